Context: an optimization exercise on an open-source flow, tuned for small area and a short achievable clock period. The choices shown serve that exercise and are no tape-out recipe.
At most, simulation tests tie the RTL to the original design; equivalence was not proved.
The runs stand in the order in which they began. Some may have run side by side, so a run need not build on the results above it, and the first need not be the original design.
Not every run is shown, and edits may drop behaviour that the tests do not exercise.
No functional check of the RTL was part of runs 3 to 7, 10, 11, 20 and 22.
Power is estimated from default activity; no workload was simulated.

**flow/config.mk**
```make
export PLATFORM = sky130hd
export DESIGN_NAME = minifloat_unit
export DESIGN_NICKNAME = minifloat_unit
export VERILOG_FILES = /design/flow/design.v
export SDC_FILE = /design/flow/constraint.sdc
export NUM_CORES = 4
export LEC_CHECK = 0
export CAP_MARGIN = 20
export CORE_MARGIN = 2
export CORE_UTILIZATION = 40
export SLEW_MARGIN = 20
```
**flow/constraint.sdc**
```tcl
create_clock -name core_clock -period 15.0 [get_ports {clk}]
set_input_delay 3.0000 -clock core_clock [delete_from_list [all_inputs] [get_ports {clk}]]
set_output_delay 3.0000 -clock core_clock [all_outputs]
set_load 0.01 [all_outputs]
```
**flow/run.sh**
```bash
#!/bin/bash
# synth_recipe.tcl (not shown) runs the flow's synth.tcl, then flattens the netlist and writes it again
# the make line also repeats each setting of config.mk as NAME=value (left out here)
make -C /OpenROAD-flow-scripts/flow DESIGN_CONFIG=/design/flow/config.mk WORK_HOME=/design/flow/orfs CLKGATE_MAP_FILE= SYNTH_SCRIPT=/design/flow/synth_recipe.tcl finish
```
**flow/design.v**
```verilog
module mf_normalize #(
    parameter EW = 8,    
    parameter MW = 24    
) (
    input  wire [EW-1:0] e_in,
    input  wire [MW-1:0] m_in,
    output reg  [2:0]    e_out,
    output reg  [3:0]    m_out
);
    reg [EW-1:0] e;
    reg [MW-1:0] m;
    reg          sat;
    integer      i;
    always @* begin
        e   = e_in;
        m   = m_in;
        sat = (e_in >= 7);
        for (i = 0; i < 7; i = i + 1) begin
            if (!sat && (m > 15)) begin
                if (e == 0) begin
                    sat = 1'b1;
                end else begin
                    e = e - 1'b1;
                    m = m >> 1;
                end
            end
        end
        if (sat) begin
            e_out = 3'd7;
            m_out = 4'd0;
        end else begin
            e_out = e[2:0];
            m_out = m[3:0];
        end
    end
endmodule
module mf_adder (
    input  wire [7:0] a,
    input  wire [7:0] b,
    output reg  [7:0] y
);
    wire       sa = a[7];
    wire       sb = b[7];
    wire [2:0] ea = a[6:4];
    wire [2:0] eb = b[6:4];
    wire [3:0] ma = a[3:0];
    wire [3:0] mb = b[3:0];
    wire [2:0]  ex = (ea > eb) ? ea : eb;
    wire [10:0] xa = (ea < eb) ? ({7'd0, ma} << (eb - ea)) : {7'd0, ma};
    wire [10:0] xb = (eb < ea) ? ({7'd0, mb} << (ea - eb)) : {7'd0, mb};
    wire        same_sign = (sa == sb);
    wire        a_larger  = (xa > xb);
    wire        tie       = (xa == xb);
    wire [10:0] msum  = xa + xb;
    wire [10:0] mdiff = a_larger ? (xa - xb) : (xb - xa);
    wire [10:0] mraw  = same_sign ? msum : mdiff;
    wire        sres  = same_sign ? sa : (a_larger ? sa : sb);
    wire [2:0] en;
    wire [3:0] mn;
    mf_normalize #(.EW(3), .MW(11)) u_norm (
        .e_in (ex),
        .m_in (mraw),
        .e_out(en),
        .m_out(mn)
    );
    always @* begin
        if (!same_sign && tie)
            y = 8'h00;
        else
            y = {sres, en, mn};
    end
endmodule
module mf_multiplier (
    input  wire [7:0] a,
    input  wire [7:0] b,
    output reg  [7:0] y
);
    wire       s    = a[7] ^ b[7];
    wire [3:0] esum = {1'b0, a[6:4]} + {1'b0, b[6:4]};    
    wire [7:0] p    = a[3:0] * b[3:0];                    
    wire       under = (esum < 4'd2);
    wire [3:0] ebias = esum - 4'd2;                       
    wire [2:0] en;
    wire [3:0] mn;
    mf_normalize #(.EW(4), .MW(8)) u_norm (
        .e_in (ebias),
        .m_in (p),
        .e_out(en),
        .m_out(mn)
    );
    always @* begin
        if (under)
            y = {s, 7'd0};
        else
            y = {s, en, mn};
    end
endmodule
module mf_converter (
    input  wire [7:0]  v,           
    input  wire [31:0] f,           
    output reg  [31:0] to_f32,
    output reg  [7:0]  exact_y,
    output wire        exact_absent,
    output reg  [7:0]  approx_y
);
    wire       vs = v[7];
    wire [2:0] ve = v[6:4];
    wire [3:0] vm = v[3:0];
    reg  [1:0] p;            
    reg  [7:0] xexp;
    reg  [22:0] frac;
    always @* begin
        if (vm[3])      p = 2'd3;
        else if (vm[2]) p = 2'd2;
        else if (vm[1]) p = 2'd1;
        else            p = 2'd0;
        xexp = 8'd125 + {5'd0, ve} + {6'd0, p};
        frac = {19'd0, vm & ~(4'd1 << p)} << (5'd23 - {3'd0, p});
        if (vm == 4'd0)
            to_f32 = {vs, 31'd0};
        else
            to_f32 = {vs, xexp, frac};
    end
    wire        fs = f[31];
    wire [7:0]  fx = f[30:23];
    wire [22:0] ff = f[22:0];
    wire [23:0] dm = (fx == 8'd0) ? {1'b0, ff} : {1'b1, ff};
    wire signed [10:0] de = (fx == 8'd0) ? -11'sd147 : ($signed({3'b000, fx}) - 11'sd148);
    wire        is_zero = (dm == 24'd0);
    reg [4:0]  tz;           
    integer    i;
    always @* begin
        tz = 5'd0;
        for (i = 23; i >= 0; i = i - 1)
            if (dm[i]) tz = i[4:0];
    end
    wire [23:0]        mo  = dm >> tz;                           
    wire signed [10:0] ebo = de + $signed({6'd0, tz});           
    wire               neg = ebo[10];
    wire [2:0] xe;
    wire [3:0] xm;
    mf_normalize #(.EW(8), .MW(24)) u_norm_exact (
        .e_in (ebo[7:0]),
        .m_in (mo),
        .e_out(xe),
        .m_out(xm)
    );
    assign exact_absent = !is_zero && neg;
    always @* begin
        if (is_zero)
            exact_y = {fs, 7'd0};
        else
            exact_y = {fs, xe, xm};
    end
    wire [10:0] rsh = -ebo;                                      
    wire [23:0] ma  = neg ? ((rsh > 11'd23) ? 24'd0 : (mo >> rsh[4:0])) : mo;
    wire [7:0]  ea  = neg ? 8'd0 : ebo[7:0];
    wire [2:0] ae;
    wire [3:0] am;
    mf_normalize #(.EW(8), .MW(24)) u_norm_approx (
        .e_in (ea),
        .m_in (ma),
        .e_out(ae),
        .m_out(am)
    );
    always @* begin
        if (is_zero)
            approx_y = {fs, 7'd0};
        else
            approx_y = {fs, ae, am};
    end
endmodule
module minifloat_unit (
    input  wire        clk,
    input  wire [4:0]  op,
    input  wire [31:0] a,
    input  wire [31:0] b,
    output reg  [31:0] y,
    output reg  [1:0]  st
);
    localparam OP_ZERO     = 5'd0;
    localparam OP_ONE      = 5'd1;
    localparam OP_PACK     = 5'd2;
    localparam OP_SBIT     = 5'd3;
    localparam OP_EXPF     = 5'd4;
    localparam OP_SIGF     = 5'd5;
    localparam OP_ISNEG    = 5'd6;
    localparam OP_ISNNEG   = 5'd7;
    localparam OP_SGN      = 5'd8;
    localparam OP_EQ       = 5'd9;
    localparam OP_NORM     = 5'd10;
    localparam OP_NEG      = 5'd11;
    localparam OP_ADD      = 5'd12;
    localparam OP_SUB      = 5'd13;
    localparam OP_MUL      = 5'd14;
    localparam OP_TOF32    = 5'd15;
    localparam OP_XFROMF32 = 5'd16;
    localparam OP_AFROMF32 = 5'd17;
    localparam ST_OK      = 2'd0;
    localparam ST_ABSENT  = 2'd1;
    localparam ST_ILLEGAL = 2'd2;
    reg [4:0]  op_q;
    reg [31:0] a_q;
    reg [31:0] b_q;
    always @(posedge clk) begin
        op_q <= op;
        a_q  <= a;
        b_q  <= b;
    end
    wire [7:0] va = a_q[7:0];
    wire [7:0] vb = b_q[7:0];
    wire [2:0] norm_e;
    wire [3:0] norm_m;
    mf_normalize #(.EW(8), .MW(24)) u_norm (
        .e_in (a_q[31:24]),
        .m_in (a_q[23:0]),
        .e_out(norm_e),
        .m_out(norm_m)
    );
    wire [7:0] add_b = (op_q == OP_SUB) ? (vb ^ 8'h80) : vb;
    wire [7:0] add_y;
    mf_adder u_add (
        .a(va),
        .b(add_b),
        .y(add_y)
    );
    wire [7:0] mul_y;
    mf_multiplier u_mul (
        .a(va),
        .b(vb),
        .y(mul_y)
    );
    wire [31:0] tof32_y;
    wire [7:0]  xfrom_y;
    wire        xfrom_absent;
    wire [7:0]  afrom_y;
    mf_converter u_conv (
        .v           (va),
        .f           (a_q),
        .to_f32      (tof32_y),
        .exact_y     (xfrom_y),
        .exact_absent(xfrom_absent),
        .approx_y    (afrom_y)
    );
    reg [31:0] y_d;
    reg [1:0]  st_d;
    always @* begin
        y_d  = 32'd0;
        st_d = ST_OK;
        case (op_q)
            OP_ZERO:     y_d = 32'd0;
            OP_ONE:      y_d = 32'h21;
            OP_PACK:     y_d = {24'd0, a_q[16], a_q[10:8], a_q[3:0]};
            OP_SBIT:     y_d = {31'd0, va[7]};
            OP_EXPF:     y_d = {29'd0, va[6:4]};
            OP_SIGF:     y_d = {28'd0, va[3:0]};
            OP_ISNEG:    y_d = {31'd0, va[7]};
            OP_ISNNEG:   y_d = {31'd0, ~va[7]};
            OP_SGN:      y_d = (va[6:0] == 7'd0) ? 32'd0 : (va[7] ? 32'hFF : 32'h01);
            OP_EQ:       y_d = {31'd0, (va == vb)};
            OP_NORM:     y_d = {24'd0, 1'b0, norm_e, norm_m};
            OP_NEG:      y_d = {24'd0, va ^ 8'h80};
            OP_ADD:      y_d = {24'd0, add_y};
            OP_SUB:      y_d = {24'd0, add_y};
            OP_MUL:      y_d = {24'd0, mul_y};
            OP_TOF32:    y_d = tof32_y;
            OP_XFROMF32: begin
                if (xfrom_absent) begin
                    y_d  = 32'd0;
                    st_d = ST_ABSENT;
                end else begin
                    y_d = {24'd0, xfrom_y};
                end
            end
            OP_AFROMF32: y_d = {24'd0, afrom_y};
            default: begin
                y_d  = 32'd0;
                st_d = ST_ILLEGAL;
            end
        endcase
    end
    always @(posedge clk) begin
        y  <= y_d;
        st <= st_d;
    end
endmodule
```
==> metrics.md, run 1 <==
| Metric | Value |
|---|---|
| Die width | `226 um` |
| Share of layout cells above drive strength 1 | `10.7%` |
| Placer Congestion | `1.04` |
| Slew headroom | `23.4%` |
| Clock buffer count from CTS | `9` |
| Ys flop type | `dfxtp_1` |
| Crit path launch type | `register` |
| H-tree levels | `3` |
| Crit path max-delay cell type | `fa_2` |
| Worst-Skew Late Latency | `0.37 ns` |
| Power per cell area | `155 mW/mm2` |
| Seq/Total Area, Yosys | `6.59%` |
| CTS Root Cell | `clkbuf_16` |
| Synth-to-Final Area Change | `10.5%` |
| Worst IR drop on VDD | `0.265 mV` |
| Via density per instance | `6.59` |
| Classification of the worst setup path | `register to register` |
| Synth area leader | `ha_1` |
| Reg2Reg Launch Point | `b_q[5]` |
| Req. time, crit path | `15.24 ns` |
| Final Setup Violations | `0` |
| HPWL after detailed placement | `64300 um` |
| Die Height | `226 um` |
| Top cells by count, synth | `341 x nor2_1, 300 x nand2_1, 189 x a21oi_1` |
| EDFF count, synth | `0` |
| Synth top area cells | `ha_1 7.6%, dfxtp_1 6.6%, nor2_1 6.5%` |
| Antenna violations before repair | `0` |
| Number of DRC markers in iteration 0 | `2873` |
| Shortest period the worst path allows | `14.02 ns` |
| Avg Inst Size Synth | `6.67 um2` |
| Clk sinks | `65` |
| Final ANT Viol Nets | `0` |
| Synth async-reset ratio | `0%` |
| Worst slew pin tran | `1.14 ns` |
| DRC Markers | `0` |
| Worst Hold Margin | `0.574 ns` |
| Crit share post-route | `93.4%` |
| Pleak | `8.73 nW` |
| Fmax | `0.0713 GHz` |
| Hold Fails Final Rpt | `0` |
| Overflow after GRT | `0` |
| Post-synth top area share | `7.60%` |
| Min-delay worst type | `register to register` |
| Wire length of the first global-routing pass | `128000 um` |
| Synthesized area | `0.0197 mm2` |
| Synth Register Bits | `65` |
| CP endpoint kind | `register` |
| Yosys warning total | `7` |
| Finished Core Util | `44.7%` |
| R2R Setup Slk | `0.98 ns` |
| Min-delay src | `op_q[4]` |
| Starting Density | `40.4%` |
| Max Root-Sink Buffers | `2` |
| Hold EP | `st[1]` |
| Arrival @ worst endpoint | `14.26 ns` |
| I/O Pins | `104` |
| R2R depth | `58` |
| Most Frequent Cell on Critical Path | `ha_1` |
| Number of I/O port buffers | `67` |
| Origin of the worst setup path | `b_q[5]` |
| Hold path depth | `1` |
| Number of nets in the layout | `3185` |
| CTS tree | `done` |
| Total track usage | `31.3%` |
| DR WL/cell | `22.5 um` |
| Final slew viol count | `0` |
| Core Area | `0.0488 mm2` |
| Most common cell in the netlist | `nor2_1` |
| Std cell rows | `81` |
| Cells after Synth | `2961` |
| Via count | `24100` |
| Post-CTS Repair Setup Buffers | `0` |
| Clock-pin slew on the worst setup and hold paths | `0.07 ns` |
| Vias in the first global route | `22400` |
| Final WL | `82200 um` |
| Unique masters post-synth | `120` |
| DR pass1 iterations | `6` |
| Pin count of the biggest net entering global routing | `45` |
| DIE AREA | `0.0512 mm2` |
| RR Endpoint | `y[1]` |
| Max stage delay on crit path | `0.71 ns` |
| Clk_skew | `0.0182 ns` |
| Status | `complete, no violations` |
| Max Cap Viol | `0` |
| Total Power | `3.38 mW` |
| Largest fanout on the critical path | `10` |
[state kept, by name, indices dropped and copies added, names as in the netlist]
register  cells
st            2
a_q          32
b_q           8
y            18
op_q          5
[final cells by class]
class | instances | area [um2]
clock inverters | 7 | 85.1
well taps | 664 | 831
repair buffers | 197 | 1660
flip-flops and latches | 65 | 1300
clock buffers | 9 | 225
inverters | 147 | 552
fillers | 5099 | 27000
diodes | 2 | 5.00
multi-input cells | 2563 | 17200
[how the worst max path moves through the flow]
stage | slack [ns] | depth (start not counted) | endpoint
finish | 0.98 | 58 | y[1]
global route | -0.01 | 65 | y[1]
CTS | 0.46 | 58 | y[1]
detailed placement | 0.55 | 58 | y[1]
global placement | 0.86 | 62 | y[0]
floorplan | 0.04 | 67 | y[1]
[worst max-delay path: cells and delay by family, from the launching register on]
| kind | cells | cell delay [ns] |
|---|---|---|
| mux | 7 | 2.17 |
| fa+ha+maj | 12 | 3.33 |
| simple gates | 15 | 2.44 |
| buf+inv | 5 | 0.83 |
| compound gates | 19 | 4.69 |
| flops | 1 | 0.43 |
[layout by cell type (no fill, tap or decap), types with 38 or more instances in the layout]
cell	n
nand2_1	299
ha_1	120
dfxtp_1	65
mux2i_1	120
buf_4	128
nand3_1	93
inv_1	141
nand4_1	38
o211ai_1	51
mux2_2	49
a211oi_1	47
clkdlybuf4s50_1	67
and3_1	40
nor2_1	340
o21ai_0	148
a21oi_1	187
nor4_1	51
nor3_1	121
xnor2_1	54
[stage by stage]
step | worst slack [ns] | setup TNS, ns | instances | instance area [um2]
6_report | 0.984 | 0 | 3654 | 21800
4_1_cts | 0.455 | 0 | 3651 | 21700
2_1_floorplan | 0.0358 | 0 | 2972 | 19800
3_3_place_gp | 0.858 | 0 | 3635 | 21400
3_5_place_dp | 0.546 | 0 | 3635 | 21400
5_1_grt | -0.0103 | -0.0103 | 3652 | 21800
[logic make-up after synthesis]
| family | count (synthesis) | synth area share (%) |
|---|---|---|
| adder cells (fa/ha/maj) | 132 | 8.82 |
| other | 1 | 0.0190 |
| AND/OR/NAND/NOR | 1231 | 31.0 |
| AO/OA/AOI/OAI | 939 | 33.8 |
| flip-flops | 65 | 6.59 |
| XOR/XNOR | 74 | 3.28 |
| multiplexers | 175 | 9.31 |
| buffers and inverters | 344 | 7.24 |
[report_power, final]
group	total (mW)	internal, mW	switching [mW]	leakage, nW
clock	0.228	0.132	0.0963	0.153
sequential	0.215	0.187	0.0276	0.543
combinational	2.93	1.23	1.71	8.03
[per-layer routing]
| metal | routed length, um | track usage, % |
|---|---|---|
| met5 | 0 | 0 |
| met4 | 4100 | 14.5 |
| met3 | 7100 | 4.92 |
| met2 | 36000 | 50.1 |
| met1 | 35000 | 41.2 |
[timing repair]
item,4_1_cts,5_1_grt
resized for setup,0,17
hold buffers,0,0
endpoints found under the hold margin,0,0
setup endpoints to repair,0,7
==> run 2, diff against run 1 <==
==> flow/design.v (replaced) <==
module mf_normalize (
    input  wire [7:0]  e_in,
    input  wire [23:0] m_in,
    output wire [6:0]  y         
);
    wire       big = (e_in[7:3] != 5'd0) || (e_in[2:0] == 3'd7) || (m_in[23:10] != 14'd0);
    wire [9:0] m   = m_in[9:0];
    reg  [2:0] k;
    reg  [3:0] mo;
    always @* begin
        casez (m)
            10'b1?????????: begin k = 3'd6; mo = m[9:6]; end
            10'b01????????: begin k = 3'd5; mo = m[8:5]; end
            10'b001???????: begin k = 3'd4; mo = m[7:4]; end
            10'b0001??????: begin k = 3'd3; mo = m[6:3]; end
            10'b00001?????: begin k = 3'd2; mo = m[5:2]; end
            10'b000001????: begin k = 3'd1; mo = m[4:1]; end
            default:        begin k = 3'd0; mo = m[3:0]; end
        endcase
    end
    wire sat = big || (k > e_in[2:0]);
    assign y = sat ? 7'h70 : {e_in[2:0] - k, mo};
endmodule
module mf_adder (
    input  wire [7:0] a,
    input  wire [7:0] b,
    output wire [7:0] y
);
    wire       sa = a[7];
    wire       sb = b[7];
    wire [2:0] ea = a[6:4];
    wire [2:0] eb = b[6:4];
    wire [3:0] ma = a[3:0];
    wire [3:0] mb = b[3:0];
    wire       a_ge = (ea >= eb);
    wire [2:0] E    = a_ge ? ea : eb;
    wire [2:0] d    = a_ge ? (ea - eb) : (eb - ea);
    wire [3:0] ml   = a_ge ? ma : mb;           
    wire [3:0] ms   = a_ge ? mb : ma;           
    wire [10:0] xs  = {7'd0, ms} << d;
    wire [10:0] xl  = {7'd0, ml};
    wire [10:0] xa  = a_ge ? xl : xs;
    wire [10:0] xb  = a_ge ? xs : xl;
    wire        same = (sa == sb);
    wire        agt  = (xa > xb);
    wire        tie  = (xa == xb);
    wire [10:0] x    = same ? (xa + xb) : (agt ? (xa - xb) : (xb - xa));
    wire        s    = same ? sa : (agt ? sa : sb);
    reg  [2:0] k;
    reg  [3:0] mo;
    always @* begin
        casez (x)
            11'b1??????????: begin k = 3'd7; mo = x[10:7]; end
            11'b01?????????: begin k = 3'd6; mo = x[9:6]; end
            11'b001????????: begin k = 3'd5; mo = x[8:5]; end
            11'b0001???????: begin k = 3'd4; mo = x[7:4]; end
            11'b00001??????: begin k = 3'd3; mo = x[6:3]; end
            11'b000001?????: begin k = 3'd2; mo = x[5:2]; end
            11'b0000001????: begin k = 3'd1; mo = x[4:1]; end
            default:         begin k = 3'd0; mo = x[3:0]; end
        endcase
    end
    wire sat = (E == 3'd7) || (k > E);
    assign y = (!same && tie) ? 8'h00 : (sat ? {s, 7'h70} : {s, E - k, mo});
endmodule
module mf_multiplier (
    input  wire [7:0] a,
    input  wire [7:0] b,
    output wire [7:0] y
);
    wire       s    = a[7] ^ b[7];
    wire [3:0] esum = {1'b0, a[6:4]} + {1'b0, b[6:4]};
    wire [7:0] p    = a[3:0] * b[3:0];
    reg  [2:0] k;
    reg  [3:0] mo;
    always @* begin
        casez (p)
            8'b1???????: begin k = 3'd4; mo = p[7:4]; end
            8'b01??????: begin k = 3'd3; mo = p[6:3]; end
            8'b001?????: begin k = 3'd2; mo = p[5:2]; end
            8'b0001????: begin k = 3'd1; mo = p[4:1]; end
            default:     begin k = 3'd0; mo = p[3:0]; end
        endcase
    end
    wire [3:0] e2  = esum - 4'd2 - {1'b0, k};    
    wire under = (esum < 4'd2);
    wire sat   = (esum > 4'd8) || (esum < {1'b0, k} + 4'd2);
    assign y = under ? {s, 7'd0} : (sat ? {s, 7'h70} : {s, e2[2:0], mo});
endmodule
module mf_converter (
    input  wire [7:0]  v,
    input  wire [31:0] f,
    output wire [11:0] to_f32_hi,   
    output wire [7:0]  exact_y,
    output wire        exact_absent,
    output wire [7:0]  approx_y
);
    wire       vs = v[7];
    wire [2:0] ve = v[6:4];
    wire [3:0] vm = v[3:0];
    reg  [1:0] p;
    reg  [2:0] fr;
    always @* begin
        casez (vm)
            4'b1???: begin p = 2'd3; fr = vm[2:0]; end
            4'b01??: begin p = 2'd2; fr = {vm[1:0], 1'b0}; end
            4'b001?: begin p = 2'd1; fr = {vm[0], 2'b0}; end
            default: begin p = 2'd0; fr = 3'd0; end
        endcase
    end
    wire [7:0] xexp = 8'd125 + {5'd0, ve} + {6'd0, p};
    assign to_f32_hi = (vm == 4'd0) ? {vs, 11'd0} : {vs, xexp, fr};
    wire        fs  = f[31];
    wire [7:0]  fx  = f[30:23];
    wire [22:0] ff  = f[22:0];
    wire [3:0]  top = {1'b1, ff[22:20]};
    reg  [4:0]  t;                  
    integer     i;
    always @* begin
        t = 5'd23;
        for (i = 22; i >= 0; i = i - 1)
            if (ff[i]) t = i[4:0];
    end
    wire       xz   = (fx == 8'd0);
    wire       fz   = (ff == 23'd0);
    wire [8:0] q    = {1'b0, fx} + {4'd0, t};            
    wire       low  = (q < 9'd148);
    wire       high = (q > 9'd154);
    wire [2:0] eb   = q[2:0] - 3'd4;                       
    wire       tge  = (t >= 5'd20);
    wire [1:0] tsh  = t[1:0];                              
    wire [3:0] mt   = top >> tsh;
    wire [9:0] e2f  = {1'b0, q} + {5'd0, t} - 10'd168;     
    wire       e2n  = e2f[9];
    reg  [6:0] ry;                   
    reg        rsat;
    always @* begin
        rsat = high;
        if (tge) ry = {eb, mt};
        else begin
            ry = {e2f[2:0], top};
            if (e2n) rsat = 1'b1;
        end
    end
    wire [6:0] inr = rsat ? 7'h70 : ry;
    assign exact_absent = xz ? !fz : low;
    assign exact_y      = xz ? {fs, 7'd0} : {fs, inr};
    wire [1:0] ash = 2'd0 - fx[1:0];                       
    wire       ain = (fx <= 8'd128);
    wire [3:0] am  = (fx < 8'd125) ? 4'd0 : (top >> ash);
    wire [6:0] alo = ain ? {3'd0, am} : 7'h70;
    assign approx_y = xz ? {fs, 7'd0} : (low ? {fs, alo} : {fs, inr});
endmodule
module minifloat_unit (
    input  wire        clk,
    input  wire [4:0]  op,
    input  wire [31:0] a,
    input  wire [31:0] b,
    output wire [31:0] y,
    output wire [1:0]  st
);
    reg [4:0]  op_q;
    reg [31:0] a_q;
    reg [7:0]  b_q;
    always @(posedge clk) begin
        op_q <= op;
        a_q  <= a;
        b_q  <= b[7:0];
    end
    wire [7:0] va = a_q[7:0];
    wire [7:0] vb = b_q;
    wire [6:0] norm_y;
    mf_normalize u_norm (.e_in(a_q[31:24]), .m_in(a_q[23:0]), .y(norm_y));
    wire [7:0] add_y;
    mf_adder u_add (.a(va), .b({vb[7] ^ op_q[0], vb[6:0]}), .y(add_y));
    wire [7:0] mul_y;
    mf_multiplier u_mul (.a(va), .b(vb), .y(mul_y));
    wire [11:0] tof_hi;
    wire [7:0]  xfrom_y;
    wire        xfrom_absent;
    wire [7:0]  afrom_y;
    mf_converter u_conv (
        .v           (va),
        .f           (a_q),
        .to_f32_hi   (tof_hi),
        .exact_y     (xfrom_y),
        .exact_absent(xfrom_absent),
        .approx_y    (afrom_y)
    );
    reg [7:0]  lo_d;
    reg [11:0] hi_d;
    reg [1:0]  st_d;
    always @* begin
        lo_d = 8'd0;
        hi_d = 12'd0;
        st_d = 2'd0;
        case (op_q)
            5'd0:  lo_d = 8'd0;
            5'd1:  lo_d = 8'h21;
            5'd2:  lo_d = {a_q[16], a_q[10:8], a_q[3:0]};
            5'd3:  lo_d = {7'd0, va[7]};
            5'd4:  lo_d = {5'd0, va[6:4]};
            5'd5:  lo_d = {4'd0, va[3:0]};
            5'd6:  lo_d = {7'd0, va[7]};
            5'd7:  lo_d = {7'd0, ~va[7]};
            5'd8:  lo_d = (va[6:0] == 7'd0) ? 8'd0 : (va[7] ? 8'hFF : 8'h01);
            5'd9:  lo_d = {7'd0, (va == vb)};
            5'd10: lo_d = {1'b0, norm_y};
            5'd11: lo_d = va ^ 8'h80;
            5'd12: lo_d = add_y;
            5'd13: lo_d = add_y;
            5'd14: lo_d = mul_y;
            5'd15: hi_d = tof_hi;
            5'd16: begin
                if (xfrom_absent) st_d = 2'd1;
                else              lo_d = xfrom_y;
            end
            5'd17: lo_d = afrom_y;
            default: st_d = 2'd2;
        endcase
    end
    reg [7:0]  lo_q;
    reg [8:0]  hi_q;      
    reg [1:0]  st_q;
    always @(posedge clk) begin
        lo_q <= lo_d;
        hi_q <= {hi_d[11:10], hi_d[9], hi_d[5:0]};
        st_q <= st_d;
    end
    assign y  = {hi_q[8:7], {4{hi_q[6]}}, hi_q[5:0], 12'd0, lo_q};
    assign st = st_q;
endmodule
==> metrics.md, run 2 <==
| Metric | Value |
|---|---|
| R2R Setup Slk | `6.39 ns (+5.41 ns)` |
| Synth Register Bits | `64 (-1.5%)` |
| DRC Markers | `0 (unchanged)` |
| Via count | `6945 (-71%)` |
| DR pass1 iterations | `8 (+2)` |
| Number of nets in the layout | `1140 (-64%)` |
| Placer Congestion | `0.933 (-10%)` |
| Commonest non-fill, non-tap cells in the layout | `110 x nor2_1, 77 x a21oi_1, 76 x ha_1, 72 x nand2_1, 71 x inv_1` |
| Vias in the first global route | `6562 (-71%)` |
| Final slew viol count | `0 (unchanged)` |
| Max reg flops | `32 (unchanged)` |
| Unique masters post-synth | `87 (-28%)` |
| Synth-to-Final Area Change | `15.9%` |
| I/O Pins | `104 (unchanged)` |
| Hold Fails Final Rpt | `0 (unchanged)` |
| Max Root-Sink Buffers | `2 (unchanged)` |
| Pin count of the biggest net entering global routing | `34 (-24%)` |
| Wire length of the first global-routing pass | `33700 um (-74%)` |
| Synth async-reset ratio | `0% (unchanged)` |
| Yosys warning total | `5 (-2)` |
| H-tree levels | `3 (unchanged)` |
| Arrival @ worst endpoint | `8.84 ns (-5.42 ns)` |
| Std cell rows | `48 (-41%)` |
| Clk sinks | `64 (-1.5%)` |
| Max Cap Viol | `0 (unchanged)` |
| CTS resizes | `0 (unchanged)` |
| Post-CTS Repair Setup Buffers | `0 (unchanged)` |
| Total Power | `0.981 mW (-71%)` |
| Die Height | `137 um (-39%)` |
| Met2 wire length | `9940 um (-72%)` |
| Power per cell area | `120 mW/mm2 (-23%)` |
| Antenna violations before repair | `0 (unchanged)` |
| Final WL | `20800 um (-75%)` |
| Post-synth top area share | `18.1% (+11 points)` |
| Share of layout cells above drive strength 1 | `6.30% (-4.4 points)` |
| ANT cells | `0 (-2)` |
| Synth top area cells | `dfxtp_1 18%, ha_1 13%, nor2_1 5.8%` |
| Req. time, crit path | `15.23 ns (about the same)` |
| HPWL after detailed placement | `16600 um (-74%)` |
| Cells after Synth | `932 (-69%)` |
| Via density per instance | `5.74 (-13%)` |
| Final ANT Viol Nets | `0 (unchanged)` |
| Synth area leader | `dfxtp_1` |
| WL met1 | `9040 um (-74%)` |
| Clock-pin slew on the worst setup and hold paths | `0.06 ns (about the same)` |
| Synthesized area | `0.00707 mm2 (-64%)` |
| Crit share post-route | `57.4% (-36 points)` |
| Fmax | `0.116 GHz (+63%)` |
| Shortest period the worst path allows | `8.61 ns (-5.41 ns)` |
| Number of I/O port buffers | `67 (unchanged)` |
| CTS Root Cell | `clkbuf_16` |
| Slew headroom | `39.9% (+17 points)` |
| Overflow after GRT | `0 (unchanged)` |
| Clock buffer count from CTS | `9 (unchanged)` |
| Largest fanout on the critical path | `17 (+7)` |
| CP endpoint kind | `register` |
| DR WL/cell | `17.2 um (-23%)` |
| Classification of the worst setup path | `register to register` |
| Met3 Wirelength | `1160 um (-84%)` |
| Biggest regs | `a_q (32), hi_q (9)` |
| Final Setup Violations | `0 (unchanged)` |
| Status | `complete, no violations` |
| Number of DRC markers in iteration 0 | `575 (-80%)` |
| Worst IR drop on VDD | `0.106 mV (-60%)` |
| Seq/Total Area, Yosys | `18.1% (+12 points)` |
| Hold Buf Count CTS | `0 (unchanged)` |
| Die width | `137 um (-39%)` |
| EDFF count, synth | `0 (unchanged)` |
| Avg Inst Size Synth | `7.58 um2 (+14%)` |
| Commonest non-fill, non-tap cell in the layout | `nor2_1` |
| CTS tree | `done` |
| Pleak | `3.53 nW (-60%)` |
| DIE AREA | `0.0187 mm2 (-63%)` |
| Most flop-heavy register | `a_q` |
| Core Area | `0.0173 mm2 (-65%)` |
| Max Used Layer | `met4` |
| Worst slew pin tran | `0.895 ns (-0.244 ns)` |
| RSZ-0062 raised after global routing | `false` |
| Min-delay worst type | `register to register` |
| Clk_skew | `0.00902 ns (-0.00918 ns)` |
| Most common cell in the netlist | `nor2_1` |
| Total track usage | `23.1% (-8.2 points)` |
| Worst-Skew Late Latency | `0.35 ns (-0.02 ns)` |
| Top cells by count, synth | `110 x nor2_1, 77 x a21oi_1, 76 x ha_1` |
| Starting Density | `40.8% (+0.42 points)` |
| TNS Setup | `0 ns (unchanged)` |
| Ys flop type | `dfxtp_1` |
| Crit path launch type | `register` |
[run 2: layout make-up]
cell class              instances  area [um2]
multi-input cells             758        5280
clock inverters                 7         124
fillers                      1782        9110
well taps                     225         282
repair buffers                 74         723
flip-flops and latches         64        1280
clock buffers                   9         225
inverters                      72         270
[run 2: metal layers]
metal  up-vias  GRT usage, %
li1       3410             -
met5         -             0
met4         0          9.74
met1      3248          29.6
met3        52          3.07
met2       235          39.0
[run 2: path summary, 6_finish.rpt]
check,cells after the start,startpoint,to
max reg2reg,24,a_q[4],lo_q[5]
min,1,op_q[4],st_q[1]
min reg2reg,1,op_q[4],st_q[1]
max,24,a_q[4],lo_q[5]
[run 2: cells by family after synthesis]
group | Yosys count | share of synthesized area (%)
xor+xnor | 34 | 4.43
mux | 19 | 3.70
buf+inv | 121 | 7.69
fa+ha+maj | 91 | 17.7
flops | 64 | 18.1
simple gates | 338 | 23.8
compound gates | 264 | 24.5
other cells | 1 | 0.0531
[run 2: stage by stage]
step,util (%),area (um2),setup slack (ns),hold WS [ns],instances
3_3_place_gp,45.3,7840,6.53,0.577,1193
4_1_cts,47.3,8190,6.46,0.585,1209
5_1_grt,47.3,8190,5.92,0.626,1209
2_1_floorplan,-,7110,8.19,0.481,943
3_5_place_dp,45.3,7840,6.51,0.577,1193
6_report,47.3,8190,6.39,0.587,1209
[run 2: critical path: stages, from the launching register on]
cell	delay, ns
dfxtp_1	0.66
inv_1	0.28
ha_1	0.76
nor2b_2	0.17
o21ai_4	0.53
mux4_2	0.65
o32ai_1	0.74
ha_1	0.42
nor2_1	0.12
nor2_1	0.05
o21bai_1	0.35
nand2_1	0.18
a21oi_2	0.61
nor3_1	0.14
or3_1	0.39
nand3_1	0.10
a21boi_1	0.50
nor2b_4	0.07
a221o_1	0.37
ha_1	0.18
inv_1	0.08
fa_1	0.42
o21ai_0	0.22
nand4_1	0.16
or2_2	0.32
[run 2: where the power goes]
group	internal (mW)	leakage, nW	total (mW)	switching, mW
clock network	0.164	0.167	0.245	0.0811
logic	0.217	2.83	0.542	0.326
registers	0.180	0.535	0.194	0.0136
==> run 3, diff against run 2 <==
==> flow/design.v (replaced) <==
module mf_normalize (
    input  wire [2:0] e_in,
    input  wire [9:0] m_in,
    input  wire       sat_in,
    output wire [6:0] y         
);
    reg [2:0] k;
    reg [3:0] mo;
    always @* begin
        casez (m_in)
            10'b1?????????: begin k = 3'd6; mo = m_in[9:6]; end
            10'b01????????: begin k = 3'd5; mo = m_in[8:5]; end
            10'b001???????: begin k = 3'd4; mo = m_in[7:4]; end
            10'b0001??????: begin k = 3'd3; mo = m_in[6:3]; end
            10'b00001?????: begin k = 3'd2; mo = m_in[5:2]; end
            10'b000001????: begin k = 3'd1; mo = m_in[4:1]; end
            default:        begin k = 3'd0; mo = m_in[3:0]; end
        endcase
    end
    wire sat = sat_in || (e_in == 3'd7) || (k > e_in);
    assign y = sat ? 7'h70 : {e_in - k, mo};
endmodule
module mf_adder (
    input  wire [7:0] a,
    input  wire [7:0] b,
    output wire [2:0] e,        
    output wire [9:0] m,        
    output wire       s,        
    output wire       zero      
);
    wire       sa = a[7];
    wire       sb = b[7];
    wire [2:0] ea = a[6:4];
    wire [2:0] eb = b[6:4];
    wire [3:0] ma = a[3:0];
    wire [3:0] mb = b[3:0];
    wire       a_ge = (ea >= eb);
    wire [2:0] d    = a_ge ? (ea - eb) : (eb - ea);
    wire [3:0] ml   = a_ge ? ma : mb;           
    wire [3:0] ms   = a_ge ? mb : ma;           
    wire       sl   = a_ge ? sa : sb;
    wire       ss   = a_ge ? sb : sa;
    wire [10:0] xs  = {7'd0, ms} << d;
    wire        same = (sa == sb);
    wire        sgt  = (xs[10:4] != 7'd0) || (xs[3:0] > ml);    
    wire        tie  = (xs[10:4] == 7'd0) && (xs[3:0] == ml);
    wire [9:0]  sum  = xs[9:0] + {6'd0, ml};
    wire [9:0]  dif1 = xs[9:0] - {6'd0, ml};
    wire [3:0]  dif2 = ml - xs[3:0];
    assign e    = a_ge ? ea : eb;
    assign m    = same ? sum : (sgt ? dif1 : {6'd0, dif2});
    assign s    = same ? sa : (sgt ? ss : sl);
    assign zero = !same && tie;
endmodule
module mf_multiplier (
    input  wire [7:0] a,
    input  wire [7:0] b,
    output wire [2:0] e,        
    output wire [7:0] p,        
    output wire       sat,      
    output wire       under,    
    output wire       s
);
    wire [3:0] esum = {1'b0, a[6:4]} + {1'b0, b[6:4]};
    assign s     = a[7] ^ b[7];
    assign p     = a[3:0] * b[3:0];
    assign under = (esum < 4'd2);
    assign sat   = (esum > 4'd8);
    assign e     = esum[2:0] - 3'd2;
endmodule
module mf_converter (
    input  wire [7:0]  v,
    input  wire [31:0] f,
    output wire [11:0] to_f32_hi,   
    output wire [7:0]  exact_y,
    output wire        exact_absent,
    output wire [7:0]  approx_y
);
    wire       vs = v[7];
    wire [2:0] ve = v[6:4];
    wire [3:0] vm = v[3:0];
    reg  [1:0] p;
    reg  [2:0] fr;
    always @* begin
        casez (vm)
            4'b1???: begin p = 2'd3; fr = vm[2:0]; end
            4'b01??: begin p = 2'd2; fr = {vm[1:0], 1'b0}; end
            4'b001?: begin p = 2'd1; fr = {vm[0], 2'b0}; end
            default: begin p = 2'd0; fr = 3'd0; end
        endcase
    end
    wire [7:0] xexp = 8'd125 + {5'd0, ve} + {6'd0, p};
    assign to_f32_hi = (vm == 4'd0) ? {vs, 11'd0} : {vs, xexp, fr};
    wire        fs  = f[31];
    wire [7:0]  fx  = f[30:23];
    wire [22:0] ff  = f[22:0];
    wire [3:0]  top = {1'b1, ff[22:20]};
    reg  [4:0]  t;                  
    integer     i;
    always @* begin
        t = 5'd23;
        for (i = 22; i >= 0; i = i - 1)
            if (ff[i]) t = i[4:0];
    end
    wire       xz   = (fx == 8'd0);
    wire       fz   = (ff == 23'd0);
    wire       xlo  = (fx < 8'd125);               
    wire       xhi  = (fx > 8'd147);               
    wire [4:0] u    = fx[4:0] + 5'd3;              
    wire [5:0] qp   = {1'b0, u} + {1'b0, t};       
    wire       low  = xlo || (!xhi && (qp < 6'd23));
    wire       high = xhi || (qp > 6'd29);
    wire [2:0] eb   = qp[2:0] + 3'd1;              
    wire       tge  = (t >= 5'd20);
    wire [3:0] mt   = top >> t[1:0];               
    wire [2:0] c    = 3'd4 - t[2:0];               
    wire [3:0] e2   = {1'b0, eb} - {1'b0, c};      
    wire       e2ok = (t >= 5'd14) && !e2[3];
    wire [6:0] inr  = (high || !(tge || e2ok)) ? 7'h70 : (tge ? {eb, mt} : {e2[2:0], top});
    assign exact_absent = xz ? !fz : low;
    assign exact_y      = xz ? {fs, 7'd0} : {fs, inr};
    wire [1:0] ash = 2'd0 - fx[1:0];               
    wire [6:0] alo = xlo ? 7'd0 : ((fx <= 8'd128) ? {3'd0, top >> ash} : 7'h70);
    assign approx_y = xz ? {fs, 7'd0} : (low ? {fs, alo} : {fs, inr});
endmodule
module minifloat_unit (
    input  wire        clk,
    input  wire [4:0]  op,
    input  wire [31:0] a,
    input  wire [31:0] b,
    output wire [31:0] y,
    output wire [1:0]  st
);
    reg [4:0]  op_q;
    reg [31:0] a_q;
    reg [7:0]  b_q;
    always @(posedge clk) begin
        op_q <= op;
        a_q  <= a;
        b_q  <= b[7:0];
    end
    wire [7:0] va = a_q[7:0];
    wire [7:0] vb = b_q;
    wire op_norm = (op_q == 5'd10);
    wire op_mul  = (op_q == 5'd14);
    wire [2:0] add_e;
    wire [9:0] add_m;
    wire       add_s, add_zero;
    mf_adder u_add (.a(va), .b({vb[7] ^ op_q[0], vb[6:0]}),
                    .e(add_e), .m(add_m), .s(add_s), .zero(add_zero));
    wire [2:0] mul_e;
    wire [7:0] mul_p;
    wire       mul_sat, mul_under, mul_s;
    mf_multiplier u_mul (.a(va), .b(vb), .e(mul_e), .p(mul_p), .sat(mul_sat),
                         .under(mul_under), .s(mul_s));
    wire norm_big = (a_q[31:27] != 5'd0) || (a_q[23:10] != 14'd0);
    wire [2:0] n_e   = op_norm ? a_q[26:24] : (op_mul ? mul_e : add_e);
    wire [9:0] n_m   = op_norm ? a_q[9:0]   : (op_mul ? {2'd0, mul_p} : add_m);
    wire       n_sat = op_norm ? norm_big   : (op_mul && mul_sat);
    wire [6:0] n_y;
    mf_normalize u_norm (.e_in(n_e), .m_in(n_m), .sat_in(n_sat), .y(n_y));
    wire [11:0] tof_hi;
    wire [7:0]  xfrom_y;
    wire        xfrom_absent;
    wire [7:0]  afrom_y;
    mf_converter u_conv (
        .v           (va),
        .f           (a_q),
        .to_f32_hi   (tof_hi),
        .exact_y     (xfrom_y),
        .exact_absent(xfrom_absent),
        .approx_y    (afrom_y)
    );
    reg [7:0]  lo_d;
    reg [11:0] hi_d;
    reg [1:0]  st_d;
    always @* begin
        lo_d = 8'd0;
        hi_d = 12'd0;
        st_d = 2'd0;
        case (op_q)
            5'd0:  lo_d = 8'd0;
            5'd1:  lo_d = 8'h21;
            5'd2:  lo_d = {a_q[16], a_q[10:8], a_q[3:0]};
            5'd3:  lo_d = {7'd0, va[7]};
            5'd4:  lo_d = {5'd0, va[6:4]};
            5'd5:  lo_d = {4'd0, va[3:0]};
            5'd6:  lo_d = {7'd0, va[7]};
            5'd7:  lo_d = {7'd0, ~va[7]};
            5'd8:  lo_d = (va[6:0] == 7'd0) ? 8'd0 : (va[7] ? 8'hFF : 8'h01);
            5'd9:  lo_d = {7'd0, (va == vb)};
            5'd10: lo_d = {1'b0, n_y};
            5'd11: lo_d = va ^ 8'h80;
            5'd12, 5'd13: lo_d = add_zero ? 8'd0 : {add_s, n_y};
            5'd14: lo_d = mul_under ? {mul_s, 7'd0} : {mul_s, n_y};
            5'd15: hi_d = tof_hi;
            5'd16: begin
                if (xfrom_absent) st_d = 2'd1;
                else              lo_d = xfrom_y;
            end
            5'd17: lo_d = afrom_y;
            default: st_d = 2'd2;
        endcase
    end
    reg [7:0]  lo_q;
    reg [8:0]  hi_q;      
    reg [1:0]  st_q;
    always @(posedge clk) begin
        lo_q <= lo_d;
        hi_q <= {hi_d[11:10], hi_d[9], hi_d[5:0]};
        st_q <= st_d;
    end
    assign y  = {hi_q[8:7], {4{hi_q[6]}}, hi_q[5:0], 12'd0, lo_q};
    assign st = st_q;
endmodule
==> flow/flow/run.sh (new file) <==
#!/bin/bash
# Standard layout, with repair_timing aiming for a shorter period than the
# 15 ns clock: its setup margin is raised so that the resizer works on the
# datapath instead of stopping as soon as the 15 ns constraint is met.
set -euo pipefail
bash standard.sh SETUP_SLACK_MARGIN=11 finish > make_finish.log 2>&1
==> flow/standard.sh (new file) <==
#!/bin/bash
# synth_recipe.tcl (not shown) runs the flow's synth.tcl, then flattens the netlist and writes it again
# the make line also repeats each setting of config.mk as NAME=value (left out here)
make -C /OpenROAD-flow-scripts/flow DESIGN_CONFIG=/design/flow/config.mk WORK_HOME=/design/flow/orfs CLKGATE_MAP_FILE= SYNTH_SCRIPT=/design/flow/synth_recipe.tcl "${@:-finish}"
removed: flow/run.sh
==> metrics.md, run 3 <==
| Metric | Value |
|---|---|
| Number of nets in the layout | `992 (-13%)` |
| Met2 usage | `41.0% (+2.0 points)` |
| CP endpoint kind | `register` |
| Min-delay worst type | `register to register` |
| Die Height | `126 um (-8.3%)` |
| Biggest regs | `a_q (32), hi_q (9)` |
| Std cell rows | `44 (-8.3%)` |
| Max Root-Sink Buffers | `2 (unchanged)` |
| Commonest non-fill, non-tap cell in the layout | `nor2_1` |
| Number of I/O port buffers | `67 (unchanged)` |
| Hold Buf Count CTS | `0 (unchanged)` |
| Wire length of the first global-routing pass | `31300 um (-7.1%)` |
| Hold Fails Final Rpt | `0 (unchanged)` |
| Max Cap Viol | `0 (unchanged)` |
| M1 GR Usage | `31.5% (+1.8 points)` |
| Unique masters post-synth | `78 (-10%)` |
| Most common cell in the netlist | `nor2_1` |
| Req. time, crit path | `15.25 ns (+0.02 ns)` |
| Top Usage Layer GRT | `met2` |
| Share of layout cells above drive strength 1 | `23.1% (+17 points)` |
| Synth async-reset ratio | `0% (unchanged)` |
| Synth Register Bits | `64 (unchanged)` |
| Classification of the worst setup path | `register to register` |
| H-tree levels | `3 (unchanged)` |
| Worst IR drop on VDD | `0.0681 mV (-36%)` |
| DR WL/cell | `19.0 um (+10%)` |
| Finished Core Util | `55.0% (+7.7 points)` |
| Placed Area | `0.00676 mm2 (-14%)` |
| Synth area leader | `dfxtp_1` |
| DIE AREA | `0.0158 mm2 (-16%)` |
| Ys flop type | `dfxtp_1` |
| Met3 Usage GRT | `2.95% (-0.12 points)` |
| Seq/Total Area, Yosys | `21.7% (+3.5 points)` |
| Avg Inst Size Synth | `7.97 um2 (+5.1%)` |
| Die width | `126 um (-8.3%)` |
| DR pass1 iterations | `5 (-3)` |
| EDFF count, synth | `0 (unchanged)` |
| CTS Root Cell | `clkbuf_16` |
| Final ANT Viol Nets | `0 (unchanged)` |
| Crit path max-delay cell type | `or4_4` |
| Antenna violations before repair | `0 (unchanged)` |
| Crit share post-route | `36.3% (-21 points)` |
| Pin count of the biggest net entering global routing | `30 (-12%)` |
| Synthesized area | `0.00591 mm2 (-16%)` |
| Clk sinks | `64 (unchanged)` |
| Via count | `6091 (-12%)` |
| DRC Markers | `0 (unchanged)` |
| Worst-Skew Late Latency | `0.34 ns (about the same)` |
| RSZ-0062 raised after global routing | `true` |
| Synth top area cells | `dfxtp_1 22%, ha_1 12%, fa_1 4.7%` |
| Max reg flops | `32 (unchanged)` |
| Starting Density | `40.8% (about the same)` |
| Worst Hold Margin | `0.519 ns (-0.0686 ns)` |
| Cells after Synth | `742 (-20%)` |
| ANT cells | `0 (unchanged)` |
| Fmax | `0.183 GHz (+58%)` |
| Crit path launch type | `register` |
| I/O Pins | `104 (unchanged)` |
| Most flop-heavy register | `a_q` |
| Commonest non-fill, non-tap cells in the layout | `65 x nor2_1, 60 x buf_4, 52 x dfxtp_1, 51 x inv_1, 49 x nand2_1` |
| Slew headroom | `24.9% (-15 points)` |
| Total track usage | `24.8% (+1.7 points)` |
| Vias in the first global route | `6005 (-8.5%)` |
| Final WL | `19700 um (-5.4%)` |
| Power per cell area | `111 mW/mm2 (-7.2%)` |
| Clock-pin slew on the worst setup and hold paths | `0.06 ns (about the same)` |
| CTS tree | `done` |
| Largest fanout on the critical path | `7 (-10)` |
| Shortest period the worst path allows | `5.45 ns (-3.16 ns)` |
| Top cells by count, synth | `71 x nor2_1, 64 x dfxtp_1, 62 x inv_1` |
| Placer Congestion | `0.937 (+0.53%)` |
| TNS Setup | `0 ns (unchanged)` |
| HPWL after detailed placement | `14500 um (-12%)` |
| Status | `complete, no violations` |
| Synth-to-Final Area Change | `34.7%` |
| Final slew viol count | `0 (unchanged)` |
| Number of DRC markers in iteration 0 | `486 (-15%)` |
| Via density per instance | `5.86 (+2.0%)` |
| Final Setup Violations | `0 (unchanged)` |
| Core Area | `0.0145 mm2 (-16%)` |
| Clock buffer count from CTS | `9 (unchanged)` |
| Fin area | `0.00797 mm2 (-2.7%)` |
| Arrival @ worst endpoint | `5.70 ns (-3.14 ns)` |
| Pleak | `3.42 nW (-3.3%)` |
| Clk_skew | `0.00951 ns (+0.000488 ns)` |
| Worst slew pin tran | `1.09 ns (+0.200 ns)` |
| Post-synth top area share | `21.7% (+3.5 points)` |
| Overflow after GRT | `0 (unchanged)` |
| Max stage delay on crit path | `0.43 ns (-0.33 ns)` |
| Yosys warning total | `3 (-2)` |
-- run 3: changes by cell type after synthesis, moves of 6 or more --
cell,before,now
a21oi_1,77,53
ha_1,76,57
o21ai_0,53,24
inv_1,71,62
nand2_1,72,50
o31ai_1,5,13
nor3_1,28,16
xnor2_1,25,12
nand4_1,12,6
nor2_1,110,71
nand3_1,28,18
a211oi_1,7,13
-- run 3: through the flow --
stage / total power [mW] / cells / worst slack, ns
after floorplan: 0.467 / 753 / 9.55
after global placement: 0.548 / 962 / 8.58
after detailed placement: 0.553 / 962 / 8.56
after CTS: 0.847 / 1025 / 9.49
after global routing: 0.939 / 1040 / 9.34
final: 0.886 / 1040 / 9.55
-- run 3: routing by layer --
metal  part of all wire, %  routed length (um)  vias up
met4                   4.6                 909        0
met5                     0                   0        -
met2                    47                9330      241
met3                   4.8                 949       52
li1                      -                   -     2892
met1                    43                8530     2906
-- run 3: area by class of cell --
class / instances / area [um2]
Multi-Input combinational cell: 583 / 4720
Clock buffer: 9 / 225
Tap cell: 184 / 230
Sequential cell: 64 / 1310
Fill cell: 1338 / 6510
Inverter: 63 / 248
Timing Repair Buffer: 130 / 1130
Clock inverter: 7 / 103
-- run 3: kinds of logic (layout without fill, tap and decap cells) --
group	count (synthesis)	count (layout)	synth area share (%)
and+or+nand+nor	243	243	20.8
DFF	64	64	21.7
xor gates and xnor gates	21	21	3.11
adders and majority gates	71	71	16.8
muxes	19	19	4.02
other	1	12	0.0634
buffers and inverters	107	209	8.15
AOI/OAI and AO/OA	216	217	25.4
-- run 3: final timing paths --
| check | startpoint | end | slack (ns) | cells after the start |
|---|---|---|---|---|
| setup reg to reg | a_q[4] | lo_q[0] | 9.55 | 27 |
| hold / removal | a_q[31] | lo_q[7] | 0.52 | 2 |
| setup / recovery | a_q[4] | lo_q[0] | 9.55 | 27 |
| hold reg to reg | a_q[31] | lo_q[7] | 0.52 | 2 |
-- run 3: repair_timing --
item	4_1_cts	5_1_grt
cloned	1	0
setup buffers	46	15
endpoints found under the setup margin	30	13
hold endpoints to repair	0	0
gates resized for setup	92	43
pin swaps	28	33
-- run 3: report_power, final --
group	internal (mW)	leakage, nW	switching [mW]
clock network	0.147	0.157	0.0845
logic	0.218	2.72	0.243
registers	0.180	0.537	0.0132
total	0.545	3.42	0.341
-- run 3: critical path, delay by kind of cell (launching register included) --
kind	cells	cell delay, ns
muxes	1	0.19
buffers and inverters	4	0.30
adders and majority gates	3	0.65
and+or+nand+nor	7	1.66
DFF	1	0.37
AOI/OAI and AO/OA	12	2.18
==> run 4, diff against run 3 <==
--- a/flow/design.v
+++ b/flow/design.v
@@ -22,33 +22,22 @@
 endmodule
 module mf_adder (
-    input  wire [7:0] a,
-    input  wire [7:0] b,
-    output wire [2:0] e,        
+    input  wire [7:0] l,
+    input  wire [7:0] s,
+    input  wire [2:0] d,
     output wire [9:0] m,        
-    output wire       s,        
+    output wire       sign,     
     output wire       zero      
 );
-    wire       sa = a[7];
-    wire       sb = b[7];
-    wire [2:0] ea = a[6:4];
-    wire [2:0] eb = b[6:4];
-    wire [3:0] ma = a[3:0];
-    wire [3:0] mb = b[3:0];
-    wire       a_ge = (ea >= eb);
-    wire [2:0] d    = a_ge ? (ea - eb) : (eb - ea);
-    wire [3:0] ml   = a_ge ? ma : mb;           
-    wire [3:0] ms   = a_ge ? mb : ma;           
-    wire       sl   = a_ge ? sa : sb;
-    wire       ss   = a_ge ? sb : sa;
-    wire [10:0] xs  = {7'd0, ms} << d;
-    wire        same = (sa == sb);
-    wire        sgt  = (xs[10:4] != 7'd0) || (xs[3:0] > ml);    
-    wire        tie  = (xs[10:4] == 7'd0) && (xs[3:0] == ml);
+    wire [3:0]  ml = l[3:0];
+    wire [10:0] xs = {7'd0, s[3:0]} << d;
+    wire        same = (l[7] == s[7]);
+    wire        hi0  = (xs[10:4] == 7'd0);
+    wire        sgt  = !hi0 || (xs[3:0] > ml);       
+    wire        tie  = hi0 && (xs[3:0] == ml);
     wire [9:0]  sum  = xs[9:0] + {6'd0, ml};
     wire [9:0]  dif1 = xs[9:0] - {6'd0, ml};
     wire [3:0]  dif2 = ml - xs[3:0];
-    assign e    = a_ge ? ea : eb;
     assign m    = same ? sum : (sgt ? dif1 : {6'd0, dif2});
-    assign s    = same ? sa : (sgt ? ss : sl);
+    assign sign = same ? l[7] : (sgt ? s[7] : l[7]);
     assign zero = !same && tie;
 endmodule
@@ -71,5 +60,8 @@
 module mf_converter (
     input  wire [7:0]  v,
-    input  wire [31:0] f,
+    input  wire        fs,          
+    input  wire [7:0]  fx,          
+    input  wire [2:0]  ftop,        
+    input  wire [4:0]  t,           
     output wire [11:0] to_f32_hi,   
     output wire [7:0]  exact_y,
@@ -92,17 +84,7 @@
     wire [7:0] xexp = 8'd125 + {5'd0, ve} + {6'd0, p};
     assign to_f32_hi = (vm == 4'd0) ? {vs, 11'd0} : {vs, xexp, fr};
-    wire        fs  = f[31];
-    wire [7:0]  fx  = f[30:23];
-    wire [22:0] ff  = f[22:0];
-    wire [3:0]  top = {1'b1, ff[22:20]};
-    reg  [4:0]  t;                  
-    integer     i;
-    always @* begin
-        t = 5'd23;
-        for (i = 22; i >= 0; i = i - 1)
-            if (ff[i]) t = i[4:0];
-    end
+    wire [3:0] top  = {1'b1, ftop};
     wire       xz   = (fx == 8'd0);
-    wire       fz   = (ff == 23'd0);
+    wire       fz   = (t == 5'd23);
     wire       xlo  = (fx < 8'd125);               
     wire       xhi  = (fx > 8'd147);               
@@ -124,4 +106,15 @@
     assign approx_y = xz ? {fs, 7'd0} : (low ? {fs, alo} : {fs, inr});
 endmodule
+module mf_tz (
+    input  wire [22:0] f,
+    output reg  [4:0]  t
+);
+    integer i;
+    always @* begin
+        t = 5'd23;
+        for (i = 22; i >= 0; i = i - 1)
+            if (f[i]) t = i[4:0];
+    end
+endmodule
 module minifloat_unit (
     input  wire        clk,
@@ -132,21 +125,38 @@
     output wire [1:0]  st
 );
+    wire       addsub = (op[4:1] == 4'b0110);
+    wire [7:0] bn     = {b[7] ^ (addsub & op[0]), b[6:0]};
+    wire       a_lt   = (a[6:4] < b[6:4]);
+    wire       swap   = addsub & a_lt;
+    wire [2:0] dd     = a_lt ? (b[6:4] - a[6:4]) : (a[6:4] - b[6:4]);
+    wire [4:0] tz;
+    mf_tz u_tz (.f(a[22:0]), .t(tz));
     reg [4:0]  op_q;
-    reg [31:0] a_q;
-    reg [7:0]  b_q;
+    reg [7:0]  p_q;        
+    reg [7:0]  q_q;        
+    reg [2:0]  d_q;        
+    reg [11:0] ahi_q;      
+    reg [2:0]  amid_q;     
+    reg        a16_q;      
+    reg        or_q;       
+    reg [4:0]  tz_q;       
     always @(posedge clk) begin
-        op_q <= op;
-        a_q  <= a;
-        b_q  <= b[7:0];
-    end
-    wire [7:0] va = a_q[7:0];
-    wire [7:0] vb = b_q;
+        op_q   <= op;
+        p_q    <= swap ? bn : a[7:0];
+        q_q    <= swap ? a[7:0] : bn;
+        d_q    <= dd;
+        ahi_q  <= a[31:20];
+        amid_q <= a[10:8];
+        a16_q  <= a[16];
+        or_q   <= |a[19:11];
+        tz_q   <= tz;
+    end
+    wire [7:0] va = p_q;
+    wire [7:0] vb = q_q;
     wire op_norm = (op_q == 5'd10);
     wire op_mul  = (op_q == 5'd14);
-    wire [2:0] add_e;
     wire [9:0] add_m;
     wire       add_s, add_zero;
-    mf_adder u_add (.a(va), .b({vb[7] ^ op_q[0], vb[6:0]}),
-                    .e(add_e), .m(add_m), .s(add_s), .zero(add_zero));
+    mf_adder u_add (.l(va), .s(vb), .d(d_q), .m(add_m), .sign(add_s), .zero(add_zero));
     wire [2:0] mul_e;
     wire [7:0] mul_p;
@@ -154,8 +164,8 @@
     mf_multiplier u_mul (.a(va), .b(vb), .e(mul_e), .p(mul_p), .sat(mul_sat),
                          .under(mul_under), .s(mul_s));
-    wire norm_big = (a_q[31:27] != 5'd0) || (a_q[23:10] != 14'd0);
-    wire [2:0] n_e   = op_norm ? a_q[26:24] : (op_mul ? mul_e : add_e);
-    wire [9:0] n_m   = op_norm ? a_q[9:0]   : (op_mul ? {2'd0, mul_p} : add_m);
-    wire       n_sat = op_norm ? norm_big   : (op_mul && mul_sat);
+    wire norm_big = (ahi_q[11:7] != 5'd0) || (ahi_q[3:0] != 4'd0) || or_q || amid_q[2];
+    wire [2:0] n_e   = op_norm ? ahi_q[6:4] : (op_mul ? mul_e : va[6:4]);
+    wire [9:0] n_m   = op_norm ? {amid_q[1:0], va} : (op_mul ? {2'd0, mul_p} : add_m);
+    wire       n_sat = op_norm ? norm_big : (op_mul && mul_sat);
     wire [6:0] n_y;
     mf_normalize u_norm (.e_in(n_e), .m_in(n_m), .sat_in(n_sat), .y(n_y));
@@ -166,5 +176,8 @@
     mf_converter u_conv (
         .v           (va),
-        .f           (a_q),
+        .fs          (ahi_q[11]),
+        .fx          (ahi_q[10:3]),
+        .ftop        (ahi_q[2:0]),
+        .t           (tz_q),
         .to_f32_hi   (tof_hi),
         .exact_y     (xfrom_y),
@@ -182,5 +195,5 @@
             5'd0:  lo_d = 8'd0;
             5'd1:  lo_d = 8'h21;
-            5'd2:  lo_d = {a_q[16], a_q[10:8], a_q[3:0]};
+            5'd2:  lo_d = {a16_q, amid_q, va[3:0]};
             5'd3:  lo_d = {7'd0, va[7]};
             5'd4:  lo_d = {5'd0, va[6:4]};
==> flow/flow/run.sh (replaced) <==
#!/bin/bash
# Own layout flow: the standard ORFS flow (standard.sh) with three changes.
#  1. Synthesis is synth_recipe.tcl unchanged except that ABC maps the logic
#     with flow/abc.script (registers, flattening and renaming as standard).
#  2. Ports are buffered with sky130_fd_sc_hd__buf_1 instead of the delay
#     buffer buffer_ports picks by default.
#  3. repair_timing aims at a setup margin of MARGIN ns, so that it works on
#     the datapath rather than stopping once the 15 ns clock is met.
# Each tool's full output stays in orfs/logs/; make's own output goes to
# make_finish.log in this folder.
set -euo pipefail
HERE=$(pwd)
MARGIN=$(cat flow/margin.txt)
{
  echo "proc abc {args} {"
  echo "  set i [lsearch -exact \$args -script]"
  echo "  if {\$i >= 0} { lset args [expr {\$i + 1}] $HERE/flow/abc.script }"
  echo "  yosys abc {*}\$args"
  echo "}"
  cat synth_recipe.tcl
} > my_synth.tcl
bash standard.sh SYNTH_SCRIPT=$HERE/my_synth.tcl SETUP_SLACK_MARGIN=$MARGIN \
  "BUFFER_PORTS_ARGS=-buffer_cell sky130_fd_sc_hd__buf_1" finish > make_finish.log 2>&1
==> flow/flow/abc.script (new file) <==
strash
balance
 rewrite
 refactor
 balance
 rewrite
 rewrite -z
 balance
 refactor -z
 rewrite -z
 balance
balance
 rewrite
 refactor
 balance
 rewrite
 rewrite -z
 balance
 refactor -z
 rewrite -z
 balance
dch -f
map -B 0.9
topo
buffer -c
upsize -c
dnsize -c
==> flow/flow/margin.txt (new file) <==
11
==> metrics.md, run 4 <==
| Metric | Value |
|---|---|
| Status | `complete, no violations` |
| Max Cap Viol | `0 (unchanged)` |
| Power per cell area | `112 mW/mm2 (+0.88%)` |
| Hold Buf Count CTS | `0 (unchanged)` |
| Clock share of power | `27.6% (+1.5 points)` |
| Synth Register Bits | `65 (+1.6%)` |
| Std cell rows | `43 (-2.3%)` |
| CTS Root Cell | `clkbuf_16` |
| Classification of the worst setup path | `register to register` |
| Core Area | `0.0140 mm2 (-3.4%)` |
| Fin area | `0.00698 mm2 (-12%)` |
| Number of DRC markers in iteration 0 | `407 (-16%)` |
| Slew headroom | `39.9% (+15 points)` |
| Placer Congestion | `0.932 (-0.61%)` |
| CP top delay family | `adder cells` |
| Seq pwr share | `25.4% (+3.5 points)` |
| Commonest non-fill, non-tap cell in the layout | `nand2_1` |
| Crit path launch type | `register` |
| Crit path max-delay cell type | `fa_1` |
| CTS tree | `done` |
| Worst IR drop on VDD | `0.0681 mV (about the same)` |
| DIE AREA | `0.0154 mm2 (-2.3%)` |
| Share of total power in combinational logic | `47.0% (-5.0 points)` |
| Final ANT Viol Nets | `0 (unchanged)` |
| ANT cells | `0 (unchanged)` |
| Clk sinks | `65 (+1.6%)` |
| Wire length of the first global-routing pass | `27700 um (-11%)` |
| Total track usage | `23.3% (-1.6 points)` |
| Via density per instance | `5.16 (-12%)` |
| Worst Hold Margin | `0.584 ns (+0.0652 ns)` |
| Sw Ratio | `41.2% (+2.8 points)` |
| Die Height | `124 um (-1.1%)` |
| Die width | `124 um (-1.1%)` |
| Worst-Skew Late Latency | `0.35 ns (about the same)` |
| Avg Inst Size Synth | `6.75 um2 (-15%)` |
| Share of layout cells above drive strength 1 | `15.4% (-7.7 points)` |
| Number of nets in the layout | `1090 (+9.9%)` |
| Clock buffer count from CTS | `9 (unchanged)` |
| Biggest regs | `ahi_q (12), hi_q (9)` |
| Overflow after GRT | `0 (unchanged)` |
| Antenna violations before repair | `0 (unchanged)` |
| Final slew viol count | `0 (unchanged)` |
| Synth-to-Final Area Change | `21.0%` |
| DR pass1 iterations | `5 (unchanged)` |
| Via count | `5856 (-3.9%)` |
| Req. time, crit path | `15.17 ns (-0.08 ns)` |
| RSZ-0062 raised after global routing | `true` |
| Synth area leader | `dfxtp_1` |
| Top cells by count, synth | `174 x nand2_1, 141 x inv_1, 82 x nor2_1` |
| H-tree levels | `3 (unchanged)` |
| Max Root-Sink Buffers | `2 (unchanged)` |
| Arrival @ worst endpoint | `4.52 ns (-1.18 ns)` |
| Max reg flops | `12 (-63%)` |
| HPWL after detailed placement | `13000 um (-11%)` |
| DRC Markers | `0 (unchanged)` |
| Most Frequent Cell on Critical Path | `nand2_1` |
| Seq/Total Area, Yosys | `22.5% (+0.87 points)` |
| Buf/Inv on CP | `3 (-1)` |
| Commonest non-fill, non-tap cells in the layout | `165 x nand2_1, 136 x inv_1, 77 x nor2_1, 63 x buf_1, 54 x dfxtp_1` |
| Worst slew pin tran | `0.899 ns (-0.196 ns)` |
| Clk_skew | `0.00963 ns (+0.000124 ns)` |
| Pin count of the biggest net entering global routing | `13 (-57%)` |
| Pleak | `3.45 nW (+0.99%)` |
| Pint | `0.460 mW (-16%)` |
| DP Cell Count | `1091 (+13%)` |
| Starting Density | `41.3% (+0.44 points)` |
| Final Setup Violations | `0 (unchanged)` |
| Crit share post-route | `29.0% (-7.4 points)` |
| Synthesized area | `0.00577 mm2 (-2.3%)` |
| Total Power | `0.783 mW (-12%)` |
| Ys flop type | `dfxtp_1` |
| Clock-pin slew on the worst setup and hold paths | `0.06 ns (about the same)` |
| Synth top area cells | `dfxtp_1 23%, ha_1 13%, nand2_1 11%` |
| Sw Pwr | `0.323 mW (-5.2%)` |
| Hold Fails Final Rpt | `0 (unchanged)` |
| TNS Setup | `0 ns (unchanged)` |
| Largest fanout on the critical path | `8 (+1)` |
| R2R Setup Slk | `10.65 ns (+1.10 ns)` |
| Unique masters post-synth | `55 (-29%)` |
| Shortest period the worst path allows | `4.35 ns (-1.10 ns)` |
| Placed Area | `0.00621 mm2 (-8.1%)` |
| Synth async-reset ratio | `0% (unchanged)` |
| Cells after Synth | `856 (+15%)` |
| Min-delay worst type | `register to register` |
| Yosys warning total | `4 (+1)` |
| Fmax | `0.230 GHz (+25%)` |
| I/O Pins | `104 (unchanged)` |
| Most flop-heavy register | `ahi_q` |
| EDFF count, synth | `0 (unchanged)` |
| Vias in the first global route | `5546 (-7.6%)` |
| Most common cell in the netlist | `nand2_1` |
| CP endpoint kind | `register` |
| Number of I/O port buffers | `67 (unchanged)` |
| DR WL/cell | `14.9 um (-22%)` |
| Cell Count, Final, Fillers Out | `1135 (+9.1%)` |
| Post-synth top area share | `22.5% (+0.87 points)` |
| Max stage delay on crit path | `0.53 ns (+0.10 ns)` |
| Final WL | `16900 um (-14%)` |
## run 4: final cells by class
type | count | area, um2
fill | 1487 | 7000
multi-input combinational | 629 | 4070
sequential | 65 | 1330
inverter | 152 | 574
timing repair buffer | 93 | 474
clock buffer | 12 | 256
tap | 180 | 225
clock inverter | 4 | 51.3
## run 4: power groups by stage
stage | Clock [mW] | Combinational [mW] | Sequential, mW
floorplan | 0 | 0.251 | 0.198
global placement | 0 | 0.315 | 0.204
detailed placement | 0 | 0.316 | 0.204
CTS | 0.221 | 0.338 | 0.198
global route | 0.230 | 0.414 | 0.201
finish | 0.216 | 0.368 | 0.199
## run 4: worst paths after layout
path | start | end | cells after the start
worst max register to register | p_q[0] | lo_q[5] | 26
worst min-delay path | p_q[3] | hi_q[1] | 2
worst min register to register | p_q[3] | hi_q[1] | 2
worst max-delay path | p_q[0] | lo_q[5] | 26
## run 4: cells by family after synthesis
| family | count (synthesis) | synth area share, % |
|---|---|---|
| simple gates | 392 | 31.2 |
| fa+ha+maj | 70 | 16.7 |
| other cells | 1 | 0.0649 |
| compound gates | 136 | 14.5 |
| buf+inv | 176 | 12.5 |
| flops | 65 | 22.5 |
| mux | 2 | 0.347 |
| xor+xnor | 14 | 2.12 |
## run 4: routing by layer
layer / GRT usage (%) / vias to the layer above / share of wire, %
met4: 10.3 / 0 / 3.3
met1: 31.6 / 2642 / 47
met2: 36.0 / 193 / 45
met3: 4.03 / 44 / 4.4
li1: - / 2977 / -
met5: 0 / - / 0
## run 4: worst register-to-register path, cell delays in order, from the launching register on
cell and delay (ns):
dfxtp_4 0.36, nand2_4 0.05, fa_1 0.53, inv_1 0.05
fa_1 0.50, inv_1 0.07, fa_2 0.40, o21ai_1 0.19
a21oi_2 0.08, a21oi_1 0.16, nor2_1 0.06, nand2_1 0.15
nand2_4 0.10, nor2_2 0.18, nand3_2 0.13, nand2_2 0.10
nor2_4 0.05, ha_4 0.26, a21oi_2 0.05, nor2_1 0.09
nor2_1 0.05, nor3_1 0.15, nand2_1 0.09, inv_2 0.10
nand2_1 0.06, nand2_1 0.06, o2111ai_1 0.11
## run 4: timing repair
item / in CTS / in global routing
setup buffers: 16 / 9
endpoints found under the hold margin: 0 / 0
endpoints found under the setup margin: 27 / 26
gates resized for setup: 33 / 38
gates cloned: 3 / 0
pin swaps: 7 / 13
## run 4: per-stage QoR
| stage | setup slack [ns] | utilization [%] |
|---|---|---|
| after floorplan | 10.88 | - |
| after global placement | 10.06 | 44.4 |
| after detailed placement | 10.03 | 44.4 |
| after CTS | 10.75 | 48.5 |
| after global routing | 10.44 | 49.9 |
| final | 10.65 | 49.9 |
==> run 5, diff against run 4 <==
--- a/flow/flow/abc.script
+++ b/flow/flow/abc.script
@@ -20,6 +20,16 @@
  rewrite -z
  balance
+balance
+ rewrite
+ refactor
+ balance
+ rewrite
+ rewrite -z
+ balance
+ refactor -z
+ rewrite -z
+ balance
 dch -f
-map -B 0.9
+map -a
 topo
 buffer -c
==> metrics.md, run 5 <==
| Metric | Value |
|---|---|
| Status | `complete, no violations` |
| Worst slew pin tran | `0.683 ns (-0.216 ns)` |
| Worst IR drop on VDD | `0.0658 mV (-3.4%)` |
| Placer Congestion | `0.959 (+2.9%)` |
| Avg Inst Size Synth | `7.10 um2 (+5.3%)` |
| Crit path launch type | `register` |
| Crit share post-route | `30.1% (+1.1 points)` |
| Clk_skew | `0.0147 ns (+0.00510 ns)` |
| CTS tree | `done` |
| Hold Fails Final Rpt | `0 (unchanged)` |
| Shortest period the worst path allows | `4.51 ns (+0.162 ns)` |
| Max reg flops | `12 (unchanged)` |
| Via count | `5459 (-6.8%)` |
| Synth Register Bits | `65 (unchanged)` |
| Seq/Total Area, Yosys | `23.7% (+1.2 points)` |
| ANT cells | `0 (unchanged)` |
| Hold path depth | `2 (unchanged)` |
| Die Height | `121 um (-2.4%)` |
| Final slew viol count | `0 (unchanged)` |
| I/O Pins | `104 (unchanged)` |
| Number of nets in the layout | `1012 (-7.2%)` |
| R2R Setup Slk | `10.49 ns (-0.16 ns)` |
| Share of layout cells above drive strength 1 | `17.9% (+2.5 points)` |
| Synth async-reset ratio | `0% (unchanged)` |
| Top cells by count, synth | `128 x inv_1, 91 x nand2_1, 88 x nor2_1` |
| Total track usage | `22.2% (-1.0 points)` |
| R2R depth | `24 (-7.7%)` |
| CTS Root Cell | `clkbuf_16` |
| EDFF count, synth | `0 (unchanged)` |
| Synth-to-Final Area Change | `21.7%` |
| Synthesized area | `0.00549 mm2 (-4.9%)` |
| Classification of the worst setup path | `register to register` |
| Min-delay worst type | `register to register` |
| Starting Density | `41.1% (-0.15 points)` |
| Pin count of the biggest net entering global routing | `12 (-1)` |
| Most flop-heavy register | `ahi_q` |
| Max Root-Sink Buffers | `2 (unchanged)` |
| Slew headroom | `54.5% (+15 points)` |
| Clock buffer count from CTS | `9 (unchanged)` |
| Commonest non-fill, non-tap cell in the layout | `inv_1` |
| Number of DRC markers in iteration 0 | `455 (+12%)` |
| DR WL/cell | `15.0 um (+1.2%)` |
| Vias in the first global route | `5128 (-7.5%)` |
| Pleak | `3.02 nW (-12%)` |
| Commonest non-fill, non-tap cells in the layout | `121 x inv_1, 85 x nand2_1, 76 x nor2_1, 64 x buf_1, 57 x dfxtp_1` |
| Req. time, crit path | `15.25 ns (+0.08 ns)` |
| Ys flop type | `dfxtp_1` |
| Std cell rows | `42 (-2.3%)` |
| CP endpoint kind | `register` |
| Overflow after GRT | `0 (unchanged)` |
| Origin of the worst setup path | `q_q[3]` |
| Power per cell area | `108 mW/mm2 (-4.0%)` |
| Max Cap Viol | `0 (unchanged)` |
| Final ANT Viol Nets | `0 (unchanged)` |
| Synth area leader | `dfxtp_1` |
| TNS Setup | `0 ns (unchanged)` |
| DRC Markers | `0 (unchanged)` |
| Antenna violations before repair | `0 (unchanged)` |
| Post-synth top area share | `23.7% (+1.2 points)` |
| Die width | `121 um (-2.4%)` |
| RR Endpoint | `lo_q[2]` |
| HPWL after detailed placement | `12200 um (-5.7%)` |
| Fmax | `0.222 GHz (-3.6%)` |
| Wire length of the first global-routing pass | `25300 um (-8.6%)` |
| Cells after Synth | `773 (-9.7%)` |
| Core Area | `0.0133 mm2 (-4.6%)` |
| Synth top area cells | `dfxtp_1 24%, ha_1 13%, inv_1 8.8%` |
| Via density per instance | `5.19 (+0.58%)` |
| Cell Count, Final, Fillers Out | `1052 (-7.3%)` |
| Biggest regs | `ahi_q (12), hi_q (9)` |
| Largest fanout on the critical path | `4 (-4)` |
| DIE AREA | `0.0147 mm2 (-4.8%)` |
| Reg2Reg Launch Point | `q_q[3]` |
| End point of the critical path | `lo_q[2]` |
| Clock-pin slew on the worst setup and hold paths | `0.05 ns (about the same)` |
| Number of I/O port buffers | `67 (unchanged)` |
| Most common cell in the netlist | `inv_1` |
| Clk sinks | `65 (unchanged)` |
| RSZ-0062 raised after global routing | `true` |
| Worst-Skew Late Latency | `0.34 ns (about the same)` |
| H-tree levels | `3 (unchanged)` |
| Yosys warning total | `4 (unchanged)` |
| DP Cell Count | `1003 (-8.1%)` |
| Final Setup Violations | `0 (unchanged)` |
| Min-delay src | `op_q[1]` |
| Final WL | `15800 um (-6.2%)` |
| Unique masters post-synth | `57 (+3.6%)` |
| Arrival @ worst endpoint | `4.76 ns (+0.24 ns)` |
| DR pass1 iterations | `7 (+2)` |
[run 5: timing repair]
item,in CTS,in global routing
cloned,3,0
hold buffers,0,0
setup buffers,24,7
pin swaps,16,16
endpoints found under the setup margin,27,27
gates resized for setup,32,37
[run 5: how the worst min path moves through the flow]
| stage | to |
|---|---|
| detailed placement | st_q[1] |
| CTS | st_q[1] |
| floorplan | lo_q[5] |
| global route | st_q[1] |
| finish | st_q[1] |
| global placement | st_q[1] |
[run 5: metal layers]
layer,GRT usage [%],vias up,share of wire (%)
met5,0,-,0
met4,8.84,0,2.8
met3,3.67,31,6.3
met2,36.7,184,46
met1,28.8,2476,45
li1,-,2768,-
[run 5: logic make-up (layout without fill, tap and decap cells)]
group | count (synthesis) | after routing | share of synthesized area, %
DFF | 65 | 65 | 23.7
and+or+nand+nor | 272 | 275 | 22.4
buffers and inverters | 169 | 258 | 12.9
adders and majority gates | 70 | 70 | 17.6
AOI/OAI and AO/OA | 179 | 179 | 20.6
other | 1 | 12 | 0.0683
muxes | 2 | 2 | 0.365
xor gates and xnor gates | 15 | 15 | 2.39
[run 5: stage by stage]
| stage | utilization (%) | instance area (um2) | power (mW) | hold WS (ns) | worst slack [ns] |
|---|---|---|---|---|---|
| 3_5_place_dp | 44.2 | 5900 | 0.480 | 0.578 | 9.99 |
| 5_1_grt | 50.1 | 6680 | 0.770 | 0.606 | 10.20 |
| 6_report | 50.1 | 6680 | 0.720 | 0.592 | 10.49 |
| 3_3_place_gp | 44.2 | 5900 | 0.479 | 0.582 | 10.02 |
| 2_1_floorplan | - | 5630 | 0.415 | 0.466 | 10.68 |
| 4_1_cts | 48.7 | 6500 | 0.702 | 0.588 | 10.49 |
[run 5: power breakdown]
part	leakage [nW]	switching, mW	internal, mW
Clock	0.144	0.0716	0.123
Sequential	0.544	0.0139	0.184
Combinational	2.33	0.202	0.125
[run 5: final cells by class]
type / instances / area [um2]
fillers: 1361 / 6670
well taps: 176 / 220
inverters: 145 / 558
repair buffers: 98 / 502
clock buffers: 12 / 267
multi-input cells: 553 / 3790
clock inverters: 3 / 15.0
flip-flops and latches: 65 / 1330
[run 5: worst max-delay path, stage by stage, from the launching register on]
cell	delay, ns
dfxtp_4	0.35
nand2_2	0.05
fa_1	0.54
inv_2	0.04
fa_1	0.57
ha_1	0.23
a21oi_1	0.14
o21ai_1	0.09
buf_4	0.14
buf_4	0.12
nor2_1	0.11
o32ai_2	0.12
nor2_1	0.43
nand2_4	0.12
nor3_4	0.26
inv_2	0.07
buf_4	0.13
buf_4	0.12
buf_4	0.12
buf_4	0.12
buf_4	0.12
buf_4	0.12
nor2_2	0.09
o221ai_2	0.12
o2111ai_2	0.10
==> run 6, diff against run 5 <==
--- a/flow/flow/run.sh
+++ b/flow/flow/run.sh
@@ -5,5 +5,6 @@
 #  2. Ports are buffered with sky130_fd_sc_hd__buf_1 instead of the delay
 #     buffer buffer_ports picks by default.
-#  3. repair_timing aims at a setup margin of MARGIN ns, so that it works on
+#  3. Yosys maps adders to plain gates for ABC (no full/half-adder cells).
+#  4. repair_timing aims at a setup margin of MARGIN ns, so that it works on
 #     the datapath rather than stopping once the 15 ns clock is met.
 # Each tool's full output stays in orfs/logs/; make's own output goes to
@@ -21,3 +22,3 @@
 } > my_synth.tcl
 bash standard.sh SYNTH_SCRIPT=$HERE/my_synth.tcl SETUP_SLACK_MARGIN=$MARGIN \
-  "BUFFER_PORTS_ARGS=-buffer_cell sky130_fd_sc_hd__buf_1" finish > make_finish.log 2>&1
+  "BUFFER_PORTS_ARGS=-buffer_cell sky130_fd_sc_hd__buf_1" ADDER_MAP_FILE= finish > make_finish.log 2>&1
--- a/flow/flow/abc.script
+++ b/flow/flow/abc.script
@@ -20,16 +20,6 @@
  rewrite -z
  balance
-balance
- rewrite
- refactor
- balance
- rewrite
- rewrite -z
- balance
- refactor -z
- rewrite -z
- balance
 dch -f
-map -a
+map -B 0.9
 topo
 buffer -c
--- a/flow/config.mk
+++ b/flow/config.mk
@@ -10,2 +10,4 @@
 export CORE_UTILIZATION = 40
 export SLEW_MARGIN = 20
+export SYNTH_HIERARCHICAL = 1
+export SYNTH_MINIMUM_KEEP_SIZE = 0
==> metrics.md, run 6 <==
| Metric | Value |
|---|---|
| Status | `complete, no violations` |
| CP endpoint kind | `register` |
| Worst-Skew Late Latency | `0.34 ns (about the same)` |
| Fill count | `1741 (+28%)` |
| RSZ-0062 raised after global routing | `true` |
| Die width | `129 um (+6.8%)` |
| Classification of the worst setup path | `input port to register` |
| Cell Count, Final, Fillers Out | `1361 (+29%)` |
| Crit-path cells | `buf_6 > inv_2 > nand2_2 > nand2_1 > nand2_1 > nand2_1 > nand2_1 > nand2_1 > nand2_1 > nand2_1 > nand2_1 > nand2_1 > nand2_1 > nand2_1 > nand2_1 > nand2_1 > nand2_1 > nand2_1 > nand2_1 > nand2_1 > nand2_1 > nand2_1 > a21oi_2` |
| Hold Fails Final Rpt | `0 (unchanged)` |
| Min-delay src | `ahi_q[11]` |
| Vias in the first global route | `5989 (+17%)` |
| Core Area | `0.0153 mm2 (+15%)` |
| Synth-to-Final Area Change | `11.2%` |
| Power per cell area | `96.9 mW/mm2 (-10%)` |
| Std cell rows | `45 (+7.1%)` |
| Clk sinks | `65 (unchanged)` |
| Fmax | `0.251 GHz (+13%)` |
| Max Root-Sink Buffers | `2 (unchanged)` |
| HPWL after detailed placement | `13800 um (+13%)` |
| Yosys warning total | `10 (+6)` |
| Min-delay worst type | `register to register` |
| DP Cell Count | `1344 (+34%)` |
| WP depth | `23 (-4.2%)` |
| Total Power | `0.678 mW (-5.7%)` |
| Post-CTS Repair Setup Buffers | `0 (-100%)` |
| Avg Inst Size Synth | `5.82 um2 (-18%)` |
| Antenna violations before repair | `0 (unchanged)` |
| R2R depth | `27 (+13%)` |
| Worst slew pin tran | `0.599 ns (-0.0836 ns)` |
| Commonest non-fill, non-tap cell in the layout | `nand2_1` |
| Max reg flops | `12 (unchanged)` |
| DR pass1 iterations | `5 (-2)` |
| TNS Setup | `0 ns (unchanged)` |
| Hold EP | `lo_q[7]` |
| CP top delay family | `simple AND/OR/NAND/NOR gates` |
| Min setup slack post-route | `11.01 ns (+0.524 ns)` |
| Pleak | `3.69 nW (+22%)` |
| Wire length of the first global-routing pass | `28400 um (+12%)` |
| Worst IR drop on VDD | `0.0623 mV (-5.3%)` |
| I/O Pins | `104 (unchanged)` |
| R2R Setup Slk | `11.20 ns (+0.71 ns)` |
| H-tree levels | `3 (unchanged)` |
| Commonest non-fill, non-tap cells in the layout | `311 x nand2_1, 149 x inv_1, 115 x nor2_1, 103 x nand3_1, 64 x buf_1` |
| Final WL | `16900 um (+6.5%)` |
| Final Setup Violations | `0 (unchanged)` |
| Via count | `6534 (+20%)` |
| Crit path max-delay cell type | `a21oi_2` |
| Max Cap Viol | `0 (unchanged)` |
| Register Area | `0.00131 mm2 (-1.4%)` |
| Share of layout cells above drive strength 1 | `14.5% (-3.4 points)` |
| ANT cells | `0 (unchanged)` |
| DRC Markers | `0 (unchanged)` |
| Number of nets in the layout | `1215 (+20%)` |
| Final slew viol count | `0 (unchanged)` |
| Setup WS pre-CTS | `10.63 ns (+0.634 ns)` |
| Total track usage | `21.1% (-1.1 points)` |
| Clock buffer count from CTS | `9 (unchanged)` |
| Overflow after GRT | `0 (unchanged)` |
| Via density per instance | `4.80 (-7.5%)` |
| Most flop-heavy register | `ahi_q` |
| Arrival @ worst endpoint | `4.23 ns (-0.53 ns)` |
| Largest fanout on the critical path | `3 (-1)` |
| Number of DRC markers in iteration 0 | `379 (-17%)` |
| Max stage delay on crit path | `0.17 ns (-0.40 ns)` |
| Hold path depth | `2 (unchanged)` |
| Crit path launch type | `input port` |
| Synthesized area | `0.00629 mm2 (+15%)` |
| Hold Buf Count CTS | `0 (unchanged)` |
| Clk_skew | `0.0132 ns (-0.00156 ns)` |
| RR Endpoint | `lo_q[0]` |
| Met2 wire length | `6660 um (-8.5%)` |
| Placer Congestion | `0.914 (-4.7%)` |
| DIE AREA | `0.0168 mm2 (+14%)` |
| Multi-input logic area | `0.00411 mm2 (+8.4%)` |
| Pin count of the biggest net entering global routing | `29 (+17)` |
| Number of I/O port buffers | `67 (unchanged)` |
| Crit share post-route | `26.6% (-3.5 points)` |
| WL met1 | `8860 um (+25%)` |
| Slew headroom | `59.8% (+5.3 points)` |
| Die Height | `129 um (+6.8%)` |
| Most Frequent Cell on Critical Path | `nand2_1` |
| Req. time, crit path | `15.25 ns (about the same)` |
| Buf/Inv on CP | `2 (-8)` |
| Reg2Reg Launch Point | `q_q[1]` |
| Clock-pin slew on the worst setup and hold paths | `0.06 ns (about the same)` |
| DR WL/cell | `12.4 um (-18%)` |
| Max Used Layer | `met4` |
| CTS Root Cell | `clkbuf_16` |
| Met3 Wirelength | `1130 um (+12%)` |
| Cells after Synth | `1081 (+40%)` |
| CTS tree | `done` |
| Starting Density | `41.1% (about the same)` |
| Shortest period the worst path allows | `3.99 ns (-0.524 ns)` |
| Biggest regs | `ahi_q (12), hi_q (9)` |
| Final ANT Viol Nets | `0 (unchanged)` |
run 6: how the worst max path moves through the flow:
stage | startpoint | to | slack [ns]
CTS | a[21] | tz_q[0] | 10.99
floorplan | a[21] | tz_q[0] | 10.97
finish | a[21] | tz_q[0] | 11.01
detailed placement | op[2] | q_q[0] | 10.63
global placement | op[2] | p_q[4] | 10.63
global route | q_q[1] | lo_q[0] | 10.79
run 6: through the flow:
stage               utilization [%]  area [um2]  hold slack [ns]
floorplan                         -        6330            0.514
global placement               43.4        6650            0.607
detailed placement             43.4        6650            0.596
CTS                            45.4        6960            0.604
global route                   45.7        7000            0.640
finish                         45.7        7000            0.616
run 6: per-layer routing:
metal / up-vias / global-route usage [%]
li1: 3529 / -
met1: 2809 / 31.3
met2: 182 / 31.7
met3: 14 / 4.29
met4: 0 / 4.30
met5: - / 0
run 6: cell type report:
class / count / share of cell area, %
multi-input cells: 819 / 58.7
flip-flops and latches: 65 / 18.7
inverters: 182 / 10.7
repair buffers: 68 / 3.93
well taps: 211 / 3.77
clock buffers: 10 / 3.27
clock inverters: 6 / 0.947
run 6: timing repair:
item                                    4_1_cts  5_1_grt
endpoints found under the setup margin       10       14
resized for setup                             2       13
gates cloned                                  0        1
pin swaps                                     1        7
run 6: report_power, final:
part | internal (mW) | switching, mW
sequential | 0.184 | 0.0170
clock | 0.129 | 0.0802
combinational | 0.0919 | 0.176
run 6: tightest hold or removal path, stage by stage (launching register included):
cell,delay [ns]
dfxtp_1,0.39
nand2_1,0.07
nand4_1,0.11
==> run 7, diff against run 6 <==
--- a/flow/flow/abc.script
+++ b/flow/flow/abc.script
@@ -20,6 +20,16 @@
  rewrite -z
  balance
+balance
+ rewrite
+ refactor
+ balance
+ rewrite
+ rewrite -z
+ balance
+ refactor -z
+ rewrite -z
+ balance
 dch -f
-map -B 0.9
+map -a
 topo
 buffer -c
==> metrics.md, run 7 <==
| Metric | Value |
|---|---|
| Worst IR drop on VDD | `0.0792 mV (+27%)` |
| H-tree levels | `3 (unchanged)` |
| Crit path launch type | `input port` |
| Via count | `5975 (-8.6%)` |
| Antenna violations before repair | `0 (unchanged)` |
| Max stage delay on crit path | `0.15 ns (-0.02 ns)` |
| Hold Fails Final Rpt | `0 (unchanged)` |
| Worst slew pin tran | `0.604 ns (+0.00449 ns)` |
| Avg Inst Size Synth | `6.62 um2 (+14%)` |
| Final WL | `16200 um (-3.6%)` |
| CP top delay family | `compound AO/OA/AOI/OAI gates` |
| RR Endpoint | `lo_q[1]` |
| Final ANT Viol Nets | `0 (unchanged)` |
| CP endpoint kind | `register` |
| Buf/Inv on CP | `2 (unchanged)` |
| Pleak | `3.05 nW (-17%)` |
| Vias in the first global route | `5284 (-12%)` |
| Wire length of the first global-routing pass | `25300 um (-11%)` |
| HPWL after detailed placement | `11900 um (-14%)` |
| Placer Congestion | `0.904 (-1.1%)` |
| Fmax | `0.249 GHz (-0.80%)` |
| Crit-path cells | `buf_8 > inv_2 > a21oi_2 > o21bai_1 > a21oi_1 > o21bai_1 > a21oi_1 > o21bai_1 > a21oi_1 > o21bai_1 > a21oi_1 > o21bai_1 > a21oi_1` |
| Commonest non-fill, non-tap cell in the layout | `nor2_1` |
| Crit share post-route | `26.8% (+0.21 points)` |
| Starting Density | `41.2% (+0.12 points)` |
| Max Cap Viol | `0 (unchanged)` |
| Crit path max-delay cell type | `o21bai_1` |
| Req. time, crit path | `15.22 ns (-0.03 ns)` |
| Final slew viol count | `0 (unchanged)` |
| Total track usage | `20.9% (-0.22 points)` |
| End point of the critical path | `tz_q[0]` |
| Power per cell area | `102 mW/mm2 (+4.9%)` |
| Number of DRC markers in iteration 0 | `428 (+13%)` |
| Share of layout cells above drive strength 1 | `29.5% (+15 points)` |
| Worst Hold Margin | `0.582 ns (-0.0343 ns)` |
| Arrival @ worst endpoint | `4.23 ns (about the same)` |
| Max Root-Sink Buffers | `2 (unchanged)` |
| Clk sinks | `65 (unchanged)` |
| Worst-Skew Late Latency | `0.33 ns (about the same)` |
| DIE AREA | `0.0153 mm2 (-8.5%)` |
| Clk_skew | `0.00728 ns (-0.00590 ns)` |
| Core Area | `0.0139 mm2 (-9.0%)` |
| R2R depth | `34 (+26%)` |
| Std cell rows | `43 (-4.4%)` |
| Min-delay worst type | `register to register` |
| Final Setup Violations | `0 (unchanged)` |
| DR WL/cell | `14.0 um (+13%)` |
| Pin count of the biggest net entering global routing | `25 (-14%)` |
| I/O Pins | `104 (unchanged)` |
| Classification of the worst setup path | `input port to register` |
| Synth-to-Final Area Change | `24.6%` |
| Yosys warning total | `10 (unchanged)` |
| Status | `complete, no violations` |
| Shortest period the worst path allows | `4.02 ns (+0.0320 ns)` |
| DR pass1 iterations | `6 (+1)` |
| Clock-pin slew on the worst setup and hold paths | `0.05 ns (about the same)` |
| Slew headroom | `59.7% (-0.13 points)` |
| Clock buffer count from CTS | `9 (unchanged)` |
| Cells after Synth | `867 (-20%)` |
| Hold Buf Count CTS | `0 (unchanged)` |
| Synthesized area | `0.00574 mm2 (-8.7%)` |
| CTS tree | `done` |
| Fin area | `0.00715 mm2 (+2.2%)` |
| Die width | `124 um (-4.3%)` |
| Reg2Reg Launch Point | `q_q[0]` |
| R2R Setup Slk | `11.02 ns (-0.18 ns)` |
| WP depth | `13 (-43%)` |
| TNS Setup | `0 ns (unchanged)` |
| Via density per instance | `5.15 (+7.2%)` |
| Placed Area | `0.00606 mm2 (-8.9%)` |
| CTS Root Cell | `clkbuf_16` |
| Most flop-heavy register | `ahi_q` |
| Number of I/O port buffers | `67 (unchanged)` |
| Origin of the worst setup path | `a[21]` |
| ANT cells | `0 (unchanged)` |
| RSZ-0062 raised after global routing | `true` |
| Fill count | `1380 (-21%)` |
| Largest fanout on the critical path | `2 (-1)` |
| Total Power | `0.727 mW (+7.2%)` |
| Commonest non-fill, non-tap cells in the layout | `124 x nor2_1, 110 x nand2_1, 109 x inv_1, 60 x buf_1, 55 x dfxtp_1` |
| Overflow after GRT | `0 (unchanged)` |
| Number of nets in the layout | `1047 (-14%)` |
| DRC Markers | `0 (unchanged)` |
| Biggest regs | `ahi_q (12), hi_q (9)` |
| Max reg flops | `12 (unchanged)` |
| Die Height | `124 um (-4.3%)` |
run 7: changes by cell type in the layout (fill, tap and decap cells not counted), sizes merged, moves of 13 or more:
cell | before | now
inv | 176 | 153
a21oi | 45 | 60
a22oi | 0 | 22
nand2 | 353 | 133
buf | 67 | 108
o21ai | 52 | 71
nor2 | 141 | 169
nor3 | 8 | 21
nand3 | 128 | 20
run 7: worst min-delay path by stage:
| stage | slack (ns) | endpoint | cells after the start | from |
|---|---|---|---|---|
| after global routing | 0.62 | lo_q[7] | 2 | a16_q |
| after detailed placement | 0.56 | lo_q[7] | 2 | a16_q |
| after floorplan | 0.43 | lo_q[7] | 2 | a16_q |
| after CTS | 0.57 | lo_q[7] | 2 | a16_q |
| after global placement | 0.56 | lo_q[7] | 2 | a16_q |
| final | 0.58 | lo_q[7] | 2 | a16_q |
run 7: final cells by class:
class                      instances  area [um2]  area share [%]
clock buffer                      10         229            3.20
clock inverter                     5        56.3           0.787
inverter                         155         613            8.57
multi-input combinational        633        4060            56.8
sequential                        65        1330            18.6
tap                              180         225            3.15
timing repair buffer             113         638            8.92
run 7: metal layers:
| metal | GRT usage, % | part of all wire (%) |
|---|---|---|
| met1 | 29.4 | 47 |
| met2 | 32.3 | 46 |
| met3 | 3.62 | 4.4 |
| met4 | 6.96 | 2.2 |
| met5 | 0 | 0 |
run 7: per-stage QoR:
step	instances	setup WS [ns]	util, %
2_1_floorplan	878	10.92	-
3_3_place_gp	1098	10.37	43.5
3_5_place_dp	1098	10.37	43.5
4_1_cts	1119	10.91	46.5
5_1_grt	1161	10.74	51.3
6_report	1161	10.98	51.3
run 7: timing repair:
| item | 4_1_cts | 5_1_grt |
|---|---|---|
| resized for setup | 27 | 103 |
| endpoints found under the setup margin | 22 | 24 |
| pin swaps | 5 | 46 |
| cloned | 1 | 2 |
| setup buffers | 5 | 40 |
run 7: power by group:
part,internal (mW),switching (mW),leakage [nW]
Sequential,0.184,0.0158,0.544
Combinational,0.137,0.192,2.37
Clock,0.127,0.0713,0.139
run 7: worst min-delay path, cell delays in order (launching register included):
cell      delay (ns)
dfxtp_1         0.33
a221oi_1        0.09
nand4_1         0.12
==> run 8, diff against run 7 <==
==> flow/design.v (replaced) <==
module minifloat_unit (
    input  wire        clk,
    input  wire [4:0]  op,
    input  wire [31:0] a,
    input  wire [31:0] b,
    output wire [31:0] y,
    output wire [1:0]  st
);
    wire [7:0] p_d, q_d;
    wire [2:0] d_d;
    wire [4:0] tz_d;
    wire       or_d;
    mf_front u_front (.op(op), .a(a), .b(b[7:0]), .p(p_d), .q(q_d), .d(d_d),
                      .tz(tz_d), .or19_11(or_d));
    reg [4:0]  op_q;
    reg [7:0]  p_q;        
    reg [7:0]  q_q;        
    reg [2:0]  d_q;        
    reg [11:0] ahi_q;      
    reg [2:0]  amid_q;     
    reg        a16_q;      
    reg        or_q;       
    reg [4:0]  tz_q;       
    always @(posedge clk) begin
        op_q   <= op;
        p_q    <= p_d;
        q_q    <= q_d;
        d_q    <= d_d;
        ahi_q  <= a[31:20];
        amid_q <= a[10:8];
        a16_q  <= a[16];
        or_q   <= or_d;
        tz_q   <= tz_d;
    end
    wire [7:0] lo_d;
    wire [8:0] hi_d;
    wire [1:0] st_d;
    mf_core u_core (.op(op_q), .p(p_q), .q(q_q), .d(d_q), .ahi(ahi_q), .amid(amid_q),
                    .a16(a16_q), .or19_11(or_q), .tz(tz_q), .lo(lo_d), .hi(hi_d), .st(st_d));
    reg [7:0]  lo_q;
    reg [8:0]  hi_q;      
    reg [1:0]  st_q;
    always @(posedge clk) begin
        lo_q <= lo_d;
        hi_q <= hi_d;
        st_q <= st_d;
    end
    assign y  = {hi_q[8:7], {4{hi_q[6]}}, hi_q[5:0], 12'd0, lo_q};
    assign st = st_q;
endmodule
module mf_front (
    input  wire [4:0]  op,
    input  wire [31:0] a,
    input  wire [7:0]  b,
    output wire [7:0]  p,
    output wire [7:0]  q,
    output wire [2:0]  d,
    output wire [4:0]  tz,        
    output wire        or19_11
);
    wire       addsub = (op[4:1] == 4'b0110);
    wire [7:0] bn     = {b[7] ^ (addsub & op[0]), b[6:0]};
    wire       a_lt   = (a[6:4] < b[6:4]);
    wire       swap   = addsub & a_lt;
    assign p = swap ? bn : a[7:0];
    assign q = swap ? a[7:0] : bn;
    assign d = a_lt ? (b[6:4] - a[6:4]) : (a[6:4] - b[6:4]);
    assign or19_11 = |a[19:11];
    wire [31:0] g = {9'h1ff, a[22:0]};
    wire        z16 = ~|g[15:0];
    wire [15:0] h16 = z16 ? g[31:16] : g[15:0];
    wire        z8  = ~|h16[7:0];
    wire [7:0]  h8  = z8 ? h16[15:8] : h16[7:0];
    wire        z4  = ~|h8[3:0];
    wire [3:0]  h4  = z4 ? h8[7:4] : h8[3:0];
    wire        z2  = ~|h4[1:0];
    wire [1:0]  h2  = z2 ? h4[3:2] : h4[1:0];
    assign tz = {z16, z8, z4, z2, ~h2[0]};
endmodule
module mf_core (
    input  wire [4:0]  op,
    input  wire [7:0]  p,
    input  wire [7:0]  q,
    input  wire [2:0]  d,
    input  wire [11:0] ahi,       
    input  wire [2:0]  amid,      
    input  wire        a16,
    input  wire        or19_11,
    input  wire [4:0]  tz,
    output reg  [7:0]  lo,        
    output wire [8:0]  hi,        
    output reg  [1:0]  st
);
    wire op_norm = (op == 5'd10);
    wire op_mul  = (op == 5'd14);
    wire [3:0]  ml   = p[3:0];
    wire [10:0] xs   = {7'd0, q[3:0]} << d;
    wire        same = (p[7] == q[7]);
    wire        hi0  = (xs[10:4] == 7'd0);
    wire        sgt  = !hi0 || (xs[3:0] > ml);       
    wire        tie  = hi0 && (xs[3:0] == ml);
    wire [9:0]  sum  = xs[9:0] + {6'd0, ml};
    wire [9:0]  dif1 = xs[9:0] - {6'd0, ml};
    wire [3:0]  dif2 = ml - xs[3:0];
    wire [9:0]  add_m    = same ? sum : (sgt ? dif1 : {6'd0, dif2});
    wire        add_s    = same ? p[7] : (sgt ? q[7] : p[7]);
    wire        add_zero = !same && tie;
    wire [3:0] esum      = {1'b0, p[6:4]} + {1'b0, q[6:4]};
    wire       mul_s     = p[7] ^ q[7];
    wire [7:0] mul_p     = p[3:0] * q[3:0];
    wire       mul_under = (esum < 4'd2);
    wire       mul_sat   = (esum > 4'd8);
    wire [2:0] mul_e     = esum[2:0] - 3'd2;
    wire norm_big = (ahi[11:7] != 5'd0) || (ahi[3:0] != 4'd0) || or19_11 || amid[2];
    wire [2:0] n_e   = op_norm ? ahi[6:4] : (op_mul ? mul_e : p[6:4]);
    wire [9:0] n_m   = op_norm ? {amid[1:0], p} : (op_mul ? {2'd0, mul_p} : add_m);
    wire       n_sat = op_norm ? norm_big : (op_mul && mul_sat);
    reg  [2:0] k;
    reg  [3:0] mo;
    always @* begin
        casez (n_m)
            10'b1?????????: begin k = 3'd6; mo = n_m[9:6]; end
            10'b01????????: begin k = 3'd5; mo = n_m[8:5]; end
            10'b001???????: begin k = 3'd4; mo = n_m[7:4]; end
            10'b0001??????: begin k = 3'd3; mo = n_m[6:3]; end
            10'b00001?????: begin k = 3'd2; mo = n_m[5:2]; end
            10'b000001????: begin k = 3'd1; mo = n_m[4:1]; end
            default:        begin k = 3'd0; mo = n_m[3:0]; end
        endcase
    end
    wire       n_s = n_sat || (n_e == 3'd7) || (k > n_e);
    wire [6:0] n_y = n_s ? 7'h70 : {n_e - k, mo};
    wire       vs = p[7];
    wire [2:0] ve = p[6:4];
    wire [3:0] vm = p[3:0];
    reg  [1:0] lp;
    reg  [2:0] fr;
    always @* begin
        casez (vm)
            4'b1???: begin lp = 2'd3; fr = vm[2:0]; end
            4'b01??: begin lp = 2'd2; fr = {vm[1:0], 1'b0}; end
            4'b001?: begin lp = 2'd1; fr = {vm[0], 2'b0}; end
            default: begin lp = 2'd0; fr = 3'd0; end
        endcase
    end
    wire [7:0]  xexp   = 8'd125 + {5'd0, ve} + {6'd0, lp};
    wire [11:0] tof_hi = (vm == 4'd0) ? {vs, 11'd0} : {vs, xexp, fr};
    assign hi = (op == 5'd15) ? {tof_hi[11:10], tof_hi[9], tof_hi[5:0]} : 9'd0;
    wire       fs   = ahi[11];
    wire [7:0] fx   = ahi[10:3];
    wire [3:0] top  = {1'b1, ahi[2:0]};
    wire       xz   = (fx == 8'd0);
    wire       fz   = (tz == 5'd23);
    wire       xlo  = (fx < 8'd125);               
    wire       xhi  = (fx > 8'd147);               
    wire [4:0] u    = fx[4:0] + 5'd3;              
    wire [5:0] qp   = {1'b0, u} + {1'b0, tz};      
    wire       low  = xlo || (!xhi && (qp < 6'd23));
    wire       high = xhi || (qp > 6'd29);
    wire [2:0] eb   = qp[2:0] + 3'd1;              
    wire       tge  = (tz >= 5'd20);
    wire [3:0] mt   = top >> tz[1:0];              
    wire [2:0] c    = 3'd4 - tz[2:0];              
    wire [3:0] e2   = {1'b0, eb} - {1'b0, c};      
    wire       e2ok = (tz >= 5'd14) && !e2[3];
    wire [6:0] inr  = (high || !(tge || e2ok)) ? 7'h70 : (tge ? {eb, mt} : {e2[2:0], top});
    wire       xabs = xz ? !fz : low;
    wire [7:0] xy   = xz ? {fs, 7'd0} : {fs, inr};
    wire [1:0] ash  = 2'd0 - fx[1:0];              
    wire [6:0] alo  = xlo ? 7'd0 : ((fx <= 8'd128) ? {3'd0, top >> ash} : 7'h70);
    wire [7:0] ay   = xz ? {fs, 7'd0} : (low ? {fs, alo} : {fs, inr});
    always @* begin
        lo = 8'd0;
        st = 2'd0;
        case (op)
            5'd0:  lo = 8'd0;
            5'd1:  lo = 8'h21;
            5'd2:  lo = {a16, amid, p[3:0]};
            5'd3:  lo = {7'd0, p[7]};
            5'd4:  lo = {5'd0, p[6:4]};
            5'd5:  lo = {4'd0, p[3:0]};
            5'd6:  lo = {7'd0, p[7]};
            5'd7:  lo = {7'd0, ~p[7]};
            5'd8:  lo = (p[6:0] == 7'd0) ? 8'd0 : (p[7] ? 8'hFF : 8'h01);
            5'd9:  lo = {7'd0, (p == q)};
            5'd10: lo = {1'b0, n_y};
            5'd11: lo = p ^ 8'h80;
            5'd12, 5'd13: lo = add_zero ? 8'd0 : {add_s, n_y};
            5'd14: lo = mul_under ? {mul_s, 7'd0} : {mul_s, n_y};
            5'd15: lo = 8'd0;
            5'd16: begin
                if (xabs) st = 2'd1;
                else      lo = xy;
            end
            5'd17: lo = ay;
            default: st = 2'd2;
        endcase
    end
endmodule
==> flow/flow/abc.script (replaced) <==
strash
dch
map -B 0.9
topo
stime -c
buffer -c
upsize -c
dnsize -c
==> metrics.md, run 8 <==
| Metric | Value |
|---|---|
| Worst Hold Margin | `0.552 ns (-0.0298 ns)` |
| Number of DRC markers in iteration 0 | `451 (+5.4%)` |
| Req. time, crit path | `15.26 ns (+0.04 ns)` |
| WL met1 | `7770 um (+1.4%)` |
| Worst slew pin tran | `0.735 ns (+0.131 ns)` |
| Final slew viol count | `0 (unchanged)` |
| Std cell rows | `44 (+2.3%)` |
| Biggest regs | `ahi_q (12), hi_q (9)` |
| Reg2Reg Launch Point | `op_q[1]` |
| Post-synthesis adder-cell area fraction | `0%` |
| Slew headroom | `50.7% (-9.0 points)` |
| RSZ-0062 raised after global routing | `true` |
| Clk sinks | `65 (unchanged)` |
| Number of I/O port buffers | `67 (unchanged)` |
| Avg Inst Size Synth | `5.94 um2 (-10%)` |
| R2R Setup Slk | `11.63 ns (+0.61 ns)` |
| Simple-Gate Fraction of Synth Area | `48.9%` |
| Synthesized area | `0.00581 mm2 (+1.2%)` |
| Power per cell area | `98.0 mW/mm2 (-3.6%)` |
| Max Cap Viol | `0 (unchanged)` |
| Register Area | `0.00130 mm2 (-2.3%)` |
| CP endpoint kind | `register` |
| Commonest non-fill, non-tap cell in the layout | `nand2_1` |
| H-tree levels | `3 (unchanged)` |
| DR pass1 iterations | `7 (+1)` |
| Die width | `125 um (+0.57%)` |
| Crit path launch type | `input port` |
| Mux share of post-synthesis cell area | `0%` |
| Placer Congestion | `0.934 (+3.3%)` |
| Min-delay src | `op_q[4]` |
| Synth Register Bits | `65` |
| Via density per instance | `5.18 (+0.68%)` |
| Overflow after GRT | `0 (unchanged)` |
| Wire length of the first global-routing pass | `27500 um (+8.8%)` |
| XOR/XNOR share of the synthesized area | `1.81%` |
| Final ANT Viol Nets | `0 (unchanged)` |
| Final Setup Violations | `0 (unchanged)` |
| Met2 wire length | `7730 um (+3.0%)` |
| Largest family of logic cells by synthesized area | `simple AND/OR/NAND/NOR gates` |
| Max Root-Sink Buffers | `2 (unchanged)` |
| TNS Setup | `0 ns (unchanged)` |
| Die Height | `125 um (+0.57%)` |
| EDFF count, synth | `0` |
| DRC Markers | `0 (unchanged)` |
| Share of layout cells above drive strength 1 | `16.1% (-13 points)` |
| Post-synth top area share | `22.4%` |
| Fill count | `1497 (+8.5%)` |
| Vias in the first global route | `5881 (+11%)` |
| Crit share post-route | `28.2% (+1.4 points)` |
| Classification of the worst setup path | `input port to register` |
| Cell Count, Final, Fillers Out | `1233 (+6.2%)` |
| Most common cell in the netlist | `nand2_1` |
| Clk_skew | `0.0101 ns (+0.00286 ns)` |
| DP Cell Count | `1205 (+9.7%)` |
| Antenna violations before repair | `0 (unchanged)` |
| Met3 Wirelength | `910 um (+26%)` |
| Clock buffer count from CTS | `9 (unchanged)` |
| Fmax | `0.237 GHz (-4.9%)` |
| I/O Pins | `104 (unchanged)` |
| Yosys warning total | `8 (-2)` |
| Hold Fails Final Rpt | `0 (unchanged)` |
| Worst-Skew Late Latency | `0.32 ns (about the same)` |
| Clock-pin slew on the worst setup and hold paths | `0.06 ns (about the same)` |
| Final WL | `17000 um (+4.9%)` |
| Multi-input logic area | `0.00406 mm2 (about the same)` |
| DIE AREA | `0.0155 mm2 (+1.1%)` |
| Ys flop type | `dfxtp_1` |
| HPWL after detailed placement | `13500 um (+14%)` |
| Largest fanout on the critical path | `6 (+4)` |
| Via count | `6389 (+6.9%)` |
| CTS tree | `done` |
| Max reg flops | `12 (unchanged)` |
| Seq/Total Area, Yosys | `22.4%` |
| Total Power | `0.664 mW (-8.6%)` |
| Shortest period the worst path allows | `4.23 ns (+0.207 ns)` |
| DR WL/cell | `13.8 um (-1.2%)` |
| CTS Root Cell | `clkbuf_16` |
| Worst IR drop on VDD | `0.0887 mV (+12%)` |
| Commonest non-fill, non-tap cells in the layout | `260 x nand2_1, 108 x inv_1, 107 x nor2_1, 72 x nand3_1, 65 x dfxtp_1` |
| Min-delay worst type | `register to register` |
| Arrival @ worst endpoint | `4.49 ns (+0.26 ns)` |
| Synth async-reset ratio | `0%` |
| Compound-gate portion of the synthesized area | `14.6%` |
| Synth-to-Final Area Change | `16.6%` |
| Number of nets in the layout | `1114 (+6.4%)` |
| Pin count of the biggest net entering global routing | `29 (+16%)` |
| Origin of the worst setup path | `a[4]` |
| Top cells by count, synth | `269 x nand2_1, 117 x nor2_1, 111 x inv_1` |
| Synth area leader | `dfxtp_1` |
| Cells after Synth | `979 (+13%)` |
| Starting Density | `40.4% (-0.78 points)` |
| Max Used Layer | `met4` |
| Most flop-heavy register | `ahi_q` |
| Core Area | `0.0144 mm2 (+3.1%)` |
| Unique masters post-synth | `59` |
| ANT cells | `0 (unchanged)` |
| Status | `complete, no violations` |
| Synth top area cells | `dfxtp_1 22%, nand2_1 17%, nor2_1 7.6%` |
| Total track usage | `21.4% (+0.49 points)` |
| Pleak | `3.35 nW (+9.8%)` |
## run 8: area by class of cell
cell class	instances	area share [%]
Clock inverter	5	0.831
Inverter	125	7.00
Sequential cell	65	19.2
Multi-Input combinational cell	765	59.9
Tap cell	184	3.40
Clock buffer	11	3.43
Timing Repair Buffer	78	6.24
## run 8: final timing paths
check / depth (start not counted) / to
worst max-delay path: 12 / tz_q[1]
worst max register to register: 19 / lo_q[2]
worst min register to register: 2 / st_q[1]
worst min-delay path: 2 / st_q[1]
## run 8: kinds of logic (layout without fill, tap and decap cells)
kind of cell | after synthesis | after routing
DFF | 65 | 65
other | 1 | 12
xor gates and xnor gates | 12 | 12
AOI/OAI and AO/OA | 143 | 143
and+or+nand+nor | 597 | 598
buffers and inverters | 161 | 219
## run 8: modules after synthesis (local to each module, per instance)
| module | area (um2) | flops+latches | cells |
|---|---|---|---|
| mf_core | 3610 | 0 | 747 |
| minifloat_unit | 1420 | 65 | 81 |
| mf_front | 787 | 0 | 151 |
## run 8: routing by layer
layer,GRT usage (%),vias to the layer above
li1,-,3305
met5,0,-
met2,35.0,202
met4,8.86,0
met1,28.0,2837
met3,3.35,45
## run 8: metrics by stage
step	area [um2]	setup slack, ns	utilization [%]
5_1_grt	6780	10.68	47.2
3_5_place_dp	6170	10.33	43.0
2_1_floorplan	5940	10.66	-
3_3_place_gp	6170	10.35	43.0
6_report	6780	10.77	47.2
4_1_cts	6540	10.84	45.5
## run 8: repair_timing
action                     CTS  global route
gates resized for setup     20            47
hold buffers                 0             0
setup endpoints to repair   18            18
gates cloned                 0             1
setup buffers                3             8
pin swaps                   16            25
## run 8: power by group
part           internal, mW  total (mW)  switching, mW
clock                 0.128       0.202         0.0742
sequential            0.184       0.199         0.0155
combinational        0.0882       0.263          0.175
## run 8: worst max-delay path, stage by stage
cell,delay [ns]
buf_6,0.11
nor2_4,0.11
nand2_2,0.08
nor2_4,0.22
nand3_2,0.11
nand2_2,0.11
nor2_4,0.07
nand4_1,0.12
nand2_2,0.13
buf_6,0.14
a31oi_4,0.15
nor2b_1,0.15
==> run 9, diff against run 8 <==
==> flow/flow/abc.script (replaced) <==
strash
balance
 rewrite
 refactor
 balance
 rewrite
 rewrite -z
 balance
 refactor -z
 rewrite -z
 balance
balance
 rewrite
 refactor
 balance
 rewrite
 rewrite -z
 balance
 refactor -z
 rewrite -z
 balance
dch -f
map -B 0.9
topo
buffer -c
upsize -c
dnsize -c
==> metrics.md, run 9 <==
| Metric | Value |
|---|---|
| HPWL after detailed placement | `13000 um (-4.2%)` |
| Biggest regs | `ahi_q (12), hi_q (9)` |
| Req. time, crit path | `15.27 ns (about the same)` |
| Worst-Skew Late Latency | `0.34 ns (+0.02 ns)` |
| Final ANT Viol Nets | `0 (unchanged)` |
| Share of layout cells above drive strength 1 | `12.6% (-3.5 points)` |
| Clock share of power | `32.9% (+2.4 points)` |
| DRC Markers | `0 (unchanged)` |
| Buf/Inv on CP | `2 (unchanged)` |
| Synth Register Bits | `65 (unchanged)` |
| Crit share post-route | `26.1% (-2.1 points)` |
| Met3 Wirelength | `1120 um (+23%)` |
| Share of total power in combinational logic | `36.1% (-3.4 points)` |
| Avg Inst Size Synth | `5.98 um2 (+0.82%)` |
| Setup WS pre-CTS | `10.48 ns (+0.143 ns)` |
| Cell Count, Final, Fillers Out | `1155 (-6.3%)` |
| Clk sinks | `65 (unchanged)` |
| Fmax | `0.256 GHz (+8.0%)` |
| Largest fanout on the critical path | `8 (+2)` |
| Worst IR drop on VDD | `0.0615 mV (-31%)` |
| Sw Pwr | `0.250 mW (-5.3%)` |
| CTS Root Cell | `clkbuf_16` |
| Cells after Synth | `915 (-6.5%)` |
| Overflow after GRT | `0 (unchanged)` |
| Synth top area cells | `dfxtp_1 24%, nand2_1 18%, inv_1 7.9%` |
| Met2 wire length | `6800 um (-12%)` |
| Total Power | `0.638 mW (-3.9%)` |
| Crit path max-delay cell type | `nor2_4` |
| DR WL/cell | `13.7 um (-0.68%)` |
| Antenna violations before repair | `0 (unchanged)` |
| Most Frequent Cell on Critical Path | `nand2_2` |
| Sw Ratio | `39.2% (-0.57 points)` |
| Status | `complete, no violations` |
| Final slew viol count | `0 (unchanged)` |
| Reg2Reg Launch Point | `p_q[1]` |
| Max Root-Sink Buffers | `2 (unchanged)` |
| Placer Congestion | `0.921 (-1.4%)` |
| Ys flop type | `dfxtp_1` |
| Classification of the worst setup path | `input port to register` |
| Via count | `5990 (-6.2%)` |
| Min-delay src | `a16_q` |
| Clk_skew | `0.00601 ns (-0.00414 ns)` |
| Min-delay worst type | `register to register` |
| Starting Density | `41.2% (+0.74 points)` |
| Worst Hold Margin | `0.571 ns (+0.0187 ns)` |
| Slew headroom | `50.2% (-0.49 points)` |
| Origin of the worst setup path | `a[6]` |
| Max Used Layer | `met4` |
| Number of nets in the layout | `1044 (-6.3%)` |
| Die width | `121 um (-2.8%)` |
| CP top delay family | `simple AND/OR/NAND/NOR gates` |
| CTS tree | `done` |
| H-tree levels | `3 (unchanged)` |
| Worst slew pin tran | `0.744 ns (+0.00991 ns)` |
| Clock buffer count from CTS | `9 (unchanged)` |
| Min setup slack post-route | `11.09 ns (+0.314 ns)` |
| Commonest non-fill, non-tap cell in the layout | `nand2_1` |
| Crit-path cells | `clkbuf_4 > nor2_4 > nand2_2 > nor2_4 > nand2_2 > inv_2 > nand2_2 > nand2_2 > nor2_4 > nand3_1 > nand2_1 > a21oi_2` |
| Seq pwr share | `31.0% (+1.0 points)` |
| Total track usage | `22.3% (+0.92 points)` |
| EDFF count, synth | `0 (unchanged)` |
| Number of I/O port buffers | `67 (unchanged)` |
| Max reg flops | `12 (unchanged)` |
| Std cell rows | `42 (-4.5%)` |
| Most flop-heavy register | `ahi_q` |
| Final WL | `15900 um (-7.0%)` |
| Top cells by count, synth | `257 x nand2_1, 115 x inv_1, 92 x nor2_1` |
| Arrival @ worst endpoint | `4.19 ns (-0.30 ns)` |
| Final Setup Violations | `0 (unchanged)` |
| Max stage delay on crit path | `0.17 ns (-0.05 ns)` |
| Clock-pin slew on the worst setup and hold paths | `0.06 ns (about the same)` |
| Hold Fails Final Rpt | `0 (unchanged)` |
| Core Area | `0.0133 mm2 (-7.5%)` |
| Synth area leader | `dfxtp_1` |
| Most common cell in the netlist | `nand2_1` |
| Shortest period the worst path allows | `3.91 ns (-0.314 ns)` |
| TNS Setup | `0 ns (unchanged)` |
| RSZ-0062 raised after global routing | `false` |
| Commonest non-fill, non-tap cells in the layout | `251 x nand2_1, 114 x inv_1, 89 x nor2_1, 69 x nand3_1, 65 x dfxtp_1` |
| ANT cells | `0 (unchanged)` |
| CP endpoint kind | `register` |
| Post-synth top area share | `23.8% (+1.4 points)` |
| Crit path launch type | `input port` |
| Synthesized area | `0.00548 mm2 (-5.8%)` |
| Pint | `0.388 mW (-3.0%)` |
| DR pass1 iterations | `5 (-2)` |
| Vias in the first global route | `5174 (-12%)` |
| DP Cell Count | `1136 (-5.7%)` |
| Die Height | `121 um (-2.8%)` |
| Max Cap Viol | `0 (unchanged)` |
| Pin count of the biggest net entering global routing | `29 (unchanged)` |
| Wire length of the first global-routing pass | `25900 um (-6.1%)` |
| Power per cell area | `104 mW/mm2 (+5.7%)` |
| Yosys warning total | `8 (unchanged)` |
| Number of DRC markers in iteration 0 | `399 (-12%)` |
| I/O Pins | `104 (unchanged)` |
| WL met1 | `7720 um (-0.58%)` |
| Pleak | `3.05 nW (-9.2%)` |
| Unique masters post-synth | `50 (-15%)` |
| Seq/Total Area, Yosys | `23.8% (+1.4 points)` |
| DIE AREA | `0.0146 mm2 (-5.6%)` |
| Synth-to-Final Area Change | `12.5%` |
| Synth async-reset ratio | `0% (unchanged)` |
| Via density per instance | `5.19 (about the same)` |
==> run 9: cell types whose count changed in the layout (fill, tap and decap cells not counted), moves of 7 or more <==
cell,before,now
buf_1,50,64
nand2_1,260,251
buf_6,8,0
o21ai_0,50,34
a21oi_1,34,45
nor3_1,22,14
nor2_4,20,9
buf_4,12,2
nand2_2,38,31
nor2_1,107,89
==> run 9: per-module statistics from Yosys (local to each module, per instance) <==
module,cells inside,copies in the design
minifloat_unit,81,1
mf_core,700,1
mf_front,134,1
==> run 9: tightest hold or removal path, cell delays in order, from the launching register on <==
cell and delay (ns):
dfxtp_1 0.33, a221oi_1 0.08, o2111ai_1 0.12
==> run 9: final timing paths <==
kind,to,slack (ns),cells after the start
hold / removal,lo_q[7],0.57,2
hold reg to reg,lo_q[7],0.57,2
setup reg to reg,lo_q[6],11.72,23
setup / recovery,tz_q[0],11.09,12
==> run 9: stage by stage <==
step | util (%) | cell area [um2]
after floorplan | - | 5550
after global placement | 43.6 | 5790
after detailed placement | 43.6 | 5790
after CTS | 46.0 | 6120
after global routing | 46.3 | 6160
final | 46.3 | 6160
==> run 9: cell type report <==
| cell class | instances | area, um2 |
|---|---|---|
| multi-input combinational | 699 | 3570 |
| timing repair buffer | 69 | 273 |
| clock buffer | 9 | 225 |
| clock inverter | 7 | 77.6 |
| sequential | 65 | 1300 |
| fill | 1440 | 7140 |
| tap | 176 | 220 |
| inverter | 130 | 488 |
==> run 9: logic make-up after synthesis <==
logic type | count (synthesis) | share of synthesized area [%]
AND/OR/NAND/NOR | 525 | 44.8
XOR/XNOR | 12 | 1.92
adder cells (fa/ha/maj) | 1 | 0.183
buffers and inverters | 164 | 13.2
other | 1 | 0.0685
AO/OA/AOI/OAI | 147 | 16.1
flip-flops | 65 | 23.8
==> run 9: per-layer routing <==
| metal | vias to the layer above | GRT usage [%] |
|---|---|---|
| li1 | 3089 | - |
| met4 | 0 | 5.52 |
| met3 | 19 | 3.10 |
| met2 | 226 | 33.7 |
| met1 | 2656 | 33.2 |
| met5 | - | 0 |
==> run 9: power by group through the flow <==
| stage | combinational (mW) | sequential, mW | clock [mW] |
|---|---|---|---|
| 3_3_place_gp | 0.226 | 0.201 | 0 |
| 2_1_floorplan | 0.184 | 0.195 | 0 |
| 4_1_cts | 0.227 | 0.198 | 0.216 |
| 6_report | 0.230 | 0.198 | 0.210 |
| 3_5_place_dp | 0.226 | 0.201 | 0 |
| 5_1_grt | 0.262 | 0.199 | 0.225 |
==> run 9: timing repair <==
| action | CTS | global route |
|---|---|---|
| pin swaps | 1 | 6 |
| setup buffers | 1 | 0 |
| resized for setup | 2 | 13 |
| endpoints found under the setup margin | 10 | 17 |
| cloned | 0 | 2 |
| hold buffers | 0 | 0 |
| hold endpoints to repair | 0 | 0 |
==> run 10, diff against run 9 <==
--- a/flow/design.v
+++ b/flow/design.v
@@ -7,13 +7,15 @@
     output wire [1:0]  st
 );
-    wire [7:0] p_d, q_d;
+    wire [7:0] q_d;
+    wire       lt_d;
     wire [2:0] d_d;
     wire [4:0] tz_d;
     wire       or_d;
-    mf_front u_front (.op(op), .a(a), .b(b[7:0]), .p(p_d), .q(q_d), .d(d_d),
+    mf_front u_front (.op(op), .a(a), .b(b[7:0]), .q(q_d), .lt(lt_d), .d(d_d),
                       .tz(tz_d), .or19_11(or_d));
     reg [4:0]  op_q;
     reg [7:0]  p_q;        
     reg [7:0]  q_q;        
+    reg        lt_q;       
     reg [2:0]  d_q;        
     reg [11:0] ahi_q;      
@@ -24,6 +26,7 @@
     always @(posedge clk) begin
         op_q   <= op;
-        p_q    <= p_d;
+        p_q    <= a[7:0];
         q_q    <= q_d;
+        lt_q   <= lt_d;
         d_q    <= d_d;
         ahi_q  <= a[31:20];
@@ -36,5 +39,5 @@
     wire [8:0] hi_d;
     wire [1:0] st_d;
-    mf_core u_core (.op(op_q), .p(p_q), .q(q_q), .d(d_q), .ahi(ahi_q), .amid(amid_q),
+    mf_core u_core (.op(op_q), .p(p_q), .q(q_q), .lt(lt_q), .d(d_q), .ahi(ahi_q), .amid(amid_q),
                     .a16(a16_q), .or19_11(or_q), .tz(tz_q), .lo(lo_d), .hi(hi_d), .st(st_d));
     reg [7:0]  lo_q;
@@ -53,28 +56,38 @@
     input  wire [31:0] a,
     input  wire [7:0]  b,
-    output wire [7:0]  p,
-    output wire [7:0]  q,
-    output wire [2:0]  d,
+    output wire [7:0]  q,         
+    output wire        lt,        
+    output wire [2:0]  d,         
     output wire [4:0]  tz,        
     output wire        or19_11
 );
-    wire       addsub = (op[4:1] == 4'b0110);
-    wire [7:0] bn     = {b[7] ^ (addsub & op[0]), b[6:0]};
-    wire       a_lt   = (a[6:4] < b[6:4]);
-    wire       swap   = addsub & a_lt;
-    assign p = swap ? bn : a[7:0];
-    assign q = swap ? a[7:0] : bn;
-    assign d = a_lt ? (b[6:4] - a[6:4]) : (a[6:4] - b[6:4]);
+    assign q  = {b[7] ^ (op == 5'd13), b[6:0]};
+    assign lt = (a[6:4] < b[6:4]);
+    assign d  = lt ? (b[6:4] - a[6:4]) : (a[6:4] - b[6:4]);
     assign or19_11 = |a[19:11];
-    wire [31:0] g = {9'h1ff, a[22:0]};
-    wire        z16 = ~|g[15:0];
-    wire [15:0] h16 = z16 ? g[31:16] : g[15:0];
-    wire        z8  = ~|h16[7:0];
-    wire [7:0]  h8  = z8 ? h16[15:8] : h16[7:0];
-    wire        z4  = ~|h8[3:0];
-    wire [3:0]  h4  = z4 ? h8[7:4] : h8[3:0];
-    wire        z2  = ~|h4[1:0];
-    wire [1:0]  h2  = z2 ? h4[3:2] : h4[1:0];
-    assign tz = {z16, z8, z4, z2, ~h2[0]};
+    wire [23:0] g = {1'b1, a[22:0]};
+    wire [5:0]  z;                   
+    wire [11:0] l;                   
+    genvar i;
+    generate
+        for (i = 0; i < 6; i = i + 1) begin : grp
+            wire [3:0] w = g[4*i+3:4*i];
+            assign z[i]         = ~|w;
+            assign l[2*i+1]     = ~w[0] & ~w[1];
+            assign l[2*i]       = ~w[0] & (w[1] | ~w[2]);
+        end
+    endgenerate
+    wire [5:0] first = {z[4] & z[3] & z[2] & z[1] & z[0],
+                        ~z[4] & z[3] & z[2] & z[1] & z[0],
+                        ~z[3] & z[2] & z[1] & z[0],
+                        ~z[2] & z[1] & z[0],
+                        ~z[1] & z[0],
+                        ~z[0]};
+    assign tz[4]   = z[3] & z[2] & z[1] & z[0];
+    assign tz[3]   = z[1] & z[0] & ~(z[2] & z[3]);
+    assign tz[2]   = first[1] | first[3] | first[5];
+    assign tz[1:0] = ({2{first[0]}} & l[1:0])  | ({2{first[1]}} & l[3:2])  |
+                     ({2{first[2]}} & l[5:4])  | ({2{first[3]}} & l[7:6])  |
+                     ({2{first[4]}} & l[9:8])  | ({2{first[5]}} & l[11:10]);
 endmodule
 module mf_core (
@@ -82,4 +95,5 @@
     input  wire [7:0]  p,
     input  wire [7:0]  q,
+    input  wire        lt,
     input  wire [2:0]  d,
     input  wire [11:0] ahi,       
@@ -94,6 +108,8 @@
     wire op_norm = (op == 5'd10);
     wire op_mul  = (op == 5'd14);
-    wire [3:0]  ml   = p[3:0];
-    wire [10:0] xs   = {7'd0, q[3:0]} << d;
+    wire [7:0]  v_l   = lt ? q : p;                   
+    wire [7:0]  v_s  = lt ? p : q;                   
+    wire [3:0]  ml   = v_l[3:0];
+    wire [10:0] xs   = {7'd0, v_s[3:0]} << d;
     wire        same = (p[7] == q[7]);
     wire        hi0  = (xs[10:4] == 7'd0);
@@ -104,5 +120,5 @@
     wire [3:0]  dif2 = ml - xs[3:0];
     wire [9:0]  add_m    = same ? sum : (sgt ? dif1 : {6'd0, dif2});
-    wire        add_s    = same ? p[7] : (sgt ? q[7] : p[7]);
+    wire        add_s    = same ? p[7] : (sgt ? v_s[7] : v_l[7]);
     wire        add_zero = !same && tie;
     wire [3:0] esum      = {1'b0, p[6:4]} + {1'b0, q[6:4]};
@@ -113,5 +129,5 @@
     wire [2:0] mul_e     = esum[2:0] - 3'd2;
     wire norm_big = (ahi[11:7] != 5'd0) || (ahi[3:0] != 4'd0) || or19_11 || amid[2];
-    wire [2:0] n_e   = op_norm ? ahi[6:4] : (op_mul ? mul_e : p[6:4]);
+    wire [2:0] n_e   = op_norm ? ahi[6:4] : (op_mul ? mul_e : v_l[6:4]);
     wire [9:0] n_m   = op_norm ? {amid[1:0], p} : (op_mul ? {2'd0, mul_p} : add_m);
     wire       n_sat = op_norm ? norm_big : (op_mul && mul_sat);
==> flow/flow/margin.txt (replaced) <==
11.2
==> metrics.md, run 10 <==
| Metric | Value |
|---|---|
| Finished Core Util | `45.2% (-1.1 points)` |
| XOR/XNOR share of the synthesized area | `2.21% (+0.29 points)` |
| Top cells by count, synth | `255 x nand2_1, 132 x inv_1, 96 x nor2_1` |
| Met2 wire length | `7170 um (+5.4%)` |
| Synthesized area | `0.00556 mm2 (+1.5%)` |
| TNS Setup | `0 ns (unchanged)` |
| Power per cell area | `107 mW/mm2 (+2.8%)` |
| Share of total power in combinational logic | `37.2% (+1.1 points)` |
| R2R depth | `23 (unchanged)` |
| Max Used Layer | `met4` |
| CP endpoint kind | `output pin` |
| Die width | `122 um (+0.71%)` |
| Clk_skew | `0.00696 ns (+0.000952 ns)` |
| Avg Inst Size Synth | `5.99 um2 (about the same)` |
| Max stage delay on crit path | `0.36 ns (+0.19 ns)` |
| Pint | `0.401 mW (+3.4%)` |
| Reg2Reg Launch Point | `d_q[0]` |
| Cells after Synth | `928 (+1.4%)` |
| Buf/Inv on CP | `1 (-1)` |
| Wire length of the first global-routing pass | `25700 um (-0.80%)` |
| Post-synth top area share | `23.8% (about the same)` |
| Pin count of the biggest net entering global routing | `19 (-34%)` |
| CTS tree | `done` |
| Synth-to-Final Area Change | `11.7%` |
| Fin area | `0.00621 mm2 (+0.81%)` |
| Compound-gate portion of the synthesized area | `15.3% (-0.80 points)` |
| Total track usage | `21.7% (-0.66 points)` |
| Hold path depth | `2 (unchanged)` |
| Status | `complete, no violations` |
| Placed Area | `0.00583 mm2 (+0.56%)` |
| Vias in the first global route | `5441 (+5.2%)` |
| Crit share post-route | `25.4% (-0.66 points)` |
| Sw Pwr | `0.260 mW (+3.9%)` |
| Number of nets in the layout | `1052 (+0.77%)` |
| RSZ-0062 raised after global routing | `true` |
| Via density per instance | `5.03 (-3.0%)` |
| DP Cell Count | `1151 (+1.3%)` |
| Synth top area cells | `dfxtp_1 24%, nand2_1 17%, inv_1 8.9%` |
| Seq pwr share | `30.5% (-0.5 points)` |
| Commonest non-fill, non-tap cell in the layout | `nand2_1` |
| Met3 Wirelength | `808 um (-28%)` |
| Share of layout cells above drive strength 1 | `12.6% (about the same)` |
| Max Root-Sink Buffers | `2 (unchanged)` |
| Clock buffer count from CTS | `9 (unchanged)` |
| Min-delay worst type | `register to register` |
| Final WL | `15500 um (-2.1%)` |
| Fill count | `1492 (+3.6%)` |
| Simple-Gate Fraction of Synth Area | `44.0% (-0.84 points)` |
| Crit path max-delay cell type | `dfxtp_4` |
| Synth Register Bits | `66 (+1.5%)` |
| Worst-Skew Late Latency | `0.34 ns (about the same)` |
| DR pass1 iterations | `5 (unchanged)` |
| Starting Density | `40.5% (-0.68 points)` |
| Overflow after GRT | `0 (unchanged)` |
| RR Endpoint | `lo_q[3]` |
| Final ANT Viol Nets | `0 (unchanged)` |
| Post-CTS Repair Setup Buffers | `0 (-1)` |
| Number of DRC markers in iteration 0 | `464 (+16%)` |
| Post-synthesis adder-cell area fraction | `0.360% (+0.18 points)` |
| Synth area leader | `dfxtp_1` |
| Register Area | `0.00134 mm2 (+3.0%)` |
| Placer Congestion | `0.921 (about the same)` |
| Commonest non-fill, non-tap cells in the layout | `255 x nand2_1, 132 x inv_1, 96 x nor2_1, 74 x nand3_1, 55 x dfxtp_1` |
| EDFF count, synth | `0 (unchanged)` |
| Multi-input logic area | `0.00348 mm2 (-2.6%)` |
| DIE AREA | `0.0148 mm2 (+1.4%)` |
| Seq/Total Area, Yosys | `23.8% (about the same)` |
| Pleak | `3.18 nW (+4.5%)` |
| Total Power | `0.661 mW (+3.6%)` |
| Max reg flops | `12 (unchanged)` |
| Crit path launch type | `register` |
| CP top delay family | `flip-flops` |
| ANT cells | `0 (unchanged)` |
| Arrival @ worst endpoint | `0.81 ns (-3.38 ns)` |
| Max Cap Viol | `0 (unchanged)` |
| Unique masters post-synth | `55 (+10%)` |
| Biggest regs | `ahi_q (12), hi_q (9)` |
| Clk sinks | `66 (+1.5%)` |
| Worst IR drop on VDD | `0.0620 mV (+0.92%)` |
| Final Setup Violations | `0 (unchanged)` |
| R2R Setup Slk | `11.68 ns (-0.04 ns)` |
| Shortest period the worst path allows | `3.81 ns (-0.0993 ns)` |
| Classification of the worst setup path | `register to output pin` |
| DR WL/cell | `13.3 um (-3.1%)` |
| Antenna violations before repair | `0 (unchanged)` |
| Ys flop type | `dfxtp_1` |
| DRC Markers | `0 (unchanged)` |
| Cell Count, Final, Fillers Out | `1167 (+1.0%)` |
| Largest fanout on the critical path | `4 (-4)` |
| CTS Root Cell | `clkbuf_16` |
| Crit-path cells | `buf_6` |
| Clock share of power | `32.2% (-0.7 points)` |
| Hold Buf Count CTS | `0 (unchanged)` |
| WL met1 | `7200 um (-6.8%)` |
| H-tree levels | `3 (unchanged)` |
| Hold Fails Final Rpt | `0 (unchanged)` |
| HPWL after detailed placement | `12600 um (-2.6%)` |
| Core Area | `0.0137 mm2 (+3.2%)` |
| Origin of the worst setup path | `hi_q[6]` |
| Synth async-reset ratio | `0% (unchanged)` |
| Hold EP | `lo_q[7]` |
| Die Height | `122 um (+0.71%)` |
| Most flop-heavy register | `ahi_q` |
| Sw Ratio | `39.3% (+0.11 points)` |
| Mux share of post-synthesis cell area | `0% (unchanged)` |
| Via count | `5872 (-2.0%)` |
| Worst slew pin tran | `0.790 ns (+0.0460 ns)` |
| Yosys warning total | `8 (unchanged)` |
| Largest family of logic cells by synthesized area | `simple AND/OR/NAND/NOR gates` |
| Std cell rows | `43 (+2.4%)` |
| Slew headroom | `47.3% (-2.9 points)` |
| Min-delay src | `a16_q` |
| Fmax | `0.262 GHz (+2.6%)` |
| Most common cell in the netlist | `nand2_1` |
| Final slew viol count | `0 (unchanged)` |
| Req. time, crit path | `12.00 ns (-3.27 ns)` |
| Number of I/O port buffers | `67 (unchanged)` |
| Clock-pin slew on the worst setup and hold paths | `0.06 ns (about the same)` |
| I/O Pins | `104 (unchanged)` |
run 10: repair_timing:
action,4_1_cts,5_1_grt
gates resized for setup,14,27
endpoints found under the setup margin,12,25
pin swaps,0,0
run 10: worst max path at each step:
stage	endpoint	cells past startpoint
2_1_floorplan	d_q[2]	6
3_3_place_gp	tz_q[2]	7
3_5_place_dp	tz_q[3]	4
4_1_cts	y[29]	1
5_1_grt	y[28]	1
6_report	y[27]	1
run 10: metrics by stage:
| step | hold WS [ns] | setup slack (ns) |
|---|---|---|
| 3_3_place_gp | 0.526 | 11.01 |
| 6_report | 0.533 | 11.19 |
| 3_5_place_dp | 0.525 | 11.01 |
| 5_1_grt | 0.540 | 11.17 |
| 4_1_cts | 0.531 | 11.20 |
| 2_1_floorplan | 0.446 | 11.34 |
run 10: power by group through the flow:
stage / registers [mW] / clock network (mW) / logic (mW)
floorplan: 0.197 / 0 / 0.202
global placement: 0.205 / 0 / 0.242
detailed placement: 0.205 / 0 / 0.242
CTS: 0.201 / 0.216 / 0.244
global route: 0.203 / 0.224 / 0.283
finish: 0.202 / 0.213 / 0.246
run 10: cells by family after synthesis:
| family | after synthesis |
|---|---|
| AOI/OAI and AO/OA | 139 |
| DFF | 66 |
| other | 1 |
| xor gates and xnor gates | 14 |
| and+or+nand+nor | 528 |
| adders and majority gates | 2 |
| buffers and inverters | 178 |
run 10: area by class of cell:
type                    count  share of cell area (%)
repair buffers             69                    5.24
clock inverters             6                    1.05
well taps                 180                    3.63
clock buffers              10                    3.85
inverters                 141                    8.61
flip-flops and latches     66                    21.6
multi-input cells         695                    56.0
run 10: layer usage:
layer	vias up	track usage [%]
met5	-	0
met4	0	7.11
met3	28	2.72
met2	206	36.0
met1	2559	29.1
li1	3079	-
run 10: worst register-to-register path, cell delays in order, from the launching register on:
cell and delay (ns):
dfxtp_1 0.52, inv_1 0.17, nand3_1 0.17, nand2_1 0.07, nand2_1 0.06, nand3_1 0.11
nand2_2 0.14, nand2_2 0.08, nand2_1 0.12, nand3_2 0.11, nand2_1 0.10, nand2_1 0.05
o21ai_0 0.32, nand2_1 0.08, nand2_1 0.11, nand2_1 0.17, nand4_2 0.20, nand3_2 0.12
nand3_2 0.12, nand2_1 0.07, nand2_2 0.09, nand2_4 0.08, nand4_1 0.08, nand2_1 0.08
run 10: per-module statistics from Yosys (local to each module, per instance):
module	copies in the design	flip-flops and latches	cell area [um2]
minifloat_unit	1	66	1440
mf_front	1	0	517
mf_core	1	0	3600
==> run 11, diff against run 10 <==
==> flow/flow/run.sh (replaced) <==
#!/bin/bash
# Own layout flow: the standard ORFS flow (standard.sh) with these changes.
#  1. Synthesis is synth_recipe.tcl unchanged except that ABC maps the
#     request-stage module mf_front with flow/abc_front.script and the rest
#     with flow/abc.script (registers, flattening and renaming as standard).
#  2. Ports are buffered with sky130_fd_sc_hd__buf_1 instead of the delay
#     buffer buffer_ports picks by default.
#  3. Yosys maps adders to plain gates for ABC (no full/half-adder cells).
#  4. repair_timing aims at a setup margin of flow/margin.txt ns, so that it
#     works on the datapath rather than stopping once the 15 ns clock is met.
# Each tool's full output stays in orfs/logs/; make's own output goes to
# make_finish.log in this folder.
set -euo pipefail
HERE=$(pwd)
MARGIN=$(cat flow/margin.txt)
cat > my_synth.tcl <<EOT
proc abc {args} {
  set i [lsearch -exact \$args -script]
  set front \$args
  lset front [expr {\$i + 1}] $HERE/flow/abc_front.script
  yosys abc {*}\$front mf_front
  set rest \$args
  lset rest [expr {\$i + 1}] $HERE/flow/abc.script
  yosys abc {*}\$rest
}
EOT
cat synth_recipe.tcl >> my_synth.tcl
bash standard.sh SYNTH_SCRIPT=$HERE/my_synth.tcl SETUP_SLACK_MARGIN=$MARGIN \
  "BUFFER_PORTS_ARGS=-buffer_cell sky130_fd_sc_hd__buf_1" ADDER_MAP_FILE= finish > make_finish.log 2>&1
--- a/flow/flow/abc.script
+++ b/flow/flow/abc.script
@@ -23,5 +23,2 @@
 map -B 0.9
 topo
-buffer -c
-upsize -c
-dnsize -c
==> flow/flow/abc_front.script (new file) <==
strash
balance
 rewrite
 refactor
 balance
 rewrite
 rewrite -z
 balance
 refactor -z
 rewrite -z
 balance
balance
 rewrite
 refactor
 balance
 rewrite
 rewrite -z
 balance
 refactor -z
 rewrite -z
 balance
dch -f
map -B 0.9
topo
buffer -c
upsize -c
dnsize -c
==> metrics.md, run 11 <==
| Metric | Value |
|---|---|
| R2R Setup Slk | `11.55 ns (-0.13 ns)` |
| Most common cell in the netlist | `nand2_1` |
| Seq/Total Area, Yosys | `25.2% (+1.4 points)` |
| Hold Buf Count CTS | `0 (unchanged)` |
| Crit path launch type | `register` |
| Final WL | `15400 um (-0.62%)` |
| CTS tree | `done` |
| Commonest non-fill, non-tap cell in the layout | `nand2_1` |
| Share of layout cells above drive strength 1 | `10.4% (-2.2 points)` |
| Worst Hold Margin | `0.525 ns (-0.00804 ns)` |
| Crit-path cells | `buf_2` |
| CP top delay family | `flip-flops` |
| Arrival @ worst endpoint | `0.80 ns (about the same)` |
| Ys flop type | `dfxtp_1` |
| Core Area | `0.0127 mm2 (-7.3%)` |
| Std cell rows | `41 (-4.7%)` |
| Die Height | `118 um (-2.8%)` |
| Cells after Synth | `913 (-1.6%)` |
| Final slew viol count | `0 (unchanged)` |
| DRC Markers | `0 (unchanged)` |
| Final ANT Viol Nets | `0 (unchanged)` |
| DR pass1 iterations | `6 (+1)` |
| Placer Congestion | `0.899 (-2.3%)` |
| CTS Root Cell | `clkbuf_16` |
| H-tree levels | `3 (unchanged)` |
| Synth area leader | `dfxtp_1` |
| Clock buffer count from CTS | `9 (unchanged)` |
| Top cells by count, synth | `279 x nand2_1, 123 x clkinv_1, 103 x nor2_1` |
| Commonest non-fill, non-tap cells in the layout | `276 x nand2_1, 119 x clkinv_1, 97 x nor2_1, 84 x nand3_1, 51 x o21ai_0` |
| Worst slew pin tran | `0.780 ns (-0.0106 ns)` |
| Max reg flops | `12 (unchanged)` |
| Max stage delay on crit path | `0.34 ns (-0.02 ns)` |
| Biggest regs | `ahi_q (12), hi_q (9)` |
| Worst-Skew Late Latency | `0.34 ns (about the same)` |
| RSZ-0062 raised after global routing | `true` |
| Overflow after GRT | `0 (unchanged)` |
| Via count | `5862 (-0.17%)` |
| Pin count of the biggest net entering global routing | `19 (unchanged)` |
| Synth async-reset ratio | `0% (unchanged)` |
| Number of nets in the layout | `1060 (+0.76%)` |
| Vias in the first global route | `5330 (-2.0%)` |
| HPWL after detailed placement | `12500 um (-1.2%)` |
| Number of DRC markers in iteration 0 | `414 (-11%)` |
| CP endpoint kind | `output pin` |
| Clk_skew | `0.00440 ns (-0.00256 ns)` |
| DIE AREA | `0.0140 mm2 (-5.5%)` |
| Slew headroom | `46.7% (-0.64 points)` |
| Synth top area cells | `dfxtp_1 25%, nand2_1 20%, clkinv_1 8.8%` |
| Power per cell area | `109 mW/mm2 (+2.0%)` |
| Synthesized area | `0.00524 mm2 (-5.7%)` |
| Post-synth top area share | `25.2% (+1.4 points)` |
| Mux share of post-synthesis cell area | `0% (unchanged)` |
| Final Setup Violations | `0 (unchanged)` |
| Pleak | `2.81 nW (-12%)` |
| Crit path max-delay cell type | `dfxtp_2` |
| Min-delay worst type | `register to register` |
| Hold path depth | `2 (unchanged)` |
| TNS Setup | `0 ns (unchanged)` |
| Buf/Inv on CP | `1 (unchanged)` |
| Synth Register Bits | `66 (unchanged)` |
| Antenna violations before repair | `0 (unchanged)` |
| Classification of the worst setup path | `register to output pin` |
| Setup WS pre-CTS | `10.68 ns (-0.329 ns)` |
| Fmax | `0.263 GHz (+0.43%)` |
| Largest family of logic cells by synthesized area | `simple AND/OR/NAND/NOR gates` |
| Fill count | `1441 (-3.4%)` |
| Hold Fails Final Rpt | `0 (unchanged)` |
| Simple-Gate Fraction of Synth Area | `42.9% (-1.0 points)` |
| Starting Density | `41.2% (+0.70 points)` |
| DR WL/cell | `13.2 um (-0.62%)` |
| Synth-to-Final Area Change | `16.8%` |
| Avg Inst Size Synth | `5.74 um2 (-4.1%)` |
| Shortest period the worst path allows | `3.80 ns (-0.0163 ns)` |
| Worst IR drop on VDD | `0.0834 mV (+34%)` |
| Wire length of the first global-routing pass | `25700 um (about the same)` |
| Yosys warning total | `8 (unchanged)` |
| ANT cells | `0 (unchanged)` |
| Total track usage | `22.4% (+0.70 points)` |
| Status | `complete, no violations` |
| Number of I/O port buffers | `67 (unchanged)` |
| EDFF count, synth | `0 (unchanged)` |
| Crit share post-route | `25.3% (-0.11 points)` |
| Die width | `118 um (-2.8%)` |
| Min setup slack post-route | `11.20 ns (+0.0163 ns)` |
| Largest fanout on the critical path | `4 (unchanged)` |
| Unique masters post-synth | `46 (-16%)` |
| Max Cap Viol | `0 (unchanged)` |
| Req. time, crit path | `12.00 ns (about the same)` |
| Compound-gate portion of the synthesized area | `15.8% (+0.56 points)` |
| R2R depth | `25 (+8.7%)` |
| Post-synthesis adder-cell area fraction | `0.382% (+0.022 points)` |
| I/O Pins | `104 (unchanged)` |
| Hold EP | `st_q[1]` |
| RR Endpoint | `lo_q[5]` |
| Via density per instance | `5.02 (-0.17%)` |
| Most flop-heavy register | `ahi_q` |
| Clk sinks | `66 (unchanged)` |
| Max Root-Sink Buffers | `2 (unchanged)` |
| Min-delay src | `op_q[1]` |
| XOR/XNOR share of the synthesized area | `2.34% (+0.13 points)` |
| Clock-pin slew on the worst setup and hold paths | `0.05 ns (about the same)` |
| Reg2Reg Launch Point | `lt_q` |
==> run 11: cell count changes after synthesis, moves of 5 or more <==
cell,previous run,this run
buf_2,7,0
clkinv_1,2,123
inv_1,132,17
inv_2,6,1
nand2_1,255,279
nand2_2,23,3
nand3_1,74,88
nand3_2,14,0
nor2_1,96,103
nor2_2,10,5
o21ai_0,43,53
o21ai_1,8,2
==> run 11: worst max-delay path by stage <==
| stage | from | end | slack [ns] | depth (start not counted) |
|---|---|---|---|---|
| floorplan | b[4] | d_q[2] | 11.34 | 6 |
| global placement | lt_q | lo_q[5] | 10.65 | 25 |
| detailed placement | lt_q | lo_q[5] | 10.68 | 25 |
| CTS | hi_q[6] | y[27] | 11.20 | 1 |
| global route | p_q[0] | lo_q[6] | 11.15 | 23 |
| finish | hi_q[6] | y[27] | 11.20 | 1 |
==> run 11: routing by layer <==
| metal | GRT usage [%] | up-vias | wire length [um] |
|---|---|---|---|
| met2 | 33.7 | 170 | 6520 |
| met3 | 3.47 | 18 | 910 |
| li1 | - | 3117 | - |
| met4 | 4.84 | 0 | 199 |
| met5 | 0 | - | 0 |
| met1 | 33.3 | 2557 | 7790 |
==> run 11: cell families after synthesis <==
group                      count (synthesis)
AOI/OAI and AO/OA                        139
DFF                                       66
buffers and inverters                    163
xor gates and xnor gates                  14
and+or+nand+nor                          528
adders and majority gates                  2
other                                      1
==> run 11: worst reg2reg max path, delay by kind of cell (launching register included) <==
family / cells / cell delay [ns]
buffers and inverters: 1 / 0.14
DFF: 1 / 0.39
and+or+nand+nor: 24 / 2.82
==> run 11: what timing repair did <==
action	in CTS	in global routing
setup buffers	0	8
endpoints found under the setup margin	18	26
cloned	0	0
pin swaps	0	1
gates resized for setup	22	48
==> run 11: power by group <==
| group | switching [mW] | internal (mW) | total, mW |
|---|---|---|---|
| sequential | 0.0145 | 0.186 | 0.201 |
| combinational | 0.157 | 0.0797 | 0.237 |
| clock | 0.0774 | 0.150 | 0.227 |
==> run 11: final cells by class <==
class / instances / area, um2 / share of cell area (%)
clock inverter: 6 / 90.1 / 1.47
sequential: 66 / 1350 / 22.1
clock buffer: 10 / 239 / 3.90
timing repair buffer: 77 / 367 / 5.99
tap: 172 / 215 / 3.52
multi-input combinational: 695 / 3320 / 54.3
inverter: 141 / 534 / 8.73
==> run 11: per-stage QoR <==
stage	util [%]	std cells	instance area (um2)	power (mW)
after floorplan	-	924	5280	0.375
after global placement	44.0	1143	5600	0.424
after detailed placement	44.0	1143	5600	0.425
after CTS	46.8	1159	5960	0.654
after global routing	48.1	1167	6120	0.717
final	48.1	1167	6120	0.665
==> run 11: modules after synthesis, one instance, submodules excluded <==
module          flip-flops and latches  times used  cell area, um2  cells inside
mf_core                              0           1            3290           727
minifloat_unit                      66           1            1440            82
mf_front                             0           1             517           104
==> run 12, diff against run 11 <==
--- a/flow/design.v
+++ b/flow/design.v
@@ -7,16 +7,10 @@
     output wire [1:0]  st
 );
-    wire [7:0] q_d;
-    wire       lt_d;
-    wire [2:0] d_d;
-    wire [4:0] tz_d;
-    wire       or_d;
-    mf_front u_front (.op(op), .a(a), .b(b[7:0]), .q(q_d), .lt(lt_d), .d(d_d),
-                      .tz(tz_d), .or19_11(or_d));
+    wire [11:0] ahi_d;
+    wire [4:0]  tz_d;
+    wire        or_d;
+    mf_front u_front (.op(op), .a(a), .b(b[7:0]), .ahi(ahi_d), .tz(tz_d), .or19_11(or_d));
     reg [4:0]  op_q;
     reg [7:0]  p_q;        
-    reg [7:0]  q_q;        
-    reg        lt_q;       
-    reg [2:0]  d_q;        
     reg [11:0] ahi_q;      
     reg [2:0]  amid_q;     
@@ -27,8 +21,5 @@
         op_q   <= op;
         p_q    <= a[7:0];
-        q_q    <= q_d;
-        lt_q   <= lt_d;
-        d_q    <= d_d;
-        ahi_q  <= a[31:20];
+        ahi_q  <= ahi_d;
         amid_q <= a[10:8];
         a16_q  <= a[16];
@@ -39,5 +30,5 @@
     wire [8:0] hi_d;
     wire [1:0] st_d;
-    mf_core u_core (.op(op_q), .p(p_q), .q(q_q), .lt(lt_q), .d(d_q), .ahi(ahi_q), .amid(amid_q),
+    mf_core u_core (.op(op_q), .p(p_q), .q(ahi_q[11:4]), .lt(ahi_q[3]), .d(ahi_q[2:0]), .ahi(ahi_q), .amid(amid_q),
                     .a16(a16_q), .or19_11(or_q), .tz(tz_q), .lo(lo_d), .hi(hi_d), .st(st_d));
     reg [7:0]  lo_q;
@@ -56,13 +47,13 @@
     input  wire [31:0] a,
     input  wire [7:0]  b,
-    output wire [7:0]  q,         
-    output wire        lt,        
-    output wire [2:0]  d,         
+    output wire [11:0] ahi,       
     output wire [4:0]  tz,        
     output wire        or19_11
 );
-    assign q  = {b[7] ^ (op == 5'd13), b[6:0]};
-    assign lt = (a[6:4] < b[6:4]);
-    assign d  = lt ? (b[6:4] - a[6:4]) : (a[6:4] - b[6:4]);
+    wire       vv = (op == 5'd9) || (op[4:2] == 3'b011 && op[1:0] != 2'b11);
+    wire [7:0] q  = {b[7] ^ (op == 5'd13), b[6:0]};
+    wire       lt = (a[6:4] < b[6:4]);
+    wire [2:0] d  = lt ? (b[6:4] - a[6:4]) : (a[6:4] - b[6:4]);
+    assign ahi = vv ? {q, lt, d} : a[31:20];
     assign or19_11 = |a[19:11];
     wire [23:0] g = {1'b1, a[22:0]};
--- a/flow/flow/abc.script
+++ b/flow/flow/abc.script
@@ -23,2 +23,5 @@
 map -B 0.9
 topo
+buffer -c
+upsize -c
+dnsize -c
--- a/flow/config.mk
+++ b/flow/config.mk
@@ -8,5 +8,8 @@
 export CAP_MARGIN = 20
 export CORE_MARGIN = 2
-export CORE_UTILIZATION = 40
+export CORE_UTILIZATION = 55
+export CTS_BUF_LIST = sky130_fd_sc_hd__clkbuf_4 sky130_fd_sc_hd__clkbuf_8
+export CTS_CLUSTER_DIAMETER = 60
+export CTS_CLUSTER_SIZE = 24
 export SLEW_MARGIN = 20
 export SYNTH_HIERARCHICAL = 1
==> metrics.md, run 12 <==
| Metric | Value |
|---|---|
| Worst slew pin tran | `0.694 ns (-0.0857 ns)` |
| Ys flop type | `dfxtp_1` |
| Wire length of the first global-routing pass | `27300 um (+6.3%)` |
| Hold EP | `lo_q[7]` |
| Starting Density | `56.4% (+15 points)` |
| Clk_skew | `0.0123 ns (+0.00786 ns)` |
| Clk sinks | `54 (-18%)` |
| Shortest period the worst path allows | `3.82 ns (+0.0251 ns)` |
| Register Area | `0.00110 mm2 (-19%)` |
| R2R Setup Slk | `11.54 ns (about the same)` |
| Max Root-Sink Buffers | `2 (unchanged)` |
| HPWL after detailed placement | `13700 um (+9.6%)` |
| TNS Setup | `0 ns (unchanged)` |
| Slew headroom | `53.6% (+6.9 points)` |
| Synth top area cells | `nand2_1 20%, dfxtp_1 20%, inv_1 8.4%` |
| Via density per instance | `5.60 (+11%)` |
| Number of DRC markers in iteration 0 | `539 (+30%)` |
| Hold path depth | `3 (+1)` |
| Synthesized area | `0.00549 mm2 (+4.7%)` |
| Max Used Layer | `met4` |
| Total track usage | `31.0% (+8.7 points)` |
| Met2 wire length | `7510 um (+15%)` |
| Placer Congestion | `0.938 (+4.4%)` |
| Setup WS pre-CTS | `10.83 ns (+0.158 ns)` |
| Pleak | `3.12 nW (+11%)` |
| Vias in the first global route | `5815 (+9.1%)` |
| Crit path launch type | `register` |
| Number of nets in the layout | `1071 (+1.0%)` |
| Classification of the worst setup path | `register to output pin` |
| Synth Register Bits | `54 (-18%)` |
| Std cell rows | `36 (-12%)` |
| DIE AREA | `0.0108 mm2 (-23%)` |
| Seq pwr share | `32.3% (+2.1 points)` |
| Crit path max-delay cell type | `dfxtp_4` |
| ANT cells | `0 (unchanged)` |
| CTS tree | `done` |
| Buf/Inv on CP | `1 (unchanged)` |
| Largest fanout on the critical path | `4 (unchanged)` |
| Met3 Wirelength | `1500 um (+64%)` |
| Crit share post-route | `25.5% (+0.17 points)` |
| Min-delay worst type | `register to register` |
| Number of I/O port buffers | `67 (unchanged)` |
| Worst IR drop on VDD | `0.0808 mV (-3.1%)` |
| Crit-path cells | `buf_6` |
| Yosys warning total | `8 (unchanged)` |
| Overflow after GRT | `0 (unchanged)` |
| Seq/Total Area, Yosys | `19.7% (-5.5 points)` |
| Final slew viol count | `0 (unchanged)` |
| Clock buffer count from CTS | `5 (-4)` |
| Arrival @ worst endpoint | `0.82 ns (+0.02 ns)` |
| Min setup slack post-route | `11.18 ns (-0.0251 ns)` |
| Status | `complete, no violations` |
| Max reg flops | `12 (unchanged)` |
| Synth area leader | `nand2_1` |
| Via count | `6351 (+8.3%)` |
| Unique masters post-synth | `58 (+26%)` |
| I/O Pins | `104 (unchanged)` |
| Sw Pwr | `0.224 mW (-10%)` |
| R2R depth | `25 (unchanged)` |
| Power per cell area | `87.3 mW/mm2 (-20%)` |
| Pin count of the biggest net entering global routing | `26 (+7)` |
| Hold Fails Final Rpt | `0 (unchanged)` |
| Share of total power in combinational logic | `45.0% (+9.4 points)` |
| Max stage delay on crit path | `0.39 ns (+0.05 ns)` |
| Biggest regs | `ahi_q (12), hi_q (9)` |
| DR pass1 iterations | `5 (-1)` |
| Share of layout cells above drive strength 1 | `14.5% (+4.1 points)` |
| Most flop-heavy register | `ahi_q` |
| Core Area | `0.00973 mm2 (-24%)` |
| Fill count | `998 (-31%)` |
| EDFF count, synth | `0 (unchanged)` |
| Req. time, crit path | `12.00 ns (about the same)` |
| Max Cap Viol | `0 (unchanged)` |
| RR Endpoint | `lo_q[5]` |
| Hold Buf Count CTS | `0 (unchanged)` |
| WL met1 | `7380 um (-5.2%)` |
| Multi-input logic area | `0.00371 mm2 (+12%)` |
| Synth-to-Final Area Change | `9.79%` |
| WP depth | `1 (unchanged)` |
| Final ANT Viol Nets | `0 (unchanged)` |
| H-tree levels | `2 (-1)` |
| CP top delay family | `flip-flops` |
| CTS Root Cell | `clkbuf_8` |
| DP Cell Count | `1125 (-1.6%)` |
| Pint | `0.302 mW (-27%)` |
| Sw Ratio | `42.5% (+5.1 points)` |
| DRC Markers | `0 (unchanged)` |
| Post-synth top area share | `20.0% (-5.2 points)` |
| Synth async-reset ratio | `0% (unchanged)` |
| Fmax | `0.262 GHz (-0.66%)` |
| RSZ-0062 raised after global routing | `true` |
| Top cells by count, synth | `292 x nand2_1, 123 x inv_1, 86 x nor2_1` |
| CP endpoint kind | `output pin` |
| Min-delay src | `a16_q` |
| Clock-pin slew on the worst setup and hold paths | `0.10 ns (+0.05 ns)` |
| Avg Inst Size Synth | `5.82 um2 (+1.3%)` |
| Antenna violations before repair | `0 (unchanged)` |
| Final WL | `16900 um (+9.7%)` |
| Final Setup Violations | `0 (unchanged)` |
| DR WL/cell | `14.9 um (+13%)` |
| Reg2Reg Launch Point | `ahi_q[6]` |
| Die width | `104 um (-12%)` |
| Clock share of power | `22.7% (-12 points)` |
| Cell Count, Final, Fillers Out | `1135 (-2.7%)` |
| Worst-Skew Late Latency | `0.32 ns (-0.02 ns)` |
| Most common cell in the netlist | `nand2_1` |
| Commonest non-fill, non-tap cells in the layout | `292 x nand2_1, 123 x inv_1, 86 x nor2_1, 74 x nand3_1, 45 x buf_1` |
| Commonest non-fill, non-tap cell in the layout | `nand2_1` |
| Die Height | `104 um (-12%)` |
| Cells after Synth | `943 (+3.3%)` |
## run 12: cell types whose count changed after synthesis, sizes merged, moves of 5 or more
cell | previous run | this run
clkbuf | 0 | 5
clkinv | 123 | 1
dfxtp | 66 | 54
inv | 18 | 141
nand2 | 283 | 320
nor2 | 110 | 103
o21ai | 55 | 60
## run 12: power by group through the flow
| stage | Sequential (mW) | Clock, mW | Combinational (mW) |
|---|---|---|---|
| after global placement | 0.172 | 0 | 0.222 |
| after floorplan | 0.164 | 0 | 0.187 |
| after global routing | 0.171 | 0.126 | 0.265 |
| final | 0.170 | 0.119 | 0.236 |
| after detailed placement | 0.172 | 0 | 0.228 |
| after CTS | 0.169 | 0.121 | 0.230 |
## run 12: through the flow
stage                     instance area, um2  power (mW)  utilization [%]  hold slack (ns)
after floorplan                         5530       0.350                -            0.431
after CTS                               5950       0.520             61.2            0.592
after global placement                  5750       0.394             59.1            0.580
after global routing                    6020       0.562             61.9            0.638
final                                   6020       0.526             61.9            0.600
after detailed placement                5750       0.400             59.1            0.584
## run 12: cell type report
class	instances	area share (%)
Timing Repair Buffer	70	6.15
Clock buffer	6	1.37
Sequential cell	54	18.3
Clock inverter	2	0.997
Inverter	142	8.89
Tap cell	133	2.76
Multi-Input combinational cell	728	61.6
## run 12: cell families (layout without fill, tap and decap cells)
kind of cell / count (synthesis) / count (layout) / synth area share [%]
AO/OA/AOI/OAI: 142 / 142 / 16.2
other: 1 / 12 / 0.0684
AND/OR/NAND/NOR: 560 / 560 / 48.3
buffers and inverters: 172 / 220 / 13.5
XOR/XNOR: 13 / 13 / 2.08
adder cells (fa/ha/maj): 1 / 1 / 0.182
flip-flops: 54 / 54 / 19.7
## run 12: how the worst max path moves through the flow
| stage | from | to |
|---|---|---|
| after floorplan | op[1] | ahi_q[10] |
| after global placement | op[2] | ahi_q[9] |
| after detailed placement | op[2] | ahi_q[9] |
| after CTS | hi_q[6] | y[29] |
| after global routing | hi_q[6] | y[26] |
| final | hi_q[6] | y[26] |
## run 12: Yosys stat by module, one instance, submodules excluded
module / flops+latches / copies in the design / area (um2) / cells inside
mf_front: 0 / 1 / 644 / 134
minifloat_unit: 54 / 1 / 1200 / 70
mf_core: 0 / 1 / 3640 / 739
## run 12: repair_timing
action                     CTS  global route
gates resized for setup     18            28
setup endpoints to repair   20            25
setup buffers                2             0
pin swaps                    1             0
## run 12: metal layers
metal / up-vias / GRT usage (%)
met4: 0 / 11.7
met3: 44 / 5.33
met5: - / 0
met1: 2831 / 41.0
met2: 319 / 50.6
li1: 3157 / -
==> run 13, diff against run 12 <==
--- a/flow/flow/abc.script
+++ b/flow/flow/abc.script
@@ -22,4 +22,5 @@
 dch -f
 map -B 0.9
+amap
 topo
 buffer -c
==> metrics.md, run 13 <==
| Metric | Value |
|---|---|
| I/O Pins | `104 (unchanged)` |
| Overflow after GRT | `0 (unchanged)` |
| Vias in the first global route | `5647 (-2.9%)` |
| Synthesized area | `0.00489 mm2 (-11%)` |
| Share of layout cells above drive strength 1 | `23.6% (+9.1 points)` |
| Clk sinks | `54 (unchanged)` |
| Ys flop type | `dfxtp_1` |
| DR WL/cell | `17.8 um (+20%)` |
| Antenna violations before repair | `0 (unchanged)` |
| Commonest non-fill, non-tap cell in the layout | `nor2_1` |
| Crit path launch type | `register` |
| R2R Setup Slk | `10.45 ns (-1.09 ns)` |
| Synth Register Bits | `54 (unchanged)` |
| Number of nets in the layout | `947 (-12%)` |
| Fmax | `0.220 GHz (-16%)` |
| Seq/Total Area, Yosys | `22.1% (+2.4 points)` |
| Worst IR drop on VDD | `0.0508 mV (-37%)` |
| Final WL | `17600 um (+4.0%)` |
| Worst slew pin tran | `0.778 ns (+0.0833 ns)` |
| Synth top area cells | `dfxtp_1 22%, nor2_1 10%, inv_1 7.7%` |
| Crit path max-delay cell type | `dfxtp_4` |
| Hold path depth | `2 (-1)` |
| CP endpoint kind | `register` |
| Min setup slack post-route | `10.45 ns (-0.727 ns)` |
| HPWL after detailed placement | `12500 um (-8.3%)` |
| Post-synth top area share | `22.1% (+2.1 points)` |
| Most Frequent Cell on Critical Path | `nor2_2` |
| Total Power | `0.530 mW (+0.74%)` |
| Worst-Skew Late Latency | `0.30 ns (-0.02 ns)` |
| Placer Congestion | `0.997 (+6.2%)` |
| RSZ-0062 raised after global routing | `true` |
| Slew headroom | `48.2% (-5.4 points)` |
| CTS Root Cell | `clkbuf_8` |
| Shortest period the worst path allows | `4.55 ns (+0.727 ns)` |
| Die Height | `98.3 um (-5.3%)` |
| Unique masters post-synth | `70 (+21%)` |
| ANT cells | `0 (unchanged)` |
| EDFF count, synth | `0 (unchanged)` |
| Yosys warning total | `8 (unchanged)` |
| Reg2Reg Launch Point | `ahi_q[3]` |
| Finished Core Util | `70.2% (+8.3 points)` |
| Hold Fails Final Rpt | `0 (unchanged)` |
| Synth async-reset ratio | `0% (unchanged)` |
| Max stage delay on crit path | `0.41 ns (+0.02 ns)` |
| Setup WS pre-CTS | `9.90 ns (-0.938 ns)` |
| Final ANT Viol Nets | `0 (unchanged)` |
| Cells after Synth | `775 (-18%)` |
| Final Setup Violations | `0 (unchanged)` |
| Status | `complete, no violations` |
| Starting Density | `56.4% (about the same)` |
| Pin count of the biggest net entering global routing | `20 (-23%)` |
| Biggest regs | `ahi_q (12), hi_q (9)` |
| Synth-to-Final Area Change | `24.5%` |
| DRC Markers | `0 (unchanged)` |
| Die width | `98.3 um (-5.3%)` |
| TNS Setup | `0 ns (unchanged)` |
| Clock buffer count from CTS | `5 (unchanged)` |
| Final slew viol count | `0 (unchanged)` |
| Req. time, crit path | `15.18 ns (+3.18 ns)` |
| Most common cell in the netlist | `nor2_1` |
| Min-delay worst type | `register to register` |
| R2R depth | `26 (+4.0%)` |
| Buf/Inv on CP | `3 (+2)` |
| DR pass1 iterations | `5 (unchanged)` |
| Number of DRC markers in iteration 0 | `457 (-15%)` |
| Arrival @ worst endpoint | `4.73 ns (+3.91 ns)` |
| CP top delay family | `simple AND/OR/NAND/NOR gates` |
| Commonest non-fill, non-tap cells in the layout | `118 x nor2_1, 98 x inv_1, 83 x nand2_1, 50 x buf_1, 48 x o21ai_0` |
| Top cells by count, synth | `134 x nor2_1, 101 x inv_1, 87 x nand2_1` |
| Most flop-heavy register | `ahi_q` |
| H-tree levels | `2 (unchanged)` |
| RR Endpoint | `lo_q[4]` |
| Min-delay src | `amid_q[2]` |
| Classification of the worst setup path | `register to register` |
| Max reg flops | `12 (unchanged)` |
| Pleak | `2.56 nW (-18%)` |
| Clk_skew | `0.00470 ns (-0.00756 ns)` |
| Total track usage | `35.6% (+4.6 points)` |
| DIE AREA | `0.00967 mm2 (-10%)` |
| Synth area leader | `dfxtp_1` |
| Crit share post-route | `30.3% (+4.8 points)` |
| Std cell rows | `34 (-5.6%)` |
| Wire length of the first global-routing pass | `28100 um (+3.0%)` |
| Number of I/O port buffers | `67 (unchanged)` |
| Core Area | `0.00868 mm2 (-11%)` |
| Max Cap Viol | `0 (unchanged)` |
| Clock-pin slew on the worst setup and hold paths | `0.09 ns (about the same)` |
| CTS tree | `done` |
| Via density per instance | `6.19 (+11%)` |
| Largest fanout on the critical path | `8 (+4)` |
| Power per cell area | `86.9 mW/mm2 (-0.44%)` |
| Avg Inst Size Synth | `6.31 um2 (+8.5%)` |
| Via count | `6106 (-3.9%)` |
| Max Root-Sink Buffers | `2 (unchanged)` |
| Hold EP | `lo_q[6]` |
run 13: cell types whose count changed in the layout (fill, tap and decap cells not counted), moves of 12 or more:
| cell | delta |
|---|---|
| o22ai_1 | +19 |
| o21ai_0 | +12 |
| nand2_2 | -17 |
| nor2_1 | +32 |
| nand3_1 | -53 |
| nor3_1 | +12 |
| nand2_1 | -209 |
| a21oi_1 | +19 |
| inv_1 | -25 |
| buf_4 | +40 |
run 13: logic make-up after synthesis:
group | synth area share (%)
compound gates | 30.6
flops | 22.1
other cells | 0.0766
simple gates | 34.5
buf+inv | 12.6
xor+xnor | 0.179
run 13: Yosys stat by module (local to each module, per instance):
module          copies in the design  cells inside  cell area, um2  flops+latches
mf_core                            1           571            3050              0
mf_front                           1           134             644              0
minifloat_unit                     1            70            1200             54
run 13: final cells by class:
class                   instances  area (um2)
inverters                     114         449
clock inverters                 2        38.8
well taps                     108         135
multi-input cells             590        3610
fillers                       796        2580
clock buffers                   6        82.6
flip-flops and latches         54        1120
repair buffers                112         656
run 13: how the worst max path moves through the flow:
stage	cells past startpoint	endpoint	slack (ns)	from
after CTS	26	lo_q[4]	10.67	ahi_q[3]
after detailed placement	29	lo_q[4]	9.90	ahi_q[3]
after global placement	29	lo_q[4]	9.99	ahi_q[3]
after global routing	25	lo_q[1]	10.20	ahi_q[6]
final	26	lo_q[4]	10.45	ahi_q[3]
after floorplan	26	lo_q[4]	11.02	p_q[0]
run 13: timing repair:
action,CTS,global route
resized for setup,82,40
gates cloned,0,0
hold buffers,0,0
setup buffers,39,4
pin swaps,30,10
setup endpoints to repair,18,22
run 13: metal layers:
metal / up-vias / track usage (%) / routed length, um / share of wire (%)
met3: 69 / 4.87 / 1550 / 8.8
met4: 0 / 16.0 / 823 / 4.7
met1: 2775 / 46.6 / 7070 / 40
met2: 358 / 58.2 / 8150 / 46
li1: 2904 / - / - / -
met5: - / 0 / 0 / 0
run 13: through the flow:
step	instances	cell area [um2]	hold WS [ns]
finish	986	6090	0.550
global route	986	6090	0.589
CTS	982	5900	0.559
detailed placement	935	5200	0.538
global placement	935	5200	0.542
floorplan	786	5000	0.464
run 13: report_power, final:
| part | internal, mW | switching (mW) |
|---|---|---|
| Sequential | 0.152 | 0.0154 |
| Combinational | 0.102 | 0.158 |
| Clock | 0.0549 | 0.0474 |
| Total | 0.309 | 0.221 |
run 13: worst reg2reg max path: cells and delay by family, from the launching register on:
| kind | cells | cell delay (ns) |
|---|---|---|
| simple gates | 14 | 2.26 |
| compound gates | 9 | 1.41 |
| flops | 1 | 0.41 |
| buf+inv | 3 | 0.35 |
==> run 14, diff against run 13 <==
==> flow/flow/abc.script (replaced) <==
strash
dc2
balance
 resub -K 6
 rewrite
 resub -K 6 -N 2
 refactor
 resub -K 8
 balance
 resub -K 8 -N 2
 rewrite
 resub -K 10
 rewrite -z
 resub -K 10 -N 2
 balance
 resub -K 12
 refactor -z
 resub -K 12 -N 2
 rewrite -z
 balance
dc2
balance
 resub -K 6
 rewrite
 resub -K 6 -N 2
 refactor
 resub -K 8
 balance
 resub -K 8 -N 2
 rewrite
 resub -K 10
 rewrite -z
 resub -K 10 -N 2
 balance
 resub -K 12
 refactor -z
 resub -K 12 -N 2
 rewrite -z
 balance
dch -f
map -B 0.9
topo
==> metrics.md, run 14 <==
| Metric | Value |
|---|---|
| Status | `complete, no violations` |
| TNS Setup | `0 ns (unchanged)` |
| Max Cap Viol | `0 (unchanged)` |
| Power per cell area | `84.6 mW/mm2 (-2.7%)` |
| Unique masters post-synth | `48 (-31%)` |
| Vias in the first global route | `5691 (+0.78%)` |
| RSZ-0062 raised after global routing | `true` |
| Synth Register Bits | `54 (unchanged)` |
| DR pass1 iterations | `5 (unchanged)` |
| Biggest regs | `ahi_q (12), hi_q (9)` |
| Sw Pwr | `0.219 mW (-1.0%)` |
| Max reg flops | `12 (unchanged)` |
| Cells after Synth | `893 (+15%)` |
| Final Setup Violations | `0 (unchanged)` |
| Slew headroom | `48.6% (+0.40 points)` |
| Number of nets in the layout | `1048 (+11%)` |
| Share of layout cells above drive strength 1 | `11.8% (-12 points)` |
| Max Root-Sink Buffers | `2 (unchanged)` |
| Largest fanout on the critical path | `4 (-4)` |
| Worst-Skew Late Latency | `0.32 ns (+0.02 ns)` |
| Die Height | `99.0 um (+0.66%)` |
| Min setup slack post-route | `11.20 ns (+0.748 ns)` |
| Reg2Reg Launch Point | `ahi_q[3]` |
| Via count | `6147 (+0.67%)` |
| Top cells by count, synth | `284 x nand2_1, 115 x clkinv_1, 99 x nor2_1` |
| XOR/XNOR share of the synthesized area | `2.65% (+2.5 points)` |
| Die width | `99.0 um (+0.66%)` |
| Clk_skew | `0.0181 ns (+0.0134 ns)` |
| Post-synth top area share | `21.8% (-0.30 points)` |
| Synthesized area | `0.00496 mm2 (+1.4%)` |
| Pleak | `2.67 nW (+4.0%)` |
| Clock buffer count from CTS | `5 (unchanged)` |
| Crit-path cells | `buf_2` |
| Synth-to-Final Area Change | `15.1%` |
| R2R depth | `27 (+3.8%)` |
| Fmax | `0.263 GHz (+20%)` |
| Overflow after GRT | `0 (unchanged)` |
| Min-delay worst type | `register to register` |
| Buf/Inv on CP | `1 (-2)` |
| CTS tree | `done` |
| Hold path depth | `2 (unchanged)` |
| DIE AREA | `0.00980 mm2 (+1.3%)` |
| I/O Pins | `104 (unchanged)` |
| Multi-input logic area | `0.00341 mm2 (-5.7%)` |
| Worst IR drop on VDD | `0.0493 mV (-2.9%)` |
| Arrival @ worst endpoint | `0.80 ns (-3.93 ns)` |
| ANT cells | `0 (unchanged)` |
| Number of DRC markers in iteration 0 | `479 (+4.8%)` |
| Ys flop type | `dfxtp_1` |
| Req. time, crit path | `12.00 ns (-3.18 ns)` |
| Final WL | `16100 um (-8.8%)` |
| Mux share of post-synthesis cell area | `0.202% (+0.20 points)` |
| Hold Buf Count CTS | `0 (unchanged)` |
| Largest family of logic cells by synthesized area | `simple AND/OR/NAND/NOR gates` |
| Classification of the worst setup path | `register to output pin` |
| Synth async-reset ratio | `0% (unchanged)` |
| Simple-Gate Fraction of Synth Area | `45.8% (+11 points)` |
| RR Endpoint | `lo_q[6]` |
| Clk sinks | `54 (unchanged)` |
| Crit share post-route | `25.3% (-5.0 points)` |
| Synth area leader | `dfxtp_1` |
| EDFF count, synth | `0 (unchanged)` |
| Final ANT Viol Nets | `0 (unchanged)` |
| Total track usage | `32.7% (-2.8 points)` |
| Pin count of the biggest net entering global routing | `18 (-10%)` |
| Core Area | `0.00872 mm2 (+0.49%)` |
| Share of total power in combinational logic | `47.1% (-2.0 points)` |
| Wire length of the first global-routing pass | `26300 um (-6.5%)` |
| Sw Ratio | `45.2% (+3.5 points)` |
| Setup WS pre-CTS | `10.18 ns (+0.281 ns)` |
| CTS Root Cell | `clkbuf_8` |
| Final slew viol count | `0 (unchanged)` |
| CP endpoint kind | `output pin` |
| HPWL after detailed placement | `12400 um (-1.1%)` |
| Hold EP | `st_q[1]` |
| Pint | `0.265 mW (-14%)` |
| Hold Fails Final Rpt | `0 (unchanged)` |
| Yosys warning total | `8 (unchanged)` |
| H-tree levels | `2 (unchanged)` |
| Seq pwr share | `34.8% (+3.2 points)` |
| Commonest non-fill, non-tap cell in the layout | `nand2_1` |
| Worst slew pin tran | `0.762 ns (-0.0157 ns)` |
| Compound-gate portion of the synthesized area | `16.2% (-14 points)` |
| Synth top area cells | `dfxtp_1 22%, nand2_1 21%, clkinv_1 8.7%` |
| Clock share of power | `18.2% (-1.1 points)` |
| Register Area | `0.00112 mm2 (+0.22%)` |
| DR WL/cell | `14.8 um (-17%)` |
| Crit path launch type | `register` |
| Number of I/O port buffers | `67 (unchanged)` |
| Fill count | `860 (+8.0%)` |
| Crit path max-delay cell type | `dfxtp_2` |
| Most flop-heavy register | `ahi_q` |
| Antenna violations before repair | `0 (unchanged)` |
| Max stage delay on crit path | `0.36 ns (-0.05 ns)` |
| DRC Markers | `0 (unchanged)` |
| Post-synthesis adder-cell area fraction | `0% (unchanged)` |
| Seq/Total Area, Yosys | `21.8% (-0.30 points)` |
| R2R Setup Slk | `11.45 ns (+1.00 ns)` |
| Placer Congestion | `1.08 (+8.0%)` |
| Clock-pin slew on the worst setup and hold paths | `0.11 ns (+0.02 ns)` |
| Shortest period the worst path allows | `3.80 ns (-0.748 ns)` |
| Std cell rows | `34 (unchanged)` |
| CP top delay family | `flip-flops` |
| Commonest non-fill, non-tap cells in the layout | `283 x nand2_1, 109 x clkinv_1, 89 x nor2_1, 80 x nand3_1, 54 x o21ai_0` |
| Avg Inst Size Synth | `5.56 um2 (-12%)` |
| Starting Density | `56.9% (+0.50 points)` |
| Most common cell in the netlist | `nand2_1` |
| Min-delay src | `op_q[4]` |
| Via density per instance | `5.66 (-8.7%)` |
-- run 14: cell count changes after synthesis, sizes merged, moves of 11 or more --
| cell | delta |
|---|---|
| inv | -85 |
| clkinv | +112 |
| nand2 | +197 |
| o22ai | -25 |
| nor2 | -44 |
| nand3 | +62 |
| nor3 | -22 |
| xor2 | +11 |
| a21oi | -17 |
| nand4 | +16 |
-- run 14: power groups by stage --
stage               Combinational, mW  Sequential [mW]  Clock (mW)
floorplan                       0.151            0.167           0
global placement                0.190            0.171           0
detailed placement              0.196            0.172           0
CTS                             0.203            0.168      0.0892
global route                    0.257            0.169      0.0940
finish                          0.227            0.168      0.0877
-- run 14: how the worst max path moves through the flow --
stage | from | depth (start not counted) | to
floorplan | op[1] | 9 | ahi_q[10]
finish | hi_q[6] | 1 | y[28]
global route | ahi_q[3] | 27 | lo_q[6]
detailed placement | ahi_q[3] | 23 | lo_q[6]
CTS | hi_q[6] | 1 | y[26]
global placement | ahi_q[3] | 23 | lo_q[6]
-- run 14: Yosys stat by module, one instance, submodules excluded --
module,cells inside,times used
minifloat_unit,70,1
mf_front,134,1
mf_core,689,1
-- run 14: metrics by stage --
step	power [mW]	util (%)	area [um2]	hold slack (ns)	cells
floorplan	0.318	-	5000	0.430	904
global placement	0.361	60.3	5260	0.472	1062
detailed placement	0.368	60.3	5260	0.472	1062
CTS	0.460	62.5	5450	0.493	1074
global route	0.520	65.5	5710	0.546	1087
finish	0.483	65.5	5710	0.513	1087
-- run 14: what timing repair did --
item / CTS / global route
pin swaps: 2 / 6
gates resized for setup: 38 / 55
setup buffers: 4 / 13
endpoints found under the setup margin: 19 / 34
-- run 14: routing by layer --
metal	GRT usage (%)	wire [um]
met4	11.7	440
met1	42.1	6790
met5	0	0
met2	55.3	7490
met3	5.32	1340
-- run 14: area by class of cell --
cell class,instances,area share [%]
inverters,141,9.49
multi-input cells,692,59.6
repair buffers,84,7.23
clock buffers,6,1.34
flip-flops and latches,54,19.7
well taps,108,2.37
clock inverters,2,0.285
-- run 14: cells by family after synthesis --
group,Yosys count
simple gates,528
mux,1
compound gates,136
flops,54
buf+inv,158
xor+xnor,15
other cells,1
-- run 14: worst register-to-register path: stages (launching register included) --
cell and delay, ns:
dfxtp_4 0.38, buf_4 0.16, nand2_1 0.08, nand2_1 0.09
nand2_1 0.10, clkinv_1 0.11, nand3_1 0.12, nand2_1 0.11
nand2_1 0.10, nand3_1 0.11, nand3_2 0.12, nand4_1 0.16
nor2_2 0.21, nand3_1 0.09, nand2_1 0.07, nand2_1 0.09
a21oi_1 0.14, nor2_1 0.08, nor2_4 0.21, nand4_1 0.23
nand3_1 0.16, nand2_1 0.09, nand3_2 0.11, nand2_1 0.06
nand2_1 0.06, nand3_1 0.07, nand2_1 0.07, nand2_1 0.06
==> run 15, diff against run 14 <==
==> flow/flow/abc.script (replaced) <==
strash
balance
 rewrite
 refactor
 balance
 rewrite
 rewrite -z
 balance
 refactor -z
 rewrite -z
 balance
balance
 rewrite
 refactor
 balance
 rewrite
 rewrite -z
 balance
 refactor -z
 rewrite -z
 balance
dch -f
map -B 0.9
topo
==> flow/flow/margin.txt (replaced) <==
11.3
==> metrics.md, run 15 <==
| Metric | Value |
|---|---|
| Number of nets in the layout | `1085 (+3.5%)` |
| Seq/Total Area, Yosys | `21.1% (-0.65 points)` |
| Clock share of power | `17.9% (-0.3 points)` |
| Min setup slack post-route | `11.21 ns (+0.00950 ns)` |
| Via density per instance | `5.69 (+0.55%)` |
| Crit path launch type | `register` |
| Starting Density | `56.1% (-0.76 points)` |
| Max Cap Viol | `0 (unchanged)` |
| Die Height | `100 um (+1.4%)` |
| Avg Inst Size Synth | `5.50 um2 (-1.0%)` |
| Hold Fails Final Rpt | `0 (unchanged)` |
| Most common cell in the netlist | `nand2_1` |
| Clk_skew | `0.0121 ns (-0.00601 ns)` |
| Number of DRC markers in iteration 0 | `523 (+9.2%)` |
| Most flop-heavy register | `ahi_q` |
| Sw Ratio | `44.5% (-0.77 points)` |
| Wire length of the first global-routing pass | `25600 um (-2.4%)` |
| Shortest period the worst path allows | `3.79 ns (-0.00950 ns)` |
| Largest fanout on the critical path | `4 (unchanged)` |
| Synth top area cells | `nand2_1 23%, dfxtp_1 21%, nand3_1 8.5%` |
| Buf/Inv on CP | `1 (unchanged)` |
| Ys flop type | `dfxtp_1` |
| Crit-path cells | `buf_2` |
| Crit path max-delay cell type | `dfxtp_2` |
| Final slew viol count | `0 (unchanged)` |
| R2R depth | `11 (-59%)` |
| Req. time, crit path | `12.00 ns (about the same)` |
| Clock-pin slew on the worst setup and hold paths | `0.10 ns (about the same)` |
| Status | `complete, no violations` |
| Post-synth top area share | `23.3% (+1.6 points)` |
| Unique masters post-synth | `48 (unchanged)` |
| Setup WS pre-CTS | `10.64 ns (+0.466 ns)` |
| CTS tree | `done` |
| Final Setup Violations | `0 (unchanged)` |
| DR pass1 iterations | `5 (unchanged)` |
| CTS Root Cell | `clkbuf_8` |
| Worst slew pin tran | `0.549 ns (-0.213 ns)` |
| Final ANT Viol Nets | `0 (unchanged)` |
| Placer Congestion | `1.06 (-1.9%)` |
| Sw Pwr | `0.217 mW (-0.78%)` |
| Pleak | `2.82 nW (+5.8%)` |
| WP depth | `1 (unchanged)` |
| Synth-to-Final Area Change | `18.9%` |
| Pin count of the biggest net entering global routing | `26 (+8)` |
| Share of layout cells above drive strength 1 | `14.5% (+2.6 points)` |
| Fill count | `859 (-0.12%)` |
| Finished Core Util | `66.7% (+1.3 points)` |
| Worst-Skew Late Latency | `0.32 ns (about the same)` |
| Number of I/O port buffers | `67 (unchanged)` |
| Crit share post-route | `25.3% (-0.063 points)` |
| RSZ-0062 raised after global routing | `true` |
| CP top delay family | `flip-flops` |
| Synth async-reset ratio | `0% (unchanged)` |
| Die width | `100 um (+1.4%)` |
| TNS Setup | `0 ns (unchanged)` |
| Commonest non-fill, non-tap cell in the layout | `nand2_1` |
| ANT cells | `0 (unchanged)` |
| Clock buffer count from CTS | `5 (unchanged)` |
| Seq pwr share | `34.5% (-0.3 points)` |
| H-tree levels | `2 (unchanged)` |
| Antenna violations before repair | `0 (unchanged)` |
| Synth area leader | `nand2_1` |
| Cells after Synth | `930 (+4.1%)` |
| Biggest regs | `ahi_q (12), hi_q (9)` |
| Arrival @ worst endpoint | `0.79 ns (about the same)` |
| Slew headroom | `63.2% (+15 points)` |
| Power per cell area | `80.2 mW/mm2 (-5.2%)` |
| Synth Register Bits | `54 (unchanged)` |
| Total track usage | `31.5% (-1.2 points)` |
| Hold Buf Count CTS | `0 (unchanged)` |
| Top cells by count, synth | `318 x nand2_1, 116 x clkinv_1, 98 x nor2_1` |
| Max reg flops | `12 (unchanged)` |
| DIE AREA | `0.0101 mm2 (+2.9%)` |
| Max Root-Sink Buffers | `2 (unchanged)` |
| Share of total power in combinational logic | `47.6% (+0.5 points)` |
| Worst Hold Margin | `0.610 ns (+0.0977 ns)` |
| Overflow after GRT | `0 (unchanged)` |
| Classification of the worst setup path | `register to output pin` |
| Std cell rows | `35 (+2.9%)` |
| Pint | `0.271 mW (+2.4%)` |
| DR WL/cell | `14.6 um (-0.82%)` |
| Hold path depth | `2 (unchanged)` |
| Worst IR drop on VDD | `0.0563 mV (+14%)` |
| Vias in the first global route | `5523 (-3.0%)` |
| DRC Markers | `0 (unchanged)` |
| CP endpoint kind | `output pin` |
| Min-delay worst type | `register to register` |
| Max stage delay on crit path | `0.35 ns (about the same)` |
| Core Area | `0.00911 mm2 (+4.4%)` |
| I/O Pins | `104 (unchanged)` |
| Fmax | `0.264 GHz (+0.25%)` |
| Synthesized area | `0.00511 mm2 (+3.1%)` |
| Via count | `6408 (+4.2%)` |
| Clk sinks | `54 (unchanged)` |
| Final WL | `16500 um (+2.8%)` |
| HPWL after detailed placement | `12400 um (-0.12%)` |
| Commonest non-fill, non-tap cells in the layout | `297 x nand2_1, 113 x clkinv_1, 90 x nor2_1, 81 x nand3_1, 47 x o21ai_0` |
| Yosys warning total | `8 (unchanged)` |
| EDFF count, synth | `0 (unchanged)` |
run 15: per-stage QoR:
step                      cells  total power [mW]  instance area, um2
after floorplan             941             0.319                5170
after global placement     1104             0.362                5450
after detailed placement   1104             0.368                5450
after CTS                  1115             0.461                5670
after global routing       1127             0.523                6080
final                      1127             0.488                6080
run 15: path summary, 6_finish.rpt:
| check | from | to | slack [ns] |
|---|---|---|---|
| worst min-delay path | amid_q[1] | lo_q[5] | 0.61 |
| worst max-delay path | hi_q[6] | y[27] | 11.21 |
| worst min register to register | amid_q[1] | lo_q[5] | 0.61 |
| worst max register to register | op_q[1] | lo_q[5] | 11.47 |
run 15: final cells by class:
class	instances	area (um2)	area share [%]
tap	111	139	2.28
sequential	54	1120	18.5
timing repair inverter	1	6.26	0.103
clock inverter	2	17.5	0.288
clock buffer	6	82.6	1.36
inverter	142	561	9.22
timing repair buffer	83	541	8.89
multi-input combinational	728	3610	59.4
run 15: logic make-up (layout without fill, tap and decap cells):
family	Yosys count	in the layout	synth area share, %
buffers and inverters	159	234	13.0
adders and majority gates	1	1	0.196
other	1	12	0.0734
AOI/OAI and AO/OA	142	142	16.7
xor gates and xnor gates	13	13	2.23
and+or+nand+nor	560	560	46.6
DFF	54	54	21.1
run 15: power groups by stage:
| stage | clock [mW] | sequential [mW] | combinational (mW) |
|---|---|---|---|
| 3_3_place_gp | 0 | 0.169 | 0.193 |
| 3_5_place_dp | 0 | 0.170 | 0.198 |
| 5_1_grt | 0.0944 | 0.169 | 0.260 |
| 6_report | 0.0874 | 0.168 | 0.232 |
| 4_1_cts | 0.0887 | 0.167 | 0.206 |
| 2_1_floorplan | 0 | 0.166 | 0.152 |
run 15: timing repair:
action | CTS | global route
endpoints found under the setup margin | 40 | 42
cloned | 0 | 2
pin swaps | 2 | 12
setup buffers | 3 | 10
resized for setup | 55 | 90
run 15: modules after synthesis, one instance, submodules excluded:
module | cells | flip-flops and latches | times used
mf_core | 726 | 0 | 1
mf_front | 134 | 0 | 1
minifloat_unit | 70 | 54 | 1
run 15: layer usage:
metal / part of all wire, % / track usage, % / vias to the layer above
li1: - / - / 3192
met1: 44 / 43.8 / 2834
met2: 44 / 49.3 / 332
met3: 9.1 / 6.06 / 50
met4: 3.1 / 9.80 / 0
met5: 0 / 0 / -
run 15: worst min-delay path, cell delays in order, from the launching register on:
cell and delay [ns]:
dfxtp_1 0.39, a21oi_1 0.12, nand2_1 0.07
==> run 16, diff against run 15 <==
==> flow/flow/margin.txt (replaced) <==
11.2
==> metrics.md, run 16 <==
| Metric | Value |
|---|---|
| Commonest non-fill, non-tap cell in the layout | `nand2_1` |
| ANT cells | `0 (unchanged)` |
| Clk sinks | `54 (unchanged)` |
| Wire length of the first global-routing pass | `25000 um (-2.4%)` |
| Arrival @ worst endpoint | `0.78 ns (about the same)` |
| Hold EP | `hi_q[1]` |
| Min-delay worst type | `register to register` |
| Final slew viol count | `0 (unchanged)` |
| Clock share of power | `17.0% (-0.9 points)` |
| Mux share of post-synthesis cell area | `0% (unchanged)` |
| Max reg flops | `12 (unchanged)` |
| CTS tree | `done` |
| Top cells by count, synth | `318 x nand2_1, 116 x clkinv_1, 98 x nor2_1` |
| Total track usage | `30.5% (-1.0 points)` |
| EDFF count, synth | `0 (unchanged)` |
| Pin count of the biggest net entering global routing | `26 (unchanged)` |
| Biggest regs | `ahi_q (12), hi_q (9)` |
| Synthesized area | `0.00511 mm2 (unchanged)` |
| Crit share post-route | `25.2% (-0.099 points)` |
| Max Cap Viol | `0 (unchanged)` |
| Req. time, crit path | `12.00 ns (about the same)` |
| Sw Ratio | `44.7% (+0.19 points)` |
| RSZ-0062 raised after global routing | `true` |
| Die Height | `100 um (unchanged)` |
| Max stage delay on crit path | `0.32 ns (-0.03 ns)` |
| Via count | `6227 (-2.8%)` |
| TNS Setup | `0 ns (unchanged)` |
| Total Power | `0.464 mW (-4.8%)` |
| I/O Pins | `104 (unchanged)` |
| Yosys warning total | `8 (unchanged)` |
| DR WL/cell | `13.9 um (-5.1%)` |
| Post-synth top area share | `23.3% (unchanged)` |
| Placer Congestion | `1.03 (-2.4%)` |
| Share of layout cells above drive strength 1 | `9.94% (-4.5 points)` |
| Commonest non-fill, non-tap cells in the layout | `308 x nand2_1, 114 x clkinv_1, 93 x nor2_1, 84 x nand3_1, 50 x buf_1` |
| Hold Buf Count CTS | `0 (unchanged)` |
| Std cell rows | `35 (unchanged)` |
| Synth async-reset ratio | `0% (unchanged)` |
| CP endpoint kind | `output pin` |
| R2R depth | `26 (+15)` |
| Worst IR drop on VDD | `0.0622 mV (+11%)` |
| XOR/XNOR share of the synthesized area | `2.23% (unchanged)` |
| Number of nets in the layout | `1076 (-0.83%)` |
| Number of DRC markers in iteration 0 | `431 (-18%)` |
| Placed Area | `0.00543 mm2 (-0.37%)` |
| Unique masters post-synth | `48 (unchanged)` |
| Post-synthesis adder-cell area fraction | `0.196% (unchanged)` |
| Antenna violations before repair | `0 (unchanged)` |
| Worst slew pin tran | `0.623 ns (+0.0740 ns)` |
| Number of I/O port buffers | `67 (unchanged)` |
| Synth top area cells | `nand2_1 23%, dfxtp_1 21%, nand3_1 8.5%` |
| CTS Root Cell | `clkbuf_8` |
| RR Endpoint | `lo_q[5]` |
| Simple-Gate Fraction of Synth Area | `46.6% (unchanged)` |
| Worst-Skew Late Latency | `0.31 ns (about the same)` |
| Starting Density | `56.1% (unchanged)` |
| Final Setup Violations | `0 (unchanged)` |
| Core Area | `0.00911 mm2 (unchanged)` |
| Final ANT Viol Nets | `0 (unchanged)` |
| Synth-to-Final Area Change | `12.3%` |
| Reg2Reg Launch Point | `ahi_q[3]` |
| R2R Setup Slk | `11.51 ns (+0.04 ns)` |
| Worst Hold Margin | `0.609 ns (-0.00167 ns)` |
| Clock-pin slew on the worst setup and hold paths | `0.09 ns (about the same)` |
| Hold Fails Final Rpt | `0 (unchanged)` |
| Synth Register Bits | `54 (unchanged)` |
| Ys flop type | `dfxtp_1` |
| Status | `complete, no violations` |
| Min-delay src | `p_q[1]` |
| Clock buffer count from CTS | `5 (unchanged)` |
| Max Root-Sink Buffers | `2 (unchanged)` |
| Sw Pwr | `0.207 mW (-4.4%)` |
| Crit path launch type | `register` |
| Shortest period the worst path allows | `3.78 ns (-0.0149 ns)` |
| Most flop-heavy register | `ahi_q` |
| Avg Inst Size Synth | `5.50 um2 (unchanged)` |
| Synth area leader | `nand2_1` |
| Largest fanout on the critical path | `1 (-3)` |
| DRC Markers | `0 (unchanged)` |
| Seq pwr share | `36.0% (+1.5 points)` |
| HPWL after detailed placement | `12300 um (-1.1%)` |
| CP top delay family | `flip-flops` |
| Slew headroom | `58.3% (-4.9 points)` |
| Share of total power in combinational logic | `47.0% (-0.6 points)` |
| DR pass1 iterations | `5 (unchanged)` |
| Final WL | `15500 um (-5.9%)` |
| Compound-gate portion of the synthesized area | `16.7% (unchanged)` |
| Hold path depth | `2 (unchanged)` |
| Cells after Synth | `930 (unchanged)` |
| Crit path max-delay cell type | `dfxtp_1` |
| Fmax | `0.265 GHz (+0.39%)` |
| Pleak | `2.67 nW (-5.3%)` |
| Die width | `100 um (unchanged)` |
| Most common cell in the netlist | `nand2_1` |
| Power per cell area | `80.9 mW/mm2 (+0.76%)` |
| Clk_skew | `0.0107 ns (-0.00136 ns)` |
| Largest family of logic cells by synthesized area | `simple AND/OR/NAND/NOR gates` |
| Overflow after GRT | `0 (unchanged)` |
| Fin area | `0.00574 mm2 (-5.5%)` |
| Vias in the first global route | `5309 (-3.9%)` |
| Classification of the worst setup path | `register to output pin` |
| Seq/Total Area, Yosys | `21.1% (unchanged)` |
| H-tree levels | `2 (unchanged)` |
| Buf/Inv on CP | `1 (unchanged)` |
| DIE AREA | `0.0101 mm2 (unchanged)` |
| Pint | `0.257 mW (-5.1%)` |
| Via density per instance | `5.57 (-2.0%)` |
| Crit-path cells | `buf_1` |
## run 16: power by group through the flow
stage | combinational (mW) | clock, mW | sequential, mW
after floorplan | 0.152 | 0 | 0.166
after global placement | 0.192 | 0 | 0.169
after detailed placement | 0.196 | 0 | 0.170
after CTS | 0.200 | 0.0810 | 0.166
after global routing | 0.246 | 0.0865 | 0.168
final | 0.218 | 0.0791 | 0.167
## run 16: layout make-up
| type | instances | area, um2 |
|---|---|---|
| clock inverters | 2 | 13.8 |
| clock buffers | 5 | 68.8 |
| inverters | 142 | 542 |
| well taps | 111 | 139 |
| fillers | 919 | 3370 |
| flip-flops and latches | 54 | 1110 |
| repair buffers | 75 | 345 |
| multi-input cells | 728 | 3520 |
## run 16: Yosys stat by module (local to each module, per instance)
module          cells  times used
mf_core           726           1
minifloat_unit     70           1
mf_front          134           1
## run 16: per-layer routing
layer  routed length [um]  part of all wire [%]  global-route usage, %
met4                  341                   2.2                   8.54
met2                 6750                    43                   48.0
met5                    0                     0                      0
met3                 1370                   8.8                   3.76
met1                 7080                    46                   43.8
## run 16: stage by stage
stage	utilization, %	std cells	setup WS [ns]
5_1_grt	63.0	1117	11.17
4_1_cts	61.2	1114	11.21
3_3_place_gp	59.6	1104	10.72
6_report	63.0	1117	11.22
2_1_floorplan	-	941	11.25
3_5_place_dp	59.6	1104	10.62
## run 16: what timing repair did
action,CTS,global route
endpoints found under the setup margin,20,33
pin swaps,1,3
resized for setup,22,62
setup buffers,3,3
## run 16: cell families after synthesis
family,count (synthesis)
flip-flops,54
adder cells (fa/ha/maj),1
buffers and inverters,159
AO/OA/AOI/OAI,142
XOR/XNOR,13
AND/OR/NAND/NOR,560
other,1
## run 16: how the worst max path moves through the flow
stage	startpoint	end	slack, ns	cells after the start
after floorplan	op[1]	ahi_q[10]	11.25	9
after global placement	ahi_q[3]	lo_q[4]	10.72	25
after detailed placement	ahi_q[3]	lo_q[5]	10.62	25
after CTS	lo_q[7]	y[7]	11.21	1
after global routing	ahi_q[3]	lo_q[5]	11.17	26
final	st_q[1]	st[1]	11.22	1
==> run 17, diff against run 16 <==
==> flow/flow/margin.txt (replaced) <==
11.1
==> metrics.md, run 17 <==
| Metric | Value |
|---|---|
| Wire length of the first global-routing pass | `25000 um (-0.28%)` |
| Synth-to-Final Area Change | `11.0%` |
| Synth top area cells | `nand2_1 23%, dfxtp_1 21%, nand3_1 8.5%` |
| Cells after Synth | `930 (unchanged)` |
| Slew headroom | `49.0% (-9.3 points)` |
| Crit share post-route | `25.6% (+0.40 points)` |
| Top cells by count, synth | `318 x nand2_1, 116 x clkinv_1, 98 x nor2_1` |
| Crit-path cells | `buf_1` |
| Number of I/O port buffers | `67 (unchanged)` |
| Total track usage | `30.4% (-0.088 points)` |
| Shortest period the worst path allows | `3.84 ns (+0.0596 ns)` |
| Worst-Skew Late Latency | `0.31 ns (about the same)` |
| Post-synth top area share | `23.3% (unchanged)` |
| Overflow after GRT | `0 (unchanged)` |
| Number of DRC markers in iteration 0 | `451 (+4.6%)` |
| HPWL after detailed placement | `12300 um (unchanged)` |
| CTS tree | `done` |
| DIE AREA | `0.0101 mm2 (unchanged)` |
| DR WL/cell | `13.9 um (-0.29%)` |
| Final WL | `15500 um (-0.47%)` |
| Largest fanout on the critical path | `4 (+3)` |
| Crit path launch type | `register` |
| Power per cell area | `81.1 mW/mm2 (+0.31%)` |
| Synth Register Bits | `54 (unchanged)` |
| Status | `complete, no violations` |
| Final Setup Violations | `0 (unchanged)` |
| Min-delay worst type | `register to register` |
| Share of layout cells above drive strength 1 | `7.27% (-2.7 points)` |
| ANT cells | `0 (unchanged)` |
| Final ANT Viol Nets | `0 (unchanged)` |
| Std cell rows | `35 (unchanged)` |
| Synthesized area | `0.00511 mm2 (unchanged)` |
| Max reg flops | `12 (unchanged)` |
| Crit path max-delay cell type | `dfxtp_1` |
| Max Cap Viol | `0 (unchanged)` |
| CP top delay family | `flip-flops` |
| Synth async-reset ratio | `0% (unchanged)` |
| Vias in the first global route | `5288 (-0.40%)` |
| DR pass1 iterations | `6 (+1)` |
| Most flop-heavy register | `ahi_q` |
| Commonest non-fill, non-tap cells in the layout | `311 x nand2_1, 114 x clkinv_1, 93 x nor2_1, 85 x nand3_1, 67 x buf_1` |
| Hold Fails Final Rpt | `0 (unchanged)` |
| RSZ-0062 raised after global routing | `false` |
| Die Height | `100 um (unchanged)` |
| Req. time, crit path | `12.00 ns (about the same)` |
| Fin area | `0.00567 mm2 (-1.2%)` |
| DRC Markers | `0 (unchanged)` |
| Core Area | `0.00911 mm2 (unchanged)` |
| Final slew viol count | `0 (unchanged)` |
| H-tree levels | `2 (unchanged)` |
| Via count | `6281 (+0.87%)` |
| Commonest non-fill, non-tap cell in the layout | `nand2_1` |
| Buf/Inv on CP | `1 (unchanged)` |
| Die width | `100 um (unchanged)` |
| Starting Density | `56.1% (unchanged)` |
| Avg Inst Size Synth | `5.50 um2 (unchanged)` |
| Biggest regs | `ahi_q (12), hi_q (9)` |
| CTS Root Cell | `clkbuf_8` |
| Ys flop type | `dfxtp_1` |
| Most common cell in the netlist | `nand2_1` |
| EDFF count, synth | `0 (unchanged)` |
| Via density per instance | `5.63 (+1.0%)` |
| Yosys warning total | `8 (unchanged)` |
| Hold Buf Count CTS | `0 (unchanged)` |
| Seq/Total Area, Yosys | `21.1% (unchanged)` |
| Antenna violations before repair | `0 (unchanged)` |
| Clk sinks | `54 (unchanged)` |
| Pleak | `2.59 nW (-2.9%)` |
| Placed Area | `0.00543 mm2 (unchanged)` |
| Clock buffer count from CTS | `5 (unchanged)` |
| Classification of the worst setup path | `register to output pin` |
| Placer Congestion | `1.03 (unchanged)` |
| CP endpoint kind | `output pin` |
| Cell Count, Final, Fillers Out | `1115 (-0.18%)` |
| Pin count of the biggest net entering global routing | `26 (unchanged)` |
| Fmax | `0.261 GHz (-1.6%)` |
| Worst slew pin tran | `0.765 ns (+0.143 ns)` |
| Total Power | `0.460 mW (-0.91%)` |
| Max Root-Sink Buffers | `2 (unchanged)` |
| Synth area leader | `nand2_1` |
| Clock-pin slew on the worst setup and hold paths | `0.09 ns (about the same)` |
| TNS Setup | `0 ns (unchanged)` |
| Worst IR drop on VDD | `0.0621 mV (-0.24%)` |
| Unique masters post-synth | `48 (unchanged)` |
| Arrival @ worst endpoint | `0.84 ns (+0.06 ns)` |
| Max stage delay on crit path | `0.37 ns (+0.05 ns)` |
| I/O Pins | `104 (unchanged)` |
| Number of nets in the layout | `1074 (-0.19%)` |
| Clk_skew | `0.0114 ns (+0.000675 ns)` |
| DP Cell Count | `1104 (unchanged)` |
-- run 17: power breakdown --
part / switching (mW) / internal [mW] / total, mW / leakage, nW
clock network: 0.0471 / 0.0324 / 0.0795 / 0.0444
registers: 0.0149 / 0.152 / 0.167 / 0.451
logic: 0.144 / 0.0692 / 0.214 / 2.10
total: 0.206 / 0.254 / 0.460 / 2.59
-- run 17: final timing paths --
check | start | endpoint | cells past startpoint | slack, ns
max | hi_q[6] | y[28] | 1 | 11.16
max reg2reg | ahi_q[3] | lo_q[5] | 26 | 11.43
min reg2reg | p_q[1] | hi_q[1] | 2 | 0.61
min | p_q[1] | hi_q[1] | 2 | 0.61
-- run 17: per-module statistics from Yosys, one instance, submodules excluded --
module | copies in the design | area [um2]
mf_core | 1 | 3270
minifloat_unit | 1 | 1200
mf_front | 1 | 644
-- run 17: cell type report --
class / count / area, um2
Multi-Input combinational cell: 728 / 3500
Fill cell: 921 / 3440
Sequential cell: 54 / 1110
Inverter: 142 / 538
Timing Repair Buffer: 73 / 304
Tap cell: 111 / 139
Clock buffer: 5 / 68.8
Clock inverter: 2 / 13.8
-- run 17: timing repair --
item	CTS	global route
gates resized for setup	9	47
pin swaps	0	2
setup endpoints to repair	7	17
gates cloned	0	0
setup buffers	0	4
hold endpoints to repair	0	0
-- run 17: layer usage --
metal	track usage, %	wire length [um]	vias up
met5	0	0	-
met4	8.54	336	0
met3	3.76	1440	29
met2	47.5	6630	346
met1	44.0	7060	2737
li1	-	-	3169
-- run 17: cell families after synthesis --
family / count (synthesis) / share of synthesized area (%)
AND/OR/NAND/NOR: 560 / 46.6
buffers and inverters: 159 / 13.0
AO/OA/AOI/OAI: 142 / 16.7
flip-flops: 54 / 21.1
XOR/XNOR: 13 / 2.23
adder cells (fa/ha/maj): 1 / 0.196
other: 1 / 0.0734
-- run 17: stage by stage --
stage | hold slack [ns] | setup WS, ns | util [%]
finish | 0.608 | 11.16 | 62.3
global route | 0.640 | 11.07 | 62.3
CTS | 0.609 | 11.11 | 60.7
detailed placement | 0.586 | 10.62 | 59.6
global placement | 0.579 | 10.72 | 59.6
floorplan | 0.431 | 11.25 | -
==> run 18, diff against run 17 <==
==> flow/flow/abc.script (replaced) <==
strash
dc2
balance
 rewrite
 refactor
 balance
 rewrite
 rewrite -z
 balance
 refactor -z
 rewrite -z
 balance
&get -n
&deepsyn -T 120
&put
dch -f
map -B 0.9
topo
==> flow/flow/margin.txt (replaced) <==
11.2
==> metrics.md, run 18 <==
| Metric | Value |
|---|---|
| Crit-path cells | `buf_6` |
| Buf/Inv on CP | `1 (unchanged)` |
| Classification of the worst setup path | `register to output pin` |
| Std cell rows | `33 (-5.7%)` |
| DRC Markers | `0 (unchanged)` |
| Crit path launch type | `register` |
| Worst IR drop on VDD | `0.0491 mV (-21%)` |
| DR WL/cell | `15.0 um (+8.3%)` |
| CTS Root Cell | `clkbuf_8` |
| Largest fanout on the critical path | `4 (unchanged)` |
| Worst-Skew Late Latency | `0.31 ns (about the same)` |
| Max stage delay on crit path | `0.38 ns (about the same)` |
| Cells after Synth | `808 (-13%)` |
| Final ANT Viol Nets | `0 (unchanged)` |
| RSZ-0062 raised after global routing | `true` |
| Hold Buf Count CTS | `0 (unchanged)` |
| Die width | `95.7 um (-4.7%)` |
| R2R Setup Slk | `11.42 ns (about the same)` |
| Clock buffer count from CTS | `5 (unchanged)` |
| Max reg flops | `12 (unchanged)` |
| Post-synth top area share | `23.4% (about the same)` |
| Synth async-reset ratio | `0% (unchanged)` |
| HPWL after detailed placement | `11700 um (-4.6%)` |
| Total track usage | `33.1% (+2.7 points)` |
| Number of nets in the layout | `957 (-11%)` |
| Wire length of the first global-routing pass | `23700 um (-4.9%)` |
| Arrival @ worst endpoint | `0.81 ns (-0.03 ns)` |
| Overflow after GRT | `0 (unchanged)` |
| Via density per instance | `5.76 (+2.2%)` |
| Hold Fails Final Rpt | `0 (unchanged)` |
| Number of DRC markers in iteration 0 | `523 (+16%)` |
| Clk sinks | `54 (unchanged)` |
| Biggest regs | `ahi_q (12), hi_q (9)` |
| Final WL | `14900 um (-3.5%)` |
| DP Cell Count | `976 (-12%)` |
| Crit share post-route | `25.4% (-0.20 points)` |
| Min-delay src | `op_q[4]` |
| Share of layout cells above drive strength 1 | `12.4% (+5.1 points)` |
| Synth top area cells | `dfxtp_1 23%, nand2_1 20%, nand3_1 8.1%` |
| Placer Congestion | `0.985 (-4.4%)` |
| Min-delay worst type | `register to register` |
| Number of I/O port buffers | `67 (unchanged)` |
| Clock-pin slew on the worst setup and hold paths | `0.10 ns (about the same)` |
| Synthesized area | `0.00463 mm2 (-9.5%)` |
| Clk_skew | `0.00662 ns (-0.00475 ns)` |
| Origin of the worst setup path | `hi_q[6]` |
| Setup WS pre-CTS | `10.59 ns (-0.0331 ns)` |
| Antenna violations before repair | `0 (unchanged)` |
| Ys flop type | `dfxtp_1` |
| DR pass1 iterations | `5 (-1)` |
| Crit path max-delay cell type | `dfxtp_4` |
| Commonest non-fill, non-tap cell in the layout | `nand2_1` |
| Power per cell area | `82.8 mW/mm2 (+2.1%)` |
| DIE AREA | `0.00916 mm2 (-9.1%)` |
| Commonest non-fill, non-tap cells in the layout | `241 x nand2_1, 83 x clkinv_1, 78 x nor2_1, 71 x nand3_1, 49 x o21ai_0` |
| Synth Register Bits | `54 (unchanged)` |
| Max Cap Viol | `0 (unchanged)` |
| Synth area leader | `dfxtp_1` |
| Unique masters post-synth | `47 (-2.1%)` |
| Core Area | `0.00818 mm2 (-10%)` |
| Final Setup Violations | `0 (unchanged)` |
| Fill count | `816 (-11%)` |
| Final slew viol count | `0 (unchanged)` |
| Starting Density | `56.6% (+0.47 points)` |
| CP top delay family | `flip-flops` |
| Shortest period the worst path allows | `3.81 ns (-0.0300 ns)` |
| Synth-to-Final Area Change | `15.1%` |
| Avg Inst Size Synth | `5.73 um2 (+4.2%)` |
| EDFF count, synth | `0 (unchanged)` |
| Die Height | `95.7 um (-4.7%)` |
| Req. time, crit path | `12.00 ns (about the same)` |
| Yosys warning total | `8 (unchanged)` |
| Slew headroom | `47.2% (-1.8 points)` |
| Via count | `5717 (-9.0%)` |
| I/O Pins | `104 (unchanged)` |
| Status | `complete, no violations` |
| Max Root-Sink Buffers | `2 (unchanged)` |
| Fmax | `0.263 GHz (+0.79%)` |
| Min setup slack post-route | `11.19 ns (+0.0300 ns)` |
| Reg2Reg Launch Point | `op_q[2]` |
| Cell Count, Final, Fillers Out | `993 (-11%)` |
| ANT cells | `0 (unchanged)` |
| Seq/Total Area, Yosys | `23.4% (+2.2 points)` |
| TNS Setup | `0 ns (unchanged)` |
| Pin count of the biggest net entering global routing | `19 (-27%)` |
| H-tree levels | `2 (unchanged)` |
| Vias in the first global route | `5105 (-3.5%)` |
| Top cells by count, synth | `248 x nand2_1, 90 x clkinv_1, 82 x nor2_1` |
| Most common cell in the netlist | `nand2_1` |
| Worst slew pin tran | `0.772 ns (+0.00685 ns)` |
| Pleak | `2.37 nW (-8.8%)` |
| CTS tree | `done` |
| CP endpoint kind | `output pin` |
| Most flop-heavy register | `ahi_q` |
[run 18: modules after synthesis (local to each module, per instance)]
module | flops+latches | times used | area, um2 | cells inside
mf_core | 0 | 1 | 2790 | 604
minifloat_unit | 54 | 1 | 1200 | 70
mf_front | 0 | 1 | 644 | 134
[run 18: through the flow]
stage	utilization (%)	cell area (um2)	power, mW	hold slack [ns]
floorplan	-	4670	0.286	0.444
global placement	60.4	4930	0.323	0.488
detailed placement	60.4	4930	0.327	0.496
CTS	62.8	5130	0.430	0.515
global route	65.2	5330	0.472	0.551
finish	65.2	5330	0.441	0.522
[run 18: where the power goes]
group	internal, mW	switching [mW]	total, mW	leakage (nW)
registers	0.152	0.0148	0.166	0.454
clock network	0.0497	0.0496	0.0993	0.0504
logic	0.0588	0.117	0.175	1.86
total	0.260	0.181	0.441	2.37
[run 18: metal layers]
metal / routed length [um] / up-vias / global-route usage, %
met1: 6170 / 2546 / 41.3
met3: 1140 / 47 / 4.70
met2: 7070 / 297 / 56.5
met5: 0 / - / 0
met4: 536 / 0 / 14.9
li1: - / 2827 / -
[run 18: timing repair]
| item | 4_1_cts | 5_1_grt |
|---|---|---|
| gates resized for setup | 28 | 64 |
| endpoints found under the hold margin | 0 | 0 |
| endpoints found under the setup margin | 17 | 32 |
| pin swaps | 2 | 5 |
| setup buffers | 4 | 5 |
[run 18: cells by family after synthesis]
group           share of synthesized area, %
xor+xnor                                1.89
buf+inv                                 12.3
other cells                           0.0810
compound gates                          19.4
flops                                   23.4
simple gates                            43.0
[run 18: final timing paths]
| check | endpoint | depth (start not counted) |
|---|---|---|
| hold / removal | st_q[1] | 2 |
| setup reg to reg | lo_q[4] | 19 |
| setup / recovery | y[28] | 1 |
| hold reg to reg | st_q[1] | 2 |
[run 18: layout make-up]
type                    count  area [um2]  share of cell area, %
clock inverters             3        45.0                  0.845
inverters                 116         449                   8.43
well taps                 105         131                   2.47
repair buffers             78         394                   7.40
clock buffers               5        68.8                   1.29
flip-flops and latches     54        1120                   21.1
multi-input cells         632        3120                   58.5
==> run 19, diff against run 18 <==
--- a/flow/flow/abc.script
+++ b/flow/flow/abc.script
@@ -12,5 +12,5 @@
  balance
 &get -n
-&deepsyn -T 120
+&deepsyn -T 60
 &put
 dch -f
==> metrics.md, run 19 <==
| Metric | Value |
|---|---|
| Hold path depth | `2 (unchanged)` |
| Final ANT Viol Nets | `0 (unchanged)` |
| Buf/Inv on CP | `1 (unchanged)` |
| Worst Hold Margin | `0.522 ns (unchanged)` |
| Arrival @ worst endpoint | `0.81 ns (about the same)` |
| Max reg flops | `12 (unchanged)` |
| Crit path launch type | `register` |
| Commonest non-fill, non-tap cell in the layout | `nand2_1` |
| Post-synth top area share | `23.4% (unchanged)` |
| Slew headroom | `47.2% (unchanged)` |
| Commonest non-fill, non-tap cells in the layout | `241 x nand2_1, 83 x clkinv_1, 78 x nor2_1, 71 x nand3_1, 49 x o21ai_0` |
| Vias in the first global route | `5105 (unchanged)` |
| Synth async-reset ratio | `0% (unchanged)` |
| Share of total power in combinational logic | `39.8% (about the same)` |
| Cells after Synth | `808 (unchanged)` |
| Starting Density | `56.6% (unchanged)` |
| Crit-path cells | `buf_6` |
| Wire length of the first global-routing pass | `23700 um (unchanged)` |
| Pint | `0.260 mW (unchanged)` |
| Synth-to-Final Area Change | `15.1% (unchanged)` |
| Classification of the worst setup path | `register to output pin` |
| Clk sinks | `54 (unchanged)` |
| Number of DRC markers in iteration 0 | `523 (unchanged)` |
| Clock-pin slew on the worst setup and hold paths | `0.10 ns (about the same)` |
| CTS Root Cell | `clkbuf_8` |
| Crit share post-route | `25.4% (unchanged)` |
| Pleak | `2.37 nW (unchanged)` |
| CTS tree | `done` |
| Max Root-Sink Buffers | `2 (unchanged)` |
| Synth Register Bits | `54 (unchanged)` |
| Antenna violations before repair | `0 (unchanged)` |
| Die Height | `95.7 um (unchanged)` |
| Pin count of the biggest net entering global routing | `19 (unchanged)` |
| Number of I/O port buffers | `67 (unchanged)` |
| Crit path max-delay cell type | `dfxtp_4` |
| CP top delay family | `flip-flops` |
| DIE AREA | `0.00916 mm2 (unchanged)` |
| Shortest period the worst path allows | `3.81 ns (unchanged)` |
| Final WL | `14900 um (unchanged)` |
| Via density per instance | `5.76 (unchanged)` |
| Clock buffer count from CTS | `5 (unchanged)` |
| Number of nets in the layout | `957 (unchanged)` |
| EDFF count, synth | `0 (unchanged)` |
| Final slew viol count | `0 (unchanged)` |
| Die width | `95.7 um (unchanged)` |
| Hold Fails Final Rpt | `0 (unchanged)` |
| Synth top area cells | `dfxtp_1 23%, nand2_1 20%, nand3_1 8.1%` |
| DR pass1 iterations | `5 (unchanged)` |
| DR WL/cell | `15.0 um (unchanged)` |
| TNS Setup | `0 ns (unchanged)` |
| Reg2Reg Launch Point | `op_q[2]` |
| Max Cap Viol | `0 (unchanged)` |
| Hold EP | `st_q[1]` |
| Worst-Skew Late Latency | `0.31 ns (about the same)` |
| Via count | `5717 (unchanged)` |
| Sw Ratio | `41.0% (unchanged)` |
| WP depth | `1 (unchanged)` |
| Ys flop type | `dfxtp_1` |
| Status | `complete, no violations` |
| Req. time, crit path | `12.00 ns (about the same)` |
| Placer Congestion | `0.985 (unchanged)` |
| DRC Markers | `0 (unchanged)` |
| Top cells by count, synth | `248 x nand2_1, 90 x clkinv_1, 82 x nor2_1` |
| Power per cell area | `82.8 mW/mm2 (unchanged)` |
| Max stage delay on crit path | `0.38 ns (about the same)` |
| CP endpoint kind | `output pin` |
| ANT cells | `0 (unchanged)` |
| HPWL after detailed placement | `11700 um (unchanged)` |
| Avg Inst Size Synth | `5.73 um2 (unchanged)` |
| Yosys warning total | `8 (unchanged)` |
| Min-delay src | `op_q[4]` |
| Core Area | `0.00818 mm2 (unchanged)` |
| Sw Pwr | `0.181 mW (unchanged)` |
| Overflow after GRT | `0 (unchanged)` |
| I/O Pins | `104 (unchanged)` |
| Worst IR drop on VDD | `0.0491 mV (unchanged)` |
| Total track usage | `33.1% (unchanged)` |
| Biggest regs | `ahi_q (12), hi_q (9)` |
| Seq pwr share | `37.7% (about the same)` |
| Min-delay worst type | `register to register` |
| RR Endpoint | `lo_q[4]` |
| Clk_skew | `0.00662 ns (unchanged)` |
| Synth area leader | `dfxtp_1` |
| Share of layout cells above drive strength 1 | `12.4% (unchanged)` |
| R2R depth | `19 (unchanged)` |
| Clock share of power | `22.5% (about the same)` |
| Largest fanout on the critical path | `4 (unchanged)` |
| R2R Setup Slk | `11.42 ns (about the same)` |
| Fmax | `0.263 GHz (unchanged)` |
| Std cell rows | `33 (unchanged)` |
| H-tree levels | `2 (unchanged)` |
| Synthesized area | `0.00463 mm2 (unchanged)` |
| Most flop-heavy register | `ahi_q` |
| RSZ-0062 raised after global routing | `true` |
| Hold Buf Count CTS | `0 (unchanged)` |
| Final Setup Violations | `0 (unchanged)` |
| Worst slew pin tran | `0.772 ns (unchanged)` |
| Most common cell in the netlist | `nand2_1` |
| Seq/Total Area, Yosys | `23.4% (unchanged)` |
| Unique masters post-synth | `47 (unchanged)` |
[run 19: cell counts after synthesis]
Identical to the previous run, type by type.
[run 19: how the worst max path moves through the flow]
stage	startpoint	endpoint	slack, ns
floorplan	op[1]	ahi_q[10]	11.25
global placement	ahi_q[3]	lo_q[0]	10.68
detailed placement	ahi_q[5]	lo_q[0]	10.59
CTS	st_q[0]	st[0]	11.21
global route	ahi_q[7]	lo_q[4]	11.14
finish	hi_q[6]	y[28]	11.19
[run 19: metal layers]
metal | vias to the layer above | wire (um) | track usage (%)
met5 | - | 0 | 0
met4 | 0 | 536 | 14.9
met3 | 47 | 1140 | 4.70
met2 | 297 | 7070 | 56.5
met1 | 2546 | 6170 | 41.3
li1 | 2827 | - | -
[run 19: per-module statistics from Yosys (local to each module, per instance)]
module / cells / flip-flops and latches / times used
mf_core: 604 / 0 / 1
minifloat_unit: 70 / 54 / 1
mf_front: 134 / 0 / 1
[run 19: timing repair]
item / CTS / global route
endpoints found under the setup margin: 17 / 32
pin swaps: 2 / 5
setup buffers: 4 / 5
gates resized for setup: 28 / 64
[run 19: per-stage QoR]
stage	setup slack [ns]	cells	instance area (um2)	total power [mW]	util, %
6_report	11.19	993	5330	0.441	65.2
5_1_grt	11.14	993	5330	0.472	65.2
4_1_cts	11.21	988	5130	0.430	62.8
3_5_place_dp	10.59	976	4930	0.327	60.4
3_3_place_gp	10.68	976	4930	0.323	60.4
2_1_floorplan	11.25	819	4670	0.286	-
[run 19: kinds of logic after synthesis]
family,after synthesis,share of synthesized area (%)
AOI/OAI and AO/OA,149,19.4
buffers and inverters,133,12.3
DFF,54,23.4
other,1,0.0810
xor gates and xnor gates,10,1.89
and+or+nand+nor,461,43.0
[run 19: area by class of cell]
cell class | count | area [um2]
clock inverters | 3 | 45.0
clock buffers | 5 | 68.8
repair buffers | 78 | 394
well taps | 105 | 131
flip-flops and latches | 54 | 1120
fillers | 816 | 2850
inverters | 116 | 449
multi-input cells | 632 | 3120
[run 19: power by group through the flow]
| stage | Combinational (mW) | Sequential [mW] | Clock [mW] |
|---|---|---|---|
| final | 0.175 | 0.166 | 0.0993 |
| after floorplan | 0.120 | 0.165 | 0 |
| after global routing | 0.197 | 0.167 | 0.108 |
| after CTS | 0.163 | 0.166 | 0.101 |
| after detailed placement | 0.158 | 0.169 | 0 |
| after global placement | 0.154 | 0.169 | 0 |
[run 19: worst reg2reg max path: cells and delay by family, from the launching register on]
family,cells,cell delay [ns]
simple gates,15,1.79
flops,1,0.67
compound gates,1,0.09
buf+inv,3,0.91
==> run 20, diff against run 19 <==
--- a/flow/design.v
+++ b/flow/design.v
@@ -52,8 +52,7 @@
 );
     wire       vv = (op == 5'd9) || (op[4:2] == 3'b011 && op[1:0] != 2'b11);
-    wire [7:0] q  = {b[7] ^ (op == 5'd13), b[6:0]};
     wire       lt = (a[6:4] < b[6:4]);
     wire [2:0] d  = lt ? (b[6:4] - a[6:4]) : (a[6:4] - b[6:4]);
-    assign ahi = vv ? {q, lt, d} : a[31:20];
+    assign ahi = vv ? {b, lt, d} : a[31:20];
     assign or19_11 = |a[19:11];
     wire [23:0] g = {1'b1, a[22:0]};
@@ -103,5 +102,6 @@
     wire [3:0]  ml   = v_l[3:0];
     wire [10:0] xs   = {7'd0, v_s[3:0]} << d;
-    wire        same = (p[7] == q[7]);
+    wire        sb   = q[7] ^ (op == 5'd13);         
+    wire        same = (p[7] == sb);
     wire        hi0  = (xs[10:4] == 7'd0);
     wire        sgt  = !hi0 || (xs[3:0] > ml);       
@@ -111,5 +111,5 @@
     wire [3:0]  dif2 = ml - xs[3:0];
     wire [9:0]  add_m    = same ? sum : (sgt ? dif1 : {6'd0, dif2});
-    wire        add_s    = same ? p[7] : (sgt ? v_s[7] : v_l[7]);
+    wire        add_s    = same ? p[7] : ((sgt ^ lt) ? sb : p[7]);
     wire        add_zero = !same && tie;
     wire [3:0] esum      = {1'b0, p[6:4]} + {1'b0, q[6:4]};
==> metrics.md, run 20 <==
| Metric | Value |
|---|---|
| Status | `complete, no violations` |
| Crit path launch type | `register` |
| Power per cell area | `80.6 mW/mm2 (-2.7%)` |
| Setup WS pre-CTS | `10.31 ns (-0.277 ns)` |
| R2R Setup Slk | `11.50 ns (+0.08 ns)` |
| Ys flop type | `dfxtp_1` |
| Origin of the worst setup path | `hi_q[6]` |
| Biggest regs | `ahi_q (12), hi_q (9)` |
| Shortest period the worst path allows | `3.80 ns (-0.00610 ns)` |
| Max reg flops | `12 (unchanged)` |
| Req. time, crit path | `12.00 ns (about the same)` |
| Synth area leader | `dfxtp_1` |
| HPWL after detailed placement | `12100 um (+3.2%)` |
| Synthesized area | `0.00472 mm2 (+2.1%)` |
| Arrival @ worst endpoint | `0.80 ns (about the same)` |
| R2R depth | `25 (+6)` |
| Via count | `5835 (+2.1%)` |
| Clock buffer count from CTS | `5 (unchanged)` |
| DR pass1 iterations | `5 (unchanged)` |
| Largest fanout on the critical path | `4 (unchanged)` |
| Seq/Total Area, Yosys | `22.9% (-0.48 points)` |
| Worst slew pin tran | `0.745 ns (-0.0272 ns)` |
| Total track usage | `31.3% (-1.8 points)` |
| Worst IR drop on VDD | `0.0560 mV (+14%)` |
| Worst-Skew Late Latency | `0.32 ns (about the same)` |
| Max stage delay on crit path | `0.35 ns (-0.03 ns)` |
| H-tree levels | `2 (unchanged)` |
| Pin count of the biggest net entering global routing | `20 (+1)` |
| Core Area | `0.00826 mm2 (+1.0%)` |
| Die Height | `96.7 um (+1.0%)` |
| Min setup slack post-route | `11.20 ns (+0.00610 ns)` |
| Share of layout cells above drive strength 1 | `14.1% (+1.7 points)` |
| CTS Root Cell | `clkbuf_8` |
| DRC Markers | `0 (unchanged)` |
| Number of DRC markers in iteration 0 | `420 (-20%)` |
| Synth Register Bits | `54 (unchanged)` |
| Crit-path cells | `buf_2` |
| Yosys warning total | `8 (unchanged)` |
| Buf/Inv on CP | `1 (unchanged)` |
| Number of nets in the layout | `992 (+3.7%)` |
| Final WL | `15100 um (+1.6%)` |
| Reg2Reg Launch Point | `ahi_q[3]` |
| Finished Core Util | `66.4% (+1.2 points)` |
| Starting Density | `57.2% (+0.62 points)` |
| Hold Buf Count CTS | `0 (unchanged)` |
| Max Root-Sink Buffers | `2 (unchanged)` |
| Clk sinks | `54 (unchanged)` |
| Post-synth top area share | `22.9% (-0.48 points)` |
| DP Cell Count | `1005 (+3.0%)` |
| Antenna violations before repair | `0 (unchanged)` |
| Synth async-reset ratio | `0% (unchanged)` |
| Avg Inst Size Synth | `5.64 um2 (-1.5%)` |
| Fmax | `0.263 GHz (+0.16%)` |
| Crit path max-delay cell type | `dfxtp_2` |
| RR Endpoint | `lo_q[4]` |
| Most common cell in the netlist | `nand2_1` |
| Max Cap Viol | `0 (unchanged)` |
| DIE AREA | `0.00935 mm2 (+2.0%)` |
| Commonest non-fill, non-tap cell in the layout | `nand2_1` |
| Final slew viol count | `0 (unchanged)` |
| RSZ-0062 raised after global routing | `true` |
| Final Setup Violations | `0 (unchanged)` |
| Overflow after GRT | `0 (unchanged)` |
| Min-delay worst type | `register to register` |
| Pleak | `2.54 nW (+7.4%)` |
| Number of I/O port buffers | `67 (unchanged)` |
| Crit share post-route | `25.3% (-0.041 points)` |
| Final ANT Viol Nets | `0 (unchanged)` |
| Fill count | `789 (-3.3%)` |
| Slew headroom | `49.0% (+1.9 points)` |
| Synth-to-Final Area Change | `16.0%` |
| Placer Congestion | `0.978 (-0.71%)` |
| CP endpoint kind | `output pin` |
| Hold Fails Final Rpt | `0 (unchanged)` |
| Synth top area cells | `dfxtp_1 23%, nand2_1 22%, nand3_1 9.0%` |
| Via density per instance | `5.68 (-1.4%)` |
| Unique masters post-synth | `43 (-8.5%)` |
| Cells after Synth | `838 (+3.7%)` |
| Hold path depth | `2 (unchanged)` |
| Commonest non-fill, non-tap cells in the layout | `272 x nand2_1, 95 x clkinv_1, 75 x nand3_1, 62 x nor2_1, 45 x buf_1` |
| ANT cells | `0 (unchanged)` |
| TNS Setup | `0 ns (unchanged)` |
| Classification of the worst setup path | `register to output pin` |
| Wire length of the first global-routing pass | `24500 um (+3.1%)` |
| Clock-pin slew on the worst setup and hold paths | `0.11 ns (about the same)` |
| Most flop-heavy register | `ahi_q` |
| Die width | `96.7 um (+1.0%)` |
| End point of the critical path | `y[29]` |
| I/O Pins | `104 (unchanged)` |
| Vias in the first global route | `5207 (+2.0%)` |
| WP depth | `1 (unchanged)` |
| CTS tree | `done` |
| EDFF count, synth | `0 (unchanged)` |
| Std cell rows | `33 (unchanged)` |
| CP top delay family | `flip-flops` |
| Cell Count, Final, Fillers Out | `1028 (+3.5%)` |
| Top cells by count, synth | `281 x nand2_1, 102 x clkinv_1, 85 x nand3_1` |
| Clk_skew | `0.0135 ns (+0.00691 ns)` |
| DR WL/cell | `14.7 um (-1.9%)` |
==> run 20: changes by cell type after synthesis, moves of 6 or more <==
cell      change
nand2_1      +33
nand3_1      +10
inv_1         -9
nor2_1       -14
o21ai_1       +8
o21ai_0      -20
nand4_1       +7
clkinv_1     +12
inv_2         +8
a21oi_1       -6
==> run 20: routing by layer <==
| metal | up-vias | share of wire [%] | track usage [%] |
|---|---|---|---|
| li1 | 2929 | - | - |
| met1 | 2561 | 45 | 44.6 |
| met2 | 310 | 44 | 50.3 |
| met3 | 35 | 8.2 | 3.54 |
| met4 | 0 | 2.5 | 8.45 |
| met5 | - | 0 | 0 |
==> run 20: stage by stage <==
| step | hold slack, ns | instance area [um2] | power, mW |
|---|---|---|---|
| floorplan | 0.455 | 4770 | 0.291 |
| global placement | 0.537 | 5030 | 0.327 |
| detailed placement | 0.535 | 5030 | 0.332 |
| CTS | 0.543 | 5190 | 0.420 |
| finish | 0.546 | 5480 | 0.442 |
| global route | 0.576 | 5480 | 0.474 |
==> run 20: what timing repair did <==
item,in CTS,in global routing
setup endpoints to repair,15,29
gates resized for setup,31,70
pin swaps,0,8
setup buffers,0,15
==> run 20: worst min-delay path by stage <==
| stage | from | endpoint | slack (ns) |
|---|---|---|---|
| after global routing | op_q[4] | st_q[1] | 0.58 |
| after detailed placement | op_q[4] | st_q[1] | 0.53 |
| after global placement | op_q[4] | st_q[1] | 0.54 |
| after CTS | op_q[4] | st_q[1] | 0.54 |
| final | op_q[4] | st_q[1] | 0.55 |
| after floorplan | a16_q | lo_q[7] | 0.45 |
==> run 20: area by class of cell <==
class / instances / area [um2] / share of cell area, %
clock inverters: 3 / 26.3 / 0.479
multi-input cells: 651 / 3240 / 59.0
flip-flops and latches: 54 / 1120 / 20.4
clock buffers: 5 / 68.8 / 1.26
inverters: 127 / 497 / 9.06
repair buffers: 83 / 403 / 7.35
well taps: 105 / 131 / 2.40
==> run 20: logic make-up after synthesis <==
kind of cell,share of synthesized area (%)
simple gates,46.1
xor+xnor,2.04
compound gates,16.2
flops,22.9
other cells,0.0794
buf+inv,12.7
==> run 20: report_power, final <==
part / switching, mW / total [mW] / leakage, nW / internal, mW
clock network: 0.0535 / 0.0883 / 0.0495 / 0.0348
registers: 0.0141 / 0.165 / 0.454 / 0.151
logic: 0.125 / 0.188 / 2.04 / 0.0631
==> run 20: worst min-delay path, delay by kind of cell, from the launching register on <==
family	cells	cell delay, ns
compound gates	1	0.05
flops	1	0.38
buf+inv	1	0.09
==> run 20: modules after synthesis, one instance, submodules excluded <==
module | flip-flops and latches | cells | area (um2)
mf_core | 0 | 636 | 2910
mf_front | 0 | 132 | 617
minifloat_unit | 54 | 70 | 1200
==> run 21, diff against run 20 <==
--- a/flow/design.v
+++ b/flow/design.v
@@ -52,7 +52,8 @@
 );
     wire       vv = (op == 5'd9) || (op[4:2] == 3'b011 && op[1:0] != 2'b11);
+    wire [7:0] q  = {b[7] ^ (op == 5'd13), b[6:0]};
     wire       lt = (a[6:4] < b[6:4]);
     wire [2:0] d  = lt ? (b[6:4] - a[6:4]) : (a[6:4] - b[6:4]);
-    assign ahi = vv ? {b, lt, d} : a[31:20];
+    assign ahi = vv ? {q, lt, d} : a[31:20];
     assign or19_11 = |a[19:11];
     wire [23:0] g = {1'b1, a[22:0]};
@@ -102,6 +103,5 @@
     wire [3:0]  ml   = v_l[3:0];
     wire [10:0] xs   = {7'd0, v_s[3:0]} << d;
-    wire        sb   = q[7] ^ (op == 5'd13);         
-    wire        same = (p[7] == sb);
+    wire        same = (p[7] == q[7]);
     wire        hi0  = (xs[10:4] == 7'd0);
     wire        sgt  = !hi0 || (xs[3:0] > ml);       
@@ -111,5 +111,5 @@
     wire [3:0]  dif2 = ml - xs[3:0];
     wire [9:0]  add_m    = same ? sum : (sgt ? dif1 : {6'd0, dif2});
-    wire        add_s    = same ? p[7] : ((sgt ^ lt) ? sb : p[7]);
+    wire        add_s    = same ? p[7] : (sgt ? v_s[7] : v_l[7]);
     wire        add_zero = !same && tie;
     wire [3:0] esum      = {1'b0, p[6:4]} + {1'b0, q[6:4]};
--- a/flow/config.mk
+++ b/flow/config.mk
@@ -8,5 +8,5 @@
 export CAP_MARGIN = 20
 export CORE_MARGIN = 2
-export CORE_UTILIZATION = 55
+export CORE_UTILIZATION = 70
 export CTS_BUF_LIST = sky130_fd_sc_hd__clkbuf_4 sky130_fd_sc_hd__clkbuf_8
 export CTS_CLUSTER_DIAMETER = 60
==> metrics.md, run 21 <==
| Metric | Value |
|---|---|
| Number of I/O port buffers | `67 (unchanged)` |
| DR pass1 iterations | `9 (+4)` |
| Crit share post-route | `25.4% (+0.028 points)` |
| Worst IR drop on VDD | `0.0577 mV (+2.9%)` |
| Req. time, crit path | `12.00 ns (about the same)` |
| Via count | `6203 (+6.3%)` |
| Number of DRC markers in iteration 0 | `1008 (+140%)` |
| Total Power | `0.455 mW (+2.9%)` |
| Shortest period the worst path allows | `3.80 ns (+0.00420 ns)` |
| Final ANT Viol Nets | `0 (unchanged)` |
| Crit path launch type | `register` |
| Starting Density | `72.5% (+15 points)` |
| HPWL after detailed placement | `11300 um (-6.3%)` |
| Yosys warning total | `8 (unchanged)` |
| Synth async-reset ratio | `0% (unchanged)` |
| Placer Congestion | `1.06 (+8.5%)` |
| Commonest non-fill, non-tap cell in the layout | `nand2_1` |
| Hold path depth | `2 (unchanged)` |
| Synth top area cells | `dfxtp_1 23%, nand2_1 20%, nand3_1 8.1%` |
| Arrival @ worst endpoint | `0.80 ns (about the same)` |
| Clk sinks | `54 (unchanged)` |
| DIE AREA | `0.00728 mm2 (-22%)` |
| Fill count | `435 (-45%)` |
| Hold EP | `st_q[1]` |
| I/O Pins | `104 (unchanged)` |
| Clock-pin slew on the worst setup and hold paths | `0.10 ns (about the same)` |
| EDFF count, synth | `0 (unchanged)` |
| CP endpoint kind | `output pin` |
| Min setup slack post-route | `11.20 ns (-0.00420 ns)` |
| Crit-path cells | `buf_6` |
| Clk_skew | `0.0103 ns (-0.00322 ns)` |
| Most common cell in the netlist | `nand2_1` |
| Hold Fails Final Rpt | `0 (unchanged)` |
| Max Root-Sink Buffers | `2 (unchanged)` |
| TNS Setup | `0 ns (unchanged)` |
| Min-delay worst type | `register to register` |
| Synth Register Bits | `54 (unchanged)` |
| Core Area | `0.00639 mm2 (-23%)` |
| Reg2Reg Launch Point | `op_q[2]` |
| Min-delay src | `op_q[4]` |
| R2R Setup Slk | `11.38 ns (-0.12 ns)` |
| Register Area | `0.00113 mm2 (+0.56%)` |
| Max reg flops | `12 (unchanged)` |
| Max stage delay on crit path | `0.37 ns (+0.02 ns)` |
| Unique masters post-synth | `47 (+9.3%)` |
| Fmax | `0.263 GHz (-0.11%)` |
| Clock buffer count from CTS | `5 (unchanged)` |
| Hold Buf Count CTS | `0 (unchanged)` |
| CTS tree | `done` |
| Std cell rows | `29 (-12%)` |
| Share of layout cells above drive strength 1 | `13.7% (-0.39 points)` |
| Biggest regs | `ahi_q (12), hi_q (9)` |
| Ys flop type | `dfxtp_1` |
| Buf/Inv on CP | `1 (unchanged)` |
| Overflow after GRT | `0 (unchanged)` |
| Classification of the worst setup path | `register to output pin` |
| Number of nets in the layout | `967 (-2.5%)` |
| ANT cells | `0 (unchanged)` |
| Total track usage | `41.6% (+10 points)` |
| Power per cell area | `83.9 mW/mm2 (+4.1%)` |
| Final Setup Violations | `0 (unchanged)` |
| Die width | `85.3 um (-12%)` |
| Slew headroom | `46.2% (-2.8 points)` |
| Max Cap Viol | `0 (unchanged)` |
| Multi-input logic area | `0.00318 mm2 (-1.7%)` |
| DR WL/cell | `16.4 um (+11%)` |
| DP Cell Count | `946 (-5.9%)` |
| Antenna violations before repair | `0 (unchanged)` |
| Cells after Synth | `808 (-3.6%)` |
| Die Height | `85.3 um (-12%)` |
| Vias in the first global route | `5511 (+5.8%)` |
| Worst-Skew Late Latency | `0.32 ns (about the same)` |
| Synth area leader | `dfxtp_1` |
| Via density per instance | `6.36 (+12%)` |
| Top cells by count, synth | `248 x nand2_1, 90 x clkinv_1, 82 x nor2_1` |
| CTS Root Cell | `clkbuf_8` |
| DRC Markers | `0 (unchanged)` |
| Largest fanout on the critical path | `4 (unchanged)` |
| R2R depth | `19 (-24%)` |
| Wire length of the first global-routing pass | `24600 um (+0.37%)` |
| Post-synth top area share | `23.4% (+0.48 points)` |
| Cell Count, Final, Fillers Out | `975 (-5.2%)` |
| Most flop-heavy register | `ahi_q` |
| Worst Hold Margin | `0.504 ns (-0.0418 ns)` |
| RSZ-0062 raised after global routing | `true` |
| Synthesized area | `0.00463 mm2 (-2.1%)` |
| Synth-to-Final Area Change | `17.2%` |
| Setup WS pre-CTS | `10.64 ns (+0.334 ns)` |
| Status | `complete, no violations` |
| Avg Inst Size Synth | `5.73 um2 (+1.6%)` |
| Seq/Total Area, Yosys | `23.4% (+0.48 points)` |
| Pleak | `2.41 nW (-5.3%)` |
| RR Endpoint | `lo_q[4]` |
| Final slew viol count | `0 (unchanged)` |
| Pin count of the biggest net entering global routing | `19 (-5.0%)` |
| Final WL | `16000 um (+5.5%)` |
| Worst slew pin tran | `0.786 ns (+0.0410 ns)` |
| Crit path max-delay cell type | `dfxtp_4` |
| CP top delay family | `flip-flops` |
| H-tree levels | `2 (unchanged)` |
| Commonest non-fill, non-tap cells in the layout | `236 x nand2_1, 82 x clkinv_1, 78 x nor2_1, 66 x nand3_1, 52 x buf_1` |
## run 21: changes by cell type in the layout (fill, tap and decap cells not counted), sizes merged, moves of 3 or more
cell / change
nand2: -33
clkinv: -15
nor2: +15
o21ai: +15
buf: +10
nand3: -10
nand4: -7
a21oi: +6
clkbuf: -4
or2: -4
a31oi: -3
o211ai: -3
## run 21: worst max-delay path by stage
stage | start | endpoint | slack, ns | depth (start not counted)
2_1_floorplan | op[1] | ahi_q[10] | 11.25 | 9
3_3_place_gp | ahi_q[5] | lo_q[0] | 10.82 | 21
3_5_place_dp | ahi_q[5] | lo_q[5] | 10.64 | 22
4_1_cts | ahi_q[3] | lo_q[5] | 11.20 | 28
5_1_grt | p_q[1] | lo_q[4] | 11.17 | 25
6_report | hi_q[6] | y[28] | 11.20 | 1
## run 21: layer usage
metal	GRT usage [%]	vias up	part of all wire (%)
li1	-	2846	-
met1	50.2	2736	36
met2	71.0	477	47
met3	5.93	144	11
met4	22.9	0	6.9
met5	0	-	0
## run 21: what timing repair did
action / 4_1_cts / 5_1_grt
hold endpoints to repair: 0 / 0
gates resized for setup: 24 / 73
setup endpoints to repair: 15 / 21
pin swaps: 4 / 7
setup buffers: 5 / 16
## run 21: cell type report
type	count	share of cell area (%)
multi-input combinational	632	58.7
sequential	54	20.8
inverter	116	8.40
timing repair buffer	88	8.30
tap	77	1.78
clock buffer	6	1.41
clock inverter	2	0.692
## run 21: cell families after synthesis
group / count (synthesis) / share of synthesized area, %
compound gates: 149 / 19.4
xor+xnor: 10 / 1.89
buf+inv: 133 / 12.3
flops: 54 / 23.4
other cells: 1 / 0.0810
simple gates: 461 / 43.0
## run 21: Yosys stat by module, one instance, submodules excluded
module          flops+latches  cells
mf_core                     0    604
mf_front                    0    134
minifloat_unit             54     70
## run 21: through the flow
step / util [%] / instance area [um2]
floorplan: - / 4670
global placement: 76.5 / 4880
detailed placement: 76.5 / 4880
CTS: 79.6 / 5080
global route: 84.9 / 5420
finish: 84.9 / 5420
## run 21: where the power goes
group	switching, mW	internal, mW	leakage [nW]
logic	0.125	0.0614	1.90
clock network	0.0502	0.0517	0.0548
registers	0.0154	0.151	0.453
==> run 22, diff against run 21 <==
--- a/flow/design.v
+++ b/flow/design.v
@@ -57,5 +57,11 @@
     assign ahi = vv ? {q, lt, d} : a[31:20];
     assign or19_11 = |a[19:11];
-    wire [23:0] g = {1'b1, a[22:0]};
+    mf_tz u_tz (.f(a[22:0]), .t(tz));
+endmodule
+module mf_tz (
+    input  wire [22:0] f,
+    output wire [4:0]  t
+);
+    wire [23:0] g = {1'b1, f};
     wire [5:0]  z;                   
     wire [11:0] l;                   
@@ -75,8 +81,8 @@
                         ~z[1] & z[0],
                         ~z[0]};
-    assign tz[4]   = z[3] & z[2] & z[1] & z[0];
-    assign tz[3]   = z[1] & z[0] & ~(z[2] & z[3]);
-    assign tz[2]   = first[1] | first[3] | first[5];
-    assign tz[1:0] = ({2{first[0]}} & l[1:0])  | ({2{first[1]}} & l[3:2])  |
+    assign t[4]   = z[3] & z[2] & z[1] & z[0];
+    assign t[3]   = z[1] & z[0] & ~(z[2] & z[3]);
+    assign t[2]   = first[1] | first[3] | first[5];
+    assign t[1:0] = ({2{first[0]}} & l[1:0])  | ({2{first[1]}} & l[3:2])  |
                      ({2{first[2]}} & l[5:4])  | ({2{first[3]}} & l[7:6])  |
                      ({2{first[4]}} & l[9:8])  | ({2{first[5]}} & l[11:10]);
--- a/flow/flow/run.sh
+++ b/flow/flow/run.sh
@@ -2,5 +2,6 @@
 # Own layout flow: the standard ORFS flow (standard.sh) with these changes.
 #  1. Synthesis is synth_recipe.tcl unchanged except that ABC maps the
-#     request-stage module mf_front with flow/abc_front.script and the rest
+#     request-stage modules mf_front and mf_tz with flow/abc_front.script and
+#     the rest
 #     with flow/abc.script (registers, flattening and renaming as standard).
 #  2. Ports are buffered with sky130_fd_sc_hd__buf_1 instead of the delay
@@ -19,5 +20,5 @@
   set front \$args
   lset front [expr {\$i + 1}] $HERE/flow/abc_front.script
-  yosys abc {*}\$front mf_front
+  yosys abc {*}\$front mf_front mf_tz
   set rest \$args
   lset rest [expr {\$i + 1}] $HERE/flow/abc.script
--- a/flow/config.mk
+++ b/flow/config.mk
@@ -8,5 +8,5 @@
 export CAP_MARGIN = 20
 export CORE_MARGIN = 2
-export CORE_UTILIZATION = 70
+export CORE_UTILIZATION = 55
 export CTS_BUF_LIST = sky130_fd_sc_hd__clkbuf_4 sky130_fd_sc_hd__clkbuf_8
 export CTS_CLUSTER_DIAMETER = 60
==> metrics.md, run 22 <==
| Metric | Value |
|---|---|
| Pin count of the biggest net entering global routing | `19 (unchanged)` |
| Cells after Synth | `809 (+0.12%)` |
| Ys flop type | `dfxtp_1` |
| Yosys warning total | `8 (unchanged)` |
| Fmax | `0.264 GHz (+0.38%)` |
| Core Area | `0.00822 mm2 (+29%)` |
| Die width | `96.2 um (+13%)` |
| WP depth | `1 (unchanged)` |
| Number of DRC markers in iteration 0 | `459 (-54%)` |
| DIE AREA | `0.00926 mm2 (+27%)` |
| RSZ-0062 raised after global routing | `true` |
| Starting Density | `56.9% (-16 points)` |
| Max Cap Viol | `0 (unchanged)` |
| Max reg flops | `12 (unchanged)` |
| Largest fanout on the critical path | `4 (unchanged)` |
| Number of I/O port buffers | `67 (unchanged)` |
| Hold Buf Count CTS | `0 (unchanged)` |
| Hold Fails Final Rpt | `0 (unchanged)` |
| Placer Congestion | `1.00 (-5.4%)` |
| Setup WS pre-CTS | `10.60 ns (-0.0425 ns)` |
| Number of nets in the layout | `966 (-0.10%)` |
| Unique masters post-synth | `49 (+4.3%)` |
| Post-synthesis adder-cell area fraction | `0% (unchanged)` |
| Crit-path cells | `buf_2` |
| Min-delay worst type | `register to register` |
| Post-synth top area share | `23.1% (-0.26 points)` |
| Fill count | `815 (+87%)` |
| XOR/XNOR share of the synthesized area | `1.68% (-0.21 points)` |
| Final Setup Violations | `0 (unchanged)` |
| DR WL/cell | `15.4 um (-6.3%)` |
| Most common cell in the netlist | `nand2_1` |
| Vias in the first global route | `5085 (-7.7%)` |
| DP Cell Count | `976 (+3.2%)` |
| Wire length of the first global-routing pass | `24100 um (-1.8%)` |
| Via density per instance | `5.77 (-9.3%)` |
| Min setup slack post-route | `11.21 ns (+0.0144 ns)` |
| Crit path max-delay cell type | `dfxtp_2` |
| Clock buffer count from CTS | `5 (unchanged)` |
| Via count | `5781 (-6.8%)` |
| CTS Root Cell | `clkbuf_8` |
| Fin area | `0.00543 mm2 (+0.12%)` |
| Synth-to-Final Area Change | `16.1%` |
| Clk sinks | `54 (unchanged)` |
| Register Area | `0.00112 mm2 (-0.44%)` |
| Avg Inst Size Synth | `5.78 um2 (+0.98%)` |
| Arrival @ worst endpoint | `0.79 ns (about the same)` |
| Clk_skew | `0.00971 ns (-0.000600 ns)` |
| Seq/Total Area, Yosys | `23.1% (-0.26 points)` |
| DRC Markers | `0 (unchanged)` |
| Largest family of logic cells by synthesized area | `simple AND/OR/NAND/NOR gates` |
| Classification of the worst setup path | `register to output pin` |
| Cell Count, Final, Fillers Out | `1002 (+2.8%)` |
| Reg2Reg Launch Point | `p_q[0]` |
| Max stage delay on crit path | `0.35 ns (-0.02 ns)` |
| HPWL after detailed placement | `11800 um (+4.9%)` |
| Commonest non-fill, non-tap cell in the layout | `nand2_1` |
| Commonest non-fill, non-tap cells in the layout | `229 x nand2_1, 82 x clkinv_1, 77 x nor2_1, 70 x nand3_1, 48 x buf_1` |
| Synth top area cells | `dfxtp_1 23%, nand2_1 19%, nand3_1 8.1%` |
| Std cell rows | `33 (+14%)` |
| Final slew viol count | `0 (unchanged)` |
| Biggest regs | `ahi_q (12), hi_q (9)` |
| CP endpoint kind | `output pin` |
| Slew headroom | `51.6% (+5.3 points)` |
| Synth async-reset ratio | `0% (unchanged)` |
| I/O Pins | `104 (unchanged)` |
| Max Root-Sink Buffers | `2 (unchanged)` |
| Antenna violations before repair | `0 (unchanged)` |
| End point of the critical path | `y[26]` |
| Multi-input logic area | `0.00320 mm2 (+0.55%)` |
| Crit share post-route | `25.3% (-0.096 points)` |
| R2R Setup Slk | `11.54 ns (+0.16 ns)` |
| Origin of the worst setup path | `hi_q[6]` |
| Worst slew pin tran | `0.708 ns (-0.0782 ns)` |
| Most flop-heavy register | `ahi_q` |
| Share of layout cells above drive strength 1 | `14.4% (+0.68 points)` |
| Synthesized area | `0.00468 mm2 (+1.1%)` |
| Worst-Skew Late Latency | `0.32 ns (about the same)` |
| Worst IR drop on VDD | `0.0700 mV (+21%)` |
| H-tree levels | `2 (unchanged)` |
| Final ANT Viol Nets | `0 (unchanged)` |
| Synth area leader | `dfxtp_1` |
| ANT cells | `0 (unchanged)` |
| Mux share of post-synthesis cell area | `0% (unchanged)` |
| Status | `complete, no violations` |
| Req. time, crit path | `12.00 ns (about the same)` |
| Placed Area | `0.00497 mm2 (+1.8%)` |
| Overflow after GRT | `0 (unchanged)` |
| EDFF count, synth | `0 (unchanged)` |
| CP top delay family | `flip-flops` |
| Power per cell area | `83.3 mW/mm2 (-0.67%)` |
| DR pass1 iterations | `5 (-4)` |
| Shortest period the worst path allows | `3.79 ns (-0.0144 ns)` |
| Top cells by count, synth | `239 x nand2_1, 90 x clkinv_1, 82 x nor2_1` |
| RR Endpoint | `lo_q[4]` |
| R2R depth | `28 (+9)` |
| Die Height | `96.2 um (+13%)` |
| Total track usage | `33.7% (-8.0 points)` |
| Clock-pin slew on the worst setup and hold paths | `0.10 ns (about the same)` |
| Pleak | `2.44 nW (+1.4%)` |
| Synth Register Bits | `54 (unchanged)` |
| Simple-Gate Fraction of Synth Area | `43.5% (+0.52 points)` |
| CTS tree | `done` |
| Crit path launch type | `register` |
| Final WL | `15400 um (-3.7%)` |
| TNS Setup | `0 ns (unchanged)` |
| Buf/Inv on CP | `1 (unchanged)` |
| Compound-gate portion of the synthesized area | `19.6% (+0.16 points)` |
==> run 22: cell types whose count changed after synthesis, sizes merged, moves of 2 or more <==
cell / change
nor2: +4
a21oi: +3
o21ai: -3
inv: -2
nand2: -5
==> run 22: where the power goes <==
group / total [mW] / switching (mW) / internal, mW
Combinational: 0.184 / 0.121 / 0.0631
Sequential: 0.166 / 0.0146 / 0.152
Clock: 0.102 / 0.0502 / 0.0517
Total: 0.452 / 0.186 / 0.266
==> run 22: metrics by stage <==
stage | utilization [%] | total power, mW | hold WS (ns)
2_1_floorplan | - | 0.287 | 0.444
3_3_place_gp | 60.5 | 0.325 | 0.505
3_5_place_dp | 60.5 | 0.329 | 0.499
4_1_cts | 62.5 | 0.430 | 0.521
5_1_grt | 66.1 | 0.481 | 0.540
6_report | 66.1 | 0.452 | 0.527
==> run 22: worst min path at each step <==
stage / cells past startpoint / to / slack (ns) / startpoint
2_1_floorplan: 2 / st_q[1] / 0.44 / op_q[4]
3_3_place_gp: 2 / st_q[1] / 0.50 / op_q[4]
3_5_place_dp: 2 / st_q[1] / 0.50 / op_q[4]
4_1_cts: 2 / st_q[1] / 0.52 / op_q[4]
5_1_grt: 2 / st_q[1] / 0.54 / op_q[4]
6_report: 2 / st_q[1] / 0.53 / op_q[4]
==> run 22: cell families (layout without fill, tap and decap cells) <==
family,Yosys count,after routing
AOI/OAI and AO/OA,150,150
xor gates and xnor gates,9,9
buffers and inverters,131,208
DFF,54,54
other,1,12
and+or+nand+nor,464,464
==> run 22: area by class of cell <==
type	count	area share [%]
clock buffer	6	1.41
clock inverter	2	0.691
inverter	114	8.23
multi-input combinational	635	58.9
sequential	54	20.6
tap	105	2.42
timing repair buffer	86	7.70
==> run 22: Yosys stat by module, one instance, submodules excluded <==
| module | copies in the design | cells | area, um2 | flip-flops and latches |
|---|---|---|---|---|
| mf_core | 1 | 604 | 2790 | 0 |
| minifloat_unit | 1 | 70 | 1200 | 54 |
| mf_front | 1 | 72 | 355 | 0 |
| mf_tz | 1 | 63 | 340 | 0 |
==> run 22: layer usage <==
metal | routed length [um] | track usage (%)
met5 | 0 | 0
met4 | 571 | 15.4
met3 | 1120 | 5.25
met2 | 7280 | 58.2
met1 | 6420 | 40.8
==> run 22: timing repair <==
| action | 4_1_cts | 5_1_grt |
|---|---|---|
| resized for setup | 26 | 62 |
| setup endpoints to repair | 11 | 28 |
| setup buffers | 0 | 18 |
| pin swaps | 0 | 9 |
==> run 23, diff against run 22 <==
--- a/flow/design.v
+++ b/flow/design.v
@@ -57,11 +57,5 @@
     assign ahi = vv ? {q, lt, d} : a[31:20];
     assign or19_11 = |a[19:11];
-    mf_tz u_tz (.f(a[22:0]), .t(tz));
-endmodule
-module mf_tz (
-    input  wire [22:0] f,
-    output wire [4:0]  t
-);
-    wire [23:0] g = {1'b1, f};
+    wire [23:0] g = {1'b1, a[22:0]};
     wire [5:0]  z;                   
     wire [11:0] l;                   
@@ -81,8 +75,8 @@
                         ~z[1] & z[0],
                         ~z[0]};
-    assign t[4]   = z[3] & z[2] & z[1] & z[0];
-    assign t[3]   = z[1] & z[0] & ~(z[2] & z[3]);
-    assign t[2]   = first[1] | first[3] | first[5];
-    assign t[1:0] = ({2{first[0]}} & l[1:0])  | ({2{first[1]}} & l[3:2])  |
+    assign tz[4]   = z[3] & z[2] & z[1] & z[0];
+    assign tz[3]   = z[1] & z[0] & ~(z[2] & z[3]);
+    assign tz[2]   = first[1] | first[3] | first[5];
+    assign tz[1:0] = ({2{first[0]}} & l[1:0])  | ({2{first[1]}} & l[3:2])  |
                      ({2{first[2]}} & l[5:4])  | ({2{first[3]}} & l[7:6])  |
                      ({2{first[4]}} & l[9:8])  | ({2{first[5]}} & l[11:10]);
--- a/flow/flow/run.sh
+++ b/flow/flow/run.sh
@@ -2,6 +2,5 @@
 # Own layout flow: the standard ORFS flow (standard.sh) with these changes.
 #  1. Synthesis is synth_recipe.tcl unchanged except that ABC maps the
-#     request-stage modules mf_front and mf_tz with flow/abc_front.script and
-#     the rest
+#     request-stage module mf_front with flow/abc_front.script and the rest
 #     with flow/abc.script (registers, flattening and renaming as standard).
 #  2. Ports are buffered with sky130_fd_sc_hd__buf_1 instead of the delay
@@ -20,5 +19,5 @@
   set front \$args
   lset front [expr {\$i + 1}] $HERE/flow/abc_front.script
-  yosys abc {*}\$front mf_front mf_tz
+  yosys abc {*}\$front mf_front
   set rest \$args
   lset rest [expr {\$i + 1}] $HERE/flow/abc.script
--- a/flow/config.mk
+++ b/flow/config.mk
@@ -8,5 +8,5 @@
 export CAP_MARGIN = 20
 export CORE_MARGIN = 2
-export CORE_UTILIZATION = 55
+export CORE_UTILIZATION = 45
 export CTS_BUF_LIST = sky130_fd_sc_hd__clkbuf_4 sky130_fd_sc_hd__clkbuf_8
 export CTS_CLUSTER_DIAMETER = 60
==> metrics.md, run 23 <==
| Metric | Value |
|---|---|
| Status | `complete, no violations` |
| Vias in the first global route | `5142 (+1.1%)` |
| Min-delay worst type | `register to register` |
| Fill count | `1069 (+31%)` |
| Placer Congestion | `0.959 (-4.4%)` |
| Avg Inst Size Synth | `5.73 um2 (-0.97%)` |
| Overflow after GRT | `0 (unchanged)` |
| Pint | `0.265 mW (-0.68%)` |
| Hold path depth | `2 (unchanged)` |
| DRC Markers | `0 (unchanged)` |
| Synth-to-Final Area Change | `18.5%` |
| Max stage delay on crit path | `0.34 ns (about the same)` |
| Std cell rows | `37 (+12%)` |
| Final Setup Violations | `0 (unchanged)` |
| Hold Fails Final Rpt | `0 (unchanged)` |
| Share of layout cells above drive strength 1 | `15.0% (+0.64 points)` |
| Worst-Skew Late Latency | `0.32 ns (about the same)` |
| Pleak | `2.43 nW (-0.42%)` |
| Total track usage | `28.0% (-5.7 points)` |
| Seq/Total Area, Yosys | `23.4% (+0.26 points)` |
| Most flop-heavy register | `ahi_q` |
| DR WL/cell | `15.2 um (-0.84%)` |
| Number of DRC markers in iteration 0 | `438 (-4.6%)` |
| Sw Ratio | `41.3% (+0.17 points)` |
| R2R Setup Slk | `11.59 ns (+0.05 ns)` |
| Multi-input logic area | `0.00317 mm2 (-0.98%)` |
| Slew headroom | `54.4% (+2.8 points)` |
| DR pass1 iterations | `6 (+1)` |
| H-tree levels | `2 (unchanged)` |
| Shortest period the worst path allows | `3.78 ns (-0.0118 ns)` |
| I/O Pins | `104 (unchanged)` |
| Register Area | `0.00113 mm2 (+0.45%)` |
| Biggest regs | `ahi_q (12), hi_q (9)` |
| Max Cap Viol | `0 (unchanged)` |
| Min-delay src | `op_q[4]` |
| DIE AREA | `0.0111 mm2 (+20%)` |
| Cells after Synth | `808 (-0.12%)` |
| Antenna violations before repair | `0 (unchanged)` |
| EDFF count, synth | `0 (unchanged)` |
| Unique masters post-synth | `47 (-4.1%)` |
| DP Cell Count | `1006 (+3.1%)` |
| Ys flop type | `dfxtp_1` |
| Die width | `105 um (+9.5%)` |
| Final ANT Viol Nets | `0 (unchanged)` |
| Via density per instance | `5.40 (-6.4%)` |
| Cell Count, Final, Fillers Out | `1035 (+3.3%)` |
| Yosys warning total | `8 (unchanged)` |
| Synth async-reset ratio | `0% (unchanged)` |
| Via count | `5587 (-3.4%)` |
| Largest fanout on the critical path | `4 (unchanged)` |
| ANT cells | `0 (unchanged)` |
| RR Endpoint | `lo_q[4]` |
| Die Height | `105 um (+9.5%)` |
| Commonest non-fill, non-tap cells in the layout | `235 x nand2_1, 82 x clkinv_1, 78 x nor2_1, 67 x nand3_1, 49 x o21ai_0` |
| Crit-path cells | `buf_2` |
| Req. time, crit path | `12.00 ns (about the same)` |
| Max reg flops | `12 (unchanged)` |
| TNS Setup | `0 ns (unchanged)` |
| CTS Root Cell | `clkbuf_8` |
| Clock share of power | `22.4% (about the same)` |
| Total Power | `0.451 mW (-0.39%)` |
| Final slew viol count | `0 (unchanged)` |
| Buf/Inv on CP | `1 (unchanged)` |
| Synth Register Bits | `54 (unchanged)` |
| Crit share post-route | `25.2% (-0.079 points)` |
| Number of I/O port buffers | `67 (unchanged)` |
| Clk sinks | `54 (unchanged)` |
| Clock-pin slew on the worst setup and hold paths | `0.10 ns (about the same)` |
| Post-synth top area share | `23.4% (+0.26 points)` |
| Reg2Reg Launch Point | `ahi_q[11]` |
| CP endpoint kind | `output pin` |
| Synth top area cells | `dfxtp_1 23%, nand2_1 20%, nand3_1 8.1%` |
| Sw Pwr | `0.186 mW (about the same)` |
| Most common cell in the netlist | `nand2_1` |
| Wire length of the first global-routing pass | `24800 um (+2.8%)` |
| CP top delay family | `flip-flops` |
| Max Root-Sink Buffers | `2 (unchanged)` |
| Clock buffer count from CTS | `5 (unchanged)` |
| Crit path launch type | `register` |
| Synth area leader | `dfxtp_1` |
| Seq pwr share | `36.9% (+0.2 points)` |
| Worst IR drop on VDD | `0.0663 mV (-5.3%)` |
| Share of total power in combinational logic | `40.7% (about the same)` |
| Top cells by count, synth | `248 x nand2_1, 90 x clkinv_1, 82 x nor2_1` |
| Commonest non-fill, non-tap cell in the layout | `nand2_1` |
| R2R depth | `23 (-18%)` |
| Clk_skew | `0.0124 ns (+0.00264 ns)` |
| Power per cell area | `82.2 mW/mm2 (-1.3%)` |
| Number of nets in the layout | `968 (+0.21%)` |
| Crit path max-delay cell type | `dfxtp_2` |
| Arrival @ worst endpoint | `0.78 ns (about the same)` |
| Core Area | `0.0101 mm2 (+23%)` |
| CTS tree | `done` |
| Classification of the worst setup path | `register to output pin` |
| Fmax | `0.265 GHz (+0.31%)` |
| HPWL after detailed placement | `12400 um (+4.3%)` |
| Worst slew pin tran | `0.679 ns (-0.0286 ns)` |
| Starting Density | `45.6% (-11 points)` |
| Synthesized area | `0.00463 mm2 (-1.1%)` |
| Final WL | `15800 um (+2.4%)` |
| Hold EP | `st_q[1]` |
| Pin count of the biggest net entering global routing | `19 (unchanged)` |
| RSZ-0062 raised after global routing | `true` |
[run 23: power by group through the flow]
| stage | combinational, mW | clock (mW) | sequential (mW) |
|---|---|---|---|
| after detailed placement | 0.158 | 0 | 0.172 |
| after global placement | 0.157 | 0 | 0.171 |
| after global routing | 0.207 | 0.110 | 0.167 |
| after CTS | 0.163 | 0.102 | 0.169 |
| final | 0.183 | 0.101 | 0.166 |
| after floorplan | 0.120 | 0 | 0.165 |
[run 23: through the flow]
step	hold slack, ns	area, um2	utilization (%)	worst slack (ns)
2_1_floorplan	0.444	4670	-	11.25
3_3_place_gp	0.490	4970	49.0	10.58
3_5_place_dp	0.495	4970	49.0	10.44
4_1_cts	0.509	5170	51.0	11.20
5_1_grt	0.529	5480	54.1	11.15
6_report	0.508	5480	54.1	11.22
[run 23: routing by layer]
layer	track usage (%)	vias to the layer above	part of all wire, %
met4	10.4	0	3.3
met3	2.97	40	4.6
met2	50.8	195	49
met5	0	-	0
met1	33.7	2512	43
li1	-	2840	-
[run 23: worst max path at each step]
stage                  start        end  slack, ns  cells past startpoint
floorplan              op[1]  ahi_q[10]      11.25                      9
global route        ahi_q[5]    lo_q[4]      11.15                     27
global placement    ahi_q[3]    lo_q[0]      10.58                     23
detailed placement  ahi_q[3]    lo_q[0]      10.44                     23
finish               hi_q[6]      y[29]      11.22                      1
CTS                   p_q[2]    lo_q[4]      11.20                     21
[run 23: cells by family after synthesis]
group | Yosys count | share of synthesized area [%]
buffers and inverters | 133 | 12.3
other | 1 | 0.0810
AOI/OAI and AO/OA | 149 | 19.4
DFF | 54 | 23.4
xor gates and xnor gates | 10 | 1.89
and+or+nand+nor | 461 | 43.0
[run 23: layout make-up]
cell class / instances / area share [%]
clock buffer: 5 / 1.26
sequential: 54 / 20.5
inverter: 116 / 8.35
multi-input combinational: 632 / 57.8
clock inverter: 3 / 0.799
tap: 136 / 3.10
timing repair buffer: 89 / 8.17
[run 23: what timing repair did]
item	4_1_cts	5_1_grt
hold buffers	0	0
gates resized for setup	34	69
setup endpoints to repair	19	29
setup buffers	3	18
pin swaps	2	10
[run 23: modules after synthesis (local to each module, per instance)]
module / copies in the design / cells
minifloat_unit: 1 / 70
mf_front: 1 / 134
mf_core: 1 / 604
==> run 24, diff against run 23 <==
==> flow/flow/margin.txt (replaced) <==
11.25
--- a/flow/config.mk
+++ b/flow/config.mk
@@ -8,5 +8,5 @@
 export CAP_MARGIN = 20
 export CORE_MARGIN = 2
-export CORE_UTILIZATION = 45
+export CORE_UTILIZATION = 55
 export CTS_BUF_LIST = sky130_fd_sc_hd__clkbuf_4 sky130_fd_sc_hd__clkbuf_8
 export CTS_CLUSTER_DIAMETER = 60
==> metrics.md, run 24 <==
| Metric | Value |
|---|---|
| Status | `complete, no violations` |
| Clock buffer count from CTS | `5 (unchanged)` |
| Pint | `0.263 mW (-0.43%)` |
| Yosys warning total | `8 (unchanged)` |
| Min-delay worst type | `register to register` |
| Final ANT Viol Nets | `0 (unchanged)` |
| Number of nets in the layout | `959 (-0.93%)` |
| Min-delay src | `op_q[4]` |
| Antenna violations before repair | `0 (unchanged)` |
| I/O Pins | `104 (unchanged)` |
| DR WL/cell | `15.1 um (-1.1%)` |
| Synth area leader | `dfxtp_1` |
| DIE AREA | `0.00916 mm2 (-18%)` |
| Worst IR drop on VDD | `0.0491 mV (-26%)` |
| Worst slew pin tran | `0.735 ns (+0.0557 ns)` |
| Worst Hold Margin | `0.527 ns (+0.0193 ns)` |
| Worst-Skew Late Latency | `0.31 ns (about the same)` |
| Seq pwr share | `37.1% (+0.2 points)` |
| Commonest non-fill, non-tap cells in the layout | `237 x nand2_1, 82 x clkinv_1, 78 x nor2_1, 70 x nand3_1, 45 x o21ai_0` |
| Total track usage | `33.0% (+5.1 points)` |
| Final WL | `15000 um (-4.9%)` |
| Via count | `5734 (+2.6%)` |
| TNS Setup | `0 ns (unchanged)` |
| Avg Inst Size Synth | `5.73 um2 (unchanged)` |
| Most common cell in the netlist | `nand2_1` |
| Number of DRC markers in iteration 0 | `481 (+9.8%)` |
| Largest fanout on the critical path | `4 (unchanged)` |
| Power per cell area | `82.2 mW/mm2 (about the same)` |
| Max Cap Viol | `0 (unchanged)` |
| Max stage delay on crit path | `0.39 ns (+0.05 ns)` |
| Max Root-Sink Buffers | `2 (unchanged)` |
| Final slew viol count | `0 (unchanged)` |
| CTS Root Cell | `clkbuf_8` |
| Pin count of the biggest net entering global routing | `19 (unchanged)` |
| Share of layout cells above drive strength 1 | `13.7% (-1.3 points)` |
| CP endpoint kind | `output pin` |
| Clock-pin slew on the worst setup and hold paths | `0.10 ns (about the same)` |
| HPWL after detailed placement | `11700 um (-5.4%)` |
| Final Setup Violations | `0 (unchanged)` |
| Finished Core Util | `66.5% (+12 points)` |
| Core Area | `0.00818 mm2 (-19%)` |
| Sw Pwr | `0.184 mW (-1.3%)` |
| Arrival @ worst endpoint | `0.81 ns (+0.03 ns)` |
| Req. time, crit path | `12.00 ns (about the same)` |
| Pleak | `2.41 nW (-0.89%)` |
| Buf/Inv on CP | `1 (unchanged)` |
| Synth async-reset ratio | `0% (unchanged)` |
| Wire length of the first global-routing pass | `23700 um (-4.5%)` |
| ANT cells | `0 (unchanged)` |
| Most flop-heavy register | `ahi_q` |
| Clk sinks | `54 (unchanged)` |
| Via density per instance | `5.76 (+6.8%)` |
| Placer Congestion | `0.985 (+2.8%)` |
| Fmax | `0.262 GHz (-0.92%)` |
| RSZ-0062 raised after global routing | `true` |
| Crit path max-delay cell type | `dfxtp_4` |
| Die Height | `95.7 um (-9.2%)` |
| Post-synth top area share | `23.4% (unchanged)` |
| Origin of the worst setup path | `hi_q[6]` |
| Share of total power in combinational logic | `40.5% (-0.2 points)` |
| CTS tree | `done` |
| Slew headroom | `49.7% (-4.6 points)` |
| Hold Fails Final Rpt | `0 (unchanged)` |
| Classification of the worst setup path | `register to output pin` |
| Ys flop type | `dfxtp_1` |
| DP Cell Count | `976 (-3.0%)` |
| Crit-path cells | `buf_6` |
| Cell Count, Final, Fillers Out | `995 (-3.9%)` |
| Clock share of power | `22.4% (about the same)` |
| Synth Register Bits | `54 (unchanged)` |
| Top cells by count, synth | `248 x nand2_1, 90 x clkinv_1, 82 x nor2_1` |
| Crit path launch type | `register` |
| Fill count | `795 (-26%)` |
| Vias in the first global route | `5088 (-1.1%)` |
| Cells after Synth | `808 (unchanged)` |
| H-tree levels | `2 (unchanged)` |
| Overflow after GRT | `0 (unchanged)` |
| EDFF count, synth | `0 (unchanged)` |
| Std cell rows | `33 (-11%)` |
| DR pass1 iterations | `6 (unchanged)` |
| Synth top area cells | `dfxtp_1 23%, nand2_1 20%, nand3_1 8.1%` |
| Synth-to-Final Area Change | `17.5%` |
| Starting Density | `56.6% (+11 points)` |
| Sw Ratio | `41.1% (-0.21 points)` |
| Max reg flops | `12 (unchanged)` |
| Seq/Total Area, Yosys | `23.4% (unchanged)` |
| Commonest non-fill, non-tap cell in the layout | `nand2_1` |
| CP top delay family | `flip-flops` |
| Biggest regs | `ahi_q (12), hi_q (9)` |
| Clk_skew | `0.00785 ns (-0.00450 ns)` |
| Reg2Reg Launch Point | `op_q[2]` |
| Shortest period the worst path allows | `3.81 ns (+0.0352 ns)` |
| Number of I/O port buffers | `67 (unchanged)` |
| Unique masters post-synth | `47 (unchanged)` |
| DRC Markers | `0 (unchanged)` |
| Synthesized area | `0.00463 mm2 (unchanged)` |
| Die width | `95.7 um (-9.2%)` |
| Crit share post-route | `25.4% (+0.23 points)` |
[run 24: cell counts after synthesis]
Identical to the previous run, type by type.
[run 24: kinds of logic after synthesis]
logic type             Yosys count  synth area share (%)
flip-flops                      54                  23.4
XOR/XNOR                        10                  1.89
buffers and inverters          133                  12.3
AND/OR/NAND/NOR                461                  43.0
other                            1                0.0810
AO/OA/AOI/OAI                  149                  19.4
[run 24: worst paths after layout]
| path | slack [ns] | to | depth (start not counted) |
|---|---|---|---|
| max reg2reg | 11.47 | lo_q[4] | 19 |
| min reg2reg | 0.53 | st_q[1] | 2 |
| min | 0.53 | st_q[1] | 2 |
| max | 11.19 | y[28] | 1 |
[run 24: worst register-to-register path, stage by stage (launching register included)]
cell	delay [ns]
dfxtp_1	0.72
clkinvlp_4	0.45
nor2_2	0.43
clkinv_1	0.30
nor2_1	0.19
a21oi_1	0.09
nand2_1	0.07
clkinv_1	0.10
nand2_2	0.13
nor2_2	0.06
nand4_1	0.15
nand2_1	0.09
nand2_1	0.09
nand3_1	0.09
nand2_1	0.08
nand2_1	0.08
nand2_2	0.12
nand2_1	0.06
nand2_1	0.06
nand2_1	0.05
[run 24: power by group through the flow]
stage,registers [mW],logic (mW),clock network (mW)
floorplan,0.165,0.120,0
global placement,0.169,0.154,0
detailed placement,0.169,0.158,0
CTS,0.166,0.164,0.101
global route,0.167,0.203,0.108
finish,0.166,0.181,0.100
[run 24: modules after synthesis, one instance, submodules excluded]
module,cells inside,times used,flip-flops and latches,cell area [um2]
minifloat_unit,70,1,54,1200
mf_core,604,1,0,2790
mf_front,134,1,0,644
[run 24: routing by layer]
layer | up-vias | global-route usage [%] | wire length [um]
met5 | - | 0 | 0
met4 | 0 | 14.8 | 596
met3 | 50 | 4.62 | 1170
met2 | 299 | 56.5 | 7070
met1 | 2558 | 41.3 | 6150
li1 | 2827 | - | -
[run 24: per-stage QoR]
stage / setup WS (ns) / power (mW) / cell area, um2
finish: 11.19 / 0.447 / 5440
global route: 11.16 / 0.477 / 5440
CTS: 11.21 / 0.431 / 5160
detailed placement: 10.59 / 0.327 / 4930
global placement: 10.68 / 0.323 / 4930
floorplan: 11.25 / 0.286 / 4670
[run 24: final cells by class]
type | instances | area, um2 | share of cell area (%)
well taps | 105 | 131 | 2.42
flip-flops and latches | 54 | 1130 | 20.7
inverters | 116 | 453 | 8.33
clock inverters | 3 | 45.0 | 0.829
repair buffers | 80 | 474 | 8.72
multi-input cells | 632 | 3140 | 57.7
clock buffers | 5 | 68.8 | 1.27
[run 24: what timing repair did]
action,CTS,global route
gates resized for setup,46,69
endpoints found under the setup margin,38,41
setup buffers,4,7
gates cloned,0,0
hold buffers,0,0
pin swaps,2,6
hold endpoints to repair,0,0
==> run 25, diff against run 24 <==
==> flow/flow/margin.txt (replaced) <==
11.2
--- a/flow/config.mk
+++ b/flow/config.mk
@@ -10,6 +10,6 @@
 export CORE_UTILIZATION = 55
 export CTS_BUF_LIST = sky130_fd_sc_hd__clkbuf_4 sky130_fd_sc_hd__clkbuf_8
-export CTS_CLUSTER_DIAMETER = 60
-export CTS_CLUSTER_SIZE = 24
+export CTS_CLUSTER_DIAMETER = 100
+export CTS_CLUSTER_SIZE = 32
 export SLEW_MARGIN = 20
 export SYNTH_HIERARCHICAL = 1
==> metrics.md, run 25 <==
| Metric | Value |
|---|---|
| H-tree levels | `2 (unchanged)` |
| Power per cell area | `82.8 mW/mm2 (+0.70%)` |
| Final slew viol count | `0 (unchanged)` |
| Antenna violations before repair | `0 (unchanged)` |
| Commonest non-fill, non-tap cell in the layout | `nand2_1` |
| DRC Markers | `0 (unchanged)` |
| Fmax | `0.263 GHz (+0.19%)` |
| Min-delay src | `op_q[4]` |
| Die width | `95.7 um (unchanged)` |
| Clock-pin slew on the worst setup and hold paths | `0.10 ns (about the same)` |
| Shortest period the worst path allows | `3.81 ns (-0.00710 ns)` |
| Final ANT Viol Nets | `0 (unchanged)` |
| Worst IR drop on VDD | `0.0491 mV (about the same)` |
| Wire length of the first global-routing pass | `23700 um (+0.15%)` |
| TNS Setup | `0 ns (unchanged)` |
| Starting Density | `56.6% (unchanged)` |
| Hold Buf Count CTS | `0 (unchanged)` |
| Synth Register Bits | `54 (unchanged)` |
| Biggest regs | `ahi_q (12), hi_q (9)` |
| Core Area | `0.00818 mm2 (unchanged)` |
| Clk sinks | `54 (unchanged)` |
| Slew headroom | `47.2% (-2.6 points)` |
| Die Height | `95.7 um (unchanged)` |
| Ys flop type | `dfxtp_1` |
| Finished Core Util | `65.2% (-1.3 points)` |
| Share of layout cells above drive strength 1 | `12.4% (-1.3 points)` |
| Clk_skew | `0.00662 ns (-0.00124 ns)` |
| Fill count | `816 (+2.6%)` |
| Min-delay worst type | `register to register` |
| Max Root-Sink Buffers | `2 (unchanged)` |
| Avg Inst Size Synth | `5.73 um2 (unchanged)` |
| CP top delay family | `flip-flops` |
| Synthesized area | `0.00463 mm2 (unchanged)` |
| Max Cap Viol | `0 (unchanged)` |
| RSZ-0062 raised after global routing | `true` |
| Pleak | `2.37 nW (-1.8%)` |
| Crit path launch type | `register` |
| Crit path max-delay cell type | `dfxtp_4` |
| Synth area leader | `dfxtp_1` |
| Hold Fails Final Rpt | `0 (unchanged)` |
| Crit-path cells | `buf_6` |
| Std cell rows | `33 (unchanged)` |
| Reg2Reg Launch Point | `op_q[2]` |
| Total track usage | `33.1% (+0.049 points)` |
| Crit share post-route | `25.4% (-0.047 points)` |
| Origin of the worst setup path | `hi_q[6]` |
| Status | `complete, no violations` |
| Post-synth top area share | `23.4% (unchanged)` |
| Final WL | `14900 um (-0.53%)` |
| Max stage delay on crit path | `0.38 ns (about the same)` |
| Number of DRC markers in iteration 0 | `523 (+8.7%)` |
| Seq/Total Area, Yosys | `23.4% (unchanged)` |
| Via count | `5717 (-0.30%)` |
| Overflow after GRT | `0 (unchanged)` |
| CP endpoint kind | `output pin` |
| DR WL/cell | `15.0 um (-0.33%)` |
| Synth top area cells | `dfxtp_1 23%, nand2_1 20%, nand3_1 8.1%` |
| Pin count of the biggest net entering global routing | `19 (unchanged)` |
| Clock buffer count from CTS | `5 (unchanged)` |
| Number of nets in the layout | `957 (-0.21%)` |
| Largest fanout on the critical path | `4 (unchanged)` |
| Final Setup Violations | `0 (unchanged)` |
| Vias in the first global route | `5105 (+0.33%)` |
| Classification of the worst setup path | `register to output pin` |
| Synth-to-Final Area Change | `15.1%` |
| Yosys warning total | `8 (unchanged)` |
| DIE AREA | `0.00916 mm2 (unchanged)` |
| HPWL after detailed placement | `11700 um (unchanged)` |
| Most common cell in the netlist | `nand2_1` |
| ANT cells | `0 (unchanged)` |
| Worst slew pin tran | `0.772 ns (+0.0373 ns)` |
| Via density per instance | `5.76 (about the same)` |
| CTS tree | `done` |
| Req. time, crit path | `12.00 ns (about the same)` |
| DR pass1 iterations | `5 (-1)` |
| Unique masters post-synth | `47 (unchanged)` |
| Synth async-reset ratio | `0% (unchanged)` |
| Number of I/O port buffers | `67 (unchanged)` |
| Worst-Skew Late Latency | `0.31 ns (about the same)` |
| Commonest non-fill, non-tap cells in the layout | `241 x nand2_1, 83 x clkinv_1, 78 x nor2_1, 71 x nand3_1, 49 x o21ai_0` |
| EDFF count, synth | `0 (unchanged)` |
| Most flop-heavy register | `ahi_q` |
| Max reg flops | `12 (unchanged)` |
| CTS Root Cell | `clkbuf_8` |
| I/O Pins | `104 (unchanged)` |
| Cells after Synth | `808 (unchanged)` |
| Buf/Inv on CP | `1 (unchanged)` |
| Placer Congestion | `0.985 (unchanged)` |
| Top cells by count, synth | `248 x nand2_1, 90 x clkinv_1, 82 x nor2_1` |
| Arrival @ worst endpoint | `0.81 ns (about the same)` |
==> run 25: cell counts after synthesis <==
No cell type changed its count.
==> run 25: cells by family after synthesis <==
| logic type | after synthesis | share of synthesized area [%] |
|---|---|---|
| other cells | 1 | 0.0810 |
| compound gates | 149 | 19.4 |
| xor+xnor | 10 | 1.89 |
| buf+inv | 133 | 12.3 |
| simple gates | 461 | 43.0 |
| flops | 54 | 23.4 |
==> run 25: per-module statistics from Yosys, one instance, submodules excluded <==
module          cell area [um2]  cells
mf_core                    2790    604
minifloat_unit             1200     70
mf_front                    644    134
==> run 25: repair_timing <==
item	CTS	global route
setup endpoints to repair	17	32
setup buffers	4	5
pin swaps	2	5
gates resized for setup	28	64
endpoints found under the hold margin	0	0
==> run 25: final timing paths <==
check / endpoint / slack [ns] / cells past startpoint
worst max-delay path: y[28] / 11.19 / 1
worst min register to register: st_q[1] / 0.52 / 2
worst max register to register: lo_q[4] / 11.42 / 19
worst min-delay path: st_q[1] / 0.52 / 2
==> run 25: per-stage QoR <==
step                instance area [um2]  hold slack (ns)  cells  power (mW)  worst slack (ns)
floorplan                          4670            0.444    819       0.286             11.25
global placement                   4930            0.488    976       0.323             10.68
detailed placement                 4930            0.496    976       0.327             10.59
CTS                                5130            0.515    988       0.430             11.21
global route                       5330            0.551    993       0.472             11.14
finish                             5330            0.522    993       0.441             11.19
==> run 25: where the power goes <==
part | internal [mW] | switching [mW] | leakage (nW) | total [mW]
clock | 0.0497 | 0.0496 | 0.0504 | 0.0993
combinational | 0.0588 | 0.117 | 1.86 | 0.175
sequential | 0.152 | 0.0148 | 0.454 | 0.166
==> run 25: layout make-up <==
class,instances,area [um2],area share [%]
clock inverter,3,45.0,0.845
multi-input combinational,632,3120,58.5
clock buffer,5,68.8,1.29
inverter,116,449,8.43
tap,105,131,2.47
sequential,54,1120,21.1
timing repair buffer,78,394,7.40
==> run 25: layer usage <==
metal	vias to the layer above	wire length, um	part of all wire [%]	GRT usage, %
met3	47	1140	7.6	4.70
met4	0	536	3.6	14.9
met1	2546	6170	41	41.3
met2	297	7070	47	56.5
met5	-	0	0	0
li1	2827	-	-	-
==> run 25: worst reg2reg max path, stage by stage, from the launching register on <==
cell and delay, ns:
dfxtp_1 0.67, clkinv_1 0.51, nor2_2 0.47, clkinv_1 0.30, nor2_1 0.20, a21oi_1 0.09, nand2_1 0.07, clkinv_1 0.10
nand2_2 0.13, nor2_2 0.06, nand4_1 0.15, nand2_1 0.09, nand2_1 0.09, nand3_1 0.09, nand2_1 0.08, nand2_1 0.08
nand2_2 0.11, nand2_1 0.06, nand2_1 0.06, nand2_1 0.05
==> run 26, diff against run 25 <==
==> flow/flow/margin.txt (replaced) <==
11.18
--- a/flow/config.mk
+++ b/flow/config.mk
@@ -10,6 +10,6 @@
 export CORE_UTILIZATION = 55
 export CTS_BUF_LIST = sky130_fd_sc_hd__clkbuf_4 sky130_fd_sc_hd__clkbuf_8
-export CTS_CLUSTER_DIAMETER = 100
-export CTS_CLUSTER_SIZE = 32
+export CTS_CLUSTER_DIAMETER = 60
+export CTS_CLUSTER_SIZE = 24
 export SLEW_MARGIN = 20
 export SYNTH_HIERARCHICAL = 1
==> metrics.md, run 26 <==
| Metric | Value |
|---|---|
| Die Height | `95.7 um (unchanged)` |
| CP endpoint kind | `output pin` |
| Crit-path cells | `buf_6` |
| DIE AREA | `0.00916 mm2 (unchanged)` |
| Worst slew pin tran | `0.754 ns (-0.0182 ns)` |
| Hold Buf Count CTS | `0 (unchanged)` |
| EDFF count, synth | `0 (unchanged)` |
| DRC Markers | `0 (unchanged)` |
| Synth-to-Final Area Change | `14.8%` |
| Power per cell area | `83.3 mW/mm2 (+0.54%)` |
| CP top delay family | `flip-flops` |
| RSZ-0062 raised after global routing | `true` |
| Max reg flops | `12 (unchanged)` |
| Total track usage | `33.1% (about the same)` |
| Synth async-reset ratio | `0% (unchanged)` |
| Most flop-heavy register | `ahi_q` |
| Die width | `95.7 um (unchanged)` |
| Cells after Synth | `808 (unchanged)` |
| HPWL after detailed placement | `11700 um (unchanged)` |
| Pleak | `2.35 nW (-0.76%)` |
| Worst-Skew Late Latency | `0.31 ns (about the same)` |
| ANT cells | `0 (unchanged)` |
| Overflow after GRT | `0 (unchanged)` |
| Vias in the first global route | `5101 (-0.078%)` |
| Largest fanout on the critical path | `4 (unchanged)` |
| CTS tree | `done` |
| Total Power | `0.442 mW (+0.28%)` |
| Starting Density | `56.6% (unchanged)` |
| Commonest non-fill, non-tap cells in the layout | `241 x nand2_1, 83 x clkinv_1, 78 x nor2_1, 71 x nand3_1, 50 x buf_1` |
| Via count | `5727 (+0.17%)` |
| Core Area | `0.00818 mm2 (unchanged)` |
| Number of DRC markers in iteration 0 | `500 (-4.4%)` |
| Shortest period the worst path allows | `3.81 ns (+0.00140 ns)` |
| Unique masters post-synth | `47 (unchanged)` |
| Worst IR drop on VDD | `0.0492 mV (+0.11%)` |
| Classification of the worst setup path | `register to output pin` |
| Crit path launch type | `register` |
| Pin count of the biggest net entering global routing | `19 (unchanged)` |
| Simple-Gate Fraction of Synth Area | `43.0% (unchanged)` |
| H-tree levels | `2 (unchanged)` |
| Final WL | `14900 um (+0.15%)` |
| Seq/Total Area, Yosys | `23.4% (unchanged)` |
| Synthesized area | `0.00463 mm2 (unchanged)` |
| TNS Setup | `0 ns (unchanged)` |
| Final Setup Violations | `0 (unchanged)` |
| Max Root-Sink Buffers | `2 (unchanged)` |
| Fill count | `811 (-0.61%)` |
| Req. time, crit path | `12.00 ns (about the same)` |
| Mux share of post-synthesis cell area | `0% (unchanged)` |
| Largest family of logic cells by synthesized area | `simple AND/OR/NAND/NOR gates` |
| Commonest non-fill, non-tap cell in the layout | `nand2_1` |
| Synth Register Bits | `54 (unchanged)` |
| Std cell rows | `33 (unchanged)` |
| Register Area | `0.00111 mm2 (-0.78%)` |
| Antenna violations before repair | `0 (unchanged)` |
| Clock-pin slew on the worst setup and hold paths | `0.10 ns (about the same)` |
| Worst Hold Margin | `0.529 ns (+0.00717 ns)` |
| Wire length of the first global-routing pass | `23700 um (about the same)` |
| Placer Congestion | `0.985 (unchanged)` |
| Synth area leader | `dfxtp_1` |
| Share of layout cells above drive strength 1 | `11.0% (-1.4 points)` |
| Clock buffer count from CTS | `5 (unchanged)` |
| Post-synth top area share | `23.4% (unchanged)` |
| Crit path max-delay cell type | `dfxtp_4` |
| XOR/XNOR share of the synthesized area | `1.89% (unchanged)` |
| Via density per instance | `5.76 (about the same)` |
| Avg Inst Size Synth | `5.73 um2 (unchanged)` |
| DR WL/cell | `15.0 um (about the same)` |
| Number of I/O port buffers | `67 (unchanged)` |
| DR pass1 iterations | `7 (+2)` |
| Final ANT Viol Nets | `0 (unchanged)` |
| Slew headroom | `48.4% (+1.2 points)` |
| Crit share post-route | `25.4% (about the same)` |
| CTS Root Cell | `clkbuf_8` |
| Multi-input logic area | `0.00311 mm2 (-0.12%)` |
| Arrival @ worst endpoint | `0.81 ns (about the same)` |
| Number of nets in the layout | `958 (+0.10%)` |
| Clk_skew | `0.00862 ns (+0.00201 ns)` |
| Max stage delay on crit path | `0.38 ns (about the same)` |
| Final slew viol count | `0 (unchanged)` |
| I/O Pins | `104 (unchanged)` |
| Ys flop type | `dfxtp_1` |
| Compound-gate portion of the synthesized area | `19.4% (unchanged)` |
| Hold Fails Final Rpt | `0 (unchanged)` |
| Yosys warning total | `8 (unchanged)` |
| Min-delay worst type | `register to register` |
| Post-synthesis adder-cell area fraction | `0% (unchanged)` |
| Biggest regs | `ahi_q (12), hi_q (9)` |
| Fmax | `0.263 GHz (about the same)` |
| Finished Core Util | `65.0% (-0.17 points)` |
| Clk sinks | `54 (unchanged)` |
| Status | `complete, no violations` |
| Synth top area cells | `dfxtp_1 23%, nand2_1 20%, nand3_1 8.1%` |
| Most common cell in the netlist | `nand2_1` |
| Top cells by count, synth | `248 x nand2_1, 90 x clkinv_1, 82 x nor2_1` |
| Max Cap Viol | `0 (unchanged)` |
| Buf/Inv on CP | `1 (unchanged)` |
## run 26: changes by cell type in the layout (fill, tap and decap cells not counted), sizes merged
cell    previous run  this run
buf               64        66
clkbuf            19        18
## run 26: logic make-up after synthesis
kind of cell / after synthesis
xor gates and xnor gates: 10
buffers and inverters: 133
DFF: 54
AOI/OAI and AO/OA: 149
and+or+nand+nor: 461
other: 1
## run 26: path summary, 6_finish.rpt
kind | from | to | slack (ns) | cells past startpoint
worst max-delay path | hi_q[6] | y[28] | 11.19 | 1
worst min-delay path | op_q[4] | st_q[1] | 0.53 | 2
worst max register to register | op_q[2] | lo_q[4] | 11.40 | 19
worst min register to register | op_q[4] | st_q[1] | 0.53 | 2
## run 26: power breakdown
group	internal (mW)	switching [mW]
Combinational	0.0594	0.117
Sequential	0.151	0.0147
Clock	0.0497	0.0498
## run 26: what timing repair did
item                                    4_1_cts  5_1_grt
setup buffers                                 3        7
endpoints found under the setup margin       12       25
pin swaps                                     1        5
gates resized for setup                      22       56
## run 26: per-stage QoR
| step | cell area [um2] | setup slack [ns] | instances |
|---|---|---|---|
| after floorplan | 4670 | 11.25 | 819 |
| after global placement | 4930 | 10.68 | 976 |
| after detailed placement | 4930 | 10.59 | 976 |
| after CTS | 5120 | 11.18 | 987 |
| after global routing | 5310 | 11.14 | 994 |
| final | 5310 | 11.19 | 994 |
## run 26: area by class of cell
class / instances / share of cell area (%)
multi-input cells: 632 / 58.6
flip-flops and latches: 54 / 21.0
clock inverters: 3 / 0.848
repair buffers: 79 / 7.44
clock buffers: 5 / 1.30
inverters: 116 / 8.41
well taps: 105 / 2.47
## run 26: Yosys stat by module, one instance, submodules excluded
| module | cells inside | flops+latches | cell area (um2) | times used |
|---|---|---|---|---|
| mf_core | 604 | 0 | 2790 | 1 |
| mf_front | 134 | 0 | 644 | 1 |
| minifloat_unit | 70 | 54 | 1200 | 1 |
## run 26: per-layer routing
layer	vias to the layer above	track usage [%]	wire [um]
met5	-	0	0
met4	0	14.9	620
met3	57	4.70	1080
met2	296	56.4	7010
met1	2548	41.3	6220
li1	2826	-	-
==> run 27, diff against run 26 <==
==> flow/flow/margin.txt (replaced) <==
11.15
==> metrics.md, run 27 <==
| Metric | Value |
|---|---|
| Wire length of the first global-routing pass | `23600 um (-0.35%)` |
| DRC Markers | `0 (unchanged)` |
| Min-delay src | `op_q[4]` |
| Crit-path cells | `buf_2` |
| Hold path depth | `2 (unchanged)` |
| Top cells by count, synth | `248 x nand2_1, 90 x clkinv_1, 82 x nor2_1` |
| Fmax | `0.264 GHz (+0.45%)` |
| Largest fanout on the critical path | `4 (unchanged)` |
| Crit path launch type | `register` |
| Crit path max-delay cell type | `dfxtp_2` |
| Clk_skew | `0.00816 ns (-0.000459 ns)` |
| Total Power | `0.441 mW (-0.38%)` |
| DR pass1 iterations | `6 (-1)` |
| Arrival @ worst endpoint | `0.79 ns (-0.02 ns)` |
| Cells after Synth | `808 (unchanged)` |
| Slew headroom | `50.8% (+2.4 points)` |
| Hold Fails Final Rpt | `0 (unchanged)` |
| HPWL after detailed placement | `11700 um (unchanged)` |
| TNS Setup | `0 ns (unchanged)` |
| Post-synth top area share | `23.4% (unchanged)` |
| Number of DRC markers in iteration 0 | `526 (+5.2%)` |
| R2R Setup Slk | `11.44 ns (+0.04 ns)` |
| Die Height | `95.7 um (unchanged)` |
| R2R depth | `27 (+8)` |
| Via density per instance | `5.77 (about the same)` |
| Max Root-Sink Buffers | `2 (unchanged)` |
| Commonest non-fill, non-tap cells in the layout | `242 x nand2_1, 83 x clkinv_1, 78 x nor2_1, 71 x nand3_1, 62 x buf_1` |
| Overflow after GRT | `0 (unchanged)` |
| Final Setup Violations | `0 (unchanged)` |
| Hold EP | `st_q[1]` |
| Number of nets in the layout | `955 (-0.31%)` |
| Min-delay worst type | `register to register` |
| Worst IR drop on VDD | `0.0482 mV (-1.9%)` |
| Number of I/O port buffers | `67 (unchanged)` |
| Power per cell area | `84.0 mW/mm2 (+0.92%)` |
| Max Cap Viol | `0 (unchanged)` |
| Commonest non-fill, non-tap cell in the layout | `nand2_1` |
| Pleak | `2.29 nW (-2.5%)` |
| H-tree levels | `2 (unchanged)` |
| Synth Register Bits | `54 (unchanged)` |
| RR Endpoint | `lo_q[4]` |
| Buf/Inv on CP | `1 (unchanged)` |
| Via count | `5715 (-0.21%)` |
| Pin count of the biggest net entering global routing | `19 (unchanged)` |
| Clock buffer count from CTS | `5 (unchanged)` |
| Avg Inst Size Synth | `5.73 um2 (unchanged)` |
| CTS Root Cell | `clkbuf_8` |
| Unique masters post-synth | `47 (unchanged)` |
| Most flop-heavy register | `ahi_q` |
| Synth area leader | `dfxtp_1` |
| Starting Density | `56.6% (unchanged)` |
| Classification of the worst setup path | `register to output pin` |
| Share of layout cells above drive strength 1 | `9.26% (-1.8 points)` |
| I/O Pins | `104 (unchanged)` |
| Clk sinks | `54 (unchanged)` |
| Synth-to-Final Area Change | `13.4%` |
| Biggest regs | `ahi_q (12), hi_q (9)` |
| Clock-pin slew on the worst setup and hold paths | `0.10 ns (about the same)` |
| Die width | `95.7 um (unchanged)` |
| Std cell rows | `33 (unchanged)` |
| Yosys warning total | `8 (unchanged)` |
| Synthesized area | `0.00463 mm2 (unchanged)` |
| Worst Hold Margin | `0.531 ns (+0.00177 ns)` |
| Worst-Skew Late Latency | `0.31 ns (about the same)` |
| Max stage delay on crit path | `0.35 ns (-0.03 ns)` |
| DR WL/cell | `15.0 um (-0.19%)` |
| CTS tree | `done` |
| Placer Congestion | `0.985 (unchanged)` |
| Total track usage | `32.9% (-0.12 points)` |
| Shortest period the worst path allows | `3.79 ns (-0.0170 ns)` |
| Final WL | `14900 um (-0.49%)` |
| Final slew viol count | `0 (unchanged)` |
| Antenna violations before repair | `0 (unchanged)` |
| Final ANT Viol Nets | `0 (unchanged)` |
| Most common cell in the netlist | `nand2_1` |
| Synth async-reset ratio | `0% (unchanged)` |
| RSZ-0062 raised after global routing | `true` |
| Crit share post-route | `25.3% (-0.11 points)` |
| Req. time, crit path | `12.00 ns (about the same)` |
| Status | `complete, no violations` |
| Vias in the first global route | `5080 (-0.41%)` |
| Ys flop type | `dfxtp_1` |
| ANT cells | `0 (unchanged)` |
| Worst slew pin tran | `0.719 ns (-0.0348 ns)` |
| CP top delay family | `flip-flops` |
| Reg2Reg Launch Point | `p_q[2]` |
| CP endpoint kind | `output pin` |
| Max reg flops | `12 (unchanged)` |
| Seq/Total Area, Yosys | `23.4% (unchanged)` |
| Synth top area cells | `dfxtp_1 23%, nand2_1 20%, nand3_1 8.1%` |
| EDFF count, synth | `0 (unchanged)` |
| DIE AREA | `0.00916 mm2 (unchanged)` |
| Core Area | `0.00818 mm2 (unchanged)` |
## run 27: cell counts after synthesis
No cell type changed its count.
## run 27: worst max-delay path by stage
stage	from	to	slack, ns	depth (start not counted)
global route	ahi_q[4]	lo_q[4]	11.11	29
finish	hi_q[6]	y[26]	11.21	1
global placement	ahi_q[3]	lo_q[0]	10.68	20
floorplan	op[1]	ahi_q[10]	11.25	9
CTS	hi_q[6]	y[29]	11.15	1
detailed placement	ahi_q[5]	lo_q[0]	10.59	21
## run 27: layout make-up
type	count	area (um2)
inverters	116	445
well taps	105	131
clock buffers	5	68.8
multi-input cells	632	3110
fillers	822	2930
flip-flops and latches	54	1110
clock inverters	3	45.0
repair buffers	76	333
## run 27: worst register-to-register path: stages (launching register included)
cell	delay, ns
dfxtp_4	0.43
clkinvlp_4	0.14
nand2_1	0.10
nand3_1	0.10
nand2_1	0.06
nand2_1	0.08
and2_2	0.18
nand2_1	0.05
nand2_1	0.05
nand2_1	0.16
a21oi_4	0.23
nand4_1	0.22
nor2_4	0.21
nand2_1	0.07
nand3_1	0.09
nand2_1	0.14
nor2_2	0.20
nor2_1	0.09
nand4_1	0.14
nand2_1	0.09
nand2_1	0.09
nand3_1	0.09
nand2_1	0.08
nand2_1	0.08
nand2_2	0.11
nand2_1	0.06
nand2_1	0.06
nand2_1	0.05
## run 27: repair_timing
| action | CTS | global route |
|---|---|---|
| resized for setup | 21 | 37 |
| pin swaps | 0 | 4 |
| hold buffers | 0 | 0 |
| setup endpoints to repair | 8 | 21 |
| setup buffers | 0 | 7 |
## run 27: modules after synthesis (local to each module, per instance)
| module | copies in the design | cells |
|---|---|---|
| mf_front | 1 | 134 |
| minifloat_unit | 1 | 70 |
| mf_core | 1 | 604 |
## run 27: metal layers
metal,track usage (%),wire length (um),vias to the layer above
met5,0,0,-
met4,14.9,505,0
met3,4.70,1180,42
met2,56.1,7050,302
met1,41.2,6130,2548
li1,-,-,2823
## run 27: cells by family after synthesis
| kind of cell | Yosys count | share of synthesized area, % |
|---|---|---|
| XOR/XNOR | 10 | 1.89 |
| buffers and inverters | 133 | 12.3 |
| AO/OA/AOI/OAI | 149 | 19.4 |
| other | 1 | 0.0810 |
| flip-flops | 54 | 23.4 |
| AND/OR/NAND/NOR | 461 | 43.0 |
## run 27: power by group
part / internal [mW] / switching (mW) / total [mW] / leakage (nW)
clock network: 0.0497 / 0.0499 / 0.0996 / 0.0504
logic: 0.0580 / 0.117 / 0.175 / 1.79
registers: 0.151 / 0.0150 / 0.167 / 0.451
total: 0.259 / 0.182 / 0.441 / 2.29
## run 27: through the flow
stage | utilization [%] | instances | instance area [um2] | setup WS [ns]
2_1_floorplan | - | 819 | 4670 | 11.25
6_report | 64.2 | 991 | 5250 | 11.21
5_1_grt | 64.2 | 991 | 5250 | 11.11
3_3_place_gp | 60.4 | 976 | 4930 | 10.68
3_5_place_dp | 60.4 | 976 | 4930 | 10.59
4_1_cts | 62.3 | 984 | 5090 | 11.15
==> run 28, diff against run 27 <==
==> flow/flow/margin.txt (replaced) <==
11.0
==> metrics.md, run 28 <==
| Metric | Value |
|---|---|
| ANT cells | `0 (unchanged)` |
| Clock buffer count from CTS | `5 (unchanged)` |
| Std cell rows | `33 (unchanged)` |
| Max Root-Sink Buffers | `2 (unchanged)` |
| Crit path launch type | `register` |
| Hold Fails Final Rpt | `0 (unchanged)` |
| Finished Core Util | `63.3% (-0.83 points)` |
| Buf/Inv on CP | `1 (unchanged)` |
| Total track usage | `33.0% (about the same)` |
| Total Power | `0.437 mW (-0.80%)` |
| Req. time, crit path | `12.00 ns (about the same)` |
| Via count | `5612 (-1.8%)` |
| Vias in the first global route | `5066 (-0.28%)` |
| Clk_skew | `0.00581 ns (-0.00235 ns)` |
| Slew headroom | `48.9% (-1.9 points)` |
| Min setup slack post-route | `11.16 ns (-0.0526 ns)` |
| Synth top area cells | `dfxtp_1 23%, nand2_1 20%, nand3_1 8.1%` |
| Core Area | `0.00818 mm2 (unchanged)` |
| Final Setup Violations | `0 (unchanged)` |
| Post-synth top area share | `23.4% (unchanged)` |
| Max stage delay on crit path | `0.37 ns (+0.02 ns)` |
| Synth area leader | `dfxtp_1` |
| Worst Hold Margin | `0.517 ns (-0.0139 ns)` |
| Biggest regs | `ahi_q (12), hi_q (9)` |
| Setup WS pre-CTS | `10.59 ns (unchanged)` |
| Yosys warning total | `8 (unchanged)` |
| Power per cell area | `84.4 mW/mm2 (+0.50%)` |
| Classification of the worst setup path | `register to output pin` |
| Crit-path cells | `buf_1` |
| Top cells by count, synth | `248 x nand2_1, 90 x clkinv_1, 82 x nor2_1` |
| Synth-to-Final Area Change | `11.9%` |
| Unique masters post-synth | `47 (unchanged)` |
| Crit share post-route | `25.6% (+0.35 points)` |
| Synthesized area | `0.00463 mm2 (unchanged)` |
| Placer Congestion | `0.985 (unchanged)` |
| EDFF count, synth | `0 (unchanged)` |
| Worst-Skew Late Latency | `0.32 ns (about the same)` |
| DRC Markers | `0 (unchanged)` |
| Number of DRC markers in iteration 0 | `520 (-1.1%)` |
| Final slew viol count | `0 (unchanged)` |
| TNS Setup | `0 ns (unchanged)` |
| Avg Inst Size Synth | `5.73 um2 (unchanged)` |
| DP Cell Count | `976 (unchanged)` |
| Ys flop type | `dfxtp_1` |
| Die width | `95.7 um (unchanged)` |
| Wire length of the first global-routing pass | `23600 um (about the same)` |
| Final WL | `14600 um (-1.8%)` |
| Via density per instance | `5.68 (-1.5%)` |
| CP top delay family | `flip-flops` |
| Crit path max-delay cell type | `dfxtp_1` |
| Synth async-reset ratio | `0% (unchanged)` |
| Most common cell in the netlist | `nand2_1` |
| CTS Root Cell | `clkbuf_8` |
| Fin area | `0.00518 mm2 (-1.3%)` |
| Cells after Synth | `808 (unchanged)` |
| Pin count of the biggest net entering global routing | `19 (unchanged)` |
| HPWL after detailed placement | `11700 um (unchanged)` |
| Fill count | `828 (+0.73%)` |
| I/O Pins | `104 (unchanged)` |
| Worst IR drop on VDD | `0.0583 mV (+21%)` |
| Antenna violations before repair | `0 (unchanged)` |
| Die Height | `95.7 um (unchanged)` |
| Hold Buf Count CTS | `0 (unchanged)` |
| Pleak | `2.23 nW (-2.4%)` |
| Clock-pin slew on the worst setup and hold paths | `0.10 ns (about the same)` |
| Most flop-heavy register | `ahi_q` |
| Status | `complete, no violations` |
| Shortest period the worst path allows | `3.84 ns (+0.0526 ns)` |
| Overflow after GRT | `0 (unchanged)` |
| Clk sinks | `54 (unchanged)` |
| Number of nets in the layout | `952 (-0.31%)` |
| Commonest non-fill, non-tap cells in the layout | `246 x nand2_1, 86 x clkinv_1, 79 x nor2_1, 74 x nand3_1, 67 x buf_1` |
| Max reg flops | `12 (unchanged)` |
| Synth Register Bits | `54 (unchanged)` |
| Starting Density | `56.6% (unchanged)` |
| Cell Count, Final, Fillers Out | `988 (-0.30%)` |
| RSZ-0062 raised after global routing | `false` |
| Largest fanout on the critical path | `4 (unchanged)` |
| H-tree levels | `2 (unchanged)` |
| CTS tree | `done` |
| Commonest non-fill, non-tap cell in the layout | `nand2_1` |
| Worst slew pin tran | `0.747 ns (+0.0281 ns)` |
| Fmax | `0.260 GHz (-1.4%)` |
| Share of layout cells above drive strength 1 | `7.02% (-2.2 points)` |
| DR WL/cell | `14.8 um (-1.5%)` |
| Number of I/O port buffers | `67 (unchanged)` |
| Final ANT Viol Nets | `0 (unchanged)` |
| Max Cap Viol | `0 (unchanged)` |
| CP endpoint kind | `output pin` |
| Arrival @ worst endpoint | `0.84 ns (+0.05 ns)` |
| Placed Area | `0.00493 mm2 (unchanged)` |
| DIE AREA | `0.00916 mm2 (unchanged)` |
| Seq/Total Area, Yosys | `23.4% (unchanged)` |
| DR pass1 iterations | `5 (-1)` |
| Min-delay worst type | `register to register` |
run 28: routing by layer:
metal / vias to the layer above / GRT usage, % / wire (um) / part of all wire (%)
met5: - / 0 / 0 / 0
met3: 49 / 4.62 / 1060 / 7.3
met1: 2502 / 41.5 / 6150 / 42
met4: 0 / 14.4 / 578 / 4.0
met2: 252 / 56.1 / 6800 / 47
li1: 2809 / - / - / -
run 28: cells by family (layout without fill, tap and decap cells):
family	after synthesis	after routing	share of synthesized area [%]
buffers and inverters	133	197	12.3
flip-flops	54	54	23.4
XOR/XNOR	10	10	1.89
AND/OR/NAND/NOR	461	461	43.0
other	1	12	0.0810
AO/OA/AOI/OAI	149	149	19.4
run 28: per-module statistics from Yosys (local to each module, per instance):
module,cells,flops+latches
mf_front,134,0
minifloat_unit,70,54
mf_core,604,0
run 28: repair_timing:
item,CTS,global route
resized for setup,10,26
setup buffers,0,4
pin swaps,0,2
endpoints found under the setup margin,7,7
run 28: final cells by class:
type                    instances  area (um2)  area share (%)
well taps                     105         131            2.54
clock inverters                 3        45.0           0.870
inverters                     116         444            8.58
multi-input cells             632        3080            59.5
flip-flops and latches         54        1100            21.3
clock buffers                   5        68.8            1.33
repair buffers                 73         300            5.80
run 28: path summary, 6_finish.rpt:
kind | from | slack [ns] | end | depth (start not counted)
setup / recovery | hi_q[6] | 11.16 | y[28] | 1
hold / removal | op_q[4] | 0.52 | st_q[1] | 2
setup reg to reg | ahi_q[5] | 11.33 | lo_q[4] | 23
hold reg to reg | op_q[4] | 0.52 | st_q[1] | 2
run 28: where the power goes:
part | switching (mW) | total [mW] | internal, mW
Sequential | 0.0150 | 0.167 | 0.152
Clock | 0.0499 | 0.0996 | 0.0497
Combinational | 0.115 | 0.171 | 0.0565
Total | 0.179 | 0.437 | 0.258
==> run 29, diff against run 28 <==
==> flow/flow/margin.txt (replaced) <==
11.1
==> metrics.md, run 29 <==
| Metric | Value |
|---|---|
| Buf/Inv on CP | `1 (unchanged)` |
| Synth async-reset ratio | `0% (unchanged)` |
| Top cells by count, synth | `248 x nand2_1, 90 x clkinv_1, 82 x nor2_1` |
| DR pass1 iterations | `7 (+2)` |
| Met3 Usage GRT | `4.86% (+0.23 points)` |
| Max Root-Sink Buffers | `2 (unchanged)` |
| Number of nets in the layout | `953 (+0.11%)` |
| Min setup slack post-route | `11.19 ns (+0.0283 ns)` |
| Post-synth top area share | `23.4% (unchanged)` |
| Pleak | `2.26 nW (+1.2%)` |
| Starting Density | `56.6% (unchanged)` |
| H-tree levels | `2 (unchanged)` |
| Seq/Total Area, Yosys | `23.4% (unchanged)` |
| Max stage delay on crit path | `0.35 ns (-0.02 ns)` |
| Wire length of the first global-routing pass | `23700 um (+0.12%)` |
| Req. time, crit path | `12.00 ns (about the same)` |
| Max reg flops | `12 (unchanged)` |
| Crit share post-route | `25.4% (-0.19 points)` |
| I/O Pins | `104 (unchanged)` |
| Share of layout cells above drive strength 1 | `8.37% (+1.3 points)` |
| Vias in the first global route | `5070 (+0.079%)` |
| Most common cell in the netlist | `nand2_1` |
| Commonest non-fill, non-tap cell in the layout | `nand2_1` |
| Crit-path cells | `buf_1` |
| Synthesized area | `0.00463 mm2 (unchanged)` |
| Hold Buf Count CTS | `0 (unchanged)` |
| Yosys warning total | `8 (unchanged)` |
| Synth Register Bits | `54 (unchanged)` |
| CTS Root Cell | `clkbuf_8` |
| Max Cap Viol | `0 (unchanged)` |
| Top Usage Layer GRT | `met2` |
| Die Height | `95.7 um (unchanged)` |
| DRC Markers | `0 (unchanged)` |
| Final slew viol count | `0 (unchanged)` |
| Status | `complete, no violations` |
| M1 GR Usage | `41.4% (-0.097 points)` |
| Synth top area cells | `dfxtp_1 23%, nand2_1 20%, nand3_1 8.1%` |
| Clk sinks | `54 (unchanged)` |
| Worst Hold Margin | `0.522 ns (+0.00499 ns)` |
| Setup WS pre-CTS | `10.59 ns (unchanged)` |
| Total track usage | `33.0% (+0.033 points)` |
| HPWL after detailed placement | `11700 um (unchanged)` |
| Unique masters post-synth | `47 (unchanged)` |
| Placer Congestion | `0.985 (unchanged)` |
| Final WL | `14800 um (+1.3%)` |
| Overflow after GRT | `0 (unchanged)` |
| Largest fanout on the critical path | `4 (unchanged)` |
| ANT cells | `0 (unchanged)` |
| Via density per instance | `5.75 (+1.3%)` |
| Synth area leader | `dfxtp_1` |
| CP top delay family | `flip-flops` |
| DIE AREA | `0.00916 mm2 (unchanged)` |
| Via count | `5690 (+1.4%)` |
| Met2 usage | `56.4% (+0.29 points)` |
| Synth-to-Final Area Change | `12.7%` |
| Classification of the worst setup path | `register to output pin` |
| Final Setup Violations | `0 (unchanged)` |
| Avg Inst Size Synth | `5.73 um2 (unchanged)` |
| Pin count of the biggest net entering global routing | `19 (unchanged)` |
| Biggest regs | `ahi_q (12), hi_q (9)` |
| DR WL/cell | `14.9 um (+1.2%)` |
| Worst-Skew Late Latency | `0.31 ns (about the same)` |
| Ys flop type | `dfxtp_1` |
| Clock-pin slew on the worst setup and hold paths | `0.10 ns (about the same)` |
| CP endpoint kind | `output pin` |
| Number of I/O port buffers | `67 (unchanged)` |
| TNS Setup | `0 ns (unchanged)` |
| CTS tree | `done` |
| Power per cell area | `84.2 mW/mm2 (-0.33%)` |
| Std cell rows | `33 (unchanged)` |
| Crit path max-delay cell type | `dfxtp_2` |
| Die width | `95.7 um (unchanged)` |
| Arrival @ worst endpoint | `0.81 ns (-0.03 ns)` |
| Hold Fails Final Rpt | `0 (unchanged)` |
| Crit path launch type | `register` |
| Fmax | `0.262 GHz (+0.74%)` |
| Clk_skew | `0.00799 ns (+0.00218 ns)` |
| Final ANT Viol Nets | `0 (unchanged)` |
| Total Power | `0.439 mW (+0.40%)` |
| Cells after Synth | `808 (unchanged)` |
| Min-delay worst type | `register to register` |
| EDFF count, synth | `0 (unchanged)` |
| Worst IR drop on VDD | `0.0481 mV (-17%)` |
| Shortest period the worst path allows | `3.81 ns (-0.0283 ns)` |
| Core Area | `0.00818 mm2 (unchanged)` |
| Antenna violations before repair | `0 (unchanged)` |
| Most flop-heavy register | `ahi_q` |
| Number of DRC markers in iteration 0 | `491 (-5.6%)` |
| Worst slew pin tran | `0.747 ns (-0.000606 ns)` |
| RSZ-0062 raised after global routing | `true` |
| Commonest non-fill, non-tap cells in the layout | `244 x nand2_1, 83 x clkinv_1, 78 x nor2_1, 71 x nand3_1, 66 x buf_1` |
| Slew headroom | `48.9% (about the same)` |
| Clock buffer count from CTS | `5 (unchanged)` |
-- run 29: path summary, 6_finish.rpt --
kind         cells after the start       to  slack [ns]     from
min                              2  st_q[1]        0.52  op_q[4]
min reg2reg                      2  st_q[1]        0.52  op_q[4]
max                              1    y[28]       11.19  hi_q[6]
max reg2reg                     19  lo_q[4]       11.41  op_q[2]
-- run 29: report_power, final --
part           switching, mW  internal [mW]  total, mW
combinational          0.115         0.0571      0.173
sequential            0.0157          0.152      0.167
clock                 0.0493         0.0497     0.0990
total                  0.180          0.258      0.439
-- run 29: Yosys stat by module, one instance, submodules excluded --
module          area, um2  flip-flops and latches
mf_core              2790                       0
minifloat_unit       1200                      54
mf_front              644                       0
-- run 29: layout make-up --
cell class / count / area [um2]
Inverter: 116 / 445
Clock inverter: 3 / 45.0
Multi-Input combinational cell: 632 / 3110
Tap cell: 105 / 131
Sequential cell: 54 / 1110
Clock buffer: 5 / 68.8
Fill cell: 828 / 2960
Timing Repair Buffer: 74 / 313
-- run 29: cell families (layout without fill, tap and decap cells) --
| group | Yosys count | after routing | share of synthesized area [%] |
|---|---|---|---|
| AND/OR/NAND/NOR | 461 | 461 | 43.0 |
| AO/OA/AOI/OAI | 149 | 149 | 19.4 |
| buffers and inverters | 133 | 198 | 12.3 |
| flip-flops | 54 | 54 | 23.4 |
| XOR/XNOR | 10 | 10 | 1.89 |
| other | 1 | 12 | 0.0810 |
-- run 29: what timing repair did --
item / 4_1_cts / 5_1_grt
cloned: 0 / 0
setup endpoints to repair: 7 / 19
pin swaps: 0 / 4
setup buffers: 0 / 5
resized for setup: 17 / 31
-- run 29: per-layer routing --
metal	vias to the layer above	routed length (um)
met2	295	6910
met4	0	559
li1	2816	-
met1	2527	6270
met5	-	0
met3	52	1040
-- run 29: metrics by stage --
| step | cell area [um2] | util, % | cells |
|---|---|---|---|
| finish | 5220 | 63.8 | 989 |
| global route | 5220 | 63.8 | 989 |
| CTS | 5080 | 62.2 | 984 |
| detailed placement | 4930 | 60.4 | 976 |
| global placement | 4930 | 60.4 | 976 |
| floorplan | 4670 | - | 819 |
==> run 30, diff against run 29 <==
--- a/flow/config.mk
+++ b/flow/config.mk
@@ -8,5 +8,5 @@
 export CAP_MARGIN = 20
 export CORE_MARGIN = 2
-export CORE_UTILIZATION = 55
+export CORE_UTILIZATION = 60
 export CTS_BUF_LIST = sky130_fd_sc_hd__clkbuf_4 sky130_fd_sc_hd__clkbuf_8
 export CTS_CLUSTER_DIAMETER = 60
==> metrics.md, run 30 <==
| Metric | Value |
|---|---|
| Pin count of the biggest net entering global routing | `19 (unchanged)` |
| Synth top area cells | `dfxtp_1 23%, nand2_1 20%, nand3_1 8.1%` |
| CP endpoint kind | `output pin` |
| Largest fanout on the critical path | `4 (unchanged)` |
| DRC Markers | `0 (unchanged)` |
| Reg2Reg Launch Point | `op_q[2]` |
| Clock-pin slew on the worst setup and hold paths | `0.10 ns (about the same)` |
| Antenna violations before repair | `0 (unchanged)` |
| DR WL/cell | `15.2 um (+1.8%)` |
| Ys flop type | `dfxtp_1` |
| Fmax | `0.260 GHz (-0.78%)` |
| Max Cap Viol | `0 (unchanged)` |
| Simple-Gate Fraction of Synth Area | `43.0% (unchanged)` |
| Synthesized area | `0.00463 mm2 (unchanged)` |
| Commonest non-fill, non-tap cell in the layout | `nand2_1` |
| Final Setup Violations | `0 (unchanged)` |
| Unique masters post-synth | `47 (unchanged)` |
| Starting Density | `60.8% (+4.2 points)` |
| Min-delay worst type | `register to register` |
| DR pass1 iterations | `5 (-2)` |
| R2R Setup Slk | `11.30 ns (-0.11 ns)` |
| Synth area leader | `dfxtp_1` |
| Arrival @ worst endpoint | `0.84 ns (+0.03 ns)` |
| Via count | `5851 (+2.8%)` |
| Die width | `91.8 um (-4.1%)` |
| Clk_skew | `0.00870 ns (+0.000705 ns)` |
| Status | `complete, no violations` |
| RSZ-0062 raised after global routing | `false` |
| Share of layout cells above drive strength 1 | `8.50% (+0.13 points)` |
| Largest family of logic cells by synthesized area | `simple AND/OR/NAND/NOR gates` |
| Buf/Inv on CP | `1 (unchanged)` |
| Synth async-reset ratio | `0% (unchanged)` |
| Max stage delay on crit path | `0.37 ns (+0.02 ns)` |
| Worst IR drop on VDD | `0.0577 mV (+20%)` |
| Cells after Synth | `808 (unchanged)` |
| Number of DRC markers in iteration 0 | `490 (-0.20%)` |
| Max reg flops | `12 (unchanged)` |
| Post-synthesis adder-cell area fraction | `0% (unchanged)` |
| Die Height | `91.8 um (-4.1%)` |
| Synth-to-Final Area Change | `14.1%` |
| Overflow after GRT | `0 (unchanged)` |
| Fill count | `680 (-18%)` |
| Multi-input logic area | `0.00308 mm2 (-0.93%)` |
| Commonest non-fill, non-tap cells in the layout | `244 x nand2_1, 86 x clkinv_1, 79 x nor2_1, 75 x nand3_1, 66 x buf_1` |
| Total Power | `0.462 mW (+5.3%)` |
| XOR/XNOR share of the synthesized area | `1.89% (unchanged)` |
| CTS tree | `done` |
| Final ANT Viol Nets | `0 (unchanged)` |
| TNS Setup | `0 ns (unchanged)` |
| Most common cell in the netlist | `nand2_1` |
| CP top delay family | `flip-flops` |
| Number of nets in the layout | `963 (+1.0%)` |
| RR Endpoint | `lo_q[5]` |
| Crit path max-delay cell type | `dfxtp_1` |
| CTS Root Cell | `clkbuf_8` |
| ANT cells | `0 (unchanged)` |
| Clock buffer count from CTS | `5 (unchanged)` |
| Synth Register Bits | `54 (unchanged)` |
| Hold EP | `st_q[1]` |
| Number of I/O port buffers | `67 (unchanged)` |
| Crit share post-route | `25.6% (+0.20 points)` |
| H-tree levels | `2 (unchanged)` |
| Crit-path cells | `buf_1` |
| Wire length of the first global-routing pass | `24300 um (+2.5%)` |
| Total track usage | `35.4% (+2.4 points)` |
| DIE AREA | `0.00843 mm2 (-8.0%)` |
| Final WL | `15100 um (+2.5%)` |
| DP Cell Count | `972 (-0.41%)` |
| Min-delay src | `op_q[4]` |
| Most flop-heavy register | `ahi_q` |
| Clk sinks | `54 (unchanged)` |
| Cell Count, Final, Fillers Out | `996 (+0.71%)` |
| Biggest regs | `ahi_q (12), hi_q (9)` |
| Slew headroom | `53.8% (+4.9 points)` |
| Worst slew pin tran | `0.688 ns (-0.0594 ns)` |
| Crit path launch type | `register` |
| Worst-Skew Late Latency | `0.32 ns (about the same)` |
| Mux share of post-synthesis cell area | `0% (unchanged)` |
| Yosys warning total | `8 (unchanged)` |
| Max Root-Sink Buffers | `2 (unchanged)` |
| Via density per instance | `5.87 (+2.1%)` |
| Final slew viol count | `0 (unchanged)` |
| Seq/Total Area, Yosys | `23.4% (unchanged)` |
| Req. time, crit path | `12.00 ns (about the same)` |
| Std cell rows | `32 (-3.0%)` |
| EDFF count, synth | `0 (unchanged)` |
| Avg Inst Size Synth | `5.73 um2 (unchanged)` |
| Vias in the first global route | `5394 (+6.4%)` |
| Power per cell area | `87.5 mW/mm2 (+4.0%)` |
| Classification of the worst setup path | `register to output pin` |
| Register Area | `0.00111 mm2 (+0.45%)` |
| HPWL after detailed placement | `11800 um (+0.57%)` |
| R2R depth | `19 (unchanged)` |
| Top cells by count, synth | `248 x nand2_1, 90 x clkinv_1, 82 x nor2_1` |
| Post-synth top area share | `23.4% (unchanged)` |
| Core Area | `0.00761 mm2 (-6.9%)` |
| Shortest period the worst path allows | `3.84 ns (+0.0301 ns)` |
| Compound-gate portion of the synthesized area | `19.4% (unchanged)` |
| I/O Pins | `104 (unchanged)` |
| Hold Fails Final Rpt | `0 (unchanged)` |
| Hold path depth | `2 (unchanged)` |
| Pleak | `2.32 nW (+2.4%)` |
| Placer Congestion | `0.983 (-0.27%)` |
-- run 30: changes by cell type in the layout (fill, tap and decap cells not counted), sizes merged --
cell      delta
bufinv       +1
buf         +10
clkinv       +2
clkbuf       +1
clkinvlp     -3
inv          -1
-- run 30: area by class of cell --
class | count | share of cell area (%)
Clock inverter | 2 | 1.14
Tap cell | 102 | 2.42
Sequential cell | 54 | 21.0
Inverter | 116 | 8.39
Clock buffer | 6 | 1.56
Timing Repair Buffer | 84 | 7.20
Multi-Input combinational cell | 632 | 58.3
-- run 30: metrics by stage --
step / cell area, um2 / utilization [%] / worst slack, ns / hold slack [ns]
2_1_floorplan: 4670 / - / 11.25 / 0.444
3_3_place_gp: 4920 / 64.7 / 10.74 / 0.467
3_5_place_dp: 4920 / 64.7 / 10.64 / 0.467
4_1_cts: 5080 / 66.8 / 11.11 / 0.484
5_1_grt: 5280 / 69.4 / 11.01 / 0.513
6_report: 5280 / 69.4 / 11.16 / 0.485
-- run 30: repair_timing --
action                                  CTS  global route
resized for setup                        12            28
setup buffers                             0            16
hold buffers                              0             0
endpoints found under the setup margin    7            17
pin swaps                                 0             5
-- run 30: worst max path at each step --
stage	endpoint	slack (ns)	from	cells past startpoint
final	y[27]	11.16	hi_q[6]	1
after global routing	lo_q[4]	11.01	p_q[1]	28
after CTS	lo_q[5]	11.11	ahi_q[3]	28
after detailed placement	lo_q[5]	10.64	ahi_q[5]	28
after global placement	lo_q[0]	10.74	ahi_q[5]	21
after floorplan	ahi_q[10]	11.25	op[1]	9
-- run 30: where the power goes --
| part | leakage, nW | internal [mW] | switching [mW] |
|---|---|---|---|
| Combinational | 1.79 | 0.0575 | 0.116 |
| Clock | 0.0714 | 0.0712 | 0.0503 |
| Sequential | 0.451 | 0.152 | 0.0157 |
| Total | 2.32 | 0.280 | 0.182 |
-- run 30: cell families (layout without fill, tap and decap cells) --
logic type	count (synthesis)	after routing
and+or+nand+nor	461	461
DFF	54	54
AOI/OAI and AO/OA	149	149
xor gates and xnor gates	10	10
other	1	12
buffers and inverters	133	208
-- run 30: per-module statistics from Yosys (local to each module, per instance) --
module          cell area [um2]  cells inside  flip-flops and latches  copies in the design
mf_core                    2790           604                       0                     1
minifloat_unit             1200            70                      54                     1
mf_front                    644           134                       0                     1
-- run 30: layer usage --
metal | wire length, um | vias up | track usage [%]
li1 | - | 2850 | -
met1 | 6100 | 2605 | 42.6
met2 | 7200 | 332 | 62.6
met3 | 1240 | 64 | 4.85
met4 | 609 | 0 | 16.0
met5 | 0 | - | 0
==> run 31, diff against run 30 <==
--- a/flow/config.mk
+++ b/flow/config.mk
@@ -8,5 +8,5 @@
 export CAP_MARGIN = 20
 export CORE_MARGIN = 2
-export CORE_UTILIZATION = 60
+export CORE_UTILIZATION = 55
 export CTS_BUF_LIST = sky130_fd_sc_hd__clkbuf_4 sky130_fd_sc_hd__clkbuf_8
 export CTS_CLUSTER_DIAMETER = 60
@@ -15,2 +15,3 @@
 export SYNTH_HIERARCHICAL = 1
 export SYNTH_MINIMUM_KEEP_SIZE = 0
+export TNS_END_PERCENT = 50
==> metrics.md, run 31 <==
| Metric | Value |
|---|---|
| Max reg flops | `12 (unchanged)` |
| H-tree levels | `2 (unchanged)` |
| Synth Register Bits | `54 (unchanged)` |
| Power per cell area | `84.2 mW/mm2 (-3.9%)` |
| Post-synth top area share | `23.4% (unchanged)` |
| Clk_skew | `0.00799 ns (-0.000705 ns)` |
| Share of layout cells above drive strength 1 | `8.37% (-0.13 points)` |
| Ys flop type | `dfxtp_1` |
| DR pass1 iterations | `7 (+2)` |
| Vias in the first global route | `5070 (-6.0%)` |
| Synth-to-Final Area Change | `12.7%` |
| Reg2Reg Launch Point | `op_q[2]` |
| Worst-Skew Late Latency | `0.31 ns (about the same)` |
| Worst IR drop on VDD | `0.0481 mV (-17%)` |
| Final Setup Violations | `0 (unchanged)` |
| Shortest period the worst path allows | `3.81 ns (-0.0301 ns)` |
| Wire length of the first global-routing pass | `23700 um (-2.5%)` |
| Total Power | `0.439 mW (-5.1%)` |
| Crit share post-route | `25.4% (-0.20 points)` |
| Total track usage | `33.0% (-2.4 points)` |
| Number of I/O port buffers | `67 (unchanged)` |
| Commonest non-fill, non-tap cells in the layout | `244 x nand2_1, 83 x clkinv_1, 78 x nor2_1, 71 x nand3_1, 66 x buf_1` |
| RR Endpoint | `lo_q[4]` |
| Min setup slack post-route | `11.19 ns (+0.0301 ns)` |
| RSZ-0062 raised after global routing | `true` |
| Synthesized area | `0.00463 mm2 (unchanged)` |
| Max Cap Viol | `0 (unchanged)` |
| Classification of the worst setup path | `register to output pin` |
| Pin count of the biggest net entering global routing | `19 (unchanged)` |
| Synth async-reset ratio | `0% (unchanged)` |
| Req. time, crit path | `12.00 ns (about the same)` |
| ANT cells | `0 (unchanged)` |
| Most common cell in the netlist | `nand2_1` |
| Crit-path cells | `buf_1` |
| Via density per instance | `5.75 (-2.1%)` |
| Pleak | `2.26 nW (-2.3%)` |
| Unique masters post-synth | `47 (unchanged)` |
| Commonest non-fill, non-tap cell in the layout | `nand2_1` |
| Die Height | `95.7 um (+4.3%)` |
| Number of DRC markers in iteration 0 | `491 (+0.20%)` |
| Synth area leader | `dfxtp_1` |
| Fin area | `0.00522 mm2 (-1.3%)` |
| Synth top area cells | `dfxtp_1 23%, nand2_1 20%, nand3_1 8.1%` |
| Crit path max-delay cell type | `dfxtp_2` |
| Max stage delay on crit path | `0.35 ns (-0.02 ns)` |
| Biggest regs | `ahi_q (12), hi_q (9)` |
| CP endpoint kind | `output pin` |
| Fill count | `828 (+22%)` |
| Hold path depth | `2 (unchanged)` |
| Overflow after GRT | `0 (unchanged)` |
| Clk sinks | `54 (unchanged)` |
| Min-delay worst type | `register to register` |
| DR WL/cell | `14.9 um (-1.7%)` |
| Clock buffer count from CTS | `5 (unchanged)` |
| Final slew viol count | `0 (unchanged)` |
| Min-delay src | `op_q[4]` |
| Worst Hold Margin | `0.522 ns (+0.0371 ns)` |
| TNS Setup | `0 ns (unchanged)` |
| Die width | `95.7 um (+4.3%)` |
| Placed Area | `0.00493 mm2 (+0.23%)` |
| R2R Setup Slk | `11.41 ns (+0.11 ns)` |
| Core Area | `0.00818 mm2 (+7.5%)` |
| Via count | `5690 (-2.8%)` |
| Hold EP | `st_q[1]` |
| Max Root-Sink Buffers | `2 (unchanged)` |
| Clock-pin slew on the worst setup and hold paths | `0.10 ns (about the same)` |
| Arrival @ worst endpoint | `0.81 ns (-0.03 ns)` |
| Std cell rows | `33 (+3.1%)` |
| HPWL after detailed placement | `11700 um (-0.56%)` |
| Yosys warning total | `8 (unchanged)` |
| Status | `complete, no violations` |
| CP top delay family | `flip-flops` |
| Starting Density | `56.6% (-4.2 points)` |
| Largest fanout on the critical path | `4 (unchanged)` |
| Slew headroom | `48.9% (-4.9 points)` |
| Number of nets in the layout | `953 (-1.0%)` |
| Cells after Synth | `808 (unchanged)` |
| Avg Inst Size Synth | `5.73 um2 (unchanged)` |
| Most flop-heavy register | `ahi_q` |
| Cell Count, Final, Fillers Out | `989 (-0.70%)` |
| Fmax | `0.262 GHz (+0.79%)` |
| Setup WS pre-CTS | `10.59 ns (-0.0539 ns)` |
| Final WL | `14800 um (-2.4%)` |
| CTS Root Cell | `clkbuf_8` |
| Crit path launch type | `register` |
| DIE AREA | `0.00916 mm2 (+8.7%)` |
| CTS tree | `done` |
| Finished Core Util | `63.8% (-5.6 points)` |
| Antenna violations before repair | `0 (unchanged)` |
| Hold Fails Final Rpt | `0 (unchanged)` |
| I/O Pins | `104 (unchanged)` |
| DRC Markers | `0 (unchanged)` |
| Top cells by count, synth | `248 x nand2_1, 90 x clkinv_1, 82 x nor2_1` |
| EDFF count, synth | `0 (unchanged)` |
| Final ANT Viol Nets | `0 (unchanged)` |
| Worst slew pin tran | `0.747 ns (+0.0594 ns)` |
| DP Cell Count | `976 (+0.41%)` |
| Buf/Inv on CP | `1 (unchanged)` |
| Placer Congestion | `0.985 (+0.27%)` |
| Hold Buf Count CTS | `0 (unchanged)` |
| R2R depth | `19 (unchanged)` |
| Seq/Total Area, Yosys | `23.4% (unchanged)` |
## run 31: per-module statistics from Yosys (local to each module, per instance)
module,flops+latches,copies in the design,cell area (um2),cells inside
minifloat_unit,54,1,1200,70
mf_core,0,1,2790,604
mf_front,0,1,644,134
## run 31: repair_timing
item / in CTS / in global routing
endpoints found under the hold margin: 0 / 0
pin swaps: 0 / 4
setup buffers: 0 / 5
endpoints found under the setup margin: 7 / 19
resized for setup: 17 / 31
## run 31: worst max-delay path by stage
stage,slack [ns],start,to,cells after the start
2_1_floorplan,11.25,op[1],ahi_q[10],9
3_3_place_gp,10.68,ahi_q[3],lo_q[0],20
3_5_place_dp,10.59,ahi_q[5],lo_q[0],21
4_1_cts,11.10,ahi_q[0],lo_q[4],26
5_1_grt,11.04,ahi_q[4],lo_q[4],29
6_report,11.19,hi_q[6],y[28],1
## run 31: cell type report
type                       count  area (um2)  share of cell area (%)
multi-input combinational    632        3110                    59.5
tap                          105         131                    2.52
sequential                    54        1110                    21.2
inverter                     116         445                    8.54
timing repair buffer          74         313                    6.00
clock buffer                   5        68.8                    1.32
clock inverter                 3        45.0                   0.864
## run 31: power breakdown
group / leakage [nW] / internal [mW] / switching (mW) / total [mW]
sequential: 0.451 / 0.152 / 0.0157 / 0.167
combinational: 1.76 / 0.0571 / 0.115 / 0.173
clock: 0.0504 / 0.0497 / 0.0493 / 0.0990
## run 31: kinds of logic after synthesis
| logic type | synth area share [%] |
|---|---|
| compound gates | 19.4 |
| other cells | 0.0810 |
| xor+xnor | 1.89 |
| buf+inv | 12.3 |
| flops | 23.4 |
| simple gates | 43.0 |
## run 31: routing by layer
metal,up-vias,part of all wire [%],global-route usage [%]
li1,2816,-,-
met1,2527,42,41.4
met2,295,47,56.4
met3,52,7.0,4.86
met4,0,3.8,13.9
met5,-,0,0
==> run 32, diff against run 31 <==
--- a/flow/flow/abc.script
+++ b/flow/flow/abc.script
@@ -14,4 +14,5 @@
 &deepsyn -T 60
 &put
+balance
 dch -f
 map -B 0.9
--- a/flow/config.mk
+++ b/flow/config.mk
@@ -15,3 +15,2 @@
 export SYNTH_HIERARCHICAL = 1
 export SYNTH_MINIMUM_KEEP_SIZE = 0
-export TNS_END_PERCENT = 50
==> metrics.md, run 32 <==
| Metric | Value |
|---|---|
| Post-synth top area share | `23.2% (-0.21 points)` |
| Final ANT Viol Nets | `0 (unchanged)` |
| Biggest regs | `ahi_q (12), hi_q (9)` |
| Clock-pin slew on the worst setup and hold paths | `0.11 ns (about the same)` |
| HPWL after detailed placement | `11600 um (-0.39%)` |
| Top cells by count, synth | `253 x nand2_1, 94 x clkinv_1, 91 x nor2_1` |
| Die Height | `96.1 um (+0.44%)` |
| Number of nets in the layout | `975 (+2.3%)` |
| Setup WS pre-CTS | `10.63 ns (+0.0467 ns)` |
| Most common cell in the netlist | `nand2_1` |
| Commonest non-fill, non-tap cell in the layout | `nand2_1` |
| Clk sinks | `54 (unchanged)` |
| R2R depth | `27 (+8)` |
| Cells after Synth | `823 (+1.9%)` |
| Clk_skew | `0.0106 ns (+0.00262 ns)` |
| Ys flop type | `dfxtp_1` |
| Placer Congestion | `1.02 (+3.3%)` |
| Vias in the first global route | `5221 (+3.0%)` |
| WP depth | `1 (unchanged)` |
| Max reg flops | `12 (unchanged)` |
| DRC Markers | `0 (unchanged)` |
| DIE AREA | `0.00924 mm2 (+0.88%)` |
| Share of layout cells above drive strength 1 | `9.49% (+1.1 points)` |
| Die width | `96.1 um (+0.44%)` |
| Crit path max-delay cell type | `dfxtp_2` |
| Core Area | `0.00822 mm2 (+0.51%)` |
| Min setup slack post-route | `11.18 ns (-0.0106 ns)` |
| Max Root-Sink Buffers | `2 (unchanged)` |
| Overflow after GRT | `0 (unchanged)` |
| Hold Buf Count CTS | `0 (unchanged)` |
| Largest fanout on the critical path | `4 (unchanged)` |
| Final WL | `15100 um (+2.2%)` |
| H-tree levels | `2 (unchanged)` |
| Cell Count, Final, Fillers Out | `1011 (+2.2%)` |
| Synth-to-Final Area Change | `14.4%` |
| Pleak | `2.33 nW (+3.0%)` |
| Worst slew pin tran | `0.677 ns (-0.0698 ns)` |
| I/O Pins | `104 (unchanged)` |
| Pin count of the biggest net entering global routing | `20 (+1)` |
| Synthesized area | `0.00467 mm2 (+0.92%)` |
| Synth async-reset ratio | `0% (unchanged)` |
| Crit share post-route | `25.5% (+0.071 points)` |
| Synth area leader | `dfxtp_1` |
| ANT cells | `0 (unchanged)` |
| Antenna violations before repair | `0 (unchanged)` |
| Hold Fails Final Rpt | `0 (unchanged)` |
| Final Setup Violations | `0 (unchanged)` |
| CP top delay family | `flip-flops` |
| CTS Root Cell | `clkbuf_8` |
| DR WL/cell | `14.9 um (about the same)` |
| Slew headroom | `53.7% (+4.8 points)` |
| Status | `complete, no violations` |
| Most flop-heavy register | `ahi_q` |
| RSZ-0062 raised after global routing | `true` |
| Crit path launch type | `register` |
| Starting Density | `56.8% (+0.23 points)` |
| Seq/Total Area, Yosys | `23.2% (-0.21 points)` |
| Number of DRC markers in iteration 0 | `410 (-16%)` |
| Classification of the worst setup path | `register to output pin` |
| Worst Hold Margin | `0.509 ns (-0.0132 ns)` |
| Max Cap Viol | `0 (unchanged)` |
| Crit-path cells | `buf_1` |
| Fmax | `0.261 GHz (-0.28%)` |
| Clock buffer count from CTS | `5 (unchanged)` |
| Avg Inst Size Synth | `5.67 um2 (-0.92%)` |
| DP Cell Count | `989 (+1.3%)` |
| Total track usage | `32.7% (-0.32 points)` |
| Number of I/O port buffers | `67 (unchanged)` |
| Min-delay worst type | `register to register` |
| CP endpoint kind | `output pin` |
| CTS tree | `done` |
| Commonest non-fill, non-tap cells in the layout | `246 x nand2_1, 88 x clkinv_1, 86 x nor2_1, 66 x buf_1, 64 x nand3_1` |
| Finished Core Util | `65.0% (+1.2 points)` |
| Std cell rows | `33 (unchanged)` |
| Final slew viol count | `0 (unchanged)` |
| EDFF count, synth | `0 (unchanged)` |
| Power per cell area | `83.2 mW/mm2 (-1.2%)` |
| Req. time, crit path | `12.00 ns (about the same)` |
| Max stage delay on crit path | `0.36 ns (about the same)` |
| Worst-Skew Late Latency | `0.32 ns (about the same)` |
| TNS Setup | `0 ns (unchanged)` |
| Hold path depth | `2 (unchanged)` |
| Shortest period the worst path allows | `3.82 ns (+0.0106 ns)` |
| Wire length of the first global-routing pass | `23600 um (-0.24%)` |
| Synth Register Bits | `54 (unchanged)` |
| Arrival @ worst endpoint | `0.82 ns (about the same)` |
| Via count | `5745 (+0.97%)` |
| Yosys warning total | `8 (unchanged)` |
| Unique masters post-synth | `47 (unchanged)` |
| Buf/Inv on CP | `1 (unchanged)` |
| Via density per instance | `5.68 (-1.2%)` |
| Worst IR drop on VDD | `0.0422 mV (-12%)` |
| Synth top area cells | `dfxtp_1 23%, nand2_1 20%, clkinv_1 7.6%` |
| DR pass1 iterations | `5 (-2)` |
run 32: cell types whose count changed after synthesis, sizes merged, moves of 3 or more:
cell,change
a21oi,+3
clkinv,+4
o21ai,-3
nand2,+5
nor2,+9
nor3,+6
nand3,-7
run 32: timing repair:
item,in CTS,in global routing
gates resized for setup,14,44
pin swaps,0,6
endpoints found under the setup margin,7,16
setup buffers,0,14
gates cloned,0,0
run 32: cell type report:
type,count,area [um2]
flip-flops and latches,54,1120
repair buffers,81,355
multi-input cells,643,3150
well taps,105,131
clock inverters,3,48.8
clock buffers,5,68.8
fillers,814,2880
inverters,120,465
run 32: Yosys stat by module (local to each module, per instance):
module,area (um2),cells inside,flops+latches,times used
mf_core,2830,619,0,1
minifloat_unit,1200,70,54,1
mf_front,644,134,0,1
run 32: worst paths after layout:
| path | startpoint | slack (ns) | end |
|---|---|---|---|
| setup / recovery | hi_q[6] | 11.18 | y[28] |
| setup reg to reg | ahi_q[3] | 11.45 | lo_q[4] |
| hold reg to reg | op_q[4] | 0.51 | st_q[1] |
| hold / removal | op_q[4] | 0.51 | st_q[1] |
run 32: through the flow:
| step | power (mW) | area [um2] |
|---|---|---|
| after floorplan | 0.287 | 4710 |
| after global placement | 0.321 | 4960 |
| after detailed placement | 0.326 | 4960 |
| after CTS | 0.431 | 5110 |
| after global routing | 0.474 | 5340 |
| final | 0.444 | 5340 |
run 32: logic make-up after synthesis:
group,share of synthesized area (%)
flops,23.2
simple gates,43.9
buf+inv,12.5
compound gates,18.5
xor+xnor,1.88
other cells,0.0803
run 32: report_power, final:
| part | total [mW] | internal, mW | switching [mW] | leakage [nW] |
|---|---|---|---|---|
| Combinational | 0.174 | 0.0577 | 0.116 | 1.82 |
| Sequential | 0.166 | 0.151 | 0.0144 | 0.452 |
| Clock | 0.104 | 0.0510 | 0.0535 | 0.0563 |
run 32: per-layer routing:
layer | track usage [%] | vias to the layer above | part of all wire (%)
met4 | 13.9 | 0 | 3.8
met2 | 57.5 | 274 | 47
met1 | 39.1 | 2550 | 42
met3 | 5.17 | 51 | 7.3
met5 | 0 | - | 0
li1 | - | 2870 | -

==> what the ideal ports hide <==
Ports are ideal in the flow. The routed layouts listed here were re-timed in OpenROAD. Step 1, drivers: a clkbuf_16 drives clk and a buf_2 each remaining input, both assumed. Step 2 adds t to the input delays and takes it off the output delays; t is the mean of the earliest and latest rising clock arrival at the registers after step 1. Input paths then give back, and output paths get back, about the clock's delay inside the block. a / b / c = ideal / step 1 / step 2; a / b = the first two.
| run | t (ns) | setup slack, ns | worst data-port slew with drivers (ns) | cell pins on the clock port's net |
|---|---|---|---|---|
| run 1 | 0.410 | 0.984 / 0.984 / 0.984 | 0.07 | 1 |
| run 2 | 0.389 | 6.390 / 6.390 / 6.390 | 0.04 | 1 |
| run 3 | 0.373 | 9.548 / 9.548 / 9.548 | 0.04 | 1 |
| run 4 | 0.381 | 10.651 / 10.651 / 10.518 | 0.06 | 1 |
| run 5 | 0.378 | 10.489 / 10.489 / 10.475 | 0.05 | 1 |
| run 6 | 0.371 | 11.013 / 11.014 / 10.643 | 0.04 | 1 |
| run 7 | 0.368 | 10.981 / 10.984 / 10.615 | 0.05 | 1 |
| run 8 | 0.356 | 10.775 / 10.772 / 10.416 | 0.05 | 1 |
| run 9 | 0.373 | 11.088 / 11.107 / 10.734 | 0.04 | 1 |
| run 10 | 0.367 | 11.188 / 11.153 / 11.015 | 0.04 | 1 |
| run 11 | 0.371 | 11.204 / 11.166 / 11.048 | 0.03 | 1 |
| run 12 | 0.350 | 11.179 / 11.146 / 10.952 | 0.04 | 1 |
| run 13 | 0.334 | 10.452 / 10.452 / 10.452 | 0.04 | 1 |
| run 14 | 0.347 | 11.200 / 11.162 / 10.981 | 0.04 | 1 |
| run 15 | 0.349 | 11.209 / 11.171 / 10.948 | 0.07 | 1 |
| run 16 | 0.334 | 11.224 / 11.192 / 10.971 | 0.03 | 1 |
| run 17 | 0.335 | 11.165 / 11.132 / 10.936 | 0.03 | 1 |
| run 18 | 0.344 | 11.195 / 11.160 / 10.975 | 0.04 | 1 |
| run 19 | 0.344 | 11.195 / 11.160 / 10.975 | 0.04 | 1 |
| run 20 | 0.350 | 11.201 / 11.168 / 10.979 | 0.03 | 1 |
| run 21 | 0.343 | 11.197 / 11.166 / 10.949 | 0.04 | 1 |
| run 22 | 0.344 | 11.211 / 11.178 / 10.960 | 0.04 | 1 |
| run 23 | 0.348 | 11.223 / 11.188 / 10.992 | 0.04 | 1 |
| run 24 | 0.345 | 11.188 / 11.152 / 10.993 | 0.04 | 1 |
| run 25 | 0.344 | 11.195 / 11.160 / 10.975 | 0.04 | 1 |
| run 26 | 0.346 | 11.193 / 11.158 / 10.967 | 0.04 | 1 |
| run 27 | 0.346 | 11.210 / 11.175 / 10.905 | 0.04 | 1 |
| run 28 | 0.349 | 11.158 / 11.123 / 10.834 | 0.04 | 1 |
| run 29 | 0.343 | 11.186 / 11.151 / 10.903 | 0.04 | 1 |
| run 30 | 0.346 | 11.156 / 11.123 / 10.824 | 0.04 | 1 |
| run 31 | 0.343 | 11.186 / 11.151 / 10.903 | 0.04 | 1 |
| run 32 | 0.349 | 11.175 / 11.141 / 10.830 | 0.04 | 1 |
After both steps setup and hold are still met in every run listed. For run 6, which loses most, drivers alone change the setup slack by +0.001 ns; drivers and shift together by -0.370 ns.
